What follows belongs to an exercise in optimizing a design on an open flow for small area, a short achievable clock period and few clock cycles per item; a production flow would make more cautious choices. At most, simulation tests tie the RTL to the original design; equivalence was not proved. Order is by start time. A run may have started before the one above it ended, and the first run may already hold edits. Some runs may be left out. An edit can pass the tests and still lose a function that they never use. The RTL of runs 2 to 4, 11, 12 and 15 to 17 was laid out without a check of its function. Power and IR drop assume default switching activity.

[run.sh]
#!/bin/bash
# synth_recipe.tcl (not shown) runs the flow's synth.tcl, then flattens the netlist and writes it again
# the make line also repeats each setting of config.mk as NAME=value (left out here)
make -C /OpenROAD-flow-scripts/flow DESIGN_CONFIG=/design/flow/config.mk WORK_HOME=/design/flow/orfs CLKGATE_MAP_FILE= SYNTH_SCRIPT=/design/flow/synth_recipe.tcl finish
[config.mk]
export PLATFORM = sky130hd
export DESIGN_NAME = bp91_codec
export DESIGN_NICKNAME = bp91_codec
export VERILOG_FILES = /design/flow/design.v
export SDC_FILE = /design/flow/constraint.sdc
export NUM_CORES = 4
export LEC_CHECK = 0
export CAP_MARGIN = 20
export CORE_MARGIN = 2
export CORE_UTILIZATION = 25
export PLACE_DENSITY = 0.45
export SLEW_MARGIN = 20
[constraint.sdc]
create_clock -name core_clock -period 12.0 [get_ports {clk}]
set_input_delay 2.4000 -clock core_clock [delete_from_list [all_inputs] [get_ports {clk}]]
set_output_delay 2.4000 -clock core_clock [all_outputs]
set_load 0.01 [all_outputs]
[design.v]
module bp91_codec (
    input  wire        clk,
    input  wire        rst,
    input  wire        cmd_valid,
    output wire        cmd_ready,
    input  wire [1:0]  cmd_op,
    input  wire [11:0] cmd_len,
    input  wire        in_valid,
    output wire        in_ready,
    input  wire [7:0]  in_data,
    output wire        out_valid,
    input  wire        out_ready,
    output wire [7:0]  out_data,
    output reg         done,
    output reg  [7:0]  err_code,
    output reg  [11:0] err_info
);
    localparam OP_LOAD = 2'd0;
    localparam OP_ENC  = 2'd1;
    localparam OP_DEC  = 2'd2;
    localparam OP_DECS = 2'd3;
    localparam ERR_OK           = 8'h00;
    localparam ERR_WRONG_LENGTH = 8'h01;
    localparam ERR_ALPHA_ASCII  = 8'h02;
    localparam ERR_DUPLICATE    = 8'h03;
    localparam ERR_DEC_ASCII    = 8'h04;
    localparam ERR_INVALID      = 8'h05;
    localparam ERR_NO_ALPHABET  = 8'h13;
    localparam S_IDLE  = 3'd0;
    localparam S_LOAD  = 3'd1;
    localparam S_ENC   = 3'd2;
    localparam S_DEC   = 3'd3;
    localparam S_FLUSH = 3'd4;
    localparam S_DRAIN = 3'd5;
    localparam S_DONE  = 3'd6;
    reg [2:0]  state;
    reg [1:0]  op;
    reg [11:0] len;        
    reg [11:0] idx;        
    reg [6:0]   sym [0:90];
    reg [6:0]   rev [0:127];
    reg [127:0] rev_v;
    reg         alpha_ok;
    reg [20:0] acc;
    reg [4:0]  n;
    reg [6:0]  pend;
    reg        pend_v;
    reg        bad_seen;       
    reg [11:0] bad_idx;
    reg        dup_seen;       
    reg [11:0] dup_idx;
    reg        derr;           
    reg [7:0]  derr_code;
    reg [11:0] derr_idx;
    reg        noalpha;        
    reg [7:0]  q0, q1;
    reg [1:0]  qcnt;
    wire in_fire  = in_valid  && in_ready;
    wire out_fire = out_valid && out_ready;
    assign cmd_ready = (state == S_IDLE);
    assign out_valid = (qcnt != 2'd0);
    assign out_data  = (op == OP_ENC) ? {1'b0, sym[q0[6:0]]} : q0;
    wire more = (idx != len);
    assign in_ready = more && (qcnt == 2'd0) &&
                      (state == S_LOAD || state == S_ENC || state == S_DEC);
    wire [20:0] e_acc = acc | ({13'd0, in_data} << n);
    wire [5:0]  e_n   = {1'b0, n} + 6'd8;
    wire [12:0] e_v13 = e_acc[12:0];
    wire        e_13  = (e_v13 > 13'd88);
    wire [13:0] e_v   = e_13 ? {1'b0, e_v13} : e_acc[13:0];
    wire [13:0] e_lo  = e_v % 14'd91;
    wire [13:0] e_hi  = e_v / 14'd91;
    wire [20:0] e_acc_next = e_13 ? (e_acc >> 13) : (e_acc >> 14);
    wire [5:0]  e_n_next   = e_13 ? (e_n - 6'd13) : (e_n - 6'd14);
    wire [12:0] f_acc = acc[12:0];
    wire [12:0] f_lo  = f_acc % 13'd91;
    wire [12:0] f_hi  = f_acc / 13'd91;
    wire        f_two = (n > 5'd7) || (f_acc > 13'd90);
    wire        d_member = !in_data[7] && rev_v[in_data[6:0]];
    wire [6:0]  d_c      = rev[in_data[6:0]];
    wire [13:0] d_v      = {7'd0, pend} + {7'd0, d_c} * 14'd91;
    wire        d_13     = (d_v[12:0] > 13'd88);
    wire [20:0] d_acc    = acc | ({7'd0, d_v} << n);
    wire [5:0]  d_n      = {1'b0, n} + (d_13 ? 6'd13 : 6'd14);
    wire        d_two    = (d_n > 6'd15);
    wire [20:0] d_acc_next = d_two ? (d_acc >> 16) : (d_acc >> 8);
    wire [5:0]  d_n_next   = d_two ? (d_n - 6'd16) : (d_n - 6'd8);
    wire [20:0] d_last     = acc | ({14'd0, pend} << n);
    always @(posedge clk) begin
        if (rst) begin
            state    <= S_IDLE;
            alpha_ok <= 1'b0;
            qcnt     <= 2'd0;
            done     <= 1'b0;
            err_code <= ERR_OK;
            err_info <= 12'd0;
        end else begin
            done <= 1'b0;
            if (out_fire) begin
                q0   <= q1;
                qcnt <= qcnt - 2'd1;
            end
            case (state)
            S_IDLE: begin
                if (cmd_valid) begin
                    op       <= cmd_op;
                    len      <= cmd_len;
                    idx      <= 12'd0;
                    acc      <= 21'd0;
                    n        <= 5'd0;
                    pend_v   <= 1'b0;
                    bad_seen <= 1'b0;
                    dup_seen <= 1'b0;
                    derr     <= 1'b0;
                    noalpha  <= (cmd_op != OP_LOAD) && !alpha_ok;
                    if (cmd_op == OP_LOAD) begin
                        alpha_ok <= 1'b0;
                        rev_v    <= 128'd0;
                        state    <= S_LOAD;
                    end else if (cmd_op == OP_ENC) begin
                        state <= S_ENC;
                    end else begin
                        state <= S_DEC;
                    end
                end
            end
            S_LOAD: begin
                if (in_fire) begin
                    idx <= idx + 12'd1;
                    if (idx < 12'd91) begin
                        sym[idx] <= in_data[6:0];
                        if (in_data[7]) begin
                            if (!bad_seen) begin
                                bad_seen <= 1'b1;
                                bad_idx  <= idx;
                            end
                        end else if (rev_v[in_data[6:0]]) begin
                            if (!dup_seen) begin
                                dup_seen <= 1'b1;
                                dup_idx  <= idx;
                            end
                        end else begin
                            rev[in_data[6:0]]   <= idx[6:0];
                            rev_v[in_data[6:0]] <= 1'b1;
                        end
                    end
                end else if (!more) begin
                    state <= S_DONE;
                    if (len != 12'd91) begin
                        err_code <= ERR_WRONG_LENGTH;
                        err_info <= len;
                    end else if (bad_seen) begin
                        err_code <= ERR_ALPHA_ASCII;
                        err_info <= bad_idx;
                    end else if (dup_seen) begin
                        err_code <= ERR_DUPLICATE;
                        err_info <= dup_idx;
                    end else begin
                        err_code <= ERR_OK;
                        err_info <= 12'd0;
                        alpha_ok <= 1'b1;
                    end
                end
            end
            S_ENC: begin
                if (in_fire) begin
                    idx <= idx + 12'd1;
                    if (!noalpha) begin
                        if (e_n > 6'd13) begin
                            acc  <= e_acc_next;
                            n    <= e_n_next[4:0];
                            q0   <= {1'b0, e_lo[6:0]};
                            q1   <= {1'b0, e_hi[6:0]};
                            qcnt <= 2'd2;
                        end else begin
                            acc <= e_acc;
                            n   <= e_n[4:0];
                        end
                    end
                end else if (!more && qcnt == 2'd0) begin
                    state <= S_FLUSH;
                end
            end
            S_DEC: begin
                if (in_fire) begin
                    idx <= idx + 12'd1;
                    if (!noalpha && !derr) begin
                        if (!d_member) begin
                            if (op == OP_DECS) begin
                                derr      <= 1'b1;
                                derr_code <= in_data[7] ? ERR_DEC_ASCII : ERR_INVALID;
                                derr_idx  <= idx;
                            end
                        end else if (!pend_v) begin
                            pend   <= d_c;
                            pend_v <= 1'b1;
                        end else begin
                            pend_v <= 1'b0;
                            acc    <= d_acc_next;
                            n      <= d_n_next[4:0];
                            q0     <= d_acc[7:0];
                            q1     <= d_acc[15:8];
                            qcnt   <= d_two ? 2'd2 : 2'd1;
                        end
                    end
                end else if (!more && qcnt == 2'd0) begin
                    state <= S_FLUSH;
                end
            end
            S_FLUSH: begin
                state <= S_DRAIN;
                if (!noalpha && !derr) begin
                    if (op == OP_ENC) begin
                        if (n != 5'd0) begin
                            q0   <= {1'b0, f_lo[6:0]};
                            q1   <= {1'b0, f_hi[6:0]};
                            qcnt <= f_two ? 2'd2 : 2'd1;
                        end
                    end else if (pend_v) begin
                        q0   <= d_last[7:0];
                        qcnt <= 2'd1;
                    end
                end
            end
            S_DRAIN: begin
                if (qcnt == 2'd0) begin
                    state <= S_DONE;
                    if (noalpha) begin
                        err_code <= ERR_NO_ALPHABET;
                        err_info <= 12'd0;
                    end else if (derr) begin
                        err_code <= derr_code;
                        err_info <= derr_idx;
                    end else begin
                        err_code <= ERR_OK;
                        err_info <= 12'd0;
                    end
                end
            end
            S_DONE: begin
                done  <= 1'b1;
                state <= S_IDLE;
            end
            default: state <= S_IDLE;
            endcase
        end
    end
endmodule
==> impl_metrics.csv, run 1 <==
group,metric,value,unit
clock_tree,root_buffer,"clkbuf_16",
sta,setup_viol,0,
synthesis,synth_seq_cells,1808,
place,numPortBuffers,54,
route,drt_iter0_markers,5829,
die,die_area,330000,um2
route,routed_wl,264,mm
setup_path,cp_slowest_cell,"fa_1",
setup_path,required,12.65,ns
die,boundaryPins,59,
final_layout,utilization,28.9,%
clock_tree,htree_levels,4,
sta,finalHoldViolCount,0,
final_layout,mostFrequentLayoutCells,"1778 x edfxtp_1, 600 x nor2_1, 477 x a22oi_1, 318 x a21oi_1, 275 x nand2_1",
global_route,antenna_found_initial,15,
synthesis,ys.warnings.count,1,
setup_path,cpPeakStageDelay,0.56,ns
clock_tree,post_cts_resized,0,
sta,period_share,92.9,%
global_route,grt_start_max_net_pins,141,
setup_path,startpoint_type,"input pin",
final_layout,synthToLayoutAreaGrowth,15.2,%
synthesis,synth_edf_count,1778,
power,p_comb_share,47.2,%
power,p_sw,10.3,mW
power,clockPowerShare,22.3,%
final_layout,final_cell_area,93700,um2
synthesis,ys_types,116,
final_layout,drive_gt1_share,13.4,%
global_route,grt_pass1_vias,53200,
synthesis,synthArstFlopShare,0,%
power,ir_drop,376,uV
die,start_util,25.1,%
setup_path,crit_arrival,11.81,ns
die,die_h,574,um
setup_path,reg2reg_to,"q1[0]$_DFFE_PP_",
sta,worst_slew_pin_slew,1.15,ns
clock_tree,cts_tree,"done",
route,post_drt_wl_per_cell,25.6,um
synthesis,seq_area_frac_synth,66.4,%
final_layout,layout_commonest_cell,"edfxtp_1",
setup_path,worst-path-buf-inv,10,
setup_path,r2r_slack,2.08,ns
power,power_density,270,nW/um2
synthesis,synth.largest_area_cell,"edfxtp_1",
clock_tree,path_clk_slew,0.06,ns
sta,clock-skew-final,0.0856,ns
setup_path,critPathMaxFanout,34,
sta,maxSlewViolCount,0,
sta,relSlewSlack,23.6,%
final_layout,fin_nets,5984,
setup_path,cp-end-kind,"flop",
outcome,status,"timing/DRC/antenna clean",
die,rows,209,
route,vias,53500,
synthesis,synthCells,5782,
setup_path,critical_path_class,"input pin to flop",
setup_path,crit_family,"adder cells",
clock_tree,postCtsSetupBuffers,0,
global_route,grt_overflow,0,
sta,whs,0.461,ns
power,p_leak,28.6,nW
synthesis,synth.area.top_cells,"edfxtp_1 66%, mux4_2 5.5%, a22oi_1 4.4%, nor2_1 2.8%, a21oi_1 2.0%",
hold_path,hp-class,"flop to flop",
route,drt_first_pass_iters,23,
synthesis,netlist_area,81300,um2
sta,tns,0,ns
power,p_int,15.0,mW
route,vias_per_cell,5.17,
die,dieWidth,574,um
synthesis,synth_top_area_share,65.7,%
clock_tree,cts.path.max_buffers,4,
global_route,grt_pass1_wl,384,mm
hold_path,holdPathStages,2,
sta,fmax,0.0897,GHz
synthesis,synth_ff_type,"edfxtp_1",
hold_path,hp-start,"err_code[2]$_SDFFE_PP0P_",
global_route,grt.total_usage,15.5,%
place,place_area,87900,um2
route,drtAntennaViolNets,0,
clock_tree,hold_buffers,0,
power,total_power,25.3,mW
die,coreArea,324000,um2
setup_path,r2r_cells,29,
sta,rsz0062_at_grt,"no",
job,maxCapViolCount,0,
synthesis,avgSynthCellArea,14.1,um2
clock_tree,clock_insertion_delay_worst_skew,0.87,ns
clock_tree,clock_sinks,1808,
setup_path,r2r_start,"n[1]$_DFFE_PP_",
sta,finalCriticalPeriod,11.15,ns
place,hpwl,170,mm
route,drc,0,
final_layout,final.fill_count,32500,
power,swShare,40.7,%
clock_tree,numCtsBuffers,193,
place,place_congestion,0.895,
hold_path,hold_end,"err_code[2]$_SDFFE_PP0P_",
power,p_seq_share,30.5,%
## registers in the layout, indices dropped and copies added (netlist names), 2 cells and up, named ones only
signal	flops
n	5
q0	8
rev	896
acc	21
pend	7
op	2
dup_idx	12
bad_idx	12
len	12
err_code	4
state	3
qcnt	2
idx	12
derr_idx	12
sym	637
rev_v	128
q1	8
err_info	12
## power by group through the flow
stage / sequential, mW / combinational (mW) / clock, mW
3_5_place_dp: 7.88 / 11.8 / 0
6_report: 7.71 / 11.9 / 5.63
5_1_grt: 7.74 / 12.9 / 5.98
4_1_cts: 7.75 / 11.8 / 5.74
3_3_place_gp: 7.88 / 11.6 / 0
2_1_floorplan: 7.80 / 8.26 / 0
## metal layers
layer	track usage [%]	vias up	part of all wire (%)
met5	0	-	0.028
li1	-	23500	-
met1	21.2	27700	44
met4	3.76	10	2.3
met3	2.29	365	5.9
met2	25.7	1956	48
## cells by family after synthesis
family / after synthesis / synth area share [%]
buffers and inverters: 494 / 2.34
xor gates and xnor gates: 90 / 0.969
other: 1 / 0.00461
and+or+nand+nor: 1380 / 7.85
AOI/OAI and AO/OA: 1612 / 14.0
muxes: 316 / 7.02
DFF: 1808 / 66.4
adders and majority gates: 81 / 1.41
## worst max-delay path by stage
stage | startpoint | to | slack (ns) | cells past startpoint
after floorplan | in_data[1] | n[3]$_DFFE_PP_ | 0.58 | 41
after global placement | in_data[0] | n[3]$_DFFE_PP_ | -0.20 | 43
after detailed placement | in_data[0] | acc[5]$_DFFE_PP_ | 0.01 | 43
after CTS | in_data[0] | acc[5]$_DFFE_PP_ | 0.86 | 43
after global routing | in_data[7] | q1[0]$_DFFE_PP_ | 0.37 | 29
final | in_data[0] | acc[5]$_DFFE_PP_ | 0.85 | 43
## area by class of cell
cell class / count / area (um2) / area share [%]
Multi-Input combinational cell: 3483 / 25600 / 27.3
Clock inverter: 91 / 672 / 0.717
Inverter: 102 / 383 / 0.409
Timing Repair Buffer: 291 / 2560 / 2.73
Tap cell: 4325 / 5410 / 5.78
Sequential cell: 1808 / 54000 / 57.6
Clock buffer: 245 / 5070 / 5.41
Antenna cell: 3 / 7.51 / 0.00801
## per-stage QoR
stage               cells  setup slack [ns]
finish              10300             0.847
floorplan            5785             0.580
CTS                 10300             0.865
global placement    10000            -0.199
detailed placement  10000            0.0125
global route        10300             0.372
## synth_stat cells (59+ instances only)
cell and n:
a21oi_1 318, nor2_1 608, buf_1 66, o21ai_0 184
nor3_1 89, nand3_1 64, nand4_1 85, edfxtp_1 1778
xnor2_1 67, mux2i_1 83, nand2_1 275, mux4_2 200
a22oi_1 477, clkbuf_1 304, a41oi_1 70, inv_1 96
ha_1 59
## worst min-delay path, cell delays in order, from the launching register on
cell     delay (ns)
dfxtp_1        0.31
nand2_1        0.05
a21oi_1        0.05
Testbench counts, summed over its fixed seeds: cycles 70,114, items 35,196.
==> inputs of run 2 (changes only) <==
==> design.v (replaced) <==
module bp91_codec (
    input  wire        clk,
    input  wire        rst,
    input  wire        cmd_valid,
    output wire        cmd_ready,
    input  wire [1:0]  cmd_op,
    input  wire [11:0] cmd_len,
    input  wire        in_valid,
    output wire        in_ready,
    input  wire [7:0]  in_data,
    output wire        out_valid,
    input  wire        out_ready,
    output wire [7:0]  out_data,
    output reg         done,
    output reg  [7:0]  err_code,
    output reg  [11:0] err_info
);
    localparam OP_LOAD = 2'd0;
    localparam OP_ENC  = 2'd1;
    localparam OP_DEC  = 2'd2;
    localparam OP_DECS = 2'd3;
    localparam T_CHUNK = 2'd0;
    localparam T_BYTE  = 2'd1;
    localparam T_MARK  = 2'd2;
    integer i;
    reg [6:0] ring [0:90];
    reg [6:0] b;
    reg        nv;
    reg [1:0]  nop;
    reg [11:0] nlen;
    reg        ia;
    reg [1:0]  iop;
    reg [11:0] irem;
    reg        ilast;       
    reg        in_rdy;
    assign cmd_ready = !nv;
    assign in_ready  = in_rdy;
    wire cmd_fire = cmd_valid && !nv;
    wire in_fire  = in_valid && in_rdy;
    reg        hv, tv;
    reg [1:0]  hop, top_;
    reg        hlast, tlast;
    reg        hnob, tnob;
    reg [7:0]  hdat, tdat;
    reg [11:0] kidx;
    reg        alpha_ok;
    reg        errf;
    reg        e7;
    reg [11:0] eidx;
    reg        dupf;
    reg [6:0]  dupidx;
    reg        pdv;
    reg [2:0]  pdc;
    reg [11:0] pdi;
    reg        pv;
    reg [1:0]  pop_;
    reg        plast;
    reg        phas;         
    reg [7:0]  pdat;         
    reg        pendv;
    reg [6:0]  pend;
    reg        kv;
    reg [1:0]  kop;
    reg        klast;
    reg        khas;
    reg        kpendv;
    reg [13:0] kdat;
    reg [20:0] acc;
    reg [4:0]  n;
    reg        fl;
    reg        menc;
    reg        xv;
    reg [1:0]  xt;
    reg        xcnt2;
    reg [13:0] xdat;
    reg        yv;
    reg [1:0]  yt;
    reg        ycnt2;
    reg        yph;
    reg [6:0]  ylo, yhi;
    reg        zv;
    reg [1:0]  zt;
    reg [7:0]  zdat;
    reg        f1v, f1m;
    reg [7:0]  f1d;
    reg        ov;
    reg [7:0]  ob;
    assign out_valid = ov;
    assign out_data  = ob;
    always @(*) begin
        case (pdc)
            3'd7:    err_code = 8'h13;
            default: err_code = {5'd0, pdc};
        endcase
        err_info = pdi;
    end
    wire c_load = (hop == OP_LOAD);
    wire c_enc  = (hop == OP_ENC);
    wire c_dec  = hop[1];
    reg  [90:0] match;
    reg  [6:0]  pos;
    always @(*) begin
        pos = 7'd0;
        for (i = 0; i < 91; i = i + 1) begin
            match[i] = (ring[i] == hdat[6:0]) && (!c_load || (kidx[6:0] > i));
            if (match[i]) pos = pos | i[6:0];
        end
    end
    wire       anym    = |match;
    wire       member  = !hdat[7] && anym && !hnob;
    wire [7:0] dsub    = {1'b0, b} - {1'b0, pos};
    wire [6:0] digit   = dsub[7] ? (dsub[6:0] + 7'd91) : dsub[6:0];
    wire       k91     = (kidx < 12'd91);
    wire       need_ins = hv && c_load && !hnob && k91;
    wire [6:0] kidx_m1  = kidx[6:0] - 7'd1;
    wire ds_empty = !pv && !kv && !fl && !xv && !yv && !zv;
    wire ins_ok   = (kidx == 12'd0) ? ds_empty : (b == kidx_m1);
    wire p_free;
    wire c_take = hv && p_free && (!need_ins || ins_ok) && (!hlast || !pdv);
    wire c_ins  = c_take && need_ins;
    wire [11:0] kidx_p1 = kidx + 12'd1;
    reg  [2:0]  fin_c;
    reg  [11:0] fin_i;
    reg         fin_ok;
    wire cur_bad = hdat[7];
    wire cur_dup = !hdat[7] && anym;
    always @(*) begin
        fin_c  = 3'd0;
        fin_i  = 12'd0;
        fin_ok = alpha_ok;
        if (c_load) begin
            fin_ok = 1'b0;
            if (hnob || kidx != 12'd90) begin
                fin_c = 3'd1;
                fin_i = hnob ? 12'd0 : kidx_p1;
            end else if (errf || cur_bad) begin
                fin_c = 3'd2;
                fin_i = errf ? eidx : kidx;
            end else if (dupf || cur_dup) begin
                fin_c = 3'd3;
                fin_i = dupf ? {5'd0, dupidx} : kidx;
            end else begin
                fin_ok = 1'b1;
            end
        end else if (!alpha_ok) begin
            fin_c = 3'd7;
        end else if (hop == OP_DECS) begin
            if (errf) begin
                fin_c = e7 ? 3'd4 : 3'd5;
                fin_i = eidx;
            end else if (!hnob && !member) begin
                fin_c = hdat[7] ? 3'd4 : 3'd5;
                fin_i = kidx;
            end
        end
    end
    wire p_dec = pop_[1];
    wire p_enc = (pop_ == OP_ENC);
    wire p_fwd = p_enc || plast || (phas && pendv);
    wire k_free;
    wire p_take = pv && (!p_fwd || k_free);
    assign p_free = !pv || p_take;
    wire [13:0] p_v = {7'd0, pend} + {7'd0, pdat[6:0]} * 14'd91;
    wire x_free;
    wire ext    = menc && (n > 5'd13) && x_free;
    wire emit   = !menc && (n > 5'd7) && x_free;
    wire big13  = (acc[12:0] > 13'd88);
    wire [4:0] kk = ext ? (big13 ? 5'd13 : 5'd14) : (emit ? 5'd8 : 5'd0);
    wire [4:0] s  = n - kk;
    wire k_is13  = (kdat[12:0] > 13'd88);
    reg  k_acc;         
    always @(*) begin
        k_acc = 1'b0;
        if (kv && !fl) begin
            if (kop == OP_ENC) begin
                k_acc = !khas || (n <= 5'd13) || ext;
            end else if (kop[1]) begin
                k_acc = (!khas && !kpendv) || (s <= 5'd7);
            end else begin
                k_acc = 1'b1;
            end
        end
    end
    assign k_free = !kv || k_acc;
    wire k_ins = k_acc && (khas || kpendv) && (kop != OP_LOAD);
    wire [20:0] acc_sh  = ext ? (big13 ? (acc >> 13) : (acc >> 14)) :
                          (emit ? (acc >> 8) : acc);
    wire [20:0] ins_sh  = {7'd0, kdat} << s;
    wire [4:0]  n_add   = (kop == OP_ENC) ? (s + 5'd8) :
                          (khas ? (s + (k_is13 ? 5'd13 : 5'd14)) : 5'd8);
    wire fin_chunk = fl && menc && (n <= 5'd13) && (n != 5'd0) && x_free;
    wire fin_mark  = fl && (menc ? (n == 5'd0) : (n < 5'd8)) && x_free;
    wire z_take = zv && !f1v;
    wire z_free = !zv || z_take;
    wire y_last = (yt != T_CHUNK) || yph || !ycnt2;
    wire y_take = yv && z_free;
    wire y_done = y_take && y_last;
    wire y_free = !yv || y_done;
    wire x_take = xv && y_free;
    assign x_free = !xv || x_take;
    wire [6:0] x_lo = xdat % 14'd91;
    wire [6:0] x_hi = xdat / 14'd91;
    wire [6:0] y_d   = yph ? yhi : ylo;
    wire [7:0] y_t   = {1'b0, b} + 8'd1 - {1'b0, y_d};
    wire [6:0] y_adr = y_t[7] ? (y_t[6:0] + 7'd91) : ((y_t[6:0] == 7'd91) ? 7'd0 : y_t[6:0]);
    wire [6:0] z_rd  = ring[zdat[6:0]];
    wire [7:0] w_dat = (zt == T_CHUNK) ? {1'b0, z_rd} : zdat;
    wire       w_mk  = (zt == T_MARK);
    wire o_free = !ov || out_ready;
    wire push_zero;
    wire in_push = in_fire || push_zero;
    wire i_end  = in_fire && ilast;
    wire i_idle = !ia || i_end;
    wire act    = i_idle && nv && (nlen != 12'd0);
    assign push_zero = !ia && nv && (nlen == 12'd0) && !(hv && tv);
    wire [1:0] push_op   = in_fire ? iop : nop;
    wire       push_last = in_fire ? ilast : 1'b1;
    wire       push_nob  = !in_fire;
    always @(posedge clk) begin
        for (i = 1; i < 91; i = i + 1) ring[i] <= ring[i-1];
        ring[0] <= c_ins ? hdat[6:0] : ring[90];
        if (rst) begin
            b        <= 7'd0;
            nv       <= 1'b0;
            ia       <= 1'b0;
            in_rdy   <= 1'b0;
            hv       <= 1'b0;
            tv       <= 1'b0;
            kidx     <= 12'd0;
            alpha_ok <= 1'b0;
            errf     <= 1'b0;
            dupf     <= 1'b0;
            pdv      <= 1'b0;
            pdc      <= 3'd0;
            pdi      <= 12'd0;
            pv       <= 1'b0;
            pendv    <= 1'b0;
            kv       <= 1'b0;
            acc      <= 21'd0;
            n        <= 5'd0;
            fl       <= 1'b0;
            menc     <= 1'b0;
            xv       <= 1'b0;
            yv       <= 1'b0;
            zv       <= 1'b0;
            f1v      <= 1'b0;
            ov       <= 1'b0;
            done     <= 1'b0;
        end else begin
            if (c_ins && kidx == 12'd0)
                b <= 7'd0;
            else
                b <= (b == 7'd90) ? 7'd0 : b + 7'd1;
            if (cmd_fire) begin
                nv   <= 1'b1;
                nop  <= cmd_op;
                nlen <= cmd_len;
            end
            if (act) begin
                ia    <= 1'b1;
                iop   <= nop;
                irem  <= nlen;
                ilast <= (nlen == 12'd1);
                nv    <= 1'b0;
            end else if (push_zero) begin
                nv    <= 1'b0;
            end else if (in_fire) begin
                irem  <= irem - 12'd1;
                ilast <= (irem == 12'd2);
                if (ilast) ia <= 1'b0;
            end
            if (c_take) begin
                if (tv) begin
                    hop <= top_; hlast <= tlast; hnob <= tnob; hdat <= tdat;
                    if (in_push) begin
                        top_ <= push_op; tlast <= push_last; tnob <= push_nob; tdat <= in_data;
                    end else begin
                        tv <= 1'b0;
                    end
                end else begin
                    hv <= in_push;
                    hop <= push_op; hlast <= push_last; hnob <= push_nob; hdat <= in_data;
                end
            end else if (in_push) begin
                if (!hv) begin
                    hv <= 1'b1;
                    hop <= push_op; hlast <= push_last; hnob <= push_nob; hdat <= in_data;
                end else begin
                    tv <= 1'b1;
                    top_ <= push_op; tlast <= push_last; tnob <= push_nob; tdat <= in_data;
                end
            end
            begin : rdy
                reg [1:0] cnt_next;
                reg       ia_next;
                cnt_next = {1'b0, hv} + {1'b0, tv} + {1'b0, in_push} - {1'b0, c_take};
                ia_next  = act || (ia && !i_end);
                in_rdy  <= ia_next && (cnt_next <= 2'd1);
            end
            if (c_take) begin
                kidx <= hlast ? 12'd0 : kidx_p1;
                if (c_load) begin
                    if (!hnob && k91) begin
                        if (!errf && cur_bad) begin
                            errf <= 1'b1;
                            eidx <= kidx;
                        end
                        if (!dupf && cur_dup) begin
                            dupf   <= 1'b1;
                            dupidx <= kidx[6:0];
                        end
                    end
                end else if (hop == OP_DECS && alpha_ok && !hnob && !member && !errf) begin
                    errf <= 1'b1;
                    eidx <= kidx;
                    e7   <= hdat[7];
                end
                if (hlast) begin
                    errf <= 1'b0;
                    dupf <= 1'b0;
                    pdv  <= 1'b1;
                    pdc  <= fin_c;
                    pdi  <= fin_i;
                    if (c_load) alpha_ok <= fin_ok;
                end
            end
            if (p_take) begin
                if (p_dec) begin
                    if (plast) begin
                        pendv <= 1'b0;
                    end else if (phas) begin
                        pendv <= !pendv;
                        if (!pendv) pend <= pdat[6:0];
                    end
                end
            end
            if (p_take || !pv) begin
                pv <= c_take && (c_enc ? (alpha_ok || hlast) : (hlast || (c_dec && alpha_ok && member)));
                pop_  <= hop;
                plast <= hlast;
                phas  <= c_enc ? (alpha_ok && !hnob) : (c_dec && alpha_ok && member);
                pdat  <= c_enc ? hdat : {1'b0, digit};
            end
            if (k_acc || !kv) begin
                kv <= p_take && p_fwd;
                kop <= pop_;
                klast <= plast;
                if (p_enc) begin
                    khas   <= phas;
                    kpendv <= 1'b0;
                    kdat   <= {6'd0, pdat};
                end else if (p_dec) begin
                    if (phas && pendv) begin
                        khas   <= 1'b1;
                        kpendv <= 1'b0;
                        kdat   <= p_v;
                    end else begin
                        khas   <= 1'b0;
                        kpendv <= phas || pendv;
                        kdat   <= {7'd0, phas ? pdat[6:0] : pend};
                    end
                end else begin
                    khas   <= 1'b0;
                    kpendv <= 1'b0;
                end
            end
            if (k_acc) begin
                menc <= (kop == OP_ENC);
                if (klast) fl <= 1'b1;
            end
            if (fin_chunk || fin_mark) begin
                acc <= 21'd0;
                n   <= 5'd0;
                if (fin_mark) fl <= 1'b0;
            end else begin
                acc <= acc_sh | (k_ins ? ins_sh : 21'd0);
                n   <= k_ins ? n_add : s;
            end
            if (x_free) begin
                xv <= ext || emit || fin_chunk || fin_mark;
                if (ext) begin
                    xt    <= T_CHUNK;
                    xcnt2 <= 1'b1;
                    xdat  <= big13 ? {1'b0, acc[12:0]} : acc[13:0];
                end else if (fin_chunk) begin
                    xt    <= T_CHUNK;
                    xcnt2 <= (n > 5'd7) || (acc[13:0] > 14'd90);
                    xdat  <= acc[13:0];
                end else if (emit) begin
                    xt    <= T_BYTE;
                    xdat  <= {6'd0, acc[7:0]};
                end else begin
                    xt    <= T_MARK;
                end
            end
            if (y_take && !y_last) begin
                yph <= 1'b1;
            end else if (y_free) begin
                yv    <= x_take;
                yt    <= xt;
                ycnt2 <= xcnt2;
                yph   <= 1'b0;
                if (xt == T_CHUNK) begin
                    ylo <= x_lo;
                    yhi <= x_hi;
                end else begin
                    ylo <= xdat[6:0];
                    yhi <= {6'd0, xdat[7]};
                end
            end
            if (z_free) begin
                zv <= y_take;
                zt <= yt;
                zdat <= (yt == T_CHUNK) ? {1'b0, y_adr} : {yhi[0], ylo};
            end else if (zt == T_CHUNK) begin
                zdat[6:0] <= (zdat[6:0] == 7'd90) ? 7'd0 : zdat[6:0] + 7'd1;
            end
            done <= 1'b0;
            if (o_free) begin
                if (f1v) begin
                    f1v <= 1'b0;
                    if (f1m) begin
                        done <= 1'b1;
                        pdv  <= 1'b0;
                        ov   <= 1'b0;
                    end else begin
                        ob <= f1d;
                        ov <= 1'b1;
                    end
                end else if (z_take) begin
                    if (w_mk) begin
                        done <= 1'b1;
                        pdv  <= 1'b0;
                        ov   <= 1'b0;
                    end else begin
                        ob <= w_dat;
                        ov <= 1'b1;
                    end
                end else begin
                    ov <= 1'b0;
                end
            end else if (z_take) begin
                f1v <= 1'b1;
                f1m <= w_mk;
                f1d <= w_dat;
            end
        end
    end
endmodule
==> run 2 against run 1 <==
Compared with the run above: sequential share of layout area fell by 19 points; critical path depth fell by 17; clock skew shrank 0.0035 ns; synthesized area shrank 47%; largest cell class is now multi-input gates; worst setup slack improved by 1.9 ns; cell count is 33% lower; wire length increased by 1.1%; non-clock buffer count decreased by 74; design area down 46%; via count shrank 28%.
==> impl_metrics.csv, run 2 <==
group,metric,value,unit
outcome,status,"timing/DRC/antenna clean",
route,drc,0,
route,vias_per_cell,5.61,
synthesis,ys.warnings.count,2,
sta,finalHoldViolCount,0,
route,drt_first_pass_iters,6,
die,dieWidth,419,um
sta,setup_viol,0,
final_layout,fin_nets,4641,
final_layout,layout.cells.non_filler,6913,
sta,finalCriticalPeriod,9.22,ns
route,drt_iter0_markers,5234,
route,vias,38800,
synthesis,synthCells,4400,
final_layout,mostFrequentLayoutCells,"717 x dfxtp_1, 417 x xnor2_1, 326 x nor2_1, 311 x xor2_1, 231 x a22oi_1",
synthesis,netlist_top_cells_count,"717 x dfxtp_1, 417 x xnor2_1, 367 x nor2_1, 311 x xor2_1, 231 x a22oi_1",
clock_tree,htree_levels,3,
die,rows,152,
synthesis,synth_edf_count,173,
die,die_area,176000,um2
synthesis,synth_ff_type,"dfxtp_1",
final_layout,largest_register_ffs,637,
route,routed_wl,267,mm
power,power_density,234,nW/um2
clock_tree,cts.path.max_buffers,3,
sta,rsz0062_at_grt,"no",
global_route,antenna_found_initial,44,
route,drtAntennaViolNets,0,
final_layout,layout_commonest_cell,"dfxtp_1",
global_route,grt_pass1_wl,350,mm
clock_tree,clock_sinks,890,
sta,maxSlewViolCount,0,
global_route,grt_pass1_vias,36300,
synthesis,avgSynthCellArea,9.80,um2
clock_tree,cts_tree,"done",
global_route,grt.total_usage,29.8,%
synthesis,seq_area_frac_synth,45.3,%
sta,tns,0,ns
place,place_congestion,1.06,
sta,period_share,76.8,%
setup_path,crit_arrival,9.70,ns
die,die_h,419,um
setup_path,required,12.48,ns
setup_path,cp-end-kind,"flop",
final_layout,drive_gt1_share,11.0,%
clock_tree,root_buffer,"clkbuf_16",
hold_path,hp-class,"flop to flop",
place,place_inst,6712,
power,ir_drop,318,uV
synthesis,netlist_area,43100,um2
clock_tree,postCtsSetupBuffers,0,
setup_path,startpoint_type,"flop",
synthesis,yosysMostFrequentCell,"dfxtp_1",
clock_tree,clock_insertion_delay_worst_skew,0.78,ns
final_layout,synthToLayoutAreaGrowth,17.9,%
setup_path,critical_path_class,"flop to flop",
setup_path,critPathMaxFanout,21,
sta,clock-skew-final,0.0820,ns
synthesis,synth.area.top_cells,"dfxtp_1 33%, edfxtp_1 12%, xnor2_1 8.5%, xor2_1 6.3%, a22oi_1 4.0%",
synthesis,synth_seq_cells,890,
die,coreArea,172000,um2
synthesis,ys_types,109,
clock_tree,path_clk_slew,0.06,ns
sta,fmax,0.109,GHz
sta,relSlewSlack,5.90,%
die,start_util,25.1,%
place,numPortBuffers,54,
synthesis,synth.largest_area_cell,"dfxtp_1",
synthesis,synthArstFlopShare,0,%
clock_tree,post_cts_resized,0,
synthesis,synth_top_area_share,33.3,%
clock_tree,hold_buffers,0,
sta,worst_slew_pin_slew,1.40,ns
power,p_leak,18.2,nW
global_route,grt_overflow,0,
die,boundaryPins,59,
place,hpwl,213,mm
global_route,grt_start_max_net_pins,60,
route,post_drt_wl_per_cell,38.7,um
clock_tree,numCtsBuffers,101,
job,maxCapViolCount,0,
==> run 2: cell types whose count changed in the layout (fill, tap and decap cells not counted), moves of 92 or more <==
cell and change:
a21oi_1 -113, a22oi_1 -246, clkbuf_16 -92, dfxtp_1 +691, edfxtp_1 -1605, mux4_2 -197
nor2_1 -274, xnor2_1 +350, xor2_1 +288
==> run 2: report_power, final <==
group | switching, mW | leakage [nW] | total [mW] | internal, mW
Sequential | 0.152 | 7.40 | 3.34 | 3.19
Clock | 1.41 | 1.76 | 3.35 | 1.94
Combinational | 3.22 | 9.07 | 5.17 | 1.95
==> run 2: worst paths after layout <==
kind                       from            endpoint  slack, ns  cells after the start
max reg2reg   xdat[6]$_DFFE_PP_    ylo[3]$_DFFE_PP_       2.78                     26
max           xdat[6]$_DFFE_PP_    ylo[3]$_DFFE_PP_       2.78                     26
min reg2reg  ring[0][6]$_DFF_P_  ring[1][6]$_DFF_P_       0.37                      0
min          ring[0][6]$_DFF_P_  ring[1][6]$_DFF_P_       0.37                      0
==> run 2: per-layer routing <==
layer | part of all wire [%] | up-vias | GRT usage (%) | wire [um]
li1 | - | 16400 | - | -
met1 | 44 | 19800 | 41.1 | 118000
met2 | 40 | 2080 | 41.9 | 108000
met3 | 9.2 | 477 | 7.81 | 24600
met4 | 6.1 | 30 | 16.0 | 16400
met5 | 0.070 | - | 0 | 188
==> run 2: metrics by stage <==
step / area [um2] / total power, mW / worst slack (ns) / hold WS, ns / utilization [%]
2_1_floorplan: 43100 / 7.20 / 4.90 / 0.362 / -
3_3_place_gp: 47200 / 8.57 / 2.86 / 0.368 / 27.5
3_5_place_dp: 47200 / 8.51 / 2.81 / 0.371 / 27.5
4_1_cts: 50800 / 11.9 / 2.77 / 0.366 / 29.6
5_1_grt: 50800 / 12.5 / 2.11 / 0.386 / 29.6
6_report: 50800 / 11.9 / 2.78 / 0.369 / 29.6
==> run 2: critical path, cell delays in order (launching register included) <==
cell       delay (ns)
edfxtp_1         0.70
maj3_1           0.51
nand4_2          0.13
nand3_2          0.23
maj3_2           0.43
o22ai_2          0.34
a21oi_2          0.25
o2111ai_1        0.52
a31oi_2          0.22
nor2_2           0.60
o32a_1           0.41
nand3_1          0.19
a32oi_2          0.54
o22ai_4          0.24
a21oi_1          0.56
xnor2_1          0.21
ha_1             0.28
nor3_1           0.10
a221oi_1         0.33
o211ai_1         0.24
a31o_4           0.32
xnor2_1          0.16
ha_1             0.25
o21a_4           0.25
a311oi_4         0.52
nor4_1           0.10
a311o_1          0.33
==> run 2: final cells by class <==
type | instances | area [um2]
Fill cell | 18000 | 121000
Multi-Input combinational cell | 3191 | 22600
Sequential cell | 890 | 19500
Clock buffer | 147 | 3040
Tap cell | 2310 | 2890
Timing Repair Buffer | 217 | 1830
Clock inverter | 43 | 551
Inverter | 106 | 398
Antenna cell | 9 | 22.5
==> run 2: kinds of logic after synthesis <==
family	count (synthesis)	synth area share (%)
and+or+nand+nor	1250	14.4
AOI/OAI and AO/OA	1006	16.5
DFF	890	45.3
xor gates and xnor gates	730	14.9
buffers and inverters	322	2.96
adders and majority gates	110	3.56
muxes	91	2.33
other	1	0.00870
==> inputs of run 3 (changes only) <==
--- a/design.v
+++ b/design.v
@@ -19,9 +19,11 @@
     localparam OP_ENC  = 2'd1;
     localparam OP_DEC  = 2'd2;
     localparam OP_DECS = 2'd3;
-    localparam T_CHUNK = 2'd0;
+    localparam T_CHAR  = 2'd0;
     localparam T_BYTE  = 2'd1;
     localparam T_MARK  = 2'd2;
+    localparam QD = 5;             
+    localparam CD = 6;             
     integer i;
     reg [6:0] ring [0:90];
     reg [6:0] b;
@@ -69,20 +71,25 @@
     reg [4:0]  n;
     reg        fl;
     reg        menc;
+    reg        half;         
+    reg [13:0] cr;
+    reg        crv, cr2;
+    reg [2:0]  tot;          
+    reg        room;         
     reg        xv;
     reg [1:0]  xt;
-    reg        xcnt2;
+    reg        xsel;
     reg [13:0] xdat;
-    reg        yv;
-    reg [1:0]  yt;
-    reg        ycnt2;
-    reg        yph;
-    reg [6:0]  ylo, yhi;
+    reg        x2v;
+    reg [1:0]  x2t;
+    reg        x2sel;
+    reg [6:0]  x2hi, x2lo;
     reg        zv;
     reg [1:0]  zt;
     reg [7:0]  zdat;
-    reg        f1v, f1m;
-    reg [7:0]  f1d;
+    reg [8:0]  q [0:QD-1];
+    reg [2:0]  qwp, qrp;
+    reg [2:0]  qn;
     reg        ov;
     reg [7:0]  ob;
     assign out_valid = ov;
@@ -110,10 +117,10 @@
     wire       member  = !hdat[7] && anym && !hnob;
     wire [7:0] dsub    = {1'b0, b} - {1'b0, pos};
     wire [6:0] digit   = dsub[7] ? (dsub[6:0] + 7'd91) : dsub[6:0];
-    wire       k91     = (kidx < 12'd91);
-    wire       need_ins = hv && c_load && !hnob && k91;
+    wire       k91      = (kidx < 12'd91);
+    wire       need_ins = c_load && !hnob && k91;
     wire [6:0] kidx_m1  = kidx[6:0] - 7'd1;
-    wire ds_empty = !pv && !kv && !fl && !xv && !yv && !zv;
+    wire ds_empty = !pv && !kv && !fl && !xv && !x2v && !zv;
     wire ins_ok   = (kidx == 12'd0) ? ds_empty : (b == kidx_m1);
     wire p_free;
     wire c_take = hv && p_free && (!need_ins || ins_ok) && (!hlast || !pdv);
@@ -161,52 +168,61 @@
     wire p_take = pv && (!p_fwd || k_free);
     assign p_free = !pv || p_take;
     wire [13:0] p_v = {7'd0, pend} + {7'd0, pdat[6:0]} * 14'd91;
-    wire x_free;
-    wire ext    = menc && (n > 5'd13) && x_free;
-    wire emit   = !menc && (n > 5'd7) && x_free;
+    wire n_gt13 = (n > 5'd13);
+    wire n_gt7  = (n > 5'd7);
     wire big13  = (acc[12:0] > 13'd88);
-    wire [4:0] kk = ext ? (big13 ? 5'd13 : 5'd14) : (emit ? 5'd8 : 5'd0);
-    wire [4:0] s  = n - kk;
-    wire k_is13  = (kdat[12:0] > 13'd88);
-    reg  k_acc;         
+    wire two    = n_gt7 || (acc[13:0] > 14'd90);
+    wire cr_iss  = crv && room;
+    wire cr_free = !crv || (cr_iss && (half || !cr2));
+    wire ext     = menc && n_gt13 && cr_free;                  
+    wire fin_ld  = menc && fl && !n_gt13 && (n != 5'd0) && cr_free;
+    wire i_byte  = !menc && n_gt7 && room;
+    wire i_mark  = fl && room && (menc ? ((n == 5'd0) && !crv) : !n_gt7);
+    wire issue   = cr_iss || i_byte || i_mark;
+    wire emit    = i_byte;
+    wire clr     = fin_ld || i_mark;
+    reg  k_acc;
     always @(*) begin
         k_acc = 1'b0;
         if (kv && !fl) begin
-            if (kop == OP_ENC) begin
-                k_acc = !khas || (n <= 5'd13) || ext;
-            end else if (kop[1]) begin
-                k_acc = (!khas && !kpendv) || (s <= 5'd7);
-            end else begin
+            if (kop == OP_ENC)
+                k_acc = !khas || !n_gt13 || cr_free;
+            else if (kop[1])
+                k_acc = (!khas && !kpendv) || !n_gt7 || (room && (n < 5'd16));
+            else
                 k_acc = 1'b1;
-            end
         end
     end
     assign k_free = !kv || k_acc;
     wire k_ins = k_acc && (khas || kpendv) && (kop != OP_LOAD);
-    wire [20:0] acc_sh  = ext ? (big13 ? (acc >> 13) : (acc >> 14)) :
-                          (emit ? (acc >> 8) : acc);
-    wire [20:0] ins_sh  = {7'd0, kdat} << s;
-    wire [4:0]  n_add   = (kop == OP_ENC) ? (s + 5'd8) :
-                          (khas ? (s + (k_is13 ? 5'd13 : 5'd14)) : 5'd8);
-    wire fin_chunk = fl && menc && (n <= 5'd13) && (n != 5'd0) && x_free;
-    wire fin_mark  = fl && (menc ? (n == 5'd0) : (n < 5'd8)) && x_free;
-    wire z_take = zv && !f1v;
-    wire z_free = !zv || z_take;
-    wire y_last = (yt != T_CHUNK) || yph || !ycnt2;
-    wire y_take = yv && z_free;
-    wire y_done = y_take && y_last;
-    wire y_free = !yv || y_done;
-    wire x_take = xv && y_free;
-    assign x_free = !xv || x_take;
-    wire [6:0] x_lo = xdat % 14'd91;
-    wire [6:0] x_hi = xdat / 14'd91;
-    wire [6:0] y_d   = yph ? yhi : ylo;
-    wire [7:0] y_t   = {1'b0, b} + 8'd1 - {1'b0, y_d};
-    wire [6:0] y_adr = y_t[7] ? (y_t[6:0] + 7'd91) : ((y_t[6:0] == 7'd91) ? 7'd0 : y_t[6:0]);
+    wire k_is13 = (kdat[12:0] > 13'd88);
+    wire [28:0] acc_or = {8'd0, acc} | (k_ins ? ({15'd0, kdat} << n) : 29'd0);
+    wire [28:0] acc_s13 = acc_or >> 13;
+    wire [28:0] acc_s14 = acc_or >> 14;
+    wire [28:0] acc_s8  = acc_or >> 8;
+    wire [20:0] acc_nx = ext ? (big13 ? acc_s13[20:0] : acc_s14[20:0]) :
+                         (emit ? acc_s8[20:0] : acc_or[20:0]);
+    wire [4:0]  kk     = ext ? (big13 ? 5'd13 : 5'd14) : (emit ? 5'd8 : 5'd0);
+    wire [4:0]  n_sub  = n - kk;
+    wire [4:0]  n_nx   = !k_ins ? n_sub :
+                         (kop == OP_ENC) ? (n_sub + 5'd8) :
+                         khas ? (n_sub + (k_is13 ? 5'd13 : 5'd14)) : 5'd8;
+    wire [24:0] x_prod = xdat * 25'd2881;
+    wire [6:0]  x_hi   = x_prod[24:18];                      
+    wire [6:0]  x2_m   = x2hi * 7'd91;                       
+    wire [6:0]  x2_lo  = x2lo - x2_m;                        
+    wire [6:0]  x2_d   = x2sel ? x2hi : x2_lo;
+    wire [7:0]  x2_t   = {1'b0, b} + 8'd1 - {1'b0, x2_d};
+    wire [6:0]  x2_adr = x2_t[7] ? (x2_t[6:0] + 7'd91) :
+                         ((x2_t[6:0] == 7'd91) ? 7'd0 : x2_t[6:0]);
     wire [6:0] z_rd  = ring[zdat[6:0]];
-    wire [7:0] w_dat = (zt == T_CHUNK) ? {1'b0, z_rd} : zdat;
+    wire [7:0] w_dat = (zt == T_CHAR) ? {1'b0, z_rd} : zdat;
     wire       w_mk  = (zt == T_MARK);
-    wire o_free = !ov || out_ready;
+    wire [8:0] qh     = q[qrp];
+    wire       o_free = !ov || out_ready;
+    wire       q_pop  = o_free && (qn != 3'd0);
+    wire       o_xfer = ov && out_ready;
+    wire [1:0] gone   = {1'b0, o_xfer} + {1'b0, q_pop && qh[8]};
     wire push_zero;
     wire in_push = in_fire || push_zero;
     wire i_end  = in_fire && ilast;
@@ -219,6 +235,15 @@
     always @(posedge clk) begin
         for (i = 1; i < 91; i = i + 1) ring[i] <= ring[i-1];
         ring[0] <= c_ins ? hdat[6:0] : ring[90];
+        xt    <= i_mark ? T_MARK : (i_byte ? T_BYTE : T_CHAR);
+        xsel  <= half;
+        xdat  <= i_byte ? {6'd0, acc[7:0]} : cr;
+        x2t   <= xt;
+        x2sel <= xsel;
+        x2hi  <= (xt == T_CHAR) ? x_hi : {6'd0, xdat[7]};
+        x2lo  <= xdat[6:0];
+        zt    <= x2t;
+        zdat  <= (x2t == T_CHAR) ? {1'b0, x2_adr} : {x2hi[0], x2lo};
         if (rst) begin
             b        <= 7'd0;
             nv       <= 1'b0;
@@ -240,10 +265,16 @@
             n        <= 5'd0;
             fl       <= 1'b0;
             menc     <= 1'b0;
+            half     <= 1'b0;
+            crv      <= 1'b0;
+            tot      <= 3'd0;
+            room     <= 1'b1;
             xv       <= 1'b0;
-            yv       <= 1'b0;
+            x2v      <= 1'b0;
             zv       <= 1'b0;
-            f1v      <= 1'b0;
+            qwp      <= 3'd0;
+            qrp      <= 3'd0;
+            qn       <= 3'd0;
             ov       <= 1'b0;
             done     <= 1'b0;
         end else begin
@@ -368,81 +399,57 @@
                 menc <= (kop == OP_ENC);
                 if (klast) fl <= 1'b1;
             end
-            if (fin_chunk || fin_mark) begin
-                acc <= 21'd0;
-                n   <= 5'd0;
-                if (fin_mark) fl <= 1'b0;
-            end else begin
-                acc <= acc_sh | (k_ins ? ins_sh : 21'd0);
-                n   <= k_ins ? n_add : s;
-            end
-            if (x_free) begin
-                xv <= ext || emit || fin_chunk || fin_mark;
-                if (ext) begin
-                    xt    <= T_CHUNK;
-                    xcnt2 <= 1'b1;
-                    xdat  <= big13 ? {1'b0, acc[12:0]} : acc[13:0];
-                end else if (fin_chunk) begin
-                    xt    <= T_CHUNK;
-                    xcnt2 <= (n > 5'd7) || (acc[13:0] > 14'd90);
-                    xdat  <= acc[13:0];
-                end else if (emit) begin
-                    xt    <= T_BYTE;
-                    xdat  <= {6'd0, acc[7:0]};
-                end else begin
-                    xt    <= T_MARK;
-                end
-            end
-            if (y_take && !y_last) begin
-                yph <= 1'b1;
-            end else if (y_free) begin
-                yv    <= x_take;
-                yt    <= xt;
-                ycnt2 <= xcnt2;
-                yph   <= 1'b0;
-                if (xt == T_CHUNK) begin
-                    ylo <= x_lo;
-                    yhi <= x_hi;
+            if (ext || fin_ld) begin
+                cr   <= (ext && big13) ? {1'b0, acc[12:0]} : acc[13:0];
+                cr2  <= ext || two;
+                crv  <= 1'b1;
+                half <= 1'b0;
+            end else if (cr_iss) begin
+                if (half || !cr2) begin
+                    crv  <= 1'b0;
+                    half <= 1'b0;
                 end else begin
-                    ylo <= xdat[6:0];
-                    yhi <= {6'd0, xdat[7]};
+                    half <= 1'b1;
                 end
             end
-            if (z_free) begin
-                zv <= y_take;
-                zt <= yt;
-                zdat <= (yt == T_CHUNK) ? {1'b0, y_adr} : {yhi[0], ylo};
-            end else if (zt == T_CHUNK) begin
-                zdat[6:0] <= (zdat[6:0] == 7'd90) ? 7'd0 : zdat[6:0] + 7'd1;
+            if (clr) begin
+                acc  <= 21'd0;
+                n    <= 5'd0;
+                if (i_mark) fl <= 1'b0;
+            end else begin
+                acc <= acc_nx;
+                n   <= n_nx;
             end
+            xv  <= issue;
+            x2v <= xv;
+            zv  <= x2v;
+            begin : cred
+                reg [2:0] tn;
+                tn = tot + {2'd0, issue} - {1'd0, gone};
+                tot  <= tn;
+                room <= (tn < CD);
+            end
+            if (zv) begin
+                q[qwp] <= {w_mk, w_dat};
+                qwp    <= (qwp == QD - 1) ? 3'd0 : qwp + 3'd1;
+            end
+            if (q_pop)
+                qrp <= (qrp == QD - 1) ? 3'd0 : qrp + 3'd1;
+            qn <= qn + {2'd0, zv} - {2'd0, q_pop};
             done <= 1'b0;
             if (o_free) begin
-                if (f1v) begin
-                    f1v <= 1'b0;
-                    if (f1m) begin
-                        done <= 1'b1;
-                        pdv  <= 1'b0;
-                        ov   <= 1'b0;
-                    end else begin
-                        ob <= f1d;
-                        ov <= 1'b1;
-                    end
-                end else if (z_take) begin
-                    if (w_mk) begin
+                if (q_pop) begin
+                    if (qh[8]) begin
                         done <= 1'b1;
                         pdv  <= 1'b0;
                         ov   <= 1'b0;
                     end else begin
-                        ob <= w_dat;
+                        ob <= qh[7:0];
                         ov <= 1'b1;
                     end
                 end else begin
                     ov <= 1'b0;
                 end
-            end else if (z_take) begin
-                f1v <= 1'b1;
-                f1m <= w_mk;
-                f1d <= w_dat;
             end
         end
     end
==> run 3 against run 2 <==
Compared with the run above: sequential power is 9.9% higher; synthesized area grew 4.3%; critical path depth shrank 6; global-route usage down 0.89 points; hold slack got worse by 0.039 ns; design area rose by 4.0%; via count shrank 1.5%; wire length rose by 1.6%; sequential share of layout area grew 1.2 points; die area up 4.2%; critical endpoint is now pdat[2]$_DFFE_PP_; largest cell class unchanged; highest routed layer unchanged.
==> impl_metrics.csv, run 3 <==
group,metric,value,unit
outcome,status,"timing/DRC/antenna clean",
die,die_area,183000,um2
hold_path,hp-start,"xsel$_DFF_P_",
die,rows,155,
global_route,grt.total_usage,28.9,%
route,vias,38200,
sta,fmax,0.162,GHz
route,drtAntennaViolNets,0,
setup_path,cp-end-kind,"flop",
synthesis,ys.warnings.count,2,
sta,finalHoldViolCount,0,
die,start_util,25.2,%
synthesis,synth.area.top_cells,"dfxtp_1 35%, edfxtp_1 12%, xor2_1 7.3%, xnor2_1 7.0%, ha_1 4.7%",
route,drt_iter0_markers,4527,
sta,rsz0062_at_grt,"no",
global_route,antenna_found_initial,48,
sta,setup_viol,0,
synthesis,synthArstFlopShare,0,%
final_layout,largest_register_ffs,637,
power,total_power,12.5,mW
synthesis,yosysMostFrequentCell,"dfxtp_1",
power,p_sw,4.71,mW
setup_path,required,12.45,ns
final_layout,mostFrequentLayoutCells,"777 x dfxtp_1, 373 x xor2_1, 361 x xnor2_1, 263 x nor2_1, 239 x a22oi_1",
clock_tree,clock_sinks,957,
place,pre_cts_ws,5.94,ns
sta,finalCriticalPeriod,6.16,ns
route,routed_wl,272,mm
synthesis,synth_edf_count,179,
route,vias_per_cell,5.48,
setup_path,r2r_start,"kidx[0]$_SDFFE_PP0P_",
final_layout,drive_gt1_share,11.0,%
power,clockPowerShare,28.0,%
global_route,grt_start_max_net_pins,93,
clock_tree,post_cts_resized,0,
global_route,grt_pass1_wl,356,mm
synthesis,synth_top_area_share,34.6,%
die,boundaryPins,59,
power,ir_drop,431,uV
setup_path,crit_arrival,6.61,ns
sta,worst_slew_pin_slew,1.29,ns
setup_path,startpoint_type,"flop",
clock_tree,cts_tree,"done",
clock_tree,numCtsBuffers,106,
power,p_comb_share,42.6,%
clock_tree,htree_levels,3,
setup_path,r2r_cells,20,
sta,maxSlewViolCount,0,
setup_path,r2r_slack,5.84,ns
power,p_leak,19.8,nW
clock_tree,cts.path.max_buffers,3,
sta,layout_setup_ws,5.84,ns
sta,period_share,51.3,%
job,maxCapViolCount,0,
final_layout,fin_nets,4759,
hold_path,holdPathStages,0,
hold_path,hp-class,"flop to flop",
die,die_h,428,um
synthesis,avgSynthCellArea,10.3,um2
clock_tree,clock_insertion_delay_worst_skew,0.78,ns
global_route,grt_overflow,0,
setup_path,reg2reg_to,"pdat[2]$_DFFE_PP_",
place,place_congestion,1.06,
power,power_density,236,nW/um2
synthesis,seq_area_frac_synth,46.6,%
clock_tree,root_buffer,"clkbuf_16",
route,drt_first_pass_iters,6,
clock_tree,postCtsSetupBuffers,0,
sta,tns,0,ns
route,post_drt_wl_per_cell,39.0,um
place,hpwl,216,mm
die,coreArea,179000,um2
clock_tree,path_clk_slew,0.06,ns
synthesis,synthCells,4370,
synthesis,synth_ff_type,"dfxtp_1",
sta,relSlewSlack,13.3,%
die,dieWidth,428,um
sta,clock-skew-final,0.0636,ns
hold_path,hold_end,"x2sel$_DFF_P_",
setup_path,critical_path_class,"flop to flop",
global_route,grt_pass1_vias,36700,
synthesis,synth_seq_cells,957,
final_layout,layout_commonest_cell,"dfxtp_1",
synthesis,netlist_area,45000,um2
synthesis,netlist_top_cells_count,"778 x dfxtp_1, 373 x xor2_1, 361 x xnor2_1, 327 x nor2_1, 239 x a22oi_1",
synthesis,synth.largest_area_cell,"dfxtp_1",
power,p_int,7.79,mW
power,p_seq_share,29.3,%
clock_tree,hold_buffers,0,
final_layout,synthToLayoutAreaGrowth,17.6,%
final_layout,final.fill_count,18500,
setup_path,critPathMaxFanout,26,
place,numPortBuffers,54,
synthesis,ys_types,90,
power,swShare,37.7,%
route,drc,0,
## run 3: metrics by stage
stage	cell area, um2	utilization, %	hold WS, ns	std cells
2_1_floorplan	45000	-	0.310	4373
3_3_place_gp	49100	27.5	0.319	6753
3_5_place_dp	49100	27.5	0.321	6754
4_1_cts	52800	29.6	0.334	6954
5_1_grt	52800	29.6	0.350	6956
6_report	52900	29.6	0.329	6968
## run 3: routing by layer
metal	global-route usage [%]	wire, um	vias up
met1	37.0	112000	19400
met3	6.80	22100	659
met5	0	136	-
li1	-	-	16000
met2	43.2	116000	2081
met4	19.0	21400	20
## run 3: power by group through the flow
stage	sequential, mW	clock [mW]	combinational (mW)
after CTS	3.68	3.54	5.40
final	3.67	3.50	5.33
after detailed placement	3.75	0	5.34
after global placement	3.75	0	5.32
after global routing	3.70	3.67	6.14
after floorplan	3.61	0	4.05
## run 3: layout make-up
class | count | area (um2) | share of cell area [%]
multi-input combinational | 3028 | 22600 | 42.8
sequential | 957 | 21000 | 39.6
clock buffer | 146 | 3000 | 5.67
tap | 2355 | 2950 | 5.57
timing repair buffer | 220 | 1850 | 3.51
inverter | 194 | 728 | 1.38
clock inverter | 54 | 716 | 1.35
antenna | 14 | 35.0 | 0.0663
## run 3: how the worst max path moves through the flow
stage	startpoint	cells after the start	end
2_1_floorplan	x2hi[1]$_SDFF_PP0_	21	zdat[3]$_DFF_P_
3_3_place_gp	kidx[6]$_SDFFE_PP0P_	22	pdat[2]$_DFFE_PP_
3_5_place_dp	kidx[6]$_SDFFE_PP0P_	22	pdat[2]$_DFFE_PP_
4_1_cts	kidx[6]$_SDFFE_PP0P_	22	pdat[2]$_DFFE_PP_
5_1_grt	kidx[0]$_SDFFE_PP0P_	20	pdat[4]$_DFFE_PP_
6_report	kidx[0]$_SDFFE_PP0P_	20	pdat[2]$_DFFE_PP_
## run 3: kinds of logic (layout without fill, tap and decap cells)
group | after synthesis | count (layout) | share of synthesized area (%)
simple gates | 1158 | 1158 | 13.0
fa+ha+maj | 225 | 225 | 7.20
other cells | 1 | 18 | 0.00834
buf+inv | 388 | 614 | 3.71
flops | 957 | 957 | 46.6
xor+xnor | 734 | 734 | 14.3
compound gates | 824 | 824 | 12.8
mux | 83 | 83 | 2.47
## run 3: worst max-delay path, stage by stage, from the launching register on
cell	delay, ns
dfxtp_1	0.91
ha_1	0.51
nand3_1	0.53
o211a_1	0.45
a41oi_1	0.35
a21oi_1	0.17
or3_4	0.44
nor3_1	0.30
nand4_1	0.27
inv_1	0.13
ha_1	0.22
nor2b_1	0.12
o21ai_0	0.20
a21oi_1	0.12
o21ai_0	0.17
nand2_1	0.11
a21o_1	0.18
a21o_1	0.26
nor2_1	0.15
xor2_1	0.18
a21oi_1	0.08
==> inputs of run 4 (changes only) <==
--- a/config.mk
+++ b/config.mk
@@ -7,6 +7,6 @@
 export LEC_CHECK = 0
 export CAP_MARGIN = 20
 export CORE_MARGIN = 2
-export CORE_UTILIZATION = 25
-export PLACE_DENSITY = 0.45
+export CORE_UTILIZATION = 50
+export PLACE_DENSITY = 0.7
 export SLEW_MARGIN = 20
==> run 4 against run 3 <==
Compared with the run above: synthesized cell count unchanged; die area down 50%; clock-buffer cell count down 12.
==> impl_metrics.csv, run 4 <==
group,metric,value,unit
setup_path,r2r_start,"kidx[5]$_SDFFE_PP0P_",
synthesis,synth_edf_count,179,
final_layout,fin_nets,4732,
sta,relSlewSlack,7.25,%
synthesis,yosysMostFrequentCell,"dfxtp_1",
die,start_util,50.6,%
die,die_area,92300,um2
global_route,grt_overflow,0,
global_route,grt_pass1_vias,38500,
sta,whs,0.341,ns
clock_tree,post_cts_resized,0,
clock_tree,hold_buffers,0,
clock_tree,cts_tree,"done",
setup_path,cp_slowest_cell,"a21oi_1",
route,drt_iter0_markers,7438,
setup_path,r2r_cells,18,
synthesis,synth.area.top_cells,"dfxtp_1 35%, edfxtp_1 12%, xor2_1 7.3%, xnor2_1 7.0%, ha_1 4.7%",
setup_path,critical_path_class,"flop to flop",
global_route,grt_start_max_net_pins,94,
route,routed_wl,248,mm
route,post_drt_wl_per_cell,43.2,um
clock_tree,htree_levels,3,
final_layout,largest_register_ffs,637,
sta,period_share,52.6,%
power,p_leak,19.7,nW
synthesis,ys_types,90,
global_route,antenna_found_initial,37,
sta,worst_slew_pin_slew,1.39,ns
route,vias_per_cell,7.14,
die,die_h,304,um
setup_path,crit_arrival,6.72,ns
hold_path,hp-class,"flop to flop",
die,coreArea,88800,um2
setup_path,r2r_slack,5.69,ns
die,boundaryPins,59,
route,drc,0,
global_route,grt_pass1_wl,331,mm
route,drt_first_pass_iters,9,
die,dieWidth,304,um
setup_path,startpoint_type,"flop",
outcome,status,"timing/DRC/antenna clean",
synthesis,netlist_top_cells_count,"778 x dfxtp_1, 373 x xor2_1, 361 x xnor2_1, 327 x nor2_1, 239 x a22oi_1",
synthesis,avgSynthCellArea,10.3,um2
setup_path,cpPeakStageDelay,0.92,ns
clock_tree,root_buffer,"clkbuf_16",
route,drtAntennaViolNets,0,
sta,clock-skew-final,0.0348,ns
power,ir_drop,462,uV
hold_path,hold_end,"x2sel$_DFF_P_",
sta,setup_viol,0,
place,place_congestion,1.24,
final_layout,drive_gt1_share,10.0,%
sta,finalHoldViolCount,0,
sta,finalCriticalPeriod,6.31,ns
global_route,grt.total_usage,52.5,%
setup_path,crit_chain,"buf_4 > nor4_2 > buf_4 > nand2_1 > a21oi_1 > nor3_1 > a31oi_1 > nand4b_1 > or4b_2 > nor3_1 > ha_1 > o21ai_0 > nand2_1 > a21o_1 > a21o_1 > nor2_1 > xnor2_1 > a21oi_1",
die,rows,109,
final_layout,final.fill_count,7296,
sta,maxSlewViolCount,0,
final_layout,layout_commonest_cell,"dfxtp_1",
job,maxCapViolCount,0,
final_layout,synthToLayoutAreaGrowth,13.8,%
power,power_density,251,nW/um2
final_layout,mostFrequentLayoutCells,"777 x dfxtp_1, 373 x xor2_1, 361 x xnor2_1, 290 x nor2_1, 237 x a22oi_1",
synthesis,synthArstFlopShare,0,%
setup_path,cp-end-kind,"flop",
sta,rsz0062_at_grt,"no",
synthesis,ys.warnings.count,2,
place,hpwl,187,mm
sta,fmax,0.158,GHz
synthesis,synthCells,4370,
synthesis,synth_top_area_share,34.6,%
hold_path,holdPathStages,0,
route,vias,41100,
setup_path,reg2reg_to,"pdat[6]$_DFFE_PP_",
synthesis,synth.largest_area_cell,"dfxtp_1",
clock_tree,clock_insertion_delay_worst_skew,0.73,ns
clock_tree,postCtsSetupBuffers,0,
synthesis,seq_area_frac_synth,46.6,%
setup_path,critPathMaxFanout,23,
setup_path,required,12.41,ns
hold_path,hp-start,"xsel$_DFF_P_",
clock_tree,path_clk_slew,0.06,ns
sta,tns,0,ns
clock_tree,numCtsBuffers,99,
clock_tree,clock_sinks,957,
synthesis,synth_ff_type,"dfxtp_1",
synthesis,synth_seq_cells,957,
clock_tree,cts.path.max_buffers,3,
synthesis,netlist_area,45000,um2
place,numPortBuffers,54,
run 4: cell counts after synthesis:
Identical to the previous run, type by type.
run 4: cell families (layout without fill, tap and decap cells):
| logic type | count (synthesis) | in the layout | share of synthesized area (%) |
|---|---|---|---|
| adders and majority gates | 225 | 225 | 7.20 |
| buffers and inverters | 388 | 574 | 3.71 |
| and+or+nand+nor | 1158 | 1158 | 13.0 |
| DFF | 957 | 957 | 46.6 |
| muxes | 83 | 83 | 2.47 |
| other | 1 | 33 | 0.00834 |
| xor gates and xnor gates | 734 | 734 | 14.3 |
| AOI/OAI and AO/OA | 824 | 824 | 12.8 |
run 4: through the flow:
stage               cell area, um2  util, %  setup WS (ns)  instances  power (mW)
finish                       51100     57.6           5.69       5753        12.8
global route                 51100     57.5           5.80       5725        13.4
CTS                          50900     57.3           6.34       5715        12.6
detailed placement           47300     53.3           6.47       5535        9.09
global placement             47300     53.3           6.56       5533        8.71
floorplan                    45000        -           7.41       4373        7.67
run 4: report_power, final:
| group | switching (mW) | total, mW | internal, mW |
|---|---|---|---|
| clock | 1.41 | 3.41 | 2.00 |
| sequential | 0.202 | 3.66 | 3.46 |
| combinational | 3.40 | 5.77 | 2.36 |
| total | 5.02 | 12.8 | 7.83 |
run 4: final cells by class:
class	instances	area [um2]	share of cell area, %
Inverter	194	728	1.42
Multi-Input combinational cell	3028	22600	44.3
Clock buffer	134	2860	5.58
Tap cell	1165	1460	2.85
Antenna cell	29	72.6	0.142
Clock inverter	46	708	1.38
Timing Repair Buffer	200	1730	3.38
Sequential cell	957	21000	41.0
run 4: worst max-delay path, delay by kind of cell (launching register included):
| kind | cells | cell delay [ns] |
|---|---|---|
| flip-flops | 1 | 0.47 |
| XOR/XNOR | 1 | 0.19 |
| AO/OA/AOI/OAI | 6 | 2.02 |
| adder cells (fa/ha/maj) | 1 | 0.33 |
| buffers and inverters | 2 | 0.61 |
| AND/OR/NAND/NOR | 8 | 2.37 |
run 4: worst max-delay path by stage:
stage | start | cells after the start | endpoint | slack [ns]
6_report | kidx[5]$_SDFFE_PP0P_ | 18 | pdat[6]$_DFFE_PP_ | 5.69
3_5_place_dp | kidx[0]$_SDFFE_PP0P_ | 19 | pdat[4]$_DFFE_PP_ | 6.47
2_1_floorplan | x2hi[1]$_SDFF_PP0_ | 21 | zdat[3]$_DFF_P_ | 7.41
4_1_cts | kidx[0]$_SDFFE_PP0P_ | 19 | pdat[6]$_DFFE_PP_ | 6.34
5_1_grt | kidx[5]$_SDFFE_PP0P_ | 22 | pdat[2]$_DFFE_PP_ | 5.80
3_3_place_gp | kidx[0]$_SDFFE_PP0P_ | 19 | pdat[2]$_DFFE_PP_ | 6.56
run 4: routing by layer:
layer	share of wire (%)	routed length [um]	track usage, %	up-vias
met5	0.32	788	3.98	-
met4	11	27200	43.8	32
met3	15	36600	25.1	1160
met2	39	97500	72.8	3928
met1	35	86200	60.7	20000
li1	-	-	-	16000
==> inputs of run 5 (changes only) <==
--- a/design.v
+++ b/design.v
@@ -24,9 +24,11 @@
     localparam T_MARK  = 2'd2;
     localparam QD = 5;             
     localparam CD = 6;             
-    integer i;
+    integer i, j;
     reg [6:0] ring [0:90];
     reg [6:0] b;
+    reg [2:0] b7;            
+    reg [3:0] b13;           
     reg        nv;
     reg [1:0]  nop;
     reg [11:0] nlen;
@@ -101,22 +103,369 @@
         endcase
         err_info = pdi;
     end
+    function [3:0] mod13_8;
+        input [7:0] x;
+        begin
+            case (x)
+                8'd2: mod13_8 = 4'd2;
+                8'd3: mod13_8 = 4'd3;
+                8'd4: mod13_8 = 4'd4;
+                8'd5: mod13_8 = 4'd5;
+                8'd6: mod13_8 = 4'd6;
+                8'd7: mod13_8 = 4'd7;
+                8'd8: mod13_8 = 4'd8;
+                8'd9: mod13_8 = 4'd9;
+                8'd10: mod13_8 = 4'd10;
+                8'd11: mod13_8 = 4'd11;
+                8'd12: mod13_8 = 4'd12;
+                8'd13: mod13_8 = 4'd0;
+                8'd14: mod13_8 = 4'd1;
+                8'd15: mod13_8 = 4'd2;
+                8'd16: mod13_8 = 4'd3;
+                8'd17: mod13_8 = 4'd4;
+                8'd18: mod13_8 = 4'd5;
+                8'd19: mod13_8 = 4'd6;
+                8'd20: mod13_8 = 4'd7;
+                8'd21: mod13_8 = 4'd8;
+                8'd22: mod13_8 = 4'd9;
+                8'd23: mod13_8 = 4'd10;
+                8'd24: mod13_8 = 4'd11;
+                8'd25: mod13_8 = 4'd12;
+                8'd26: mod13_8 = 4'd0;
+                8'd27: mod13_8 = 4'd1;
+                8'd28: mod13_8 = 4'd2;
+                8'd29: mod13_8 = 4'd3;
+                8'd30: mod13_8 = 4'd4;
+                8'd31: mod13_8 = 4'd5;
+                8'd32: mod13_8 = 4'd6;
+                8'd33: mod13_8 = 4'd7;
+                8'd34: mod13_8 = 4'd8;
+                8'd35: mod13_8 = 4'd9;
+                8'd36: mod13_8 = 4'd10;
+                8'd37: mod13_8 = 4'd11;
+                8'd38: mod13_8 = 4'd12;
+                8'd39: mod13_8 = 4'd0;
+                8'd40: mod13_8 = 4'd1;
+                8'd41: mod13_8 = 4'd2;
+                8'd42: mod13_8 = 4'd3;
+                8'd43: mod13_8 = 4'd4;
+                8'd44: mod13_8 = 4'd5;
+                8'd45: mod13_8 = 4'd6;
+                8'd46: mod13_8 = 4'd7;
+                8'd47: mod13_8 = 4'd8;
+                8'd48: mod13_8 = 4'd9;
+                8'd49: mod13_8 = 4'd10;
+                8'd50: mod13_8 = 4'd11;
+                8'd51: mod13_8 = 4'd12;
+                8'd52: mod13_8 = 4'd0;
+                8'd53: mod13_8 = 4'd1;
+                8'd54: mod13_8 = 4'd2;
+                8'd55: mod13_8 = 4'd3;
+                8'd56: mod13_8 = 4'd4;
+                8'd57: mod13_8 = 4'd5;
+                8'd58: mod13_8 = 4'd6;
+                8'd59: mod13_8 = 4'd7;
+                8'd60: mod13_8 = 4'd8;
+                8'd61: mod13_8 = 4'd9;
+                8'd62: mod13_8 = 4'd10;
+                8'd63: mod13_8 = 4'd11;
+                8'd64: mod13_8 = 4'd12;
+                8'd65: mod13_8 = 4'd0;
+                8'd66: mod13_8 = 4'd1;
+                8'd67: mod13_8 = 4'd2;
+                8'd68: mod13_8 = 4'd3;
+                8'd69: mod13_8 = 4'd4;
+                8'd70: mod13_8 = 4'd5;
+                8'd71: mod13_8 = 4'd6;
+                8'd72: mod13_8 = 4'd7;
+                8'd73: mod13_8 = 4'd8;
+                8'd74: mod13_8 = 4'd9;
+                8'd75: mod13_8 = 4'd10;
+                8'd76: mod13_8 = 4'd11;
+                8'd77: mod13_8 = 4'd12;
+                8'd78: mod13_8 = 4'd0;
+                8'd79: mod13_8 = 4'd1;
+                8'd80: mod13_8 = 4'd2;
+                8'd81: mod13_8 = 4'd3;
+                8'd82: mod13_8 = 4'd4;
+                8'd83: mod13_8 = 4'd5;
+                8'd84: mod13_8 = 4'd6;
+                8'd85: mod13_8 = 4'd7;
+                8'd86: mod13_8 = 4'd8;
+                8'd87: mod13_8 = 4'd9;
+                8'd88: mod13_8 = 4'd10;
+                8'd89: mod13_8 = 4'd11;
+                8'd90: mod13_8 = 4'd12;
+                8'd91: mod13_8 = 4'd0;
+                8'd92: mod13_8 = 4'd1;
+                8'd93: mod13_8 = 4'd2;
+                8'd94: mod13_8 = 4'd3;
+                8'd95: mod13_8 = 4'd4;
+                8'd96: mod13_8 = 4'd5;
+                8'd97: mod13_8 = 4'd6;
+                8'd98: mod13_8 = 4'd7;
+                8'd99: mod13_8 = 4'd8;
+                8'd100: mod13_8 = 4'd9;
+                8'd101: mod13_8 = 4'd10;
+                8'd102: mod13_8 = 4'd11;
+                8'd103: mod13_8 = 4'd12;
+                8'd104: mod13_8 = 4'd0;
+                8'd105: mod13_8 = 4'd1;
+                8'd106: mod13_8 = 4'd2;
+                8'd107: mod13_8 = 4'd3;
+                8'd108: mod13_8 = 4'd4;
+                8'd109: mod13_8 = 4'd5;
+                8'd110: mod13_8 = 4'd6;
+                8'd111: mod13_8 = 4'd7;
+                8'd112: mod13_8 = 4'd8;
+                8'd113: mod13_8 = 4'd9;
+                8'd114: mod13_8 = 4'd10;
+                8'd115: mod13_8 = 4'd11;
+                8'd116: mod13_8 = 4'd12;
+                8'd117: mod13_8 = 4'd0;
+                8'd118: mod13_8 = 4'd1;
+                8'd119: mod13_8 = 4'd2;
+                8'd120: mod13_8 = 4'd3;
+                8'd121: mod13_8 = 4'd4;
+                8'd122: mod13_8 = 4'd5;
+                8'd123: mod13_8 = 4'd6;
+                8'd124: mod13_8 = 4'd7;
+                8'd125: mod13_8 = 4'd8;
+                8'd126: mod13_8 = 4'd9;
+                8'd127: mod13_8 = 4'd10;
+                8'd128: mod13_8 = 4'd11;
+                8'd129: mod13_8 = 4'd12;
+                8'd130: mod13_8 = 4'd0;
+                8'd131: mod13_8 = 4'd1;
+                default: mod13_8 = 4'd0;
+            endcase
+        end
+    endfunction
+    function [2:0] mod7_7;
+        input [6:0] x;
+        begin
+            case (x)
+                7'd0: mod7_7 = 3'd0;
+                7'd1: mod7_7 = 3'd1;
+                7'd2: mod7_7 = 3'd2;
+                7'd3: mod7_7 = 3'd3;
+                7'd4: mod7_7 = 3'd4;
+                7'd5: mod7_7 = 3'd5;
+                7'd6: mod7_7 = 3'd6;
+                7'd7: mod7_7 = 3'd0;
+                7'd8: mod7_7 = 3'd1;
+                7'd9: mod7_7 = 3'd2;
+                7'd10: mod7_7 = 3'd3;
+                7'd11: mod7_7 = 3'd4;
+                7'd12: mod7_7 = 3'd5;
+                7'd13: mod7_7 = 3'd6;
+                7'd14: mod7_7 = 3'd0;
+                7'd15: mod7_7 = 3'd1;
+                7'd16: mod7_7 = 3'd2;
+                7'd17: mod7_7 = 3'd3;
+                7'd18: mod7_7 = 3'd4;
+                7'd19: mod7_7 = 3'd5;
+                7'd20: mod7_7 = 3'd6;
+                7'd21: mod7_7 = 3'd0;
+                7'd22: mod7_7 = 3'd1;
+                7'd23: mod7_7 = 3'd2;
+                7'd24: mod7_7 = 3'd3;
+                7'd25: mod7_7 = 3'd4;
+                7'd26: mod7_7 = 3'd5;
+                7'd27: mod7_7 = 3'd6;
+                7'd28: mod7_7 = 3'd0;
+                7'd29: mod7_7 = 3'd1;
+                7'd30: mod7_7 = 3'd2;
+                7'd31: mod7_7 = 3'd3;
+                7'd32: mod7_7 = 3'd4;
+                7'd33: mod7_7 = 3'd5;
+                7'd34: mod7_7 = 3'd6;
+                7'd35: mod7_7 = 3'd0;
+                7'd36: mod7_7 = 3'd1;
+                7'd37: mod7_7 = 3'd2;
+                7'd38: mod7_7 = 3'd3;
+                7'd39: mod7_7 = 3'd4;
+                7'd40: mod7_7 = 3'd5;
+                7'd41: mod7_7 = 3'd6;
+                7'd42: mod7_7 = 3'd0;
+                7'd43: mod7_7 = 3'd1;
+                7'd44: mod7_7 = 3'd2;
+                7'd45: mod7_7 = 3'd3;
+                7'd46: mod7_7 = 3'd4;
+                7'd47: mod7_7 = 3'd5;
+                7'd48: mod7_7 = 3'd6;
+                7'd49: mod7_7 = 3'd0;
+                7'd50: mod7_7 = 3'd1;
+                7'd51: mod7_7 = 3'd2;
+                7'd52: mod7_7 = 3'd3;
+                7'd53: mod7_7 = 3'd4;
+                7'd54: mod7_7 = 3'd5;
+                7'd55: mod7_7 = 3'd6;
+                7'd56: mod7_7 = 3'd0;
+                7'd57: mod7_7 = 3'd1;
+                7'd58: mod7_7 = 3'd2;
+                7'd59: mod7_7 = 3'd3;
+                7'd60: mod7_7 = 3'd4;
+                7'd61: mod7_7 = 3'd5;
+                7'd62: mod7_7 = 3'd6;
+                7'd63: mod7_7 = 3'd0;
+                7'd64: mod7_7 = 3'd1;
+                7'd65: mod7_7 = 3'd2;
+                7'd66: mod7_7 = 3'd3;
+                7'd67: mod7_7 = 3'd4;
+                7'd68: mod7_7 = 3'd5;
+                7'd69: mod7_7 = 3'd6;
+                7'd70: mod7_7 = 3'd0;
+                7'd71: mod7_7 = 3'd1;
+                7'd72: mod7_7 = 3'd2;
+                7'd73: mod7_7 = 3'd3;
+                7'd74: mod7_7 = 3'd4;
+                7'd75: mod7_7 = 3'd5;
+                7'd76: mod7_7 = 3'd6;
+                7'd77: mod7_7 = 3'd0;
+                7'd78: mod7_7 = 3'd1;
+                7'd79: mod7_7 = 3'd2;
+                7'd80: mod7_7 = 3'd3;
+                7'd81: mod7_7 = 3'd4;
+                7'd82: mod7_7 = 3'd5;
+                7'd83: mod7_7 = 3'd6;
+                7'd84: mod7_7 = 3'd0;
+                7'd85: mod7_7 = 3'd1;
+                7'd86: mod7_7 = 3'd2;
+                7'd87: mod7_7 = 3'd3;
+                7'd88: mod7_7 = 3'd4;
+                7'd89: mod7_7 = 3'd5;
+                7'd90: mod7_7 = 3'd6;
+                default: mod7_7 = 3'd0;
+            endcase
+        end
+    endfunction
+    function [3:0] mod13_7;
+        input [6:0] x;
+        begin
+            case (x)
+                7'd0: mod13_7 = 4'd0;
+                7'd1: mod13_7 = 4'd1;
+                7'd2: mod13_7 = 4'd2;
+                7'd3: mod13_7 = 4'd3;
+                7'd4: mod13_7 = 4'd4;
+                7'd5: mod13_7 = 4'd5;
+                7'd6: mod13_7 = 4'd6;
+                7'd7: mod13_7 = 4'd7;
+                7'd8: mod13_7 = 4'd8;
+                7'd9: mod13_7 = 4'd9;
+                7'd10: mod13_7 = 4'd10;
+                7'd11: mod13_7 = 4'd11;
+                7'd12: mod13_7 = 4'd12;
+                7'd13: mod13_7 = 4'd0;
+                7'd14: mod13_7 = 4'd1;
+                7'd15: mod13_7 = 4'd2;
+                7'd16: mod13_7 = 4'd3;
+                7'd17: mod13_7 = 4'd4;
+                7'd18: mod13_7 = 4'd5;
+                7'd19: mod13_7 = 4'd6;
+                7'd20: mod13_7 = 4'd7;
+                7'd21: mod13_7 = 4'd8;
+                7'd22: mod13_7 = 4'd9;
+                7'd23: mod13_7 = 4'd10;
+                7'd24: mod13_7 = 4'd11;
+                7'd25: mod13_7 = 4'd12;
+                7'd26: mod13_7 = 4'd0;
+                7'd27: mod13_7 = 4'd1;
+                7'd28: mod13_7 = 4'd2;
+                7'd29: mod13_7 = 4'd3;
+                7'd30: mod13_7 = 4'd4;
+                7'd31: mod13_7 = 4'd5;
+                7'd32: mod13_7 = 4'd6;
+                7'd33: mod13_7 = 4'd7;
+                7'd34: mod13_7 = 4'd8;
+                7'd35: mod13_7 = 4'd9;
+                7'd36: mod13_7 = 4'd10;
+                7'd37: mod13_7 = 4'd11;
+                7'd38: mod13_7 = 4'd12;
+                7'd39: mod13_7 = 4'd0;
+                7'd40: mod13_7 = 4'd1;
+                7'd41: mod13_7 = 4'd2;
+                7'd42: mod13_7 = 4'd3;
+                7'd43: mod13_7 = 4'd4;
+                7'd44: mod13_7 = 4'd5;
+                7'd45: mod13_7 = 4'd6;
+                7'd46: mod13_7 = 4'd7;
+                7'd47: mod13_7 = 4'd8;
+                7'd48: mod13_7 = 4'd9;
+                7'd49: mod13_7 = 4'd10;
+                7'd50: mod13_7 = 4'd11;
+                7'd51: mod13_7 = 4'd12;
+                7'd52: mod13_7 = 4'd0;
+                7'd53: mod13_7 = 4'd1;
+                7'd54: mod13_7 = 4'd2;
+                7'd55: mod13_7 = 4'd3;
+                7'd56: mod13_7 = 4'd4;
+                7'd57: mod13_7 = 4'd5;
+                7'd58: mod13_7 = 4'd6;
+                7'd59: mod13_7 = 4'd7;
+                7'd60: mod13_7 = 4'd8;
+                7'd61: mod13_7 = 4'd9;
+                7'd62: mod13_7 = 4'd10;
+                7'd63: mod13_7 = 4'd11;
+                7'd64: mod13_7 = 4'd12;
+                7'd65: mod13_7 = 4'd0;
+                7'd66: mod13_7 = 4'd1;
+                7'd67: mod13_7 = 4'd2;
+                7'd68: mod13_7 = 4'd3;
+                7'd69: mod13_7 = 4'd4;
+                7'd70: mod13_7 = 4'd5;
+                7'd71: mod13_7 = 4'd6;
+                7'd72: mod13_7 = 4'd7;
+                7'd73: mod13_7 = 4'd8;
+                7'd74: mod13_7 = 4'd9;
+                7'd75: mod13_7 = 4'd10;
+                7'd76: mod13_7 = 4'd11;
+                7'd77: mod13_7 = 4'd12;
+                7'd78: mod13_7 = 4'd0;
+                7'd79: mod13_7 = 4'd1;
+                7'd80: mod13_7 = 4'd2;
+                7'd81: mod13_7 = 4'd3;
+                7'd82: mod13_7 = 4'd4;
+                7'd83: mod13_7 = 4'd5;
+                7'd84: mod13_7 = 4'd6;
+                7'd85: mod13_7 = 4'd7;
+                7'd86: mod13_7 = 4'd8;
+                7'd87: mod13_7 = 4'd9;
+                7'd88: mod13_7 = 4'd10;
+                7'd89: mod13_7 = 4'd11;
+                7'd90: mod13_7 = 4'd12;
+                default: mod13_7 = 4'd0;
+            endcase
+        end
+    endfunction
     wire c_load = (hop == OP_LOAD);
     wire c_enc  = (hop == OP_ENC);
     wire c_dec  = hop[1];
-    reg  [90:0] match;
+    wire [2:0] kh = kidx[6:4];
+    wire [3:0] kl = kidx[3:0];
+    reg  [7:0]  gt_h, eq_h;
+    reg  [15:0] gt_l;
+    reg  [90:0] match, lmask;
     reg  [6:0]  pos;
     always @(*) begin
+        for (i = 0; i < 8; i = i + 1) begin
+            gt_h[i] = (kh > i);
+            eq_h[i] = (kh == i);
+        end
+        for (i = 0; i < 16; i = i + 1)
+            gt_l[i] = (kl > i);
         pos = 7'd0;
         for (i = 0; i < 91; i = i + 1) begin
-            match[i] = (ring[i] == hdat[6:0]) && (!c_load || (kidx[6:0] > i));
+            match[i] = (ring[i] == hdat[6:0]);
+            lmask[i] = gt_h[i / 16] | (eq_h[i / 16] & gt_l[i % 16]);
             if (match[i]) pos = pos | i[6:0];
         end
     end
     wire       anym    = |match;
+    wire       anyl    = |(match & lmask);
     wire       member  = !hdat[7] && anym && !hnob;
     wire [7:0] dsub    = {1'b0, b} - {1'b0, pos};
-    wire [6:0] digit   = dsub[7] ? (dsub[6:0] + 7'd91) : dsub[6:0];
     wire       k91      = (kidx < 12'd91);
     wire       need_ins = c_load && !hnob && k91;
     wire [6:0] kidx_m1  = kidx[6:0] - 7'd1;
@@ -130,7 +479,7 @@
     reg  [11:0] fin_i;
     reg         fin_ok;
     wire cur_bad = hdat[7];
-    wire cur_dup = !hdat[7] && anym;
+    wire cur_dup = !hdat[7] && anyl;
     always @(*) begin
         fin_c  = 3'd0;
         fin_i  = 12'd0;
@@ -167,7 +516,9 @@
     wire k_free;
     wire p_take = pv && (!p_fwd || k_free);
     assign p_free = !pv || p_take;
-    wire [13:0] p_v = {7'd0, pend} + {7'd0, pdat[6:0]} * 14'd91;
+    wire [13:0] p_t = {{6{pdat[7]}}, pdat};
+    wire [6:0]  p_dig = pdat[7] ? (pdat[6:0] + 7'd91) : pdat[6:0];
+    wire [13:0] p_v = {7'd0, pend} + p_t * 14'd91 + (pdat[7] ? 14'd8281 : 14'd0);
     wire n_gt13 = (n > 5'd13);
     wire n_gt7  = (n > 5'd7);
     wire big13  = (acc[12:0] > 13'd88);
@@ -246,6 +597,8 @@
         zdat  <= (x2t == T_CHAR) ? {1'b0, x2_adr} : {x2hi[0], x2lo};
         if (rst) begin
             b        <= 7'd0;
+            b7       <= 3'd0;
+            b13      <= 4'd0;
             nv       <= 1'b0;
             ia       <= 1'b0;
             in_rdy   <= 1'b0;
@@ -278,10 +631,11 @@
             ov       <= 1'b0;
             done     <= 1'b0;
         end else begin
-            if (c_ins && kidx == 12'd0)
-                b <= 7'd0;
-            else
-                b <= (b == 7'd90) ? 7'd0 : b + 7'd1;
+            if (c_ins && kidx == 12'd0) begin
+                b   <= 7'd0;
+            end else begin
+                b   <= (b == 7'd90) ? 7'd0 : b + 7'd1;
+            end
             if (cmd_fire) begin
                 nv   <= 1'b1;
                 nop  <= cmd_op;
@@ -361,7 +715,7 @@
                         pendv <= 1'b0;
                     end else if (phas) begin
                         pendv <= !pendv;
-                        if (!pendv) pend <= pdat[6:0];
+                        if (!pendv) pend <= p_dig;
                     end
                 end
             end
@@ -370,7 +724,7 @@
                 pop_  <= hop;
                 plast <= hlast;
                 phas  <= c_enc ? (alpha_ok && !hnob) : (c_dec && alpha_ok && member);
-                pdat  <= c_enc ? hdat : {1'b0, digit};
+                pdat  <= c_enc ? hdat : dsub;
             end
             if (k_acc || !kv) begin
                 kv <= p_take && p_fwd;
@@ -388,7 +742,7 @@
                     end else begin
                         khas   <= 1'b0;
                         kpendv <= phas || pendv;
-                        kdat   <= {7'd0, phas ? pdat[6:0] : pend};
+                        kdat   <= {7'd0, phas ? p_dig : pend};
                     end
                 end else begin
                     khas   <= 1'b0;
--- a/config.mk
+++ b/config.mk
@@ -7,6 +7,6 @@
 export LEC_CHECK = 0
 export CAP_MARGIN = 20
 export CORE_MARGIN = 2
-export CORE_UTILIZATION = 50
-export PLACE_DENSITY = 0.7
+export CORE_UTILIZATION = 25
+export PLACE_DENSITY = 0.45
 export SLEW_MARGIN = 20
==> run 5 against run 4 <==
Compared with the run above: register-to-register slack improved by 0.14 ns; sequential share of layout area down 1.6 points; non-clock buffer count is 1 higher; critical path type unchanged; largest cell class unchanged; largest power group unchanged.
==> impl_metrics.csv, run 5 <==
group,metric,value,unit
final_layout,layout_commonest_cell,"dfxtp_1",
hold_path,hp-start,"xsel$_DFF_P_",
place,place_congestion,1.03,
global_route,antenna_found_initial,30,
power,ir_drop,445,uV
sta,period_share,51.4,%
die,boundaryPins,59,
route,vias_per_cell,5.40,
synthesis,synth_ff_type,"dfxtp_1",
sta,setup_viol,0,
sta,maxSlewViolCount,0,
route,drc,0,
final_layout,synthToLayoutAreaGrowth,17.5,%
place,numPortBuffers,54,
synthesis,synth_edf_count,179,
hold_path,holdPathStages,0,
setup_path,cp-end-kind,"flop",
setup_path,r2r_cells,13,
synthesis,netlist_area,45200,um2
sta,relSlewSlack,12.6,%
hold_path,hp-class,"flop to flop",
die,die_area,184000,um2
final_layout,fin_nets,4711,
synthesis,ys_types,95,
power,total_power,12.6,mW
die,dieWidth,429,um
die,start_util,25.1,%
synthesis,yosysMostFrequentCell,"dfxtp_1",
clock_tree,cts.path.max_buffers,3,
route,drtAntennaViolNets,0,
setup_path,cpPeakStageDelay,0.81,ns
global_route,grt_overflow,0,
synthesis,synthCells,4294,
setup_path,required,12.38,ns
global_route,grt_start_max_net_pins,94,
synthesis,ys.warnings.count,2,
sta,rsz0062_at_grt,"no",
clock_tree,clock_insertion_delay_worst_skew,0.79,ns
route,drt_iter0_markers,4527,
power,p_leak,20.1,nW
final_layout,final.fill_count,18900,
sta,clock-skew-final,0.0480,ns
route,vias,37400,
clock_tree,root_buffer,"clkbuf_16",
synthesis,seq_area_frac_synth,46.3,%
die,coreArea,180000,um2
setup_path,cp_slowest_cell,"buf_4",
route,post_drt_wl_per_cell,38.9,um
route,routed_wl,269,mm
final_layout,largest_register_ffs,637,
outcome,status,"timing/DRC/antenna clean",
clock_tree,numCtsBuffers,113,
sta,tns,0,ns
setup_path,r2r_start,"hdat[3]$_DFFE_PP_",
setup_path,startpoint_type,"flop",
setup_path,crit_arrival,6.55,ns
global_route,grt_pass1_vias,36100,
sta,finalCriticalPeriod,6.17,ns
setup_path,critPathMaxFanout,37,
clock_tree,clock_sinks,957,
sta,finalHoldViolCount,0,
place,hpwl,216,mm
sta,worst_slew_pin_slew,1.30,ns
synthesis,synth.largest_area_cell,"dfxtp_1",
setup_path,r2r_slack,5.83,ns
setup_path,critical_path_class,"flop to flop",
final_layout,mostFrequentLayoutCells,"778 x dfxtp_1, 379 x xor2_1, 357 x xnor2_1, 275 x nor2_1, 222 x a22oi_1",
clock_tree,post_cts_resized,0,
job,maxCapViolCount,0,
synthesis,avgSynthCellArea,10.5,um2
synthesis,synthArstFlopShare,0,%
clock_tree,postCtsSetupBuffers,0,
global_route,grt_pass1_wl,352,mm
clock_tree,htree_levels,3,
hold_path,hold_end,"x2sel$_DFF_P_",
setup_path,crit_chain,"buf_4 > buf_4 > xor2_1 > nor4_1 > nand4_1 > nand3_1 > nand4b_1 > nor3_1 > a41oi_2 > buf_4 > nor2_1 > a41oi_1 > nor2_2",
clock_tree,hold_buffers,0,
route,drt_first_pass_iters,6,
setup_path,cp_common_cell,"buf_4",
synthesis,netlist_top_cells_count,"778 x dfxtp_1, 379 x xor2_1, 357 x xnor2_1, 320 x nor2_1, 222 x a22oi_1",
synthesis,synth.area.top_cells,"dfxtp_1 34%, edfxtp_1 12%, xor2_1 7.3%, xnor2_1 6.9%, ha_1 5.1%",
die,die_h,429,um
sta,fmax,0.162,GHz
clock_tree,path_clk_slew,0.06,ns
synthesis,synth_top_area_share,34.4,%
power,power_density,237,nW/um2
setup_path,reg2reg_to,"eidx[3]$_DFFE_PP_",
die,rows,156,
global_route,grt.total_usage,28.4,%
synthesis,synth_seq_cells,957,
clock_tree,cts_tree,"done",
final_layout,drive_gt1_share,11.2,%
## run 5: per-stage QoR
step / cell area [um2] / worst slack [ns] / utilization (%) / cells / hold slack [ns]
global route: 53100 / 5.78 / 29.5 / 6903 / 0.347
CTS: 53100 / 5.72 / 29.5 / 6901 / 0.330
floorplan: 45300 / 7.40 / - / 4297 / 0.310
detailed placement: 49100 / 5.77 / 27.2 / 6689 / 0.315
global placement: 49000 / 5.80 / 27.2 / 6686 / 0.316
finish: 53200 / 5.83 / 29.5 / 6912 / 0.328
## run 5: how the worst max path moves through the flow
stage	slack [ns]	cells past startpoint	from	endpoint
global placement	5.80	13	hdat[3]$_DFFE_PP_	eidx[5]$_DFFE_PP_
global route	5.78	13	hdat[3]$_DFFE_PP_	eidx[10]$_DFFE_PP_
detailed placement	5.77	13	hdat[3]$_DFFE_PP_	eidx[10]$_DFFE_PP_
CTS	5.72	13	hdat[3]$_DFFE_PP_	eidx[2]$_DFFE_PP_
floorplan	7.40	18	pdat[3]$_DFFE_PP_	kdat[12]$_SDFFCE_PP0P_
finish	5.83	13	hdat[3]$_DFFE_PP_	eidx[3]$_DFFE_PP_
## run 5: per-layer routing
| metal | global-route usage [%] | up-vias | share of wire [%] |
|---|---|---|---|
| met4 | 17.5 | 12 | 7.3 |
| met2 | 42.5 | 1794 | 42 |
| met3 | 6.24 | 566 | 7.3 |
| li1 | - | 15800 | - |
| met1 | 37.2 | 19200 | 43 |
| met5 | 0 | - | 0.034 |
## run 5: cell type report
class | count | area (um2) | share of cell area [%]
clock buffer | 151 | 3250 | 6.12
inverter | 171 | 642 | 1.21
multi-input combinational | 2992 | 22900 | 43.1
tap | 2370 | 2970 | 5.58
antenna | 9 | 22.5 | 0.0424
sequential | 957 | 21000 | 39.4
timing repair buffer | 201 | 1680 | 3.16
clock inverter | 61 | 759 | 1.43
## run 5: power breakdown
part / total (mW) / switching (mW) / internal, mW
clock network: 3.73 / 1.52 / 2.21
registers: 3.64 / 0.188 / 3.46
logic: 5.21 / 2.95 / 2.26
total: 12.6 / 4.66 / 7.92
## run 5: critical path, delay by kind of cell (launching register included)
family                 cells  cell delay [ns]
buffers and inverters      3             1.72
flip-flops                 1             0.34
XOR/XNOR                   1             0.22
AND/OR/NAND/NOR            7             3.00
AO/OA/AOI/OAI              2             0.36
## run 5: cell families after synthesis
family                     after synthesis  share of synthesized area, %
muxes                                   90                          2.46
and+or+nand+nor                       1144                          12.9
other                                    1                       0.00829
DFF                                    957                          46.3
AOI/OAI and AO/OA                      769                          12.3
buffers and inverters                  348                          3.87
adders and majority gates              249                          7.93
xor gates and xnor gates               736                          14.2
Testbench counts for the RTL of run 5, summed over its fixed seeds: cycles 39,723, items 35,196.
==> inputs of run 6 (changes only) <==
==> design.v (replaced) <==
module bp91_codec (
    input  wire        clk,
    input  wire        rst,
    input  wire        cmd_valid,
    output wire        cmd_ready,
    input  wire [1:0]  cmd_op,
    input  wire [11:0] cmd_len,
    input  wire        in_valid,
    output wire        in_ready,
    input  wire [7:0]  in_data,
    output wire        out_valid,
    input  wire        out_ready,
    output wire [7:0]  out_data,
    output reg         done,
    output reg  [7:0]  err_code,
    output reg  [11:0] err_info
);
    localparam OP_LOAD = 2'd0;
    localparam OP_ENC  = 2'd1;
    localparam OP_DEC  = 2'd2;
    localparam OP_DECS = 2'd3;
    localparam T_CHAR  = 2'd0;
    localparam T_BYTE  = 2'd1;
    localparam T_MARK  = 2'd2;
    localparam QD = 6;             
    localparam CD = 7;             
    integer i;
    reg [6:0] ring [0:90];
    reg [6:0] b;
    reg [6:0] bn;            
    reg        nv;
    reg [1:0]  nop;
    reg [11:0] nlen;
    reg        ia;
    reg [1:0]  iop;
    reg [11:0] irem;
    reg        ilast;       
    reg        in_rdy;
    assign cmd_ready = !nv;
    assign in_ready  = in_rdy;
    wire cmd_fire = cmd_valid && !nv;
    wire in_fire  = in_valid && in_rdy;
    reg        hv, tv;
    reg [1:0]  hop, top_;
    reg        hlast, tlast;
    reg        hnob, tnob;
    reg [7:0]  hdat, tdat;
    reg [6:0]  hdn;          
    reg [11:0] kidx;
    reg        alpha_ok;
    reg        errf;         
    reg        e7;
    reg [11:0] eidx;
    reg        dupf;
    reg [6:0]  dupidx;
    reg        finp;         
    reg        fload;
    reg        pdv;
    reg [2:0]  pdc;
    reg [11:0] pdi;
    reg        c2v;
    reg [1:0]  c2op;
    reg        c2last;
    reg        c2has;
    reg [7:0]  c2dat;        
    reg        pv;
    reg [1:0]  pop_;
    reg        plast;
    reg        phas;         
    reg [7:0]  pdat;         
    reg        pendv;
    reg [6:0]  pend;
    reg        kv;
    reg [1:0]  kop;
    reg        klast;
    reg        khas;
    reg        kpendv;
    reg [13:0] kdat;
    reg [20:0] acc;
    reg [4:0]  n;
    reg        fl;
    reg        menc;
    reg        half;         
    reg [13:0] cr;
    reg        crv, cr2;
    reg [2:0]  tot;          
    reg        room;         
    reg        xv;
    reg [1:0]  xt;
    reg        xsel;
    reg [13:0] xdat;
    reg        x2v;
    reg [1:0]  x2t;
    reg        x2sel;
    reg [6:0]  x2hi, x2lo;
    reg        x3v;
    reg [1:0]  x3t;
    reg [7:0]  x3dat;
    reg        zv;
    reg [1:0]  zt;
    reg [7:0]  zdat;
    reg [8:0]  q [0:QD-1];
    reg [2:0]  qwp, qrp;
    reg [2:0]  qn;
    reg        ov;
    reg [7:0]  ob;
    assign out_valid = ov;
    assign out_data  = ob;
    always @(*) begin
        case (pdc)
            3'd7:    err_code = 8'h13;
            default: err_code = {5'd0, pdc};
        endcase
        err_info = pdi;
    end
    function [24:0] ks25;
        input [24:0] a, c;
        reg   [24:0] g, p, gg, pp;
        integer k, d;
        begin
            g = a & c; p = a ^ c; gg = g; pp = p;
            for (d = 1; d < 25; d = d * 2)
                for (k = 24; k >= d; k = k - 1) begin
                    gg[k] = gg[k] | (pp[k] & gg[k - d]);
                    pp[k] = pp[k] & pp[k - d];
                end
            ks25 = p ^ {gg[23:0], 1'b0};
        end
    endfunction
    function [13:0] ks14;
        input [13:0] a, c;
        reg   [13:0] g, p, gg, pp;
        integer k, d;
        begin
            g = a & c; p = a ^ c; gg = g; pp = p;
            for (d = 1; d < 14; d = d * 2)
                for (k = 13; k >= d; k = k - 1) begin
                    gg[k] = gg[k] | (pp[k] & gg[k - d]);
                    pp[k] = pp[k] & pp[k - d];
                end
            ks14 = p ^ {gg[12:0], 1'b0};
        end
    endfunction
    function [7:0] ks8;
        input [7:0] a, c;
        reg   [7:0] g, p, gg, pp;
        integer k, d;
        begin
            g = a & c; p = a ^ c; gg = g; pp = p;
            for (d = 1; d < 8; d = d * 2)
                for (k = 7; k >= d; k = k - 1) begin
                    gg[k] = gg[k] | (pp[k] & gg[k - d]);
                    pp[k] = pp[k] & pp[k - d];
                end
            ks8 = p ^ {gg[6:0], 1'b0};
        end
    endfunction
    wire c_load = (hop == OP_LOAD);
    wire c_enc  = (hop == OP_ENC);
    wire c_dec  = hop[1];
    wire [2:0] kh = kidx[6:4];
    wire [3:0] kl = kidx[3:0];
    reg  [7:0]  gt_h, eq_h;
    reg  [15:0] gt_l;
    reg  [90:0] match, lmask;
    reg  [6:0]  pos;
    always @(*) begin
        for (i = 0; i < 8; i = i + 1) begin
            gt_h[i] = (kh > i);
            eq_h[i] = (kh == i);
        end
        for (i = 0; i < 16; i = i + 1)
            gt_l[i] = (kl > i);
        pos = 7'd0;
        for (i = 0; i < 91; i = i + 1) begin
            if (i < 46)
                match[i] = (ring[i] == hdat[6:0]);
            else
                match[i] = (ring[i] == ~hdn);
            lmask[i] = gt_h[i / 16] | (eq_h[i / 16] & gt_l[i % 16]);
            if (match[i]) pos = pos | i[6:0];
        end
    end
    wire       anym    = |match;
    wire       anyl    = |(match & lmask);
    wire       member  = !hdat[7] && anym && !hnob;
    wire       k91      = (kidx < 12'd91);
    wire       need_ins = c_load && !hnob && k91;
    wire [6:0] kidx_m1  = kidx[6:0] - 7'd1;
    wire ds_empty = !c2v && !pv && !kv && !fl && !crv && !xv && !x2v && !x3v && !zv;
    wire ins_ok   = (kidx == 12'd0) ? ds_empty : (b == kidx_m1);
    wire c2_free;
    wire c_take = hv && c2_free && !finp && (!need_ins || ins_ok) && (!hlast || !pdv);
    wire c_ins  = c_take && need_ins;
    wire [11:0] kidx_p1 = kidx + 12'd1;
    wire err_now = c_load ? (!hnob && hdat[7]) :
                   ((hop == OP_DECS) && alpha_ok && !hnob && !member);
    wire dup_now = c_load && !hnob && k91 && !hdat[7] && anyl;
    wire fin_slow = c_load || ((hop == OP_DECS) && alpha_ok);
    wire p_free;
    wire c2_take = c2v && p_free;
    assign c2_free = !c2v || c2_take;
    wire [7:0] c2_t = ks8({1'b0, b}, {1'b1, ~c2dat[6:0]});
    wire p_dec = pop_[1];
    wire p_enc = (pop_ == OP_ENC);
    wire p_fwd = p_enc || plast || (phas && pendv);
    wire k_free;
    wire p_take = pv && (!p_fwd || k_free);
    assign p_free = !pv || p_take;
    wire [13:0] p_t   = {{6{pdat[7]}}, pdat};
    wire [6:0]  p_dig = pdat[7] ? (pdat[6:0] + 7'd91) : pdat[6:0];
    wire [13:0] pa = {7'd0, pend};
    wire [13:0] pb = p_t << 7;
    wire [13:0] pc = ~(p_t << 5);
    wire [13:0] pd = ~(p_t << 2);
    wire [13:0] pe = ~p_t;
    wire [13:0] pf = pdat[7] ? 14'd8284 : 14'd3;
    wire [13:0] s1 = pa ^ pb ^ pc;
    wire [13:0] c1 = {((pa & pb) | (pa & pc) | (pb & pc)), 1'b0};
    wire [13:0] s2 = pd ^ pe ^ pf;
    wire [13:0] c2 = {((pd & pe) | (pd & pf) | (pe & pf)), 1'b0};
    wire [13:0] s3 = s1 ^ c1 ^ s2;
    wire [13:0] c3 = {((s1 & c1) | (s1 & s2) | (c1 & s2)), 1'b0};
    wire [13:0] s4 = s3 ^ c3 ^ c2;
    wire [13:0] c4 = {((s3 & c3) | (s3 & c2) | (c3 & c2)), 1'b0};
    wire [13:0] p_v = ks14(s4, c4);
    wire n_gt13 = (n > 5'd13);
    wire n_gt7  = (n > 5'd7);
    wire big13  = (acc[12:0] > 13'd88);
    wire two    = n_gt7 || (acc[13:0] > 14'd90);
    wire cr_iss  = crv && room;
    wire cr_free = !crv || (cr_iss && (half || !cr2));
    wire ext     = menc && n_gt13 && cr_free;                  
    wire fin_ld  = menc && fl && !n_gt13 && (n != 5'd0) && cr_free;
    wire i_byte  = !menc && n_gt7 && room;
    wire i_mark  = fl && room && (menc ? ((n == 5'd0) && !crv) : !n_gt7);
    wire issue   = cr_iss || i_byte || i_mark;
    wire emit    = i_byte;
    wire clr     = fin_ld || i_mark;
    reg  k_acc;
    always @(*) begin
        k_acc = 1'b0;
        if (kv && !fl) begin
            if (kop == OP_ENC)
                k_acc = !khas || !n_gt13 || cr_free;
            else if (kop[1])
                k_acc = (!khas && !kpendv) || !n_gt7 || (room && (n < 5'd16));
            else
                k_acc = 1'b1;
        end
    end
    assign k_free = !kv || k_acc;
    wire k_ins = k_acc && (khas || kpendv) && (kop != OP_LOAD);
    wire k_is13 = (kdat[12:0] > 13'd88);
    wire [28:0] acc_or = {8'd0, acc} | (k_ins ? ({15'd0, kdat} << n) : 29'd0);
    wire [28:0] acc_s13 = acc_or >> 13;
    wire [28:0] acc_s14 = acc_or >> 14;
    wire [28:0] acc_s8  = acc_or >> 8;
    wire [20:0] acc_nx = ext ? (big13 ? acc_s13[20:0] : acc_s14[20:0]) :
                         (emit ? acc_s8[20:0] : acc_or[20:0]);
    wire [4:0]  kk     = ext ? (big13 ? 5'd13 : 5'd14) : (emit ? 5'd8 : 5'd0);
    wire [4:0]  n_sub  = n - kk;
    wire [4:0]  n_nx   = !k_ins ? n_sub :
                         (kop == OP_ENC) ? (n_sub + 5'd8) :
                         khas ? (n_sub + (k_is13 ? 5'd13 : 5'd14)) : 5'd8;
    wire [24:0] ma = {11'd0, xdat} << 11;
    wire [24:0] mb = {11'd0, xdat} << 9;
    wire [24:0] mc = {11'd0, xdat} << 8;
    wire [24:0] md = {11'd0, xdat} << 6;
    wire [24:0] me = {11'd0, xdat};
    wire [24:0] ms1 = ma ^ mb ^ mc;
    wire [24:0] mc1 = {((ma & mb) | (ma & mc) | (mb & mc)), 1'b0};
    wire [24:0] ms2 = md ^ me ^ ms1;
    wire [24:0] mc2 = {((md & me) | (md & ms1) | (me & ms1)), 1'b0};
    wire [24:0] ms3 = mc1 ^ mc2 ^ ms2;
    wire [24:0] mc3 = {((mc1 & mc2) | (mc1 & ms2) | (mc2 & ms2)), 1'b0};
    wire [24:0] x_prod = ks25(ms3, mc3);
    wire [6:0]  x_hi   = x_prod[24:18];
    wire [7:0]  la = {1'b0, x2lo};
    wire [7:0]  lb = {1'b0, x2hi} << 5;
    wire [7:0]  lc = {1'b0, x2hi} << 2;
    wire [7:0]  ld = {1'b0, x2hi};
    wire [7:0]  ls1 = la ^ lb ^ lc;
    wire [7:0]  lc1 = {((la & lb) | (la & lc) | (lb & lc)), 1'b0};
    wire [7:0]  ls2 = ls1 ^ lc1 ^ ld;
    wire [7:0]  lc2 = {((ls1 & lc1) | (ls1 & ld) | (lc1 & ld)), 1'b0};
    wire [7:0]  x2_lo = ks8(ls2, lc2);
    wire [6:0]  x2_d  = x2sel ? x2hi : x2_lo[6:0];
    wire [7:0]  nd    = {1'b1, ~x3dat[6:0]};
    wire [7:0]  es    = {1'b0, bn} ^ nd ^ 8'd1;
    wire [7:0]  ec    = {(({1'b0, bn} & nd) | ({1'b0, bn} & 8'd1) | (nd & 8'd1)), 1'b0};
    wire [7:0]  x3_e  = ks8(es, ec);
    wire [7:0]  fs    = {1'b0, bn} ^ nd ^ 8'd92;
    wire [7:0]  fc    = {(({1'b0, bn} & nd) | ({1'b0, bn} & 8'd92) | (nd & 8'd92)), 1'b0};
    wire [7:0]  x3_f  = ks8(fs, fc);
    wire [6:0]  x3_adr = x3_e[7] ? x3_f[6:0] : x3_e[6:0];
    wire [6:0] z_rd  = ring[zdat[6:0]];
    wire [7:0] w_dat = (zt == T_CHAR) ? {1'b0, z_rd} : zdat;
    wire       w_mk  = (zt == T_MARK);
    wire [8:0] qh     = q[qrp];
    wire       o_free = !ov || out_ready;
    wire       q_pop  = o_free && (qn != 3'd0);
    wire       o_xfer = ov && out_ready;
    wire [1:0] gone   = {1'b0, o_xfer} + {1'b0, q_pop && qh[8]};
    wire push_zero;
    wire in_push = in_fire || push_zero;
    wire i_end  = in_fire && ilast;
    wire i_idle = !ia || i_end;
    wire act    = i_idle && nv && (nlen != 12'd0);
    assign push_zero = !ia && nv && (nlen == 12'd0) && !(hv && tv);
    wire [1:0] push_op   = in_fire ? iop : nop;
    wire       push_last = in_fire ? ilast : 1'b1;
    wire       push_nob  = !in_fire;
    always @(posedge clk) begin
        for (i = 1; i < 91; i = i + 1) ring[i] <= ring[i-1];
        ring[0] <= c_ins ? hdat[6:0] : ring[90];
        xt    <= i_mark ? T_MARK : (i_byte ? T_BYTE : T_CHAR);
        xsel  <= half;
        xdat  <= i_byte ? {6'd0, acc[7:0]} : cr;
        x2t   <= xt;
        x2sel <= xsel;
        x2hi  <= (xt == T_CHAR) ? x_hi : {6'd0, xdat[7]};
        x2lo  <= xdat[6:0];
        x3t   <= x2t;
        x3dat <= (x2t == T_CHAR) ? {1'b0, x2_d} : {x2hi[0], x2lo};
        zt    <= x3t;
        zdat  <= (x3t == T_CHAR) ? {1'b0, x3_adr} : x3dat;
        if (rst) begin
            b        <= 7'd0;
            bn       <= 7'd1;
            nv       <= 1'b0;
            ia       <= 1'b0;
            in_rdy   <= 1'b0;
            hv       <= 1'b0;
            tv       <= 1'b0;
            kidx     <= 12'd0;
            alpha_ok <= 1'b0;
            errf     <= 1'b0;
            dupf     <= 1'b0;
            finp     <= 1'b0;
            pdv      <= 1'b0;
            pdc      <= 3'd0;
            pdi      <= 12'd0;
            c2v      <= 1'b0;
            pv       <= 1'b0;
            pendv    <= 1'b0;
            kv       <= 1'b0;
            acc      <= 21'd0;
            n        <= 5'd0;
            fl       <= 1'b0;
            menc     <= 1'b0;
            half     <= 1'b0;
            crv      <= 1'b0;
            tot      <= 3'd0;
            room     <= 1'b1;
            xv       <= 1'b0;
            x2v      <= 1'b0;
            x3v      <= 1'b0;
            zv       <= 1'b0;
            qwp      <= 3'd0;
            qrp      <= 3'd0;
            qn       <= 3'd0;
            ov       <= 1'b0;
            done     <= 1'b0;
        end else begin
            if (c_ins && kidx == 12'd0) begin
                b  <= 7'd0;
                bn <= 7'd1;
            end else begin
                b  <= bn;
                bn <= (bn == 7'd90) ? 7'd0 : bn + 7'd1;
            end
            if (cmd_fire) begin
                nv   <= 1'b1;
                nop  <= cmd_op;
                nlen <= cmd_len;
            end
            if (act) begin
                ia    <= 1'b1;
                iop   <= nop;
                irem  <= nlen;
                ilast <= (nlen == 12'd1);
                nv    <= 1'b0;
            end else if (push_zero) begin
                nv    <= 1'b0;
            end else if (in_fire) begin
                irem  <= irem - 12'd1;
                ilast <= (irem == 12'd2);
                if (ilast) ia <= 1'b0;
            end
            if (c_take) begin
                if (tv) begin
                    hop <= top_; hlast <= tlast; hnob <= tnob; hdat <= tdat; hdn <= ~tdat[6:0];
                    if (in_push) begin
                        top_ <= push_op; tlast <= push_last; tnob <= push_nob; tdat <= in_data;
                    end else begin
                        tv <= 1'b0;
                    end
                end else begin
                    hv <= in_push;
                    hop <= push_op; hlast <= push_last; hnob <= push_nob; hdat <= in_data;
                    hdn <= ~in_data[6:0];
                end
            end else if (in_push) begin
                if (!hv) begin
                    hv <= 1'b1;
                    hop <= push_op; hlast <= push_last; hnob <= push_nob; hdat <= in_data;
                    hdn <= ~in_data[6:0];
                end else begin
                    tv <= 1'b1;
                    top_ <= push_op; tlast <= push_last; tnob <= push_nob; tdat <= in_data;
                end
            end
            begin : rdy
                reg [1:0] cnt_next;
                reg       ia_next;
                cnt_next = {1'b0, hv} + {1'b0, tv} + {1'b0, in_push} - {1'b0, c_take};
                ia_next  = act || (ia && !i_end);
                in_rdy  <= ia_next && (cnt_next <= 2'd1);
            end
            if (c_take) begin
                kidx <= hlast ? 12'd0 : kidx_p1;
                if (!errf) begin
                    eidx <= kidx;
                    e7   <= hdat[7];
                    errf <= err_now;
                end
                if (!dupf) begin
                    dupidx <= kidx[6:0];
                    dupf   <= dup_now;
                end
                if (hlast) begin
                    pdv <= 1'b1;
                    if (fin_slow) begin
                        finp  <= 1'b1;
                        fload <= c_load;
                        pdi   <= (c_load && !hnob) ? kidx_p1 : 12'd0;
                    end else begin
                        pdc  <= alpha_ok ? 3'd0 : 3'd7;
                        pdi  <= 12'd0;
                        errf <= 1'b0;
                        dupf <= 1'b0;
                    end
                end
            end
            if (finp) begin
                finp <= 1'b0;
                errf <= 1'b0;
                dupf <= 1'b0;
                if (fload) begin
                    alpha_ok <= 1'b0;
                    if (pdi != 12'd91) begin
                        pdc <= 3'd1;
                    end else if (errf) begin
                        pdc <= 3'd2;
                        pdi <= eidx;
                    end else if (dupf) begin
                        pdc <= 3'd3;
                        pdi <= {5'd0, dupidx};
                    end else begin
                        pdc <= 3'd0;
                        pdi <= 12'd0;
                        alpha_ok <= 1'b1;
                    end
                end else if (errf) begin
                    pdc <= e7 ? 3'd4 : 3'd5;
                    pdi <= eidx;
                end else begin
                    pdc <= 3'd0;
                end
            end
            if (c2_free) begin
                c2v    <= c_take && (c_enc ? (alpha_ok || hlast) :
                                     (hlast || (c_dec && alpha_ok && member)));
                c2op   <= hop;
                c2last <= hlast;
                c2has  <= c_enc ? (alpha_ok && !hnob) : (c_dec && alpha_ok && member);
                c2dat  <= c_enc ? hdat : {1'b0, pos};
            end else if (c2op[1]) begin
                c2dat[6:0] <= (c2dat[6:0] == 7'd90) ? 7'd0 : c2dat[6:0] + 7'd1;
            end
            if (p_take) begin
                if (p_dec) begin
                    if (plast) begin
                        pendv <= 1'b0;
                    end else if (phas) begin
                        pendv <= !pendv;
                        if (!pendv) pend <= p_dig;
                    end
                end
            end
            if (p_free) begin
                pv    <= c2_take;
                pop_  <= c2op;
                plast <= c2last;
                phas  <= c2has;
                pdat  <= (c2op == OP_ENC) ? c2dat : c2_t;
            end
            if (k_free) begin
                kv <= p_take && p_fwd;
                kop <= pop_;
                klast <= plast;
                if (p_enc) begin
                    khas   <= phas;
                    kpendv <= 1'b0;
                    kdat   <= {6'd0, pdat};
                end else if (p_dec) begin
                    if (phas && pendv) begin
                        khas   <= 1'b1;
                        kpendv <= 1'b0;
                        kdat   <= p_v;
                    end else begin
                        khas   <= 1'b0;
                        kpendv <= phas || pendv;
                        kdat   <= {7'd0, phas ? p_dig : pend};
                    end
                end else begin
                    khas   <= 1'b0;
                    kpendv <= 1'b0;
                end
            end
            if (k_acc) begin
                menc <= (kop == OP_ENC);
                if (klast) fl <= 1'b1;
            end
            if (ext || fin_ld) begin
                cr   <= (ext && big13) ? {1'b0, acc[12:0]} : acc[13:0];
                cr2  <= ext || two;
                crv  <= 1'b1;
                half <= 1'b0;
            end else if (cr_iss) begin
                if (half || !cr2) begin
                    crv  <= 1'b0;
                    half <= 1'b0;
                end else begin
                    half <= 1'b1;
                end
            end
            if (clr) begin
                acc  <= 21'd0;
                n    <= 5'd0;
                if (i_mark) fl <= 1'b0;
            end else begin
                acc <= acc_nx;
                n   <= n_nx;
            end
            xv  <= issue;
            x2v <= xv;
            x3v <= x2v;
            zv  <= x3v;
            begin : cred
                reg [2:0] tn;
                tn = tot + {2'd0, issue} - {1'd0, gone};
                tot  <= tn;
                room <= (tn < CD);
            end
            if (zv) begin
                q[qwp] <= {w_mk, w_dat};
                qwp    <= (qwp == QD - 1) ? 3'd0 : qwp + 3'd1;
            end
            if (q_pop)
                qrp <= (qrp == QD - 1) ? 3'd0 : qrp + 3'd1;
            qn <= qn + {2'd0, zv} - {2'd0, q_pop};
            done <= 1'b0;
            if (o_free) begin
                if (q_pop) begin
                    if (qh[8]) begin
                        done <= 1'b1;
                        pdv  <= 1'b0;
                        ov   <= 1'b0;
                    end else begin
                        ob <= qh[7:0];
                        ov <= 1'b1;
                    end
                end else begin
                    ov <= 1'b0;
                end
            end
        end
    end
endmodule
==> flow/run.sh (new file) <==
#!/bin/bash
set -euo pipefail
export SETUP_SLACK_MARGIN=7.5
bash standard.sh > flow_standard.log 2>&1
==> standard.sh (new file) <==
#!/bin/bash
# synth_recipe.tcl (not shown) runs the flow's synth.tcl, then flattens the netlist and writes it again
# the make line also repeats each setting of config.mk as NAME=value (left out here)
make -C /OpenROAD-flow-scripts/flow DESIGN_CONFIG=/design/flow/config.mk WORK_HOME=/design/flow/orfs CLKGATE_MAP_FILE= SYNTH_SCRIPT=/design/flow/synth_recipe.tcl "${@:-finish}"
removed: run.sh
==> run 6 against run 5 <==
Compared with the run above: clock-buffer cell count rose by 5; hold slack improved by 0.017 ns; non-clock buffer count rose by 10; synthesized area rose by 2.1%; first-iteration DRC count fell by 7.7%; total power fell by 15%; combinational power fell by 39%; sequential power rose by 5%; design area rose by 2.5%; clock skew rose by 0.0059 ns; critical path depth fell by 4; critical endpoint is now q[5][3]$_DFFE_PP_; largest power group is now sequential cells; highest routed layer unchanged.
==> impl_metrics.csv, run 6 <==
group,metric,value,unit
power,p_comb_share,29.9,%
place,numPortBuffers,54,
hold_path,holdPathStages,0,
setup_path,crit_chain,"buf_4 > nand2b_1 > nor2_4 > buf_4 > a22o_1 > a221oi_1 > o22ai_1 > nor3_1 > a41oi_1",
clock_tree,root_buffer,"clkbuf_16",
synthesis,synth_top_area_share,34.6,%
synthesis,synth_edf_count,208,
power,ir_drop,161,uV
synthesis,netlist_area,46200,um2
place,place_congestion,1.07,
clock_tree,cts_tree,"done",
route,vias_per_cell,5.23,
synthesis,yosysMostFrequentCell,"dfxtp_1",
synthesis,ys.warnings.count,2,
clock_tree,clock_sinks,1006,
synthesis,synth_ff_type,"dfxtp_1",
route,drc,0,
synthesis,ys_types,89,
sta,tns,0,ns
sta,setup_viol,0,
place,pre_cts_ws,6.98,ns
power,clockPowerShare,34.3,%
synthesis,seq_area_frac_synth,48.1,%
synthesis,synth_seq_cells,1006,
power,p_leak,19.8,nW
die,boundaryPins,59,
final_layout,final.fill_count,19000,
power,p_seq_share,35.9,%
setup_path,cp-end-kind,"flop",
final_layout,drive_gt1_share,10.6,%
sta,layout_setup_ws,7.50,ns
route,drt_first_pass_iters,6,
setup_path,cp_common_cell,"buf_4",
route,routed_wl,206,mm
setup_path,startpoint_type,"flop",
power,p_sw,3.69,mW
clock_tree,cts.path.max_buffers,3,
synthesis,synthCells,4458,
synthesis,synth.area.top_cells,"dfxtp_1 35%, edfxtp_1 14%, xnor2_1 7.4%, xor2_1 6.4%, ha_1 3.5%",
clock_tree,numCtsBuffers,111,
final_layout,layout_commonest_cell,"dfxtp_1",
final_layout,synthToLayoutAreaGrowth,17.9,%
die,coreArea,183000,um2
global_route,antenna_found_initial,16,
final_layout,mostFrequentLayoutCells,"795 x dfxtp_1, 389 x xnor2_1, 340 x xor2_1, 291 x nor2_1, 208 x edfxtp_1",
route,vias,37200,
setup_path,worst-path-buf-inv,2,
die,dieWidth,434,um
global_route,grt_overflow,0,
route,drt_iter0_markers,4177,
clock_tree,clock_insertion_delay_worst_skew,0.77,ns
clock_tree,htree_levels,3,
place,hpwl,156,mm
die,rows,157,
sta,finalCriticalPeriod,4.50,ns
setup_path,critPathMaxFanout,30,
sta,whs,0.344,ns
sta,clock-skew-final,0.0540,ns
power,total_power,10.7,mW
setup_path,cpPeakStageDelay,0.97,ns
sta,worst_slew_pin_slew,1.23,ns
route,post_drt_wl_per_cell,29.0,um
route,drtAntennaViolNets,0,
global_route,grt_start_max_net_pins,46,
final_layout,utilization,29.7,%
sta,finalHoldViolCount,0,
die,start_util,25.2,%
sta,relSlewSlack,17.0,%
sta,maxSlewViolCount,0,
setup_path,r2r_cells,9,
die,die_h,434,um
setup_path,cp.depth,9,
global_route,grt_pass1_wl,288,mm
setup_path,crit_arrival,4.89,ns
clock_tree,hold_buffers,0,
setup_path,required,12.39,ns
synthesis,synthArstFlopShare,0,%
setup_path,cp_slowest_cell,"a221oi_1",
sta,rsz0062_at_grt,"no",
final_layout,fin_nets,4766,
setup_path,crit_family,"compound AO/OA/AOI/OAI gates",
synthesis,netlist_top_cells_count,"798 x dfxtp_1, 389 x xnor2_1, 340 x xor2_1, 301 x nor2_1, 208 x edfxtp_1",
synthesis,synth.largest_area_cell,"dfxtp_1",
power,swShare,34.6,%
clock_tree,path_clk_slew,0.06,ns
sta,period_share,37.5,%
sta,fmax,0.222,GHz
die,die_area,188000,um2
job,maxCapViolCount,0,
setup_path,critical_path_class,"flop to flop",
global_route,grt.total_usage,21.4,%
power,p_int,6.97,mW
global_route,grt_pass1_vias,36100,
power,power_density,196,nW/um2
synthesis,avgSynthCellArea,10.4,um2
final_layout,largest_register_ffs,637,
hold_path,hp-class,"flop to flop",
outcome,status,"timing/DRC/antenna clean",
-- run 6: final timing paths --
kind,from,to,slack (ns)
worst max-delay path,zdat[1]$_DFF_P_,q[5][3]$_DFFE_PP_,7.50
worst max register to register,zdat[1]$_DFF_P_,q[5][3]$_DFFE_PP_,7.50
worst min register to register,xsel$_DFF_P_,x2sel$_DFF_P_,0.34
worst min-delay path,xsel$_DFF_P_,x2sel$_DFF_P_,0.34
-- run 6: repair_timing --
item	4_1_cts	5_1_grt
setup buffers	6	22
endpoints found under the setup margin	77	91
endpoints found under the hold margin	0	0
pin swaps	1	6
gates resized for setup	13	25
-- run 6: layer usage --
layer,up-vias,wire length (um),part of all wire (%),track usage [%]
met5,-,86,0.042,0
met4,12,11900,5.8,10.5
met3,440,16500,8.0,4.77
met2,1747,88100,43,32.1
met1,18700,89500,43,28.9
li1,16300,-,-,-
-- run 6: final cells by class --
type | instances | area, um2 | share of cell area, %
Clock buffer | 156 | 3240 | 5.94
Inverter | 190 | 723 | 1.33
Timing Repair Buffer | 211 | 1740 | 3.19
Tap cell | 2464 | 3080 | 5.66
Clock inverter | 54 | 672 | 1.23
Antenna cell | 7 | 17.5 | 0.0322
Sequential cell | 1006 | 22200 | 40.8
Multi-Input combinational cell | 3025 | 22800 | 41.8
-- run 6: logic make-up after synthesis --
| group | count (synthesis) | share of synthesized area [%] |
|---|---|---|
| buf+inv | 430 | 3.76 |
| other cells | 1 | 0.00812 |
| fa+ha+maj | 195 | 6.33 |
| flops | 1006 | 48.1 |
| mux | 82 | 2.24 |
| simple gates | 1128 | 12.4 |
| xor+xnor | 729 | 13.8 |
| compound gates | 887 | 13.3 |
-- run 6: power groups by stage --
stage	registers, mW	clock network, mW	logic, mW
6_report	3.82	3.66	3.18
5_1_grt	3.85	3.85	3.53
4_1_cts	3.83	3.72	3.14
3_5_place_dp	3.90	0	3.11
3_3_place_gp	3.90	0	3.11
2_1_floorplan	3.81	0	2.11
-- run 6: through the flow --
stage               instance area [um2]  instances
floorplan                         46200       4461
global placement                  50200       6867
detailed placement                50200       6868
CTS                               54200       7084
global route                      54500       7106
finish                            54500       7113
Testbench counts for the RTL of run 6, summed over its fixed seeds: cycles 39,789, items 35,196.
==> inputs of run 7 (changes only) <==
==> run.sh (new file) <==
#!/bin/bash
# synth_recipe.tcl (not shown) runs the flow's synth.tcl, then flattens the netlist and writes it again
# the make line also repeats each setting of config.mk as NAME=value (left out here)
make -C /OpenROAD-flow-scripts/flow DESIGN_CONFIG=/design/flow/config.mk WORK_HOME=/design/flow/orfs CLKGATE_MAP_FILE= SYNTH_SCRIPT=/design/flow/synth_recipe.tcl finish
removed: flow/run.sh
removed: standard.sh
==> run 7 against run 6 <==
Compared with the run above: die area is the same; fmax shrank 16%; via count shrank 1.2%; still clean; utilization shrank 0.36 points; critical path depth grew 2; clock skew shrank 0.0044 ns.
==> impl_metrics.csv, run 7 <==
group,metric,value,unit
outcome,status,"timing/DRC/antenna clean",
route,vias_per_cell,5.20,
hold_path,hp-class,"flop to flop",
setup_path,required,12.43,ns
synthesis,synthCells,4458,
final_layout,layout_commonest_cell,"dfxtp_1",
global_route,grt_pass1_vias,36100,
global_route,grt_pass1_wl,285,mm
power,p_comb_share,29.8,%
synthesis,synth_ff_type,"dfxtp_1",
final_layout,layout.cells.non_filler,7068,
sta,maxSlewViolCount,0,
final_layout,mostFrequentLayoutCells,"798 x dfxtp_1, 388 x xnor2_1, 340 x xor2_1, 291 x nor2_1, 208 x edfxtp_1",
clock_tree,postCtsSetupBuffers,0,
synthesis,yosysMostFrequentCell,"dfxtp_1",
die,boundaryPins,59,
clock_tree,cts_tree,"done",
global_route,grt.total_usage,21.2,%
clock_tree,clock_sinks,1006,
final_layout,fin_nets,4729,
synthesis,netlist_area,46200,um2
synthesis,synth.largest_area_cell,"dfxtp_1",
synthesis,netlist_top_cells_count,"798 x dfxtp_1, 389 x xnor2_1, 340 x xor2_1, 301 x nor2_1, 208 x edfxtp_1",
route,drt_first_pass_iters,6,
global_route,antenna_found_initial,15,
final_layout,largest_register_ffs,637,
clock_tree,root_buffer,"clkbuf_16",
sta,period_share,44.4,%
clock_tree,clock_insertion_delay_worst_skew,0.76,ns
sta,finalCriticalPeriod,5.33,ns
synthesis,synthArstFlopShare,0,%
synthesis,synth_top_area_share,34.6,%
route,routed_wl,203,mm
synthesis,seq_area_frac_synth,48.1,%
die,die_area,188000,um2
setup_path,critical_path_class,"flop to flop",
global_route,grt_start_max_net_pins,50,
sta,worst_slew_pin_slew,1.30,ns
job,maxCapViolCount,0,
die,coreArea,183000,um2
final_layout,synthToLayoutAreaGrowth,16.5,%
sta,clock-skew-final,0.0496,ns
power,clockPowerShare,33.2,%
setup_path,crit_arrival,5.76,ns
route,vias,36700,
clock_tree,post_cts_resized,0,
power,p_sw,3.67,mW
clock_tree,hold_buffers,0,
power,swShare,35.3,%
sta,rsz0062_at_grt,"no",
setup_path,r2r_cells,11,
setup_path,startpoint_type,"flop",
synthesis,ys_types,89,
global_route,grt_overflow,0,
power,ir_drop,183,uV
die,start_util,25.2,%
clock_tree,htree_levels,3,
sta,relSlewSlack,12.7,%
place,place_inst,6860,
synthesis,synth.area.top_cells,"dfxtp_1 35%, edfxtp_1 14%, xnor2_1 7.4%, xor2_1 6.4%, ha_1 3.5%",
sta,fmax,0.188,GHz
clock_tree,cts.path.max_buffers,3,
synthesis,synth_edf_count,208,
power,total_power,10.4,mW
die,dieWidth,434,um
die,die_h,434,um
place,numPortBuffers,54,
route,drc,0,
sta,whs,0.328,ns
clock_tree,path_clk_slew,0.06,ns
final_layout,drive_gt1_share,9.18,%
setup_path,cp-end-kind,"flop",
setup_path,critPathMaxFanout,18,
synthesis,ys.warnings.count,2,
sta,setup_viol,0,
die,rows,157,
power,p_leak,19.4,nW
sta,finalHoldViolCount,0,
sta,tns,0,ns
synthesis,synth_seq_cells,1006,
power,p_int,6.74,mW
synthesis,avgSynthCellArea,10.4,um2
clock_tree,numCtsBuffers,109,
place,place_congestion,1.05,
power,p_seq_share,36.9,%
route,drt_iter0_markers,4276,
route,drtAntennaViolNets,0,
place,hpwl,154,mm
hold_path,holdPathStages,0,
route,post_drt_wl_per_cell,28.7,um
power,power_density,193,nW/um2
-- run 7: cell counts after synthesis --
No cell type changed its count.
-- run 7: worst paths after layout --
check	from	end	slack, ns
min	xsel$_DFF_P_	x2sel$_DFF_P_	0.33
min reg2reg	xsel$_DFF_P_	x2sel$_DFF_P_	0.33
max reg2reg	zdat[6]$_DFF_P_	q[0][3]$_DFFE_PP_	6.67
max	zdat[6]$_DFF_P_	q[0][3]$_DFFE_PP_	6.67
-- run 7: metrics by stage --
step	worst slack (ns)	cell area, um2	utilization [%]
after floorplan	7.49	46200	-
after global placement	6.78	50100	27.3
after detailed placement	6.90	50100	27.3
after CTS	6.80	53800	29.3
after global routing	6.39	53800	29.4
final	6.67	53800	29.4
-- run 7: logic make-up (layout without fill, tap and decap cells) --
group / after synthesis / after routing / synth area share [%]
simple gates: 1128 / 1128 / 12.4
flops: 1006 / 1006 / 48.1
compound gates: 887 / 887 / 13.3
xor+xnor: 729 / 729 / 13.8
buf+inv: 430 / 568 / 3.76
fa+ha+maj: 195 / 195 / 6.33
mux: 82 / 82 / 2.24
other cells: 1 / 9 / 0.00812
-- run 7: metal layers --
layer	vias up	share of wire, %	wire length, um	GRT usage, %
met5	-	0.038	78	0
met4	12	5.6	11300	10.1
met3	418	7.8	15900	4.44
met2	1663	43	86700	31.8
met1	18400	44	88700	28.7
li1	16200	-	-	-
-- run 7: worst max-delay path, cell delays in order (launching register included) --
cell and delay [ns]:
dfxtp_1 0.91, nor2b_1 0.27, nand2_1 0.58, nor2_1 0.36
a2111oi_0 0.75, nand4_1 0.25, a2111oi_0 0.31, o221ai_1 0.18
a211oi_1 0.51, buf_4 0.27, nand2_1 0.07, a41oi_1 0.56
-- run 7: area by class of cell --
| class | count | area [um2] |
|---|---|---|
| Tap cell | 2464 | 3080 |
| Inverter | 190 | 714 |
| Antenna cell | 5 | 12.5 |
| Sequential cell | 1006 | 22200 |
| Timing Repair Buffer | 176 | 1450 |
| Clock buffer | 151 | 3100 |
| Fill cell | 19000 | 129000 |
| Clock inverter | 51 | 534 |
| Multi-Input combinational cell | 3025 | 22700 |
-- run 7: power by group through the flow --
stage	Combinational (mW)	Clock, mW	Sequential [mW]
after CTS	3.10	3.52	3.85
after global placement	3.08	0	3.92
final	3.11	3.46	3.84
after detailed placement	3.07	0	3.92
after floorplan	2.11	0	3.81
after global routing	3.45	3.65	3.87
==> inputs of run 8 (changes only) <==
==> flow/run.sh (new file) <==
#!/bin/bash
set -euo pipefail
export SETUP_SLACK_MARGIN=8.5
bash standard.sh > flow_standard.log 2>&1
==> standard.sh (new file) <==
#!/bin/bash
# synth_recipe.tcl (not shown) runs the flow's synth.tcl, then flattens the netlist and writes it again
# the make line also repeats each setting of config.mk as NAME=value (left out here)
make -C /OpenROAD-flow-scripts/flow DESIGN_CONFIG=/design/flow/config.mk WORK_HOME=/design/flow/orfs CLKGATE_MAP_FILE= SYNTH_SCRIPT=/design/flow/synth_recipe.tcl "${@:-finish}"
removed: run.sh
==> run 8 against run 7 <==
Compared with the run above: clock power increased by 6.6%; non-clock buffer count increased by 196; critical path depth rose by 5; synthesized cell count stayed put; sequential power about the same; via count rose by 4.3%; highest routed layer unchanged; register-to-register slack gained 1.2 ns; utilization up 2.4 points; critical endpoint is now kdat[13]$_SDFFCE_PP0P_; critical path type unchanged.
==> impl_metrics.csv, run 8 <==
group,metric,value,unit
final_layout,mostFrequentLayoutCells,"754 x dfxtp_1, 385 x xnor2_1, 339 x xor2_1, 269 x nor2_1, 227 x buf_4",
clock_tree,root_buffer,"clkbuf_16",
place,place_congestion,1.06,
sta,maxSlewViolCount,0,
route,vias,38300,
sta,rsz0062_at_grt,"yes",
clock_tree,clock_insertion_delay_worst_skew,0.78,ns
synthesis,seq_area_frac_synth,48.1,%
setup_path,cp-end-kind,"flop",
synthesis,netlist_area,46200,um2
sta,setup_viol,0,
final_layout,final.fill_count,18600,
power,total_power,11.7,mW
synthesis,netlist_top_cells_count,"798 x dfxtp_1, 389 x xnor2_1, 340 x xor2_1, 301 x nor2_1, 208 x edfxtp_1",
route,drt_first_pass_iters,6,
die,rows,157,
synthesis,ys.warnings.count,2,
global_route,grt_start_max_net_pins,46,
sta,whs,0.338,ns
route,routed_wl,218,mm
final_layout,layout_commonest_cell,"dfxtp_1",
route,vias_per_cell,5.26,
setup_path,reg2reg_to,"kdat[13]$_SDFFCE_PP0P_",
sta,finalCriticalPeriod,4.18,ns
hold_path,hold_end,"x2sel$_DFF_P_",
final_layout,seqCellArea,22300,um2
final_layout,drive_gt1_share,19.0,%
sta,fmax,0.239,GHz
sta,period_share,34.8,%
clock_tree,cts.path.max_buffers,3,
sta,finalHoldViolCount,0,
sta,tns,0,ns
setup_path,critPathMaxFanout,4,
place,hpwl,158,mm
setup_path,crit_arrival,4.66,ns
synthesis,synthArstFlopShare,0,%
job,maxCapViolCount,0,
power,p_seq_share,32.8,%
route,drt_iter0_markers,4625,
place,numPortBuffers,54,
die,die_h,434,um
die,die_area,188000,um2
die,boundaryPins,59,
final_layout,largest_register_ffs,637,
final_layout,layout.cells.non_filler,7275,
final_layout,final_cell_area,58200,um2
clock_tree,cts_tree,"done",
power,p_leak,21.4,nW
power,clockPowerShare,31.5,%
die,start_util,25.2,%
final_layout,fin_nets,4931,
global_route,grt_pass1_vias,37100,
synthesis,synth.largest_area_cell,"dfxtp_1",
setup_path,required,12.48,ns
setup_path,r2r_start,"pdat[7]$_DFFE_PP_",
clock_tree,htree_levels,3,
synthesis,synth_ff_type,"dfxtp_1",
final_layout,synthToLayoutAreaGrowth,26.0,%
place,pre_cts_ws,7.06,ns
synthesis,synth.area.top_cells,"dfxtp_1 35%, edfxtp_1 14%, xnor2_1 7.4%, xor2_1 6.4%, ha_1 3.5%",
outcome,status,"timing/DRC/antenna clean",
synthesis,synth_seq_cells,1006,
route,post_drt_wl_per_cell,30.0,um
place,place_area,50400,um2
clock_tree,hold_buffers,0,
clock_tree,clock_sinks,1006,
hold_path,hp-start,"xsel$_DFF_P_",
global_route,grt.total_usage,22.2,%
setup_path,r2r_slack,7.82,ns
power,p_sw,4.21,mW
sta,worst_slew_pin_slew,1.35,ns
setup_path,r2r_cells,16,
global_route,antenna_found_initial,23,
final_layout,utilization,31.8,%
clock_tree,path_clk_slew,0.07,ns
hold_path,hp-class,"flop to flop",
sta,layout_setup_ws,7.82,ns
global_route,grt_overflow,0,
global_route,grt_pass1_wl,297,mm
synthesis,synthCells,4458,
power,swShare,35.9,%
synthesis,ys_types,89,
power,p_comb_share,35.7,%
synthesis,avgSynthCellArea,10.4,um2
route,drtAntennaViolNets,0,
synthesis,synth_edf_count,208,
setup_path,startpoint_type,"flop",
synthesis,yosysMostFrequentCell,"dfxtp_1",
synthesis,synth_top_area_share,34.6,%
hold_path,holdPathStages,0,
route,drc,0,
die,coreArea,183000,um2
sta,relSlewSlack,9.37,%
die,dieWidth,434,um
power,power_density,202,nW/um2
setup_path,critical_path_class,"flop to flop",
power,p_int,7.52,mW
final_layout,multiInputGateArea,24000,um2
clock_tree,numCtsBuffers,113,
power,ir_drop,235,uV
place,place_inst,6856,
sta,clock-skew-final,0.0506,ns
run 8: changes by cell type in the layout (fill, tap and decap cells not counted), moves of 14 or more:
cell / before / now
dfxtp_2: 0 / 24
buf_4: 123 / 227
nor2_1: 291 / 269
inv_1: 187 / 169
clkbuf_16: 114 / 130
o21ai_0: 103 / 89
clkdlybuf4s50_1: 53 / 24
a21oi_2: 0 / 22
dfxtp_1: 798 / 754
dfxtp_4: 0 / 20
buf_12: 0 / 35
buf_6: 0 / 47
a21oi_1: 200 / 173
run 8: layout make-up:
type                       instances  area share (%)
sequential                      1006            38.3
antenna                            3          0.0129
timing repair buffer             372            7.01
multi-input combinational       3027            41.3
clock inverter                    73            1.40
tap                             2464            5.30
inverter                         190            1.29
clock buffer                     140            5.35
run 8: layer usage:
| layer | global-route usage [%] | vias to the layer above | wire length (um) |
|---|---|---|---|
| li1 | - | 16600 | - |
| met1 | 29.4 | 19000 | 91600 |
| met2 | 32.8 | 2014 | 91100 |
| met3 | 4.93 | 616 | 19100 |
| met4 | 13.2 | 20 | 16400 |
| met5 | 0 | - | 130 |
run 8: logic make-up after synthesis:
kind of cell               count (synthesis)  synth area share (%)
and+or+nand+nor                         1128                  12.4
DFF                                     1006                  48.1
AOI/OAI and AO/OA                        887                  13.3
xor gates and xnor gates                 729                  13.8
buffers and inverters                    430                  3.76
adders and majority gates                195                  6.33
muxes                                     82                  2.24
other                                      1               0.00812
run 8: power by group through the flow:
stage,combinational [mW],sequential (mW),clock (mW)
6_report,4.19,3.85,3.69
5_1_grt,4.56,3.86,3.87
4_1_cts,3.79,3.85,3.73
3_5_place_dp,3.18,3.90,0
3_3_place_gp,3.18,3.91,0
2_1_floorplan,2.17,3.81,0
run 8: how the worst max path moves through the flow:
stage / start / end / slack [ns] / cells after the start
after floorplan: pdat[7]$_DFFE_PP_ / kdat[13]$_SDFFCE_PP0P_ / 7.89 / 16
after CTS: pdat[7]$_DFFE_PP_ / kdat[13]$_SDFFCE_PP0P_ / 7.81 / 16
final: pdat[7]$_DFFE_PP_ / kdat[13]$_SDFFCE_PP0P_ / 7.82 / 16
after detailed placement: zdat[5]$_DFF_P_ / q[4][2]$_DFFE_PP_ / 7.06 / 11
after global placement: zdat[5]$_DFF_P_ / q[4][2]$_DFFE_PP_ / 6.89 / 11
after global routing: pdat[7]$_DFFE_PP_ / kdat[13]$_SDFFCE_PP0P_ / 7.62 / 16
run 8: worst max-delay path, cell delays in order, from the launching register on:
cell,delay (ns)
edfxtp_1,0.49
fa_1,0.49
fa_1,0.50
inv_1,0.05
fa_1,0.50
inv_1,0.05
ha_1,0.26
a21o_1,0.19
a21oi_2,0.18
o21ai_2,0.08
a21oi_2,0.15
nor2b_1,0.06
o21a_1,0.18
o31a_1,0.27
o41ai_2,0.24
xnor2_1,0.15
nor2_1,0.06
run 8: repair_timing:
action | in CTS | in global routing
pin swaps | 60 | 73
setup buffers | 99 | 82
cloned | 9 | 13
resized for setup | 443 | 134
endpoints found under the setup margin | 300 | 171
==> inputs of run 9 (changes only) <==
==> flow/run.sh (replaced) <==
#!/bin/bash
set -euo pipefail
export SETUP_SLACK_MARGIN=7.5
bash standard.sh > flow_standard.log 2>&1
--- a/config.mk
+++ b/config.mk
@@ -8,5 +8,7 @@
 export CAP_MARGIN = 20
 export CORE_MARGIN = 2
 export CORE_UTILIZATION = 25
+export CTS_BUF_LIST = sky130_fd_sc_hd__clkbuf_8
+export CTS_CLUSTER_SIZE = 30
 export PLACE_DENSITY = 0.45
 export SLEW_MARGIN = 20
==> run 9 against run 8 <==
Compared with the run above: synthesized cell count did not move; highest routed layer unchanged; clock skew is 0.054 ns higher; largest power group is now sequential cells; synthesized area unchanged; wire length fell by 4.9%; design area decreased by 6.6%; utilization is 2.1 points lower; largest cell class unchanged.
==> impl_metrics.csv, run 9 <==
group,metric,value,unit
setup_path,startpoint_type,"flop",
route,vias_per_cell,5.21,
final_layout,utilization,29.7,%
setup_path,cp.depth,11,
route,vias,37600,
final_layout,final.fill_count,19100,
die,start_util,25.2,%
final_layout,layout_commonest_cell,"dfxtp_1",
setup_path,cp-end-kind,"flop",
global_route,grt_pass1_wl,290,mm
place,place_inst,6868,
power,power_density,192,nW/um2
final_layout,mostFrequentLayoutCells,"795 x dfxtp_1, 389 x xnor2_1, 340 x xor2_1, 291 x nor2_1, 230 x inv_1",
route,drc,0,
clock_tree,clock_sinks,1006,
final_layout,seqCellArea,22200,um2
synthesis,avgSynthCellArea,10.4,um2
setup_path,worst-path-buf-inv,2,
synthesis,netlist_area,46200,um2
final_layout,largest_register_ffs,637,
hold_path,hp-start,"ring[29][0]$_DFF_P_",
global_route,grt_pass1_vias,36600,
synthesis,synthCells,4458,
synthesis,synth_ff_type,"dfxtp_1",
setup_path,cp_slowest_cell,"a221oi_2",
synthesis,synth.largest_area_cell,"dfxtp_1",
route,drtAntennaViolNets,0,
power,ir_drop,159,uV
setup_path,crit_arrival,5.06,ns
die,die_area,188000,um2
place,hpwl,156,mm
clock_tree,cts_tree,"done",
sta,period_share,37.4,%
setup_path,r2r_start,"zdat[3]$_DFF_P_",
hold_path,hold_end,"ring[30][0]$_DFF_P_",
synthesis,synthArstFlopShare,0,%
synthesis,synth.area.top_cells,"dfxtp_1 35%, edfxtp_1 14%, xnor2_1 7.4%, xor2_1 6.4%, ha_1 3.5%",
final_layout,layout.cells.non_filler,7220,
clock_tree,root_buffer,"clkbuf_8",
setup_path,crit_chain,"buf_4 > nand2b_1 > nor2_4 > buf_4 > a22o_1 > a221oi_2 > o21ai_0 > a2111oi_0 > nand4_1 > a21oi_1 > a21oi_1",
synthesis,netlist_top_cells_count,"798 x dfxtp_1, 389 x xnor2_1, 340 x xor2_1, 301 x nor2_1, 208 x edfxtp_1",
final_layout,fin_nets,4827,
place,numPortBuffers,54,
clock_tree,path_clk_slew,0.06,ns
synthesis,synth_edf_count,208,
synthesis,ys_types,89,
job,maxCapViolCount,0,
sta,clock-skew-final,0.104,ns
synthesis,synth_seq_cells,1006,
final_layout,drive_gt1_share,12.0,%
setup_path,r2r_slack,7.51,ns
synthesis,yosysMostFrequentCell,"dfxtp_1",
global_route,grt_start_max_net_pins,46,
sta,tns,0,ns
setup_path,critical_path_class,"flop to flop",
sta,whs,0.339,ns
die,die_h,434,um
route,post_drt_wl_per_cell,28.8,um
power,p_leak,20.0,nW
hold_path,hp-class,"flop to flop",
clock_tree,clock_insertion_delay_worst_skew,0.96,ns
setup_path,cpPeakStageDelay,0.56,ns
clock_tree,numCtsBuffers,174,
sta,maxSlewViolCount,0,
sta,finalCriticalPeriod,4.49,ns
final_layout,multiInputGateArea,22800,um2
setup_path,critPathMaxFanout,29,
route,drt_iter0_markers,4046,
clock_tree,htree_levels,4,
synthesis,ys.warnings.count,2,
setup_path,required,12.57,ns
sta,relSlewSlack,17.1,%
sta,setup_viol,0,
sta,rsz0062_at_grt,"no",
die,boundaryPins,59,
synthesis,synth_top_area_share,34.6,%
synthesis,seq_area_frac_synth,48.1,%
sta,worst_slew_pin_slew,1.23,ns
clock_tree,cts.path.max_buffers,3,
die,dieWidth,434,um
route,routed_wl,208,mm
die,rows,157,
route,drt_first_pass_iters,6,
outcome,status,"timing/DRC/antenna clean",
place,place_congestion,1.07,
global_route,antenna_found_initial,17,
setup_path,reg2reg_to,"q[4][0]$_DFFE_PP_",
setup_path,crit_family,"compound AO/OA/AOI/OAI gates",
hold_path,holdPathStages,0,
global_route,grt.total_usage,21.6,%
sta,finalHoldViolCount,0,
die,coreArea,183000,um2
sta,fmax,0.223,GHz
global_route,grt_overflow,0,
setup_path,r2r_cells,11,
final_layout,synthToLayoutAreaGrowth,17.7,%
[run 9: cell count changes in the layout (fill, tap and decap cells not counted), sizes merged, moves of 3 or more]
cell           before  now
clkbuf            153  218
bufbuf              7    0
buf               327  156
clkinvlp           11    3
clkdlybuf4s50      24   52
inv               201  240
diode               3    6
[run 9: cell families (layout without fill, tap and decap cells)]
kind of cell	count (synthesis)	in the layout	share of synthesized area, %
other	1	10	0.00812
AND/OR/NAND/NOR	1128	1128	12.4
AO/OA/AOI/OAI	887	887	13.3
flip-flops	1006	1006	48.1
XOR/XNOR	729	729	13.8
multiplexers	82	82	2.24
adder cells (fa/ha/maj)	195	195	6.33
buffers and inverters	430	719	3.76
[run 9: layout make-up]
class | count | area share (%)
inverters | 190 | 1.33
repair buffers | 209 | 3.17
flip-flops and latches | 1006 | 40.9
diodes | 6 | 0.0276
clock buffers | 218 | 5.52
clock inverters | 102 | 1.49
multi-input cells | 3025 | 41.9
well taps | 2464 | 5.67
[run 9: power by group]
group | internal, mW | switching [mW]
combinational | 1.15 | 2.05
clock | 1.89 | 1.54
sequential | 3.65 | 0.178
total | 6.68 | 3.76
[run 9: worst max path at each step]
stage,from,end,slack [ns]
after floorplan,rst,e7$_DFFE_PP_,7.62
after global placement,n[2]$_SDFF_PP0_,dupf$_SDFFE_PP0P_,7.12
after detailed placement,kidx[0]$_SDFFE_PP0P_,tdat[1]$_DFFE_PP_,6.98
after CTS,n[4]$_SDFF_PP0_,dupf$_SDFFE_PP0P_,7.50
after global routing,pdat[1]$_DFFE_PP_,kdat[13]$_SDFFCE_PP0P_,7.48
final,zdat[3]$_DFF_P_,q[4][0]$_DFFE_PP_,7.51
[run 9: layer usage]
metal / vias to the layer above / GRT usage [%] / wire [um]
li1: 16400 / - / -
met4: 8 / 11.4 / 12400
met2: 1837 / 32.1 / 88200
met1: 18800 / 28.9 / 89800
met5: - / 0 / 56
met3: 488 / 5.16 / 17300
[run 9: timing repair]
item                                    in CTS  in global routing
pin swaps                                    1                  6
endpoints found under the hold margin        0                  0
resized for setup                           13                 27
hold buffers                                 0                  0
setup buffers                                9                 17
endpoints found under the setup margin      78                 93
[run 9: per-stage QoR]
step / setup WS, ns / power, mW / area, um2
floorplan: 7.62 / 5.92 / 46200
global placement: 7.12 / 7.01 / 50200
detailed placement: 6.98 / 7.01 / 50200
CTS: 7.50 / 10.5 / 54100
global route: 7.48 / 11.0 / 54400
finish: 7.51 / 10.4 / 54400
==> inputs of run 10 (changes only) <==
--- a/config.mk
+++ b/config.mk
@@ -5,10 +5,9 @@
 export SDC_FILE = /design/flow/constraint.sdc
 export NUM_CORES = 4
 export LEC_CHECK = 0
+export ABC_AREA = 1
 export CAP_MARGIN = 20
 export CORE_MARGIN = 2
 export CORE_UTILIZATION = 25
-export CTS_BUF_LIST = sky130_fd_sc_hd__clkbuf_8
-export CTS_CLUSTER_SIZE = 30
 export PLACE_DENSITY = 0.45
 export SLEW_MARGIN = 20
==> run 10 against run 9 <==
Compared with the run above: critical path type is now flop to primary output; flip-flop and latch count unchanged; utilization down 0.71 points; synthesized area up 7.7%; still clean; largest cell class unchanged; wire length down 8.0%.
==> impl_metrics.csv, run 10 <==
group,metric,value,unit
sta,finalCriticalPeriod,4.35,ns
final_layout,layout_commonest_cell,"nand2_1",
clock_tree,clock_insertion_delay_worst_skew,0.78,ns
final_layout,fin_nets,6576,
sta,worst_slew_pin_slew,1.15,ns
job,maxCapViolCount,0,
power,ir_drop,116,uV
setup_path,critPathMaxFanout,2,
clock_tree,htree_levels,3,
setup_path,required,9.60,ns
synthesis,synth_seq_cells,1006,
die,die_h,450,um
global_route,grt_pass1_wl,280,mm
hold_path,hp-start,"ring[81][6]$_DFF_P_",
sta,relSlewSlack,22.8,%
sta,period_share,36.2,%
setup_path,r2r_cells,21,
final_layout,multiInputGateArea,23800,um2
sta,rsz0062_at_grt,"yes",
synthesis,yosysMostFrequentCell,"nand2_1",
sta,clock-skew-final,0.0707,ns
route,drt_iter0_markers,3634,
sta,setup_viol,0,
die,dieWidth,450,um
route,drt_first_pass_iters,5,
final_layout,drive_gt1_share,5.55,%
final_layout,synthToLayoutAreaGrowth,15.0,%
synthesis,netlist_area,49700,um2
setup_path,crit_path_end,"err_code[4]",
global_route,grt_pass1_vias,41100,
synthesis,synth_top_area_share,32.1,%
synthesis,ys.warnings.count,2,
global_route,grt.total_usage,18.4,%
setup_path,critical_path_class,"flop to primary output",
synthesis,synth_edf_count,208,
power,p_int,6.71,mW
setup_path,cp-end-kind,"primary output",
route,routed_wl,191,mm
setup_path,crit_arrival,1.95,ns
power,p_comb_share,28.0,%
setup_path,crit_start,"pdc[2]$_SDFFE_PP0P_",
synthesis,synth.largest_area_cell,"dfxtp_1",
global_route,grt_start_max_net_pins,49,
power,clockPowerShare,34.9,%
synthesis,netlist_top_cells_count,"1699 x nand2_1, 798 x dfxtp_1, 723 x inv_1, 657 x nor2_1, 323 x o21ai_0",
route,post_drt_wl_per_cell,21.0,um
route,vias,42400,
route,drtAntennaViolNets,0,
synthesis,synth_ff_type,"dfxtp_1",
final_layout,mostFrequentLayoutCells,"1699 x nand2_1, 798 x dfxtp_1, 721 x inv_1, 647 x nor2_1, 319 x o21ai_0",
outcome,status,"timing/DRC/antenna clean",
die,coreArea,198000,um2
synthesis,synthCells,6291,
synthesis,seq_area_frac_synth,44.7,%
place,hpwl,151,mm
clock_tree,cts.path.max_buffers,3,
final_layout,final.fill_count,21400,
synthesis,synthArstFlopShare,0,%
synthesis,synth.area.top_cells,"dfxtp_1 32%, nand2_1 13%, edfxtp_1 13%, inv_1 5.5%, nor2_1 5.0%",
synthesis,ys_types,65,
global_route,antenna_found_initial,5,
setup_path,r2r_slack,7.67,ns
clock_tree,clock_sinks,1006,
sta,fmax,0.230,GHz
route,vias_per_cell,4.66,
die,start_util,25.2,%
clock_tree,numCtsBuffers,114,
die,boundaryPins,59,
synthesis,avgSynthCellArea,7.91,um2
global_route,grt_overflow,0,
place,place_congestion,0.994,
clock_tree,path_clk_slew,0.06,ns
sta,maxSlewViolCount,0,
power,p_sw,3.66,mW
sta,finalHoldViolCount,0,
hold_path,hp-class,"flop to flop",
sta,layout_setup_ws,7.65,ns
final_layout,seqCellArea,22200,um2
die,rows,163,
setup_path,reg2reg_to,"kdat[12]$_SDFFCE_PP0P_",
setup_path,startpoint_type,"flop",
power,p_leak,23.6,nW
power,power_density,181,nW/um2
die,die_area,203000,um2
sta,tns,0,ns
final_layout,largest_register_ffs,637,
setup_path,r2r_start,"pdat[0]$_DFFE_PP_",
clock_tree,root_buffer,"clkbuf_16",
power,p_seq_share,37.1,%
place,numPortBuffers,54,
route,drc,0,
power,swShare,35.3,%
clock_tree,cts_tree,"done",
place,pre_cts_ws,7.01,ns
-- run 10: cell types whose count changed after synthesis, moves of 69 or more --
cell	previous run	this run
clkbuf_1	136	67
nor2_1	301	657
o21ai_0	103	323
xnor2_1	389	228
a22oi_1	174	7
nand3_1	73	241
xor2_1	340	240
nor4_1	132	37
nand2_1	196	1699
inv_1	187	723
-- run 10: worst max-delay path: stages (launching register included) --
cell	delay [ns]
dfxtp_1	0.34
inv_1	0.08
nor3_1	0.21
clkdlybuf4s50_1	0.57
-- run 10: kinds of logic (layout without fill, tap and decap cells) --
| logic type | count (synthesis) | after routing | share of synthesized area (%) |
|---|---|---|---|
| AND/OR/NAND/NOR | 2867 | 2867 | 23.6 |
| flip-flops | 1006 | 1006 | 44.7 |
| buffers and inverters | 940 | 1100 | 7.59 |
| AO/OA/AOI/OAI | 810 | 810 | 9.93 |
| XOR/XNOR | 468 | 468 | 8.24 |
| adder cells (fa/ha/maj) | 194 | 194 | 5.86 |
| multiplexers | 5 | 5 | 0.101 |
| other | 1 | 7 | 0.00754 |
-- run 10: layout make-up --
cell class              count  share of cell area [%]
diodes                      3                  0.0131
clock buffers             167                    5.91
clock inverters            48                   0.916
inverters                 759                    5.01
multi-input cells        4348                    41.7
flip-flops and latches   1006                    38.8
well taps                2640                    5.77
repair buffers            126                    1.88
-- run 10: repair_timing --
item / CTS / global route
setup buffers: 0 / 10
pin swaps: 0 / 0
hold buffers: 0 / 0
endpoints found under the setup margin: 13 / 47
resized for setup: 1 / 7
-- run 10: worst min-delay path by stage --
stage                     cells after the start                   to  slack, ns
after floorplan                               0        x2sel$_DFF_P_       0.31
after global placement                        0        x2sel$_DFF_P_       0.32
after detailed placement                      0        x2sel$_DFF_P_       0.32
after CTS                                     0  ring[82][6]$_DFF_P_       0.33
after global routing                          0  ring[82][6]$_DFF_P_       0.34
final                                         0  ring[82][6]$_DFF_P_       0.32
-- run 10: stage by stage --
stage	cells	hold WS, ns	area [um2]	total power, mW	utilization (%)
after detailed placement	8868	0.316	53200	6.80	26.9
after global placement	8867	0.317	53200	6.80	26.9
after global routing	9094	0.341	57200	11.0	29.0
final	9097	0.316	57200	10.4	29.0
after CTS	9083	0.327	57100	10.5	28.9
after floorplan	6294	0.310	49800	5.84	-
-- run 10: per-layer routing --
metal  share of wire [%]  up-vias  wire length [um]  track usage [%]
met5              0.0063        -                12                0
met4                 4.6        2              8870             7.77
met3                 5.3      349             10100             2.69
met1                  46    20400             87200             24.9
met2                  44     1211             85000             29.1
li1                    -    20500                 -                -
-- run 10: power by group through the flow --
stage	Clock (mW)	Combinational (mW)	Sequential (mW)
detailed placement	0	2.88	3.92
finish	3.62	2.90	3.84
global route	3.83	3.28	3.87
floorplan	0	2.00	3.83
global placement	0	2.88	3.92
CTS	3.70	2.91	3.85
==> inputs of run 11 (changes only) <==
--- a/design.v
+++ b/design.v
@@ -201,28 +201,50 @@
     wire c2_take = c2v && p_free;
     assign c2_free = !c2v || c2_take;
     wire [7:0] c2_t = ks8({1'b0, b}, {1'b1, ~c2dat[6:0]});
+    wire [7:0] c2_u = ks8({1'b0, b} ^ {1'b1, ~c2dat[6:0]} ^ 8'd91,
+                          {(({1'b0, b} & {1'b1, ~c2dat[6:0]}) | ({1'b0, b} & 8'd91) |
+                            ({1'b1, ~c2dat[6:0]} & 8'd91)), 1'b0});
+    wire [6:0] c2_dig = c2_t[7] ? c2_u[6:0] : c2_t[6:0];      
     wire p_dec = pop_[1];
     wire p_enc = (pop_ == OP_ENC);
     wire p_fwd = p_enc || plast || (phas && pendv);
     wire k_free;
     wire p_take = pv && (!p_fwd || k_free);
     assign p_free = !pv || p_take;
-    wire [13:0] p_t   = {{6{pdat[7]}}, pdat};
-    wire [6:0]  p_dig = pdat[7] ? (pdat[6:0] + 7'd91) : pdat[6:0];
+    wire [6:0]  p_dig = pdat[6:0];
+    wire [15:0] dh = 16'd1 << pdat[6:3];
+    wire [7:0]  dl = 8'd1 << pdat[2:0];
+    wire m728_0 = 1'b0;
+    wire m728_1 = 1'b0;
+    wire m728_2 = 1'b0;
+    wire m728_3 = dh[1] | dh[3] | dh[5] | dh[7] | dh[9] | dh[11];
+    wire m728_4 = dh[1] | dh[2] | dh[5] | dh[6] | dh[9] | dh[10];
+    wire m728_5 = dh[2] | dh[4] | dh[5] | dh[7] | dh[10];
+    wire m728_6 = dh[1] | dh[4] | dh[7] | dh[8] | dh[10] | dh[11];
+    wire m728_7 = dh[1] | dh[2] | dh[3] | dh[7] | dh[8] | dh[9];
+    wire m728_8 = dh[2] | dh[4] | dh[6] | dh[7] | dh[9] | dh[11];
+    wire m728_9 = dh[1] | dh[4] | dh[5] | dh[7] | dh[8] | dh[11];
+    wire m728_10 = dh[2] | dh[5] | dh[8] | dh[10] | dh[11];
+    wire m728_11 = dh[3] | dh[4] | dh[5] | dh[9] | dh[10] | dh[11];
+    wire m728_12 = dh[6] | dh[7] | dh[8] | dh[9] | dh[10] | dh[11];
+    wire m728_13 = 1'b0;
+    wire m91_0 = dl[1] | dl[3] | dl[5] | dl[7];
+    wire m91_1 = dl[1] | dl[2] | dl[5] | dl[6];
+    wire m91_2 = dl[2] | dl[4] | dl[5] | dl[7];
+    wire m91_3 = dl[1] | dl[4] | dl[7];
+    wire m91_4 = dl[1] | dl[2] | dl[3] | dl[7];
+    wire m91_5 = dl[2] | dl[4] | dl[6] | dl[7];
+    wire m91_6 = dl[1] | dl[4] | dl[5] | dl[7];
+    wire m91_7 = dl[2] | dl[5];
+    wire m91_8 = dl[3] | dl[4] | dl[5];
+    wire m91_9 = dl[6] | dl[7];
+    wire [13:0] m728 = {m728_13, m728_12, m728_11, m728_10, m728_9, m728_8, m728_7, m728_6, m728_5, m728_4, m728_3, m728_2, m728_1, m728_0};
+    wire [9:0]  m91  = {m91_9, m91_8, m91_7, m91_6, m91_5, m91_4, m91_3, m91_2, m91_1, m91_0};
     wire [13:0] pa = {7'd0, pend};
-    wire [13:0] pb = p_t << 7;
-    wire [13:0] pc = ~(p_t << 5);
-    wire [13:0] pd = ~(p_t << 2);
-    wire [13:0] pe = ~p_t;
-    wire [13:0] pf = pdat[7] ? 14'd8284 : 14'd3;
-    wire [13:0] s1 = pa ^ pb ^ pc;
-    wire [13:0] c1 = {((pa & pb) | (pa & pc) | (pb & pc)), 1'b0};
-    wire [13:0] s2 = pd ^ pe ^ pf;
-    wire [13:0] c2 = {((pd & pe) | (pd & pf) | (pe & pf)), 1'b0};
-    wire [13:0] s3 = s1 ^ c1 ^ s2;
-    wire [13:0] c3 = {((s1 & c1) | (s1 & s2) | (c1 & s2)), 1'b0};
-    wire [13:0] s4 = s3 ^ c3 ^ c2;
-    wire [13:0] c4 = {((s3 & c3) | (s3 & c2) | (c3 & c2)), 1'b0};
+    wire [13:0] pb = m728;
+    wire [13:0] pc = {4'd0, m91};
+    wire [13:0] s4 = pa ^ pb ^ pc;
+    wire [13:0] c4 = {((pa & pb) | (pa & pc) | (pb & pc)), 1'b0};
     wire [13:0] p_v = ks14(s4, c4);
     wire n_gt13 = (n > 5'd13);
     wire n_gt7  = (n > 5'd7);
@@ -494,7 +516,7 @@
                 pop_  <= c2op;
                 plast <= c2last;
                 phas  <= c2has;
-                pdat  <= (c2op == OP_ENC) ? c2dat : c2_t;
+                pdat  <= (c2op == OP_ENC) ? c2dat : {1'b0, c2_dig};
             end
             if (k_free) begin
                 kv <= p_take && p_fwd;
==> flow/run.sh (replaced) <==
#!/bin/bash
set -euo pipefail
export SETUP_SLACK_MARGIN=8.0
bash standard.sh > flow_standard.log 2>&1
--- a/config.mk
+++ b/config.mk
@@ -5,9 +5,10 @@
 export SDC_FILE = /design/flow/constraint.sdc
 export NUM_CORES = 4
 export LEC_CHECK = 0
-export ABC_AREA = 1
 export CAP_MARGIN = 20
 export CORE_MARGIN = 2
 export CORE_UTILIZATION = 25
+export CTS_BUF_LIST = sky130_fd_sc_hd__clkbuf_8
+export CTS_CLUSTER_SIZE = 30
 export PLACE_DENSITY = 0.45
 export SLEW_MARGIN = 20
==> run 11 against run 10 <==
Compared with the run above: still clean; register-to-register slack improved by 0.27 ns; sequential share of layout area increased by 2.1 points; worst setup slack improved by 0.29 ns; via count shrank 11%; clock skew increased by 0.0040 ns; largest power group unchanged.
==> impl_metrics.csv, run 11 <==
group,metric,value,unit
place,hpwl,158,mm
clock_tree,cts_tree,"done",
setup_path,cpPeakStageDelay,0.52,ns
sta,fmax,0.246,GHz
clock_tree,root_buffer,"clkbuf_8",
power,swShare,36.3,%
synthesis,synth_top_area_share,34.5,%
final_layout,final.fill_count,19200,
clock_tree,htree_levels,4,
setup_path,critical_path_class,"flop to flop",
setup_path,r2r_slack,7.94,ns
sta,rsz0062_at_grt,"yes",
synthesis,synth_seq_cells,1006,
global_route,grt_pass1_wl,291,mm
route,post_drt_wl_per_cell,29.1,um
synthesis,avgSynthCellArea,10.4,um2
die,die_h,434,um
die,coreArea,183000,um2
final_layout,final_cell_area,54400,um2
setup_path,cp-end-kind,"flop",
clock_tree,cts.path.max_buffers,3,
clock_tree,clock_sinks,1006,
synthesis,synth.largest_area_cell,"dfxtp_1",
sta,tns,0,ns
power,ir_drop,111,uV
final_layout,layout_commonest_cell,"dfxtp_1",
sta,whs,0.322,ns
setup_path,crit_arrival,4.72,ns
place,place_congestion,1.03,
sta,finalCriticalPeriod,4.06,ns
power,p_comb_share,31.0,%
power,clockPowerShare,32.0,%
route,drt_first_pass_iters,6,
place,place_area,50100,um2
power,p_sw,3.79,mW
die,boundaryPins,59,
route,routed_wl,209,mm
power,p_seq_share,37.0,%
final_layout,fin_nets,4768,
synthesis,ys.warnings.count,2,
clock_tree,hold_buffers,0,
sta,finalHoldViolCount,0,
synthesis,synthArstFlopShare,0,%
power,power_density,192,nW/um2
route,drc,0,
die,start_util,25.2,%
synthesis,synthCells,4453,
setup_path,crit_family,"compound AO/OA/AOI/OAI gates",
clock_tree,path_clk_slew,0.06,ns
sta,relSlewSlack,12.9,%
synthesis,ys_types,90,
setup_path,crit_chain,"buf_4 > nand2_1 > nor2_2 > buf_4 > a22oi_1 > a21oi_1 > nor4_1 > nand3_1 > a2111oi_0 > a21oi_1",
global_route,antenna_found_initial,17,
outcome,status,"timing/DRC/antenna clean",
synthesis,synth_ff_type,"dfxtp_1",
final_layout,layout.cells.non_filler,7184,
sta,setup_viol,0,
global_route,grt_pass1_vias,36900,
clock_tree,numCtsBuffers,168,
hold_path,hp-class,"flop to flop",
route,drt_iter0_markers,4063,
final_layout,synthToLayoutAreaGrowth,17.6,%
die,rows,157,
die,die_area,188000,um2
sta,maxSlewViolCount,0,
clock_tree,clock_insertion_delay_worst_skew,0.96,ns
synthesis,synth_edf_count,208,
place,numPortBuffers,54,
synthesis,seq_area_frac_synth,48.0,%
setup_path,required,12.66,ns
synthesis,netlist_top_cells_count,"798 x dfxtp_1, 382 x xnor2_1, 350 x xor2_1, 282 x nor2_1, 208 x edfxtp_1",
global_route,grt_start_max_net_pins,57,
setup_path,startpoint_type,"flop",
global_route,grt.total_usage,21.7,%
route,drtAntennaViolNets,0,
sta,clock-skew-final,0.0746,ns
sta,worst_slew_pin_slew,1.30,ns
power,p_int,6.64,mW
setup_path,worst-path-buf-inv,2,
route,vias_per_cell,5.23,
final_layout,mostFrequentLayoutCells,"771 x dfxtp_1, 381 x xnor2_1, 350 x xor2_1, 264 x nor2_1, 208 x edfxtp_1",
setup_path,critPathMaxFanout,39,
die,dieWidth,434,um
global_route,grt_overflow,0,
setup_path,cp_slowest_cell,"a21oi_1",
power,p_leak,19.7,nW
final_layout,drive_gt1_share,13.5,%
route,vias,37600,
job,maxCapViolCount,0,
place,place_inst,6850,
synthesis,synth.area.top_cells,"dfxtp_1 35%, edfxtp_1 14%, xnor2_1 7.2%, xor2_1 6.6%, ha_1 3.2%",
final_layout,largest_register_ffs,637,
synthesis,netlist_area,46300,um2
synthesis,yosysMostFrequentCell,"dfxtp_1",
sta,period_share,33.8,%
==> run 11: cells by family after synthesis <==
group | synth area share, %
other cells | 0.00811
compound gates | 13.9
xor+xnor | 13.9
flops | 48.0
fa+ha+maj | 5.27
simple gates | 12.4
mux | 2.63
buf+inv | 3.90
==> run 11: final timing paths <==
kind	startpoint	to	depth (start not counted)
worst max register to register	zdat[0]$_DFF_P_	q[4][1]$_DFFE_PP_	10
worst max-delay path	zdat[0]$_DFF_P_	q[4][1]$_DFFE_PP_	10
worst min-delay path	xsel$_DFF_P_	x2sel$_DFF_P_	0
worst min register to register	xsel$_DFF_P_	x2sel$_DFF_P_	0
==> run 11: power by group through the flow <==
stage	sequential, mW	combinational [mW]	clock, mW
after floorplan	3.82	2.14	0
after global placement	3.93	3.06	0
after detailed placement	3.93	3.07	0
after CTS	3.86	3.15	3.39
after global routing	3.88	3.57	3.54
final	3.86	3.23	3.33
==> run 11: timing repair <==
item,CTS,global route
setup endpoints to repair,147,73
setup buffers,11,7
pin swaps,3,5
gates resized for setup,174,50
==> run 11: area by class of cell <==
type                    instances  area [um2]  area share [%]
multi-input cells            3041       23000            42.4
flip-flops and latches       1006       22300            41.0
well taps                    2464        3080            5.67
clock buffers                 198        2730            5.01
repair buffers                207        1760            3.24
clock inverters               108         906            1.67
inverters                     151         574            1.06
diodes                          9        22.5          0.0414
==> run 11: stage by stage <==
step           setup WS (ns)  util (%)  power, mW
6_report                7.94      29.7       10.4
5_1_grt                 7.85      29.6       11.0
4_1_cts                 7.93      29.5       10.4
3_5_place_dp            6.88      27.3       7.00
3_3_place_gp            7.04      27.3       6.99
2_1_floorplan           7.83         -       5.96
==> run 11: metal layers <==
| layer | vias to the layer above | track usage, % | share of wire (%) |
|---|---|---|---|
| li1 | 16500 | - | - |
| met2 | 1813 | 32.5 | 43 |
| met4 | 0 | 11.1 | 5.7 |
| met1 | 18800 | 29.1 | 43 |
| met3 | 491 | 5.20 | 8.2 |
| met5 | - | 0 | 0 |
==> inputs of run 12 (changes only) <==
==> flow/run.sh (replaced) <==
#!/bin/bash
set -euo pipefail
export SETUP_SLACK_MARGIN=8.5
bash standard.sh > flow_standard.log 2>&1
==> run 12 against run 11 <==
Compared with the run above: still clean; combinational power up 18%; cell count grew 1.6%; synthesized area unchanged; design area is 4.6% higher; non-clock buffer count is 105 higher; via count up 3.6%; synthesized cell count is the same; highest routed layer is now met5.
==> impl_metrics.csv, run 12 <==
group,metric,value,unit
global_route,grt_overflow,0,
clock_tree,clock_sinks,1006,
route,drt_iter0_markers,4817,
synthesis,synth_edf_count,208,
clock_tree,numCtsBuffers,170,
die,boundaryPins,59,
die,rows,157,
synthesis,seq_area_frac_synth,48.0,%
die,coreArea,183000,um2
synthesis,yosysMostFrequentCell,"dfxtp_1",
route,drc,0,
place,place_congestion,1.07,
setup_path,cp-end-kind,"primary output",
setup_path,r2r_cells,14,
final_layout,final.fill_count,19100,
final_layout,layout.cells.non_filler,7302,
global_route,grt.total_usage,22.4,%
setup_path,required,9.60,ns
place,place_area,50300,um2
global_route,grt_pass1_wl,299,mm
die,die_h,434,um
place,numPortBuffers,54,
clock_tree,clock_insertion_delay_worst_skew,0.97,ns
route,routed_wl,220,mm
setup_path,reg2reg_to,"x2hi[5]$_SDFF_PP0_",
global_route,grt_pass1_vias,37200,
outcome,status,"timing/DRC/antenna clean",
setup_path,r2r_slack,8.36,ns
clock_tree,root_buffer,"clkbuf_8",
sta,finalHoldViolCount,0,
final_layout,multiInputGateArea,23900,um2
sta,worst_slew_pin_slew,1.28,ns
sta,relSlewSlack,14.0,%
setup_path,crit_path_end,"err_code[4]",
sta,setup_viol,0,
route,vias_per_cell,5.33,
setup_path,crit_arrival,1.59,ns
setup_path,r2r_start,"xdat[1]$_DFF_P_",
route,drtAntennaViolNets,0,
route,drt_first_pass_iters,6,
setup_path,crit_start,"pdc[0]$_SDFFE_PP0P_",
route,wl_met3,18.8,mm
synthesis,synth.area.top_cells,"dfxtp_1 35%, edfxtp_1 14%, xnor2_1 7.2%, xor2_1 6.6%, ha_1 3.2%",
clock_tree,cts_tree,"done",
sta,fmax,0.251,GHz
power,p_leak,20.7,nW
final_layout,largest_register_ffs,637,
die,dieWidth,434,um
setup_path,critical_path_class,"flop to primary output",
synthesis,synth_seq_cells,1006,
synthesis,synthCells,4453,
final_layout,seqCellArea,22300,um2
setup_path,critPathMaxFanout,4,
hold_path,hp-class,"flop to flop",
die,start_util,25.2,%
global_route,grt_start_max_net_pins,51,
sta,rsz0062_at_grt,"yes",
job,maxCapViolCount,0,
route,wl_met2,93.2,mm
power,total_power,11.0,mW
synthesis,ys_types,90,
clock_tree,htree_levels,4,
clock_tree,cts.path.max_buffers,3,
sta,period_share,33.3,%
sta,finalCriticalPeriod,3.99,ns
route,met1_length,93.8,mm
synthesis,synth.largest_area_cell,"dfxtp_1",
power,power_density,194,nW/um2
route,post_drt_wl_per_cell,30.1,um
synthesis,ys.warnings.count,2,
final_layout,final_cell_area,56900,um2
place,hpwl,160,mm
sta,tns,0,ns
synthesis,synthArstFlopShare,0,%
synthesis,avgSynthCellArea,10.4,um2
clock_tree,path_clk_slew,0.06,ns
synthesis,synth_ff_type,"dfxtp_1",
setup_path,startpoint_type,"flop",
final_layout,fin_nets,4875,
sta,maxSlewViolCount,0,
route,top_layer,"met5",
die,die_area,188000,um2
synthesis,synth_top_area_share,34.5,%
route,vias,38900,
final_layout,drive_gt1_share,18.6,%
final_layout,synthToLayoutAreaGrowth,23.1,%
synthesis,netlist_area,46300,um2
place,place_inst,6839,
final_layout,layout_commonest_cell,"dfxtp_1",
sta,clock-skew-final,0.0645,ns
power,ir_drop,128,uV
synthesis,netlist_top_cells_count,"798 x dfxtp_1, 382 x xnor2_1, 350 x xor2_1, 282 x nor2_1, 208 x edfxtp_1",
final_layout,mostFrequentLayoutCells,"759 x dfxtp_1, 379 x xnor2_1, 350 x xor2_1, 255 x nor2_1, 208 x edfxtp_1",
global_route,antenna_found_initial,22,
## run 12: cell counts after synthesis
Identical to the previous run, type by type.
## run 12: what timing repair did
item | 4_1_cts | 5_1_grt
resized for setup | 381 | 107
setup buffers | 53 | 63
setup endpoints to repair | 223 | 119
hold buffers | 0 | 0
pin swaps | 45 | 47
cloned | 7 | 12
## run 12: layout make-up
class | instances | share of cell area, %
tap | 2464 | 5.42
sequential | 1006 | 39.2
timing repair buffer | 312 | 5.90
antenna | 13 | 0.0572
multi-input combinational | 3041 | 41.9
clock buffer | 203 | 4.91
inverter | 151 | 1.04
clock inverter | 112 | 1.55
## run 12: worst min path at each step
| stage | startpoint | endpoint | slack, ns | cells past startpoint |
|---|---|---|---|---|
| after CTS | xsel$_DFF_P_ | x2sel$_DFF_P_ | 0.33 | 0 |
| after floorplan | xsel$_DFF_P_ | x2sel$_DFF_P_ | 0.31 | 0 |
| after global placement | xsel$_DFF_P_ | x2sel$_DFF_P_ | 0.31 | 0 |
| final | xsel$_DFF_P_ | x2sel$_DFF_P_ | 0.32 | 0 |
| after detailed placement | xsel$_DFF_P_ | x2sel$_DFF_P_ | 0.32 | 0 |
| after global routing | xsel$_DFF_P_ | x2sel$_DFF_P_ | 0.34 | 0 |
## run 12: where the power goes
| part | total, mW | switching (mW) | internal (mW) | leakage (nW) |
|---|---|---|---|---|
| Clock | 3.34 | 1.54 | 1.80 | 2.05 |
| Combinational | 3.81 | 2.33 | 1.49 | 10.2 |
| Sequential | 3.88 | 0.218 | 3.66 | 8.40 |
| Total | 11.0 | 4.09 | 6.95 | 20.7 |
## run 12: routing by layer
layer,GRT usage (%),vias up
met2,33.3,2120
met1,30.3,19500
met4,11.5,8
met3,5.00,595
met5,0,-
li1,-,16700
## run 12: metrics by stage
stage	hold slack, ns	utilization (%)	setup WS (ns)
2_1_floorplan	0.310	-	8.16
3_3_place_gp	0.313	27.4	7.21
3_5_place_dp	0.322	27.4	6.94
4_1_cts	0.327	30.3	7.91
5_1_grt	0.345	31.0	7.93
6_report	0.324	31.0	8.01
## run 12: cells by family (layout without fill, tap and decap cells)
group / count (synthesis) / in the layout / synth area share (%)
xor+xnor: 732 / 732 / 13.9
compound gates: 925 / 925 / 13.9
simple gates: 1108 / 1108 / 12.4
flops: 1006 / 1006 / 48.0
buf+inv: 409 / 778 / 3.90
mux: 106 / 106 / 2.63
other cells: 1 / 17 / 0.00811
fa+ha+maj: 166 / 166 / 5.27
## run 12: worst max-delay path, cell delays in order, from the launching register on
cell and delay, ns:
dfxtp_4 0.38, and3_4 0.19, buf_6 0.09
==> inputs of run 13 (changes only) <==
--- a/design.v
+++ b/design.v
@@ -56,7 +56,7 @@
     reg        finp;         
     reg        fload;
     reg        pdv;
-    reg [2:0]  pdc;
+    reg [3:0]  pdc;          
     reg [11:0] pdi;
     reg        c2v;
     reg [1:0]  c2op;
@@ -79,6 +79,7 @@
     reg [20:0] acc;
     reg [4:0]  n;
     reg        fl;
+    reg        mp;           
     reg        menc;
     reg        half;         
     reg [13:0] cr;
@@ -107,10 +108,7 @@
     assign out_valid = ov;
     assign out_data  = ob;
     always @(*) begin
-        case (pdc)
-            3'd7:    err_code = 8'h13;
-            default: err_code = {5'd0, pdc};
-        endcase
+        err_code = {3'd0, pdc[3], 1'b0, pdc[2:0]};
         err_info = pdi;
     end
     function [24:0] ks25;
@@ -187,7 +185,10 @@
     wire       k91      = (kidx < 12'd91);
     wire       need_ins = c_load && !hnob && k91;
     wire [6:0] kidx_m1  = kidx[6:0] - 7'd1;
-    wire ds_empty = !c2v && !pv && !kv && !fl && !crv && !xv && !x2v && !x3v && !zv;
+    wire ds_empty = !c2v && !(pv && pop_ == OP_ENC) && !(kv && kop == OP_ENC) &&
+                    !(menc && (fl || n != 5'd0)) && !crv &&
+                    !(xv && xt == T_CHAR) && !(x2v && x2t == T_CHAR) &&
+                    !(x3v && x3t == T_CHAR) && !(zv && zt == T_CHAR);
     wire ins_ok   = (kidx == 12'd0) ? ds_empty : (b == kidx_m1);
     wire c2_free;
     wire c_take = hv && c2_free && !finp && (!need_ins || ins_ok) && (!hlast || !pdv);
@@ -252,21 +253,23 @@
     wire two    = n_gt7 || (acc[13:0] > 14'd90);
     wire cr_iss  = crv && room;
     wire cr_free = !crv || (cr_iss && (half || !cr2));
-    wire ext     = menc && n_gt13 && cr_free;                  
-    wire fin_ld  = menc && fl && !n_gt13 && (n != 5'd0) && cr_free;
-    wire i_byte  = !menc && n_gt7 && room;
-    wire i_mark  = fl && room && (menc ? ((n == 5'd0) && !crv) : !n_gt7);
+    wire ext_ok  = cr_free && !mp;
+    wire ext     = menc && n_gt13 && ext_ok;                   
+    wire fdone   = fl && !mp && (menc ? (!n_gt13 && ((n == 5'd0) || cr_free)) : !n_gt7);
+    wire fin_ld  = fdone && menc && (n != 5'd0);
+    wire i_byte  = !menc && n_gt7 && room && !mp;
+    wire i_mark  = mp && room && !crv;
     wire issue   = cr_iss || i_byte || i_mark;
     wire emit    = i_byte;
-    wire clr     = fin_ld || i_mark;
+    wire clr     = fdone;
     reg  k_acc;
     always @(*) begin
         k_acc = 1'b0;
         if (kv && !fl) begin
             if (kop == OP_ENC)
-                k_acc = !khas || !n_gt13 || cr_free;
+                k_acc = !khas || !n_gt13 || ext_ok;
             else if (kop[1])
-                k_acc = (!khas && !kpendv) || !n_gt7 || (room && (n < 5'd16));
+                k_acc = (!khas && !kpendv) || !n_gt7 || (room && !mp && (n < 5'd16));
             else
                 k_acc = 1'b1;
         end
@@ -361,7 +364,7 @@
             dupf     <= 1'b0;
             finp     <= 1'b0;
             pdv      <= 1'b0;
-            pdc      <= 3'd0;
+            pdc      <= 4'd0;
             pdi      <= 12'd0;
             c2v      <= 1'b0;
             pv       <= 1'b0;
@@ -370,6 +373,7 @@
             acc      <= 21'd0;
             n        <= 5'd0;
             fl       <= 1'b0;
+            mp       <= 1'b0;
             menc     <= 1'b0;
             half     <= 1'b0;
             crv      <= 1'b0;
@@ -458,7 +462,7 @@
                         fload <= c_load;
                         pdi   <= (c_load && !hnob) ? kidx_p1 : 12'd0;
                     end else begin
-                        pdc  <= alpha_ok ? 3'd0 : 3'd7;
+                        pdc  <= alpha_ok ? 4'd0 : 4'b1011;
                         pdi  <= 12'd0;
                         errf <= 1'b0;
                         dupf <= 1'b0;
@@ -472,23 +476,23 @@
                 if (fload) begin
                     alpha_ok <= 1'b0;
                     if (pdi != 12'd91) begin
-                        pdc <= 3'd1;
+                        pdc <= 4'd1;
                     end else if (errf) begin
-                        pdc <= 3'd2;
+                        pdc <= 4'd2;
                         pdi <= eidx;
                     end else if (dupf) begin
-                        pdc <= 3'd3;
+                        pdc <= 4'd3;
                         pdi <= {5'd0, dupidx};
                     end else begin
-                        pdc <= 3'd0;
+                        pdc <= 4'd0;
                         pdi <= 12'd0;
                         alpha_ok <= 1'b1;
                     end
                 end else if (errf) begin
-                    pdc <= e7 ? 3'd4 : 3'd5;
+                    pdc <= e7 ? 4'd4 : 4'd5;
                     pdi <= eidx;
                 end else begin
-                    pdc <= 3'd0;
+                    pdc <= 4'd0;
                 end
             end
             if (c2_free) begin
@@ -558,10 +562,13 @@
                     half <= 1'b1;
                 end
             end
+            if (i_mark)
+                mp <= 1'b0;
             if (clr) begin
                 acc  <= 21'd0;
                 n    <= 5'd0;
-                if (i_mark) fl <= 1'b0;
+                fl   <= 1'b0;
+                mp   <= 1'b1;
             end else begin
                 acc <= acc_nx;
                 n   <= n_nx;
==> flow/run.sh (replaced) <==
#!/bin/bash
set -euo pipefail
export SETUP_SLACK_MARGIN=8.0
bash standard.sh > flow_standard.log 2>&1
--- a/config.mk
+++ b/config.mk
@@ -8,7 +8,5 @@
 export CAP_MARGIN = 20
 export CORE_MARGIN = 2
 export CORE_UTILIZATION = 25
-export CTS_BUF_LIST = sky130_fd_sc_hd__clkbuf_8
-export CTS_CLUSTER_SIZE = 30
 export PLACE_DENSITY = 0.45
 export SLEW_MARGIN = 20
==> run 13 against run 12 <==
Compared with the run above: critical path depth increased by 9; synthesized area up 0.42%; flip-flop and latch count up 2; still clean on timing, DRC and antenna; critical path type is now flop to flop; highest routed layer is now met4; global-route usage fell by 1.2 points; design area fell by 4.5%.
==> impl_metrics.csv, run 13 <==
group,metric,value,unit
route,vias_per_cell,5.27,
synthesis,synth.area.top_cells,"dfxtp_1 34%, edfxtp_1 13%, xnor2_1 7.3%, xor2_1 6.5%, ha_1 3.2%",
setup_path,r2r_cells,11,
synthesis,synthCells,4464,
power,power_density,196,nW/um2
synthesis,synthArstFlopShare,0,%
setup_path,crit_family,"compound AO/OA/AOI/OAI gates",
sta,finalCriticalPeriod,4.12,ns
setup_path,cp_common_cell,"buf_4",
final_layout,largest_register_ffs,637,
clock_tree,hold_buffers,0,
die,start_util,25.1,%
final_layout,layout.cells.non_filler,7084,
global_route,grt_overflow,0,
sta,relSlewSlack,10.6,%
synthesis,netlist_area,46400,um2
sta,finalHoldViolCount,0,
clock_tree,cts_tree,"done",
synthesis,ys_types,94,
place,place_congestion,1.02,
die,rows,158,
die,boundaryPins,59,
die,coreArea,185000,um2
route,drt_iter0_markers,4591,
synthesis,netlist_top_cells_count,"800 x dfxtp_1, 385 x xnor2_1, 347 x xor2_1, 276 x nor2_1, 214 x a21oi_1",
synthesis,synth.largest_area_cell,"dfxtp_1",
setup_path,critical_path_class,"flop to flop",
clock_tree,htree_levels,3,
global_route,antenna_found_initial,9,
hold_path,holdPathStages,0,
sta,tns,0,ns
clock_tree,path_clk_slew,0.06,ns
setup_path,required,12.52,ns
global_route,grt_pass1_vias,36100,
synthesis,seq_area_frac_synth,47.9,%
hold_path,hp-class,"flop to flop",
route,drt_first_pass_iters,9,
sta,setup_viol,0,
setup_path,crit_arrival,4.63,ns
sta,clock-skew-final,0.0728,ns
job,maxCapViolCount,0,
sta,maxSlewViolCount,0,
sta,period_share,34.3,%
clock_tree,clock_sinks,1008,
global_route,grt.total_usage,21.2,%
sta,fmax,0.243,GHz
final_layout,layout_commonest_cell,"dfxtp_1",
final_layout,final_cell_area,54400,um2
final_layout,synthToLayoutAreaGrowth,17.1,%
synthesis,synth_ff_type,"dfxtp_1",
synthesis,synth_seq_cells,1008,
clock_tree,root_buffer,"clkbuf_16",
synthesis,yosysMostFrequentCell,"dfxtp_1",
setup_path,crit_chain,"buf_6 > nand2b_1 > nor2_2 > buf_4 > a222oi_1 > o22ai_1 > a21oi_1 > nand4_1 > nor4_2 > a31oi_1 > buf_4",
global_route,grt_pass1_wl,290,mm
place,numPortBuffers,54,
setup_path,cpPeakStageDelay,0.76,ns
sta,rsz0062_at_grt,"no",
final_layout,fin_nets,4700,
die,die_area,189000,um2
synthesis,avgSynthCellArea,10.4,um2
setup_path,cp_slowest_cell,"a222oi_1",
die,die_h,435,um
sta,worst_slew_pin_slew,1.33,ns
setup_path,critPathMaxFanout,38,
final_layout,mostFrequentLayoutCells,"788 x dfxtp_1, 384 x xnor2_1, 347 x xor2_1, 268 x nor2_1",
outcome,status,"timing/DRC/antenna clean",
synthesis,ys.warnings.count,2,
clock_tree,clock_insertion_delay_worst_skew,0.79,ns
synthesis,synth_edf_count,208,
route,routed_wl,208,mm
global_route,grt_start_max_net_pins,44,
setup_path,cp.depth,11,
clock_tree,cts.path.max_buffers,3,
setup_path,worst-path-buf-inv,3,
route,vias,37400,
route,drtAntennaViolNets,0,
clock_tree,numCtsBuffers,108,
power,ir_drop,142,uV
synthesis,synth_top_area_share,34.5,%
sta,layout_setup_ws,7.88,ns
power,total_power,10.6,mW
final_layout,drive_gt1_share,11.0,%
setup_path,cp-end-kind,"flop",
setup_path,startpoint_type,"flop",
die,dieWidth,435,um
route,drc,0,
place,pre_cts_ws,6.86,ns
place,place_area,50100,um2
power,p_leak,19.3,nW
place,place_inst,6852,
route,post_drt_wl_per_cell,29.4,um
place,hpwl,155,mm
run 13: cell types whose count changed in the layout (fill, tap and decap cells not counted), moves of 32 or more:
cell | before | now
a21oi_1 | 176 | 208
buf_4 | 190 | 117
clkbuf_16 | 12 | 110
clkbuf_8 | 203 | 13
o21ai_0 | 103 | 135
run 13: metal layers:
layer,GRT usage (%),up-vias,part of all wire [%]
met4,11.1,0,6.0
met2,31.6,1737,43
li1,-,16400,-
met5,0,-,0
met3,4.50,453,7.6
met1,28.7,18800,44
run 13: kinds of logic (layout without fill, tap and decap cells):
kind of cell    after synthesis  in the layout  synth area share, %
mux                          95             95                 2.55
compound gates              944            946                 13.9
buf+inv                     417            549                 4.07
simple gates               1101           1101                 12.5
xor+xnor                    732            732                 13.8
fa+ha+maj                   166            166                 5.25
other cells                   1              7              0.00807
flops                      1008           1008                 47.9
run 13: final cells by class:
class | instances | area (um2)
Inverter | 145 | 544
Clock inverter | 51 | 564
Fill cell | 19300 | 131000
Antenna cell | 3 | 7.51
Tap cell | 2480 | 3100
Timing Repair Buffer | 200 | 1810
Sequential cell | 1008 | 22300
Multi-Input combinational cell | 3044 | 23000
Clock buffer | 153 | 3040
run 13: path summary, 6_finish.rpt:
check / startpoint / to / slack (ns)
worst max-delay path: zdat[2]$_DFF_P_ / q[1][3]$_DFFE_PP_ / 7.88
worst min-delay path: xsel$_DFF_P_ / x2sel$_DFF_P_ / 0.34
worst max register to register: zdat[2]$_DFF_P_ / q[1][3]$_DFFE_PP_ / 7.88
worst min register to register: xsel$_DFF_P_ / x2sel$_DFF_P_ / 0.34
run 13: where the power goes:
| group | total [mW] | internal, mW | switching (mW) |
|---|---|---|---|
| sequential | 3.86 | 3.67 | 0.194 |
| combinational | 3.37 | 1.24 | 2.14 |
| clock | 3.40 | 1.91 | 1.49 |
| total | 10.6 | 6.82 | 3.82 |
run 13: repair_timing:
action	in CTS	in global routing
gates cloned	1	1
endpoints found under the setup margin	209	110
setup buffers	6	17
resized for setup	92	37
pin swaps	2	16
run 13: metrics by stage:
step	hold slack [ns]	util (%)
final	0.342	29.4
after global placement	0.332	27.0
after floorplan	0.310	-
after detailed placement	0.319	27.1
after global routing	0.356	29.4
after CTS	0.352	29.2
Testbench counts for the RTL of run 13, summed over its fixed seeds: cycles 39,487, items 35,196.
==> inputs of run 14 (changes only) <==
==> flow/run.sh (replaced) <==
#!/bin/bash
set -euo pipefail
export SETUP_SLACK_MARGIN=8.5
bash standard.sh > flow_standard.log 2>&1
==> run 14 against run 13 <==
Compared with the run above: still clean; critical path depth is 10 lower; synthesized area stayed put; non-clock buffer count up 92; clock power up 4%; combinational power rose by 13%; first-iteration DRC count is 4.1% lower; wire length grew 2.3%; clock-buffer cell count decreased by 4; flip-flop and latch count unchanged; cell count grew 1.3%; sequential share of layout area fell by 1.5 points; global-route usage rose by 0.41 points; critical path type is now flop to primary output; largest cell class unchanged; highest routed layer is now met5.
==> impl_metrics.csv, run 14 <==
group,metric,value,unit
setup_path,crit_arrival,1.26,ns
die,boundaryPins,59,
sta,rsz0062_at_grt,"yes",
global_route,grt_overflow,0,
synthesis,synthCells,4464,
route,vias,37900,
clock_tree,cts.path.max_buffers,3,
setup_path,cp-end-kind,"primary output",
die,rows,158,
synthesis,synth_top_area_share,34.5,%
global_route,antenna_found_initial,5,
global_route,grt_start_max_net_pins,56,
setup_path,r2r_slack,8.40,ns
die,start_util,25.1,%
clock_tree,clock_insertion_delay_worst_skew,0.79,ns
die,die_area,189000,um2
final_layout,final_cell_area,56600,um2
final_layout,drive_gt1_share,16.1,%
die,die_h,435,um
setup_path,startpoint_type,"flop",
place,place_congestion,1.03,
synthesis,synthArstFlopShare,0,%
sta,whs,0.332,ns
setup_path,cpPeakStageDelay,0.37,ns
hold_path,holdPathStages,0,
setup_path,r2r_cells,16,
synthesis,ys_types,94,
global_route,grt_pass1_wl,295,mm
synthesis,avgSynthCellArea,10.4,um2
route,drc,0,
synthesis,synth_edf_count,208,
global_route,grt.total_usage,21.6,%
setup_path,required,9.60,ns
hold_path,hp-start,"xsel$_DFF_P_",
place,place_area,50200,um2
synthesis,synth_seq_cells,1008,
route,routed_wl,213,mm
power,ir_drop,161,uV
clock_tree,hold_buffers,0,
final_layout,largest_register_ffs,637,
place,hpwl,157,mm
clock_tree,numCtsBuffers,107,
clock_tree,root_buffer,"clkbuf_16",
die,dieWidth,435,um
hold_path,hp-class,"flop to flop",
synthesis,yosysMostFrequentCell,"dfxtp_1",
hold_path,hold_end,"x2sel$_DFF_P_",
final_layout,fin_nets,4790,
sta,worst_slew_pin_slew,1.27,ns
clock_tree,path_clk_slew,0.06,ns
place,numPortBuffers,54,
synthesis,seq_area_frac_synth,47.9,%
sta,finalHoldViolCount,0,
place,place_inst,6846,
sta,period_share,30.5,%
sta,fmax,0.273,GHz
synthesis,synth.largest_area_cell,"dfxtp_1",
setup_path,critPathMaxFanout,1,
sta,maxSlewViolCount,0,
sta,setup_viol,0,
final_layout,synthToLayoutAreaGrowth,21.9,%
setup_path,cp_slowest_cell,"edfxtp_1",
route,vias_per_cell,5.28,
clock_tree,htree_levels,3,
global_route,grt_pass1_vias,36700,
sta,clock-skew-final,0.0769,ns
setup_path,r2r_start,"xdat[1]$_DFF_P_",
clock_tree,cts_tree,"done",
setup_path,crit_family,"flip-flops",
synthesis,synth_ff_type,"dfxtp_1",
place,pre_cts_ws,6.83,ns
clock_tree,clock_sinks,1008,
setup_path,reg2reg_to,"x2hi[2]$_SDFF_PP0_",
sta,finalCriticalPeriod,3.66,ns
die,coreArea,185000,um2
synthesis,ys.warnings.count,2,
final_layout,layout_commonest_cell,"dfxtp_1",
synthesis,netlist_area,46400,um2
final_layout,utilization,30.6,%
final_layout,layout.cells.non_filler,7177,
setup_path,critical_path_class,"flop to primary output",
setup_path,crit_chain,"buf_2",
synthesis,netlist_top_cells_count,"800 x dfxtp_1, 385 x xnor2_1, 347 x xor2_1, 276 x nor2_1, 214 x a21oi_1",
synthesis,synth.area.top_cells,"dfxtp_1 34%, edfxtp_1 13%, xnor2_1 7.3%, xor2_1 6.5%, ha_1 3.2%",
route,drt_first_pass_iters,6,
job,maxCapViolCount,0,
setup_path,worst-path-buf-inv,1,
sta,relSlewSlack,14.4,%
sta,tns,0,ns
route,drt_iter0_markers,4404,
route,drtAntennaViolNets,0,
route,post_drt_wl_per_cell,29.7,um
power,total_power,11.2,mW
outcome,status,"timing/DRC/antenna clean",
final_layout,final.fill_count,19200,
sta,layout_setup_ws,8.34,ns
power,p_leak,20.2,nW
power,power_density,198,nW/um2
final_layout,mostFrequentLayoutCells,"762 x dfxtp_1, 384 x xnor2_1, 346 x xor2_1, 261 x nor2_1, 208 x edfxtp_1",
-- run 14: cell type report --
class,count,area (um2),area share (%)
tap,2480,3100,5.48
inverter,145,554,0.979
antenna,7,17.5,0.0309
sequential,1008,22300,39.5
clock buffer,149,3030,5.34
multi-input combinational,3043,23700,41.9
clock inverter,53,746,1.32
timing repair buffer,292,3130,5.53
-- run 14: how the worst max path moves through the flow --
stage | cells after the start | from | slack (ns) | endpoint
after global routing | 16 | xdat[1]$_DFF_P_ | 8.25 | x2hi[4]$_SDFF_PP0_
final | 1 | ob[1]$_DFFE_PP_ | 8.34 | out_data[1]
after floorplan | 9 | out_ready | 8.18 | qn[2]$_SDFF_PP0_
after CTS | 1 | ob[1]$_DFFE_PP_ | 8.27 | out_data[1]
after global placement | 5 | rst | 6.85 | acc[2]$_SDFF_PP0_
after detailed placement | 5 | rst | 6.83 | acc[2]$_SDFF_PP0_
-- run 14: metal layers --
layer | global-route usage (%) | part of all wire (%) | wire, um | up-vias
met5 | 0 | 0.011 | 23 | -
met4 | 11.0 | 5.9 | 12500 | 4
met3 | 4.68 | 7.9 | 16800 | 468
met2 | 32.5 | 43 | 91600 | 1734
met1 | 29.1 | 43 | 92200 | 19200
li1 | - | - | - | 16500
-- run 14: kinds of logic (layout without fill, tap and decap cells) --
| group | after synthesis | after routing | share of synthesized area (%) |
|---|---|---|---|
| buf+inv | 417 | 639 | 4.07 |
| fa+ha+maj | 166 | 166 | 5.25 |
| flops | 1008 | 1008 | 47.9 |
| compound gates | 944 | 944 | 13.9 |
| xor+xnor | 732 | 732 | 13.8 |
| simple gates | 1101 | 1102 | 12.5 |
| mux | 95 | 95 | 2.55 |
| other cells | 1 | 11 | 0.00807 |
-- run 14: report_power, final --
group / switching, mW / internal [mW] / total [mW]
registers: 0.192 / 3.67 / 3.86
logic: 2.30 / 1.51 / 3.81
clock network: 1.50 / 2.04 / 3.54
total: 3.99 / 7.22 / 11.2
-- run 14: what timing repair did --
item	4_1_cts	5_1_grt
resized for setup	383	72
gates cloned	6	5
setup buffers	71	40
endpoints found under the setup margin	311	166
pin swaps	42	25
==> inputs of run 15 (changes only) <==
--- a/design.v
+++ b/design.v
@@ -45,7 +45,6 @@
     reg        hlast, tlast;
     reg        hnob, tnob;
     reg [7:0]  hdat, tdat;
-    reg [6:0]  hdn;          
     reg [11:0] kidx;
     reg        alpha_ok;
     reg        errf;         
@@ -99,7 +98,8 @@
     reg [7:0]  x3dat;
     reg        zv;
     reg [1:0]  zt;
-    reg [7:0]  zdat;
+    reg [7:0]  zdat;         
+    reg [11:0] zhi;          
     reg [8:0]  q [0:QD-1];
     reg [2:0]  qwp, qrp;
     reg [2:0]  qn;
@@ -171,10 +171,7 @@
             gt_l[i] = (kl > i);
         pos = 7'd0;
         for (i = 0; i < 91; i = i + 1) begin
-            if (i < 46)
-                match[i] = (ring[i] == hdat[6:0]);
-            else
-                match[i] = (ring[i] == ~hdn);
+            match[i] = (ring[i] == hdat[6:0]);
             lmask[i] = gt_h[i / 16] | (eq_h[i / 16] & gt_l[i % 16]);
             if (match[i]) pos = pos | i[6:0];
         end
@@ -319,7 +316,19 @@
     wire [7:0]  fc    = {(({1'b0, bn} & nd) | ({1'b0, bn} & 8'd92) | (nd & 8'd92)), 1'b0};
     wire [7:0]  x3_f  = ks8(fs, fc);
     wire [6:0]  x3_adr = x3_e[7] ? x3_f[6:0] : x3_e[6:0];
-    wire [6:0] z_rd  = ring[zdat[6:0]];
+    reg  [6:0] zgrp [0:11];
+    reg  [6:0] z_rd;
+    integer g, k2;
+    always @(*) begin
+        z_rd = 7'd0;
+        for (g = 0; g < 12; g = g + 1) begin
+            zgrp[g] = 7'd0;
+            for (k2 = 0; k2 < 8; k2 = k2 + 1)
+                if (8 * g + k2 < 91)
+                    zgrp[g] = zgrp[g] | ({7{zdat[k2]}} & ring[8 * g + k2]);
+            z_rd = z_rd | ({7{zhi[g]}} & zgrp[g]);
+        end
+    end
     wire [7:0] w_dat = (zt == T_CHAR) ? {1'b0, z_rd} : zdat;
     wire       w_mk  = (zt == T_MARK);
     wire [8:0] qh     = q[qrp];
@@ -349,7 +358,8 @@
         x3t   <= x2t;
         x3dat <= (x2t == T_CHAR) ? {1'b0, x2_d} : {x2hi[0], x2lo};
         zt    <= x3t;
-        zdat  <= (x3t == T_CHAR) ? {1'b0, x3_adr} : x3dat;
+        zdat  <= (x3t == T_CHAR) ? (8'd1 << x3_adr[2:0]) : x3dat;
+        zhi   <= 12'd1 << x3_adr[6:3];
         if (rst) begin
             b        <= 7'd0;
             bn       <= 7'd1;
@@ -416,7 +426,7 @@
             end
             if (c_take) begin
                 if (tv) begin
-                    hop <= top_; hlast <= tlast; hnob <= tnob; hdat <= tdat; hdn <= ~tdat[6:0];
+                    hop <= top_; hlast <= tlast; hnob <= tnob; hdat <= tdat;
                     if (in_push) begin
                         top_ <= push_op; tlast <= push_last; tnob <= push_nob; tdat <= in_data;
                     end else begin
@@ -425,13 +435,11 @@
                 end else begin
                     hv <= in_push;
                     hop <= push_op; hlast <= push_last; hnob <= push_nob; hdat <= in_data;
-                    hdn <= ~in_data[6:0];
                 end
             end else if (in_push) begin
                 if (!hv) begin
                     hv <= 1'b1;
                     hop <= push_op; hlast <= push_last; hnob <= push_nob; hdat <= in_data;
-                    hdn <= ~in_data[6:0];
                 end else begin
                     tv <= 1'b1;
                     top_ <= push_op; tlast <= push_last; tnob <= push_nob; tdat <= in_data;
==> run 15 against run 14 <==
Compared with the run above: synthesized cell count fell by 3.9%; wire length is 23% lower; flip-flop and latch count grew 5; utilization is 1.2 points lower; clock-buffer cell count decreased by 1; hold slack better by 0.0015 ns; global-route usage fell by 4.6 points; critical endpoint is now x2hi[6]$_SDFF_PP0_; largest power group unchanged.
==> impl_metrics.csv, run 15 <==
group,metric,value,unit
route,drt_first_pass_iters,6,
clock_tree,clock_sinks,1013,
synthesis,avgSynthCellArea,10.7,um2
die,rows,157,
route,post_drt_wl_per_cell,24.0,um
clock_tree,root_buffer,"clkbuf_16",
clock_tree,path_clk_slew,0.06,ns
final_layout,fin_nets,4543,
place,numPortBuffers,54,
synthesis,ys.warnings.count,3,
power,power_density,191,nW/um2
clock_tree,clock_insertion_delay_worst_skew,0.74,ns
route,vias,34000,
outcome,status,"timing/DRC/antenna clean",
synthesis,yosys.area_share.simple,11.8,%
sta,tns,0,ns
synthesis,synth.area.top_cells,"dfxtp_1 35%, edfxtp_1 13%, xnor2_1 7.5%, xor2_1 6.3%, a22oi_1 5.3%",
die,coreArea,183000,um2
synthesis,post_synth_mux_area_share,2.83,%
global_route,grt_use_met1,23.5,%
die,die_h,432,um
global_route,grt_use_met3,3.20,%
die,die_area,187000,um2
setup_path,startpoint_type,"flop",
place,place_area,48700,um2
sta,relSlewSlack,28.8,%
final_layout,mostFrequentLayoutCells,"766 x dfxtp_1, 392 x xnor2_1, 331 x xor2_1, 325 x a22oi_1, 220 x nor2_1",
sta,fmax,0.268,GHz
clock_tree,htree_levels,3,
synthesis,synth_fa_ha_area_share,5.37,%
power,total_power,10.3,mW
synthesis,synth.largest_area_cell,"dfxtp_1",
sta,rsz0062_at_grt,"yes",
sta,whs,0.333,ns
synthesis,synth_ff_type,"dfxtp_1",
setup_path,crit_arrival,4.39,ns
route,drt_iter0_markers,2853,
synthesis,synthArstFlopShare,0,%
power,p_leak,19.5,nW
final_layout,drive_gt1_share,13.3,%
clock_tree,numCtsBuffers,105,
synthesis,netlist_top_cells_count,"812 x dfxtp_1, 394 x xnor2_1, 332 x xor2_1, 325 x a22oi_1, 230 x nor2_1",
global_route,grt_pass1_wl,238,mm
final_layout,largest_register_ffs,637,
synthesis,synthCells,4288,
place,hpwl,110,mm
route,drtAntennaViolNets,0,
global_route,grt.total_usage,17.0,%
clock_tree,hold_buffers,0,
power,ir_drop,116,uV
sta,finalCriticalPeriod,3.73,ns
hold_path,hp-class,"flop to flop",
synthesis,synth_seq_cells,1013,
global_route,grt_util_met2,26.5,%
global_route,grt_start_max_net_pins,55,
synthesis,synth-compound-area-share,12.9,%
global_route,grt_overflow,0,
sta,setup_viol,0,
clock_tree,cts.path.max_buffers,3,
final_layout,layout_commonest_cell,"dfxtp_1",
setup_path,cp-end-kind,"flop",
synthesis,yosysMostFrequentCell,"dfxtp_1",
synthesis,synth-xor-area-share,13.9,%
final_layout,final_cell_area,53700,um2
clock_tree,cts_tree,"done",
sta,worst_slew_pin_slew,1.06,ns
setup_path,required,12.65,ns
synthesis,seq_area_frac_synth,48.6,%
synthesis,synth_comb_area_leader,"XOR/XNOR gates",
setup_path,r2r_start,"xdat[1]$_DFF_P_",
place,place_congestion,0.985,
final_layout,synthToLayoutAreaGrowth,17.2,%
synthesis,synth_top_area_share,35.5,%
hold_path,hp-start,"xsel$_DFF_P_",
setup_path,r2r_cells,14,
synthesis,netlist_area,45800,um2
setup_path,critPathMaxFanout,3,
die,start_util,25.1,%
final_layout,antenna_cells,0,
sta,maxSlewViolCount,0,
global_route,grt_pass1_vias,34000,
setup_path,r2r_slack,8.27,ns
setup_path,crit_path_end,"x2hi[6]$_SDFF_PP0_",
sta,clock-skew-final,0.0254,ns
job,maxCapViolCount,0,
die,dieWidth,432,um
setup_path,critical_path_class,"flop to flop",
sta,finalHoldViolCount,0,
synthesis,synth_edf_count,201,
sta,period_share,31.1,%
global_route,grt.busiest_layer,"met2",
die,boundaryPins,59,
synthesis,ys_types,92,
setup_path,crit_start,"xdat[1]$_DFF_P_",
route,routed_wl,164,mm
setup_path,reg2reg_to,"x2hi[6]$_SDFF_PP0_",
global_route,antenna_found_initial,2,
route,vias_per_cell,4.98,
route,drc,0,
-- run 15: per-stage QoR --
stage | setup slack [ns] | instances | util (%)
6_report | 8.27 | 6823 | 29.4
5_1_grt | 8.11 | 6823 | 29.4
4_1_cts | 8.25 | 6785 | 29.1
3_5_place_dp | 7.33 | 6535 | 26.7
3_3_place_gp | 7.26 | 6535 | 26.6
2_1_floorplan | 8.05 | 4291 | -
-- run 15: what timing repair did --
action | in CTS | in global routing
endpoints found under the setup margin | 249 | 126
pin swaps | 15 | 24
cloned | 5 | 1
gates resized for setup | 260 | 65
setup buffers | 48 | 37
-- run 15: logic make-up after synthesis --
family	Yosys count
compound gates	862
xor+xnor	726
fa+ha+maj	168
buf+inv	402
flops	1013
mux	102
other cells	1
simple gates	1014
-- run 15: cell type report --
type	count	area [um2]
clock inverters	49	477
multi-input cells	2876	22200
repair buffers	202	2030
inverters	150	573
well taps	2385	2980
clock buffers	148	3000
fillers	19000	129000
flip-flops and latches	1013	22400
-- run 15: worst min path at each step --
stage / end / slack [ns] / cells past startpoint
2_1_floorplan: x2sel$_DFF_P_ / 0.31 / 0
3_3_place_gp: x2sel$_DFF_P_ / 0.32 / 0
3_5_place_dp: x2sel$_DFF_P_ / 0.32 / 0
4_1_cts: x2sel$_DFF_P_ / 0.34 / 0
5_1_grt: x2sel$_DFF_P_ / 0.35 / 0
6_report: x2sel$_DFF_P_ / 0.33 / 0
-- run 15: layer usage --
metal	share of wire, %	wire, um
met3	6.0	9760
met4	3.7	6120
met2	45	73300
met5	0	0
met1	46	74500
-- run 15: critical path: stages, from the launching register on --
cell and delay (ns):
dfxtp_4 0.36, fa_1 0.54, inv_2 0.04, fa_1 0.47, fa_1 0.51, inv_2 0.05, ha_4 0.20, a21o_1 0.16
a21oi_2 0.14, o21ai_2 0.10, a2111oi_4 0.34, or3_4 0.21, a31oi_4 0.08, or3_1 0.34, a21oi_2 0.14
-- run 15: report_power, final --
group	switching, mW	total [mW]	internal [mW]	leakage (nW)
Sequential	0.365	4.05	3.68	8.46
Clock	1.45	3.30	1.85	1.69
Combinational	1.75	2.92	1.18	9.36
Total	3.56	10.3	6.70	19.5
==> inputs of run 16 (changes only) <==
--- a/design.v
+++ b/design.v
@@ -45,6 +45,7 @@
     reg        hlast, tlast;
     reg        hnob, tnob;
     reg [7:0]  hdat, tdat;
+    reg [6:0]  hdn;          
     reg [11:0] kidx;
     reg        alpha_ok;
     reg        errf;         
@@ -83,9 +84,10 @@
     reg        half;         
     reg [13:0] cr;
     reg        crv, cr2;
+    reg        crl;          
     reg [2:0]  tot;          
     reg        room;         
-    reg        xv;
+    reg        xv, xe, x2e, x3e, ze;
     reg [1:0]  xt;
     reg        xsel;
     reg [13:0] xdat;
@@ -100,10 +102,11 @@
     reg [1:0]  zt;
     reg [7:0]  zdat;         
     reg [11:0] zhi;          
-    reg [8:0]  q [0:QD-1];
+    reg [9:0]  q [0:QD-1];      
     reg [2:0]  qwp, qrp;
     reg [2:0]  qn;
     reg        ov;
+    reg        obe;          
     reg [7:0]  ob;
     assign out_valid = ov;
     assign out_data  = ob;
@@ -171,7 +174,10 @@
             gt_l[i] = (kl > i);
         pos = 7'd0;
         for (i = 0; i < 91; i = i + 1) begin
-            match[i] = (ring[i] == hdat[6:0]);
+            if (i < 46)
+                match[i] = (ring[i] == hdat[6:0]);
+            else
+                match[i] = (ring[i] == ~hdn);
             lmask[i] = gt_h[i / 16] | (eq_h[i / 16] & gt_l[i % 16]);
             if (match[i]) pos = pos | i[6:0];
         end
@@ -252,11 +258,17 @@
     wire cr_free = !crv || (cr_iss && (half || !cr2));
     wire ext_ok  = cr_free && !mp;
     wire ext     = menc && n_gt13 && ext_ok;                   
-    wire fdone   = fl && !mp && (menc ? (!n_gt13 && ((n == 5'd0) || cr_free)) : !n_gt7);
-    wire fin_ld  = fdone && menc && (n != 5'd0);
-    wire i_byte  = !menc && n_gt7 && room && !mp;
+    wire i_byte  = !menc && n_gt7 && room && !mp && !crv;
+    wire cr_done = cr_iss && (half || !cr2);                   
+    wire last_b  = fl && i_byte && (n < 5'd16);                
+    wire fdone   = fl && !mp && (menc ? (!n_gt13 && ((n == 5'd0) || cr_free)) :
+                                        (!n_gt7 || last_b));
+    wire fin_ld  = fdone && menc && (n != 5'd0);               
+    wire emb_cr  = fdone && menc && (n == 5'd0) && crv && !cr_done;
+    wire need_mk = fdone && !fin_ld && !emb_cr && !last_b;
     wire i_mark  = mp && room && !crv;
     wire issue   = cr_iss || i_byte || i_mark;
+    wire it_end  = (cr_done && crl) || last_b;
     wire emit    = i_byte;
     wire clr     = fdone;
     reg  k_acc;
@@ -266,7 +278,7 @@
             if (kop == OP_ENC)
                 k_acc = !khas || !n_gt13 || ext_ok;
             else if (kop[1])
-                k_acc = (!khas && !kpendv) || !n_gt7 || (room && !mp && (n < 5'd16));
+                k_acc = (!khas && !kpendv) || !n_gt7 || (room && !mp && !crv && (n < 5'd16));
             else
                 k_acc = 1'b1;
         end
@@ -331,7 +343,7 @@
     end
     wire [7:0] w_dat = (zt == T_CHAR) ? {1'b0, z_rd} : zdat;
     wire       w_mk  = (zt == T_MARK);
-    wire [8:0] qh     = q[qrp];
+    wire [9:0] qh     = q[qrp];
     wire       o_free = !ov || out_ready;
     wire       q_pop  = o_free && (qn != 3'd0);
     wire       o_xfer = ov && out_ready;
@@ -349,6 +361,10 @@
         for (i = 1; i < 91; i = i + 1) ring[i] <= ring[i-1];
         ring[0] <= c_ins ? hdat[6:0] : ring[90];
         xt    <= i_mark ? T_MARK : (i_byte ? T_BYTE : T_CHAR);
+        xe    <= it_end;
+        x2e   <= xe;
+        x3e   <= x2e;
+        ze    <= x3e;
         xsel  <= half;
         xdat  <= i_byte ? {6'd0, acc[7:0]} : cr;
         x2t   <= xt;
@@ -426,7 +442,7 @@
             end
             if (c_take) begin
                 if (tv) begin
-                    hop <= top_; hlast <= tlast; hnob <= tnob; hdat <= tdat;
+                    hop <= top_; hlast <= tlast; hnob <= tnob; hdat <= tdat; hdn <= ~tdat[6:0];
                     if (in_push) begin
                         top_ <= push_op; tlast <= push_last; tnob <= push_nob; tdat <= in_data;
                     end else begin
@@ -435,11 +451,13 @@
                 end else begin
                     hv <= in_push;
                     hop <= push_op; hlast <= push_last; hnob <= push_nob; hdat <= in_data;
+                    hdn <= ~in_data[6:0];
                 end
             end else if (in_push) begin
                 if (!hv) begin
                     hv <= 1'b1;
                     hop <= push_op; hlast <= push_last; hnob <= push_nob; hdat <= in_data;
+                    hdn <= ~in_data[6:0];
                 end else begin
                     tv <= 1'b1;
                     top_ <= push_op; tlast <= push_last; tnob <= push_nob; tdat <= in_data;
@@ -557,9 +575,12 @@
                 menc <= (kop == OP_ENC);
                 if (klast) fl <= 1'b1;
             end
+            if (emb_cr)
+                crl <= 1'b1;
             if (ext || fin_ld) begin
                 cr   <= (ext && big13) ? {1'b0, acc[12:0]} : acc[13:0];
                 cr2  <= ext || two;
+                crl  <= fin_ld;
                 crv  <= 1'b1;
                 half <= 1'b0;
             end else if (cr_iss) begin
@@ -576,7 +597,7 @@
                 acc  <= 21'd0;
                 n    <= 5'd0;
                 fl   <= 1'b0;
-                mp   <= 1'b1;
+                mp   <= need_mk;
             end else begin
                 acc <= acc_nx;
                 n   <= n_nx;
@@ -592,7 +613,7 @@
                 room <= (tn < CD);
             end
             if (zv) begin
-                q[qwp] <= {w_mk, w_dat};
+                q[qwp] <= {ze, w_mk, w_dat};
                 qwp    <= (qwp == QD - 1) ? 3'd0 : qwp + 3'd1;
             end
             if (q_pop)
@@ -606,13 +627,18 @@
                         pdv  <= 1'b0;
                         ov   <= 1'b0;
                     end else begin
-                        ob <= qh[7:0];
-                        ov <= 1'b1;
+                        ob  <= qh[7:0];
+                        obe <= qh[9];
+                        ov  <= 1'b1;
                     end
                 end else begin
                     ov <= 1'b0;
                 end
             end
+            if (o_xfer && obe) begin
+                done <= 1'b1;
+                pdv  <= 1'b0;
+            end
         end
     end
 endmodule
==> run 16 against run 15 <==
Compared with the run above: still clean on timing, DRC and antenna; fmax increased by 0.74%; clock power rose by 4%; sequential share of layout area grew 0.31 points; non-clock buffer count fell by 5; flip-flop and latch count is 19 higher; design area is 1.6% higher; total power rose by 2.6%; synthesized cell count rose by 1.2%; worst setup slack better by 0.027 ns; register-to-register slack improved by 0.03 ns; critical endpoint is now x2hi[5]$_SDFF_PP0_; highest routed layer unchanged.
==> impl_metrics.csv, run 16 <==
group,metric,value,unit
sta,finalCriticalPeriod,3.71,ns
setup_path,critical_path_class,"flop to flop",
global_route,antenna_found_initial,3,
final_layout,final.fill_count,18800,
clock_tree,path_clk_slew,0.06,ns
global_route,grt_util_met2,25.5,%
final_layout,drive_gt1_share,13.3,%
final_layout,antenna_cells,0,
synthesis,yosysMostFrequentCell,"dfxtp_1",
die,dieWidth,434,um
synthesis,netlist_area,46100,um2
sta,worst_slew_pin_slew,1.14,ns
clock_tree,clock_sinks,1032,
final_layout,largest_register_ffs,637,
synthesis,synth.largest_area_cell,"dfxtp_1",
die,rows,157,
global_route,grt_overflow,0,
synthesis,synthArstFlopShare,0,%
route,drt_iter0_markers,2555,
setup_path,r2r_slack,8.29,ns
sta,setup_viol,0,
clock_tree,cts.path.max_buffers,3,
hold_path,hp-class,"flop to flop",
global_route,grt.total_usage,16.2,%
setup_path,crit_start,"xdat[5]$_DFF_P_",
place,hpwl,110,mm
clock_tree,clock_insertion_delay_worst_skew,0.75,ns
die,start_util,25.2,%
setup_path,cp-end-kind,"flop",
power,p_leak,19.9,nW
outcome,status,"timing/DRC/antenna clean",
die,die_h,434,um
global_route,grt_use_met1,22.7,%
power,power_density,193,nW/um2
synthesis,synth.area.top_cells,"dfxtp_1 35%, edfxtp_1 14%, xnor2_1 7.0%, xor2_1 6.8%, a22oi_1 5.3%",
clock_tree,cts_tree,"done",
global_route,grt_pass1_vias,34100,
setup_path,required,12.60,ns
setup_path,crit_arrival,4.30,ns
route,drt_first_pass_iters,6,
synthesis,netlist_top_cells_count,"816 x dfxtp_1, 371 x xnor2_1, 359 x xor2_1, 324 x a22oi_1, 233 x nor2_1",
die,coreArea,183000,um2
synthesis,avgSynthCellArea,10.6,um2
sta,rsz0062_at_grt,"yes",
setup_path,reg2reg_to,"x2hi[5]$_SDFF_PP0_",
global_route,grt.busiest_layer,"met2",
final_layout,multiInputGateArea,22400,um2
setup_path,r2r_cells,14,
clock_tree,root_buffer,"clkbuf_16",
power,total_power,10.5,mW
synthesis,ys_types,90,
synthesis,ys.warnings.count,3,
global_route,grt_start_max_net_pins,50,
synthesis,synth_top_area_share,35.4,%
hold_path,hp-start,"xsel$_DFF_P_",
place,numPortBuffers,54,
route,drc,0,
sta,relSlewSlack,23.2,%
route,post_drt_wl_per_cell,22.6,um
place,place_congestion,0.959,
global_route,grt_use_met3,2.89,%
clock_tree,numCtsBuffers,108,
synthesis,synth_seq_cells,1032,
route,drtAntennaViolNets,0,
sta,period_share,30.9,%
setup_path,crit_path_end,"x2hi[5]$_SDFF_PP0_",
route,vias,34200,
clock_tree,htree_levels,3,
sta,maxSlewViolCount,0,
final_layout,seqCellArea,22900,um2
job,maxCapViolCount,0,
setup_path,startpoint_type,"flop",
sta,fmax,0.270,GHz
die,die_area,188000,um2
synthesis,synthCells,4340,
sta,finalHoldViolCount,0,
final_layout,mostFrequentLayoutCells,"770 x dfxtp_1, 367 x xnor2_1, 357 x xor2_1, 324 x a22oi_1, 223 x nor2_1",
die,boundaryPins,59,
power,ir_drop,152,uV
route,vias_per_cell,4.92,
final_layout,fin_nets,4589,
synthesis,synth_edf_count,216,
synthesis,synth_ff_type,"dfxtp_1",
final_layout,layout_commonest_cell,"dfxtp_1",
setup_path,r2r_start,"xdat[5]$_DFF_P_",
sta,clock-skew-final,0.0362,ns
final_layout,synthToLayoutAreaGrowth,18.3,%
route,routed_wl,157,mm
sta,tns,0,ns
setup_path,critPathMaxFanout,4,
synthesis,seq_area_frac_synth,49.5,%
global_route,grt_pass1_wl,231,mm
-- run 16: kinds of logic (layout without fill, tap and decap cells) --
kind of cell,after synthesis,count (layout),synth area share [%]
DFF,1032,1032,49.5
buffers and inverters,416,562,3.90
and+or+nand+nor,1016,1017,11.6
adders and majority gates,166,166,5.28
other,1,4,0.00813
AOI/OAI and AO/OA,888,888,13.3
xor gates and xnor gates,730,730,13.9
muxes,91,91,2.55
-- run 16: area by class of cell --
cell class / count / share of cell area, %
sequential: 1032 / 42.0
clock inverter: 42 / 0.828
inverter: 161 / 1.12
clock buffer: 162 / 5.79
timing repair buffer: 197 / 3.63
tap: 2464 / 5.65
multi-input combinational: 2896 / 41.0
-- run 16: what timing repair did --
item                                    CTS  global route
hold buffers                              0             0
setup buffers                            42            34
pin swaps                                21            28
resized for setup                       261            95
gates cloned                              0             3
endpoints found under the setup margin  273           166
-- run 16: stage by stage --
step                worst slack [ns]  instances  hold WS (ns)  utilization, %  instance area, um2
floorplan                       7.82       4343         0.310               -               46600
global placement                7.20       6671         0.316            27.0               49400
detailed placement              7.20       6671         0.317            27.0               49400
CTS                             8.24       6917         0.331            29.4               53800
global route                    8.19       6954         0.344            29.8               54600
finish                          8.29       6954         0.328            29.8               54600
-- run 16: worst min path at each step --
stage                         end  slack (ns)  cells past startpoint
finish              x2sel$_DFF_P_        0.33                      0
global route        x2sel$_DFF_P_        0.34                      0
CTS                   x3e$_DFF_P_        0.33                      0
detailed placement    x3e$_DFF_P_        0.32                      0
global placement      x3e$_DFF_P_        0.32                      0
floorplan             x2e$_DFF_P_        0.31                      0
-- run 16: report_power, final --
group	internal, mW	leakage, nW	switching (mW)
clock network	1.96	1.79	1.48
registers	3.75	8.62	0.338
logic	1.21	9.49	1.79
-- run 16: per-layer routing --
metal	up-vias	wire [um]
met3	225	8810
met4	0	3950
met1	17100	73500
li1	15800	-
met2	1000	70500
met5	-	0
-- run 16: worst max-delay path: stages (launching register included) --
cell,delay [ns]
dfxtp_4,0.36
fa_1,0.55
inv_2,0.04
fa_1,0.45
fa_1,0.49
inv_1,0.04
ha_2,0.16
or3_4,0.32
a221oi_2,0.20
o21ai_2,0.12
a31oi_4,0.21
o21ai_2,0.09
or2_4,0.26
a211oi_4,0.22
a211oi_2,0.05
==> inputs of run 17 (changes only) <==
==> flow/run.sh (replaced) <==
#!/bin/bash
set -euo pipefail
export SETUP_SLACK_MARGIN=8.3
bash standard.sh > flow_standard.log 2>&1
==> run 17 against run 16 <==
Compared with the run above: flip-flop and latch count is the same; utilization shrank 0.33 points; highest routed layer is now met5; hold slack lost 0.0012 ns; wire length shrank 0.63%; clock power grew 1%; critical endpoint unchanged; register-to-register slack lost 0.05 ns; critical path type unchanged; critical path depth is the same; combinational power shrank 1%; synthesized cell count is the same; worst setup slack lost 0.047 ns; total power grew 0.35%.
==> impl_metrics.csv, run 17 <==
group,metric,value,unit
route,drt_first_pass_iters,7,
synthesis,netlist_top_cells_count,"816 x dfxtp_1, 371 x xnor2_1, 359 x xor2_1, 324 x a22oi_1, 233 x nor2_1",
clock_tree,cts_tree,"done",
synthesis,ys.warnings.count,3,
die,boundaryPins,59,
sta,finalHoldViolCount,0,
sta,relSlewSlack,15.5,%
final_layout,utilization,29.5,%
setup_path,cp-end-kind,"flop",
final_layout,mostFrequentLayoutCells,"771 x dfxtp_1, 367 x xnor2_1, 357 x xor2_1, 324 x a22oi_1, 225 x nor2_1",
global_route,grt_pass1_vias,33600,
sta,period_share,31.3,%
global_route,antenna_found_initial,4,
die,start_util,25.2,%
power,power_density,196,nW/um2
place,hpwl,110,mm
synthesis,synth_seq_cells,1032,
route,routed_wl,156,mm
route,post_drt_wl_per_cell,22.5,um
synthesis,yosysMostFrequentCell,"dfxtp_1",
final_layout,largest_register_ffs,637,
sta,layout_setup_ws,8.25,ns
final_layout,fin_nets,4569,
sta,clock-skew-final,0.0594,ns
synthesis,synth_top_area_share,35.4,%
place,place_inst,6669,
sta,whs,0.327,ns
place,place_area,49400,um2
place,numPortBuffers,54,
setup_path,critical_path_class,"flop to flop",
final_layout,final_cell_area,54000,um2
die,coreArea,183000,um2
sta,tns,0,ns
global_route,grt.total_usage,16.2,%
final_layout,layout.cells.non_filler,6930,
synthesis,avgSynthCellArea,10.6,um2
die,dieWidth,434,um
synthesis,synth_ff_type,"dfxtp_1",
setup_path,required,12.61,ns
place,place_congestion,0.944,
global_route,grt_pass1_wl,229,mm
synthesis,synth_edf_count,216,
die,rows,157,
final_layout,drive_gt1_share,12.1,%
clock_tree,numCtsBuffers,108,
sta,worst_slew_pin_slew,1.25,ns
synthesis,synth.largest_area_cell,"dfxtp_1",
synthesis,synth.area.top_cells,"dfxtp_1 35%, edfxtp_1 14%, xnor2_1 7.0%, xor2_1 6.8%, a22oi_1 5.3%",
job,maxCapViolCount,0,
route,drt_iter0_markers,3285,
route,vias_per_cell,4.90,
outcome,status,"timing/DRC/antenna clean",
sta,fmax,0.266,GHz
route,vias,33900,
synthesis,synthArstFlopShare,0,%
global_route,grt_overflow,0,
synthesis,netlist_area,46100,um2
clock_tree,cts.path.max_buffers,3,
setup_path,startpoint_type,"flop",
clock_tree,clock_insertion_delay_worst_skew,0.78,ns
power,p_leak,19.7,nW
clock_tree,htree_levels,3,
sta,setup_viol,0,
final_layout,final.fill_count,19000,
setup_path,crit_arrival,4.37,ns
final_layout,synthToLayoutAreaGrowth,17.0,%
synthesis,ys_types,90,
clock_tree,root_buffer,"clkbuf_16",
synthesis,synthCells,4340,
route,drtAntennaViolNets,0,
sta,finalCriticalPeriod,3.75,ns
sta,rsz0062_at_grt,"yes",
global_route,grt_start_max_net_pins,52,
route,drc,0,
die,die_h,434,um
setup_path,critPathMaxFanout,3,
final_layout,layout_commonest_cell,"dfxtp_1",
hold_path,hp-class,"flop to flop",
power,ir_drop,127,uV
sta,maxSlewViolCount,0,
die,die_area,188000,um2
clock_tree,clock_sinks,1032,
power,total_power,10.6,mW
place,pre_cts_ws,7.14,ns
clock_tree,path_clk_slew,0.06,ns
synthesis,seq_area_frac_synth,49.5,%
-- run 17: cell count changes in the layout (fill, tap and decap cells not counted), sizes merged, moves of 3 or more --
cell / previous run / this run
clkbuf: 166 / 146
buf: 169 / 152
clkinvlp: 3 / 6
clkinv: 30 / 37
bufinv: 6 / 10
-- run 17: final timing paths --
check             slack [ns]                  to  cells after the start            start
hold / removal          0.33         x2e$_DFF_P_                      0       xe$_DFF_P_
setup reg to reg        8.25  x2hi[5]$_SDFF_PP0_                     14  xdat[4]$_DFF_P_
setup / recovery        8.25  x2hi[5]$_SDFF_PP0_                     14  xdat[4]$_DFF_P_
hold reg to reg         0.33         x2e$_DFF_P_                      0       xe$_DFF_P_
-- run 17: repair_timing --
item                                    4_1_cts  5_1_grt
pin swaps                                    23       23
endpoints found under the setup margin      217      116
setup buffers                                35       25
gates resized for setup                     210       61
cloned                                        0        1
hold buffers                                  0        0
-- run 17: layout make-up --
type | count | area [um2] | share of cell area (%)
flip-flops and latches | 1032 | 22900 | 42.5
multi-input cells | 2895 | 22100 | 40.9
well taps | 2464 | 3080 | 5.71
clock buffers | 144 | 2980 | 5.53
repair buffers | 178 | 1560 | 2.89
clock inverters | 55 | 708 | 1.31
inverters | 161 | 618 | 1.14
diodes | 1 | 2.50 | 0.00464
-- run 17: critical path, stage by stage (launching register included) --
cell      delay (ns)
dfxtp_4         0.36
fa_1            0.54
inv_1           0.06
fa_1            0.45
fa_1            0.49
inv_1           0.04
ha_2            0.15
or3_4           0.37
a221oi_4        0.21
o21ai_2         0.12
a31oi_4         0.19
o21ai_2         0.08
or2_4           0.26
a211oi_2        0.24
a211oi_2        0.06
-- run 17: kinds of logic (layout without fill, tap and decap cells) --
kind of cell,Yosys count,after routing,synth area share (%)
AOI/OAI and AO/OA,888,888,13.3
xor gates and xnor gates,730,730,13.9
adders and majority gates,166,166,5.28
buffers and inverters,416,538,3.90
DFF,1032,1032,49.5
muxes,91,91,2.55
other,1,5,0.00813
and+or+nand+nor,1016,1016,11.6
-- run 17: power breakdown --
| part | switching (mW) | internal [mW] |
|---|---|---|
| clock | 1.51 | 1.98 |
| combinational | 1.75 | 1.21 |
| sequential | 0.371 | 3.75 |
| total | 3.62 | 6.94 |
-- run 17: routing by layer --
| metal | part of all wire (%) | track usage (%) | wire, um | vias to the layer above |
|---|---|---|---|---|
| li1 | - | - | - | 15800 |
| met1 | 46 | 22.7 | 71800 | 16800 |
| met2 | 46 | 25.7 | 71000 | 1052 |
| met3 | 5.7 | 2.57 | 8860 | 240 |
| met4 | 2.6 | 4.29 | 4090 | 4 |
| met5 | 0.018 | 0 | 28 | - |
==> inputs of run 18 (changes only) <==
--- a/design.v
+++ b/design.v
@@ -91,6 +91,7 @@
     reg [1:0]  xt;
     reg        xsel;
     reg [13:0] xdat;
+    reg [16:0] xdat5;        
     reg        x2v;
     reg [1:0]  x2t;
     reg        x2sel;
@@ -297,18 +298,13 @@
     wire [4:0]  n_nx   = !k_ins ? n_sub :
                          (kop == OP_ENC) ? (n_sub + 5'd8) :
                          khas ? (n_sub + (k_is13 ? 5'd13 : 5'd14)) : 5'd8;
-    wire [24:0] ma = {11'd0, xdat} << 11;
-    wire [24:0] mb = {11'd0, xdat} << 9;
-    wire [24:0] mc = {11'd0, xdat} << 8;
-    wire [24:0] md = {11'd0, xdat} << 6;
+    wire [24:0] ma = {8'd0, xdat5} << 9;
+    wire [24:0] md = {8'd0, xdat5} << 6;
     wire [24:0] me = {11'd0, xdat};
-    wire [24:0] ms1 = ma ^ mb ^ mc;
-    wire [24:0] mc1 = {((ma & mb) | (ma & mc) | (mb & mc)), 1'b0};
-    wire [24:0] ms2 = md ^ me ^ ms1;
-    wire [24:0] mc2 = {((md & me) | (md & ms1) | (me & ms1)), 1'b0};
-    wire [24:0] ms3 = mc1 ^ mc2 ^ ms2;
-    wire [24:0] mc3 = {((mc1 & mc2) | (mc1 & ms2) | (mc2 & ms2)), 1'b0};
+    wire [24:0] ms3 = ma ^ md ^ me;
+    wire [24:0] mc3 = {((ma & md) | (ma & me) | (md & me)), 1'b0};
     wire [24:0] x_prod = ks25(ms3, mc3);
+    wire [24:0] cr5    = ks25({9'd0, cr, 2'b00}, {11'd0, cr});
     wire [6:0]  x_hi   = x_prod[24:18];
     wire [7:0]  la = {1'b0, x2lo};
     wire [7:0]  lb = {1'b0, x2hi} << 5;
@@ -367,6 +363,7 @@
         ze    <= x3e;
         xsel  <= half;
         xdat  <= i_byte ? {6'd0, acc[7:0]} : cr;
+        xdat5 <= cr5[16:0];
         x2t   <= xt;
         x2sel <= xsel;
         x2hi  <= (xt == T_CHAR) ? x_hi : {6'd0, xdat[7]};
==> flow/run.sh (replaced) <==
#!/bin/bash
set -euo pipefail
export SETUP_SLACK_MARGIN=8.5
bash standard.sh > flow_standard.log 2>&1
==> run 18 against run 17 <==
Compared with the run above: fmax up 3.0%; first-iteration DRC count is 14% lower; largest power group unchanged; critical path depth decreased by 13; flip-flop and latch count rose by 17; critical endpoint is now err_info[7]; highest routed layer is now met4; die area grew 0.37%; synthesized cell count up 0.85%; combinational power shrank 26%; wire length rose by 2.8%; sequential power is 1% higher; clock skew down 0.029 ns; total power down 6.4%; register-to-register slack better by 0.13 ns.
==> impl_metrics.csv, run 18 <==
group,metric,value,unit
outcome,status,"timing/DRC/antenna clean",
synthesis,synth_seq_cells,1049,
hold_path,holdPathStages,0,
clock_tree,numCtsBuffers,108,
setup_path,crit_start,"pdi[7]$_SDFF_PP0_",
route,drt_first_pass_iters,6,
clock_tree,path_clk_slew,0.06,ns
hold_path,hp-start,"xdat[2]$_DFF_P_",
clock_tree,clock_insertion_delay_worst_skew,0.75,ns
place,numPortBuffers,54,
final_layout,antenna_cells,0,
clock_tree,root_buffer,"clkbuf_16",
setup_path,cp_slowest_cell,"dfxtp_4",
route,vias_per_cell,4.93,
clock_tree,cts_tree,"done",
global_route,grt_pass1_wl,234,mm
sta,clock-skew-final,0.0300,ns
global_route,grt_start_max_net_pins,49,
die,start_util,25.2,%
final_layout,utilization,29.9,%
clock_tree,htree_levels,3,
final_layout,layout_commonest_cell,"dfxtp_1",
final_layout,drive_gt1_share,12.5,%
route,vias,34500,
route,post_drt_wl_per_cell,22.9,um
power,power_density,180,nW/um2
final_layout,final.fill_count,19000,
synthesis,synth_top_area_share,36.0,%
setup_path,critical_path_class,"flop to primary output",
route,routed_wl,160,mm
sta,period_share,30.4,%
die,rows,157,
die,coreArea,184000,um2
place,pre_cts_ws,6.80,ns
power,ir_drop,117,uV
setup_path,cpPeakStageDelay,0.39,ns
synthesis,ys.warnings.count,3,
route,drtAntennaViolNets,0,
global_route,grt.total_usage,16.5,%
die,dieWidth,434,um
setup_path,crit_arrival,1.24,ns
route,drc,0,
final_layout,synthToLayoutAreaGrowth,18.7,%
setup_path,r2r_start,"kidx[1]$_SDFFE_PP0P_",
final_layout,fin_nets,4620,
clock_tree,clock_sinks,1049,
synthesis,yosysMostFrequentCell,"dfxtp_1",
hold_path,hp-class,"flop to flop",
synthesis,synth.largest_area_cell,"dfxtp_1",
final_layout,mostFrequentLayoutCells,"792 x dfxtp_1, 395 x xnor2_1, 344 x xor2_1, 318 x a22oi_1, 228 x nor2_1",
sta,tns,0,ns
clock_tree,hold_buffers,0,
sta,worst_slew_pin_slew,1.12,ns
sta,relSlewSlack,24.3,%
global_route,grt_overflow,0,
synthesis,synth.area.top_cells,"dfxtp_1 36%, edfxtp_1 14%, xnor2_1 7.5%, xor2_1 6.5%, a22oi_1 5.2%",
sta,finalHoldViolCount,0,
setup_path,reg2reg_to,"dupf$_SDFFE_PP0P_",
global_route,antenna_found_initial,0,
synthesis,synthArstFlopShare,0,%
setup_path,startpoint_type,"flop",
setup_path,crit_family,"flip-flops",
sta,fmax,0.274,GHz
synthesis,netlist_top_cells_count,"833 x dfxtp_1, 396 x xnor2_1, 345 x xor2_1, 318 x a22oi_1, 240 x nor2_1",
job,maxCapViolCount,0,
setup_path,required,9.60,ns
setup_path,r2r_slack,8.38,ns
setup_path,r2r_cells,11,
setup_path,worst-path-buf-inv,1,
clock_tree,cts.path.max_buffers,3,
die,boundaryPins,59,
setup_path,cp-end-kind,"primary output",
final_layout,largest_register_ffs,637,
global_route,grt_pass1_vias,34300,
synthesis,netlist_area,46300,um2
die,die_h,434,um
sta,rsz0062_at_grt,"yes",
final_layout,layout.cells.non_filler,6999,
setup_path,crit_chain,"buf_6",
synthesis,ys_types,86,
place,place_congestion,0.924,
place,place_inst,6700,
synthesis,avgSynthCellArea,10.6,um2
synthesis,synth_edf_count,216,
synthesis,synthCells,4377,
hold_path,hold_end,"x2lo[2]$_DFF_P_",
sta,maxSlewViolCount,0,
route,drt_iter0_markers,2817,
synthesis,seq_area_frac_synth,50.0,%
sta,layout_setup_ws,8.36,ns
setup_path,critPathMaxFanout,2,
synthesis,synth_ff_type,"dfxtp_1",
die,die_area,189000,um2
place,hpwl,112,mm
sta,setup_viol,0,
sta,finalCriticalPeriod,3.64,ns
power,p_leak,20.1,nW
run 18: cell types whose count changed after synthesis, sizes merged, moves of 17 or more:
cell,change
xnor2,+25
inv,-27
fa,-22
dfxtp,+17
nand3,-17
nand2,+33
run 18: how the worst max path moves through the flow:
stage	end	slack, ns	depth (start not counted)
5_1_grt	out_data[7]	8.30	1
6_report	err_info[7]	8.36	1
2_1_floorplan	tot[2]$_SDFF_PP0_	7.83	10
4_1_cts	out_data[7]	8.30	1
3_3_place_gp	tdat[0]$_DFFE_PP_	7.00	12
3_5_place_dp	tdat[6]$_DFFE_PP_	6.80	12
run 18: cell type report:
class	instances	area (um2)	area share [%]
Clock buffer	153	3120	5.67
Clock inverter	52	604	1.10
Timing Repair Buffer	202	2140	3.89
Multi-Input combinational cell	2944	22200	40.4
Tap cell	2464	3080	5.61
Sequential cell	1049	23300	42.4
Inverter	135	519	0.945
run 18: logic make-up after synthesis:
| family | share of synthesized area, % |
|---|---|
| AOI/OAI and AO/OA | 13.7 |
| xor gates and xnor gates | 14.0 |
| adders and majority gates | 4.58 |
| buffers and inverters | 3.45 |
| DFF | 50.0 |
| muxes | 2.53 |
| other | 0.00810 |
| and+or+nand+nor | 11.7 |
run 18: timing repair:
item                                    4_1_cts  5_1_grt
pin swaps                                    17       25
endpoints found under the setup margin      269      118
setup buffers                                44       42
hold endpoints to repair                      0        0
gates cloned                                  5        3
resized for setup                           290       57
run 18: power by group:
group | leakage (nW) | switching [mW] | internal (mW)
sequential | 8.77 | 0.355 | 3.80
clock | 1.83 | 1.51 | 2.04
combinational | 9.51 | 1.36 | 0.824
run 18: through the flow:
step                      instance area, um2  hold slack (ns)  total power, mW
final                                  55000            0.326             9.89
after CTS                              54300            0.323             9.88
after global placement                 49600            0.315             6.22
after global routing                   55000            0.331             10.3
after detailed placement               49600            0.312             6.21
after floorplan                        46600            0.310             5.43
run 18: routing by layer:
metal / wire, um / global-route usage, % / up-vias
met5: 0 / 0 / -
met4: 4800 / 5.41 / 0
met3: 8670 / 2.61 / 257
met2: 72800 / 26.1 / 1026
met1: 73900 / 22.7 / 17200
li1: - / - / 16000
Testbench counts for the RTL of run 18, summed over its fixed seeds: cycles 39,367, items 35,196.
==> inputs of run 19 (changes only) <==
--- a/design.v
+++ b/design.v
@@ -84,14 +84,12 @@
     reg        half;         
     reg [13:0] cr;
     reg        crv, cr2;
-    reg        crl;          
     reg [2:0]  tot;          
     reg        room;         
-    reg        xv, xe, x2e, x3e, ze;
+    reg        xv;
     reg [1:0]  xt;
     reg        xsel;
     reg [13:0] xdat;
-    reg [16:0] xdat5;        
     reg        x2v;
     reg [1:0]  x2t;
     reg        x2sel;
@@ -103,11 +101,10 @@
     reg [1:0]  zt;
     reg [7:0]  zdat;         
     reg [11:0] zhi;          
-    reg [9:0]  q [0:QD-1];      
+    reg [8:0]  q [0:QD-1];
     reg [2:0]  qwp, qrp;
     reg [2:0]  qn;
     reg        ov;
-    reg        obe;          
     reg [7:0]  ob;
     assign out_valid = ov;
     assign out_data  = ob;
@@ -259,17 +256,11 @@
     wire cr_free = !crv || (cr_iss && (half || !cr2));
     wire ext_ok  = cr_free && !mp;
     wire ext     = menc && n_gt13 && ext_ok;                   
-    wire i_byte  = !menc && n_gt7 && room && !mp && !crv;
-    wire cr_done = cr_iss && (half || !cr2);                   
-    wire last_b  = fl && i_byte && (n < 5'd16);                
-    wire fdone   = fl && !mp && (menc ? (!n_gt13 && ((n == 5'd0) || cr_free)) :
-                                        (!n_gt7 || last_b));
-    wire fin_ld  = fdone && menc && (n != 5'd0);               
-    wire emb_cr  = fdone && menc && (n == 5'd0) && crv && !cr_done;
-    wire need_mk = fdone && !fin_ld && !emb_cr && !last_b;
+    wire fdone   = fl && !mp && (menc ? (!n_gt13 && ((n == 5'd0) || cr_free)) : !n_gt7);
+    wire fin_ld  = fdone && menc && (n != 5'd0);
+    wire i_byte  = !menc && n_gt7 && room && !mp;
     wire i_mark  = mp && room && !crv;
     wire issue   = cr_iss || i_byte || i_mark;
-    wire it_end  = (cr_done && crl) || last_b;
     wire emit    = i_byte;
     wire clr     = fdone;
     reg  k_acc;
@@ -279,7 +270,7 @@
             if (kop == OP_ENC)
                 k_acc = !khas || !n_gt13 || ext_ok;
             else if (kop[1])
-                k_acc = (!khas && !kpendv) || !n_gt7 || (room && !mp && !crv && (n < 5'd16));
+                k_acc = (!khas && !kpendv) || !n_gt7 || (room && !mp && (n < 5'd16));
             else
                 k_acc = 1'b1;
         end
@@ -298,13 +289,18 @@
     wire [4:0]  n_nx   = !k_ins ? n_sub :
                          (kop == OP_ENC) ? (n_sub + 5'd8) :
                          khas ? (n_sub + (k_is13 ? 5'd13 : 5'd14)) : 5'd8;
-    wire [24:0] ma = {8'd0, xdat5} << 9;
-    wire [24:0] md = {8'd0, xdat5} << 6;
+    wire [24:0] ma = {11'd0, xdat} << 11;
+    wire [24:0] mb = {11'd0, xdat} << 9;
+    wire [24:0] mc = {11'd0, xdat} << 8;
+    wire [24:0] md = {11'd0, xdat} << 6;
     wire [24:0] me = {11'd0, xdat};
-    wire [24:0] ms3 = ma ^ md ^ me;
-    wire [24:0] mc3 = {((ma & md) | (ma & me) | (md & me)), 1'b0};
+    wire [24:0] ms1 = ma ^ mb ^ mc;
+    wire [24:0] mc1 = {((ma & mb) | (ma & mc) | (mb & mc)), 1'b0};
+    wire [24:0] ms2 = md ^ me ^ ms1;
+    wire [24:0] mc2 = {((md & me) | (md & ms1) | (me & ms1)), 1'b0};
+    wire [24:0] ms3 = mc1 ^ mc2 ^ ms2;
+    wire [24:0] mc3 = {((mc1 & mc2) | (mc1 & ms2) | (mc2 & ms2)), 1'b0};
     wire [24:0] x_prod = ks25(ms3, mc3);
-    wire [24:0] cr5    = ks25({9'd0, cr, 2'b00}, {11'd0, cr});
     wire [6:0]  x_hi   = x_prod[24:18];
     wire [7:0]  la = {1'b0, x2lo};
     wire [7:0]  lb = {1'b0, x2hi} << 5;
@@ -339,7 +335,7 @@
     end
     wire [7:0] w_dat = (zt == T_CHAR) ? {1'b0, z_rd} : zdat;
     wire       w_mk  = (zt == T_MARK);
-    wire [9:0] qh     = q[qrp];
+    wire [8:0] qh     = q[qrp];
     wire       o_free = !ov || out_ready;
     wire       q_pop  = o_free && (qn != 3'd0);
     wire       o_xfer = ov && out_ready;
@@ -357,13 +353,8 @@
         for (i = 1; i < 91; i = i + 1) ring[i] <= ring[i-1];
         ring[0] <= c_ins ? hdat[6:0] : ring[90];
         xt    <= i_mark ? T_MARK : (i_byte ? T_BYTE : T_CHAR);
-        xe    <= it_end;
-        x2e   <= xe;
-        x3e   <= x2e;
-        ze    <= x3e;
         xsel  <= half;
         xdat  <= i_byte ? {6'd0, acc[7:0]} : cr;
-        xdat5 <= cr5[16:0];
         x2t   <= xt;
         x2sel <= xsel;
         x2hi  <= (xt == T_CHAR) ? x_hi : {6'd0, xdat[7]};
@@ -572,12 +563,9 @@
                 menc <= (kop == OP_ENC);
                 if (klast) fl <= 1'b1;
             end
-            if (emb_cr)
-                crl <= 1'b1;
             if (ext || fin_ld) begin
                 cr   <= (ext && big13) ? {1'b0, acc[12:0]} : acc[13:0];
                 cr2  <= ext || two;
-                crl  <= fin_ld;
                 crv  <= 1'b1;
                 half <= 1'b0;
             end else if (cr_iss) begin
@@ -594,7 +582,7 @@
                 acc  <= 21'd0;
                 n    <= 5'd0;
                 fl   <= 1'b0;
-                mp   <= need_mk;
+                mp   <= 1'b1;
             end else begin
                 acc <= acc_nx;
                 n   <= n_nx;
@@ -610,7 +598,7 @@
                 room <= (tn < CD);
             end
             if (zv) begin
-                q[qwp] <= {ze, w_mk, w_dat};
+                q[qwp] <= {w_mk, w_dat};
                 qwp    <= (qwp == QD - 1) ? 3'd0 : qwp + 3'd1;
             end
             if (q_pop)
@@ -624,18 +612,13 @@
                         pdv  <= 1'b0;
                         ov   <= 1'b0;
                     end else begin
-                        ob  <= qh[7:0];
-                        obe <= qh[9];
-                        ov  <= 1'b1;
+                        ob <= qh[7:0];
+                        ov <= 1'b1;
                     end
                 end else begin
                     ov <= 1'b0;
                 end
             end
-            if (o_xfer && obe) begin
-                done <= 1'b1;
-                pdv  <= 1'b0;
-            end
         end
     end
 endmodule
==> run 19 against run 18 <==
Compared with the run above: via count decreased by 1.9%; clock-buffer cell count fell by 1; critical path type unchanged; highest routed layer is now met5; largest power group unchanged; utilization up 0.070 points.
==> impl_metrics.csv, run 19 <==
group,metric,value,unit
outcome,status,"timing/DRC/antenna clean",
sta,finalHoldViolCount,0,
synthesis,synth.area.top_cells,"dfxtp_1 36%, edfxtp_1 14%, xnor2_1 7.7%, xor2_1 6.5%, a22oi_1 5.4%",
power,p_leak,19.7,nW
setup_path,cp-end-kind,"primary output",
sta,finalCriticalPeriod,3.68,ns
setup_path,r2r_start,"hdat[2]$_DFFE_PP_",
final_layout,largest_register_ffs,637,
place,numPortBuffers,54,
clock_tree,htree_levels,3,
synthesis,synth.largest_area_cell,"dfxtp_1",
power,power_density,202,nW/um2
setup_path,r2r_slack,8.39,ns
synthesis,ys_types,89,
sta,relSlewSlack,18.6,%
sta,worst_slew_pin_slew,1.20,ns
clock_tree,path_clk_slew,0.06,ns
synthesis,synthArstFlopShare,0,%
setup_path,startpoint_type,"flop",
sta,period_share,30.6,%
place,place_congestion,0.914,
final_layout,synthToLayoutAreaGrowth,18.9,%
clock_tree,cts.path.max_buffers,3,
synthesis,netlist_top_cells_count,"812 x dfxtp_1, 404 x xnor2_1, 338 x xor2_1, 326 x a22oi_1, 250 x nor2_1",
die,start_util,25.2,%
global_route,grt_start_max_net_pins,53,
setup_path,cp.depth,1,
global_route,grt_pass1_wl,231,mm
hold_path,holdPathStages,0,
final_layout,layout_commonest_cell,"dfxtp_1",
final_layout,drive_gt1_share,13.8,%
global_route,grt_overflow,0,
sta,setup_viol,0,
sta,tns,0,ns
route,vias,33800,
route,drt_iter0_markers,3030,
route,drtAntennaViolNets,0,
clock_tree,hold_buffers,0,
clock_tree,clock_insertion_delay_worst_skew,0.77,ns
die,die_h,432,um
sta,maxSlewViolCount,0,
synthesis,synth_top_area_share,35.5,%
route,vias_per_cell,4.97,
clock_tree,clock_sinks,1020,
die,die_area,186000,um2
clock_tree,cts_tree,"done",
synthesis,yosysMostFrequentCell,"dfxtp_1",
clock_tree,numCtsBuffers,107,
final_layout,final_cell_area,54400,um2
synthesis,ys.warnings.count,3,
setup_path,required,9.60,ns
place,place_area,48700,um2
synthesis,seq_area_frac_synth,49.2,%
final_layout,antenna_cells,0,
global_route,antenna_found_initial,2,
final_layout,mostFrequentLayoutCells,"766 x dfxtp_1, 401 x xnor2_1, 336 x xor2_1, 326 x a22oi_1, 239 x nor2_1",
sta,clock-skew-final,0.0663,ns
synthesis,synthCells,4272,
final_layout,utilization,30.0,%
global_route,grt.total_usage,16.3,%
setup_path,crit_arrival,1.28,ns
setup_path,crit_family,"flip-flops",
global_route,grt_pass1_vias,34100,
setup_path,critical_path_class,"flop to primary output",
clock_tree,root_buffer,"clkbuf_16",
synthesis,synth_edf_count,208,
route,drc,0,
die,coreArea,181000,um2
die,rows,156,
hold_path,hp-class,"flop to flop",
route,post_drt_wl_per_cell,23.1,um
synthesis,synth_seq_cells,1020,
synthesis,avgSynthCellArea,10.7,um2
hold_path,hp-start,"xsel$_DFF_P_",
setup_path,cpPeakStageDelay,0.38,ns
job,maxCapViolCount,0,
place,hpwl,109,mm
die,dieWidth,432,um
sta,rsz0062_at_grt,"yes",
setup_path,r2r_cells,10,
final_layout,fin_nets,4539,
synthesis,synth_ff_type,"dfxtp_1",
route,routed_wl,157,mm
setup_path,reg2reg_to,"c2has$_DFFE_PP_",
sta,fmax,0.272,GHz
route,drt_first_pass_iters,8,
power,ir_drop,167,uV
setup_path,cp_slowest_cell,"edfxtp_1",
setup_path,crit_chain,"buf_2",
synthesis,netlist_area,45700,um2
hold_path,hold_end,"x2sel$_DFF_P_",
setup_path,worst-path-buf-inv,1,
die,boundaryPins,59,
setup_path,critPathMaxFanout,1,
power,total_power,11.0,mW
==> run 19: changes by cell type in the layout (fill, tap and decap cells not counted), moves of 14 or more <==
cell | previous run | this run
nor4_1 | 105 | 90
nor4_2 | 2 | 20
fa_1 | 21 | 42
o31ai_1 | 22 | 8
o21ai_0 | 94 | 71
inv_1 | 124 | 149
dfxtp_1 | 792 | 766
nand2_1 | 180 | 139
==> run 19: kinds of logic after synthesis <==
logic type               after synthesis  synth area share, %
multiplexers                         100                 2.75
XOR/XNOR                             742                 14.2
AO/OA/AOI/OAI                        840                 12.8
adder cells (fa/ha/maj)              167                 5.35
buffers and inverters                406                 4.20
AND/OR/NAND/NOR                      996                 11.5
flip-flops                          1020                 49.2
other                                  1              0.00820
==> run 19: routing by layer <==
metal	GRT usage (%)	vias up	share of wire, %
met5	0	-	0.017
met4	4.77	4	2.8
met3	2.80	245	5.8
met2	25.9	1063	46
met1	22.5	17000	46
li1	-	15600	-
==> run 19: how the worst max path moves through the flow <==
stage                    startpoint                 to  slack [ns]
4_1_cts             ob[7]$_DFFE_PP_        out_data[7]        8.26
6_report            ob[7]$_DFFE_PP_        out_data[7]        8.32
2_1_floorplan             out_ready    room$_SDFF_PP1_        8.06
5_1_grt             ob[7]$_DFFE_PP_        out_data[7]        8.27
3_3_place_gp   kidx[0]$_SDFFE_PP0P_  in_rdy$_SDFF_PP0_        7.17
3_5_place_dp   kidx[0]$_SDFFE_PP0P_  in_rdy$_SDFF_PP0_        7.16
==> run 19: where the power goes <==
part	internal, mW	switching [mW]
sequential	3.72	0.366
combinational	1.38	1.92
clock	2.09	1.51
total	7.18	3.80
==> run 19: final cells by class <==
cell class,instances,area [um2]
Fill cell,18700,127000
Sequential cell,1020,22600
Multi-Input combinational cell,2850,22200
Clock buffer,152,3160
Tap cell,2370,2970
Timing Repair Buffer,207,2150
Clock inverter,47,664
Inverter,160,609
==> run 19: worst reg2reg max path, delay by kind of cell (launching register included) <==
| kind | cells | cell delay [ns] |
|---|---|---|
| flops | 1 | 0.55 |
| buf+inv | 2 | 0.45 |
| compound gates | 1 | 0.19 |
| simple gates | 6 | 2.00 |
| xor+xnor | 1 | 0.26 |
==> run 19: what timing repair did <==
| item | 4_1_cts | 5_1_grt |
|---|---|---|
| cloned | 2 | 4 |
| endpoints found under the setup margin | 265 | 108 |
| resized for setup | 311 | 79 |
| setup buffers | 62 | 25 |
| pin swaps | 42 | 36 |
==> run 19: per-stage QoR <==
stage          instances  hold slack, ns  setup slack [ns]
2_1_floorplan       4275           0.310              8.06
3_5_place_dp        6514           0.318              7.16
4_1_cts             6777           0.332              8.26
5_1_grt             6806           0.342              8.27
6_report            6806           0.327              8.32
3_3_place_gp        6514           0.317              7.17
Testbench counts for the RTL of run 19, summed over its fixed seeds: cycles 39,487, items 35,196.
==> inputs of run 20 (changes only) <==
==> design.v: back to that of run 18 <==
--- a/config.mk
+++ b/config.mk
@@ -8,5 +8,7 @@
 export CAP_MARGIN = 20
 export CORE_MARGIN = 2
 export CORE_UTILIZATION = 25
+export CTS_CLUSTER_DIAMETER = 100
+export CTS_CLUSTER_SIZE = 24
 export PLACE_DENSITY = 0.45
 export SLEW_MARGIN = 20
==> run 20 against run 19 <==
Compared with the run above: still clean on timing, DRC and antenna; utilization down 1.2 points; sequential power up 2%; combinational power down 32%; global-route usage about the same; total power down 23%; clock power down 44%; die area up 1.2%; worst setup slack better by 0.018 ns; critical path depth up 9; synthesized cell count up 2.5%; first-iteration DRC count down 6.5%; synthesized area up 1.3%.
==> impl_metrics.csv, run 20 <==
group,metric,value,unit
outcome,status,"timing/DRC/antenna clean",
synthesis,synth_top_area_share,36.0,%
global_route,grt_start_max_net_pins,49,
power,ir_drop,118,uV
global_route,grt_pass1_wl,233,mm
clock_tree,hold_buffers,0,
setup_path,required,12.58,ns
sta,fmax,0.273,GHz
place,hpwl,112,mm
setup_path,worst-path-buf-inv,1,
route,routed_wl,159,mm
hold_path,holdPathStages,0,
global_route,grt.total_usage,16.3,%
synthesis,yosysMostFrequentCell,"dfxtp_1",
synthesis,synth_edf_count,216,
power,p_leak,19.0,nW
route,drt_iter0_markers,2833,
setup_path,reg2reg_to,"dupf$_SDFFE_PP0P_",
setup_path,r2r_slack,8.34,ns
setup_path,r2r_start,"kidx[0]$_SDFFE_PP0P_",
final_layout,synthToLayoutAreaGrowth,14.1,%
sta,setup_viol,0,
sta,relSlewSlack,25.8,%
setup_path,crit_family,"compound AO/OA/AOI/OAI gates",
hold_path,hp-start,"xdat[5]$_DFF_P_",
global_route,grt_pass1_vias,33700,
power,power_density,159,nW/um2
sta,clock-skew-final,0.0302,ns
global_route,antenna_found_initial,2,
clock_tree,cts_tree,"done",
synthesis,avgSynthCellArea,10.6,um2
synthesis,synth.area.top_cells,"dfxtp_1 36%, edfxtp_1 14%, xnor2_1 7.5%, xor2_1 6.5%, a22oi_1 5.2%",
sta,tns,0,ns
global_route,grt_use_met1,22.7,%
final_layout,drive_gt1_share,10.3,%
synthesis,synth.largest_area_cell,"dfxtp_1",
setup_path,cp-end-kind,"flop",
die,start_util,25.2,%
clock_tree,root_buffer,"clkbuf_16",
die,rows,157,
setup_path,startpoint_type,"flop",
setup_path,crit_arrival,4.24,ns
synthesis,ys_types,86,
sta,finalHoldViolCount,0,
sta,period_share,30.5,%
die,boundaryPins,59,
final_layout,layout.cells.non_filler,6876,
sta,rsz0062_at_grt,"yes",
sta,worst_slew_pin_slew,1.10,ns
setup_path,cpPeakStageDelay,0.85,ns
setup_path,r2r_cells,10,
synthesis,synthCells,4377,
hold_path,hp-class,"flop to flop",
global_route,grt_util_met2,26.3,%
die,coreArea,184000,um2
die,dieWidth,434,um
synthesis,ys.warnings.count,3,
final_layout,mostFrequentLayoutCells,"794 x dfxtp_1, 395 x xnor2_1, 344 x xor2_1, 318 x a22oi_1, 227 x nor2_1",
clock_tree,cts.path.max_buffers,3,
final_layout,utilization,28.8,%
global_route,grt_overflow,0,
global_route,grt_use_met3,2.19,%
die,die_area,189000,um2
synthesis,synth_ff_type,"dfxtp_1",
final_layout,layout_commonest_cell,"dfxtp_1",
setup_path,critical_path_class,"flop to flop",
setup_path,critPathMaxFanout,7,
synthesis,netlist_top_cells_count,"833 x dfxtp_1, 396 x xnor2_1, 345 x xor2_1, 318 x a22oi_1, 240 x nor2_1",
final_layout,largest_register_ffs,637,
clock_tree,numCtsBuffers,51,
synthesis,seq_area_frac_synth,50.0,%
route,drt_first_pass_iters,6,
global_route,grt.busiest_layer,"met2",
final_layout,fin_nets,4566,
place,place_congestion,0.924,
route,vias,34200,
route,drtAntennaViolNets,0,
sta,maxSlewViolCount,0,
hold_path,hold_end,"x2lo[5]$_DFF_P_",
job,maxCapViolCount,0,
place,numPortBuffers,54,
clock_tree,path_clk_slew,0.11,ns
clock_tree,clock_sinks,1049,
die,die_h,434,um
sta,finalCriticalPeriod,3.66,ns
route,post_drt_wl_per_cell,23.2,um
route,vias_per_cell,4.98,
setup_path,crit_chain,"buf_4 > ha_1 > nor2_1 > o21ai_0 > o22ai_1 > nor4_1 > o21ai_0 > nor4_1 > o31a_1 > a211oi_1",
setup_path,cp_slowest_cell,"o21ai_0",
route,drc,0,
clock_tree,clock_insertion_delay_worst_skew,0.69,ns
synthesis,netlist_area,46300,um2
synthesis,synth_seq_cells,1049,
clock_tree,htree_levels,2,
place,place_inst,6700,
power,total_power,8.40,mW
synthesis,synthArstFlopShare,0,%
## run 20: worst reg2reg max path: stages, from the launching register on
cell	delay, ns
dfxtp_4	0.40
buf_4	0.14
ha_1	0.34
nor2_1	0.19
o21ai_0	0.85
o22ai_1	0.27
nor4_1	0.42
o21ai_0	0.16
nor4_1	0.47
o31a_1	0.23
a211oi_1	0.08
## run 20: logic make-up (layout without fill, tap and decap cells)
family	after synthesis	after routing	share of synthesized area, %
flops	1049	1049	50.0
simple gates	1035	1035	11.7
compound gates	919	919	13.7
xor+xnor	741	741	14.0
buf+inv	387	418	3.45
fa+ha+maj	154	154	4.58
mux	91	91	2.53
other cells	1	5	0.00810
## run 20: area by class of cell
class / count / area (um2)
timing repair buffer: 205 / 2220
clock inverter: 6 / 63.8
fill: 19200 / 131000
tap: 2464 / 3080
clock buffer: 72 / 1430
antenna: 1 / 2.50
inverter: 135 / 523
sequential: 1049 / 23300
multi-input combinational: 2944 / 22200
## run 20: per-layer routing
metal,vias to the layer above,part of all wire (%)
met2,1098,46
li1,15800,-
met5,-,0.0044
met3,247,5.4
met4,2,2.8
met1,17100,46
## run 20: metrics by stage
step	area [um2]	hold WS, ns	setup slack [ns]
after global placement	49600	0.315	7.00
after floorplan	46600	0.310	7.83
final	52800	0.323	8.34
after global routing	52800	0.341	8.34
after detailed placement	49600	0.312	6.80
after CTS	52200	0.330	8.34
## run 20: report_power, final
part / switching, mW / total, mW / internal, mW
clock: 1.18 / 2.02 / 0.842
combinational: 1.38 / 2.23 / 0.852
sequential: 0.355 / 4.15 / 3.80
## run 20: timing repair
action,CTS,global route
gates resized for setup,293,63
endpoints found under the hold margin,0,0
setup endpoints to repair,280,117
pin swaps,20,23
setup buffers,49,39
gates cloned,7,2
## run 20: worst max path at each step
stage,end,depth (start not counted),slack (ns),startpoint
2_1_floorplan,tot[2]$_SDFF_PP0_,10,7.83,out_ready
3_3_place_gp,tdat[0]$_DFFE_PP_,12,7.00,kidx[0]$_SDFFE_PP0P_
3_5_place_dp,tdat[6]$_DFFE_PP_,12,6.80,kidx[0]$_SDFFE_PP0P_
4_1_cts,out_data[7],1,8.34,ob[7]$_DFFE_PP_
5_1_grt,out_data[7],1,8.34,ob[7]$_DFFE_PP_
6_report,dupf$_SDFFE_PP0P_,10,8.34,kidx[0]$_SDFFE_PP0P_
Testbench counts for the RTL of run 20, summed over its fixed seeds: cycles 39,367, items 35,196.
==> inputs of run 21 (changes only) <==
--- a/config.mk
+++ b/config.mk
@@ -7,8 +7,8 @@
 export LEC_CHECK = 0
 export CAP_MARGIN = 20
 export CORE_MARGIN = 2
-export CORE_UTILIZATION = 25
+export CORE_UTILIZATION = 35
 export CTS_CLUSTER_DIAMETER = 100
 export CTS_CLUSTER_SIZE = 24
-export PLACE_DENSITY = 0.45
+export PLACE_DENSITY = 0.55
 export SLEW_MARGIN = 20
==> run 21 against run 20 <==
Compared with the run above: critical endpoint is now out_data[6]; still clean; global-route usage increased by 4.5 points; utilization grew 11 points; combinational power barely moved; wire length fell by 7.9%; synthesized area did not move; largest cell class unchanged; register-to-register slack better by 0.09 ns.
==> impl_metrics.csv, run 21 <==
group,metric,value,unit
final_layout,fin_nets,4562,
setup_path,cp_slowest_cell,"edfxtp_1",
global_route,antenna_found_initial,3,
setup_path,r2r_start,"kidx[1]$_SDFFE_PP0P_",
clock_tree,numCtsBuffers,51,
synthesis,synthArstFlopShare,0,%
synthesis,seq_area_frac_synth,50.0,%
global_route,grt.total_usage,20.8,%
place,hpwl,104,mm
sta,fmax,0.274,GHz
power,ir_drop,118,uV
place,place_inst,5990,
setup_path,critPathMaxFanout,1,
power,p_leak,19.0,nW
synthesis,netlist_top_cells_count,"833 x dfxtp_1, 396 x xnor2_1, 345 x xor2_1, 318 x a22oi_1, 240 x nor2_1",
die,coreArea,131000,um2
job,maxCapViolCount,0,
synthesis,synthCells,4377,
final_layout,largest_register_ffs,637,
place,place_congestion,0.988,
global_route,grt_start_max_net_pins,57,
sta,clock-skew-final,0.0318,ns
sta,layout_setup_ws,8.35,ns
clock_tree,clock_insertion_delay_worst_skew,0.68,ns
hold_path,hp-start,"xdat[4]$_DFF_P_",
setup_path,startpoint_type,"flop",
setup_path,crit_family,"flip-flops",
final_layout,synthToLayoutAreaGrowth,12.0,%
sta,relSlewSlack,25.2,%
synthesis,yosysMostFrequentCell,"dfxtp_1",
sta,setup_viol,0,
final_layout,drive_gt1_share,10.1,%
synthesis,synth.area.top_cells,"dfxtp_1 36%, edfxtp_1 14%, xnor2_1 7.5%, xor2_1 6.5%, a22oi_1 5.2%",
die,rows,133,
final_layout,mostFrequentLayoutCells,"797 x dfxtp_1, 394 x xnor2_1, 344 x xor2_1, 318 x a22oi_1, 229 x nor2_1",
place,numPortBuffers,54,
sta,finalCriticalPeriod,3.65,ns
route,vias_per_cell,5.56,
clock_tree,root_buffer,"clkbuf_16",
synthesis,synth.largest_area_cell,"dfxtp_1",
outcome,status,"timing/DRC/antenna clean",
route,drc,0,
global_route,grt_overflow,0,
synthesis,synth_ff_type,"dfxtp_1",
synthesis,synth_top_area_share,36.0,%
setup_path,critical_path_class,"flop to primary output",
global_route,grt_pass1_wl,218,mm
setup_path,crit_arrival,1.25,ns
synthesis,avgSynthCellArea,10.6,um2
clock_tree,cts_tree,"done",
sta,finalHoldViolCount,0,
route,drt_iter0_markers,3325,
setup_path,cpPeakStageDelay,0.41,ns
setup_path,crit_start,"ob[6]$_DFFE_PP_",
route,post_drt_wl_per_cell,23.8,um
clock_tree,hold_buffers,0,
synthesis,ys_types,86,
die,die_h,368,um
route,routed_wl,147,mm
route,drtAntennaViolNets,0,
setup_path,cp-end-kind,"primary output",
synthesis,ys.warnings.count,3,
route,vias,34300,
power,total_power,8.39,mW
die,boundaryPins,59,
clock_tree,htree_levels,2,
final_layout,layout.cells.non_filler,6166,
sta,period_share,30.4,%
sta,worst_slew_pin_slew,1.11,ns
die,start_util,35.2,%
synthesis,netlist_area,46300,um2
clock_tree,clock_sinks,1049,
clock_tree,cts.path.max_buffers,3,
synthesis,synth_seq_cells,1049,
sta,tns,0,ns
place,pre_cts_ws,7.16,ns
clock_tree,path_clk_slew,0.09,ns
power,power_density,162,nW/um2
synthesis,synth_edf_count,216,
die,die_area,135000,um2
die,dieWidth,368,um
setup_path,crit_chain,"buf_2",
final_layout,layout_commonest_cell,"dfxtp_1",
setup_path,worst-path-buf-inv,1,
setup_path,r2r_slack,8.43,ns
sta,maxSlewViolCount,0,
global_route,grt_pass1_vias,33400,
sta,rsz0062_at_grt,"yes",
setup_path,required,9.60,ns
route,drt_first_pass_iters,8,
hold_path,hp-class,"flop to flop",
-- run 21: cell counts after synthesis --
Identical to the previous run, type by type.
-- run 21: cell type report --
cell class / count / area (um2)
Fill cell: 12900 / 79600
Timing Repair Buffer: 201 / 2080
Tap cell: 1755 / 2200
Clock inverter: 10 / 188
Inverter: 135 / 517
Sequential cell: 1049 / 23300
Multi-Input combinational cell: 2944 / 22200
Antenna cell: 3 / 7.51
Clock buffer: 69 / 1340
-- run 21: through the flow --
stage	util, %	area [um2]	hold slack, ns
2_1_floorplan	-	46600	0.310
3_3_place_gp	37.0	48700	0.314
3_5_place_dp	37.0	48700	0.315
4_1_cts	38.9	51100	0.335
5_1_grt	39.4	51800	0.343
6_report	39.4	51900	0.336
-- run 21: logic make-up (layout without fill, tap and decap cells) --
| logic type | count (synthesis) | count (layout) | share of synthesized area [%] |
|---|---|---|---|
| compound gates | 919 | 919 | 13.7 |
| mux | 91 | 91 | 2.53 |
| simple gates | 1035 | 1035 | 11.7 |
| flops | 1049 | 1049 | 50.0 |
| buf+inv | 387 | 415 | 3.45 |
| xor+xnor | 741 | 741 | 14.0 |
| other cells | 1 | 7 | 0.00810 |
| fa+ha+maj | 154 | 154 | 4.58 |
-- run 21: power by group --
group	total [mW]	internal, mW	switching [mW]
Sequential	4.09	3.80	0.290
Combinational	2.25	0.859	1.39
Clock	2.05	0.870	1.18
-- run 21: timing repair --
| item | 4_1_cts | 5_1_grt |
|---|---|---|
| gates cloned | 2 | 5 |
| endpoints found under the setup margin | 272 | 149 |
| pin swaps | 19 | 26 |
| setup buffers | 45 | 42 |
| resized for setup | 274 | 74 |
-- run 21: per-layer routing --
| layer | wire [um] | vias up | track usage [%] |
|---|---|---|---|
| met5 | 23 | - | 0 |
| met4 | 5320 | 4 | 6.91 |
| met3 | 8950 | 265 | 2.99 |
| met2 | 67000 | 1180 | 33.4 |
| met1 | 65300 | 17000 | 28.7 |
| li1 | - | 15800 | - |
-- run 21: final timing paths --
path / end / cells after the start
worst max-delay path: out_data[6] / 1
worst min register to register: x2lo[4]$_DFF_P_ / 0
worst min-delay path: x2lo[4]$_DFF_P_ / 0
worst max register to register: dupf$_SDFFE_PP0P_ / 9
==> inputs of run 22 (changes only) <==
--- a/design.v
+++ b/design.v
@@ -45,7 +45,6 @@
     reg        hlast, tlast;
     reg        hnob, tnob;
     reg [7:0]  hdat, tdat;
-    reg [6:0]  hdn;          
     reg [11:0] kidx;
     reg        alpha_ok;
     reg        errf;         
@@ -175,10 +174,7 @@
             gt_l[i] = (kl > i);
         pos = 7'd0;
         for (i = 0; i < 91; i = i + 1) begin
-            if (i < 46)
-                match[i] = (ring[i] == hdat[6:0]);
-            else
-                match[i] = (ring[i] == ~hdn);
+            match[i] = (ring[i] == hdat[6:0]);
             lmask[i] = gt_h[i / 16] | (eq_h[i / 16] & gt_l[i % 16]);
             if (match[i]) pos = pos | i[6:0];
         end
@@ -439,7 +435,7 @@
             end
             if (c_take) begin
                 if (tv) begin
-                    hop <= top_; hlast <= tlast; hnob <= tnob; hdat <= tdat; hdn <= ~tdat[6:0];
+                    hop <= top_; hlast <= tlast; hnob <= tnob; hdat <= tdat;
                     if (in_push) begin
                         top_ <= push_op; tlast <= push_last; tnob <= push_nob; tdat <= in_data;
                     end else begin
@@ -448,13 +444,11 @@
                 end else begin
                     hv <= in_push;
                     hop <= push_op; hlast <= push_last; hnob <= push_nob; hdat <= in_data;
-                    hdn <= ~in_data[6:0];
                 end
             end else if (in_push) begin
                 if (!hv) begin
                     hv <= 1'b1;
                     hop <= push_op; hlast <= push_last; hnob <= push_nob; hdat <= in_data;
-                    hdn <= ~in_data[6:0];
                 end else begin
                     tv <= 1'b1;
                     top_ <= push_op; tlast <= push_last; tnob <= push_nob; tdat <= in_data;
--- a/config.mk
+++ b/config.mk
@@ -7,8 +7,8 @@
 export LEC_CHECK = 0
 export CAP_MARGIN = 20
 export CORE_MARGIN = 2
-export CORE_UTILIZATION = 35
+export CORE_UTILIZATION = 25
 export CTS_CLUSTER_DIAMETER = 100
 export CTS_CLUSTER_SIZE = 24
-export PLACE_DENSITY = 0.55
+export PLACE_DENSITY = 0.45
 export SLEW_MARGIN = 20
==> run 22 against run 21 <==
Compared with the run above: critical path depth unchanged; combinational power decreased by 4%; critical endpoint is now out_data[7]; synthesized area increased by 0.29%; non-clock buffer count increased by 22; total power decreased by 0.86%; clock skew increased by 0.012 ns; hold slack improved by 0.0080 ns; clock-buffer cell count unchanged; flip-flop and latch count decreased by 7; still clean on timing, DRC and antenna; fmax increased by 0.17%.
==> impl_metrics.csv, run 22 <==
group,metric,value,unit
sta,worst_slew_pin_slew,1.18,ns
synthesis,seq_area_frac_synth,49.4,%
synthesis,synthCells,4375,
die,boundaryPins,59,
synthesis,yosysMostFrequentCell,"dfxtp_1",
setup_path,worst-path-buf-inv,1,
route,drt_first_pass_iters,6,
sta,finalCriticalPeriod,3.64,ns
sta,rsz0062_at_grt,"yes",
global_route,grt_start_max_net_pins,55,
power,p_comb_share,26.1,%
die,rows,158,
global_route,grt.total_usage,17.3,%
synthesis,avgSynthCellArea,10.6,um2
synthesis,synth-compound-area-share,13.4,%
clock_tree,clock_sinks,1042,
route,top_layer,"met5",
synthesis,synth.largest_area_cell,"dfxtp_1",
die,dieWidth,435,um
synthesis,post_synth_mux_area_share,2.54,%
route,vias,34900,
final_layout,synthToLayoutAreaGrowth,14.5,%
power,p_int,5.40,mW
global_route,antenna_found_initial,2,
power,ir_drop,141,uV
clock_tree,numCtsBuffers,51,
setup_path,crit_chain,"buf_6",
setup_path,r2r_start,"hdat[1]$_DFFE_PP_",
die,start_util,25.1,%
setup_path,critical_path_class,"flop to primary output",
sta,clock-skew-final,0.0441,ns
setup_path,r2r_slack,8.45,ns
clock_tree,cts.path.max_buffers,3,
power,clockPowerShare,24.8,%
setup_path,critPathMaxFanout,1,
setup_path,cp-end-kind,"primary output",
job,maxCapViolCount,0,
route,met1_length,79.6,mm
global_route,grt_pass1_vias,34000,
hold_path,hp-class,"flop to flop",
route,routed_wl,175,mm
clock_tree,path_clk_slew,0.10,ns
setup_path,cp_slowest_cell,"edfxtp_1",
power,p_sw,2.91,mW
route,wl_met3,11.1,mm
synthesis,synth_top_area_share,35.9,%
route,wl_met2,77.3,mm
synthesis,synth_comb_area_leader,"XOR/XNOR gates",
synthesis,netlist_top_cells_count,"833 x dfxtp_1, 404 x xnor2_1, 336 x xor2_1, 329 x a22oi_1, 260 x nor2_1",
power,swShare,35.0,%
route,drc,0,
die,die_h,435,um
synthesis,yosys.area_share.simple,12.1,%
sta,period_share,30.4,%
setup_path,startpoint_type,"flop",
place,numPortBuffers,54,
synthesis,netlist_area,46400,um2
die,coreArea,185000,um2
place,place_congestion,0.926,
route,drtAntennaViolNets,0,
final_layout,layout.cells.non_filler,6918,
final_layout,final.fill_count,19400,
die,die_area,189000,um2
hold_path,hold_end,"x2lo[0]$_DFF_P_",
setup_path,crit_arrival,1.24,ns
synthesis,synth_seq_cells,1042,
power,p_seq_share,49.0,%
setup_path,cpPeakStageDelay,0.42,ns
synthesis,ys_types,97,
final_layout,layout_commonest_cell,"dfxtp_1",
sta,maxSlewViolCount,0,
sta,fmax,0.275,GHz
synthesis,synth_edf_count,209,
setup_path,reg2reg_to,"c2dat[2]$_DFFE_PP_",
clock_tree,cts_tree,"done",
synthesis,synth_fa_ha_area_share,4.60,%
power,power_density,156,nW/um2
outcome,status,"timing/DRC/antenna clean",
route,post_drt_wl_per_cell,25.2,um
sta,tns,0,ns
sta,relSlewSlack,20.5,%
final_layout,fin_nets,4592,
final_layout,mostFrequentLayoutCells,"796 x dfxtp_1, 401 x xnor2_1, 333 x xor2_1, 329 x a22oi_1, 249 x nor2_1",
synthesis,synth.area.top_cells,"dfxtp_1 36%, edfxtp_1 14%, xnor2_1 7.6%, xor2_1 6.3%, a22oi_1 5.3%",
final_layout,drive_gt1_share,11.6,%
setup_path,r2r_cells,12,
hold_path,hp-start,"xdat[0]$_DFF_P_",
clock_tree,root_buffer,"clkbuf_16",
global_route,grt_overflow,0,
clock_tree,hold_buffers,0,
setup_path,required,9.60,ns
clock_tree,htree_levels,2,
synthesis,ys.warnings.count,3,
hold_path,holdPathStages,0,
global_route,grt_pass1_wl,247,mm
clock_tree,clock_insertion_delay_worst_skew,0.72,ns
sta,finalHoldViolCount,0,
synthesis,synth_ff_type,"dfxtp_1",
power,p_leak,19.1,nW
route,drt_iter0_markers,3463,
place,place_inst,6722,
sta,setup_viol,0,
setup_path,crit_family,"flip-flops",
place,hpwl,113,mm
synthesis,synthArstFlopShare,0,%
final_layout,largest_register_ffs,637,
route,vias_per_cell,5.04,
synthesis,synth-xor-area-share,14.0,%
[run 22: cell types whose count changed in the layout (fill, tap and decap cells not counted), moves of 11 or more]
cell and delta:
buf_12 -12, nand2b_1 +11, nor4_2 +17, nor4_1 -18, buf_16 +13, buf_4 +18
a22oi_1 +11, nand4_1 -14, xor2_1 -11, nor2_1 +20
[run 22: how the worst max path moves through the flow]
stage                              start           endpoint  cells after the start
detailed placement     hdat[4]$_DFFE_PP_    c2has$_DFFE_PP_                     12
global route             ob[7]$_DFFE_PP_        out_data[7]                      1
CTS                      ob[7]$_DFFE_PP_        out_data[7]                      1
global placement    kidx[0]$_SDFFE_PP0P_  tdat[2]$_DFFE_PP_                      8
finish                   ob[7]$_DFFE_PP_        out_data[7]                      1
floorplan                      out_ready  tot[2]$_SDFF_PP0_                     10
[run 22: power by group through the flow]
stage / clock (mW) / sequential (mW) / combinational (mW)
floorplan: 0 / 3.91 / 1.44
global placement: 0 / 4.17 / 1.94
detailed placement: 0 / 4.16 / 1.93
CTS: 2.11 / 4.08 / 2.05
global route: 2.23 / 4.09 / 2.35
finish: 2.07 / 4.07 / 2.17
[run 22: per-layer routing]
| layer | vias up | global-route usage (%) |
|---|---|---|
| met5 | - | 0 |
| met4 | 2 | 5.60 |
| met3 | 293 | 2.57 |
| met2 | 1226 | 26.8 |
| met1 | 17500 | 24.7 |
| li1 | 15900 | - |
[run 22: through the flow]
step	area, um2	util, %	worst slack, ns	total power [mW]	hold WS (ns)
after global routing	53200	28.7	8.30	8.67	0.355
after global placement	49600	26.8	6.96	6.10	0.319
final	53200	28.8	8.36	8.31	0.344
after detailed placement	49600	26.8	7.09	6.09	0.314
after floorplan	46800	-	7.80	5.35	0.310
after CTS	52400	28.3	8.32	8.24	0.348
[run 22: kinds of logic (layout without fill, tap and decap cells)]
logic type,Yosys count,count (layout)
muxes,90,90
adders and majority gates,155,155
xor gates and xnor gates,740,740
DFF,1042,1042
buffers and inverters,374,429
AOI/OAI and AO/OA,904,904
and+or+nand+nor,1069,1072
other,1,6
[run 22: area by class of cell]
cell class,instances,area (um2),area share [%]
Sequential cell,1042,23100,43.4
Multi-Input combinational cell,2965,22500,42.4
Tap cell,2480,3100,5.83
Timing Repair Buffer,223,2470,4.65
Clock buffer,69,1340,2.53
Inverter,127,492,0.924
Clock inverter,10,166,0.313
Antenna cell,2,5.00,0.00941
[run 22: what timing repair did]
action                                  in CTS  in global routing
endpoints found under the setup margin     243                170
resized for setup                          261                 73
pin swaps                                   18                 23
setup buffers                               47                 43
gates cloned                                15                 10
Testbench counts for the RTL of run 22, summed over its fixed seeds: cycles 39,367, items 35,196.
==> inputs of run 23 (changes only) <==
--- a/config.mk
+++ b/config.mk
@@ -7,8 +7,8 @@
 export LEC_CHECK = 0
 export CAP_MARGIN = 20
 export CORE_MARGIN = 2
-export CORE_UTILIZATION = 25
+export CORE_UTILIZATION = 42
 export CTS_CLUSTER_DIAMETER = 100
 export CTS_CLUSTER_SIZE = 24
-export PLACE_DENSITY = 0.45
+export PLACE_DENSITY = 0.62
 export SLEW_MARGIN = 20
==> run 23 against run 22 <==
Compared with the run above: sequential power about the same; sequential share of layout area rose by 1.3 points; synthesized cell count stayed put; via count rose by 1.6%; worst setup slack worse by 0.051 ns; critical path type is now input pin to flop; critical endpoint is now q[5][1]$_DFFE_PP_.
==> impl_metrics.csv, run 23 <==
group,metric,value,unit
route,vias,35400,
die,rows,121,
synthesis,yosysMostFrequentCell,"dfxtp_1",
final_layout,mostFrequentLayoutCells,"796 x dfxtp_1, 401 x xnor2_1, 335 x xor2_1, 329 x a22oi_1, 252 x nor2_1",
setup_path,r2r_slack,8.46,ns
clock_tree,htree_levels,2,
sta,setup_viol,0,
final_layout,final.fill_count,10100,
place,place_congestion,1.04,
setup_path,reg2reg_to,"q[0][6]$_DFFE_PP_",
synthesis,ys.warnings.count,3,
die,die_area,113000,um2
power,power_density,159,nW/um2
synthesis,synthCells,4375,
setup_path,critical_path_class,"input pin to flop",
global_route,grt_pass1_vias,34000,
synthesis,seq_area_frac_synth,49.4,%
sta,finalCriticalPeriod,3.69,ns
sta,period_share,30.8,%
clock_tree,clock_sinks,1042,
synthesis,synth_top_area_share,35.9,%
setup_path,cp-end-kind,"flop",
global_route,grt_overflow,0,
clock_tree,cts.path.max_buffers,3,
die,die_h,337,um
synthesis,synth.largest_area_cell,"dfxtp_1",
sta,tns,0,ns
synthesis,synth_ff_type,"dfxtp_1",
final_layout,layout_commonest_cell,"dfxtp_1",
setup_path,critPathMaxFanout,32,
setup_path,r2r_start,"zdat[0]$_DFF_P_",
global_route,grt.total_usage,26.5,%
final_layout,drive_gt1_share,10.8,%
route,vias_per_cell,6.00,
place,pre_cts_ws,6.75,ns
global_route,antenna_found_initial,2,
final_layout,multiInputGateArea,22400,um2
setup_path,r2r_cells,7,
synthesis,synth_edf_count,209,
setup_path,crit_arrival,4.01,ns
synthesis,ys_types,97,
synthesis,synth.area.top_cells,"dfxtp_1 36%, edfxtp_1 14%, xnor2_1 7.6%, xor2_1 6.3%, a22oi_1 5.3%",
sta,worst_slew_pin_slew,1.19,ns
power,ir_drop,156,uV
route,drt_first_pass_iters,8,
die,boundaryPins,59,
route,routed_wl,156,mm
hold_path,hold_end,"x2lo[4]$_DFF_P_",
synthesis,synthArstFlopShare,0,%
hold_path,holdPathStages,0,
place,hpwl,104,mm
die,coreArea,109000,um2
place,numPortBuffers,54,
sta,whs,0.333,ns
route,drt_iter0_markers,3959,
route,drc,0,
route,post_drt_wl_per_cell,26.5,um
synthesis,netlist_area,46400,um2
sta,clock-skew-final,0.0381,ns
die,start_util,42.5,%
clock_tree,clock_insertion_delay_worst_skew,0.71,ns
final_layout,seqCellArea,23100,um2
sta,rsz0062_at_grt,"yes",
final_layout,largest_register_ffs,637,
global_route,grt_start_max_net_pins,51,
final_layout,synthToLayoutAreaGrowth,11.1,%
hold_path,hp-class,"flop to flop",
hold_path,hp-start,"xdat[4]$_DFF_P_",
clock_tree,root_buffer,"clkbuf_16",
sta,fmax,0.271,GHz
job,maxCapViolCount,0,
global_route,grt_pass1_wl,227,mm
clock_tree,numCtsBuffers,50,
outcome,status,"timing/DRC/antenna clean",
synthesis,avgSynthCellArea,10.6,um2
final_layout,antenna_cells,0,
synthesis,synth_seq_cells,1042,
die,dieWidth,337,um
power,p_leak,19.0,nW
setup_path,startpoint_type,"input pin",
sta,maxSlewViolCount,0,
synthesis,netlist_top_cells_count,"833 x dfxtp_1, 404 x xnor2_1, 336 x xor2_1, 329 x a22oi_1, 260 x nor2_1",
sta,layout_setup_ws,8.31,ns
sta,finalHoldViolCount,0,
final_layout,fin_nets,4579,
clock_tree,cts_tree,"done",
route,drtAntennaViolNets,0,
clock_tree,path_clk_slew,0.09,ns
setup_path,required,12.32,ns
clock_tree,hold_buffers,0,
sta,relSlewSlack,19.9,%
setup_path,crit_start,"rst",
==> run 23: cell counts after synthesis <==
Identical to the previous run, type by type.
==> run 23: worst max-delay path: stages <==
cell	delay (ns)
buf_4	0.26
clkinv_1	0.09
buf_4	0.28
nand3b_1	0.15
nor2_1	0.82
==> run 23: timing repair <==
item | 4_1_cts | 5_1_grt
resized for setup | 261 | 60
setup endpoints to repair | 259 | 236
pin swaps | 14 | 20
setup buffers | 41 | 48
cloned | 13 | 7
==> run 23: worst max-delay path by stage <==
stage               cells after the start           endpoint  slack, ns
floorplan                              10  tot[2]$_SDFF_PP0_       7.80
global placement                       11   c2v$_SDFFE_PP0N_       6.76
detailed placement                     10   c2v$_SDFFE_PP0N_       6.75
CTS                                     1        out_data[2]       8.32
global route                            5  q[5][1]$_DFFE_PP_       8.19
finish                                  5  q[5][1]$_DFFE_PP_       8.31
==> run 23: routing by layer <==
layer | share of wire, % | vias up | GRT usage (%)
met2 | 44 | 1770 | 40.8
met4 | 5.5 | 4 | 12.5
met5 | 0.017 | - | 0
met1 | 41 | 17300 | 35.6
met3 | 9.0 | 432 | 5.56
li1 | - | 15900 | -
==> run 23: cell families after synthesis <==
| group | after synthesis | share of synthesized area, % |
|---|---|---|
| other | 1 | 0.00807 |
| xor gates and xnor gates | 740 | 14.0 |
| and+or+nand+nor | 1069 | 12.1 |
| AOI/OAI and AO/OA | 904 | 13.4 |
| muxes | 90 | 2.54 |
| buffers and inverters | 374 | 4.02 |
| adders and majority gates | 155 | 4.60 |
| DFF | 1042 | 49.4 |
==> run 23: area by class of cell <==
type / count / area share [%]
Clock buffer: 66 / 2.54
Sequential cell: 1042 / 44.7
Timing Repair Buffer: 212 / 4.55
Inverter: 127 / 0.943
Tap cell: 1476 / 3.58
Clock inverter: 10 / 0.259
Multi-Input combinational cell: 2964 / 43.4
==> run 23: power by group <==
| group | switching, mW | internal (mW) | total [mW] |
|---|---|---|---|
| Combinational | 1.35 | 0.831 | 2.18 |
| Clock | 1.16 | 0.807 | 1.97 |
| Sequential | 0.296 | 3.76 | 4.06 |
| Total | 2.81 | 5.40 | 8.21 |
==> run 23: metrics by stage <==
stage | util (%) | instance area, um2 | cells | total power [mW]
after floorplan | - | 46800 | 4378 | 5.35
after global placement | 44.1 | 48200 | 5712 | 6.00
after detailed placement | 44.1 | 48200 | 5712 | 6.02
after CTS | 46.5 | 50800 | 5842 | 8.07
after global routing | 47.2 | 51600 | 5897 | 8.54
final | 47.2 | 51600 | 5897 | 8.21
==> inputs of run 24 (changes only) <==
--- a/config.mk
+++ b/config.mk
@@ -7,8 +7,8 @@
 export LEC_CHECK = 0
 export CAP_MARGIN = 20
 export CORE_MARGIN = 2
-export CORE_UTILIZATION = 42
+export CORE_UTILIZATION = 35
 export CTS_CLUSTER_DIAMETER = 100
 export CTS_CLUSTER_SIZE = 24
-export PLACE_DENSITY = 0.62
+export PLACE_DENSITY = 0.55
 export SLEW_MARGIN = 20
==> run 24 against run 23 <==
Compared with the run above: still clean on timing, DRC and antenna; synthesized cell count is the same; synthesized area unchanged; sequential share of layout area down 0.12 points; design area grew 0.25%; first-iteration DRC count down 15%; hold slack got worse by 0.0012 ns; flip-flop and latch count unchanged; utilization shrank 7.9 points; clock-buffer cell count rose by 2; critical path type is now flop to primary output.
==> impl_metrics.csv, run 24 <==
group,metric,value,unit
synthesis,synthArstFlopShare,0,%
die,start_util,35.3,%
outcome,status,"timing/DRC/antenna clean",
clock_tree,hold_buffers,0,
setup_path,cpPeakStageDelay,0.38,ns
final_layout,layout_commonest_cell,"dfxtp_1",
setup_path,crit_family,"flip-flops",
sta,finalCriticalPeriod,3.63,ns
power,total_power,8.16,mW
sta,setup_viol,0,
place,hpwl,104,mm
synthesis,synthCells,4375,
final_layout,antenna_cells,0,
route,drt_iter0_markers,3371,
sta,worst_slew_pin_slew,1.15,ns
power,ir_drop,150,uV
sta,finalHoldViolCount,0,
sta,clock-skew-final,0.0619,ns
setup_path,worst-path-buf-inv,1,
die,die_h,368,um
sta,layout_setup_ws,8.37,ns
final_layout,drive_gt1_share,10.6,%
clock_tree,clock_insertion_delay_worst_skew,0.72,ns
setup_path,r2r_start,"zdat[4]$_DFF_P_",
setup_path,cp-end-kind,"primary output",
synthesis,ys_types,97,
setup_path,required,9.60,ns
sta,relSlewSlack,23.3,%
setup_path,critical_path_class,"flop to primary output",
die,dieWidth,368,um
synthesis,synth_seq_cells,1042,
synthesis,ys.warnings.count,3,
synthesis,synth_ff_type,"dfxtp_1",
setup_path,critPathMaxFanout,1,
die,die_area,136000,um2
synthesis,seq_area_frac_synth,49.4,%
sta,rsz0062_at_grt,"yes",
setup_path,startpoint_type,"flop",
place,pre_cts_ws,7.10,ns
global_route,grt_pass1_vias,34000,
power,p_leak,18.8,nW
place,place_congestion,0.967,
route,routed_wl,155,mm
final_layout,final.fill_count,12800,
setup_path,crit_arrival,1.23,ns
clock_tree,clock_sinks,1042,
route,vias,34600,
synthesis,synth_edf_count,209,
global_route,antenna_found_initial,3,
clock_tree,numCtsBuffers,50,
clock_tree,cts.path.max_buffers,3,
sta,fmax,0.276,GHz
synthesis,synth.area.top_cells,"dfxtp_1 36%, edfxtp_1 14%, xnor2_1 7.6%, xor2_1 6.3%, a22oi_1 5.3%",
route,drt_first_pass_iters,6,
setup_path,crit_start,"ob[3]$_DFFE_PP_",
hold_path,hp-class,"flop to flop",
setup_path,cp_slowest_cell,"edfxtp_1",
sta,maxSlewViolCount,0,
synthesis,netlist_top_cells_count,"833 x dfxtp_1, 404 x xnor2_1, 336 x xor2_1, 329 x a22oi_1, 260 x nor2_1",
global_route,grt_overflow,0,
route,drtAntennaViolNets,0,
final_layout,mostFrequentLayoutCells,"798 x dfxtp_1, 402 x xnor2_1, 335 x xor2_1, 329 x a22oi_1, 250 x nor2_1",
final_layout,largest_register_ffs,637,
synthesis,avgSynthCellArea,10.6,um2
clock_tree,cts_tree,"done",
sta,tns,0,ns
die,coreArea,132000,um2
global_route,grt_start_max_net_pins,53,
synthesis,synth.largest_area_cell,"dfxtp_1",
route,post_drt_wl_per_cell,25.2,um
global_route,grt_pass1_wl,229,mm
final_layout,utilization,39.3,%
clock_tree,htree_levels,2,
synthesis,netlist_area,46400,um2
route,vias_per_cell,5.62,
hold_path,hp-start,"x3e$_DFF_P_",
global_route,grt.total_usage,22.2,%
final_layout,final_cell_area,51700,um2
place,numPortBuffers,54,
setup_path,crit_chain,"buf_2",
sta,period_share,30.2,%
die,rows,133,
power,power_density,158,nW/um2
synthesis,synth_top_area_share,35.9,%
final_layout,fin_nets,4554,
die,boundaryPins,59,
job,maxCapViolCount,0,
synthesis,yosysMostFrequentCell,"dfxtp_1",
final_layout,synthToLayoutAreaGrowth,11.4,%
route,drc,0,
clock_tree,path_clk_slew,0.10,ns
clock_tree,root_buffer,"clkbuf_16",
place,place_area,48600,um2
-- run 24: cells by family (layout without fill, tap and decap cells) --
kind of cell	Yosys count	count (layout)	synth area share [%]
mux	90	90	2.54
fa+ha+maj	155	155	4.60
other cells	1	4	0.00807
compound gates	904	904	13.4
flops	1042	1042	49.4
xor+xnor	740	740	14.0
buf+inv	374	387	4.02
simple gates	1069	1071	12.1
-- run 24: layer usage --
metal | track usage (%) | wire length (um) | vias to the layer above
met1 | 30.4 | 68000 | 17100
li1 | - | - | 15800
met2 | 34.4 | 69100 | 1341
met3 | 3.27 | 10400 | 333
met5 | 0 | 33 | -
met4 | 10.0 | 7510 | 4
-- run 24: path summary, 6_finish.rpt --
check	end	slack (ns)	cells past startpoint
max	out_data[3]	8.37	1
min	ze$_DFF_P_	0.33	0
max reg2reg	q[2][2]$_DFFE_PP_	8.42	5
min reg2reg	ze$_DFF_P_	0.33	0
-- run 24: report_power, final --
group / switching (mW) / internal (mW) / total (mW)
Clock: 1.16 / 0.797 / 1.96
Sequential: 0.358 / 3.76 / 4.12
Combinational: 1.28 / 0.802 / 2.08
-- run 24: worst reg2reg max path: stages, from the launching register on --
cell and delay [ns]:
dfxtp_4 0.59, buf_4 0.47, a22oi_1 0.31, nand4_1 0.34
a221oi_1 1.00, a31oi_1 0.51
-- run 24: final cells by class --
class,instances,area [um2],share of cell area (%)
Timing Repair Buffer,187,2060,3.98
Multi-Input combinational cell,2964,22500,43.5
Inverter,127,488,0.943
Clock inverter,5,124,0.239
Sequential cell,1042,23100,44.6
Clock buffer,68,1320,2.55
Tap cell,1755,2200,4.24
-- run 24: metrics by stage --
step | instances | hold WS (ns)
5_1_grt | 6148 | 0.342
2_1_floorplan | 4378 | 0.310
3_3_place_gp | 5990 | 0.317
6_report | 6148 | 0.332
4_1_cts | 6123 | 0.333
3_5_place_dp | 5990 | 0.312
-- run 24: what timing repair did --
| action | 4_1_cts | 5_1_grt |
|---|---|---|
| gates resized for setup | 261 | 71 |
| hold endpoints to repair | 0 | 0 |
| cloned | 12 | 3 |
| pin swaps | 18 | 18 |
| endpoints found under the setup margin | 259 | 155 |
| setup buffers | 48 | 22 |
==> inputs of run 25 (changes only) <==
--- a/design.v
+++ b/design.v
@@ -598,10 +598,13 @@
             x3v <= x2v;
             zv  <= x3v;
             begin : cred
-                reg [2:0] tn;
-                tn = tot + {2'd0, issue} - {1'd0, gone};
-                tot  <= tn;
-                room <= (tn < CD);
+                reg [2:0] tn0, tn1;
+                reg       mk;
+                mk  = (qn != 3'd0) && qh[8];
+                tn1 = tot + {2'd0, issue} - {2'd0, ov} - {2'd0, mk};
+                tn0 = tot + {2'd0, issue} - {2'd0, !ov && mk};
+                tot  <= out_ready ? tn1 : tn0;
+                room <= out_ready ? (tn1 < CD) : (tn0 < CD);
             end
             if (zv) begin
                 q[qwp] <= {ze, w_mk, w_dat};
==> run 25 against run 24 <==
Compared with the run above: fmax decreased by 0.21%; hold slack improved by 0.0023 ns; wire length decreased by 1.2%; clock-buffer cell count increased by 4; critical path depth unchanged; via count decreased by 0.20%; non-clock buffer count increased by 13; sequential power decreased by 1%; register-to-register slack got worse by 0.04 ns; combinational power increased by 3%; synthesized area decreased by 0.83%; total power increased by 1.3%.
==> impl_metrics.csv, run 25 <==
group,metric,value,unit
setup_path,crit_start,"ob[4]$_DFFE_PP_",
synthesis,ys_types,87,
job,maxCapViolCount,0,
global_route,grt_pass1_vias,33600,
synthesis,synth.area.top_cells,"dfxtp_1 36%, edfxtp_1 14%, xnor2_1 7.6%, xor2_1 6.6%, a22oi_1 5.2%",
power,p_leak,18.9,nW
setup_path,critical_path_class,"flop to primary output",
clock_tree,root_buffer,"clkbuf_16",
place,pre_cts_ws,6.84,ns
sta,relSlewSlack,18.0,%
setup_path,required,9.60,ns
global_route,grt_pass1_wl,224,mm
setup_path,cp-end-kind,"primary output",
route,drt_iter0_markers,3755,
die,die_area,135000,um2
setup_path,cp_slowest_cell,"edfxtp_1",
sta,finalCriticalPeriod,3.63,ns
place,place_congestion,0.986,
synthesis,synth_ff_type,"dfxtp_1",
route,routed_wl,153,mm
clock_tree,htree_levels,2,
die,dieWidth,367,um
clock_tree,numCtsBuffers,52,
setup_path,crit_arrival,1.23,ns
sta,layout_setup_ws,8.37,ns
route,drt_first_pass_iters,6,
power,total_power,8.26,mW
die,die_h,367,um
final_layout,antenna_cells,0,
global_route,antenna_found_initial,1,
setup_path,crit_chain,"buf_2",
synthesis,netlist_top_cells_count,"833 x dfxtp_1, 401 x xnor2_1, 346 x xor2_1, 318 x a22oi_1, 255 x nor2_1",
final_layout,mostFrequentLayoutCells,"799 x dfxtp_1, 400 x xnor2_1, 345 x xor2_1, 318 x a22oi_1, 243 x nor2_1",
sta,whs,0.335,ns
synthesis,ys.warnings.count,3,
route,drtAntennaViolNets,0,
final_layout,final.fill_count,12700,
sta,period_share,30.3,%
die,start_util,35.2,%
synthesis,synthArstFlopShare,0,%
route,drc,0,
hold_path,hp-class,"flop to flop",
synthesis,synth_edf_count,209,
power,power_density,159,nW/um2
setup_path,crit_family,"flip-flops",
final_layout,fin_nets,4546,
setup_path,worst-path-buf-inv,1,
sta,tns,0,ns
place,numPortBuffers,54,
sta,maxSlewViolCount,0,
clock_tree,cts_tree,"done",
clock_tree,cts.path.max_buffers,3,
route,vias,34500,
clock_tree,clock_insertion_delay_worst_skew,0.73,ns
synthesis,netlist_area,46100,um2
die,coreArea,131000,um2
setup_path,startpoint_type,"flop",
sta,setup_viol,0,
route,vias_per_cell,5.61,
place,place_inst,5973,
final_layout,drive_gt1_share,10.6,%
setup_path,r2r_start,"hdat[3]$_DFFE_PP_",
sta,clock-skew-final,0.0499,ns
synthesis,avgSynthCellArea,10.6,um2
route,post_drt_wl_per_cell,25.0,um
sta,fmax,0.275,GHz
synthesis,yosysMostFrequentCell,"dfxtp_1",
setup_path,critPathMaxFanout,1,
sta,rsz0062_at_grt,"yes",
global_route,grt.total_usage,21.6,%
synthesis,synth.largest_area_cell,"dfxtp_1",
sta,finalHoldViolCount,0,
final_layout,largest_register_ffs,637,
final_layout,synthToLayoutAreaGrowth,12.5,%
sta,worst_slew_pin_slew,1.22,ns
synthesis,synth_top_area_share,36.2,%
synthesis,synth_seq_cells,1042,
clock_tree,clock_sinks,1042,
hold_path,hp-start,"xdat[3]$_DFF_P_",
clock_tree,path_clk_slew,0.09,ns
setup_path,cpPeakStageDelay,0.38,ns
die,boundaryPins,59,
place,hpwl,105,mm
outcome,status,"timing/DRC/antenna clean",
die,rows,133,
global_route,grt_start_max_net_pins,63,
global_route,grt_overflow,0,
final_layout,layout_commonest_cell,"dfxtp_1",
final_layout,layout.cells.non_filler,6143,
power,ir_drop,108,uV
synthesis,synthCells,4351,
synthesis,seq_area_frac_synth,49.8,%
## run 25: changes by cell type in the layout (fill, tap and decap cells not counted), moves of 10 or more
cell     delta
a21oi_1    -20
a22oi_1    -11
buf_4      +11
nand2_1    -10
nor2b_1    -10
nor4_1     +10
xor2_1     +10
## run 25: path summary, 6_finish.rpt
kind / to / slack, ns / depth (start not counted)
worst max register to register: c2has$_DFFE_PP_ / 8.38 / 11
worst max-delay path: out_data[4] / 8.37 / 1
worst min-delay path: x2lo[3]$_DFF_P_ / 0.33 / 0
worst min register to register: x2lo[3]$_DFF_P_ / 0.33 / 0
## run 25: repair_timing
item	CTS	global route
cloned	5	10
setup endpoints to repair	235	192
hold buffers	0	0
setup buffers	39	35
resized for setup	245	85
pin swaps	11	21
endpoints found under the hold margin	0	0
## run 25: per-layer routing
layer | wire length, um | track usage (%) | up-vias
li1 | - | - | 15700
met5 | 0 | 0 | -
met1 | 68300 | 30.4 | 17000
met2 | 67000 | 33.1 | 1407
met4 | 6370 | 8.17 | 0
met3 | 11600 | 3.65 | 283
## run 25: area by class of cell
type	count	area, um2	area share [%]
timing repair buffer	200	2160	4.16
multi-input combinational	2936	22400	43.2
clock buffer	72	1390	2.67
tap	1755	2200	4.24
clock inverter	9	155	0.299
sequential	1042	23000	44.4
inverter	129	504	0.973
## run 25: cell families after synthesis
kind of cell	Yosys count	synth area share [%]
AOI/OAI and AO/OA	876	13.2
xor gates and xnor gates	747	14.2
adders and majority gates	158	4.72
buffers and inverters	377	3.40
DFF	1042	49.8
muxes	98	2.74
other	1	0.00814
and+or+nand+nor	1052	11.9
## run 25: where the power goes
| part | internal, mW | switching, mW | leakage [nW] |
|---|---|---|---|
| logic | 0.789 | 1.35 | 9.46 |
| clock network | 0.834 | 1.21 | 0.736 |
| registers | 3.77 | 0.308 | 8.70 |
| total | 5.39 | 2.87 | 18.9 |
## run 25: worst reg2reg max path, cell delays in order (launching register included)
cell       delay, ns
edfxtp_1        0.40
clkbuf_16       0.27
buf_16          0.29
xor2_1          0.23
nor4_1          0.10
nand4_1         0.20
inv_1           0.07
or4bb_1         0.60
nand4b_1        0.32
nor4bb_4        0.54
nor4b_1         0.14
o21a_1          0.22
## run 25: stage by stage
| step | util, % | instance area [um2] |
|---|---|---|
| 2_1_floorplan | - | 46400 |
| 3_3_place_gp | 37.1 | 48600 |
| 3_5_place_dp | 37.1 | 48600 |
| 4_1_cts | 38.9 | 51000 |
| 5_1_grt | 39.6 | 51800 |
| 6_report | 39.6 | 51800 |
Testbench counts for the RTL of run 25, summed over its fixed seeds: cycles 39,367, items 35,196.
==> inputs of run 26 (changes only) <==
--- a/design.v
+++ b/design.v
@@ -598,13 +598,10 @@
             x3v <= x2v;
             zv  <= x3v;
             begin : cred
-                reg [2:0] tn0, tn1;
-                reg       mk;
-                mk  = (qn != 3'd0) && qh[8];
-                tn1 = tot + {2'd0, issue} - {2'd0, ov} - {2'd0, mk};
-                tn0 = tot + {2'd0, issue} - {2'd0, !ov && mk};
-                tot  <= out_ready ? tn1 : tn0;
-                room <= out_ready ? (tn1 < CD) : (tn0 < CD);
+                reg [2:0] tn;
+                tn = tot + {2'd0, issue} - {1'd0, gone};
+                tot  <= tn;
+                room <= (tn < CD);
             end
             if (zv) begin
                 q[qwp] <= {ze, w_mk, w_dat};
--- a/config.mk
+++ b/config.mk
@@ -9,6 +9,6 @@
 export CORE_MARGIN = 2
 export CORE_UTILIZATION = 35
 export CTS_CLUSTER_DIAMETER = 100
-export CTS_CLUSTER_SIZE = 24
+export CTS_CLUSTER_SIZE = 28
 export PLACE_DENSITY = 0.55
 export SLEW_MARGIN = 20
==> run 26 against run 25 <==
Compared with the run above: still clean on timing, DRC and antenna; synthesized cell count increased by 0.55%; clock skew down 0.00081 ns; critical path depth is the same; register-to-register slack better by 0.10 ns; design area is essentially flat; combinational power decreased by 3%; first-iteration DRC count is 1.7% lower; hold slack improved by 0.0036 ns; clock power down 4%; wire length grew 2.0%; critical path type unchanged; largest power group unchanged.
==> impl_metrics.csv, run 26 <==
group,metric,value,unit
outcome,status,"timing/DRC/antenna clean",
final_layout,mostFrequentLayoutCells,"798 x dfxtp_1, 400 x xnor2_1, 334 x xor2_1, 329 x a22oi_1, 250 x nor2_1",
synthesis,seq_area_frac_synth,49.4,%
setup_path,required,9.60,ns
sta,clock-skew-final,0.0491,ns
power,p_seq_share,50.6,%
final_layout,layout_commonest_cell,"dfxtp_1",
setup_path,crit_family,"flip-flops",
setup_path,cpPeakStageDelay,0.38,ns
die,die_h,368,um
clock_tree,numCtsBuffers,46,
power,clockPowerShare,24.0,%
setup_path,cp.depth,1,
sta,whs,0.338,ns
power,total_power,8.14,mW
synthesis,synth_fa_ha_area_share,4.60,%
synthesis,synth_top_area_share,35.9,%
route,drc,0,
setup_path,crit_chain,"buf_2",
global_route,grt_pass1_vias,33800,
final_layout,antenna_cells,0,
synthesis,post_synth_mux_area_share,2.54,%
global_route,grt_overflow,0,
sta,tns,0,ns
setup_path,worst-path-buf-inv,1,
route,vias_per_cell,5.65,
global_route,antenna_found_initial,4,
clock_tree,hold_buffers,0,
route,drtAntennaViolNets,0,
sta,rsz0062_at_grt,"yes",
die,coreArea,132000,um2
die,dieWidth,368,um
synthesis,synth.largest_area_cell,"dfxtp_1",
sta,finalHoldViolCount,0,
clock_tree,clock_sinks,1042,
synthesis,netlist_area,46400,um2
place,place_congestion,0.967,
power,swShare,34.5,%
route,drt_first_pass_iters,8,
final_layout,drive_gt1_share,11.2,%
power,ir_drop,166,uV
power,p_leak,18.9,nW
sta,finalCriticalPeriod,3.63,ns
synthesis,avgSynthCellArea,10.6,um2
final_layout,seqCellArea,23100,um2
die,boundaryPins,59,
synthesis,synth_seq_cells,1042,
synthesis,synth-xor-area-share,14.0,%
synthesis,synthArstFlopShare,0,%
hold_path,hp-class,"flop to flop",
setup_path,crit_arrival,1.23,ns
die,start_util,35.3,%
sta,worst_slew_pin_slew,1.21,ns
synthesis,synthCells,4375,
sta,relSlewSlack,19.3,%
route,vias,34800,
final_layout,multiInputGateArea,22500,um2
place,place_inst,5990,
final_layout,fin_nets,4564,
sta,maxSlewViolCount,0,
synthesis,synth_edf_count,209,
final_layout,synthToLayoutAreaGrowth,11.6,%
die,rows,133,
place,place_area,48600,um2
global_route,grt.total_usage,21.9,%
synthesis,netlist_top_cells_count,"833 x dfxtp_1, 404 x xnor2_1, 336 x xor2_1, 329 x a22oi_1, 260 x nor2_1",
sta,fmax,0.276,GHz
setup_path,startpoint_type,"flop",
synthesis,synth-compound-area-share,13.4,%
place,pre_cts_ws,7.10,ns
clock_tree,path_clk_slew,0.11,ns
setup_path,critPathMaxFanout,1,
route,post_drt_wl_per_cell,25.4,um
clock_tree,htree_levels,2,
place,hpwl,104,mm
power,p_sw,2.81,mW
die,die_area,136000,um2
final_layout,final.fill_count,12800,
place,numPortBuffers,54,
route,routed_wl,156,mm
clock_tree,root_buffer,"clkbuf_16",
power,p_int,5.33,mW
final_layout,layout.cells.non_filler,6162,
synthesis,synth_comb_area_leader,"XOR/XNOR gates",
hold_path,holdPathStages,0,
setup_path,r2r_cells,12,
global_route,grt_pass1_wl,227,mm
route,drt_iter0_markers,3690,
synthesis,synth_ff_type,"dfxtp_1",
synthesis,yosys.area_share.simple,12.1,%
synthesis,ys.warnings.count,3,
synthesis,synth.area.top_cells,"dfxtp_1 36%, edfxtp_1 14%, xnor2_1 7.6%, xor2_1 6.3%, a22oi_1 5.3%",
global_route,grt_start_max_net_pins,53,
job,maxCapViolCount,0,
power,power_density,157,nW/um2
synthesis,ys_types,97,
clock_tree,cts.path.max_buffers,3,
final_layout,largest_register_ffs,637,
power,p_comb_share,25.4,%
setup_path,critical_path_class,"flop to primary output",
final_layout,final_cell_area,51800,um2
setup_path,cp_slowest_cell,"edfxtp_1",
setup_path,cp-end-kind,"primary output",
clock_tree,clock_insertion_delay_worst_skew,0.71,ns
sta,period_share,30.2,%
sta,setup_viol,0,
sta,layout_setup_ws,8.37,ns
synthesis,yosysMostFrequentCell,"dfxtp_1",
clock_tree,cts_tree,"done",
final_layout,utilization,39.4,%
[run 26: changes by cell type after synthesis, sizes merged, moves of 6 or more]
cell    previous run  this run
nor2             256       262
nand4            189       180
nor4             127       113
xor2             346       336
nor2b             22        33
mux2i             46        39
a22o              28        22
nand2            175       184
o22ai             31        40
a22oi            318       329
clkbuf           137       131
a21oi            175       195
or3               10        16
[run 26: kinds of logic after synthesis]
group / Yosys count
AOI/OAI and AO/OA: 904
xor gates and xnor gates: 740
adders and majority gates: 155
buffers and inverters: 374
DFF: 1042
muxes: 90
other: 1
and+or+nand+nor: 1069
[run 26: worst paths after layout]
| path | to | slack [ns] | from |
|---|---|---|---|
| worst max-delay path | out_data[3] | 8.37 | ob[3]$_DFFE_PP_ |
| worst min-delay path | x2lo[1]$_DFF_P_ | 0.34 | xdat[1]$_DFF_P_ |
| worst max register to register | c2has$_DFFE_PP_ | 8.48 | hdat[2]$_DFFE_PP_ |
| worst min register to register | x2lo[1]$_DFF_P_ | 0.34 | xdat[1]$_DFF_P_ |
[run 26: what timing repair did]
item | CTS | global route
setup endpoints to repair | 257 | 171
gates cloned | 9 | 11
setup buffers | 46 | 33
pin swaps | 19 | 23
resized for setup | 253 | 92
[run 26: cell type report]
| cell class | instances | area share [%] |
|---|---|---|
| Clock inverter | 11 | 0.335 |
| Timing Repair Buffer | 201 | 4.17 |
| Sequential cell | 1042 | 44.5 |
| Multi-Input combinational cell | 2964 | 43.4 |
| Clock buffer | 62 | 2.40 |
| Tap cell | 1755 | 4.24 |
| Inverter | 127 | 0.956 |
[run 26: per-layer routing]
layer | up-vias | track usage, % | share of wire, %
li1 | 15800 | - | -
met1 | 17200 | 30.2 | 44
met2 | 1459 | 34.0 | 44
met3 | 329 | 3.46 | 6.9
met4 | 6 | 9.36 | 4.7
met5 | - | 0 | 0.026
[run 26: power groups by stage]
stage               Sequential (mW)  Combinational [mW]  Clock (mW)
floorplan                      3.91                1.44           0
finish                         4.12                2.07        1.96
global placement               4.19                1.82           0
CTS                            4.11                1.96        1.99
global route                   4.13                2.25        2.12
detailed placement             4.19                1.84           0
Testbench counts for the RTL of run 26, summed over its fixed seeds: cycles 39,367, items 35,196.
==> inputs of run 27 (changes only) <==
==> flow/run.sh (replaced) <==
#!/bin/bash
set -euo pipefail
export SETUP_SLACK_MARGIN=8.3
bash standard.sh > flow_standard.log 2>&1
--- a/config.mk
+++ b/config.mk
@@ -9,6 +9,6 @@
 export CORE_MARGIN = 2
 export CORE_UTILIZATION = 35
 export CTS_CLUSTER_DIAMETER = 100
-export CTS_CLUSTER_SIZE = 28
+export CTS_CLUSTER_SIZE = 24
 export PLACE_DENSITY = 0.55
 export SLEW_MARGIN = 20
==> run 27 against run 26 <==
Compared with the run above: first-iteration DRC count grew 6.4%; worst setup slack got worse by 0.14 ns; synthesized area unchanged; global-route usage down 0.17 points; flip-flop and latch count did not move; fmax decreased by 3.6%; sequential power decreased by 1%; via count is 0.90% lower; utilization is 0.61 points lower; cell count shrank 0.49%; critical path type is now flop to flop; largest cell class unchanged.
==> impl_metrics.csv, run 27 <==
group,metric,value,unit
route,drc,0,
die,boundaryPins,59,
hold_path,hp-class,"flop to flop",
route,vias,34500,
final_layout,final.fill_count,12800,
synthesis,netlist_top_cells_count,"833 x dfxtp_1, 404 x xnor2_1, 336 x xor2_1, 329 x a22oi_1, 260 x nor2_1",
sta,relSlewSlack,18.2,%
job,maxCapViolCount,0,
power,p_leak,18.6,nW
clock_tree,htree_levels,2,
setup_path,startpoint_type,"flop",
synthesis,seq_area_frac_synth,49.4,%
route,vias_per_cell,5.63,
sta,fmax,0.266,GHz
setup_path,crit_arrival,4.16,ns
clock_tree,numCtsBuffers,51,
global_route,grt_start_max_net_pins,51,
place,numPortBuffers,54,
synthesis,synthArstFlopShare,0,%
place,place_inst,5996,
setup_path,worst-path-buf-inv,3,
final_layout,fin_nets,4533,
final_layout,drive_gt1_share,8.89,%
global_route,grt_pass1_vias,33300,
global_route,antenna_found_initial,1,
final_layout,layout.cells.non_filler,6132,
synthesis,synth_top_area_share,35.9,%
clock_tree,root_buffer,"clkbuf_16",
route,post_drt_wl_per_cell,25.3,um
sta,period_share,31.4,%
sta,tns,0,ns
setup_path,crit_chain,"buf_12 > buf_12 > buf_6 > xnor2_1 > nand4_1 > or3b_1 > or4_1 > o32ai_1 > o21ai_0",
setup_path,cp-end-kind,"flop",
die,start_util,35.3,%
clock_tree,clock_sinks,1042,
power,power_density,159,nW/um2
die,rows,133,
sta,rsz0062_at_grt,"yes",
outcome,status,"timing/DRC/antenna clean",
sta,worst_slew_pin_slew,1.22,ns
place,hpwl,104,mm
sta,finalCriticalPeriod,3.77,ns
final_layout,mostFrequentLayoutCells,"808 x dfxtp_1, 402 x xnor2_1, 336 x xor2_1, 329 x a22oi_1, 253 x nor2_1",
setup_path,cpPeakStageDelay,0.74,ns
die,die_area,136000,um2
final_layout,layout_commonest_cell,"dfxtp_1",
final_layout,seqCellArea,23000,um2
clock_tree,clock_insertion_delay_worst_skew,0.71,ns
synthesis,synth.largest_area_cell,"dfxtp_1",
final_layout,multiInputGateArea,22100,um2
die,die_h,368,um
synthesis,synth.area.top_cells,"dfxtp_1 36%, edfxtp_1 14%, xnor2_1 7.6%, xor2_1 6.3%, a22oi_1 5.3%",
clock_tree,path_clk_slew,0.09,ns
synthesis,synthCells,4375,
clock_tree,hold_buffers,0,
setup_path,required,12.39,ns
global_route,grt_pass1_wl,225,mm
setup_path,cp_slowest_cell,"o32ai_1",
synthesis,yosysMostFrequentCell,"dfxtp_1",
sta,setup_viol,0,
global_route,grt.total_usage,21.8,%
sta,maxSlewViolCount,0,
clock_tree,cts.path.max_buffers,3,
synthesis,netlist_area,46400,um2
place,place_congestion,0.998,
synthesis,synth_edf_count,209,
synthesis,synth_seq_cells,1042,
setup_path,critical_path_class,"flop to flop",
route,drt_iter0_markers,3926,
route,routed_wl,155,mm
die,coreArea,132000,um2
synthesis,ys_types,97,
synthesis,avgSynthCellArea,10.6,um2
route,drt_first_pass_iters,7,
setup_path,crit_family,"simple AND/OR/NAND/NOR gates",
setup_path,cp_common_cell,"buf_12",
final_layout,antenna_cells,0,
sta,clock-skew-final,0.0465,ns
global_route,grt_overflow,0,
synthesis,ys.warnings.count,3,
sta,finalHoldViolCount,0,
setup_path,critPathMaxFanout,23,
power,ir_drop,121,uV
final_layout,largest_register_ffs,637,
synthesis,synth_ff_type,"dfxtp_1",
final_layout,synthToLayoutAreaGrowth,9.89,%
die,dieWidth,368,um
clock_tree,cts_tree,"done",
route,drtAntennaViolNets,0,
run 27: changes by cell type in the layout (fill, tap and decap cells not counted), sizes merged:
cell / change
bufinv: -1
clkbuf: +9
clkdlybuf4s50: +1
buf: -43
clkinv: -1
clkinvlp: -2
bufbuf: +5
dlygate4sd2: -1
or2: -1
o21ai: +1
clkdlybuf4s15: +3
run 27: path summary, 6_finish.rpt:
path	slack (ns)	endpoint	depth (start not counted)	start
worst max-delay path	8.23	c2dat[3]$_DFFE_PP_	9	hdat[5]$_DFFE_PP_
worst min-delay path	0.33	x2lo[5]$_DFF_P_	0	xdat[5]$_DFF_P_
worst max register to register	8.23	c2dat[3]$_DFFE_PP_	9	hdat[5]$_DFFE_PP_
worst min register to register	0.33	x2lo[5]$_DFF_P_	0	xdat[5]$_DFF_P_
run 27: area by class of cell:
type                            count  share of cell area [%]
Sequential cell                  1042                    45.1
Multi-Input combinational cell   2964                    43.3
Tap cell                         1755                    4.30
Timing Repair Buffer              165                    3.39
Clock buffer                       72                    2.74
Inverter                          127                   0.946
Clock inverter                      7                   0.172
run 27: repair_timing:
item                       4_1_cts  5_1_grt
pin swaps                        9        7
resized for setup              167       48
setup buffers                   20       21
gates cloned                     8        8
setup endpoints to repair      213      123
run 27: kinds of logic after synthesis:
logic type                 share of synthesized area (%)
DFF                                                 49.4
xor gates and xnor gates                            14.0
adders and majority gates                           4.60
and+or+nand+nor                                     12.1
other                                            0.00807
AOI/OAI and AO/OA                                   13.4
muxes                                               2.54
buffers and inverters                               4.02
run 27: power by group:
part | internal, mW | total (mW) | leakage, nW | switching [mW]
clock | 0.829 | 2.01 | 0.718 | 1.18
sequential | 3.76 | 4.08 | 8.69 | 0.322
combinational | 0.740 | 2.02 | 9.24 | 1.28
run 27: metal layers:
metal / global-route usage [%] / wire, um
met1: 30.1 / 68000
met2: 34.0 / 69400
met4: 8.69 / 6890
met3: 3.24 / 11200
met5: 0 / 16
run 27: through the flow:
step / power, mW / worst slack (ns) / area (um2) / utilization, % / hold slack, ns
2_1_floorplan: 5.35 / 7.80 / 46600 / - / 0.310
4_1_cts: 8.04 / 8.28 / 50500 / 38.4 / 0.337
3_5_place_dp: 6.03 / 7.14 / 48500 / 36.9 / 0.314
3_3_place_gp: 6.02 / 7.15 / 48500 / 36.9 / 0.316
5_1_grt: 8.46 / 8.24 / 51000 / 38.8 / 0.346
6_report: 8.11 / 8.23 / 51000 / 38.8 / 0.330

-- separate check: timing with driven ports --
No port has a modelled driver above. Below, the same layouts with a new extraction and two added sets of constraints. Step 1, drivers: a clkbuf_16 drives clk and a buf_2 each remaining input, both assumed. Step 2 times the ports against the registers' clock, not the clock port: input delays grow and output delays shrink by t, the midpoint of the rising clock arrivals with the driver on. Slacks: no drivers / after step 1 / after step 2; pairs: no drivers / after step 1.
run	t (ns)	setup WS [ns]	worst slew at a driven data input, ns
run 1	0.922	0.847 / 0.850 / -0.072	0.28
run 2	0.820	2.784 / 2.784 / 2.784	0.08
run 3	0.830	5.841 / 5.841 / 5.841	0.07
run 4	0.785	5.690 / 5.690 / 5.690	0.08
run 5	0.853	5.828 / 5.828 / 5.828	0.08
run 6	0.823	7.497 / 7.497 / 7.170	0.10
run 7	0.820	6.670 / 6.670 / 6.670	0.10
run 8	0.833	7.823 / 7.823 / 7.780	0.14
run 9	0.989	7.512 / 7.512 / 7.159	0.10
run 10	0.829	7.650 / 7.566 / 7.107	0.04
run 11	1.006	7.941 / 7.941 / 7.328	0.13
run 12	1.022	8.008 / 7.922 / 7.541	0.14
run 13	0.831	7.882 / 7.882 / 7.390	0.07
run 14	0.829	8.336 / 8.256 / 7.797	0.06
run 15	0.808	8.267 / 8.243 / 7.766	0.08
run 16	0.814	8.295 / 8.254 / 7.646	0.10
run 17	0.830	8.247 / 8.242 / 7.589	0.09
run 18	0.813	8.357 / 8.280 / 7.665	0.09
run 19	0.819	8.323 / 8.245 / 7.770	0.05
run 20	0.746	8.342 / 8.325 / 7.687	0.08
run 21	0.739	8.351 / 8.277 / 7.665	0.07
run 22	0.763	8.357 / 8.281 / 7.681	0.21
run 23	0.758	8.306 / 8.273 / 7.596	0.05
run 24	0.756	8.373 / 8.300 / 7.657	0.05
run 25	0.776	8.365 / 8.280 / 7.839	0.05
run 26	0.755	8.371 / 8.296 / 7.698	0.05
run 27	0.759	8.234 / 8.234 / 7.631	0.06
With both steps, setup timing fails in run 1, where it was met with ideal ports. For run 1, which loses most, drivers alone change the setup slack by +0.003 ns; drivers and shift together by -0.919 ns.
